Context: an optimization exercise on an open-source flow, tuned for small area, a short achievable clock period and few clock cycles. The choices shown serve that exercise and are no tape-out recipe. At most, simulation tests tie the RTL to the original design; equivalence was not proved. Order is by start time. A run may have started before the one above it ended, and the first run may already hold edits. Some runs may be left out. An edit can pass the tests and still lose a function that they never use. No functional check of the RTL was part of runs 3 to 10, 37, 38 and 42 to 44. The clock cells of runs 16 to 30 and 32 to 44 come from the design's own scripts or RTL, not from TritonCTS. The clock input has no modelled driver; a real chip could not lean on it and would need a root buffer or a full tree.

===== flow/constraint.sdc =====
create_clock -name core_clock -period 6.0 [get_ports {clk}]
set_input_delay 1.2000 -clock core_clock [delete_from_list [all_inputs] [get_ports {clk}]]
set_output_delay 1.2000 -clock core_clock [all_outputs]
set_load 0.01 [all_outputs]

===== flow/run.sh =====
#!/bin/bash
# synth_recipe.tcl (not shown) runs the flow's synth.tcl, then flattens the netlist and writes it again
# the make line also repeats each setting of config.mk as NAME=value (left out here)
make -C /OpenROAD-flow-scripts/flow DESIGN_CONFIG=/design/flow/config.mk WORK_HOME=/design/flow/orfs CLKGATE_MAP_FILE= SYNTH_SCRIPT=/design/flow/synth_recipe.tcl finish

===== flow/config.mk =====
export PLATFORM = sky130hd
export DESIGN_NAME = frame_decoder
export DESIGN_NICKNAME = frame_decoder
export VERILOG_FILES = /design/flow/design.v
export SDC_FILE = /design/flow/constraint.sdc
export NUM_CORES = 4
export LEC_CHECK = 0
export ABC_AREA = 0
export CAP_MARGIN = 20
export CORE_MARGIN = 2
export CORE_UTILIZATION = 40
export SLEW_MARGIN = 20

===== flow/design.v =====
module frame_decoder (
    input  wire       clk,
    input  wire       rst,
    input  wire       rx_valid,
    input  wire [7:0] rx_data,
    output wire       rx_ready,
    output reg        fr_valid,
    output reg        fr_sof,
    output reg        fr_eof,
    output reg  [7:0] fr_data,
    output reg        err_valid,
    output reg  [1:0] err_code,
    output reg  [7:0] err_info
);
    localparam BUF_CAP      = 128;    
    localparam ERR_CHECKSUM = 2'd1;
    localparam ERR_LENGTH   = 2'd2;
    localparam ERR_OVERFLOW = 2'd3;
    localparam S_SIZE   = 3'd0;
    localparam S_SIZEHI = 3'd1;
    localparam S_CMD    = 3'd2;
    localparam S_PAY    = 3'd3;
    localparam S_CHK    = 3'd4;
    localparam S_OUT    = 3'd5;
    reg  [2:0]  st;
    reg  [7:0]  acc;        
    reg  [14:0] rem;        
    reg  [7:0]  cmd;
    reg  [7:0]  n;          
    reg         ovf;        
    reg  [7:0]  rd;         
    reg  [7:0]  pbuf [0:BUF_CAP-1];
    wire        take     = rx_valid && rx_ready;
    wire [7:0]  acc_next = acc ^ rx_data;
    wire [14:0] len_long = {rem[14:8], rx_data};
    assign rx_ready = (st != S_OUT);
    always @(posedge clk) begin
        if (take && st == S_PAY && n != BUF_CAP)
            pbuf[n[6:0]] <= rx_data;
    end
    always @(posedge clk) begin
        if (rst) begin
            st        <= S_SIZE;
            acc       <= 8'h00;
            ovf       <= 1'b0;
            fr_valid  <= 1'b0;
            err_valid <= 1'b0;
        end else begin
            fr_valid  <= 1'b0;
            err_valid <= 1'b0;
            if (st == S_OUT) begin
                fr_valid <= 1'b1;
                fr_sof   <= (rd == 8'd0);
                fr_eof   <= (rd == n);
                fr_data  <= (rd == 8'd0) ? cmd : pbuf[rd[6:0] - 7'd1];
                rd       <= rd + 8'd1;
                if (rd == n)
                    st <= S_SIZE;
            end else if (take) begin
                acc <= acc_next;
                case (st)
                    S_SIZE: begin
                        if (rx_data == 8'h00) begin
                        end else if (!rx_data[7]) begin
                            rem <= {8'd0, rx_data[6:0]};
                            st  <= S_CMD;
                        end else begin
                            rem <= {rx_data[6:0], 8'd0};
                            st  <= S_SIZEHI;
                        end
                    end
                    S_SIZEHI: begin
                        if (len_long == 15'd0) begin
                            err_valid <= 1'b1;
                            err_code  <= ERR_LENGTH;
                            err_info  <= 8'h00;
                            st        <= S_SIZE;
                            acc       <= 8'h00;
                        end else begin
                            rem <= len_long;
                            st  <= S_CMD;
                        end
                    end
                    S_CMD: begin
                        cmd <= rx_data;
                        n   <= 8'd0;
                        rem <= rem - 15'd1;
                        st  <= (rem == 15'd1) ? S_CHK : S_PAY;
                    end
                    S_PAY: begin
                        if (n == BUF_CAP)
                            ovf <= 1'b1;
                        else
                            n <= n + 8'd1;
                        rem <= rem - 15'd1;
                        if (rem == 15'd1)
                            st <= S_CHK;
                    end
                    default: begin   
                        if (acc_next != 8'h00 || ovf) begin
                            err_valid <= 1'b1;
                            err_code  <= (acc_next != 8'h00) ? ERR_CHECKSUM : ERR_OVERFLOW;
                            err_info  <= acc_next;
                            st        <= S_SIZE;
                            acc       <= 8'h00;
                            ovf       <= 1'b0;
                        end else begin
                            st <= S_OUT;
                            rd <= 8'd0;
                        end
                    end
                endcase
            end
        end
    end
endmodule

==> flow_metrics.tcl, run 1 <==
set metrics [dict create \
    grt_usage_pct 18.79 \
    outcome "no timing/DRC/antenna violations" \
    cp_slowest_cell "ha_4" \
    num_vias 22730 \
    grt-ovfl-total 0 \
    routed_via_density 5.708 \
    syn_area_um2 44070 \
    cts_buffer_depth 3 \
    drt_pass1_iterations 5 \
    cts_setup_buffers 0 \
    cts_buffers 111 \
    yosysTopAreaCell "edfxtp_1" \
    fin_nets 2497 \
    regArea_um2 32800 \
    worstHoldEndpoint "acc[3]" \
    cts_root_buf "clkbuf_16" \
    areaGrowthSynthToFinish_pct 12.29 \
    cts-resized-gates 0 \
    crit_fanout 35 \
    hold_ws_ps 503.6 \
    rsz0062_at_grt "false" \
    setup_viol 0 \
    dp.cells 3779 \
    rrSetupSlack_ps 1550 \
    synth_edf_count 1083 \
    yosysUniqueCellTypes 67 \
    hpwl_um 62790 \
    syn_nets 2439 \
    synth_common_cells "1083 x edfxtp_1, 220 x nor2_1, 205 x mux4_2" \
    period_needed_ps 4448 \
    wire_per_inst_um 26.65 \
    avgSynthCellArea_um2 18.20 \
    max_stage_delay_ps 790 \
    clock-sinks 1097 \
    gp_congestion 0.8455 \
    grt_pass1_vias 23140 \
    grt_start_max_net_pins 113 \
    drv_slew 0 \
    rows 121 \
    grt_pass1_wl_um 156200 \
    synth_top_flop_cell "edfxtp_1" \
    die_w_um 335.9 \
    first_iter_violations 2332 \
    cp.required_ps 6450 \
    clkTransAtPathRegs_ps 60 \
    cts_tree "done" \
    reg2reg_from "rd[0]" \
    tightest_slew_ps 1133 \
    antenna_cells 0 \
    r2r_end "fr_data[2]" \
    multiInputGateArea_um2 10640 \
    critical_path.most_common_cell "o21ai_0" \
    postSynthCellCount 2421 \
    synth_top_area_share_pct 73.79 \
    r2r_cells 9 \
    drive_above_1_share_pct 16.98 \
    synth.area.top_cells "edfxtp_1 74%, mux4_2 10%, mux2i_1 3.7%" \
    worstSkewPairLatency_ps 690 \
    hold_buffers 0 \
    nFillCells 9207 \
    die-area_um2 112800 \
    ys_seq_elements 1097 \
    hp-class "reg -> reg" \
    ant_nets 0 \
    yosysMostFrequentCell "edfxtp_1" \
    drc_errors 0 \
    io_pins 34 \
    start_util_pct 40.43 \
    hold_start "acc[3]" \
    fmax_ghz 0.2248 \
    slew_headroom_pct 24.49 \
    maxCapViolations 0 \
    whs_path_depth 2 \
    skew_ps 24.50 \
    cp-start-kind "register" \
    min_period_over_period_pct 74.14 \
    portBuffers 33 \
    yosysWarnings 1 \
    fin_cells 3982 \
    coreArea_um2 109000 \
    wirelength_um 106100 \
    hold_viol 0 \
    path_class "reg -> reg" \
    endpoint_kind "register" \
    grt_antenna_before_repair 1 \
    synth-async-reset-ratio_pct 0 \
    fin_setup_tns_ps 0 \
    htree_levels 3 \
    dieHeight_um 335.9 \
    seq_area_frac_synth_pct 74.43 \
    arrival_ps 4890 \
    cp_cell_sequence "inv_2 > ha_4 > buf_4 > mux4_2 > mux2i_1 > o21ai_0 > a41oi_1 > o21ai_0 > o2111a_1" \
]
## worst max-delay path, delay by kind of cell (launching register included)
kind	cells	cell delay, ps
buf+inv	2	880
flops	1	600
fa+ha+maj	1	790
mux	2	740
compound gates	4	1150
## per-stage QoR
step	utilization (%)	worst slack [ps]	cell area (um2)
6_report	45.40	1552	49490
3_5_place_dp	42.14	1606	45930
2_1_floorplan	-	2626	44070
5_1_grt	45.40	1414	49490
4_1_cts	45.38	1571	49460
3_3_place_gp	42.13	1693	45930
## sequential cells by signal, indices dropped and copies added (netlist names), 8 cells and up
signal    flops
pbuf       1024
rd            8
cmd           8
acc           8
n             8
rem          15
fr_data       8
err_info      8
## worst max-delay path by stage
stage	startpoint	endpoint
4_1_cts	rd[0]	fr_data[2]
6_report	rd[0]	fr_data[2]
2_1_floorplan	rd[0]	fr_data[1]
3_3_place_gp	rd[0]	fr_data[2]
3_5_place_dp	rd[0]	fr_data[2]
5_1_grt	rd[0]	fr_data[1]
## logic make-up after synthesis
group / synth area share (%)
flops: 74.43
simple gates: 5.803
mux: 14.20
compound gates: 2.933
buf+inv: 1.507
xor+xnor: 0.9255
fa+ha+maj: 0.1987
## routing by layer
metal,part of all wire [%],routed length [um],global-route usage (%)
met1,43,45770,26.72
met2,48,51260,30.35
met3,6.3,6696,2.964
met4,2.3,2405,4.828
met5,0,0,0
## cell usage in the layout, fill, tap and decap left out, types with 9 or more instances in the layout
cell type        count
dfxtp_1             14
buf_4               39
xor2_1              11
mux4_2             205
a22oi_1             15
nor2_1             220
edfxtp_1          1083
inv_1               13
mux2i_1            163
a32oi_1             15
clkinv_1            22
nand3_1             70
nand2_1            181
o22ai_1             11
nor3_1              18
bufinv_16            9
o21ai_0             54
clkbuf_1            17
a21oi_1             30
nand4_1             15
nand3b_1             9
xnor2_1             30
clkinv_2            21
clkdlybuf4s50_1     25
clkbuf_16          112
clkinvlp_4           9
## area by class of cell
type / instances / area share (%)
well taps: 1414 / 3.575
clock buffers: 129 / 5.792
flip-flops and latches: 1097 / 66.28
inverters: 14 / 0.1062
multi-input cells: 1183 / 21.50
repair buffers: 72 / 1.406
clock inverters: 73 / 1.340
Testbench counts, summed over its fixed seeds: cycles 45,555.
Power of run 1 is not shown: the default activity estimate is doubtful for this run.
==> run 2, diff against run 1 <==
==> flow/design.v (replaced) <==
module frame_decoder (
    input  wire       clk,
    input  wire       rst,
    input  wire       rx_valid,
    input  wire [7:0] rx_data,
    output wire       rx_ready,
    output wire       fr_valid,
    output wire       fr_sof,
    output wire       fr_eof,
    output wire [7:0] fr_data,
    output reg        err_valid,
    output reg  [1:0] err_code,
    output reg  [7:0] err_info
);
    localparam BUF_CAP      = 128;           
    localparam N            = BUF_CAP + 2;   
    localparam VD           = 8;             
    localparam ERR_CHECKSUM = 2'd1;
    localparam ERR_LENGTH   = 2'd2;
    localparam ERR_OVERFLOW = 2'd3;
    localparam S_SIZE   = 3'd0;
    localparam S_SIZEHI = 3'd1;
    localparam S_CMD    = 3'd2;
    localparam S_PAY    = 3'd3;
    localparam S_CHK    = 3'd4;
    reg  [8*N-1:0] ring;
    wire [7:0]     rdat = ring[8*N-1 -: 8];    
    reg  [7:0]  d;       
    reg  [7:0]  e;       
    reg  [7:0]  cnt;     
    reg  [VD-1:0] vq;    
    reg  [3:0]    vcnt;
    wire          vfull  = (vcnt == VD);
    wire          vempty = (vcnt == 4'd0);
    reg  [2:0]  st;
    reg  [7:0]  acc;        
    reg  [14:0] rem;        
    reg         nost;       
    reg  [2:0]  rst_q;      
    reg  [7:0]  rrem;
    reg         rhz;        
    reg         rout;       
    wire rd_go  = (e == 8'd0) && (cnt != 8'd0) && !(rst_q == S_CMD && vempty);
    wire wr_ok  = (d == 8'd0) && ((cnt != N) || rd_go);
    wire in_body = (st == S_CMD) || (st == S_PAY) || (st == S_CHK);
    assign rx_ready = (in_body && nost) ? 1'b1 :
                      (st == S_SIZE)    ? (wr_ok && !vfull) : wr_ok;
    wire        take     = rx_valid && rx_ready;
    wire [7:0]  acc_next = acc ^ rx_data;
    wire [14:0] len_long = {rem[14:8], rx_data};
    wire        wr    = (st == S_SIZE) ? wr_ok : (take && !(in_body && nost));
    wire [7:0]  wdata = take ? rx_data : 8'h00;
    always @(posedge clk)
        ring <= {ring[8*N-9:0], wr ? wdata : rdat};
    wire        rd_cmd = rd_go && (rst_q == S_CMD);
    assign fr_valid = rd_go && ((rst_q == S_CMD && vq[0]) || (rst_q == S_PAY && rout));
    assign fr_sof   = (rst_q == S_CMD);
    assign fr_eof   = (rrem == 8'd1);
    assign fr_data  = rdat;
    wire        vpush = take && (st == S_CHK) && !nost;
    wire        vpop  = rd_cmd;
    always @(posedge clk) begin
        if (rst) begin
            d    <= 8'd0;
            e    <= 8'd0;
            cnt  <= 8'd0;
            vcnt <= 4'd0;
        end else begin
            d    <= wr ? d : (d == 8'd0) ? N - 1 : d - 8'd1;
            e    <= rd_go ? e : (e == 8'd0) ? N - 1 : e - 8'd1;
            cnt  <= cnt + {7'd0, wr} - {7'd0, rd_go};
            vcnt <= vcnt + {3'd0, vpush} - {3'd0, vpop};
        end
    end
    always @(posedge clk) begin : vfifo
        integer i;
        for (i = 0; i < VD; i = i + 1) begin
            if (vpop) begin
                if (vpush && vcnt == i + 1)
                    vq[i] <= (acc_next == 8'h00);
                else if (i < VD - 1)
                    vq[i] <= vq[i+1];
            end else if (vpush && vcnt == i)
                vq[i] <= (acc_next == 8'h00);
        end
    end
    always @(posedge clk) begin
        if (rst) begin
            st        <= S_SIZE;
            acc       <= 8'h00;
            nost      <= 1'b0;
            err_valid <= 1'b0;
        end else begin
            err_valid <= 1'b0;
            if (take) begin
                acc <= acc_next;
                case (st)
                    S_SIZE: begin
                        if (rx_data == 8'h00) begin
                        end else if (!rx_data[7]) begin
                            rem <= {8'd0, rx_data[6:0]};
                            st  <= S_CMD;
                        end else begin
                            rem <= {rx_data[6:0], 8'd0};
                            st  <= S_SIZEHI;
                        end
                    end
                    S_SIZEHI: begin
                        if (len_long == 15'd0) begin
                            err_valid <= 1'b1;
                            err_code  <= ERR_LENGTH;
                            err_info  <= 8'h00;
                            st        <= S_SIZE;
                            acc       <= 8'h00;
                        end else begin
                            rem  <= len_long;
                            st   <= S_CMD;
                            nost <= (len_long > BUF_CAP + 1);
                        end
                    end
                    S_CMD: begin
                        rem <= rem - 15'd1;
                        st  <= (rem == 15'd1) ? S_CHK : S_PAY;
                    end
                    S_PAY: begin
                        rem <= rem - 15'd1;
                        if (rem == 15'd1)
                            st <= S_CHK;
                    end
                    default: begin   
                        if (acc_next != 8'h00 || nost) begin
                            err_valid <= 1'b1;
                            err_code  <= (acc_next != 8'h00) ? ERR_CHECKSUM : ERR_OVERFLOW;
                            err_info  <= acc_next;
                        end
                        st   <= S_SIZE;
                        acc  <= 8'h00;
                        nost <= 1'b0;
                    end
                endcase
            end
        end
    end
    always @(posedge clk) begin
        if (rst) begin
            rst_q <= S_SIZE;
        end else if (rd_go) begin
            case (rst_q)
                S_SIZE: begin
                    if (rdat == 8'h00) begin
                    end else if (!rdat[7]) begin
                        rrem  <= {1'b0, rdat[6:0]};
                        rst_q <= S_CMD;
                    end else begin
                        rhz   <= (rdat[6:0] == 7'd0);
                        rst_q <= S_SIZEHI;
                    end
                end
                S_SIZEHI: begin
                    if (rhz && rdat != 8'h00 && rdat <= BUF_CAP + 1) begin
                        rrem  <= rdat;
                        rst_q <= S_CMD;
                    end else
                        rst_q <= S_SIZE;
                end
                S_CMD: begin
                    rout  <= vq[0];
                    rrem  <= rrem - 8'd1;
                    rst_q <= (rrem == 8'd1) ? S_CHK : S_PAY;
                end
                S_PAY: begin
                    rrem  <= rrem - 8'd1;
                    if (rrem == 8'd1)
                        rst_q <= S_CHK;
                end
                default:     
                    rst_q <= S_SIZE;
            endcase
        end
    end
endmodule
==> flow_metrics.tcl, run 2 <==
set metrics [dict create \
    fin_setup_tns_ps 0 \
    die-area_um2 67110 \
    avgSynthCellArea_um2 15.98 \
    max_stage_delay_ps 600 \
    yosysWarnings 1 \
    start_util_pct 40.44 \
    wire_per_inst_um 12.34 \
    coreArea_um2 64350 \
    syn_area_um2 26020 \
    min_period_over_period_pct 73.75 \
    syn_nets 1668 \
    hp-class "reg -> reg" \
    largest_register_ffs 1040 \
    hold_viol 0 \
    portBuffers 33 \
    ys_seq_elements 1127 \
    cts_setup_buffers 0 \
    synth.area.top_cells "dfxtp_1 84%, edfxtp_1 4.3%, ha_1 1.3%" \
    setup_viol 0 \
    hold_buffers 0 \
    drc_errors 0 \
    dpl_worst_slack_ps 1218 \
    worstSetupEndpoint "fr_valid" \
    postSynthCellCount 1628 \
    grt_antenna_before_repair 0 \
    yosysTopAreaCell "dfxtp_1" \
    crit_start "e[2]" \
    antenna_cells 0 \
    drv_slew 0 \
    synth_top_area_share_pct 83.85 \
    htree_levels 3 \
    rows 93 \
    path_class "reg -> out" \
    drive_above_1_share_pct 9.906 \
    yosysUniqueCellTypes 59 \
    synth_top_flop_cell "dfxtp_1" \
    r2r_cells 16 \
    wirelength_um 32860 \
    grt_usage_pct 10.18 \
    endpoint_kind "output pin" \
    rrSetupSlack_ps 1940 \
    fin_nets 1767 \
    cp_slowest_cell "clkdlybuf4s50_1" \
    die_w_um 259.1 \
    fmax_ghz 0.2260 \
    grt_start_max_net_pins 44 \
    r2r_end "cnt[6]" \
    synth_edf_count 37 \
    synth_common_cells "1090 x dfxtp_1, 65 x nor2_1, 49 x nand2_1" \
    tightest_slew_ps 838.0 \
    cp-start-kind "register" \
    cts_root_buf "clkbuf_16" \
    yosysMostFrequentCell "dfxtp_1" \
    first_iter_violations 605 \
    seq_area_frac_synth_pct 88.12 \
    final_cell_mix "1090 x dfxtp_1, 99 x clkbuf_16, 65 x nor2_1" \
    areaGrowthSynthToFinish_pct 18.01 \
    cts_buffer_depth 3 \
    grt_pass1_vias 10960 \
    worstSkewPairLatency_ps 650 \
    period_needed_ps 4425 \
    post-route-util_pct 47.72 \
    skew_ps 33.09 \
    cp_cell_sequence "nor4_1 > nand3_1 > a311o_1 > nor3_1 > clkdlybuf4s50_1" \
    routed_via_density 4.083 \
    cp.required_ps 4800 \
    cts-resized-gates 0 \
    hpwl_um 17700 \
    arrival_ps 3220 \
    num_vias 10870 \
    synth-async-reset-ratio_pct 0 \
    grt_pass1_wl_um 55600 \
    clock-sinks 1127 \
    setup_ws_ps 1575 \
    cts_tree "done" \
    rsz0062_at_grt "false" \
    reg2reg_from "e[2]" \
    nFillCells 5348 \
    grt-ovfl-total 0 \
    clkTransAtPathRegs_ps 60 \
    layout_commonest_cell "dfxtp_1" \
    ant_nets 0 \
    slew_headroom_pct 43.93 \
    outcome "no timing/DRC/antenna violations" \
    dieHeight_um 259.1 \
    crit_fanout 12 \
    cts_buffers 98 \
    gp_congestion 0.7379 \
    maxCapViolations 0 \
    drt_pass1_iterations 4 \
    io_pins 34 \
]
==> run 2: critical path, delay by kind of cell, from the launching register on <==
family	cells	cell delay (ps)
AND/OR/NAND/NOR	3	1100
buffers and inverters	1	600
AO/OA/AOI/OAI	1	540
flip-flops	1	360
==> run 2: cell families after synthesis <==
kind of cell | count (synthesis) | share of synthesized area, %
buffers and inverters | 75 | 1.197
AO/OA/AOI/OAI | 124 | 3.020
flip-flops | 1127 | 88.12
multiplexers | 17 | 0.6635
XOR/XNOR | 35 | 1.178
adder cells (fa/ha/maj) | 29 | 1.452
AND/OR/NAND/NOR | 221 | 4.366
==> run 2: worst min path at each step <==
stage          startpoint    endpoint  slack (ps)  cells after the start
2_1_floorplan   ring[992]  ring[1000]         310                      0
3_3_place_gp    ring[521]   ring[529]         310                      0
3_5_place_dp    ring[575]   ring[583]         310                      0
4_1_cts         ring[104]   ring[112]         300                      0
5_1_grt         ring[104]   ring[112]         300                      0
6_report        ring[104]   ring[112]         290                      0
==> run 2: through the flow <==
step | cells | instance area [um2] | hold WS [ps]
2_1_floorplan | 1628 | 26020 | 309.6
3_3_place_gp | 2482 | 27290 | 310.5
3_5_place_dp | 2482 | 27290 | 312.1
4_1_cts | 2662 | 30700 | 300.9
5_1_grt | 2662 | 30710 | 299.1
6_report | 2662 | 30710 | 290.9
==> run 2: cell type report <==
class                      instances  area (um2)  share of cell area (%)
multi-input combinational        426        2799                   9.114
timing repair buffer              39       375.4                   1.222
tap                              855        1070                   3.484
clock inverter                    42       588.1                   1.915
clock buffer                     138        2814                   9.163
sequential                      1127       22930                   74.67
inverter                          35       131.4                  0.4278
==> run 2: routing by layer <==
| metal | track usage (%) | vias to the layer above | share of wire, % |
|---|---|---|---|
| li1 | - | 5487 | - |
| met1 | 14.69 | 5120 | 51 |
| met2 | 14.10 | 195 | 40 |
| met3 | 3.134 | 66 | 5.7 |
| met4 | 4.159 | 0 | 2.7 |
| met5 | 0 | - | 0 |
Testbench counts for the RTL of run 2, summed over its fixed seeds: cycles 24,999.
Power of run 2 is not shown: the default activity estimate is doubtful for this run.
==> run 3, diff against run 2 <==
==> flow/design.v (replaced) <==
module frame_decoder (
    input  wire       clk,
    input  wire       rst,
    input  wire       rx_valid,
    input  wire [7:0] rx_data,
    output wire       rx_ready,
    output reg        fr_valid,
    output reg        fr_sof,
    output reg        fr_eof,
    output reg  [7:0] fr_data,
    output reg        err_valid,
    output reg  [1:0] err_code,
    output wire [7:0] err_info
);
    localparam BUF_CAP = 128;           
    localparam N       = BUF_CAP + 2;   
    localparam VD      = 6;             
    localparam VW      = 3;             
    reg  [8*N-1:0] ring;
    wire [7:0]     rdat = ring[8*N-1 -: 8];    
    reg  [7:0] d;       
    reg        d0;      
    reg  [7:0] e;       
    reg        e0;      
    reg  [7:0] cnt;     
    reg        full;    
    reg        empty;   
    reg  [VD-1:0] vq;   
    reg  [VW-1:0] vcnt;
    reg           vempty, vfull;
    reg         w_size, w_sizehi, w_cmd, w_pay, w_chk;
    reg  [7:0]  acc;        
    reg  [14:0] rem;        
    reg         rem1;       
    reg         nost;       
    reg         rdy;        
    reg         r_size, r_sizehi, r_cmd, r_pay, r_chk;
    reg  [7:0]  rrem;
    reg         reof;       
    reg         rhz;        
    reg         rout;       
    assign rx_ready = rdy;
    assign err_info = acc;
    wire w_body = w_cmd | w_pay | w_chk;
    wire rd     = e0 & ~empty & ~(r_cmd & vempty);
    wire wr_ok  = d0 & (~full | rd);
    wire take   = rx_valid & rdy;
    wire wr     = w_size ? wr_ok : (take & ~(w_body & nost));
    wire [7:0] wdata = take ? rx_data : 8'h00;
    wire [7:0] acc_in   = w_size ? 8'h00 : acc;
    wire [7:0] acc_next = acc_in ^ rx_data;
    wire       acc_nz   = |acc_next;
    wire       dat_z    = ~|rx_data;
    wire vpush = take & w_chk & ~nost;
    wire vpop  = rd & r_cmd;
    always @(posedge clk)
        ring <= {ring[8*N-9:0], wr ? wdata : rdat};
    wire [7:0] d_n     = d0 ? (wr ? 8'd0 : N - 1) : d - 8'd1;
    wire       d0_n    = d0 ? wr : (d == 8'd1);
    wire [7:0] e_n     = e0 ? (rd ? 8'd0 : N - 1) : e - 8'd1;
    wire       e0_n    = e0 ? rd : (e == 8'd1);
    wire       up      = wr & ~rd;
    wire       dn      = rd & ~wr;
    wire [7:0] cnt_n   = up ? cnt + 8'd1 : dn ? cnt - 8'd1 : cnt;
    wire       full_n  = up ? (cnt == N - 1) : dn ? 1'b0 : full;
    wire       empty_n = dn ? (cnt == 8'd1) : up ? 1'b0 : empty;
    wire       vup      = vpush & ~vpop;
    wire       vdn      = vpop & ~vpush;
    wire [VW-1:0] vcnt_n = vup ? vcnt + 1'b1 : vdn ? vcnt - 1'b1 : vcnt;
    wire       vfull_n  = vup ? (vcnt == VD - 1) : vdn ? 1'b0 : vfull;
    wire       vempty_n = vdn ? (vcnt == 1) : vup ? 1'b0 : vempty;
    wire len0   = ~nost & dat_z;                   
    wire lenbig = nost | (rx_data > BUF_CAP + 1);  
    reg  w_size_n, w_sizehi_n, w_cmd_n, w_pay_n, w_chk_n, nost_n, rem1_n;
    reg  [14:0] rem_n;
    always @* begin
        w_size_n = w_size; w_sizehi_n = w_sizehi; w_cmd_n = w_cmd;
        w_pay_n = w_pay; w_chk_n = w_chk; nost_n = nost;
        rem_n = rem; rem1_n = rem1;
        if (take) begin
            if (w_size) begin
                rem_n  = {8'd0, rx_data[6:0]};
                rem1_n = (rx_data[6:0] == 7'd1);
                nost_n = rx_data[7] & (rx_data[6:0] != 7'd0);
                if (!dat_z) begin
                    w_size_n   = 1'b0;
                    w_cmd_n    = ~rx_data[7];
                    w_sizehi_n = rx_data[7];
                end
            end
            if (w_sizehi) begin
                rem_n      = {rem[6:0], rx_data};
                rem1_n     = ~nost & (rx_data == 8'd1);
                nost_n     = lenbig;
                w_sizehi_n = 1'b0;
                w_size_n   = len0;
                w_cmd_n    = ~len0;
            end
            if (w_cmd | w_pay) begin
                rem_n   = rem - 15'd1;
                rem1_n  = (rem == 15'd2);
                w_cmd_n = 1'b0;
                w_pay_n = ~rem1;
                w_chk_n = rem1;
            end
            if (w_chk) begin
                w_chk_n  = 1'b0;
                w_size_n = 1'b1;
                nost_n   = 1'b0;
            end
        end
    end
    wire rlen_ok = rhz & (rdat != 8'h00) & (rdat <= BUF_CAP + 1);
    reg  r_size_n, r_sizehi_n, r_cmd_n, r_pay_n, r_chk_n;
    always @* begin
        r_size_n = r_size; r_sizehi_n = r_sizehi; r_cmd_n = r_cmd;
        r_pay_n = r_pay; r_chk_n = r_chk;
        if (rd) begin
            if (r_size && rdat != 8'h00) begin
                r_size_n   = 1'b0;
                r_cmd_n    = ~rdat[7];
                r_sizehi_n = rdat[7];
            end
            if (r_sizehi) begin
                r_sizehi_n = 1'b0;
                r_cmd_n    = rlen_ok;
                r_size_n   = ~rlen_ok;
            end
            if (r_cmd | r_pay) begin
                r_cmd_n = 1'b0;
                r_pay_n = ~reof;
                r_chk_n = reof;
            end
            if (r_chk) begin
                r_chk_n  = 1'b0;
                r_size_n = 1'b1;
            end
        end
    end
    wire rd_n    = e0_n & ~empty_n & ~(r_cmd_n & vempty_n);
    wire wr_ok_n = d0_n & (~full_n | rd_n);
    wire w_body_n = w_cmd_n | w_pay_n | w_chk_n;
    wire rdy_n   = (w_body_n & nost_n) | (wr_ok_n & ~(w_size_n & vfull_n));
    always @(posedge clk) begin
        if (rst) begin
            d <= 8'd0;  d0 <= 1'b1;
            e <= 8'd0;  e0 <= 1'b1;
            cnt <= 8'd0; full <= 1'b0; empty <= 1'b1;
            vcnt <= 0; vfull <= 1'b0; vempty <= 1'b1;
            w_size <= 1'b1; w_sizehi <= 1'b0; w_cmd <= 1'b0; w_pay <= 1'b0; w_chk <= 1'b0;
            nost <= 1'b0;
            r_size <= 1'b1; r_sizehi <= 1'b0; r_cmd <= 1'b0; r_pay <= 1'b0; r_chk <= 1'b0;
            rdy <= 1'b1;
            fr_valid <= 1'b0;
            err_valid <= 1'b0;
        end else begin
            d <= d_n;  d0 <= d0_n;
            e <= e_n;  e0 <= e0_n;
            cnt <= cnt_n; full <= full_n; empty <= empty_n;
            vcnt <= vcnt_n; vfull <= vfull_n; vempty <= vempty_n;
            w_size <= w_size_n; w_sizehi <= w_sizehi_n; w_cmd <= w_cmd_n;
            w_pay <= w_pay_n; w_chk <= w_chk_n;
            nost <= nost_n;
            r_size <= r_size_n; r_sizehi <= r_sizehi_n; r_cmd <= r_cmd_n;
            r_pay <= r_pay_n; r_chk <= r_chk_n;
            rdy <= rdy_n;
            fr_valid  <= rd & ((r_cmd & vq[0]) | (r_pay & rout));
            err_valid <= take & ((w_sizehi & len0) | (w_chk & (acc_nz | nost)));
        end
    end
    always @(posedge clk) begin
        rem  <= rem_n;
        rem1 <= rem1_n;
        if (take)
            acc <= (w_sizehi & len0) ? 8'h00 : acc_next;
        err_code <= w_chk ? (acc_nz ? 2'd1 : 2'd3) : 2'd2;
        fr_sof   <= r_cmd;
        fr_eof   <= reof;
        fr_data  <= rdat;
    end
    always @(posedge clk) begin : vfifo
        integer i;
        for (i = 0; i < VD; i = i + 1) begin
            if (vpop) begin
                if (vpush && vcnt == i + 1)
                    vq[i] <= ~acc_nz;
                else if (i < VD - 1)
                    vq[i] <= vq[i+1];
            end else if (vpush && vcnt == i)
                vq[i] <= ~acc_nz;
        end
    end
    always @(posedge clk) begin
        if (rd) begin
            if (r_size) begin
                rrem <= {1'b0, rdat[6:0]};
                reof <= (rdat[6:0] == 7'd1);
                rhz  <= (rdat[6:0] == 7'd0);
            end
            if (r_sizehi) begin
                rrem <= rdat;
                reof <= (rdat == 8'd1);
            end
            if (r_cmd | r_pay) begin
                rrem <= rrem - 8'd1;
                reof <= (rrem == 8'd2);
            end
            if (r_cmd)
                rout <= vq[0];
        end
    end
endmodule
==> flow_metrics.tcl, run 3 <==
set metrics [dict create \
    rows 93 \
    yosysUniqueCellTypes 61 \
    synth_edf_count 37 \
    clkTransAtPathRegs_ps 60 \
    fin_setup_tns_ps 0 \
    yosysWarnings 1 \
    hpwl_um 17390 \
    hold_buffers 0 \
    largest_register_ffs 1040 \
    cts_tree "done" \
    path_class "in -> reg" \
    grt_start_max_net_pins 36 \
    fmax_ghz 0.2912 \
    drt_pass1_iterations 6 \
    synth-async-reset-ratio_pct 0 \
    start_util_pct 40.49 \
    cp_cell_sequence "clkdlybuf4s50_1 > nand2_1 > nor3_1 > a31oi_1 > buf_4 > inv_1 > ha_1 > or4_1 > a21oi_1 > o21ai_0 > xor2_1 > nor2_1" \
    cts_buffers 101 \
    slew_headroom_pct 32.37 \
    cp-start-kind "input pin" \
    cp_slowest_cell "or4_1" \
    grt_pass1_vias 11070 \
    hp-class "reg -> reg" \
    routed_via_density 4.116 \
    die-area_um2 67430 \
    syn_area_um2 26150 \
    cts-resized-gates 0 \
    grt_pass1_wl_um 54980 \
    ys_seq_elements 1140 \
    setup_viol 0 \
    cts_setup_buffers 0 \
    antenna_cells 0 \
    postSynthCellCount 1640 \
    synth_top_area_share_pct 84.44 \
    synth_common_cells "1103 x dfxtp_1, 83 x nor2_1, 63 x nand2_1" \
    grt_antenna_before_repair 0 \
    synth_top_flop_cell "dfxtp_1" \
    syn_nets 1672 \
    portBuffers 33 \
    nFillCells 5397 \
    coreArea_um2 64580 \
    seq_area_frac_synth_pct 88.69 \
    synth.area.top_cells "dfxtp_1 84%, edfxtp_1 4.2%, nor2_1 1.2%" \
    fin_nets 1785 \
    endpoint_kind "register" \
    htree_levels 3 \
    avgSynthCellArea_um2 15.94 \
    hold_ws_ps 278.3 \
    maxCapViolations 0 \
    drc_errors 0 \
    wirelength_um 32170 \
    clock-sinks 1140 \
    rsz0062_at_grt "false" \
    grt-ovfl-total 0 \
    max_stage_delay_ps 450 \
    path_buf_inv 3 \
    layout_commonest_cell "dfxtp_1" \
    cts_buffer_depth 3 \
    gp_congestion 0.7503 \
    drv_slew 0 \
    ant_nets 0 \
    skew_ps 65.52 \
    grt_usage_pct 9.918 \
    arrival_ps 3910 \
    first_iter_violations 585 \
    dieHeight_um 259.7 \
    worst_path_dominant_cell_family "simple AND/OR/NAND/NOR gates" \
    areaGrowthSynthToFinish_pct 18.89 \
    period_needed_ps 3433 \
    outcome "no timing/DRC/antenna violations" \
    crit_fanout 18 \
    final_cell_mix "1103 x dfxtp_1, 103 x clkbuf_16, 83 x nor2_1" \
    yosysTopAreaCell "dfxtp_1" \
    yosysMostFrequentCell "dfxtp_1" \
    min_period_over_period_pct 57.22 \
    worstSkewPairLatency_ps 670 \
    die_w_um 259.7 \
    drive_above_1_share_pct 9.831 \
    hold_viol 0 \
    tightest_slew_ps 1014 \
    io_pins 34 \
    wire_per_inst_um 11.98 \
    cts_root_buf "clkbuf_16" \
    cp.required_ps 6480 \
    num_vias 11060 \
]
==> run 3: cell types whose count changed after synthesis, sizes merged, moves of 8 or more <==
cell,delta
nor2,+17
a22o,-8
xor2,+8
dfxtp,+13
nand2,+13
inv,-10
mux2i,-14
and3,-8
o21ai,-9
==> run 3: cell families after synthesis <==
group / count (synthesis) / synth area share, %
AO/OA/AOI/OAI: 121 / 2.871
XOR/XNOR: 50 / 1.675
adder cells (fa/ha/maj): 21 / 1.005
buffers and inverters: 52 / 0.8182
flip-flops: 1140 / 88.69
multiplexers: 3 / 0.1244
AND/OR/NAND/NOR: 253 / 4.814
==> run 3: worst paths after layout <==
kind         depth (start not counted)  startpoint       end  slack (ps)
min reg2reg                          0    ring[46]  ring[54]         280
max                                 12    rx_valid    cnt[5]        2570
max reg2reg                         10          e0       rdy        2590
min                                  0    ring[46]  ring[54]         280
==> run 3: area by class of cell <==
cell class / count / area (um2) / area share (%)
multi-input cells: 448 / 2746 / 8.834
inverters: 26 / 97.59 / 0.3139
clock buffers: 139 / 2893 / 9.305
repair buffers: 36 / 352.8 / 1.135
well taps: 855 / 1070 / 3.441
flip-flops and latches: 1140 / 23190 / 74.60
clock inverters: 42 / 735.7 / 2.367
==> run 3: metal layers <==
layer | share of wire [%] | track usage (%) | vias to the layer above
met3 | 5.2 | 3.080 | 97
met1 | 52 | 14.11 | 5225
met4 | 3.9 | 4.837 | 0
li1 | - | - | 5538
met5 | 0 | 0 | -
met2 | 39 | 13.60 | 195
==> run 3: worst reg2reg max path, delay by kind of cell, from the launching register on <==
kind / cells / cell delay [ps]
and+or+nand+nor: 4 / 1410
AOI/OAI and AO/OA: 4 / 810
DFF: 1 / 450
buffers and inverters: 1 / 340
adders and majority gates: 1 / 240
==> run 3: per-stage QoR <==
stage | std cells | area (um2) | util (%) | worst slack, ps
2_1_floorplan | 1640 | 26150 | - | 2548
3_3_place_gp | 2505 | 27460 | 42.52 | 1933
3_5_place_dp | 2505 | 27460 | 42.52 | 1925
4_1_cts | 2686 | 31090 | 48.14 | 2573
5_1_grt | 2686 | 31090 | 48.14 | 2177
6_report | 2686 | 31090 | 48.14 | 2567
Power of run 3 is not shown: the default activity estimate is doubtful for this run.
==> run 4, diff against run 3 <==
--- a/flow/config.mk
+++ b/flow/config.mk
@@ -6,7 +6,9 @@
 export NUM_CORES = 4
 export LEC_CHECK = 0
 export ABC_AREA = 0
+export ABC_CLOCK_PERIOD_IN_PS = 2500
 export CAP_MARGIN = 20
 export CORE_MARGIN = 2
 export CORE_UTILIZATION = 40
+export SETUP_SLACK_MARGIN = 3.5
 export SLEW_MARGIN = 20
==> flow_metrics.tcl, run 4 <==
set metrics [dict create \
    outcome "no timing/DRC/antenna violations" \
    grt_pass1_wl_um 56200 \
    portBuffers 33 \
    synth_edf_count 37 \
    yosysWarnings 1 \
    synth_top_flop_cell "dfxtp_1" \
    slew_headroom_pct 32.85 \
    grt_antenna_before_repair 0 \
    coreArea_um2 64580 \
    wirelength_um 32660 \
    cp_slowest_cell "edfxtp_1" \
    syn_area_um2 26150 \
    routed_via_density 4.107 \
    yosysUniqueCellTypes 61 \
    ant_nets 0 \
    io_pins 34 \
    antenna_cells 0 \
    rsz0062_at_grt "true" \
    setup_viol 0 \
    final_cell_mix "1099 x dfxtp_1, 106 x clkbuf_16, 79 x nor2_1" \
    arrival_ps 1260 \
    maxCapViolations 0 \
    htree_levels 3 \
    path_class "reg -> out" \
    fin_setup_tns_ps 0 \
    hold_ws_ps 284.2 \
    ys_seq_elements 1140 \
    first_iter_violations 521 \
    seq_area_frac_synth_pct 88.69 \
    postSynthCellCount 1640 \
    crit_fanout 2 \
    top_layer_used "met4" \
    num_vias 11130 \
    largest_register_ffs 1040 \
    grt-ovfl-total 0 \
    yosysMostFrequentCell "dfxtp_1" \
    hold_viol 0 \
    gp_congestion 0.7692 \
    path_buf_inv 1 \
    fin_nets 1807 \
    cp_cell_sequence "buf_2" \
    wire_per_inst_um 12.05 \
    areaGrowthSynthToFinish_pct 19.56 \
    tightest_slew_ps 1007 \
    rows 93 \
    dieHeight_um 259.7 \
    cts_buffers 103 \
    wl_met1_um 16720 \
    dr_wl_met3_um 1713 \
    cts_tree "done" \
    grt_pass1_vias 11310 \
    synth_common_cells "1103 x dfxtp_1, 83 x nor2_1, 63 x nand2_1" \
    avgSynthCellArea_um2 15.94 \
    drive_above_1_share_pct 13.79 \
    die_w_um 259.7 \
    cp.required_ps 4800 \
    synth-async-reset-ratio_pct 0 \
    drt_pass1_iterations 4 \
    drv_slew 0 \
    synth.area.top_cells "dfxtp_1 84%, edfxtp_1 4.2%, nor2_1 1.2%" \
    wl_met2_um 12920 \
    cts_root_buf "clkbuf_16" \
    endpoint_kind "output pin" \
    fmax_ghz 0.4069 \
    die-area_um2 67430 \
    hp-class "reg -> reg" \
    min_period_over_period_pct 40.96 \
    start_util_pct 40.49 \
    grt_usage_pct 10.20 \
    syn_nets 1672 \
    yosysTopAreaCell "dfxtp_1" \
    cts_buffer_depth 3 \
    max_stage_delay_ps 450 \
    clkTransAtPathRegs_ps 60 \
    worst_path_dominant_cell_family "flip-flops" \
    cp-start-kind "register" \
    hpwl_um 17300 \
    clock-sinks 1140 \
    synth_top_area_share_pct 84.44 \
    layout_commonest_cell "dfxtp_1" \
    grt_start_max_net_pins 36 \
    worstSkewPairLatency_ps 650 \
    skew_ps 41.72 \
    drc_errors 0 \
    nFillCells 5424 \
    period_needed_ps 2458 \
]
-- run 4: cell types whose count changed in the layout (fill, tap and decap cells not counted), moves of 7 or more --
cell,previous run,this run
clkdlybuf4s50_1,33,1
buf_4,3,23
dlygate4sd2_1,0,13
buf_2,0,9
bufinv_16,14,6
clkinvlp_4,0,8
clkbuf_1,18,11
-- run 4: what timing repair did --
item                       CTS  global route
pin swaps                    5             5
setup buffers               19             3
setup endpoints to repair   63            16
hold buffers                 0             0
gates resized for setup     69            30
-- run 4: per-layer routing --
layer  GRT usage (%)  vias up
li1                -     5592
met1           14.52     5251
met2           13.89      184
met3           3.090      107
met4           5.284        0
met5               0        -
-- run 4: path summary, 6_finish.rpt --
check / slack, ps / depth (start not counted) / from / end
worst min register to register: 280 / 0 / ring[435] / ring[443]
worst max-delay path: 3540 / 1 / acc[6] / err_info[6]
worst min-delay path: 280 / 0 / ring[435] / ring[443]
worst max register to register: 3620 / 10 / r_cmd / rdy
-- run 4: final cells by class --
class / count / area, um2 / share of cell area [%]
sequential: 1140 / 23200 / 74.21
clock buffer: 140 / 3010 / 9.629
multi-input combinational: 448 / 2902 / 9.281
tap: 855 / 1070 / 3.422
clock inverter: 46 / 551.8 / 1.765
timing repair buffer: 56 / 422.9 / 1.353
inverter: 26 / 106.4 / 0.3402
-- run 4: stage by stage --
step,worst slack [ps],std cells,area [um2],util (%)
finish,3542,2711,31260,48.41
global route,3476,2711,31260,48.41
CTS,3306,2708,31220,48.34
detailed placement,2158,2503,27540,42.65
global placement,2227,2503,27540,42.65
floorplan,3015,1640,26260,-
-- run 4: kinds of logic (layout without fill, tap and decap cells) --
kind of cell	Yosys count	in the layout	share of synthesized area (%)
flops	1140	1140	88.69
simple gates	253	253	4.814
compound gates	121	121	2.871
buf+inv	52	268	0.8182
xor+xnor	50	50	1.675
fa+ha+maj	21	21	1.005
mux	3	3	0.1244
Power of run 4 is not shown: the default activity estimate is doubtful for this run.
==> run 5, diff against run 4 <==
--- a/flow/config.mk
+++ b/flow/config.mk
@@ -6,9 +6,11 @@
 export NUM_CORES = 4
 export LEC_CHECK = 0
 export ABC_AREA = 0
-export ABC_CLOCK_PERIOD_IN_PS = 2500
+export ABC_CLOCK_PERIOD_IN_PS = 2000
 export CAP_MARGIN = 20
 export CORE_MARGIN = 2
-export CORE_UTILIZATION = 40
-export SETUP_SLACK_MARGIN = 3.5
+export CORE_UTILIZATION = 60
+export CTS_BUF_LIST = sky130_fd_sc_hd__clkbuf_8
+export CTS_CLUSTER_SIZE = 30
+export SETUP_SLACK_MARGIN = 4.0
 export SLEW_MARGIN = 20
==> flow_metrics.tcl, run 5 <==
set metrics [dict create \
    multiInputGateArea_um2 3142 \
    synth_top_flop_cell "dfxtp_1" \
    reg2reg_from "empty" \
    portBuffers 33 \
    synth_common_cells "1103 x dfxtp_1, 83 x nor2_1, 63 x nand2_1" \
    cp_slowest_cell "edfxtp_1" \
    start_util_pct 60.70 \
    hold_buffers 0 \
    worstSkewPairLatency_ps 760 \
    cp-start-kind "register" \
    wirelength_um 33280 \
    synth.area.top_cells "dfxtp_1 84%, edfxtp_1 4.2%, nor2_1 1.2%" \
    synth_edf_count 37 \
    wire_per_inst_um 13.01 \
    clock-sinks 1140 \
    design_area_um2 30980 \
    grt_start_max_net_pins 36 \
    crit_fanout 2 \
    max_stage_delay_ps 430 \
    synth_top_area_share_pct 84.44 \
    grt-ovfl-total 0 \
    num_vias 11520 \
    arrival_ps 1360 \
    cts_buffer_depth 3 \
    setup_viol 0 \
    routed_via_density 4.502 \
    postSynthCellCount 1640 \
    drv_slew 0 \
    avgSynthCellArea_um2 15.94 \
    cp_cell_sequence "buf_2" \
    worst_path_dominant_cell_family "flip-flops" \
    endpoint_kind "output pin" \
    grt_usage_pct 15.45 \
    maxCapViolations 0 \
    drive_above_1_share_pct 19.97 \
    rows 76 \
    htree_levels 4 \
    hp-class "reg -> reg" \
    outcome "no timing/DRC/antenna violations" \
    syn_nets 1672 \
    grt_antenna_before_repair 1 \
    regArea_um2 23230 \
    fin_setup_tns_ps 0 \
    slew_headroom_pct 53.16 \
    antenna_cells 0 \
    largest_register_ffs 1040 \
    layout_commonest_cell "dfxtp_1" \
    yosysWarnings 1 \
    nFillCells 2878 \
    yosysMostFrequentCell "dfxtp_1" \
    cts_root_buf "clkbuf_8" \
    min_period_over_period_pct 42.59 \
    cts_buffers 159 \
    hpwl_um 16580 \
    fmax_ghz 0.3913 \
    drc_errors 0 \
    skew_ps 24.70 \
    fin_nets 1892 \
    ys_seq_elements 1140 \
    dieHeight_um 212.8 \
    gp_congestion 0.7805 \
    ant_nets 0 \
    die_w_um 212.8 \
    drt_pass1_iterations 5 \
    rsz0062_at_grt "true" \
    hold_viol 0 \
    cp.required_ps 4800 \
    cts_tree "done" \
    first_iter_violations 525 \
    tightest_slew_ps 701.8 \
    period_needed_ps 2555 \
    die-area_um2 45270 \
    path_class "reg -> out" \
    crit_start "acc[3]" \
    grt_pass1_vias 11730 \
    io_pins 34 \
    synth-async-reset-ratio_pct 0 \
    syn_area_um2 26150 \
    placed_cell_area_um2 27270 \
    seq_area_frac_synth_pct 88.69 \
    yosysTopAreaCell "dfxtp_1" \
    yosysUniqueCellTypes 61 \
    clkTransAtPathRegs_ps 60 \
    coreArea_um2 43080 \
    path_buf_inv 1 \
    grt_pass1_wl_um 55260 \
    final_cell_mix "1086 x dfxtp_1, 196 x clkbuf_8, 76 x inv_1" \
    areaGrowthSynthToFinish_pct 18.46 \
    hold_start "ring[955]" \
]
-- run 5: cell counts after synthesis --
Identical to the previous run, type by type.
-- run 5: logic make-up (layout without fill, tap and decap cells) --
logic type | after synthesis | after routing | share of synthesized area, %
AOI/OAI and AO/OA | 121 | 121 | 2.871
xor gates and xnor gates | 50 | 50 | 1.675
adders and majority gates | 21 | 21 | 1.005
buffers and inverters | 52 | 385 | 0.8182
DFF | 1140 | 1140 | 88.69
muxes | 3 | 3 | 0.1244
and+or+nand+nor | 253 | 253 | 4.814
-- run 5: stage by stage --
step	hold slack [ps]	util (%)	setup WS (ps)	std cells
2_1_floorplan	309.6	-	3015	1640
3_3_place_gp	309.7	63.30	2213	2234
3_5_place_dp	312.1	63.30	2163	2234
4_1_cts	308.7	71.01	3332	2538
5_1_grt	314.3	71.91	3367	2558
6_report	313.0	71.91	3445	2558
-- run 5: cell type report --
cell class                 instances  area share [%]
sequential                      1140           75.00
tap                              585           2.363
multi-input combinational        448           10.14
timing repair buffer              85           2.222
inverter                          26          0.3555
clock buffer                     196           8.709
clock inverter                    78           1.204
-- run 5: metal layers --
metal | routed length, um | vias up | GRT usage [%]
met1 | 16930 | 5410 | 21.11
met2 | 13620 | 238 | 21.12
met3 | 1729 | 76 | 5.221
li1 | - | 5793 | -
met4 | 1002 | 0 | 9.694
met5 | 0 | - | 0
-- run 5: final timing paths --
path / endpoint / slack [ps] / depth (start not counted)
max: err_info[3] / 3440 / 1
max reg2reg: rdy / 3740 / 10
min reg2reg: ring[963] / 310 / 0
min: ring[963] / 310 / 0
-- run 5: timing repair --
| action | in CTS | in global routing |
|---|---|---|
| setup endpoints to repair | 96 | 61 |
| resized for setup | 162 | 79 |
| setup buffers | 30 | 19 |
| pin swaps | 16 | 23 |
| cloned | 0 | 1 |
Power of run 5 is not shown: the default activity estimate is doubtful for this run.
==> run 6, diff against run 5 <==
--- a/flow/config.mk
+++ b/flow/config.mk
@@ -9,8 +9,6 @@
 export ABC_CLOCK_PERIOD_IN_PS = 2000
 export CAP_MARGIN = 20
 export CORE_MARGIN = 2
-export CORE_UTILIZATION = 60
-export CTS_BUF_LIST = sky130_fd_sc_hd__clkbuf_8
-export CTS_CLUSTER_SIZE = 30
+export CORE_UTILIZATION = 40
 export SETUP_SLACK_MARGIN = 4.0
 export SLEW_MARGIN = 20
==> flow_metrics.tcl, run 6 <==
set metrics [dict create \
    rows 93 \
    syn_area_um2 26150 \
    grt_pass1_vias 11220 \
    io_pins 34 \
    nFillCells 5462 \
    syn_nets 1672 \
    hold_ws_ps 288.4 \
    synth_top_flop_cell "dfxtp_1" \
    wirelength_um 33290 \
    first_iter_violations 520 \
    cts_buffer_depth 3 \
    reg2reg_from "r_cmd" \
    avgSynthCellArea_um2 15.94 \
    die-area_um2 67430 \
    worstHoldEndpoint "ring[376]" \
    final_cell_mix "1088 x dfxtp_1, 102 x clkbuf_16, 77 x nor2_1" \
    coreArea_um2 64580 \
    gp_congestion 0.7503 \
    skew_ps 40.56 \
    ys_seq_elements 1140 \
    maxCapViolations 0 \
    hold_start "ring[368]" \
    areaGrowthSynthToFinish_pct 20.77 \
    setup_ws_ps 3554 \
    max_stage_delay_ps 440 \
    path_class "reg -> out" \
    endpoint_kind "output pin" \
    worst-path-stages 1 \
    grt_antenna_before_repair 1 \
    dpl_worst_slack_ps 2192 \
    fmax_ghz 0.4089 \
    r2r_cells 10 \
    grt_pass1_wl_um 55520 \
    hpwl_um 17490 \
    clkTransAtPathRegs_ps 60 \
    start_util_pct 40.49 \
    multiInputGateArea_um2 3048 \
    htree_levels 3 \
    drc_errors 0 \
    post-route-util_pct 48.90 \
    largest_register_ffs 1040 \
    min_period_over_period_pct 40.76 \
    whs_path_depth 0 \
    path_buf_inv 1 \
    die_w_um 259.7 \
    hp-class "reg -> reg" \
    r2r_end "rdy" \
    dieHeight_um 259.7 \
    rrSetupSlack_ps 3700 \
    layout_commonest_cell "dfxtp_1" \
    portBuffers 33 \
    yosysTopAreaCell "dfxtp_1" \
    crit_fanout 4 \
    synth_edf_count 37 \
    antenna_cells 0 \
    outcome "no timing/DRC/antenna violations" \
    cts_root_buf "clkbuf_16" \
    clock-sinks 1140 \
    yosysMostFrequentCell "dfxtp_1" \
    seq_area_frac_synth_pct 88.69 \
    ant_nets 0 \
    slew_headroom_pct 53.70 \
    wire_per_inst_um 12.17 \
    yosysUniqueCellTypes 61 \
    cp.required_ps 4800 \
    regArea_um2 23220 \
    routed_via_density 4.121 \
    grt_usage_pct 10.08 \
    synth_common_cells "1103 x dfxtp_1, 83 x nor2_1, 63 x nand2_1" \
    cp_slowest_cell "edfxtp_1" \
    rsz0062_at_grt "true" \
    setup_viol 0 \
    worst_path_dominant_cell_family "flip-flops" \
    grt_start_max_net_pins 36 \
    cts_buffers 101 \
    hold_viol 0 \
    arrival_ps 1250 \
    worstSkewPairLatency_ps 660 \
    drt_pass1_iterations 4 \
    grt-ovfl-total 0 \
    num_vias 11280 \
    yosysWarnings 1 \
    cp_cell_sequence "buf_2" \
    synth.area.top_cells "dfxtp_1 84%, edfxtp_1 4.2%, nor2_1 1.2%" \
    drv_slew 0 \
    period_needed_ps 2446 \
    cp-start-kind "register" \
    cts_tree "done" \
    hold_buffers 0 \
    synth_top_area_share_pct 84.44 \
    postSynthCellCount 1640 \
    fin_setup_tns_ps 0 \
    synth-async-reset-ratio_pct 0 \
    fin_nets 1832 \
    drive_above_1_share_pct 17.01 \
    tightest_slew_ps 693.7 \
]
## run 6: cell counts after synthesis
No cell type changed its count.
## run 6: metrics by stage
step | std cells | instance area [um2]
after global placement | 2504 | 27610
after floorplan | 1640 | 26360
after CTS | 2723 | 31340
final | 2736 | 31580
after detailed placement | 2504 | 27610
after global routing | 2736 | 31580
## run 6: kinds of logic (layout without fill, tap and decap cells)
group	after synthesis	count (layout)	share of synthesized area [%]
AO/OA/AOI/OAI	121	121	2.871
XOR/XNOR	50	50	1.675
adder cells (fa/ha/maj)	21	21	1.005
buffers and inverters	52	293	0.8182
flip-flops	1140	1140	88.69
multiplexers	3	3	0.1244
AND/OR/NAND/NOR	253	253	4.814
## run 6: how the worst max path moves through the flow
stage                     startpoint          end  slack [ps]
after floorplan             rx_valid       cnt[5]        3020
after global placement      rx_valid       cnt[5]        2200
after detailed placement    rx_valid       cnt[5]        2190
after CTS                     acc[4]  err_info[4]        3480
after global routing          acc[4]  err_info[4]        3490
final                         acc[4]  err_info[4]        3550
## run 6: final cells by class
| cell class | count | area share [%] |
|---|---|---|
| Clock buffer | 150 | 9.477 |
| Clock inverter | 34 | 1.446 |
| Inverter | 26 | 0.3407 |
| Multi-Input combinational cell | 448 | 9.652 |
| Sequential cell | 1140 | 73.53 |
| Tap cell | 855 | 3.388 |
| Timing Repair Buffer | 83 | 2.163 |
## run 6: routing by layer
layer | wire length [um] | track usage, % | vias up | share of wire, %
met3 | 1553 | 3.070 | 90 | 4.7
met5 | 0 | 0 | - | 0
met2 | 13600 | 13.93 | 175 | 41
met1 | 17060 | 14.32 | 5365 | 51
li1 | - | - | 5646 | -
met4 | 1085 | 4.805 | 0 | 3.3
## run 6: what timing repair did
action / 4_1_cts / 5_1_grt
endpoints found under the setup margin: 97 / 66
cloned: 0 / 0
setup buffers: 35 / 13
pin swaps: 27 / 14
resized for setup: 188 / 34
Power of run 6 is not shown: the default activity estimate is doubtful for this run.
==> run 7, diff against run 6 <==
--- a/flow/config.mk
+++ b/flow/config.mk
@@ -6,9 +6,12 @@
 export NUM_CORES = 4
 export LEC_CHECK = 0
 export ABC_AREA = 0
-export ABC_CLOCK_PERIOD_IN_PS = 2000
+export ABC_CLOCK_PERIOD_IN_PS = 2500
 export CAP_MARGIN = 20
 export CORE_MARGIN = 2
-export CORE_UTILIZATION = 40
-export SETUP_SLACK_MARGIN = 4.0
+export CORE_UTILIZATION = 60
+export CTS_BUF_LIST = sky130_fd_sc_hd__clkbuf_16
+export CTS_CLUSTER_DIAMETER = 60
+export CTS_CLUSTER_SIZE = 36
+export SETUP_SLACK_MARGIN = 3.7
 export SLEW_MARGIN = 20
==> flow_metrics.tcl, run 7 <==
set metrics [dict create \
    cp.required_ps 4800 \
    yosysMostFrequentCell "dfxtp_1" \
    die_w_um 212.8 \
    die-area_um2 45270 \
    path_buf_inv 1 \
    synth-async-reset-ratio_pct 0 \
    fmax_ghz 0.4151 \
    cts_root_buf "clkbuf_16" \
    synth_common_cells "1103 x dfxtp_1, 83 x nor2_1, 63 x nand2_1" \
    num_vias 10700 \
    yosysWarnings 1 \
    maxCapViolations 0 \
    wirelength_um 31140 \
    tightest_slew_ps 1024 \
    drive_above_1_share_pct 11.38 \
    clock-sinks 1140 \
    cts_buffer_depth 3 \
    skew_ps 33.12 \
    synth_edf_count 37 \
    outcome "no timing/DRC/antenna violations" \
    start_util_pct 60.70 \
    setup_viol 0 \
    synth_top_flop_cell "dfxtp_1" \
    cp_slowest_cell "edfxtp_1" \
    portBuffers 33 \
    hold_viol 0 \
    wire_per_inst_um 13.29 \
    worstSkewPairLatency_ps 610 \
    seq_area_frac_synth_pct 88.69 \
    worst_path_dominant_cell_family "flip-flops" \
    drt_pass1_iterations 5 \
    final_cell_mix "1092 x dfxtp_1, 80 x nor2_1, 61 x nand2_1" \
    grt_start_max_net_pins 37 \
    dieHeight_um 212.8 \
    fin_nets 1759 \
    cts_tree "done" \
    cp_cell_sequence "buf_2" \
    io_pins 34 \
    first_iter_violations 704 \
    synth.area.top_cells "dfxtp_1 84%, edfxtp_1 4.2%, nor2_1 1.2%" \
    ant_nets 0 \
    slew_headroom_pct 31.47 \
    syn_area_um2 26150 \
    antenna_cells 0 \
    hp-class "reg -> reg" \
    arrival_ps 1210 \
    grt_pass1_vias 10090 \
    drv_slew 0 \
    cp-start-kind "register" \
    grt_usage_pct 13.94 \
    nFillCells 3052 \
    layout_commonest_cell "dfxtp_1" \
    yosysUniqueCellTypes 61 \
    avgSynthCellArea_um2 15.94 \
    largest_register_ffs 1040 \
    cts_buffers 46 \
    min_period_over_period_pct 40.16 \
    routed_via_density 4.565 \
    yosysTopAreaCell "dfxtp_1" \
    rsz0062_at_grt "true" \
    endpoint_kind "output pin" \
    rows 76 \
    path_class "reg -> out" \
    coreArea_um2 43080 \
    gp_congestion 0.7860 \
    grt_antenna_before_repair 1 \
    synth_top_area_share_pct 84.44 \
    ys_seq_elements 1140 \
    syn_nets 1672 \
    grt-ovfl-total 0 \
    crit_fanout 2 \
    drc_errors 0 \
    grt_pass1_wl_um 50490 \
    max_stage_delay_ps 440 \
    areaGrowthSynthToFinish_pct 11.08 \
    hpwl_um 16980 \
    fin_setup_tns_ps 0 \
    htree_levels 2 \
    period_needed_ps 2409 \
    clkTransAtPathRegs_ps 110 \
    postSynthCellCount 1640 \
]
## run 7: through the flow
step / utilization [%] / instances / setup slack, ps / hold slack, ps / instance area, um2
after global routing: 67.43 / 2343 / 3517 / 311.8 / 29050
after CTS: 67.14 / 2333 / 3549 / 302.2 / 28920
final: 67.43 / 2343 / 3591 / 305.7 / 29050
after floorplan: - / 1640 / 3015 / 309.6 / 26300
after global placement: 63.20 / 2233 / 2166 / 309.9 / 27220
after detailed placement: 63.20 / 2233 / 2128 / 312.1 / 27220
## run 7: path summary, 6_finish.rpt
check        startpoint          end  slack, ps  cells after the start
max              acc[2]  err_info[2]       3590                      1
min            ring[43]     ring[51]        310                      0
max reg2reg       r_cmd          rdy       3700                     10
min reg2reg    ring[43]     ring[51]        310                      0
## run 7: routing by layer
metal,GRT usage (%),wire (um)
met1,21.30,16630
met2,19.30,12240
met3,3.412,1506
met4,4.943,770
met5,0,0
## run 7: kinds of logic after synthesis
logic type / Yosys count / synth area share, %
XOR/XNOR: 50 / 1.675
AO/OA/AOI/OAI: 121 / 2.871
flip-flops: 1140 / 88.69
AND/OR/NAND/NOR: 253 / 4.814
buffers and inverters: 52 / 0.8182
multiplexers: 3 / 0.1244
adder cells (fa/ha/maj): 21 / 1.005
## run 7: what timing repair did
action / 4_1_cts / 5_1_grt
setup buffers: 21 / 9
gates cloned: 0 / 0
resized for setup: 159 / 26
hold buffers: 0 / 0
setup endpoints to repair: 100 / 35
pin swaps: 15 / 16
## run 7: cell type report
type                    count  area (um2)  share of cell area [%]
inverters                  26       106.4                  0.3662
clock buffers              46        1151                   3.963
multi-input cells         448        2960                   10.19
flip-flops and latches   1140       23210                   79.91
well taps                 585       732.0                   2.520
clock inverters            33       424.2                   1.460
repair buffers             65       460.4                   1.585
Power of run 7 is not shown: the default activity estimate is doubtful for this run.
==> run 8, diff against run 7 <==
--- a/flow/config.mk
+++ b/flow/config.mk
@@ -11,7 +11,7 @@
 export CORE_MARGIN = 2
 export CORE_UTILIZATION = 60
 export CTS_BUF_LIST = sky130_fd_sc_hd__clkbuf_16
-export CTS_CLUSTER_DIAMETER = 60
-export CTS_CLUSTER_SIZE = 36
+export CTS_CLUSTER_DIAMETER = 70
+export CTS_CLUSTER_SIZE = 32
 export SETUP_SLACK_MARGIN = 3.7
 export SLEW_MARGIN = 20
==> flow_metrics.tcl, run 8 <==
set metrics [dict create \
    routed_via_density 4.576 \
    arrival_ps 1230 \
    portBuffers 33 \
    cts_tree "done" \
    final_cell_mix "1089 x dfxtp_1, 80 x nor2_1, 61 x nand2_1" \
    setup_ws_ps 3574 \
    start_util_pct 60.70 \
    maxCapViolations 0 \
    max_stage_delay_ps 450 \
    setup_viol 0 \
    regArea_um2 23220 \
    drv_slew 0 \
    coreArea_um2 43080 \
    yosysUniqueCellTypes 61 \
    fin_setup_tns_ps 0 \
    cp_slowest_cell "edfxtp_1" \
    worstHoldEndpoint "ring[203]" \
    die-area_um2 45270 \
    path_class "reg -> out" \
    reg2reg_from "r_cmd" \
    dr_wl_met3_um 1361 \
    worst_path_dominant_cell_family "flip-flops" \
    cp_cell_sequence "buf_2" \
    fin_cells 2328 \
    yosysMostFrequentCell "dfxtp_1" \
    dieHeight_um 212.8 \
    top_layer_used "met4" \
    cts_buffers 44 \
    crit_fanout 2 \
    yosysTopAreaCell "dfxtp_1" \
    drive_above_1_share_pct 10.33 \
    tightest_slew_ps 1025 \
    cp.required_ps 4800 \
    grt_antenna_before_repair 1 \
    wirelength_um 30830 \
    drc_errors 0 \
    seq_area_frac_synth_pct 88.69 \
    yosysWarnings 1 \
    hold_ws_ps 326.0 \
    dpl_worst_slack_ps 2128 \
    rsz0062_at_grt "true" \
    min_period_over_period_pct 40.44 \
    antenna_cells 0 \
    period_needed_ps 2426 \
    synth_common_cells "1103 x dfxtp_1, 83 x nor2_1, 63 x nand2_1" \
    num_vias 10650 \
    clock-sinks 1140 \
    synth_edf_count 37 \
    syn_area_um2 26150 \
    drt_pass1_iterations 5 \
    cts_buffer_depth 3 \
    avgSynthCellArea_um2 15.94 \
    hp-class "reg -> reg" \
    synth_top_area_share_pct 84.44 \
    synth_top_flop_cell "dfxtp_1" \
    hold_buffers 0 \
    rows 76 \
    first_iter_violations 618 \
    die_w_um 212.8 \
    r2r_end "rdy" \
    rrSetupSlack_ps 3650 \
    worstSkewPairLatency_ps 610 \
    skew_ps 22.75 \
    nFillCells 3082 \
    hold_viol 0 \
    areaGrowthSynthToFinish_pct 10.21 \
    grt_pass1_vias 10000 \
    postSynthCellCount 1640 \
    outcome "no timing/DRC/antenna violations" \
    ant_nets 0 \
    grt_usage_pct 13.75 \
    synth-async-reset-ratio_pct 0 \
    layout_commonest_cell "dfxtp_1" \
    grt-ovfl-total 0 \
    cts_root_buf "clkbuf_16" \
    syn_nets 1672 \
    htree_levels 2 \
    endpoint_kind "output pin" \
    ys_seq_elements 1140 \
    wl_met1_um 16590 \
    io_pins 34 \
    clkTransAtPathRegs_ps 110 \
    hpwl_um 16980 \
    cp-start-kind "register" \
    fin_nets 1763 \
    grt_start_max_net_pins 36 \
    fmax_ghz 0.4122 \
    wl_met2_um 12170 \
    wire_per_inst_um 13.24 \
    path_buf_inv 1 \
    largest_register_ffs 1040 \
    synth.area.top_cells "dfxtp_1 84%, edfxtp_1 4.2%, nor2_1 1.2%" \
    grt_pass1_wl_um 49840 \
    multiInputGateArea_um2 2942 \
    dp.cells 2233 \
    hold_start "ring[195]" \
    r2r_cells 11 \
    gp_congestion 0.7860 \
    slew_headroom_pct 31.39 \
    whs_path_depth 0 \
]
[run 8: cell types whose count changed in the layout (fill, tap and decap cells not counted), moves of 4 or more]
cell        change
inv_6           -5
inv_8           -7
buf_2           -4
clkinvlp_4      -4
buf_6           +5
inv_1           +4
[run 8: how the worst max path moves through the flow]
stage | startpoint | to | slack (ps) | depth (start not counted)
after floorplan | rx_valid | cnt[5] | 3020 | 11
after global placement | rx_valid | cnt[5] | 2170 | 11
after detailed placement | rx_valid | cnt[5] | 2130 | 11
after CTS | acc[5] | err_info[5] | 3530 | 1
after global routing | rx_data[4] | rdy | 3510 | 6
final | acc[6] | err_info[6] | 3570 | 1
[run 8: cell type report]
type	count	area share (%)
Timing Repair Buffer	71	1.889
Sequential cell	1140	80.58
Tap cell	585	2.540
Clock inverter	13	0.5167
Inverter	26	0.3560
Clock buffer	45	3.908
Multi-Input combinational cell	448	10.21
[run 8: repair_timing]
action                                  CTS  global route
cloned                                    0             0
setup buffers                            21            15
endpoints found under the setup margin   94            35
hold endpoints to repair                  0             0
pin swaps                                16            15
gates resized for setup                 155            33
[run 8: kinds of logic after synthesis]
family,count (synthesis),share of synthesized area (%)
xor+xnor,50,1.675
flops,1140,88.69
buf+inv,52,0.8182
mux,3,0.1244
simple gates,253,4.814
compound gates,121,2.871
fa+ha+maj,21,1.005
[run 8: per-stage QoR]
step	area, um2	util (%)
CTS	28630	66.46
global route	28820	66.90
floorplan	26300	-
global placement	27220	63.20
detailed placement	27220	63.20
finish	28820	66.90
[run 8: metal layers]
| metal | vias to the layer above | track usage (%) |
|---|---|---|
| met4 | 0 | 4.509 |
| met2 | 162 | 19.21 |
| li1 | 5440 | - |
| met3 | 45 | 3.045 |
| met5 | - | 0 |
| met1 | 5005 | 21.22 |
Power of run 8 is not shown: the default activity estimate is doubtful for this run.
==> run 9, diff against run 8 <==
--- a/flow/design.v
+++ b/flow/design.v
@@ -41,14 +41,15 @@
     reg         rout;       
     assign rx_ready = rdy;
     assign err_info = acc;
-    wire w_body = w_cmd | w_pay | w_chk;
     wire rd     = e0 & ~empty & ~(r_cmd & vempty);
     wire wr_ok  = d0 & (~full | rd);
     wire take   = rx_valid & rdy;
-    wire wr     = w_size ? wr_ok : (take & ~(w_body & nost));
-    wire [7:0] wdata = take ? rx_data : 8'h00;
+    wire nskip  = (w_pay | w_chk) & nost;
+    wire wr     = w_size ? wr_ok : (take & ~nskip);
+    wire [7:0] wdata = (take & ~(w_cmd & nost)) ? rx_data : 8'h00;
     wire [7:0] acc_in   = w_size ? 8'h00 : acc;
     wire [7:0] acc_next = acc_in ^ rx_data;
+    wire [7:0] acc_tk   = acc_in ^ (rx_data & {8{take}});
     wire       acc_nz   = |acc_next;
     wire       dat_z    = ~|rx_data;
     wire vpush = take & w_chk & ~nost;
@@ -137,10 +138,35 @@
             end
         end
     end
-    wire rd_n    = e0_n & ~empty_n & ~(r_cmd_n & vempty_n);
-    wire wr_ok_n = d0_n & (~full_n | rd_n);
-    wire w_body_n = w_cmd_n | w_pay_n | w_chk_n;
-    wire rdy_n   = (w_body_n & nost_n) | (wr_ok_n & ~(w_size_n & vfull_n));
+    wire d_is1   = (d == 8'd1);
+    wire cnt_isN1 = (cnt == N - 1);
+    wire cnt_is1 = (cnt == 8'd1);
+    wire vcnt_isF1 = (vcnt == VD - 1);
+    wire vcnt_is1 = (vcnt == 1);
+    function rdy_f;
+        input tk;
+        reg wr_t, d0_t, up_t, dn_t, full_t, empty_t, vpush_t, vup_t, vdn_t;
+        reg vfull_t, vempty_t, rd_t, wrok_t, paychk_t, szm_t;
+        begin
+            wr_t     = w_size ? wr_ok : (tk & ~nskip);
+            d0_t     = d0 ? wr_t : d_is1;
+            up_t     = wr_t & ~rd;
+            dn_t     = rd & ~wr_t;
+            full_t   = up_t ? cnt_isN1 : dn_t ? 1'b0 : full;
+            empty_t  = dn_t ? cnt_is1 : up_t ? 1'b0 : empty;
+            vpush_t  = tk & w_chk & ~nost;
+            vup_t    = vpush_t & ~vpop;
+            vdn_t    = vpop & ~vpush_t;
+            vfull_t  = vup_t ? vcnt_isF1 : vdn_t ? 1'b0 : vfull;
+            vempty_t = vdn_t ? vcnt_is1 : vup_t ? 1'b0 : vempty;
+            rd_t     = e0_n & ~empty_t & ~(r_cmd_n & vempty_t);
+            wrok_t   = d0_t & (~full_t | rd_t);
+            paychk_t = tk ? (w_cmd | w_pay) : (w_pay | w_chk);
+            szm_t    = w_size | (tk & (w_sizehi | w_chk));
+            rdy_f    = (nost & paychk_t) | (wrok_t & ~(vfull_t & szm_t));
+        end
+    endfunction
+    wire rdy_n   = take ? rdy_f(1'b1) : rdy_f(1'b0);
     always @(posedge clk) begin
         if (rst) begin
             d <= 8'd0;  d0 <= 1'b1;
@@ -171,8 +197,7 @@
     always @(posedge clk) begin
         rem  <= rem_n;
         rem1 <= rem1_n;
-        if (take)
-            acc <= (w_sizehi & len0) ? 8'h00 : acc_next;
+        acc <= (take & w_sizehi & len0) ? 8'h00 : acc_tk;
         err_code <= w_chk ? (acc_nz ? 2'd1 : 2'd3) : 2'd2;
         fr_sof   <= r_cmd;
         fr_eof   <= reof;
==> flow/config.mk (replaced) <==
export PLATFORM = sky130hd
export DESIGN_NAME = frame_decoder
export DESIGN_NICKNAME = frame_decoder
export VERILOG_FILES = /design/flow/design.v
export SDC_FILE = /design/flow/constraint.sdc
export NUM_CORES = 4
export LEC_CHECK = 0
export ABC_AREA = 1
export ABC_CLOCK_PERIOD_IN_PS = 2200
export CAP_MARGIN = 20
export CORE_MARGIN = 2
export CORE_UTILIZATION = 60
export CTS_BUF_LIST = sky130_fd_sc_hd__clkbuf_16
export CTS_CLUSTER_DIAMETER = 70
export CTS_CLUSTER_SIZE = 32
export SETUP_SLACK_MARGIN = 3.8
export SLEW_MARGIN = 20
==> flow_metrics.tcl, run 9 <==
set metrics [dict create \
    outcome "no timing/DRC/antenna violations" \
    fin_setup_tns_ps 0 \
    path_class "reg -> out" \
    io_pins 34 \
    synth-async-reset-ratio_pct 0 \
    grt-ovfl-total 0 \
    die_w_um 212.5 \
    period_needed_ps 2315 \
    tightest_slew_ps 613.5 \
    arrival_ps 1120 \
    wirelength_um 31460 \
    dr_wl_met3_um 1344 \
    drive_above_1_share_pct 10.07 \
    rows 76 \
    cp-start-kind "register" \
    largest_register_ffs 1040 \
    maxCapViolations 0 \
    worstSkewPairLatency_ps 610 \
    rrSetupSlack_ps 3760 \
    syn_area_um2 26090 \
    final_cell_mix "1094 x dfxtp_1, 124 x nand2_1, 87 x inv_1" \
    layout_commonest_cell "dfxtp_1" \
    first_iter_violations 578 \
    num_vias 11010 \
    min_period_over_period_pct 38.59 \
    grt_pass1_wl_um 51860 \
    hp-class "reg -> reg" \
    ys_seq_elements 1140 \
    cp_slowest_cell "dfxtp_2" \
    syn_nets 1760 \
    hold_viol 0 \
    setup_viol 0 \
    wl_met1_um 16910 \
    r2r_cells 16 \
    start_util_pct 60.70 \
    synth_top_area_share_pct 85.25 \
    coreArea_um2 42980 \
    fmax_ghz 0.4319 \
    rsz0062_at_grt "true" \
    synth_edf_count 29 \
    wire_per_inst_um 13.04 \
    cts_root_buf "clkbuf_16" \
    dieHeight_um 212.5 \
    grt_usage_pct 14.30 \
    multiInputGateArea_um2 2746 \
    routed_via_density 4.564 \
    path_buf_inv 1 \
    grt_pass1_vias 10470 \
    areaGrowthSynthToFinish_pct 10.46 \
    max_stage_delay_ps 390 \
    die-area_um2 45160 \
    worst_path_dominant_cell_family "flip-flops" \
    clkTransAtPathRegs_ps 110 \
    yosysTopAreaCell "dfxtp_1" \
    yosysWarnings 1 \
    crit_fanout 1 \
    synth.area.top_cells "dfxtp_1 85%, edfxtp_1 3.3%, nand2_1 1.9%" \
    top_layer_used "met4" \
    drc_errors 0 \
    drv_slew 0 \
    htree_levels 2 \
    endpoint_kind "output pin" \
    cp.required_ps 4800 \
    yosysMostFrequentCell "dfxtp_1" \
    regArea_um2 23140 \
    yosysUniqueCellTypes 47 \
    ant_nets 0 \
    worst-path-stages 1 \
    nFillCells 3091 \
    fin_nets 1845 \
    cts_buffers 44 \
    synth_top_flop_cell "dfxtp_1" \
    grt_antenna_before_repair 0 \
    wl_met2_um 12480 \
    gp_congestion 0.7980 \
    synth_common_cells "1111 x dfxtp_1, 130 x nand2_1, 95 x inv_1" \
    drt_pass1_iterations 5 \
    cts_tree "done" \
    avgSynthCellArea_um2 15.10 \
    whs_path_depth 0 \
    seq_area_frac_synth_pct 88.59 \
    grt_start_max_net_pins 34 \
    postSynthCellCount 1728 \
    portBuffers 33 \
    slew_headroom_pct 58.97 \
    cts_buffer_depth 3 \
    clock-sinks 1140 \
    cp_cell_sequence "buf_6" \
    hpwl_um 17460 \
    antenna_cells 0 \
    skew_ps 28.88 \
]
-- run 9: cell count changes in the layout (fill, tap and decap cells not counted), sizes merged, moves of 21 or more --
cell and delta:
buf -21, inv +70, o21ai +28, nand2 +70
nand3 +25, xnor2 -24
-- run 9: cells by family after synthesis --
group / count (synthesis) / share of synthesized area [%]
flip-flops: 1140 / 88.59
adder cells (fa/ha/maj): 21 / 1.007
buffers and inverters: 114 / 1.712
XOR/XNOR: 25 / 0.8393
AO/OA/AOI/OAI: 147 / 3.228
AND/OR/NAND/NOR: 281 / 4.623
-- run 9: layout make-up --
| class | count | area share, % |
|---|---|---|
| well taps | 585 | 2.540 |
| inverters | 98 | 1.424 |
| repair buffers | 55 | 1.624 |
| clock inverters | 16 | 0.6730 |
| flip-flops and latches | 1140 | 80.30 |
| clock buffers | 45 | 3.908 |
| multi-input cells | 474 | 9.530 |
-- run 9: path summary, 6_finish.rpt --
kind	startpoint	endpoint
max	fr_eof	fr_eof
min	ring[409]	ring[417]
max reg2reg	r_cmd	cnt[4]
min reg2reg	ring[409]	ring[417]
-- run 9: metal layers --
layer  up-vias  track usage (%)
met5         -                0
met4         0            4.775
met3        49            3.442
met2       166            19.74
met1      5194            22.05
li1       5603                -
-- run 9: repair_timing --
item | 4_1_cts | 5_1_grt
setup buffers | 12 | 8
setup endpoints to repair | 70 | 56
pin swaps | 7 | 20
hold endpoints to repair | 0 | 0
gates resized for setup | 147 | 37
hold buffers | 0 | 0
-- run 9: per-stage QoR --
step	utilization (%)	instances	hold WS (ps)	area (um2)	setup WS [ps]
floorplan	-	1728	309.6	26200	3450
global placement	63.26	2332	309.8	27190	2580
detailed placement	63.26	2332	312.1	27190	2531
CTS	66.65	2405	311.4	28650	3647
global route	67.05	2413	316.2	28820	3637
finish	67.05	2413	312.9	28820	3685
Power of run 9 is not shown: the default activity estimate is doubtful for this run.
==> run 10, diff against run 9 <==
--- a/flow/config.mk
+++ b/flow/config.mk
@@ -5,7 +5,7 @@
 export SDC_FILE = /design/flow/constraint.sdc
 export NUM_CORES = 4
 export LEC_CHECK = 0
-export ABC_AREA = 1
+export ABC_AREA = 0
 export ABC_CLOCK_PERIOD_IN_PS = 2200
 export CAP_MARGIN = 20
 export CORE_MARGIN = 2
==> flow_metrics.tcl, run 10 <==
set metrics [dict create \
    outcome "no timing/DRC/antenna violations" \
    critical_path.most_common_cell "or4_4" \
    seq_area_frac_synth_pct 88.33 \
    cp_cell_sequence "or4_4 > or3_4 > a21bo_1 > or4_4 > a32oi_1 > o211ai_1" \
    grt_pass1_wl_um 51550 \
    hold_ws_ps 323.3 \
    setup_viol 0 \
    rsz0062_at_grt "true" \
    tightest_slew_ps 1008 \
    synth-async-reset-ratio_pct 0 \
    wire_per_inst_um 13.29 \
    rows 76 \
    synth-xor-area-share_pct 1.473 \
    avgSynthCellArea_um2 15.56 \
    synth-simple-area-share_pct 5.193 \
    hold_buffers 0 \
    synthMuxAreaShare_pct 0.03826 \
    synth_common_cells "1111 x dfxtp_1, 90 x nor2_1, 64 x nand2_1" \
    postSynthCellCount 1682 \
    multiInputGateArea_um2 3144 \
    fin_nets 1793 \
    yosysMostFrequentCell "dfxtp_1" \
    synth.area.top_cells "dfxtp_1 85%, edfxtp_1 3.3%, nor2_1 1.3%" \
    yosysTopAreaCell "dfxtp_1" \
    clock-sinks 1140 \
    path_class "reg -> reg" \
    die_w_um 212.8 \
    max_stage_delay_ps 530 \
    setup_ws_ps 3586 \
    final_cell_mix "1085 x dfxtp_1, 86 x nor2_1, 61 x nand2_1" \
    grt_start_max_net_pins 37 \
    dpl_worst_slack_ps 2396 \
    synth_top_flop_cell "dfxtp_1" \
    coreArea_um2 43080 \
    nFillCells 3102 \
    min_period_over_period_pct 40.23 \
    synth_top_area_share_pct 85.00 \
    endpoint_kind "register" \
    cts_root_buf "clkbuf_16" \
    ys_seq_elements 1140 \
    wirelength_um 31310 \
    clkTransAtPathRegs_ps 100 \
    maxCapViolations 0 \
    hpwl_um 17080 \
    first_iter_violations 639 \
    num_vias 10950 \
    regArea_um2 23170 \
    fmax_ghz 0.4143 \
    synth_comb_area_leader "simple AND/OR/NAND/NOR gates" \
    grt-ovfl-total 0 \
    yosysWarnings 1 \
    fin_setup_tns_ps 0 \
    skew_ps 19.02 \
    arrival_ps 2890 \
    hold_viol 0 \
    synth_fa_ha_area_share_pct 1.004 \
    htree_levels 2 \
    drv_slew 0 \
    start_util_pct 60.74 \
    routed_via_density 4.648 \
    syn_area_um2 26170 \
    drive_above_1_share_pct 11.47 \
    areaGrowthSynthToFinish_pct 10.60 \
    antenna_cells 0 \
    period_needed_ps 2414 \
    grt_pass1_vias 10270 \
    cp-start-kind "register" \
    crit_fanout 2 \
    cts_buffers 44 \
    layout_commonest_cell "dfxtp_1" \
    cp.required_ps 6470 \
    cp_slowest_cell "or4_4" \
    hp-class "reg -> reg" \
    gp_congestion 0.7865 \
    worstSkewPairLatency_ps 600 \
    drc_errors 0 \
    yosysUniqueCellTypes 56 \
    syn_nets 1714 \
    ant_nets 0 \
    dieHeight_um 212.8 \
    io_pins 34 \
    synth-compound-area-share_pct 3.156 \
    slew_headroom_pct 32.71 \
    grt_antenna_before_repair 0 \
    die-area_um2 45290 \
    synth_edf_count 29 \
    grt_usage_pct 14.13 \
    drt_pass1_iterations 4 \
    cts_buffer_depth 3 \
    portBuffers 33 \
    cts_tree "done" \
    largest_register_ffs 1040 \
]
==> run 10: changes by cell type in the layout (fill, tap and decap cells not counted), sizes merged, moves of 6 or more <==
cell / change
nor2b: +6
inv: -79
or3: +7
xnor2: +21
nor2: +11
nand2: -69
nand2b: +16
a21oi: -8
nor4bb: +7
nor3: +8
buf: +20
==> run 10: timing repair <==
action	CTS	global route
pin swaps	12	13
resized for setup	182	38
setup endpoints to repair	73	42
setup buffers	20	12
==> run 10: stage by stage <==
stage	utilization [%]	cell area [um2]	instances
final	67.18	28940	2355
after CTS	66.80	28780	2343
after global placement	63.36	27290	2268
after detailed placement	63.36	27290	2268
after global routing	67.18	28940	2355
after floorplan	-	26480	1682
==> run 10: layout make-up <==
type	instances	share of cell area [%]
sequential	1140	80.06
multi-input combinational	486	10.87
clock buffer	44	3.805
tap	585	2.529
timing repair buffer	68	1.846
clock inverter	11	0.5880
inverter	21	0.3027
==> run 10: worst max-delay path, delay by kind of cell, from the launching register on <==
| family | cells | cell delay, ps |
|---|---|---|
| AO/OA/AOI/OAI | 3 | 490 |
| flip-flops | 1 | 390 |
| AND/OR/NAND/NOR | 3 | 1410 |
==> run 10: routing by layer <==
layer | vias to the layer above | track usage, % | part of all wire [%]
li1 | 5559 | - | -
met1 | 5188 | 21.75 | 54
met2 | 143 | 19.70 | 39
met3 | 56 | 3.177 | 4.1
met4 | 0 | 4.702 | 2.6
met5 | - | 0 | 0
==> run 10: cell families (layout without fill, tap and decap cells) <==
| kind of cell | Yosys count | count (layout) |
|---|---|---|
| compound gates | 140 | 140 |
| xor+xnor | 44 | 44 |
| fa+ha+maj | 21 | 21 |
| buf+inv | 56 | 144 |
| flops | 1140 | 1140 |
| mux | 1 | 1 |
| simple gates | 280 | 280 |
==> run 10: final timing paths <==
check	from	endpoint	slack (ps)	depth (start not counted)
worst max-delay path	ring[1035]	rdy	3590	6
worst min-delay path	ring[158]	ring[166]	320	0
worst min register to register	ring[158]	ring[166]	320	0
worst max register to register	ring[1035]	rdy	3590	6
Power of run 10 is not shown: the default activity estimate is doubtful for this run.
==> run 11, diff against run 10 <==
--- a/flow/design.v
+++ b/flow/design.v
@@ -18,6 +18,29 @@
     localparam VW      = 3;             
     reg  [8*N-1:0] ring;
     wire [7:0]     rdat = ring[8*N-1 -: 8];    
+    function [7:0] lf_fwd;
+        input [7:0] s;
+        lf_fwd = {s[6:0], s[7] ^ s[5] ^ s[4] ^ s[3]};
+    endfunction
+    function [7:0] lf_back;
+        input [7:0] s;
+        lf_back = {s[0] ^ s[6] ^ s[5] ^ s[4], s[7:1]};
+    endfunction
+    function [7:0] lf_steps;    
+        input [7:0] s;
+        input integer k;
+        integer i;
+        begin
+            lf_steps = s;
+            for (i = 0; i < k; i = i + 1) lf_steps = lf_fwd(lf_steps);
+            for (i = 0; i < -k; i = i + 1) lf_steps = lf_back(lf_steps);
+        end
+    endfunction
+    localparam [7:0] LZ    = 8'h01;                  
+    localparam [7:0] LONE  = lf_steps(LZ, 1);        
+    localparam [7:0] LNM1  = lf_steps(LZ, N - 1);    
+    localparam [7:0] LWAIT = lf_steps(LZ, -(N - 1));  
+    localparam [7:0] LONE_BACK = lf_steps(LZ, -1);     
     reg  [7:0] d;       
     reg        d0;      
     reg  [7:0] e;       
@@ -56,20 +79,25 @@
     wire vpop  = rd & r_cmd;
     always @(posedge clk)
         ring <= {ring[8*N-9:0], wr ? wdata : rdat};
-    wire [7:0] d_n     = d0 ? (wr ? 8'd0 : N - 1) : d - 8'd1;
-    wire       d0_n    = d0 ? wr : (d == 8'd1);
-    wire [7:0] e_n     = e0 ? (rd ? 8'd0 : N - 1) : e - 8'd1;
-    wire       e0_n    = e0 ? rd : (e == 8'd1);
+    wire d_is1   = (d == LONE_BACK);
+    wire cnt_isN1 = (cnt == LNM1);
+    wire cnt_is1 = (cnt == LONE);
+    wire vcnt_isF1 = (vcnt == VD - 1);
+    wire vcnt_is1 = (vcnt == 1);
+    wire [7:0] d_n     = d0 ? LWAIT : lf_fwd(d);
+    wire       d0_n    = d0 ? wr : d_is1;
+    wire [7:0] e_n     = e0 ? LWAIT : lf_fwd(e);
+    wire       e0_n    = e0 ? rd : (e == LONE_BACK);
     wire       up      = wr & ~rd;
     wire       dn      = rd & ~wr;
-    wire [7:0] cnt_n   = up ? cnt + 8'd1 : dn ? cnt - 8'd1 : cnt;
-    wire       full_n  = up ? (cnt == N - 1) : dn ? 1'b0 : full;
-    wire       empty_n = dn ? (cnt == 8'd1) : up ? 1'b0 : empty;
+    wire [7:0] cnt_n   = up ? lf_fwd(cnt) : dn ? lf_back(cnt) : cnt;
+    wire       full_n  = up ? cnt_isN1 : dn ? 1'b0 : full;
+    wire       empty_n = dn ? cnt_is1 : up ? 1'b0 : empty;
     wire       vup      = vpush & ~vpop;
     wire       vdn      = vpop & ~vpush;
     wire [VW-1:0] vcnt_n = vup ? vcnt + 1'b1 : vdn ? vcnt - 1'b1 : vcnt;
-    wire       vfull_n  = vup ? (vcnt == VD - 1) : vdn ? 1'b0 : vfull;
-    wire       vempty_n = vdn ? (vcnt == 1) : vup ? 1'b0 : vempty;
+    wire       vfull_n  = vup ? vcnt_isF1 : vdn ? 1'b0 : vfull;
+    wire       vempty_n = vdn ? vcnt_is1 : vup ? 1'b0 : vempty;
     wire len0   = ~nost & dat_z;                   
     wire lenbig = nost | (rx_data > BUF_CAP + 1);  
     reg  w_size_n, w_sizehi_n, w_cmd_n, w_pay_n, w_chk_n, nost_n, rem1_n;
@@ -138,11 +166,6 @@
             end
         end
     end
-    wire d_is1   = (d == 8'd1);
-    wire cnt_isN1 = (cnt == N - 1);
-    wire cnt_is1 = (cnt == 8'd1);
-    wire vcnt_isF1 = (vcnt == VD - 1);
-    wire vcnt_is1 = (vcnt == 1);
     function rdy_f;
         input tk;
         reg wr_t, d0_t, up_t, dn_t, full_t, empty_t, vpush_t, vup_t, vdn_t;
@@ -169,9 +192,9 @@
     wire rdy_n   = take ? rdy_f(1'b1) : rdy_f(1'b0);
     always @(posedge clk) begin
         if (rst) begin
-            d <= 8'd0;  d0 <= 1'b1;
-            e <= 8'd0;  e0 <= 1'b1;
-            cnt <= 8'd0; full <= 1'b0; empty <= 1'b1;
+            d <= LZ;  d0 <= 1'b1;
+            e <= LZ;  e0 <= 1'b1;
+            cnt <= LZ; full <= 1'b0; empty <= 1'b1;
             vcnt <= 0; vfull <= 1'b0; vempty <= 1'b1;
             w_size <= 1'b1; w_sizehi <= 1'b0; w_cmd <= 1'b0; w_pay <= 1'b0; w_chk <= 1'b0;
             nost <= 1'b0;
--- a/flow/config.mk
+++ b/flow/config.mk
@@ -5,7 +5,7 @@
 export SDC_FILE = /design/flow/constraint.sdc
 export NUM_CORES = 4
 export LEC_CHECK = 0
-export ABC_AREA = 0
+export ABC_AREA = 1
 export ABC_CLOCK_PERIOD_IN_PS = 2200
 export CAP_MARGIN = 20
 export CORE_MARGIN = 2
==> flow_metrics.tcl, run 11 <==
set metrics [dict create \
    synth.area.top_cells "dfxtp_1 86%, edfxtp_1 3.4%, nand2_1 1.7%" \
    avgSynthCellArea_um2 15.17 \
    tightest_slew_ps 1046 \
    path_class "reg -> out" \
    slew_headroom_pct 29.94 \
    fin_setup_tns_ps 0 \
    layout_commonest_cell "dfxtp_1" \
    grt_pass1_vias 10380 \
    fin_nets 1818 \
    synth_common_cells "1111 x dfxtp_1, 119 x nand2_1, 98 x inv_1" \
    yosysWarnings 1 \
    cts_buffer_depth 3 \
    seq_area_frac_synth_pct 89.14 \
    gp_congestion 0.7763 \
    hold_viol 0 \
    drc_errors 0 \
    rrSetupSlack_ps 3980 \
    syn_area_um2 25930 \
    cts_buffers 44 \
    final_cell_mix "1094 x dfxtp_1, 116 x nand2_1, 92 x inv_1" \
    cp_slowest_cell "dfxtp_4" \
    hp-class "reg -> reg" \
    dp.cells 2313 \
    portBuffers 33 \
    period_needed_ps 2308 \
    first_iter_violations 571 \
    rsz0062_at_grt "true" \
    drv_slew 0 \
    skew_ps 33.30 \
    coreArea_um2 42890 \
    grt_start_max_net_pins 34 \
    start_util_pct 60.46 \
    synth_top_area_share_pct 85.78 \
    hpwl_um 17740 \
    routed_via_density 4.451 \
    cts_tree "done" \
    syn_nets 1734 \
    die_w_um 211.9 \
    drive_above_1_share_pct 8.960 \
    grt_antenna_before_repair 0 \
    max_stage_delay_ps 380 \
    grt_pass1_wl_um 51490 \
    fin_cells 2396 \
    rows 76 \
    worst_path_dominant_cell_family "flip-flops" \
    nFillCells 3123 \
    cp_cell_sequence "buf_6" \
    outcome "no timing/DRC/antenna violations" \
    crit_fanout 1 \
    cp-start-kind "register" \
    die-area_um2 44890 \
    yosysTopAreaCell "dfxtp_1" \
    synth_top_flop_cell "dfxtp_1" \
    hold_buffers 0 \
    clkTransAtPathRegs_ps 110 \
    grt_usage_pct 14.38 \
    cts_root_buf "clkbuf_16" \
    wirelength_um 30880 \
    wire_per_inst_um 12.89 \
    arrival_ps 1110 \
    postSynthCellCount 1709 \
    synth_edf_count 29 \
    yosysUniqueCellTypes 48 \
    cp.required_ps 4800 \
    min_period_over_period_pct 38.47 \
    clock-sinks 1140 \
    fmax_ghz 0.4332 \
    htree_levels 2 \
    synth-async-reset-ratio_pct 0 \
    io_pins 34 \
    dieHeight_um 211.9 \
    endpoint_kind "output pin" \
    largest_register_ffs 1040 \
    num_vias 10670 \
    maxCapViolations 0 \
    grt-ovfl-total 0 \
    path_buf_inv 1 \
    yosysMostFrequentCell "dfxtp_1" \
    areaGrowthSynthToFinish_pct 10.05 \
    worstSkewPairLatency_ps 610 \
    ys_seq_elements 1140 \
    ant_nets 0 \
    drt_pass1_iterations 5 \
    setup_viol 0 \
]
[run 11: changes by cell type in the layout (fill, tap and decap cells not counted), moves of 12 or more]
cell      delta
nand2_1     +55
inv_1       +72
buf_4       -12
xnor2_1     -22
nand2b_1    -16
[run 11: final timing paths]
path / startpoint / endpoint / cells past startpoint
min: ring[383] / ring[391] / 0
min reg2reg: ring[383] / ring[391] / 0
max: fr_sof / fr_sof / 1
max reg2reg: r_cmd / rrem[6] / 6
[run 11: area by class of cell]
cell class	count	area [um2]	share of cell area, %
clock buffer	46	1151	4.034
timing repair buffer	54	456.7	1.601
sequential	1140	23140	81.11
clock inverter	15	166.4	0.5832
multi-input combinational	450	2467	8.648
antenna	3	7.507	0.02631
tap	585	732.0	2.565
inverter	103	407.9	1.430
[run 11: logic make-up (layout without fill, tap and decap cells)]
| family | after synthesis | in the layout | synth area share (%) |
|---|---|---|---|
| other | 0 | 3 | 0 |
| adder cells (fa/ha/maj) | 14 | 14 | 0.6756 |
| flip-flops | 1140 | 1140 | 89.14 |
| AO/OA/AOI/OAI | 140 | 140 | 3.074 |
| AND/OR/NAND/NOR | 273 | 273 | 4.517 |
| buffers and inverters | 119 | 218 | 1.814 |
| XOR/XNOR | 23 | 23 | 0.7769 |
[run 11: timing repair]
item,CTS,global route
setup buffers,14,5
endpoints found under the setup margin,71,37
cloned,0,0
gates resized for setup,148,7
pin swaps,7,2
[run 11: layer usage]
metal	track usage, %	wire (um)
met5	0	0
met4	4.614	746
met3	3.516	1430
met2	20.53	12110
met1	21.60	16600
[run 11: stage by stage]
step                hold WS (ps)  area, um2  setup slack (ps)  util [%]
floorplan                  309.6      26030              3567         -
global placement           310.1      27020              2688     62.99
detailed placement         312.1      27020              2658     62.99
CTS                        323.2      28460              3645     66.36
global route               320.0      28520              3633     66.51
finish                     320.6      28530              3692     66.53
Testbench counts for the RTL of run 11, summed over its fixed seeds: cycles 25,007.
Power of run 11 is not shown: the default activity estimate is doubtful for this run.
==> run 12, diff against run 11 <==
--- a/flow/config.mk
+++ b/flow/config.mk
@@ -6,12 +6,11 @@
 export NUM_CORES = 4
 export LEC_CHECK = 0
 export ABC_AREA = 1
-export ABC_CLOCK_PERIOD_IN_PS = 2200
 export CAP_MARGIN = 20
 export CORE_MARGIN = 2
 export CORE_UTILIZATION = 60
 export CTS_BUF_LIST = sky130_fd_sc_hd__clkbuf_16
 export CTS_CLUSTER_DIAMETER = 70
 export CTS_CLUSTER_SIZE = 32
-export SETUP_SLACK_MARGIN = 3.8
+export SETUP_SLACK_MARGIN = 3.7
 export SLEW_MARGIN = 20
==> flow_metrics.tcl, run 12 <==
set metrics [dict create \
    outcome "no timing/DRC/antenna violations" \
    grt_usage_pct 14.15 \
    gp_congestion 0.7955 \
    rows 76 \
    cts_buffers 45 \
    fin_setup_tns_ps 0 \
    start_util_pct 60.46 \
    maxCapViolations 0 \
    yosysTopAreaCell "dfxtp_1" \
    ys_seq_elements 1140 \
    ant_nets 0 \
    hold_viol 0 \
    postSynthCellCount 1709 \
    period_needed_ps 2292 \
    layout_commonest_cell "dfxtp_1" \
    path_class "reg -> out" \
    fin_cells 2395 \
    setup_viol 0 \
    hp-class "reg -> reg" \
    dp.cells 2313 \
    num_vias 10740 \
    worstSkewPairLatency_ps 610 \
    wirelength_um 30880 \
    yosysWarnings 1 \
    cp.required_ps 4800 \
    first_iter_violations 563 \
    clock-sinks 1140 \
    dieHeight_um 211.9 \
    largest_register_ffs 1040 \
    coreArea_um2 42890 \
    cts_root_buf "clkbuf_16" \
    syn_area_um2 25930 \
    grt-ovfl-total 0 \
    syn_nets 1734 \
    drc_errors 0 \
    fin_nets 1822 \
    endpoint_kind "output pin" \
    die_w_um 211.9 \
    io_pins 34 \
    drive_above_1_share_pct 9.337 \
    synth_top_flop_cell "dfxtp_1" \
    grt_pass1_vias 10280 \
    hpwl_um 17640 \
    seq_area_frac_synth_pct 89.14 \
    max_stage_delay_ps 400 \
    post-route-util_pct 66.61 \
    drv_slew 0 \
    avgSynthCellArea_um2 15.17 \
    arrival_ps 1090 \
    grt_antenna_before_repair 0 \
    min_period_over_period_pct 38.21 \
    hold_buffers 0 \
    synth-async-reset-ratio_pct 0 \
    slew_headroom_pct 56.00 \
    areaGrowthSynthToFinish_pct 10.18 \
    wire_per_inst_um 12.89 \
    synth.area.top_cells "dfxtp_1 86%, edfxtp_1 3.4%, nand2_1 1.7%" \
    cp_cell_sequence "buf_6" \
    synth_top_area_share_pct 85.78 \
    synth_edf_count 29 \
    yosysUniqueCellTypes 48 \
    tightest_slew_ps 660.0 \
    grt_start_max_net_pins 34 \
    drt_pass1_iterations 5 \
    cts_tree "done" \
    routed_via_density 4.485 \
    synth_common_cells "1111 x dfxtp_1, 119 x nand2_1, 98 x inv_1" \
    yosysMostFrequentCell "dfxtp_1" \
    worst_path_dominant_cell_family "flip-flops" \
    rsz0062_at_grt "true" \
    cp-start-kind "register" \
    final_cell_mix "1095 x dfxtp_1, 115 x nand2_1, 90 x inv_1" \
    skew_ps 19.77 \
    fmax_ghz 0.4362 \
    cts_buffer_depth 3 \
    htree_levels 2 \
    crit_fanout 1 \
    grt_pass1_wl_um 50800 \
    clkTransAtPathRegs_ps 100 \
    portBuffers 33 \
    cp_slowest_cell "dfxtp_4" \
    die-area_um2 44890 \
    path_buf_inv 1 \
    antenna_cells 0 \
]
==> run 12: timing repair <==
item                       4_1_cts  5_1_grt
resized for setup              134       25
pin swaps                        8        5
hold endpoints to repair         0        0
setup endpoints to repair       47       40
setup buffers                   13        9
==> run 12: area by class of cell <==
type,instances,area (um2)
inverters,103,395.4
well taps,585,732.0
multi-input cells,450,2456
flip-flops and latches,1140,23140
repair buffers,57,476.7
fillers,3089,14320
clock buffers,46,1151
clock inverters,14,212.7
==> run 12: path summary, 6_finish.rpt <==
check | startpoint | endpoint | slack [ps] | cells after the start
worst min-delay path | ring[285] | ring[293] | 320 | 0
worst min register to register | ring[285] | ring[293] | 320 | 0
worst max-delay path | fr_sof | fr_sof | 3710 | 1
worst max register to register | r_cmd | rdy | 3960 | 12
==> run 12: layer usage <==
metal / vias to the layer above / track usage (%) / wire (um)
met1: 4992 / 21.47 / 16440
li1: 5509 / - / -
met5: - / 0 / 0
met3: 67 / 3.323 / 1387
met4: 0 / 5.561 / 946
met2: 174 / 19.59 / 12110
==> run 12: logic make-up (layout without fill, tap and decap cells) <==
kind of cell,after synthesis,in the layout,synth area share [%]
adder cells (fa/ha/maj),14,14,0.6756
AND/OR/NAND/NOR,273,273,4.517
XOR/XNOR,23,23,0.7769
buffers and inverters,119,220,1.814
flip-flops,1140,1140,89.14
AO/OA/AOI/OAI,140,140,3.074
==> run 12: stage by stage <==
step | setup slack [ps] | cell area, um2 | hold slack (ps)
after global routing | 3647 | 28570 | 323.7
after CTS | 3646 | 28420 | 313.2
final | 3708 | 28570 | 324.9
after floorplan | 3567 | 25990 | 309.6
after detailed placement | 2671 | 26970 | 312.1
after global placement | 2662 | 26970 | 310.2
Power of run 12 is not shown: the default activity estimate is doubtful for this run.
==> run 13, diff against run 12 <==
--- a/flow/config.mk
+++ b/flow/config.mk
@@ -12,5 +12,5 @@
 export CTS_BUF_LIST = sky130_fd_sc_hd__clkbuf_16
 export CTS_CLUSTER_DIAMETER = 70
 export CTS_CLUSTER_SIZE = 32
-export SETUP_SLACK_MARGIN = 3.7
+export SETUP_SLACK_MARGIN = 3.6
 export SLEW_MARGIN = 20
==> flow_metrics.tcl, run 13 <==
set metrics [dict create \
    outcome "no timing/DRC/antenna violations" \
    grt_start_max_net_pins 34 \
    path_class "reg -> out" \
    clkTransAtPathRegs_ps 110 \
    cp_slowest_cell "dfxtp_1" \
    path_buf_inv 1 \
    gp_congestion 0.7992 \
    hpwl_um 17780 \
    r2r_cells 13 \
    whs_path_depth 0 \
    routed_via_density 4.464 \
    drive_above_1_share_pct 8.264 \
    wire_per_inst_um 12.87 \
    grt_antenna_before_repair 1 \
    yosysWarnings 1 \
    rows 76 \
    worst_path_dominant_cell_family "flip-flops" \
    cts_buffers 45 \
    coreArea_um2 42890 \
    period_needed_ps 2342 \
    max_stage_delay_ps 330 \
    placed_cell_area_um2 26960 \
    grt-ovfl-total 0 \
    arrival_ps 1140 \
    final_cell_mix "1098 x dfxtp_1, 116 x nand2_1, 95 x inv_1" \
    yosysMostFrequentCell "dfxtp_1" \
    cp.required_ps 4800 \
    io_pins 34 \
    rsz0062_at_grt "false" \
    cts_root_buf "clkbuf_16" \
    syn_area_um2 25930 \
    fmax_ghz 0.4270 \
    maxCapViolations 0 \
    ys_seq_elements 1140 \
    hold_buffers 0 \
    synth_edf_count 29 \
    grt_pass1_wl_um 50530 \
    multiInputGateArea_um2 2426 \
    cts_buffer_depth 3 \
    areaGrowthSynthToFinish_pct 9.695 \
    hold_viol 0 \
    portBuffers 33 \
    htree_levels 2 \
    seq_area_frac_synth_pct 89.14 \
    largest_register_ffs 1040 \
    die_w_um 211.9 \
    num_vias 10660 \
    nFillCells 3114 \
    setup_viol 0 \
    cts_tree "done" \
    crit_fanout 1 \
    avgSynthCellArea_um2 15.17 \
    yosysTopAreaCell "dfxtp_1" \
    grt_usage_pct 14.00 \
    synth_common_cells "1111 x dfxtp_1, 119 x nand2_1, 98 x inv_1" \
    synth_top_flop_cell "dfxtp_1" \
    die-area_um2 44890 \
    yosysUniqueCellTypes 48 \
    postSynthCellCount 1709 \
    hp-class "reg -> reg" \
    drc_errors 0 \
    synth-async-reset-ratio_pct 0 \
    slew_headroom_pct 36.23 \
    synth.area.top_cells "dfxtp_1 86%, edfxtp_1 3.4%, nand2_1 1.7%" \
    first_iter_violations 633 \
    min_period_over_period_pct 39.03 \
    grt_pass1_vias 10340 \
    worst-path-stages 1 \
    drv_slew 0 \
    start_util_pct 60.46 \
    clock-sinks 1140 \
    fin_setup_tns_ps 0 \
    wirelength_um 30740 \
    skew_ps 16.45 \
    worstSkewPairLatency_ps 600 \
    fin_nets 1815 \
    drt_pass1_iterations 5 \
    synth_top_area_share_pct 85.78 \
    regArea_um2 23140 \
    cp_cell_sequence "clkdlybuf4s15_2" \
    syn_nets 1734 \
    design_area_um2 28440 \
    layout_commonest_cell "dfxtp_1" \
    dieHeight_um 211.9 \
    cp-start-kind "register" \
    ant_nets 0 \
    endpoint_kind "output pin" \
    tightest_slew_ps 956.6 \
]
[run 13: cell counts after synthesis]
Identical to the previous run, type by type.
[run 13: what timing repair did]
| action | 4_1_cts | 5_1_grt |
|---|---|---|
| gates resized for setup | 88 | 32 |
| setup buffers | 6 | 8 |
| pin swaps | 1 | 7 |
| endpoints found under the setup margin | 52 | 32 |
[run 13: kinds of logic after synthesis]
logic type / Yosys count / synth area share (%)
AO/OA/AOI/OAI: 140 / 3.074
XOR/XNOR: 23 / 0.7769
adder cells (fa/ha/maj): 14 / 0.6756
buffers and inverters: 119 / 1.814
flip-flops: 1140 / 89.14
AND/OR/NAND/NOR: 273 / 4.517
[run 13: path summary, 6_finish.rpt]
check / from / endpoint / slack (ps)
max: err_code[0] / err_code[0] / 3660
min: ring[200] / ring[208] / 320
min reg2reg: ring[200] / ring[208] / 320
max reg2reg: r_cmd / cnt[7] / 3800
[run 13: metrics by stage]
stage	utilization, %	hold slack, ps	std cells	worst slack, ps
floorplan	-	309.6	1709	3566
global placement	62.87	309.8	2313	2675
detailed placement	62.87	312.1	2313	2669
CTS	66.13	320.4	2379	3535
global route	66.31	313.9	2388	3601
finish	66.32	321.0	2389	3658
[run 13: final cells by class]
cell class	count	area share (%)
sequential	1140	81.35
inverter	103	1.399
tap	585	2.574
multi-input combinational	450	8.530
clock buffer	46	4.047
antenna	1	0.008799
timing repair buffer	50	1.452
clock inverter	14	0.6423
[run 13: layer usage]
metal  routed length [um]  vias to the layer above  track usage [%]  share of wire, %
li1                     -                     5497                -                 -
met1                16750                     4956            21.23                54
met2                11970                      147            19.73                39
met3                 1176                       64            3.175               3.8
met4                  839                        0            5.002               2.7
met5                    0                        -                0                 0
Power of run 13 is not shown: the default activity estimate is doubtful for this run.
==> run 14, diff against run 13 <==
--- a/flow/config.mk
+++ b/flow/config.mk
@@ -8,9 +8,9 @@
 export ABC_AREA = 1
 export CAP_MARGIN = 20
 export CORE_MARGIN = 2
-export CORE_UTILIZATION = 60
+export CORE_UTILIZATION = 66
 export CTS_BUF_LIST = sky130_fd_sc_hd__clkbuf_16
 export CTS_CLUSTER_DIAMETER = 70
 export CTS_CLUSTER_SIZE = 32
-export SETUP_SLACK_MARGIN = 3.6
+export SETUP_SLACK_MARGIN = 3.9
 export SLEW_MARGIN = 20
==> flow_metrics.tcl, run 14 <==
set metrics [dict create \
    busiest_layer "met1" \
    setup_ws_ps 3726 \
    slew_headroom_pct 31.60 \
    max_stage_delay_ps 380 \
    cts_buffers 43 \
    ant_nets 0 \
    synth_top_area_share_pct 85.78 \
    grt_use_met1_pct 24.22 \
    endpoint_kind "output pin" \
    largest_register_ffs 1040 \
    grt_usage_pct 15.66 \
    path_class "reg -> out" \
    wire_per_inst_um 13.40 \
    hold_viol 0 \
    clkTransAtPathRegs_ps 110 \
    yosysWarnings 1 \
    dpl_worst_slack_ps 2693 \
    r2r_cells 6 \
    avgSynthCellArea_um2 15.17 \
    crit_fanout 1 \
    yosysTopAreaCell "dfxtp_1" \
    htree_levels 2 \
    num_vias 10820 \
    cts_tree "done" \
    synth_top_flop_cell "dfxtp_1" \
    synth_edf_count 29 \
    fin_nets 1827 \
    r2r_end "rrem[3]" \
    post-route-util_pct 73.59 \
    hp-class "reg -> reg" \
    start_util_pct 66.93 \
    worstSkewPairLatency_ps 590 \
    seq_area_frac_synth_pct 89.14 \
    hold_ws_ps 318.5 \
    cp-start-kind "register" \
    drv_slew 0 \
    die_w_um 202.2 \
    worst_path_dominant_cell_family "flip-flops" \
    gp_congestion 0.8487 \
    rsz0062_at_grt "true" \
    rows 72 \
    routed_via_density 4.645 \
    setup_viol 0 \
    cp.required_ps 4800 \
    portBuffers 33 \
    antenna_cells 0 \
    postSynthCellCount 1709 \
    grt_antenna_before_repair 0 \
    syn_area_um2 25930 \
    grtUsageMet2_pct 21.98 \
    grt_pass1_vias 10460 \
    cts_root_buf "clkbuf_16" \
    hold_buffers 0 \
    wirelength_um 31220 \
    whs_path_depth 0 \
    cp_cell_sequence "buf_6" \
    dieHeight_um 202.2 \
    drive_above_1_share_pct 10.26 \
    grt_pass1_wl_um 51840 \
    min_period_over_period_pct 37.90 \
    synth.area.top_cells "dfxtp_1 86%, edfxtp_1 3.4%, nand2_1 1.7%" \
    period_needed_ps 2274 \
    fin_setup_tns_ps 0 \
    cts_buffer_depth 3 \
    layout_commonest_cell "dfxtp_1" \
    arrival_ps 1070 \
    hold_start "ring[243]" \
    drt_pass1_iterations 5 \
    grt_use_met3_pct 4.128 \
    die-area_um2 40880 \
    clock-sinks 1140 \
    outcome "no timing/DRC/antenna violations" \
    fmax_ghz 0.4398 \
    first_iter_violations 662 \
    yosysUniqueCellTypes 48 \
    grt_start_max_net_pins 34 \
    drc_errors 0 \
    areaGrowthSynthToFinish_pct 9.946 \
    maxCapViolations 0 \
    hpwl_um 17390 \
    io_pins 34 \
    path_buf_inv 1 \
    synth-async-reset-ratio_pct 0 \
    cp_slowest_cell "dfxtp_2" \
    coreArea_um2 38740 \
    reg2reg_from "r_cmd" \
    syn_nets 1734 \
    skew_ps 20.32 \
    synth_common_cells "1111 x dfxtp_1, 119 x nand2_1, 98 x inv_1" \
    yosysMostFrequentCell "dfxtp_1" \
    rrSetupSlack_ps 4060 \
    tightest_slew_ps 1021 \
    worstHoldEndpoint "ring[251]" \
    ys_seq_elements 1140 \
    grt-ovfl-total 0 \
    final_cell_mix "1089 x dfxtp_1, 116 x nand2_1, 91 x inv_1" \
]
run 14: cell count changes in the layout (fill, tap and decap cells not counted), sizes merged:
cell,previous run,this run
clkdlybuf4s15,7,4
clkinv,8,4
clkdlybuf4s50,3,1
dlygate4sd2,1,0
dlymetal6s2s,6,0
clkinvlp,1,3
buf,26,54
inv,108,106
clkbuf,53,50
diode,1,0
run 14: cells by family (layout without fill, tap and decap cells):
logic type / Yosys count / count (layout) / share of synthesized area, %
XOR/XNOR: 23 / 23 / 0.7769
buffers and inverters: 119 / 222 / 1.814
AO/OA/AOI/OAI: 140 / 140 / 3.074
adder cells (fa/ha/maj): 14 / 14 / 0.6756
AND/OR/NAND/NOR: 273 / 273 / 4.517
flip-flops: 1140 / 1140 / 89.14
run 14: layout make-up:
class                   count  area (um2)
clock inverters            10       108.9
fillers                  2513       10230
multi-input cells         450        2502
clock buffers              45        1126
inverters                 103       417.9
flip-flops and latches   1140       23150
well taps                 518       648.1
repair buffers             64       553.0
run 14: worst max path at each step:
stage	endpoint	startpoint	cells past startpoint	slack, ps
final	fr_sof	fr_sof	1	3730
after global routing	err_info[0]	acc[0]	1	3670
after CTS	fr_sof	fr_sof	1	3680
after detailed placement	cnt[7]	rx_valid	12	2690
after global placement	cnt[7]	rx_valid	12	2700
after floorplan	cnt[7]	rx_valid	12	3570
run 14: routing by layer:
layer / wire, um / up-vias
met1: 16400 / 5089
met4: 560 / 0
met5: 0 / -
met2: 12420 / 177
met3: 1842 / 40
li1: - / 5517
run 14: timing repair:
item,in CTS,in global routing
endpoints found under the setup margin,95,70
pin swaps,6,7
resized for setup,147,35
setup buffers,16,13
run 14: metrics by stage:
step / area (um2) / cells
after CTS: 28340 / 2317
final: 28510 / 2330
after detailed placement: 26940 / 2246
after global routing: 28510 / 2330
after floorplan: 26050 / 1709
after global placement: 26940 / 2246
Power of run 14 is not shown: the default activity estimate is doubtful for this run.
==> run 15, diff against run 14 <==
--- a/flow/config.mk
+++ b/flow/config.mk
@@ -8,9 +8,10 @@
 export ABC_AREA = 1
 export CAP_MARGIN = 20
 export CORE_MARGIN = 2
-export CORE_UTILIZATION = 66
+export CORE_UTILIZATION = 60
 export CTS_BUF_LIST = sky130_fd_sc_hd__clkbuf_16
 export CTS_CLUSTER_DIAMETER = 70
 export CTS_CLUSTER_SIZE = 32
-export SETUP_SLACK_MARGIN = 3.9
+export PLACE_DENSITY = 0.75
+export SETUP_SLACK_MARGIN = 3.7
 export SLEW_MARGIN = 20
==> flow_metrics.tcl, run 15 <==
set metrics [dict create \
    cp.required_ps 4800 \
    cts_root_buf "clkbuf_16" \
    drc_errors 0 \
    largest_register_ffs 1040 \
    maxCapViolations 0 \
    hold_viol 0 \
    r2r_end "cnt[7]" \
    seq_area_frac_synth_pct 89.14 \
    die-area_um2 44890 \
    skew_ps 20.37 \
    max_stage_delay_ps 410 \
    slew_headroom_pct 37.71 \
    cp_slowest_cell "dfxtp_4" \
    worst-path-stages 1 \
    cp_cell_sequence "buf_6" \
    num_vias 10850 \
    grt_pass1_vias 10880 \
    portBuffers 33 \
    hpwl_um 19620 \
    grt_usage_pct 16.14 \
    synth-async-reset-ratio_pct 0 \
    worstSetupEndpoint "err_code[1]" \
    synth_top_flop_cell "dfxtp_1" \
    antenna_cells 0 \
    dieHeight_um 211.9 \
    rrSetupSlack_ps 3880 \
    drt_pass1_iterations 5 \
    reg2reg_from "r_cmd" \
    worstSkewPairLatency_ps 600 \
    min_period_over_period_pct 38.57 \
    synth.area.top_cells "dfxtp_1 86%, edfxtp_1 3.4%, nand2_1 1.7%" \
    fin_setup_tns_ps 0 \
    r2r_cells 16 \
    outcome "no timing/DRC/antenna violations" \
    wire_per_inst_um 14.62 \
    grt-ovfl-total 0 \
    worst_path_dominant_cell_family "flip-flops" \
    synth_top_area_share_pct 85.78 \
    postSynthCellCount 1709 \
    avgSynthCellArea_um2 15.17 \
    die_w_um 211.9 \
    nFillCells 2894 \
    synth_common_cells "1111 x dfxtp_1, 119 x nand2_1, 98 x inv_1" \
    yosysWarnings 1 \
    grt_antenna_before_repair 0 \
    ys_seq_elements 1140 \
    gp_congestion 0.8305 \
    path_class "reg -> out" \
    coreArea_um2 42890 \
    rows 76 \
    endpoint_kind "output pin" \
    first_iter_violations 790 \
    routed_via_density 4.555 \
    start_util_pct 60.46 \
    cts_buffers 42 \
    wirelength_um 34840 \
    rsz0062_at_grt "true" \
    cts_buffer_depth 3 \
    ant_nets 0 \
    arrival_ps 1110 \
    path_buf_inv 1 \
    syn_nets 1734 \
    yosysMostFrequentCell "dfxtp_1" \
    setup_viol 0 \
    yosysTopAreaCell "dfxtp_1" \
    cts_tree "done" \
    grt_pass1_wl_um 56700 \
    grt_start_max_net_pins 34 \
    htree_levels 2 \
    io_pins 34 \
    syn_area_um2 25930 \
    fin_nets 1815 \
    hold_start "ring[442]" \
    clock-sinks 1140 \
    areaGrowthSynthToFinish_pct 9.237 \
    drv_slew 0 \
    clkTransAtPathRegs_ps 110 \
    period_needed_ps 2314 \
    final_cell_mix "1093 x dfxtp_1, 116 x nand2_1, 95 x inv_1" \
    hold_buffers 0 \
    drive_above_1_share_pct 8.176 \
    cp-start-kind "register" \
    fmax_ghz 0.4321 \
    crit_start "err_code[1]" \
    crit_fanout 1 \
    tightest_slew_ps 930.0 \
    layout_commonest_cell "dfxtp_1" \
    synth_edf_count 29 \
    hp-class "reg -> reg" \
    yosysUniqueCellTypes 48 \
]
-- run 15: cell counts after synthesis --
No cell type changed its count.
-- run 15: final cells by class --
cell class / count / area [um2] / share of cell area, %
clock inverters: 9 / 81.33 / 0.2872
flip-flops and latches: 1140 / 23160 / 81.76
clock buffers: 43 / 1076 / 3.799
well taps: 585 / 732.0 / 2.584
inverters: 103 / 395.4 / 1.396
multi-input cells: 450 / 2421 / 8.548
repair buffers: 53 / 459.2 / 1.621
-- run 15: cell families after synthesis --
logic type / count (synthesis) / synth area share, %
flops: 1140 / 89.14
buf+inv: 119 / 1.814
compound gates: 140 / 3.074
xor+xnor: 23 / 0.7769
fa+ha+maj: 14 / 0.6756
simple gates: 273 / 4.517
-- run 15: routing by layer --
layer	global-route usage (%)	wire length, um	vias up
li1	-	-	5479
met1	23.03	17100	5133
met2	25.05	15340	191
met3	2.908	1602	51
met4	5.634	797	0
met5	0	0	-
-- run 15: repair_timing --
| item | 4_1_cts | 5_1_grt |
|---|---|---|
| setup buffers | 10 | 8 |
| endpoints found under the setup margin | 47 | 42 |
| gates resized for setup | 145 | 13 |
| pin swaps | 7 | 7 |
| endpoints found under the hold margin | 0 | 0 |
-- run 15: worst min path at each step --
| stage | end | slack, ps | cells past startpoint |
|---|---|---|---|
| 3_3_place_gp | ring[203] | 310 | 0 |
| 4_1_cts | ring[155] | 320 | 0 |
| 5_1_grt | ring[52] | 330 | 0 |
| 2_1_floorplan | ring[1000] | 310 | 0 |
| 6_report | ring[450] | 330 | 0 |
| 3_5_place_dp | ring[287] | 310 | 0 |
-- run 15: per-stage QoR --
stage	hold WS, ps	utilization, %	cell area, um2	instances	setup slack (ps)
after floorplan	309.6	-	25990	1709	3567
after global placement	311.0	62.89	26970	2313	2674
after detailed placement	312.1	62.89	26970	2313	2691
after CTS	322.5	65.82	28230	2375	3621
after global routing	325.5	66.04	28320	2383	3626
final	325.7	66.04	28320	2383	3686
Power of run 15 is not shown: the default activity estimate is doubtful for this run.
==> run 16, diff against run 15 <==
==> flow/flow/run.sh (new file) <==
#!/bin/bash
# The standard layout, except for the clock tree: flow/pre_cts.tcl builds
# a two-level tree (clock port -> 4 root buffers -> 44 leaf buffers ->
# flip-flops) before the CTS step, in place of TritonCTS's three levels.
# The rest of the CTS step (legalisation, timing repair) runs as usual.
set -euo pipefail
here=$(pwd)
export PRE_CTS_TCL="$here/flow/pre_cts.tcl"
bash standard.sh > "$here/standard.log" 2>&1
==> flow/flow/pre_cts.tcl (new file) <==
# Runs in ORFS's CTS step, before clock_tree_synthesis. Builds a balanced
# two-level clock tree by hand and turns the clock_tree_synthesis call of the
# step into a no-op, so the step's legalisation and repair act on this tree.
# The flip-flop clock pins are split into equal clusters by recursive
# bisection of their locations; one leaf buffer per cluster sits at its
# centroid, and the leaves are split the same way among the root buffers,
# which the clock port drives directly.
set mt_nleaf 44
set mt_nroot 4
set mt_master sky130_fd_sc_hd__clkbuf_16

proc mt_split {pts k} {
  if {$k <= 1} { return [list $pts] }
  set xs [lmap p $pts {lindex $p 0}]
  set ys [lmap p $pts {lindex $p 1}]
  set dx [expr {[tcl::mathfunc::max {*}$xs] - [tcl::mathfunc::min {*}$xs]}]
  set dy [expr {[tcl::mathfunc::max {*}$ys] - [tcl::mathfunc::min {*}$ys]}]
  set idx [expr {$dx >= $dy ? 0 : 1}]
  set s [lsort -real -index $idx $pts]
  set k1 [expr {$k / 2}]
  set k2 [expr {$k - $k1}]
  set n1 [expr {int(round(double([llength $s]) * $k1 / $k))}]
  return [concat [mt_split [lrange $s 0 [expr {$n1 - 1}]] $k1] \
                 [mt_split [lrange $s $n1 end] $k2]]
}

proc mt_centroid {pts} {
  set sx 0.0
  set sy 0.0
  foreach p $pts {
    set sx [expr {$sx + [lindex $p 0]}]
    set sy [expr {$sy + [lindex $p 1]}]
  }
  set n [llength $pts]
  return [list [expr {int($sx / $n)}] [expr {int($sy / $n)}]]
}

proc mt_buffer {block m name xy net_in net_out} {
  set inst [odb::dbInst_create $block $m $name]
  $inst setLocation [lindex $xy 0] [lindex $xy 1]
  $inst setPlacementStatus PLACED
  [$inst findITerm A] connect $net_in
  [$inst findITerm X] connect $net_out
  [$inst findITerm VPWR] connect [$block findNet VDD]
  [$inst findITerm VGND] connect [$block findNet VSS]
  return $inst
}

proc mt_build {clkname nleaf nroot master} {
  set db [ord::get_db]
  set block [ord::get_db_block]
  set m [$db findMaster $master]
  set clk [$block findNet $clkname]
  set pts {}
  foreach it [$clk getITerms] {
    set bb [[$it getInst] getBBox]
    lappend pts [list [expr {([$bb xMin] + [$bb xMax]) / 2}] \
                      [expr {([$bb yMin] + [$bb yMax]) / 2}] $it]
  }
  puts "pre_cts: [llength $pts] clock sinks, $nleaf leaf buffers, $nroot root buffers"
  set leaves {}
  set i 0
  foreach c [mt_split $pts $nleaf] {
    set net [odb::dbNet_create $block "clknet_leaf_$i"]
    $net setSigType CLOCK
    foreach p $c {
      set it [lindex $p 2]
      $it disconnect
      $it connect $net
    }
    set xy [mt_centroid $c]
    lappend leaves [list [lindex $xy 0] [lindex $xy 1] $net $i]
    incr i
  }
  set j 0
  foreach g [mt_split $leaves $nroot] {
    set rnet [odb::dbNet_create $block "clknet_root_$j"]
    $rnet setSigType CLOCK
    foreach p $g {
      mt_buffer $block $m "clkbuf_leaf_[lindex $p 3]" [lrange $p 0 1] $rnet [lindex $p 2]
    }
    mt_buffer $block $m "clkbuf_root_$j" [mt_centroid $g] $clk $rnet
    incr j
  }
}

mt_build clk $mt_nleaf $mt_nroot $mt_master

rename clock_tree_synthesis tritoncts_clock_tree_synthesis
proc clock_tree_synthesis {args} {
  puts "pre_cts: clock tree already built; clock_tree_synthesis $args skipped"
  set_propagated_clock [all_clocks]
}
==> flow/standard.sh (new file) <==
#!/bin/bash
# synth_recipe.tcl (not shown) runs the flow's synth.tcl, then flattens the netlist and writes it again
# the make line also repeats each setting of config.mk as NAME=value (left out here)
make -C /OpenROAD-flow-scripts/flow DESIGN_CONFIG=/design/flow/config.mk WORK_HOME=/design/flow/orfs CLKGATE_MAP_FILE= SYNTH_SCRIPT=/design/flow/synth_recipe.tcl "${@:-finish}"
--- a/flow/config.mk
+++ b/flow/config.mk
@@ -9,9 +9,5 @@
 export CAP_MARGIN = 20
 export CORE_MARGIN = 2
 export CORE_UTILIZATION = 60
-export CTS_BUF_LIST = sky130_fd_sc_hd__clkbuf_16
-export CTS_CLUSTER_DIAMETER = 70
-export CTS_CLUSTER_SIZE = 32
-export PLACE_DENSITY = 0.75
-export SETUP_SLACK_MARGIN = 3.7
+export SETUP_SLACK_MARGIN = 3.9
 export SLEW_MARGIN = 20
removed: flow/run.sh
==> flow_metrics.tcl, run 16 <==
set metrics [dict create \
    yosysMostFrequentCell "dfxtp_1" \
    clkTransAtPathRegs_ps 90 \
    rrSetupSlack_ps 3930 \
    crit_fanout 6 \
    fin_nets 1836 \
    num_vias 10700 \
    endpoint_kind "register" \
    areaGrowthSynthToFinish_pct 10.87 \
    synth_top_area_share_pct 85.78 \
    period_needed_ps 2123 \
    start_util_pct 60.46 \
    io_pins 34 \
    routed_via_density 4.470 \
    wire_per_inst_um 12.43 \
    drt_pass1_iterations 5 \
    grt_pass1_vias 10070 \
    drv_slew 0 \
    grt-ovfl-total 0 \
    multiInputGateArea_um2 2618 \
    drc_errors 0 \
    dieHeight_um 211.9 \
    r2r_end "rrem[0]" \
    grt_usage_pct 13.02 \
    synth_common_cells "1111 x dfxtp_1, 119 x nand2_1, 98 x inv_1" \
    synth_edf_count 29 \
    syn_nets 1734 \
    avgSynthCellArea_um2 15.17 \
    grt_pass1_wl_um 48710 \
    wirelength_um 29760 \
    hpwl_um 16790 \
    rsz0062_at_grt "true" \
    coreArea_um2 42890 \
    first_iter_violations 653 \
    hold_buffers 0 \
    skew_ps 27.46 \
    fin_setup_tns_ps 0 \
    crit_start "rx_valid" \
    hold_start "ring[400]" \
    yosysUniqueCellTypes 48 \
    reg2reg_from "r_cmd" \
    cp-start-kind "input pin" \
    grt_start_max_net_pins 29 \
    synth_top_flop_cell "dfxtp_1" \
    worstSkewPairLatency_ps 420 \
    grt_antenna_before_repair 0 \
    ys_seq_elements 1140 \
    synth-async-reset-ratio_pct 0 \
    rows 76 \
    hold_viol 0 \
    fmax_ghz 0.4710 \
    nFillCells 3076 \
    path_class "in -> reg" \
    ant_nets 0 \
    cp.required_ps 6310 \
    arrival_ps 2430 \
    postSynthCellCount 1709 \
    regArea_um2 23140 \
    layout_commonest_cell "dfxtp_1" \
    seq_area_frac_synth_pct 89.14 \
    yosysTopAreaCell "dfxtp_1" \
    antenna_cells 0 \
    maxCapViolations 0 \
    setup_viol 0 \
    final_cell_mix "1094 x dfxtp_1, 116 x nand2_1, 87 x inv_1" \
    syn_area_um2 25930 \
    drive_above_1_share_pct 10.78 \
    yosysWarnings 1 \
    worstSetupEndpoint "cnt[4]" \
    min_period_over_period_pct 35.39 \
    largest_register_ffs 1040 \
    hp-class "reg -> reg" \
    portBuffers 33 \
    synth.area.top_cells "dfxtp_1 86%, edfxtp_1 3.4%, nand2_1 1.7%" \
    r2r_cells 6 \
    die_w_um 211.9 \
    tightest_slew_ps 1098 \
    slew_headroom_pct 26.47 \
    outcome "no timing/DRC/antenna violations" \
    gp_congestion 0.8509 \
    die-area_um2 44890 \
]
==> run 16: routing by layer <==
metal  GRT usage [%]  routed length (um)  part of all wire, %
met3           1.543                1081                  3.6
met1           21.70               16610                   56
met5               0                   0                    0
met2           17.92               11300                   38
met4           3.181                 775                  2.6
==> run 16: cell type report <==
cell class	count	area share, %
flip-flops and latches	1140	80.50
multi-input cells	450	9.106
plain buffers	48	4.179
well taps	585	2.546
repair buffers	68	2.168
inverters	103	1.506
==> run 16: how the worst min path moves through the flow <==
stage | to | slack (ps) | depth (start not counted)
6_report | ring[408] | 330 | 0
5_1_grt | ring[608] | 330 | 0
4_1_cts | ring[703] | 330 | 0
3_5_place_dp | ring[325] | 310 | 0
3_3_place_gp | ring[874] | 310 | 0
2_1_floorplan | ring[1000] | 310 | 0
==> run 16: metrics by stage <==
stage	cells	hold slack, ps	utilization [%]	area [um2]	setup WS (ps)
floorplan	1709	309.6	-	26050	3567
global placement	2313	310.3	63.02	27030	2728
detailed placement	2313	312.1	63.02	27030	2698
CTS	2384	327.2	66.34	28450	3884
global route	2394	329.7	67.03	28750	3813
finish	2394	325.6	67.03	28750	3877
==> run 16: timing repair <==
action,4_1_cts,5_1_grt
cloned,0,1
endpoints found under the hold margin,0,0
pin swaps,12,18
resized for setup,180,52
endpoints found under the setup margin,99,58
setup buffers,23,9
==> run 16: cells by family (layout without fill, tap and decap cells) <==
kind of cell,after synthesis,in the layout,synth area share (%)
AO/OA/AOI/OAI,140,140,3.074
XOR/XNOR,23,23,0.7769
adder cells (fa/ha/maj),14,14,0.6756
buffers and inverters,119,219,1.814
flip-flops,1140,1140,89.14
AND/OR/NAND/NOR,273,273,4.517
==> run 16: critical path, stage by stage <==
cell      delay [ps]
buf_8            100
nand2_8           80
clkinv_8          60
o21ai_4          180
clkinv_4          80
ha_4             260
buf_4            160
buf_4            140
o21ai_1          120
inv_1             40
Power of run 16 is not shown: the default activity estimate is doubtful for this run.
==> run 17, diff against run 16 <==
--- a/flow/config.mk
+++ b/flow/config.mk
@@ -8,6 +8,6 @@
 export ABC_AREA = 1
 export CAP_MARGIN = 20
 export CORE_MARGIN = 2
-export CORE_UTILIZATION = 60
-export SETUP_SLACK_MARGIN = 3.9
+export CORE_UTILIZATION = 66
+export SETUP_SLACK_MARGIN = 4.0
 export SLEW_MARGIN = 20
==> flow_metrics.tcl, run 17 <==
set metrics [dict create \
    yosysUniqueCellTypes 48 \
    cp-start-kind "register" \
    drv_slew 0 \
    first_iter_violations 579 \
    worstSkewPairLatency_ps 420 \
    wirelength_um 33540 \
    path_class "reg -> out" \
    dieHeight_um 202.2 \
    arrival_ps 910 \
    rrSetupSlack_ps 4010 \
    fmax_ghz 0.4739 \
    synth_common_cells "1111 x dfxtp_1, 119 x nand2_1, 98 x inv_1" \
    cp_cell_sequence "buf_6" \
    synth-async-reset-ratio_pct 0 \
    rows 72 \
    avgSynthCellArea_um2 15.17 \
    grt_usage_pct 16.03 \
    outcome "no timing/DRC/antenna violations" \
    seq_area_frac_synth_pct 89.14 \
    postSynthCellCount 1709 \
    rsz0062_at_grt "true" \
    ant_nets 0 \
    ys_seq_elements 1140 \
    synth_top_area_share_pct 85.78 \
    die-area_um2 40880 \
    worst-path-stages 1 \
    endpoint_kind "output pin" \
    setup_viol 0 \
    reg2reg_from "r_cmd" \
    hp-class "reg -> reg" \
    tightest_slew_ps 595.3 \
    slew_headroom_pct 60.19 \
    cp.required_ps 4800 \
    coreArea_um2 38740 \
    antenna_cells 0 \
    io_pins 34 \
    r2r_cells 15 \
    hold_viol 0 \
    synth_top_flop_cell "dfxtp_1" \
    crit_start "rdy" \
    period_needed_ps 2110 \
    worst_path_dominant_cell_family "flip-flops" \
    fin_nets 1852 \
    synth.area.top_cells "dfxtp_1 86%, edfxtp_1 3.4%, nand2_1 1.7%" \
    skew_ps 25.57 \
    portBuffers 33 \
    largest_register_ffs 1040 \
    yosysWarnings 1 \
    cp_slowest_cell "dfxtp_4" \
    synth_edf_count 29 \
    hpwl_um 17400 \
    final_cell_mix "1089 x dfxtp_1, 113 x nand2_1, 85 x inv_1" \
    r2r_end "rdy" \
    layout_commonest_cell "dfxtp_1" \
    yosysMostFrequentCell "dfxtp_1" \
    grt-ovfl-total 0 \
    fin_setup_tns_ps 0 \
    drive_above_1_share_pct 12.82 \
    maxCapViolations 0 \
    areaGrowthSynthToFinish_pct 11.81 \
    gp_congestion 0.8192 \
    routed_via_density 4.630 \
    drc_errors 0 \
    num_vias 10850 \
    grt_pass1_wl_um 54010 \
    die_w_um 202.2 \
    wire_per_inst_um 14.32 \
    syn_area_um2 25930 \
    drt_pass1_iterations 5 \
    start_util_pct 66.93 \
    path_buf_inv 1 \
    max_stage_delay_ps 380 \
    clkTransAtPathRegs_ps 110 \
    min_period_over_period_pct 35.17 \
    yosysTopAreaCell "dfxtp_1" \
    hold_buffers 0 \
    worstSetupEndpoint "rx_ready" \
    grt_pass1_vias 10780 \
    grt_antenna_before_repair 0 \
    syn_nets 1734 \
    crit_fanout 2 \
    grt_start_max_net_pins 27 \
]
## run 17: metal layers
layer  track usage, %  part of all wire, %
met5                0                    0
met2            24.48                   42
met3            2.822                  4.9
met4            3.363                  2.4
met1            24.36                   51
## run 17: repair_timing
item,CTS,global route
gates resized for setup,217,75
setup endpoints to repair,105,64
pin swaps,20,19
setup buffers,29,19
gates cloned,1,0
## run 17: cell families (layout without fill, tap and decap cells)
family | Yosys count | in the layout | synth area share, %
AO/OA/AOI/OAI | 140 | 140 | 3.074
XOR/XNOR | 23 | 23 | 0.7769
adder cells (fa/ha/maj) | 14 | 14 | 0.6756
buffers and inverters | 119 | 235 | 1.814
flip-flops | 1140 | 1140 | 89.14
AND/OR/NAND/NOR | 273 | 273 | 4.517
## run 17: metrics by stage
stage	hold slack, ps	instances	area [um2]	setup WS (ps)	utilization (%)
2_1_floorplan	309.6	1709	26070	3567	-
3_3_place_gp	311.3	2246	26970	2718	69.63
3_5_place_dp	312.1	2246	26970	2732	69.63
4_1_cts	328.9	2324	28560	3870	73.72
5_1_grt	332.0	2343	28990	3823	74.84
6_report	324.6	2343	28990	3890	74.84
## run 17: layout make-up
class / instances / area [um2]
plain buffers: 48 / 1201
fillers: 2425 / 9747
inverters: 103 / 447.9
multi-input cells: 450 / 2746
flip-flops and latches: 1140 / 23150
well taps: 518 / 648.1
repair buffers: 84 / 799.5
## run 17: worst reg2reg max path: stages, from the launching register on
cell and delay (ps):
dfxtp_4 390, nand2_1 80, inv_2 60, nor2_4 110, nand2_4 60, buf_4 160
buf_4 170, nor2_8 190, nand2_1 110, nand2_1 70, nand2_1 40, nand3b_1 150
nand2_1 60, nand2_1 50, a21oi_1 120, nand2_1 60
## run 17: how the worst min path moves through the flow
stage,start,to,cells past startpoint
finish,ring[312],ring[320],0
global route,ring[317],ring[325],0
CTS,ring[907],ring[915],0
detailed placement,ring[94],ring[102],0
global placement,ring[589],ring[597],0
floorplan,ring[992],ring[1000],0
Power of run 17 is not shown: the default activity estimate is doubtful for this run.
==> run 18, diff against run 17 <==
--- a/flow/flow/run.sh
+++ b/flow/flow/run.sh
@@ -3,7 +3,9 @@
 # a two-level tree (clock port -> 4 root buffers -> 44 leaf buffers ->
 # flip-flops) before the CTS step, in place of TritonCTS's three levels.
 # The rest of the CTS step (legalisation, timing repair) runs as usual.
+# Port buffers are buf_2 instead of the default delay-cell buffers.
 set -euo pipefail
 here=$(pwd)
 export PRE_CTS_TCL="$here/flow/pre_cts.tcl"
+export BUFFER_PORTS_ARGS="-buffer_cell sky130_fd_sc_hd__buf_2"
 bash standard.sh > "$here/standard.log" 2>&1
--- a/flow/config.mk
+++ b/flow/config.mk
@@ -8,6 +8,6 @@
 export ABC_AREA = 1
 export CAP_MARGIN = 20
 export CORE_MARGIN = 2
-export CORE_UTILIZATION = 66
-export SETUP_SLACK_MARGIN = 4.0
+export CORE_UTILIZATION = 60
+export SETUP_SLACK_MARGIN = 3.9
 export SLEW_MARGIN = 20
==> flow_metrics.tcl, run 18 <==
set metrics [dict create \
    routed_via_density 4.499 \
    skew_ps 30.68 \
    wire_per_inst_um 12.45 \
    syn_nets 1734 \
    yosysWarnings 1 \
    start_util_pct 60.46 \
    num_vias 10750 \
    hold_start "ring[5]" \
    seq_area_frac_synth_pct 89.14 \
    path_class "reg -> out" \
    endpoint_kind "output pin" \
    final_cell_mix "1093 x dfxtp_1, 112 x nand2_1, 87 x inv_1, 87 x nor2_1, 49 x o21ai_0" \
    hold_buffers 0 \
    grt_usage_pct 13.41 \
    rows 76 \
    clkTransAtPathRegs_ps 110 \
    postSynthCellCount 1709 \
    grt-ovfl-total 0 \
    areaGrowthSynthToFinish_pct 10.43 \
    crit_fanout 1 \
    portBuffers 33 \
    gp_congestion 0.8103 \
    die_w_um 211.9 \
    maxCapViolations 0 \
    grt_antenna_before_repair 0 \
    first_iter_violations 683 \
    period_needed_ps 2129 \
    synth_edf_count 29 \
    max_stage_delay_ps 400 \
    die-area_um2 44890 \
    hold_viol 0 \
    reg2reg_from "r_cmd" \
    arrival_ps 930 \
    yosysMostFrequentCell "dfxtp_1" \
    min_period_over_period_pct 35.48 \
    r2r_end "cnt[7]" \
    largest_register_ffs 1040 \
    cp.required_ps 4800 \
    drv_slew 0 \
    dieHeight_um 211.9 \
    coreArea_um2 42890 \
    grt_pass1_vias 10280 \
    drc_errors 0 \
    worstHoldEndpoint "ring[13]" \
    wirelength_um 29740 \
    synth_common_cells "1111 x dfxtp_1, 119 x nand2_1, 98 x inv_1" \
    synth_top_area_share_pct 85.78 \
    worst_path_dominant_cell_family "flip-flops" \
    yosysTopAreaCell "dfxtp_1" \
    tightest_slew_ps 1020 \
    syn_area_um2 25930 \
    ys_seq_elements 1140 \
    cp-start-kind "register" \
    drt_pass1_iterations 6 \
    r2r_cells 16 \
    synth_top_flop_cell "dfxtp_1" \
    yosysUniqueCellTypes 48 \
    layout_commonest_cell "dfxtp_1" \
    grt_pass1_wl_um 50360 \
    synth.area.top_cells "dfxtp_1 86%, edfxtp_1 3.4%, nand2_1 1.7%" \
    path_buf_inv 1 \
    rrSetupSlack_ps 4010 \
    ant_nets 0 \
    hp-class "reg -> reg" \
    fin_nets 1831 \
    fin_setup_tns_ps 0 \
    grt_start_max_net_pins 29 \
    hold_ws_ps 322.2 \
    setup_viol 0 \
    whs_path_depth 0 \
    cp_slowest_cell "dfxtp_4" \
    avgSynthCellArea_um2 15.17 \
    worstSkewPairLatency_ps 420 \
    rsz0062_at_grt "true" \
    fmax_ghz 0.4697 \
    cp_cell_sequence "buf_6" \
    outcome "no timing/DRC/antenna violations" \
    antenna_cells 0 \
    synth-async-reset-ratio_pct 0 \
    drive_above_1_share_pct 10.98 \
    hpwl_um 16700 \
    io_pins 34 \
    slew_headroom_pct 31.67 \
]
==> run 18: per-layer routing <==
| metal | track usage, % | wire length (um) |
|---|---|---|
| met5 | 0 | 0 |
| met4 | 3.060 | 709 |
| met3 | 1.928 | 1265 |
| met2 | 18.70 | 11380 |
| met1 | 21.96 | 16380 |
==> run 18: through the flow <==
stage	cells	cell area [um2]	worst slack [ps]	utilization, %
2_1_floorplan	1709	26050	3567	-
3_3_place_gp	2312	26850	3172	62.62
3_5_place_dp	2312	26850	3146	62.62
4_1_cts	2374	28300	3851	65.99
5_1_grt	2389	28630	3822	66.76
6_report	2389	28630	3871	66.76
==> run 18: what timing repair did <==
item	in CTS	in global routing
pin swaps	4	12
gates resized for setup	38	55
endpoints found under the setup margin	42	62
setup buffers	14	15
==> run 18: area by class of cell <==
class                      count  area [um2]
timing repair buffer          63       533.0
fill                        3095       14250
tap                          585       732.0
inverter                     103       425.4
multi-input combinational    450        2600
sequential                  1140       23140
buffer                        48        1201
==> run 18: cells by family after synthesis <==
logic type / share of synthesized area [%]
compound gates: 3.074
xor+xnor: 0.7769
fa+ha+maj: 0.6756
buf+inv: 1.814
flops: 89.14
simple gates: 4.517
==> run 18: worst max-delay path by stage <==
stage / cells past startpoint / end / start / slack [ps]
after floorplan: 12 / cnt[7] / rx_valid / 3570
after global placement: 12 / cnt[7] / rx_valid / 3170
after detailed placement: 12 / cnt[7] / rx_valid / 3150
after CTS: 1 / fr_sof / fr_sof / 3850
after global routing: 12 / cnt[7] / rx_valid / 3820
final: 1 / fr_sof / fr_sof / 3870
Power of run 18 is not shown: the default activity estimate is doubtful for this run.
==> run 19, diff against run 18 <==
--- a/flow/config.mk
+++ b/flow/config.mk
@@ -11,3 +11,4 @@
 export CORE_UTILIZATION = 60
 export SETUP_SLACK_MARGIN = 3.9
 export SLEW_MARGIN = 20
+export TNS_END_PERCENT = 5
==> flow_metrics.tcl, run 19 <==
set metrics [dict create \
    dieHeight_um 211.9 \
    drv_slew 0 \
    avgSynthCellArea_um2 15.17 \
    outcome "no timing/DRC/antenna violations" \
    synth_top_area_share_pct 85.78 \
    seq_area_frac_synth_pct 89.14 \
    ys_seq_elements 1140 \
    cp.required_ps 4800 \
    synth_common_cells "1111 x dfxtp_1, 119 x nand2_1, 98 x inv_1" \
    slew_headroom_pct 33.21 \
    final_cell_mix "1108 x dfxtp_1, 114 x nand2_1, 95 x inv_1" \
    synth.area.top_cells "dfxtp_1 86%, edfxtp_1 3.4%, nand2_1 1.7%" \
    num_vias 10590 \
    rows 76 \
    post-route-util_pct 65.77 \
    yosysWarnings 1 \
    skew_ps 34.92 \
    period_needed_ps 2191 \
    r2r_end "vq[5]" \
    grt_pass1_wl_um 49560 \
    grt_pass1_vias 10120 \
    hp-class "reg -> reg" \
    fmax_ghz 0.4564 \
    synth-simple-area-share_pct 4.517 \
    coreArea_um2 42890 \
    cp-start-kind "register" \
    antenna_cells 0 \
    worst_path_dominant_cell_family "flip-flops" \
    synth_top_flop_cell "dfxtp_1" \
    synthMuxAreaShare_pct 0 \
    gp_congestion 0.8142 \
    grt_usage_pct 13.25 \
    path_buf_inv 1 \
    maxCapViolations 0 \
    grt_antenna_before_repair 1 \
    hpwl_um 17320 \
    cp_cell_sequence "buf_2" \
    r2r_cells 8 \
    ant_nets 0 \
    synth_fa_ha_area_share_pct 0.6756 \
    dp.cells 2312 \
    tightest_slew_ps 997.2 \
    worstHoldEndpoint "ring[451]" \
    crit_fanout 1 \
    grt_start_max_net_pins 29 \
    endpoint_kind "output pin" \
    arrival_ps 990 \
    setup_viol 0 \
    hold_viol 0 \
    yosysTopAreaCell "dfxtp_1" \
    min_period_over_period_pct 36.52 \
    synth_comb_area_leader "simple AND/OR/NAND/NOR gates" \
    synth-compound-area-share_pct 3.074 \
    fin_cells 2375 \
    syn_area_um2 25930 \
    hold_start "ring[443]" \
    start_util_pct 60.46 \
    rrSetupSlack_ps 3930 \
    syn_nets 1734 \
    die_w_um 211.9 \
    wire_per_inst_um 12.61 \
    clkTransAtPathRegs_ps 90 \
    fin_setup_tns_ps 0 \
    drt_pass1_iterations 5 \
    synth-async-reset-ratio_pct 0 \
    layout_commonest_cell "dfxtp_1" \
    synth-xor-area-share_pct 0.7770 \
    largest_register_ffs 1040 \
    fin_nets 1817 \
    yosysUniqueCellTypes 48 \
    die-area_um2 44890 \
    io_pins 34 \
    grt-ovfl-total 0 \
    yosysMostFrequentCell "dfxtp_1" \
    synth_edf_count 29 \
    drive_above_1_share_pct 7.877 \
    routed_via_density 4.459 \
    postSynthCellCount 1709 \
    worstSkewPairLatency_ps 430 \
    first_iter_violations 579 \
    drc_errors 0 \
    rsz0062_at_grt "true" \
    path_class "reg -> out" \
    portBuffers 33 \
    max_stage_delay_ps 410 \
    reg2reg_from "w_size" \
    wirelength_um 29940 \
    areaGrowthSynthToFinish_pct 8.793 \
    whs_path_depth 0 \
    cp_slowest_cell "dfxtp_1" \
]
==> run 19: how the worst max path moves through the flow <==
stage | from | end | slack [ps] | cells past startpoint
after floorplan | rx_valid | cnt[7] | 3570 | 12
after global placement | rx_valid | cnt[7] | 3130 | 12
after detailed placement | rx_data[5] | acc[5] | 3110 | 9
after CTS | rdy | rx_ready | 3680 | 1
after global routing | rdy | rx_ready | 3770 | 1
final | fr_eof | fr_eof | 3810 | 1
==> run 19: cells by family (layout without fill, tap and decap cells) <==
group           count (synthesis)  in the layout
flops                        1140           1140
xor+xnor                       23             23
fa+ha+maj                      14             14
buf+inv                       119            200
compound gates                140            140
simple gates                  273            273
==> run 19: repair_timing <==
item	4_1_cts	5_1_grt
setup buffers	4	11
hold buffers	0	0
endpoints found under the hold margin	0	0
gates resized for setup	10	15
pin swaps	0	5
setup endpoints to repair	53	60
==> run 19: cell type report <==
cell class                 count  area, um2
inverter                     103      395.4
multi-input combinational    450       2465
fill                        3089      14680
sequential                  1140      23120
tap                          585      732.0
buffer                        48       1201
timing repair buffer          49      297.8
==> run 19: metrics by stage <==
| stage | hold slack (ps) | setup WS [ps] | area, um2 |
|---|---|---|---|
| after global placement | 311.2 | 3131 | 26790 |
| final | 314.1 | 3809 | 28210 |
| after global routing | 325.5 | 3767 | 28210 |
| after detailed placement | 312.1 | 3106 | 26790 |
| after floorplan | 309.6 | 3566 | 25980 |
| after CTS | 318.7 | 3683 | 28060 |
==> run 19: routing by layer <==
layer	track usage, %	part of all wire [%]	up-vias
met4	3.448	2.6	0
li1	-	-	5483
met5	0	0	-
met2	18.76	38	136
met1	21.41	55	4913
met3	1.691	4.0	58
Power of run 19 is not shown: the default activity estimate is doubtful for this run.
==> run 20, diff against run 19 <==
--- a/flow/config.mk
+++ b/flow/config.mk
@@ -9,6 +9,6 @@
 export CAP_MARGIN = 20
 export CORE_MARGIN = 2
 export CORE_UTILIZATION = 60
-export SETUP_SLACK_MARGIN = 3.9
+export SETUP_SLACK_MARGIN = 4.1
 export SLEW_MARGIN = 20
-export TNS_END_PERCENT = 5
+export TNS_END_PERCENT = 0
==> flow_metrics.tcl, run 20 <==
set metrics [dict create \
    outcome "no timing/DRC/antenna violations" \
    hp-class "reg -> reg" \
    start_util_pct 60.46 \
    drive_above_1_share_pct 9.611 \
    grt_usage_pct 13.63 \
    grt_pass1_wl_um 50560 \
    synth-async-reset-ratio_pct 0 \
    grt_start_max_net_pins 29 \
    grt-ovfl-total 0 \
    cp-start-kind "register" \
    postSynthCellCount 1709 \
    fmax_ghz 0.4681 \
    hpwl_um 18080 \
    yosysUniqueCellTypes 48 \
    syn_area_um2 25930 \
    areaGrowthSynthToFinish_pct 9.661 \
    hold_buffers 0 \
    clkTransAtPathRegs_ps 100 \
    syn_nets 1734 \
    drc_errors 0 \
    avgSynthCellArea_um2 15.17 \
    first_iter_violations 629 \
    period_needed_ps 2136 \
    cp_cell_sequence "buf_6" \
    nFillCells 3103 \
    cp_slowest_cell "dfxtp_4" \
    fin_setup_tns_ps 0 \
    cp.required_ps 4800 \
    max_stage_delay_ps 400 \
    wire_per_inst_um 13.01 \
    skew_ps 38.31 \
    placed_cell_area_um2 26790 \
    wirelength_um 31030 \
    ys_seq_elements 1140 \
    synth_common_cells "1111 x dfxtp_1, 119 x nand2_1, 98 x inv_1" \
    min_period_over_period_pct 35.61 \
    maxCapViolations 0 \
    worst_path_dominant_cell_family "flip-flops" \
    setup_viol 0 \
    design_area_um2 28430 \
    die_w_um 211.9 \
    gp_congestion 0.8690 \
    synth_top_flop_cell "dfxtp_1" \
    io_pins 34 \
    worstSkewPairLatency_ps 430 \
    largest_register_ffs 1040 \
    grt_antenna_before_repair 0 \
    coreArea_um2 42890 \
    die-area_um2 44890 \
    routed_via_density 4.441 \
    slew_headroom_pct 39.53 \
    hold_viol 0 \
    final_cell_mix "1096 x dfxtp_1, 115 x nand2_1, 91 x inv_1" \
    num_vias 10590 \
    layout_commonest_cell "dfxtp_1" \
    rows 76 \
    yosysTopAreaCell "dfxtp_1" \
    antenna_cells 0 \
    path_buf_inv 1 \
    synth.area.top_cells "dfxtp_1 86%, edfxtp_1 3.4%, nand2_1 1.7%" \
    grt_pass1_vias 10180 \
    synth_edf_count 29 \
    drv_slew 0 \
    synth_top_area_share_pct 85.78 \
    endpoint_kind "output pin" \
    path_class "reg -> out" \
    tightest_slew_ps 907.1 \
    ant_nets 0 \
    crit_fanout 1 \
    fin_nets 1827 \
    yosysWarnings 1 \
    rsz0062_at_grt "true" \
    yosysMostFrequentCell "dfxtp_1" \
    dieHeight_um 211.9 \
    drt_pass1_iterations 5 \
    portBuffers 33 \
    arrival_ps 940 \
    seq_area_frac_synth_pct 89.14 \
]
-- run 20: cell counts after synthesis --
No cell type changed its count.
-- run 20: cell families after synthesis --
logic type / share of synthesized area [%]
flip-flops: 89.14
buffers and inverters: 1.814
AO/OA/AOI/OAI: 3.074
AND/OR/NAND/NOR: 4.517
adder cells (fa/ha/maj): 0.6756
XOR/XNOR: 0.7769
-- run 20: area by class of cell --
class	instances	area, um2	share of cell area (%)
inverter	103	414.1	1.457
multi-input combinational	450	2514	8.841
timing repair buffer	59	427.9	1.505
buffer	48	1201	4.225
tap	585	732.0	2.574
sequential	1140	23140	81.40
-- run 20: final timing paths --
path | from | end | slack (ps) | cells past startpoint
worst min register to register | ring[341] | ring[349] | 320 | 0
worst max-delay path | err_code[0] | err_code[0] | 3860 | 1
worst min-delay path | ring[341] | ring[349] | 320 | 0
worst max register to register | r_cmd | empty | 3970 | 13
-- run 20: through the flow --
step / hold WS (ps) / cells / utilization, % / worst slack (ps)
3_3_place_gp: 309.7 / 2312 / 62.46 / 3108
2_1_floorplan: 309.6 / 1709 / - / 3566
5_1_grt: 316.2 / 2385 / 66.30 / 3826
6_report: 318.5 / 2385 / 66.30 / 3864
4_1_cts: 307.4 / 2368 / 65.62 / 3841
3_5_place_dp: 312.1 / 2312 / 62.46 / 3060
-- run 20: per-layer routing --
metal | vias up | global-route usage (%) | part of all wire, %
li1 | 5496 | - | -
met1 | 4920 | 21.29 | 55
met2 | 122 | 20.30 | 40
met3 | 54 | 2.121 | 3.9
met4 | 0 | 2.598 | 1.9
met5 | - | 0 | 0
-- run 20: worst reg2reg max path, stage by stage, from the launching register on --
cell        delay [ps]
dfxtp_4            400
nand2_1             70
inv_2              100
nor2_4              50
nand2_4            100
nand2_1            110
nand3_2            120
nand2_2             80
o21ai_4             80
inv_4               60
ha_4               330
clkinvlp_4         170
nand4_1            140
o211ai_1            90
-- run 20: timing repair --
| action | CTS | global route |
|---|---|---|
| setup buffers | 8 | 17 |
| pin swaps | 2 | 13 |
| endpoints found under the hold margin | 0 | 0 |
| endpoints found under the setup margin | 98 | 94 |
| resized for setup | 28 | 47 |
Power of run 20 is not shown: the default activity estimate is doubtful for this run.
==> run 21, diff against run 20 <==
--- a/flow/config.mk
+++ b/flow/config.mk
@@ -9,6 +9,6 @@
 export CAP_MARGIN = 20
 export CORE_MARGIN = 2
 export CORE_UTILIZATION = 60
-export SETUP_SLACK_MARGIN = 4.1
+export SETUP_SLACK_MARGIN = 4.4
 export SLEW_MARGIN = 20
-export TNS_END_PERCENT = 0
+export TNS_END_PERCENT = 5
==> flow_metrics.tcl, run 21 <==
set metrics [dict create \
    first_iter_violations 637 \
    cp_cell_sequence "buf_6" \
    layout_commonest_cell "dfxtp_1" \
    grt-ovfl-total 0 \
    fmax_ghz 0.4754 \
    ant_nets 0 \
    dieHeight_um 211.9 \
    wirelength_um 30230 \
    drv_slew 0 \
    cp.required_ps 4800 \
    clkTransAtPathRegs_ps 90 \
    path_buf_inv 1 \
    ys_seq_elements 1140 \
    arrival_ps 900 \
    hold_viol 0 \
    io_pins 34 \
    portBuffers 33 \
    cp_slowest_cell "dfxtp_4" \
    cp-start-kind "register" \
    synth_top_area_share_pct 85.78 \
    yosysMostFrequentCell "dfxtp_1" \
    path_class "reg -> out" \
    rsz0062_at_grt "true" \
    period_needed_ps 2103 \
    syn_area_um2 25930 \
    grt_pass1_wl_um 50070 \
    worst_path_dominant_cell_family "flip-flops" \
    final_cell_mix "1095 x dfxtp_1, 110 x nand2_1, 88 x inv_1, 88 x nor2_1, 52 x o21ai_0" \
    die_w_um 211.9 \
    synth_fa_ha_area_share_pct 0.6756 \
    yosysWarnings 1 \
    synthMuxAreaShare_pct 0 \
    endpoint_kind "output pin" \
    rows 76 \
    start_util_pct 60.46 \
    synth_common_cells "1111 x dfxtp_1, 119 x nand2_1, 98 x inv_1" \
    grt_start_max_net_pins 29 \
    hold_buffers 0 \
    drt_pass1_iterations 5 \
    synth-compound-area-share_pct 3.074 \
    avgSynthCellArea_um2 15.17 \
    synth-simple-area-share_pct 4.517 \
    syn_nets 1734 \
    grt_pass1_vias 10230 \
    setup_viol 0 \
    drive_above_1_share_pct 10.85 \
    grt_usage_pct 13.39 \
    synth.area.top_cells "dfxtp_1 86%, edfxtp_1 3.4%, nand2_1 1.7%" \
    die-area_um2 44890 \
    synth-async-reset-ratio_pct 0 \
    seq_area_frac_synth_pct 89.14 \
    routed_via_density 4.459 \
    maxCapViolations 0 \
    yosysUniqueCellTypes 48 \
    synth_edf_count 29 \
    hpwl_um 17320 \
    crit_fanout 1 \
    coreArea_um2 42890 \
    yosysTopAreaCell "dfxtp_1" \
    min_period_over_period_pct 35.06 \
    wire_per_inst_um 12.64 \
    postSynthCellCount 1709 \
    max_stage_delay_ps 370 \
    synth_comb_area_leader "simple AND/OR/NAND/NOR gates" \
    synth_top_flop_cell "dfxtp_1" \
    slew_headroom_pct 30.77 \
    drc_errors 0 \
    largest_register_ffs 1040 \
    outcome "no timing/DRC/antenna violations" \
    skew_ps 33.40 \
    grt_antenna_before_repair 1 \
    nFillCells 3064 \
    gp_congestion 0.8142 \
    areaGrowthSynthToFinish_pct 10.42 \
    num_vias 10670 \
    fin_setup_tns_ps 0 \
    tightest_slew_ps 1034 \
    antenna_cells 0 \
    fin_nets 1834 \
    worstSkewPairLatency_ps 420 \
    hp-class "reg -> reg" \
    synth-xor-area-share_pct 0.7770 \
]
-- run 21: kinds of logic after synthesis --
group | after synthesis
flip-flops | 1140
AND/OR/NAND/NOR | 273
XOR/XNOR | 23
AO/OA/AOI/OAI | 140
adder cells (fa/ha/maj) | 14
buffers and inverters | 119
-- run 21: final timing paths --
| path | startpoint | endpoint | slack [ps] | depth (start not counted) |
|---|---|---|---|---|
| setup / recovery | fr_eof | fr_eof | 3900 | 1 |
| hold / removal | ring[443] | ring[451] | 320 | 0 |
| setup reg to reg | nost | cnt[1] | 4030 | 12 |
| hold reg to reg | ring[443] | ring[451] | 320 | 0 |
-- run 21: layout make-up --
cell class | instances | area (um2) | share of cell area (%)
Buffer | 48 | 1201 | 4.195
Inverter | 103 | 420.4 | 1.468
Multi-Input combinational cell | 450 | 2592 | 9.055
Sequential cell | 1140 | 23140 | 80.82
Tap cell | 585 | 732.0 | 2.557
Timing Repair Buffer | 66 | 544.3 | 1.901
-- run 21: per-layer routing --
| layer | up-vias | GRT usage (%) | part of all wire, % |
|---|---|---|---|
| li1 | 5512 | - | - |
| met1 | 4944 | 21.57 | 54 |
| met2 | 152 | 18.93 | 38 |
| met3 | 59 | 1.706 | 4.9 |
| met4 | 0 | 3.691 | 2.8 |
| met5 | - | 0 | 0 |
-- run 21: per-stage QoR --
stage / util [%] / cell area [um2] / cells / hold slack, ps / setup slack (ps)
global route: 66.76 / 28630 / 2392 / 325.5 / 3840
detailed placement: 62.48 / 26790 / 2312 / 312.1 / 3106
floorplan: - / 25980 / 1709 / 309.6 / 3566
global placement: 62.48 / 26790 / 2312 / 311.2 / 3131
CTS: 66.07 / 28340 / 2379 / 318.7 / 3872
finish: 66.76 / 28630 / 2392 / 315.3 / 3897
-- run 21: repair_timing --
| action | 4_1_cts | 5_1_grt |
|---|---|---|
| setup endpoints to repair | 121 | 121 |
| resized for setup | 66 | 57 |
| pin swaps | 12 | 14 |
| setup buffers | 19 | 13 |
| gates cloned | 0 | 0 |
Power of run 21 is not shown: the default activity estimate is doubtful for this run.
==> run 22, diff against run 21 <==
--- a/flow/config.mk
+++ b/flow/config.mk
@@ -9,6 +9,6 @@
 export CAP_MARGIN = 20
 export CORE_MARGIN = 2
 export CORE_UTILIZATION = 60
-export SETUP_SLACK_MARGIN = 4.4
+export SETUP_SLACK_MARGIN = 4.1
 export SLEW_MARGIN = 20
 export TNS_END_PERCENT = 5
==> flow_metrics.tcl, run 22 <==
set metrics [dict create \
    largest_register_ffs 1040 \
    setup_viol 0 \
    drt_pass1_iterations 5 \
    period_needed_ps 2104 \
    clkTransAtPathRegs_ps 90 \
    grt_start_max_net_pins 29 \
    hold_ws_ps 314.7 \
    grt-ovfl-total 0 \
    start_util_pct 60.46 \
    synth-async-reset-ratio_pct 0 \
    skew_ps 35.01 \
    whs_path_depth 0 \
    routed_via_density 4.456 \
    fin_nets 1830 \
    dp.cells 2312 \
    crit_fanout 1 \
    avgSynthCellArea_um2 15.17 \
    cp_cell_sequence "buf_6" \
    hold_buffers 0 \
    synth_top_flop_cell "dfxtp_1" \
    gp_congestion 0.8142 \
    synth_comb_area_leader "simple AND/OR/NAND/NOR gates" \
    hpwl_um 17320 \
    hp-class "reg -> reg" \
    rrSetupSlack_ps 4030 \
    rsz0062_at_grt "true" \
    hold_viol 0 \
    drv_slew 0 \
    yosysUniqueCellTypes 48 \
    cp_slowest_cell "dfxtp_4" \
    arrival_ps 900 \
    yosysMostFrequentCell "dfxtp_1" \
    yosysWarnings 1 \
    die-area_um2 44890 \
    ys_seq_elements 1140 \
    syn_nets 1734 \
    rows 76 \
    dieHeight_um 211.9 \
    outcome "no timing/DRC/antenna violations" \
    areaGrowthSynthToFinish_pct 9.898 \
    tightest_slew_ps 1018 \
    worst_path_dominant_cell_family "flip-flops" \
    die_w_um 211.9 \
    fmax_ghz 0.4752 \
    coreArea_um2 42890 \
    fin_cells 2388 \
    min_period_over_period_pct 35.07 \
    io_pins 34 \
    cp-start-kind "register" \
    synth-simple-area-share_pct 4.517 \
    cp.required_ps 4800 \
    synth-xor-area-share_pct 0.7770 \
    portBuffers 33 \
    synth_fa_ha_area_share_pct 0.6756 \
    maxCapViolations 0 \
    endpoint_kind "output pin" \
    synth_top_area_share_pct 85.78 \
    postSynthCellCount 1709 \
    wirelength_um 30150 \
    synth_edf_count 29 \
    syn_area_um2 25930 \
    grt_usage_pct 13.35 \
    grt_pass1_vias 10190 \
    synth.area.top_cells "dfxtp_1 86%, edfxtp_1 3.4%, nand2_1 1.7%" \
    worst-path-stages 1 \
    first_iter_violations 634 \
    wire_per_inst_um 12.62 \
    path_buf_inv 1 \
    slew_headroom_pct 31.84 \
    fin_setup_tns_ps 0 \
    path_class "reg -> out" \
    yosysTopAreaCell "dfxtp_1" \
    layout_commonest_cell "dfxtp_1" \
    grt_antenna_before_repair 1 \
    drc_errors 0 \
    ant_nets 0 \
    r2r_cells 8 \
    drive_above_1_share_pct 9.928 \
    antenna_cells 0 \
    grt_pass1_wl_um 49930 \
    seq_area_frac_synth_pct 89.14 \
    synth_common_cells "1111 x dfxtp_1, 119 x nand2_1, 98 x inv_1" \
    worstSkewPairLatency_ps 420 \
    final_cell_mix "1096 x dfxtp_1, 114 x nand2_1, 90 x inv_1" \
    synthMuxAreaShare_pct 0 \
    num_vias 10640 \
    synth-compound-area-share_pct 3.074 \
    max_stage_delay_ps 370 \
]
[run 22: changes by cell type in the layout (fill, tap and decap cells not counted), moves of 2 or more]
cell and change:
a21oi_1 +4, nand2_1 +4, a21oi_2 -4, inv_1 +2
nand3_4 -2, o21ai_1 -4, nand2_2 -3, nand3_1 +2
o21ai_0 +4, buf_6 -5, buf_2 +2
[run 22: what timing repair did]
action / CTS / global route
setup buffers: 17 / 11
pin swaps: 6 / 11
setup endpoints to repair: 87 / 96
resized for setup: 48 / 42
[run 22: cell families after synthesis]
group                    Yosys count
adder cells (fa/ha/maj)           14
AND/OR/NAND/NOR                  273
XOR/XNOR                          23
flip-flops                      1140
AO/OA/AOI/OAI                    140
buffers and inverters            119
[run 22: final timing paths]
check	end	start
max	fr_eof	fr_eof
min	ring[451]	ring[443]
max reg2reg	vq[0]	w_size
min reg2reg	ring[451]	ring[443]
[run 22: stage by stage]
stage          utilization, %  instance area [um2]  setup WS (ps)
6_report                66.44                28490           3896
3_5_place_dp            62.48                26790           3106
2_1_floorplan               -                25980           3566
3_3_place_gp            62.48                26790           3131
4_1_cts                 65.91                28270           3872
5_1_grt                 66.44                28490           3848
[run 22: area by class of cell]
| class | count | area [um2] |
|---|---|---|
| inverter | 103 | 412.9 |
| timing repair buffer | 62 | 483.0 |
| tap | 585 | 732.0 |
| fill | 3068 | 14390 |
| buffer | 48 | 1201 |
| sequential | 1140 | 23140 |
| multi-input combinational | 450 | 2526 |
[run 22: layer usage]
layer  track usage (%)  up-vias  wire length [um]
met2             18.85      145             11650
met5                 0        -                 0
met3             1.676       53              1365
met1             21.58     4937             16360
met4             3.618        0               774
li1                  -     5505                 -
Power of run 22 is not shown: the default activity estimate is doubtful for this run.
==> run 23, diff against run 22 <==
--- a/flow/flow/run.sh
+++ b/flow/flow/run.sh
@@ -1,6 +1,6 @@
 #!/bin/bash
 # The standard layout, except for the clock tree: flow/pre_cts.tcl builds
-# a two-level tree (clock port -> 4 root buffers -> 44 leaf buffers ->
+# a two-level tree (clock port -> 4 root buffers -> 40 leaf buffers ->
 # flip-flops) before the CTS step, in place of TritonCTS's three levels.
 # The rest of the CTS step (legalisation, timing repair) runs as usual.
 # Port buffers are buf_2 instead of the default delay-cell buffers.
--- a/flow/flow/pre_cts.tcl
+++ b/flow/flow/pre_cts.tcl
@@ -5,7 +5,7 @@
 # bisection of their locations; one leaf buffer per cluster sits at its
 # centroid, and the leaves are split the same way among the root buffers,
 # which the clock port drives directly.
-set mt_nleaf 44
+set mt_nleaf 40
 set mt_nroot 4
 set mt_master sky130_fd_sc_hd__clkbuf_16
 
==> flow_metrics.tcl, run 23 <==
set metrics [dict create \
    cp_cell_sequence "buf_6" \
    max_stage_delay_ps 380 \
    r2r_cells 8 \
    rows 76 \
    path_buf_inv 1 \
    rrSetupSlack_ps 4020 \
    drc_errors 0 \
    cp-start-kind "register" \
    ys_seq_elements 1140 \
    crit_start "acc[5]" \
    slew_headroom_pct 31.90 \
    syn_area_um2 25930 \
    path_class "reg -> out" \
    largest_register_ffs 1040 \
    avgSynthCellArea_um2 15.17 \
    drive_above_1_share_pct 9.805 \
    outcome "no timing/DRC/antenna violations" \
    worstSkewPairLatency_ps 420 \
    postSynthCellCount 1709 \
    grt_pass1_wl_um 49620 \
    cp_slowest_cell "dfxtp_2" \
    synth.area.top_cells "dfxtp_1 86%, edfxtp_1 3.4%, nand2_1 1.7%" \
    yosysMostFrequentCell "dfxtp_1" \
    fin_nets 1822 \
    arrival_ps 910 \
    wire_per_inst_um 12.59 \
    antenna_cells 0 \
    grt_pass1_vias 10130 \
    hold_viol 0 \
    clkTransAtPathRegs_ps 110 \
    synth-async-reset-ratio_pct 0 \
    areaGrowthSynthToFinish_pct 9.454 \
    yosysUniqueCellTypes 48 \
    num_vias 10610 \
    syn_nets 1734 \
    crit_fanout 2 \
    die_w_um 211.9 \
    grt_antenna_before_repair 1 \
    yosysWarnings 1 \
    portBuffers 33 \
    hp-class "reg -> reg" \
    design_area_um2 28380 \
    worst_path_dominant_cell_family "flip-flops" \
    synth_top_area_share_pct 85.78 \
    gp_congestion 0.8142 \
    yosysTopAreaCell "dfxtp_1" \
    coreArea_um2 42890 \
    wirelength_um 29960 \
    seq_area_frac_synth_pct 89.14 \
    routed_via_density 4.458 \
    dp.cells 2312 \
    rsz0062_at_grt "true" \
    cp.required_ps 4800 \
    ant_nets 0 \
    final_cell_mix "1095 x dfxtp_1, 114 x nand2_1, 89 x inv_1" \
    drv_slew 0 \
    first_iter_violations 673 \
    fin_cells 2380 \
    skew_ps 35.63 \
    io_pins 34 \
    worstSetupEndpoint "err_info[5]" \
    hpwl_um 17320 \
    grt_start_max_net_pins 30 \
    dieHeight_um 211.9 \
    start_util_pct 60.46 \
    fin_setup_tns_ps 0 \
    placed_cell_area_um2 26790 \
    setup_viol 0 \
    drt_pass1_iterations 5 \
    min_period_over_period_pct 35.19 \
    tightest_slew_ps 1017 \
    grt_usage_pct 13.27 \
    synth_top_flop_cell "dfxtp_1" \
    die-area_um2 44890 \
    maxCapViolations 0 \
    worst-path-stages 1 \
    period_needed_ps 2111 \
    r2r_end "vq[0]" \
    fmax_ghz 0.4737 \
    synth_common_cells "1111 x dfxtp_1, 119 x nand2_1, 98 x inv_1" \
    reg2reg_from "w_size" \
    endpoint_kind "output pin" \
    synth_edf_count 29 \
    hold_buffers 0 \
    layout_commonest_cell "dfxtp_1" \
    grt-ovfl-total 0 \
    whs_path_depth 0 \
]
run 23: cell counts after synthesis:
No cell type changed its count.
run 23: cells by family (layout without fill, tap and decap cells):
| kind of cell | Yosys count | count (layout) | share of synthesized area [%] |
|---|---|---|---|
| and+or+nand+nor | 273 | 273 | 4.517 |
| AOI/OAI and AO/OA | 140 | 140 | 3.074 |
| buffers and inverters | 119 | 205 | 1.814 |
| adders and majority gates | 14 | 14 | 0.6756 |
| DFF | 1140 | 1140 | 89.14 |
| xor gates and xnor gates | 23 | 23 | 0.7769 |
run 23: area by class of cell:
class                      instances  area [um2]
timing repair buffer              58       436.7
multi-input combinational        450        2556
fill                            3068       14510
inverter                         103       412.9
sequential                      1140       23140
tap                              585       732.0
buffer                            44        1101
run 23: per-layer routing:
layer  track usage (%)  wire length [um]  part of all wire (%)  vias up
met4             3.327               783                   2.6        0
met2             18.87             11550                    39      142
met3             2.003              1522                   5.1       54
met5                 0                 0                     0        -
li1                  -                 -                     -     5486
met1             21.22             16110                    54     4928
run 23: worst min path at each step:
| stage | startpoint | endpoint |
|---|---|---|
| global placement | ring[435] | ring[443] |
| finish | ring[443] | ring[451] |
| CTS | ring[138] | ring[146] |
| floorplan | ring[992] | ring[1000] |
| global route | ring[443] | ring[451] |
| detailed placement | ring[996] | ring[1004] |
run 23: metrics by stage:
stage	utilization [%]	worst slack (ps)	hold slack, ps
after floorplan	-	3566	309.6
after detailed placement	62.48	3106	312.1
final	66.17	3889	317.0
after CTS	65.64	3862	314.1
after global placement	62.48	3131	311.2
after global routing	66.17	3838	318.4
run 23: repair_timing:
action / in CTS / in global routing
pin swaps: 6 / 10
setup buffers: 17 / 7
hold endpoints to repair: 0 / 0
resized for setup: 43 / 51
setup endpoints to repair: 85 / 94
Power of run 23 is not shown: the default activity estimate is doubtful for this run.
==> run 24, diff against run 23 <==
--- a/flow/flow/run.sh
+++ b/flow/flow/run.sh
@@ -1,6 +1,6 @@
 #!/bin/bash
 # The standard layout, except for the clock tree: flow/pre_cts.tcl builds
-# a two-level tree (clock port -> 4 root buffers -> 40 leaf buffers ->
+# a two-level tree (clock port -> 4 root buffers -> 44 leaf buffers ->
 # flip-flops) before the CTS step, in place of TritonCTS's three levels.
 # The rest of the CTS step (legalisation, timing repair) runs as usual.
 # Port buffers are buf_2 instead of the default delay-cell buffers.
--- a/flow/flow/pre_cts.tcl
+++ b/flow/flow/pre_cts.tcl
@@ -5,7 +5,7 @@
 # bisection of their locations; one leaf buffer per cluster sits at its
 # centroid, and the leaves are split the same way among the root buffers,
 # which the clock port drives directly.
-set mt_nleaf 40
+set mt_nleaf 44
 set mt_nroot 4
 set mt_master sky130_fd_sc_hd__clkbuf_16
 
--- a/flow/config.mk
+++ b/flow/config.mk
@@ -8,7 +8,7 @@
 export ABC_AREA = 1
 export CAP_MARGIN = 20
 export CORE_MARGIN = 2
-export CORE_UTILIZATION = 60
+export CORE_UTILIZATION = 66
 export SETUP_SLACK_MARGIN = 4.1
 export SLEW_MARGIN = 20
 export TNS_END_PERCENT = 5
==> flow_metrics.tcl, run 24 <==
set metrics [dict create \
    syn_area_um2 25930 \
    fin_nets 1825 \
    yosysWarnings 1 \
    maxCapViolations 0 \
    rsz0062_at_grt "true" \
    arrival_ps 910 \
    start_util_pct 66.93 \
    hpwl_um 17460 \
    drv_slew 0 \
    drive_above_1_share_pct 10.29 \
    first_iter_violations 551 \
    num_vias 10690 \
    grt_pass1_vias 10370 \
    min_period_over_period_pct 35.16 \
    yosysTopAreaCell "dfxtp_1" \
    seq_area_frac_synth_pct 89.14 \
    crit_fanout 2 \
    wire_per_inst_um 13.60 \
    whs_path_depth 0 \
    skew_ps 23.05 \
    cp_slowest_cell "dfxtp_2" \
    yosysMostFrequentCell "dfxtp_1" \
    r2r_cells 14 \
    worst_path_dominant_cell_family "flip-flops" \
    post-route-util_pct 73.49 \
    endpoint_kind "output pin" \
    cp.required_ps 4800 \
    final_cell_mix "1095 x dfxtp_1, 113 x nand2_1, 88 x inv_1" \
    reg2reg_from "r_cmd" \
    worstHoldEndpoint "ring[263]" \
    layout_commonest_cell "dfxtp_1" \
    ant_nets 0 \
    outcome "no timing/DRC/antenna violations" \
    tightest_slew_ps 1031 \
    ys_seq_elements 1140 \
    path_buf_inv 1 \
    synth_top_area_share_pct 85.78 \
    rows 72 \
    synth_top_flop_cell "dfxtp_1" \
    die-area_um2 40880 \
    synth.area.top_cells "dfxtp_1 86%, edfxtp_1 3.4%, nand2_1 1.7%" \
    synth_edf_count 29 \
    gp_congestion 0.8041 \
    die_w_um 202.2 \
    slew_headroom_pct 30.95 \
    worstSkewPairLatency_ps 410 \
    fmax_ghz 0.4740 \
    cp_cell_sequence "buf_6" \
    io_pins 34 \
    period_needed_ps 2110 \
    syn_nets 1734 \
    path_class "reg -> out" \
    portBuffers 33 \
    cp-start-kind "register" \
    grt_antenna_before_repair 0 \
    grt_start_max_net_pins 29 \
    routed_via_density 4.613 \
    yosysUniqueCellTypes 48 \
    clkTransAtPathRegs_ps 110 \
    rrSetupSlack_ps 4020 \
    drc_errors 0 \
    largest_register_ffs 1040 \
    max_stage_delay_ps 380 \
    drt_pass1_iterations 6 \
    synth_common_cells "1111 x dfxtp_1, 119 x nand2_1, 98 x inv_1" \
    grt-ovfl-total 0 \
    areaGrowthSynthToFinish_pct 9.792 \
    hold_viol 0 \
    avgSynthCellArea_um2 15.17 \
    fin_setup_tns_ps 0 \
    r2r_end "cnt[6]" \
    coreArea_um2 38740 \
    synth-async-reset-ratio_pct 0 \
    dieHeight_um 202.2 \
    postSynthCellCount 1709 \
    hp-class "reg -> reg" \
    grt_usage_pct 15.38 \
    setup_viol 0 \
    hold_start "ring[255]" \
    grt_pass1_wl_um 52010 \
    wirelength_um 31510 \
]
run 24: cell count changes in the layout (fill, tap and decap cells not counted), sizes merged:
| cell | delta |
|---|---|
| clkbuf | +4 |
| buf | -2 |
| diode | +1 |
| bufbuf | +1 |
| clkinv | -1 |
| inv | +1 |
run 24: per-layer routing:
layer	vias up	global-route usage (%)	part of all wire, %
met5	-	0	0
li1	5491	-	-
met3	48	2.709	5.7
met2	190	23.06	41
met1	4960	23.80	52
met4	0	3.102	2.1
run 24: layout make-up:
class,instances,area [um2]
inverter,103,414.1
fill,2479,10270
multi-input combinational,450,2605
timing repair buffer,57,457.9
antenna,1,2.502
buffer,48,1201
tap,518,648.1
sequential,1140,23140
run 24: how the worst max path moves through the flow:
stage | start | end | slack [ps] | depth (start not counted)
2_1_floorplan | rx_valid | cnt[7] | 3570 | 12
3_3_place_gp | rx_data[3] | acc[2] | 3140 | 9
3_5_place_dp | rx_data[5] | acc[1] | 3130 | 9
4_1_cts | acc[6] | err_info[6] | 3880 | 1
5_1_grt | acc[7] | err_info[7] | 3860 | 1
6_report | acc[6] | err_info[6] | 3890 | 1
run 24: worst reg2reg max path, stage by stage (launching register included):
cell	delay (ps)
dfxtp_4	390
nand2_1	90
inv_2	60
nor2_4	110
nand2_4	80
nand2_2	90
nand3_2	110
nand2_2	130
o21ai_4	70
inv_4	70
ha_4	150
bufbuf_16	260
o21ai_0	90
o21ai_1	160
inv_1	50
run 24: cells by family (layout without fill, tap and decap cells):
family          count (synthesis)  in the layout  share of synthesized area [%]
flops                        1140           1140                          89.14
simple gates                  273            273                          4.517
compound gates                140            140                          3.074
buf+inv                       119            208                          1.814
xor+xnor                       23             23                         0.7769
fa+ha+maj                      14             14                         0.6756
other cells                     0              1                              0
run 24: timing repair:
| action | 4_1_cts | 5_1_grt |
|---|---|---|
| setup buffers | 15 | 7 |
| gates cloned | 1 | 0 |
| gates resized for setup | 43 | 59 |
| endpoints found under the setup margin | 94 | 99 |
| hold buffers | 0 | 0 |
| pin swaps | 7 | 14 |
run 24: metrics by stage:
step                hold slack, ps  std cells  instance area [um2]  worst slack [ps]
floorplan                    309.6       1709                25980              3566
global placement             309.8       2245                26710              3142
CTS                          330.9       2309                28200              3878
global route                 330.6       2316                28460              3862
detailed placement           312.1       2245                26710              3128
finish                       325.8       2317                28470              3890
Power of run 24 is not shown: the default activity estimate is doubtful for this run.
==> run 25, diff against run 24 <==
--- a/flow/config.mk
+++ b/flow/config.mk
@@ -8,7 +8,8 @@
 export ABC_AREA = 1
 export CAP_MARGIN = 20
 export CORE_MARGIN = 2
-export CORE_UTILIZATION = 66
+export CORE_UTILIZATION = 60
+export PLACE_DENSITY = 0.7
 export SETUP_SLACK_MARGIN = 4.1
 export SLEW_MARGIN = 20
 export TNS_END_PERCENT = 5
==> flow_metrics.tcl, run 25 <==
set metrics [dict create \
    synth-async-reset-ratio_pct 0 \
    drc_errors 0 \
    portBuffers 33 \
    largest_register_ffs 1040 \
    areaGrowthSynthToFinish_pct 9.492 \
    cp_cell_sequence "buf_6" \
    dieHeight_um 211.9 \
    post-route-util_pct 66.20 \
    synth_edf_count 29 \
    die_w_um 211.9 \
    synth.area.top_cells "dfxtp_1 86%, edfxtp_1 3.4%, nand2_1 1.7%" \
    grt_usage_pct 14.05 \
    ys_seq_elements 1140 \
    clkTransAtPathRegs_ps 110 \
    syn_area_um2 25930 \
    first_iter_violations 662 \
    seq_area_frac_synth_pct 89.14 \
    skew_ps 32.03 \
    worst_path_dominant_cell_family "flip-flops" \
    maxCapViolations 0 \
    tightest_slew_ps 969.4 \
    syn_nets 1734 \
    final_cell_mix "1097 x dfxtp_1, 114 x nand2_1, 89 x inv_1" \
    coreArea_um2 42890 \
    num_vias 10770 \
    r2r_cells 14 \
    fin_nets 1825 \
    wire_per_inst_um 13.37 \
    yosysUniqueCellTypes 48 \
    hold_start "ring[94]" \
    synth_common_cells "1111 x dfxtp_1, 119 x nand2_1, 98 x inv_1" \
    crit_start "rdy" \
    r2r_end "cnt[7]" \
    yosysWarnings 1 \
    outcome "no timing/DRC/antenna violations" \
    layout_commonest_cell "dfxtp_1" \
    max_stage_delay_ps 380 \
    cp-start-kind "register" \
    synth_top_area_share_pct 85.78 \
    fin_setup_tns_ps 0 \
    hp-class "reg -> reg" \
    grt_antenna_before_repair 1 \
    grt-ovfl-total 0 \
    path_buf_inv 1 \
    io_pins 34 \
    routed_via_density 4.518 \
    arrival_ps 930 \
    fmax_ghz 0.4699 \
    drv_slew 0 \
    crit_fanout 2 \
    slew_headroom_pct 35.07 \
    postSynthCellCount 1709 \
    drt_pass1_iterations 5 \
    yosysMostFrequentCell "dfxtp_1" \
    worstSetupEndpoint "rx_ready" \
    gp_congestion 0.8359 \
    grt_start_max_net_pins 29 \
    setup_viol 0 \
    min_period_over_period_pct 35.47 \
    drive_above_1_share_pct 9.733 \
    hold_viol 0 \
    grt_pass1_vias 10500 \
    worst-path-stages 1 \
    reg2reg_from "nost" \
    path_class "reg -> out" \
    period_needed_ps 2128 \
    die-area_um2 44890 \
    avgSynthCellArea_um2 15.17 \
    worstSkewPairLatency_ps 420 \
    synth_top_flop_cell "dfxtp_1" \
    grt_pass1_wl_um 51880 \
    start_util_pct 60.46 \
    cp_slowest_cell "dfxtp_4" \
    cp.required_ps 4800 \
    ant_nets 0 \
    yosysTopAreaCell "dfxtp_1" \
    rrSetupSlack_ps 4010 \
    rsz0062_at_grt "true" \
    antenna_cells 0 \
    endpoint_kind "output pin" \
    hpwl_um 18160 \
    rows 76 \
    wirelength_um 31850 \
]
[run 25: cell counts after synthesis]
No cell type changed its count.
[run 25: logic make-up after synthesis]
logic type	count (synthesis)	share of synthesized area, %
DFF	1140	89.14
and+or+nand+nor	273	4.517
AOI/OAI and AO/OA	140	3.074
buffers and inverters	119	1.814
xor gates and xnor gates	23	0.7769
adders and majority gates	14	0.6756
[run 25: repair_timing]
action / CTS / global route
hold buffers: 0 / 0
gates cloned: 0 / 0
endpoints found under the setup margin: 101 / 100
pin swaps: 6 / 11
resized for setup: 42 / 37
setup buffers: 14 / 9
[run 25: metal layers]
metal / vias up / routed length (um) / GRT usage [%] / part of all wire [%]
li1: 5494 / - / - / -
met1: 5015 / 16520 / 21.62 / 52
met4: 0 / 786 / 3.545 / 2.5
met5: - / 0 / 0 / 0
met2: 199 / 13100 / 21.05 / 41
met3: 59 / 1440 / 2.032 / 4.5
[run 25: final cells by class]
cell class	count	area, um2
flip-flops and latches	1140	23140
fillers	3030	14500
multi-input cells	450	2516
plain buffers	48	1201
well taps	585	732.0
repair buffers	57	401.6
inverters	103	400.4
[run 25: worst min path at each step]
stage / end / slack (ps) / depth (start not counted)
6_report: ring[102] / 310 / 0
5_1_grt: ring[192] / 330 / 0
4_1_cts: ring[102] / 320 / 0
3_5_place_dp: ring[501] / 310 / 0
3_3_place_gp: ring[303] / 310 / 0
2_1_floorplan: ring[1000] / 310 / 0
[run 25: per-stage QoR]
step | hold WS (ps) | setup slack (ps) | instance area [um2] | cells
6_report | 314.8 | 3872 | 28390 | 2383
4_1_cts | 322.6 | 3858 | 28210 | 2374
3_3_place_gp | 310.4 | 3088 | 26790 | 2312
2_1_floorplan | 309.6 | 3566 | 25980 | 1709
5_1_grt | 334.6 | 3842 | 28390 | 2383
3_5_place_dp | 312.1 | 3080 | 26790 | 2312
Power of run 25 is not shown: the default activity estimate is doubtful for this run.
==> run 26, diff against run 25 <==
--- a/flow/config.mk
+++ b/flow/config.mk
@@ -5,11 +5,10 @@
 export SDC_FILE = /design/flow/constraint.sdc
 export NUM_CORES = 4
 export LEC_CHECK = 0
-export ABC_AREA = 1
+export ABC_AREA = 0
 export CAP_MARGIN = 20
 export CORE_MARGIN = 2
 export CORE_UTILIZATION = 60
-export PLACE_DENSITY = 0.7
 export SETUP_SLACK_MARGIN = 4.1
 export SLEW_MARGIN = 20
 export TNS_END_PERCENT = 5
==> flow_metrics.tcl, run 26 <==
set metrics [dict create \
    coreArea_um2 42890 \
    synth_top_flop_cell "dfxtp_1" \
    io_pins 34 \
    cp_cell_sequence "buf_4 > and2_4 > a2111oi_4 > nor2_1 > or2_4 > o32ai_2 > a22oi_1" \
    worst_path_dominant_cell_family "compound AO/OA/AOI/OAI gates" \
    portBuffers 33 \
    multiInputGateArea_um2 2790 \
    syn_area_um2 25990 \
    drive_above_1_share_pct 7.674 \
    wire_per_inst_um 13.03 \
    yosysMostFrequentCell "dfxtp_1" \
    setup_viol 0 \
    rsz0062_at_grt "true" \
    die_w_um 212.1 \
    setup_ws_ps 3732 \
    grt-ovfl-total 0 \
    num_vias 10580 \
    maxCapViolations 0 \
    ant_nets 0 \
    max_stage_delay_ps 340 \
    period_needed_ps 2268 \
    slew_headroom_pct 40.18 \
    ys_seq_elements 1140 \
    worstSkewPairLatency_ps 420 \
    synth.area.top_cells "dfxtp_1 86%, edfxtp_1 3.4%, nor2_1 1.4%" \
    drc_errors 0 \
    drt_pass1_iterations 4 \
    outcome "no timing/DRC/antenna violations" \
    grt_start_max_net_pins 44 \
    hold_ws_ps 319.5 \
    cp-start-kind "input pin" \
    synth_top_area_share_pct 85.58 \
    grt_pass1_vias 10090 \
    antenna_cells 0 \
    hold_viol 0 \
    gp_congestion 0.7925 \
    dieHeight_um 212.1 \
    cp.required_ps 6300 \
    hp-class "reg -> reg" \
    final_cell_mix "1103 x dfxtp_1, 94 x nor2_1, 63 x nand2_1" \
    first_iter_violations 702 \
    start_util_pct 60.60 \
    yosysUniqueCellTypes 57 \
    seq_area_frac_synth_pct 88.93 \
    avgSynthCellArea_um2 15.67 \
    yosysWarnings 1 \
    synth-async-reset-ratio_pct 0 \
    tightest_slew_ps 897.3 \
    path_buf_inv 1 \
    fmax_ghz 0.4410 \
    hpwl_um 16800 \
    dpl_worst_slack_ps 3007 \
    nFillCells 3129 \
    rrSetupSlack_ps 3750 \
    grt_pass1_wl_um 49890 \
    syn_nets 1683 \
    areaGrowthSynthToFinish_pct 8.652 \
    routed_via_density 4.591 \
    layout_commonest_cell "dfxtp_1" \
    die-area_um2 44990 \
    skew_ps 25.40 \
    crit_fanout 3 \
    endpoint_kind "register" \
    yosysTopAreaCell "dfxtp_1" \
    regArea_um2 23130 \
    fin_nets 1747 \
    hold_buffers 0 \
    rows 76 \
    synth_edf_count 29 \
    wirelength_um 30030 \
    clkTransAtPathRegs_ps 100 \
    min_period_over_period_pct 37.79 \
    largest_register_ffs 1040 \
    drv_slew 0 \
    fin_setup_tns_ps 0 \
    cp_slowest_cell "a2111oi_4" \
    post-route-util_pct 65.84 \
    path_class "in -> reg" \
    grt_antenna_before_repair 0 \
    synth_common_cells "1111 x dfxtp_1, 95 x nor2_1, 64 x nand2_1, 64 x o21ai_0, 37 x a21oi_1" \
    arrival_ps 2570 \
    postSynthCellCount 1658 \
    grt_usage_pct 13.31 \
]
-- run 26: final timing paths --
check	depth (start not counted)	end	startpoint
max	7	rdy	rx_valid
min reg2reg	0	ring[133]	ring[125]
min	0	ring[133]	ring[125]
max reg2reg	6	rdy	ring[1038]
-- run 26: metal layers --
metal | wire, um | global-route usage (%) | up-vias
met5 | 0 | 0 | -
met4 | 726 | 3.400 | 0
met3 | 1180 | 1.743 | 52
met2 | 11760 | 19.03 | 133
met1 | 16360 | 21.34 | 4978
li1 | - | - | 5420
-- run 26: kinds of logic (layout without fill, tap and decap cells) --
kind of cell             count (synthesis)  count (layout)  synth area share (%)
AO/OA/AOI/OAI                          145             145                 3.332
XOR/XNOR                                35              35                 1.180
adder cells (fa/ha/maj)                 14              14                0.6740
buffers and inverters                   53             115                0.7703
flip-flops                            1140            1140                 88.93
multiplexers                             7               7                0.2696
AND/OR/NAND/NOR                        264             264                 4.843
-- run 26: cell type report --
type                    instances  share of cell area [%]
inverters                      16                  0.2437
flip-flops and latches       1140                   81.90
well taps                     585                   2.592
repair buffers                 51                   1.125
plain buffers                  48                   4.254
multi-input cells             465                   9.881
-- run 26: stage by stage --
step | instances | instance area (um2)
final | 2305 | 28240
after global routing | 2305 | 28240
after CTS | 2305 | 28220
after detailed placement | 2241 | 26820
after global placement | 2241 | 26820
after floorplan | 1658 | 26100
-- run 26: what timing repair did --
action | 4_1_cts | 5_1_grt
endpoints found under the setup margin | 99 | 100
setup buffers | 16 | 0
pin swaps | 9 | 2
hold endpoints to repair | 0 | 0
resized for setup | 25 | 5
Power of run 26 is not shown: the default activity estimate is doubtful for this run.
==> run 27, diff against run 26 <==
==> flow/config.mk (replaced) <==
export PLATFORM = sky130hd
export DESIGN_NAME = frame_decoder
export DESIGN_NICKNAME = frame_decoder
export VERILOG_FILES = /design/flow/design.v
export SDC_FILE = /design/flow/constraint.sdc
export NUM_CORES = 4
export LEC_CHECK = 0
export ABC_AREA = 1
export CAP_MARGIN = 20
export CORE_MARGIN = 2
export CORE_UTILIZATION = 60
export SETUP_SLACK_MARGIN = 4.2
export SLEW_MARGIN = 20
export TNS_END_PERCENT = 10
==> flow_metrics.tcl, run 27 <==
set metrics [dict create \
    wirelength_um 30320 \
    fmax_ghz 0.4758 \
    grt_pass1_vias 10210 \
    yosysUniqueCellTypes 48 \
    synth-async-reset-ratio_pct 0 \
    arrival_ps 900 \
    routed_via_density 4.477 \
    areaGrowthSynthToFinish_pct 10.96 \
    final_cell_mix "1089 x dfxtp_1, 111 x nand2_1, 87 x nor2_1" \
    rows 76 \
    layout_commonest_cell "dfxtp_1" \
    fin_setup_tns_ps 0 \
    yosysTopAreaCell "dfxtp_1" \
    synthMuxAreaShare_pct 0 \
    fin_nets 1845 \
    postSynthCellCount 1709 \
    drc_errors 0 \
    rsz0062_at_grt "true" \
    max_stage_delay_ps 370 \
    die_w_um 211.9 \
    syn_nets 1734 \
    skew_ps 34.21 \
    fin_cells 2403 \
    synth-compound-area-share_pct 3.074 \
    hold_viol 0 \
    synth-simple-area-share_pct 4.517 \
    coreArea_um2 42890 \
    yosysWarnings 1 \
    hold_buffers 0 \
    largest_register_ffs 1040 \
    endpoint_kind "output pin" \
    grt_start_max_net_pins 29 \
    synth_edf_count 29 \
    synth-xor-area-share_pct 0.7770 \
    seq_area_frac_synth_pct 89.14 \
    r2r_cells 10 \
    drv_slew 0 \
    worstSkewPairLatency_ps 420 \
    min_period_over_period_pct 35.03 \
    dieHeight_um 211.9 \
    synth.area.top_cells "dfxtp_1 86%, edfxtp_1 3.4%, nand2_1 1.7%" \
    first_iter_violations 677 \
    tightest_slew_ps 1025 \
    crit_fanout 1 \
    synth_top_flop_cell "dfxtp_1" \
    synth_fa_ha_area_share_pct 0.6756 \
    clkTransAtPathRegs_ps 90 \
    num_vias 10760 \
    grt_antenna_before_repair 1 \
    outcome "no timing/DRC/antenna violations" \
    synth_common_cells "1111 x dfxtp_1, 119 x nand2_1, 98 x inv_1" \
    grt-ovfl-total 0 \
    r2r_end "rem[14]" \
    cp_slowest_cell "dfxtp_4" \
    synth_comb_area_leader "simple AND/OR/NAND/NOR gates" \
    die-area_um2 44890 \
    slew_headroom_pct 31.33 \
    io_pins 34 \
    path_buf_inv 1 \
    ant_nets 0 \
    dp.cells 2312 \
    worst_path_dominant_cell_family "flip-flops" \
    synth_top_area_share_pct 85.78 \
    yosysMostFrequentCell "dfxtp_1" \
    worstHoldEndpoint "ring[451]" \
    avgSynthCellArea_um2 15.17 \
    wire_per_inst_um 12.62 \
    period_needed_ps 2102 \
    portBuffers 33 \
    hpwl_um 17320 \
    cp-start-kind "register" \
    whs_path_depth 0 \
    antenna_cells 0 \
    rrSetupSlack_ps 4050 \
    maxCapViolations 0 \
    cp.required_ps 4800 \
    hp-class "reg -> reg" \
    grt_usage_pct 13.38 \
    drive_above_1_share_pct 12.38 \
    start_util_pct 60.46 \
    drt_pass1_iterations 5 \
    hold_start "ring[443]" \
    syn_area_um2 25930 \
    ys_seq_elements 1140 \
    gp_congestion 0.8142 \
    grt_pass1_wl_um 50040 \
    path_class "reg -> out" \
    reg2reg_from "rem[0]" \
    setup_viol 0 \
    cp_cell_sequence "buf_6" \
]
==> run 27: changes by cell type after synthesis, sizes merged, moves of 8 or more <==
cell    previous run  this run
and2              14         0
clkbuf            34        11
inv               14       102
nand2             64       123
nor2b              8         0
xnor2             26         7
==> run 27: worst max path at each step <==
stage | startpoint | end | slack, ps | cells after the start
finish | fr_eof | fr_eof | 3900 | 1
floorplan | rx_valid | cnt[7] | 3570 | 12
global placement | rx_valid | cnt[7] | 3130 | 12
detailed placement | rx_data[5] | acc[5] | 3110 | 9
CTS | rdy | rx_ready | 3870 | 1
global route | r_cmd | cnt[7] | 3840 | 16
==> run 27: timing repair <==
item | 4_1_cts | 5_1_grt
pin swaps | 14 | 18
resized for setup | 72 | 79
setup endpoints to repair | 109 | 105
setup buffers | 18 | 25
cloned | 0 | 0
==> run 27: layer usage <==
layer	vias to the layer above	GRT usage [%]	part of all wire (%)
li1	5535	-	-
met1	4994	21.54	54
met2	168	19.01	39
met3	62	1.676	4.4
met4	0	3.570	2.8
met5	-	0	0
==> run 27: final cells by class <==
type / count / area, um2
Buffer: 48 / 1201
Fill cell: 3045 / 14120
Inverter: 103 / 424.2
Multi-Input combinational cell: 450 / 2628
Sequential cell: 1140 / 23150
Tap cell: 585 / 732.0
Timing Repair Buffer: 77 / 636.9
==> run 27: logic make-up after synthesis <==
logic type / Yosys count
fa+ha+maj: 14
buf+inv: 119
compound gates: 140
simple gates: 273
flops: 1140
xor+xnor: 23
==> run 27: metrics by stage <==
stage | hold WS, ps | utilization (%) | worst slack (ps) | area, um2
2_1_floorplan | 309.6 | - | 3566 | 25980
3_3_place_gp | 311.2 | 62.48 | 3131 | 26790
3_5_place_dp | 312.1 | 62.48 | 3106 | 26790
4_1_cts | 318.7 | 66.06 | 3872 | 28330
5_1_grt | 325.5 | 67.08 | 3843 | 28770
6_report | 314.7 | 67.08 | 3898 | 28770
Power of run 27 is not shown: the default activity estimate is doubtful for this run.
==> run 28, diff against run 27 <==
--- a/flow/design.v
+++ b/flow/design.v
@@ -15,7 +15,6 @@
     localparam BUF_CAP = 128;           
     localparam N       = BUF_CAP + 2;   
     localparam VD      = 6;             
-    localparam VW      = 3;             
     reg  [8*N-1:0] ring;
     wire [7:0]     rdat = ring[8*N-1 -: 8];    
     function [7:0] lf_fwd;
@@ -49,8 +48,9 @@
     reg        full;    
     reg        empty;   
     reg  [VD-1:0] vq;   
-    reg  [VW-1:0] vcnt;
-    reg           vempty, vfull;
+    reg  [VD-1:0] vo;   
+    wire          vempty = ~vo[0];
+    wire          vfull  = vo[VD-1];
     reg         w_size, w_sizehi, w_cmd, w_pay, w_chk;
     reg  [7:0]  acc;        
     reg  [14:0] rem;        
@@ -82,8 +82,8 @@
     wire d_is1   = (d == LONE_BACK);
     wire cnt_isN1 = (cnt == LNM1);
     wire cnt_is1 = (cnt == LONE);
-    wire vcnt_isF1 = (vcnt == VD - 1);
-    wire vcnt_is1 = (vcnt == 1);
+    wire vcnt_isF1 = vo[VD-2];    
+    wire vcnt_is1 = ~vo[1];       
     wire [7:0] d_n     = d0 ? LWAIT : lf_fwd(d);
     wire       d0_n    = d0 ? wr : d_is1;
     wire [7:0] e_n     = e0 ? LWAIT : lf_fwd(e);
@@ -95,9 +95,7 @@
     wire       empty_n = dn ? cnt_is1 : up ? 1'b0 : empty;
     wire       vup      = vpush & ~vpop;
     wire       vdn      = vpop & ~vpush;
-    wire [VW-1:0] vcnt_n = vup ? vcnt + 1'b1 : vdn ? vcnt - 1'b1 : vcnt;
-    wire       vfull_n  = vup ? vcnt_isF1 : vdn ? 1'b0 : vfull;
-    wire       vempty_n = vdn ? vcnt_is1 : vup ? 1'b0 : vempty;
+    wire [VD-1:0] vo_n   = vup ? {vo[VD-2:0], 1'b1} : vdn ? {1'b0, vo[VD-1:1]} : vo;
     wire len0   = ~nost & dat_z;                   
     wire lenbig = nost | (rx_data > BUF_CAP + 1);  
     reg  w_size_n, w_sizehi_n, w_cmd_n, w_pay_n, w_chk_n, nost_n, rem1_n;
@@ -195,7 +193,7 @@
             d <= LZ;  d0 <= 1'b1;
             e <= LZ;  e0 <= 1'b1;
             cnt <= LZ; full <= 1'b0; empty <= 1'b1;
-            vcnt <= 0; vfull <= 1'b0; vempty <= 1'b1;
+            vo <= {VD{1'b0}};
             w_size <= 1'b1; w_sizehi <= 1'b0; w_cmd <= 1'b0; w_pay <= 1'b0; w_chk <= 1'b0;
             nost <= 1'b0;
             r_size <= 1'b1; r_sizehi <= 1'b0; r_cmd <= 1'b0; r_pay <= 1'b0; r_chk <= 1'b0;
@@ -206,7 +204,7 @@
             d <= d_n;  d0 <= d0_n;
             e <= e_n;  e0 <= e0_n;
             cnt <= cnt_n; full <= full_n; empty <= empty_n;
-            vcnt <= vcnt_n; vfull <= vfull_n; vempty <= vempty_n;
+            vo <= vo_n;
             w_size <= w_size_n; w_sizehi <= w_sizehi_n; w_cmd <= w_cmd_n;
             w_pay <= w_pay_n; w_chk <= w_chk_n;
             nost <= nost_n;
@@ -220,21 +218,23 @@
     always @(posedge clk) begin
         rem  <= rem_n;
         rem1 <= rem1_n;
-        acc <= (take & w_sizehi & len0) ? 8'h00 : acc_tk;
+        acc <= {acc_tk[7] & ~(take & w_sizehi & len0), acc_tk[6:0]};
         err_code <= w_chk ? (acc_nz ? 2'd1 : 2'd3) : 2'd2;
         fr_sof   <= r_cmd;
         fr_eof   <= reof;
         fr_data  <= rdat;
     end
+    wire [VD-1:0] vo_up = {1'b0, vo[VD-1:1]};    
+    wire [VD-1:0] vo_dn = {vo[VD-2:0], 1'b1};    
     always @(posedge clk) begin : vfifo
         integer i;
         for (i = 0; i < VD; i = i + 1) begin
             if (vpop) begin
-                if (vpush && vcnt == i + 1)
+                if (vpush && vo[i] && !vo_up[i])
                     vq[i] <= ~acc_nz;
                 else if (i < VD - 1)
                     vq[i] <= vq[i+1];
-            end else if (vpush && vcnt == i)
+            end else if (vpush && !vo[i] && vo_dn[i])
                 vq[i] <= ~acc_nz;
         end
     end
--- a/flow/config.mk
+++ b/flow/config.mk
@@ -9,6 +9,6 @@
 export CAP_MARGIN = 20
 export CORE_MARGIN = 2
 export CORE_UTILIZATION = 60
-export SETUP_SLACK_MARGIN = 4.2
+export SETUP_SLACK_MARGIN = 4.1
 export SLEW_MARGIN = 20
-export TNS_END_PERCENT = 10
+export TNS_END_PERCENT = 5
==> flow_metrics.tcl, run 28 <==
set metrics [dict create \
    yosysTopAreaCell "dfxtp_1" \
    path_buf_inv 1 \
    grt_usage_pct 13.19 \
    tightest_slew_ps 667.1 \
    min_period_over_period_pct 35.32 \
    slew_headroom_pct 55.53 \
    wire_per_inst_um 12.61 \
    reg2reg_from "rem[2]" \
    worstSkewPairLatency_ps 420 \
    grt_start_max_net_pins 34 \
    hpwl_um 17170 \
    nFillCells 3082 \
    hold_viol 0 \
    maxCapViolations 0 \
    dieHeight_um 211.9 \
    yosysWarnings 1 \
    ant_nets 0 \
    portBuffers 33 \
    start_util_pct 60.45 \
    rows 76 \
    routed_via_density 4.522 \
    avgSynthCellArea_um2 15.29 \
    grt_antenna_before_repair 0 \
    areaGrowthSynthToFinish_pct 8.866 \
    gp_congestion 0.8086 \
    io_pins 34 \
    synth_top_area_share_pct 85.56 \
    grt_pass1_wl_um 49410 \
    postSynthCellCount 1696 \
    hp-class "reg -> reg" \
    setup_viol 0 \
    skew_ps 26.90 \
    drv_slew 0 \
    wirelength_um 29760 \
    max_stage_delay_ps 400 \
    fin_setup_tns_ps 0 \
    synth.area.top_cells "dfxtp_1 86%, edfxtp_1 3.8%, nand2_1 1.6%" \
    syn_area_um2 25920 \
    endpoint_kind "output pin" \
    cp_cell_sequence "buf_6" \
    path_class "reg -> out" \
    coreArea_um2 42890 \
    die-area_um2 44890 \
    cp-start-kind "register" \
    synth_top_flop_cell "dfxtp_1" \
    drt_pass1_iterations 5 \
    worst_path_dominant_cell_family "flip-flops" \
    cp.required_ps 4800 \
    synth_common_cells "1108 x dfxtp_1, 109 x nand2_1, 96 x inv_1" \
    synth_edf_count 33 \
    yosysMostFrequentCell "dfxtp_1" \
    ys_seq_elements 1141 \
    syn_nets 1714 \
    yosysUniqueCellTypes 48 \
    placed_cell_area_um2 26770 \
    grt_pass1_vias 10070 \
    drc_errors 0 \
    period_needed_ps 2119 \
    cp_slowest_cell "dfxtp_4" \
    final_cell_mix "1091 x dfxtp_1, 105 x nand2_1, 90 x inv_1" \
    largest_register_ffs 1040 \
    crit_fanout 2 \
    arrival_ps 920 \
    crit_start "rdy" \
    grt-ovfl-total 0 \
    fmax_ghz 0.4719 \
    drive_above_1_share_pct 8.399 \
    num_vias 10670 \
    rsz0062_at_grt "true" \
    hold_buffers 0 \
    die_w_um 211.9 \
    hold_start "ring[81]" \
    seq_area_frac_synth_pct 89.38 \
    layout_commonest_cell "dfxtp_1" \
    first_iter_violations 592 \
    synth-async-reset-ratio_pct 0 \
    outcome "no timing/DRC/antenna violations" \
    clkTransAtPathRegs_ps 90 \
    design_area_um2 28220 \
    fin_nets 1794 \
]
==> run 28: cell families (layout without fill, tap and decap cells) <==
kind of cell	Yosys count	in the layout	synth area share, %
other	0	1	0
AND/OR/NAND/NOR	264	264	4.430
AO/OA/AOI/OAI	136	136	3.021
buffers and inverters	120	198	1.882
XOR/XNOR	28	28	0.9459
flip-flops	1141	1141	89.38
adder cells (fa/ha/maj)	7	7	0.3378
==> run 28: timing repair <==
action                     4_1_cts  5_1_grt
pin swaps                        2        2
gates resized for setup         19       31
setup endpoints to repair       79       94
setup buffers                    5        9
==> run 28: final cells by class <==
cell class              count  area [um2]  area share [%]
inverters                 101       390.4           1.383
well taps                 585       732.0           2.593
flip-flops and latches   1141       23200           82.19
multi-input cells         435        2390           8.467
repair buffers             49       311.5           1.104
diodes                      1       2.502        0.008866
plain buffers              48        1201           4.256
==> run 28: layer usage <==
metal  track usage (%)  routed length (um)  part of all wire [%]  vias to the layer above
met5                 0                   0                     0                        -
met4             2.841                 660                   2.2                        0
met3             1.869                1279                   4.3                       49
met2             18.87               11600                    39                      150
met1             21.29               16220                    54                     5023
li1                  -                   -                     -                     5449
==> run 28: through the flow <==
step                      utilization (%)  worst slack, ps  hold WS, ps  cells
after floorplan                         -             3663        309.6   1696
after global placement              62.42             3198        309.8   2296
after detailed placement            62.42             3166        312.1   2296
after CTS                           65.43             3853        320.0   2349
after global routing                65.80             3843        325.6   2359
final                               65.81             3881        324.2   2360
==> run 28: worst paths after layout <==
check / cells past startpoint / end / slack, ps
worst max-delay path: 1 / rx_ready / 3880
worst min-delay path: 0 / ring[89] / 320
worst max register to register: 9 / rem[11] / 4010
worst min register to register: 0 / ring[89] / 320
Testbench counts for the RTL of run 28, summed over its fixed seeds: cycles 25,007.
Power of run 28 is not shown: the default activity estimate is doubtful for this run.
==> run 29, diff against run 28 <==
--- a/flow/config.mk
+++ b/flow/config.mk
@@ -11,4 +11,4 @@
 export CORE_UTILIZATION = 60
 export SETUP_SLACK_MARGIN = 4.1
 export SLEW_MARGIN = 20
-export TNS_END_PERCENT = 5
+export TNS_END_PERCENT = 15
==> flow_metrics.tcl, run 29 <==
set metrics [dict create \
    tightest_slew_ps 685.3 \
    maxCapViolations 0 \
    avgSynthCellArea_um2 15.29 \
    postSynthCellCount 1696 \
    areaGrowthSynthToFinish_pct 9.411 \
    crit_fanout 2 \
    ys_seq_elements 1141 \
    max_stage_delay_ps 400 \
    seq_area_frac_synth_pct 89.38 \
    hold_buffers 0 \
    first_iter_violations 621 \
    hpwl_um 17170 \
    rows 76 \
    cp_slowest_cell "dfxtp_4" \
    grt_pass1_vias 10100 \
    synth_top_area_share_pct 85.56 \
    ant_nets 0 \
    drv_slew 0 \
    period_needed_ps 2126 \
    num_vias 10740 \
    drive_above_1_share_pct 9.162 \
    synth_edf_count 33 \
    drc_errors 0 \
    path_buf_inv 1 \
    drt_pass1_iterations 5 \
    wirelength_um 29980 \
    portBuffers 33 \
    io_pins 34 \
    syn_area_um2 25920 \
    cp-start-kind "register" \
    path_class "reg -> out" \
    layout_commonest_cell "dfxtp_1" \
    cp.required_ps 4800 \
    yosysTopAreaCell "dfxtp_1" \
    grt_usage_pct 13.22 \
    routed_via_density 4.540 \
    hold_start "ring[594]" \
    hp-class "reg -> reg" \
    fmax_ghz 0.4704 \
    hold_viol 0 \
    reg2reg_from "vo[0]" \
    start_util_pct 60.45 \
    slew_headroom_pct 54.31 \
    outcome "no timing/DRC/antenna violations" \
    synth_top_flop_cell "dfxtp_1" \
    synth.area.top_cells "dfxtp_1 86%, edfxtp_1 3.8%, nand2_1 1.6%" \
    fin_setup_tns_ps 0 \
    grt_antenna_before_repair 0 \
    synth-async-reset-ratio_pct 0 \
    rsz0062_at_grt "true" \
    worstSkewPairLatency_ps 420 \
    grt_pass1_wl_um 49490 \
    min_period_over_period_pct 35.43 \
    fin_nets 1799 \
    final_cell_mix "1096 x dfxtp_1, 105 x nand2_1, 88 x inv_1" \
    skew_ps 28.19 \
    coreArea_um2 42890 \
    clkTransAtPathRegs_ps 100 \
    die_w_um 211.9 \
    worst_path_dominant_cell_family "flip-flops" \
    yosysWarnings 1 \
    largest_register_ffs 1040 \
    syn_nets 1714 \
    dieHeight_um 211.9 \
    crit_start "rdy" \
    endpoint_kind "output pin" \
    yosysMostFrequentCell "dfxtp_1" \
    cp_cell_sequence "buf_6" \
    setup_viol 0 \
    wire_per_inst_um 12.68 \
    yosysUniqueCellTypes 48 \
    gp_congestion 0.8086 \
    grt-ovfl-total 0 \
    synth_common_cells "1108 x dfxtp_1, 109 x nand2_1, 96 x inv_1" \
    arrival_ps 930 \
    die-area_um2 44890 \
    grt_start_max_net_pins 34 \
]
==> run 29: cell counts after synthesis <==
Identical to the previous run, type by type.
==> run 29: layout make-up <==
cell class / instances / area [um2]
antenna: 1 / 2.502
buffer: 48 / 1201
fill: 3062 / 14520
inverter: 101 / 390.4
multi-input combinational: 435 / 2451
sequential: 1141 / 23190
tap: 585 / 732.0
timing repair buffer: 54 / 395.4
==> run 29: path summary, 6_finish.rpt <==
kind / slack (ps) / depth (start not counted) / endpoint
setup / recovery: 3870 / 1 / rx_ready
hold / removal: 320 / 0 / ring[602]
setup reg to reg: 4020 / 15 / cnt[7]
hold reg to reg: 320 / 0 / ring[602]
==> run 29: stage by stage <==
stage / hold WS [ps] / cell area, um2 / utilization [%] / worst slack, ps / instances
6_report: 322.6 / 28360 / 66.14 / 3874 / 2365
5_1_grt: 325.6 / 28360 / 66.13 / 3843 / 2364
4_1_cts: 320.0 / 28120 / 65.57 / 3853 / 2353
3_5_place_dp: 312.1 / 26770 / 62.42 / 3166 / 2296
3_3_place_gp: 309.8 / 26770 / 62.42 / 3198 / 2296
2_1_floorplan: 309.6 / 25990 / - / 3663 / 1696
==> run 29: layer usage <==
metal	wire, um	track usage [%]
met1	16330	21.34
met2	11700	18.98
met3	1285	1.854
met4	662	2.768
met5	0	0
==> run 29: cells by family after synthesis <==
kind of cell / Yosys count / synth area share (%)
flops: 1141 / 89.38
fa+ha+maj: 7 / 0.3378
simple gates: 264 / 4.430
xor+xnor: 28 / 0.9459
compound gates: 136 / 3.021
buf+inv: 120 / 1.882
==> run 29: repair_timing <==
action                     CTS  global route
resized for setup           25            47
pin swaps                    2            12
setup buffers                9            10
gates cloned                 0             0
setup endpoints to repair   79            88
Power of run 29 is not shown: the default activity estimate is doubtful for this run.
==> run 30, diff against run 29 <==
--- a/flow/config.mk
+++ b/flow/config.mk
@@ -9,6 +9,6 @@
 export CAP_MARGIN = 20
 export CORE_MARGIN = 2
 export CORE_UTILIZATION = 60
-export SETUP_SLACK_MARGIN = 4.1
+export SETUP_SLACK_MARGIN = 4.2
 export SLEW_MARGIN = 20
-export TNS_END_PERCENT = 15
+export TNS_END_PERCENT = 5
==> flow_metrics.tcl, run 30 <==
set metrics [dict create \
    num_vias 10730 \
    reg2reg_from "rem[2]" \
    worstSkewPairLatency_ps 420 \
    io_pins 34 \
    r2r_end "rem[11]" \
    dieHeight_um 211.9 \
    drv_slew 0 \
    wire_per_inst_um 12.62 \
    fin_setup_tns_ps 0 \
    areaGrowthSynthToFinish_pct 9.609 \
    hpwl_um 17170 \
    rows 76 \
    whs_path_depth 0 \
    cp-start-kind "register" \
    wirelength_um 29940 \
    drive_above_1_share_pct 10.13 \
    worstHoldEndpoint "ring[89]" \
    cp_cell_sequence "buf_6" \
    fin_nets 1806 \
    drc_errors 0 \
    portBuffers 33 \
    grt_pass1_vias 10070 \
    nFillCells 3055 \
    grt-ovfl-total 0 \
    synth.area.top_cells "dfxtp_1 86%, edfxtp_1 3.8%, nand2_1 1.6%" \
    yosysUniqueCellTypes 48 \
    gp_congestion 0.8086 \
    start_util_pct 60.45 \
    grt_start_max_net_pins 34 \
    fmax_ghz 0.4701 \
    regArea_um2 23210 \
    layout_commonest_cell "dfxtp_1" \
    avgSynthCellArea_um2 15.29 \
    synth-async-reset-ratio_pct 0 \
    hold_viol 0 \
    crit_fanout 2 \
    max_stage_delay_ps 400 \
    cp_slowest_cell "dfxtp_4" \
    yosysWarnings 1 \
    synth_edf_count 33 \
    arrival_ps 930 \
    slew_headroom_pct 55.64 \
    hold_buffers 0 \
    ant_nets 0 \
    yosysMostFrequentCell "dfxtp_1" \
    synth_top_flop_cell "dfxtp_1" \
    syn_nets 1714 \
    largest_register_ffs 1040 \
    die_w_um 211.9 \
    hp-class "reg -> reg" \
    setup_viol 0 \
    die-area_um2 44890 \
    r2r_cells 9 \
    multiInputGateArea_um2 2436 \
    grt_pass1_wl_um 49410 \
    skew_ps 28.73 \
    synth_common_cells "1108 x dfxtp_1, 109 x nand2_1, 96 x inv_1" \
    outcome "no timing/DRC/antenna violations" \
    min_period_over_period_pct 35.45 \
    yosysTopAreaCell "dfxtp_1" \
    maxCapViolations 0 \
    final_cell_mix "1087 x dfxtp_1, 105 x nand2_1, 84 x nor2_1" \
    rrSetupSlack_ps 4000 \
    endpoint_kind "output pin" \
    first_iter_violations 557 \
    clkTransAtPathRegs_ps 100 \
    period_needed_ps 2127 \
    hold_start "ring[81]" \
    ys_seq_elements 1141 \
    grt_usage_pct 13.19 \
    routed_via_density 4.522 \
    path_buf_inv 1 \
    path_class "reg -> out" \
    rsz0062_at_grt "true" \
    cp.required_ps 4800 \
    worst_path_dominant_cell_family "flip-flops" \
    seq_area_frac_synth_pct 89.38 \
    syn_area_um2 25920 \
    tightest_slew_ps 665.4 \
    coreArea_um2 42890 \
    grt_antenna_before_repair 0 \
    postSynthCellCount 1696 \
    synth_top_area_share_pct 85.56 \
    drt_pass1_iterations 5 \
]
-- run 30: cell count changes in the layout (fill, tap and decap cells not counted), moves of 3 or more --
cell	change
dfxtp_1	-9
clkinvlp_4	+3
inv_2	+4
inv_1	-7
dfxtp_2	+7
buf_4	+5
buf_2	+3
-- run 30: what timing repair did --
action | CTS | global route
setup buffers | 5 | 20
pin swaps | 2 | 10
setup endpoints to repair | 109 | 114
resized for setup | 19 | 72
cloned | 0 | 1
-- run 30: logic make-up after synthesis --
group / after synthesis / share of synthesized area [%]
simple gates: 264 / 4.430
fa+ha+maj: 7 / 0.3378
compound gates: 136 / 3.021
buf+inv: 120 / 1.882
xor+xnor: 28 / 0.9459
flops: 1141 / 89.38
-- run 30: how the worst max path moves through the flow --
stage                     slack, ps       end  cells past startpoint      from
after detailed placement       3170    cnt[7]                     10  rx_valid
after floorplan                3660    cnt[1]                      8  rx_valid
final                          3870  rx_ready                      1       rdy
after global placement         3200    cnt[7]                     10  rx_valid
after global routing           3840    cnt[7]                     10  rx_valid
after CTS                      3850  rx_ready                      1       rdy
-- run 30: metrics by stage --
| step | std cells | hold slack [ps] | cell area [um2] | utilization, % | setup slack (ps) |
|---|---|---|---|---|---|
| 2_1_floorplan | 1696 | 309.6 | 25990 | - | 3663 |
| 3_3_place_gp | 2296 | 309.8 | 26770 | 62.42 | 3198 |
| 3_5_place_dp | 2296 | 312.1 | 26770 | 62.42 | 3166 |
| 4_1_cts | 2349 | 320.0 | 28060 | 65.43 | 3853 |
| 5_1_grt | 2371 | 325.6 | 28410 | 66.25 | 3838 |
| 6_report | 2373 | 322.7 | 28420 | 66.26 | 3873 |
-- run 30: cell type report --
class                      count  area share [%]
buffer                        48           4.227
antenna                        2         0.01761
sequential                  1141           81.67
inverter                     101           1.431
multi-input combinational    435           8.573
tap                          585           2.576
timing repair buffer          60           1.479
timing repair inverter         1         0.02202
-- run 30: metal layers --
layer | share of wire [%] | up-vias | global-route usage, %
met5 | 0 | - | 0
met4 | 2.2 | 0 | 2.841
met3 | 4.9 | 49 | 1.869
met2 | 39 | 177 | 18.87
met1 | 54 | 5029 | 21.29
li1 | - | 5475 | -
-- run 30: worst reg2reg max path, stage by stage (launching register included) --
cell and delay (ps):
edfxtp_1 480, nor2_1 190, nand3_1 100, nor2_1 100, inv_1 80, nor3_1 320
nand4_1 170, xnor2_1 170, nand2_1 60, o21ai_0 80
Power of run 30 is not shown: the default activity estimate is doubtful for this run.
==> run 31, diff against run 30 <==
==> flow/flow/run.sh (replaced) <==
#!/bin/bash
# The standard layout, except for the clock tree: flow/pre_cts.tcl builds
# a two-level tree of inverters (clock port -> 4 root inverters -> 48 leaf
# inverters -> flip-flops) before the CTS step, in place of TritonCTS's three
# levels of buffers.
# The rest of the CTS step (legalisation, timing repair) runs as usual.
# Port buffers are buf_2 instead of the default delay-cell buffers.
set -euo pipefail
here=$(pwd)
export PRE_CTS_TCL="$here/flow/pre_cts.tcl"
export BUFFER_PORTS_ARGS="-buffer_cell sky130_fd_sc_hd__buf_2"
bash standard.sh > "$here/standard.log" 2>&1
--- a/flow/flow/pre_cts.tcl
+++ b/flow/flow/pre_cts.tcl
@@ -1,13 +1,15 @@
 # Runs in ORFS's CTS step, before clock_tree_synthesis. Builds a balanced
-# two-level clock tree by hand and turns the clock_tree_synthesis call of the
+# two-level clock tree of inverters by hand (two inversions, so every
+# flip-flop sees the clock's own polarity) and turns the clock_tree_synthesis call of the
 # step into a no-op, so the step's legalisation and repair act on this tree.
 # The flip-flop clock pins are split into equal clusters by recursive
-# bisection of their locations; one leaf buffer per cluster sits at its
-# centroid, and the leaves are split the same way among the root buffers,
+# bisection of their locations; one leaf inverter per cluster sits at its
+# centroid, and the leaves are split the same way among the root inverters,
 # which the clock port drives directly.
-set mt_nleaf 44
+set mt_nleaf 48
 set mt_nroot 4
-set mt_master sky130_fd_sc_hd__clkbuf_16
+set mt_root_master sky130_fd_sc_hd__clkinv_16
+set mt_leaf_master sky130_fd_sc_hd__clkinv_8
 
 proc mt_split {pts k} {
   if {$k <= 1} { return [list $pts] }
@@ -35,21 +37,22 @@
   return [list [expr {int($sx / $n)}] [expr {int($sy / $n)}]]
 }
 
-proc mt_buffer {block m name xy net_in net_out} {
+proc mt_inverter {block m name xy net_in net_out} {
   set inst [odb::dbInst_create $block $m $name]
   $inst setLocation [lindex $xy 0] [lindex $xy 1]
   $inst setPlacementStatus PLACED
   [$inst findITerm A] connect $net_in
-  [$inst findITerm X] connect $net_out
+  [$inst findITerm Y] connect $net_out
   [$inst findITerm VPWR] connect [$block findNet VDD]
   [$inst findITerm VGND] connect [$block findNet VSS]
   return $inst
 }
 
-proc mt_build {clkname nleaf nroot master} {
+proc mt_build {clkname nleaf nroot rmaster lmaster} {
   set db [ord::get_db]
   set block [ord::get_db_block]
-  set m [$db findMaster $master]
+  set rm [$db findMaster $rmaster]
+  set lm [$db findMaster $lmaster]
   set clk [$block findNet $clkname]
   set pts {}
   foreach it [$clk getITerms] {
@@ -77,14 +80,14 @@
     set rnet [odb::dbNet_create $block "clknet_root_$j"]
     $rnet setSigType CLOCK
     foreach p $g {
-      mt_buffer $block $m "clkbuf_leaf_[lindex $p 3]" [lrange $p 0 1] $rnet [lindex $p 2]
+      mt_inverter $block $lm "clkinv_leaf_[lindex $p 3]" [lrange $p 0 1] $rnet [lindex $p 2]
     }
-    mt_buffer $block $m "clkbuf_root_$j" [mt_centroid $g] $clk $rnet
+    mt_inverter $block $rm "clkinv_root_$j" [mt_centroid $g] $clk $rnet
     incr j
   }
 }
 
-mt_build clk $mt_nleaf $mt_nroot $mt_master
+mt_build clk $mt_nleaf $mt_nroot $mt_root_master $mt_leaf_master
 
 rename clock_tree_synthesis tritoncts_clock_tree_synthesis
 proc clock_tree_synthesis {args} {
--- a/flow/config.mk
+++ b/flow/config.mk
@@ -9,6 +9,6 @@
 export CAP_MARGIN = 20
 export CORE_MARGIN = 2
 export CORE_UTILIZATION = 60
-export SETUP_SLACK_MARGIN = 4.2
+export SETUP_SLACK_MARGIN = 4.1
 export SLEW_MARGIN = 20
 export TNS_END_PERCENT = 5
==> flow_metrics.tcl, run 31 <==
set metrics [dict create \
    postSynthCellCount 1696 \
    ys_seq_elements 1141 \
    yosysUniqueCellTypes 48 \
    hpwl_um 17170 \
    synth.area.top_cells "dfxtp_1 86%, edfxtp_1 3.8%, nand2_1 1.6%" \
    yosysMostFrequentCell "dfxtp_1" \
    start_util_pct 60.45 \
    io_pins 34 \
    synth_top_area_share_pct 85.56 \
    synth_edf_count 33 \
    haltStage "clock tree synthesis" \
    dp.cells 2296 \
    seq_area_frac_synth_pct 89.38 \
    synth_common_cells "1108 x dfxtp_1, 109 x nand2_1, 96 x inv_1" \
    yosysTopAreaCell "dfxtp_1" \
    gp_congestion 0.8086 \
    portBuffers 33 \
    die_w_um 211.9 \
    synth-async-reset-ratio_pct 0 \
    synth_top_flop_cell "dfxtp_1" \
    syn_nets 1714 \
    syn_area_um2 25920 \
    dieHeight_um 211.9 \
    outcome "aborted with a tool error" \
    error_line "[ERROR DPL-0038] Utilization greater than 100%, impossible to legalize" \
    avgSynthCellArea_um2 15.29 \
    rows 76 \
    yosysWarnings 1 \
]
## run 31: cell counts after synthesis
No cell type changed its count.
## run 31: kinds of logic after synthesis
kind of cell / count (synthesis) / share of synthesized area [%]
DFF: 1141 / 89.38
xor gates and xnor gates: 28 / 0.9459
and+or+nand+nor: 264 / 4.430
buffers and inverters: 120 / 1.882
AOI/OAI and AO/OA: 136 / 3.021
adders and majority gates: 7 / 0.3378
## run 31: how the worst min path moves through the flow
stage	start	to	cells after the start
2_1_floorplan	ring[992]	ring[1000]	0
3_3_place_gp	ring[850]	ring[858]	0
3_5_place_dp	ring[148]	ring[156]	0
## run 31: per-stage QoR
| stage | hold WS (ps) | utilization [%] | area (um2) | setup slack, ps |
|---|---|---|---|---|
| 2_1_floorplan | 309.6 | - | 25990 | 3663 |
| 3_3_place_gp | 309.8 | 62.42 | 26770 | 3198 |
| 3_5_place_dp | 312.1 | 62.42 | 26770 | 3166 |
==> run 32, diff against run 31 <==
--- a/flow/flow/pre_cts.tcl
+++ b/flow/flow/pre_cts.tcl
@@ -94,3 +94,10 @@
   puts "pre_cts: clock tree already built; clock_tree_synthesis $args skipped"
   set_propagated_clock [all_clocks]
 }
+
+# The step next clones each clock-tree inverter for every flip-flop it
+# drives, which would undo the tree; the tree needs none of that.
+rename repair_clock_inverters orfs_repair_clock_inverters
+proc repair_clock_inverters {args} {
+  puts "pre_cts: repair_clock_inverters skipped"
+}
==> flow_metrics.tcl, run 32 <==
set metrics [dict create \
    drc_errors 0 \
    layout_commonest_cell "dfxtp_1" \
    rrSetupSlack_ps 4080 \
    yosysUniqueCellTypes 48 \
    clkTransAtPathRegs_ps 100 \
    synth-xor-area-share_pct 0.9459 \
    reg2reg_from "rem[5]" \
    grt_pass1_wl_um 49370 \
    syn_nets 1714 \
    grt_start_max_net_pins 34 \
    num_vias 10810 \
    synth_fa_ha_area_share_pct 0.3378 \
    drive_above_1_share_pct 9.692 \
    drt_pass1_iterations 6 \
    dieHeight_um 211.9 \
    synth_top_area_share_pct 85.56 \
    min_period_over_period_pct 33.95 \
    rsz0062_at_grt "true" \
    wire_per_inst_um 12.61 \
    tightest_slew_ps 676.2 \
    first_iter_violations 535 \
    final_cell_mix "1095 x dfxtp_1, 107 x nand2_1, 88 x inv_1" \
    io_pins 34 \
    synth-compound-area-share_pct 3.021 \
    cp_slowest_cell "nand4_4" \
    hold_start "ring[488]" \
    hp-class "reg -> reg" \
    yosysTopAreaCell "dfxtp_1" \
    hpwl_um 17170 \
    synth_comb_area_leader "simple AND/OR/NAND/NOR gates" \
    synth_top_flop_cell "dfxtp_1" \
    worstHoldEndpoint "ring[496]" \
    path_class "in -> reg" \
    yosysWarnings 1 \
    portBuffers 33 \
    grt_usage_pct 13.21 \
    synth-simple-area-share_pct 4.431 \
    cp_cell_sequence "buf_2 > inv_1 > xor2_2 > nor2_2 > nand4_4 > a21oi_1" \
    worstSkewPairLatency_ps 330 \
    largest_register_ffs 1040 \
    yosysMostFrequentCell "dfxtp_1" \
    max_stage_delay_ps 200 \
    gp_congestion 0.8086 \
    slew_headroom_pct 54.92 \
    arrival_ps 2200 \
    avgSynthCellArea_um2 15.29 \
    fmax_ghz 0.4908 \
    synth_common_cells "1108 x dfxtp_1, 109 x nand2_1, 96 x inv_1" \
    grt_antenna_before_repair 0 \
    postSynthCellCount 1696 \
    hold_viol 0 \
    routed_via_density 4.558 \
    synthMuxAreaShare_pct 0 \
    coreArea_um2 42890 \
    grt-ovfl-total 0 \
    grt_pass1_vias 10140 \
    outcome "no timing/DRC/antenna violations" \
    seq_area_frac_synth_pct 89.38 \
    r2r_cells 6 \
    syn_area_um2 25920 \
    cp.required_ps 6170 \
    r2r_end "rem[14]" \
    die_w_um 211.9 \
    areaGrowthSynthToFinish_pct 8.291 \
    synth-async-reset-ratio_pct 0 \
    fin_nets 1805 \
    rows 76 \
    die-area_um2 44890 \
    fin_setup_tns_ps 0 \
    crit_fanout 7 \
    cp-start-kind "input pin" \
    skew_ps 38.23 \
    synth.area.top_cells "dfxtp_1 86%, edfxtp_1 3.8%, nand2_1 1.6%" \
    start_util_pct 60.45 \
    ys_seq_elements 1141 \
    period_needed_ps 2037 \
    maxCapViolations 0 \
    ant_nets 0 \
    wirelength_um 29900 \
    synth_edf_count 33 \
    whs_path_depth 0 \
    setup_viol 0 \
    endpoint_kind "register" \
    drv_slew 0 \
]
run 32: cell counts after synthesis:
Identical to the previous run, type by type.
run 32: how the worst max path moves through the flow:
stage                          start     endpoint  slack [ps]  cells past startpoint
after floorplan             rx_valid       cnt[1]        3660                      8
after global placement      rx_valid       cnt[7]        3200                     10
after detailed placement    rx_valid       cnt[7]        3170                     10
after CTS                     acc[6]  err_info[6]        3970                      1
after global routing      rx_data[3]    err_valid        3930                      7
final                     rx_data[3]        vq[2]        3960                      6
run 32: routing by layer:
layer | wire length (um) | global-route usage, % | vias to the layer above | part of all wire [%]
li1 | - | - | 5492 | -
met1 | 16170 | 21.09 | 5071 | 54
met2 | 11580 | 18.97 | 187 | 39
met3 | 1360 | 1.780 | 61 | 4.5
met4 | 791 | 3.448 | 0 | 2.6
met5 | 0 | 0 | - | 0
run 32: stage by stage:
stage                     hold slack, ps  cells  setup slack, ps  utilization [%]  cell area, um2
after floorplan                    309.6   1696             3663                -           25990
after global placement             309.8   2296             3198            62.42           26770
after detailed placement           312.1   2296             3166            62.42           26770
after CTS                          319.3   2363             3971            65.14           27930
after global routing               328.5   2370             3932            65.45           28070
final                              319.2   2372             3963            65.46           28070
run 32: what timing repair did:
item | in CTS | in global routing
pin swaps | 11 | 8
resized for setup | 43 | 28
setup endpoints to repair | 103 | 90
hold buffers | 0 | 0
setup buffers | 14 | 7
cloned | 1 | 0
run 32: logic make-up after synthesis:
group | Yosys count
flops | 1141
simple gates | 264
compound gates | 136
buf+inv | 120
xor+xnor | 28
fa+ha+maj | 7
run 32: layout make-up:
class	instances	area (um2)
repair buffers	55	386.6
well taps	585	732.0
flip-flops and latches	1141	23190
inverters	153	1289
multi-input cells	436	2469
fillers	3069	14810
diodes	2	5.005
run 32: worst max-delay path: cells and delay by family:
family	cells	cell delay, ps
and+or+nand+nor	2	350
buffers and inverters	2	260
AOI/OAI and AO/OA	1	200
xor gates and xnor gates	1	190
Power of run 32 is not shown: the default activity estimate is doubtful for this run.
==> run 33, diff against run 32 <==
--- a/flow/flow/pre_cts.tcl
+++ b/flow/flow/pre_cts.tcl
@@ -60,7 +60,7 @@
     lappend pts [list [expr {([$bb xMin] + [$bb xMax]) / 2}] \
                       [expr {([$bb yMin] + [$bb yMax]) / 2}] $it]
   }
-  puts "pre_cts: [llength $pts] clock sinks, $nleaf leaf buffers, $nroot root buffers"
+  puts "pre_cts: [llength $pts] clock sinks, $nleaf leaf inverters, $nroot root inverters"
   set leaves {}
   set i 0
   foreach c [mt_split $pts $nleaf] {
==> flow_metrics.tcl, run 33 <==
set metrics [dict create \
    outcome "no timing/DRC/antenna violations" \
    min_period_over_period_pct 33.95 \
    hold_viol 0 \
    endpoint_kind "register" \
    drv_slew 0 \
    wire_per_inst_um 12.61 \
    period_needed_ps 2037 \
    fin_nets 1805 \
    num_vias 10810 \
    die-area_um2 44890 \
    areaGrowthSynthToFinish_pct 8.291 \
    syn_nets 1714 \
    grt_start_max_net_pins 34 \
    gp_congestion 0.8086 \
    synth_edf_count 33 \
    coreArea_um2 42890 \
    skew_ps 38.23 \
    grt_usage_pct 13.21 \
    arrival_ps 2200 \
    ant_nets 0 \
    slew_headroom_pct 54.92 \
    synth_common_cells "1108 x dfxtp_1, 109 x nand2_1, 96 x inv_1" \
    clkTransAtPathRegs_ps 100 \
    die_w_um 211.9 \
    io_pins 34 \
    design_area_um2 28070 \
    yosysUniqueCellTypes 48 \
    maxCapViolations 0 \
    avgSynthCellArea_um2 15.29 \
    path_class "in -> reg" \
    yosysWarnings 1 \
    grt_pass1_vias 10140 \
    first_iter_violations 535 \
    fin_setup_tns_ps 0 \
    final_cell_mix "1095 x dfxtp_1, 107 x nand2_1, 88 x inv_1" \
    hp-class "reg -> reg" \
    grt_pass1_wl_um 49370 \
    synth_top_flop_cell "dfxtp_1" \
    drc_errors 0 \
    cp.required_ps 6170 \
    rsz0062_at_grt "true" \
    cp-start-kind "input pin" \
    ys_seq_elements 1141 \
    drt_pass1_iterations 6 \
    layout_commonest_cell "dfxtp_1" \
    setup_viol 0 \
    hpwl_um 17170 \
    seq_area_frac_synth_pct 89.38 \
    routed_via_density 4.558 \
    start_util_pct 60.45 \
    yosysMostFrequentCell "dfxtp_1" \
    hold_buffers 0 \
    yosysTopAreaCell "dfxtp_1" \
    largest_register_ffs 1040 \
    wirelength_um 29900 \
    syn_area_um2 25920 \
    portBuffers 33 \
    synth_top_area_share_pct 85.56 \
    crit_fanout 7 \
    postSynthCellCount 1696 \
    grt-ovfl-total 0 \
    grt_antenna_before_repair 0 \
    placed_cell_area_um2 26770 \
    drive_above_1_share_pct 9.692 \
    worstSkewPairLatency_ps 330 \
    dieHeight_um 211.9 \
    synth-async-reset-ratio_pct 0 \
    fmax_ghz 0.4908 \
    rows 76 \
    synth.area.top_cells "dfxtp_1 86%, edfxtp_1 3.8%, nand2_1 1.6%" \
    tightest_slew_ps 676.2 \
]
## run 33: cell counts in the layout (fill, tap and decap cells not counted)
Identical to the previous run, type by type.
## run 33: cell type report
| class | instances | area [um2] |
|---|---|---|
| diodes | 2 | 5.005 |
| fillers | 3069 | 14810 |
| inverters | 153 | 1289 |
| well taps | 585 | 732.0 |
| repair buffers | 55 | 386.6 |
| multi-input cells | 436 | 2469 |
| flip-flops and latches | 1141 | 23190 |
## run 33: through the flow
step	cells	setup slack (ps)	util (%)	hold slack, ps
after floorplan	1696	3663	-	309.6
final	2372	3963	65.46	319.2
after global routing	2370	3932	65.45	328.5
after CTS	2363	3971	65.14	319.3
after detailed placement	2296	3166	62.42	312.1
after global placement	2296	3198	62.42	309.8
## run 33: repair_timing
action / in CTS / in global routing
pin swaps: 11 / 8
cloned: 1 / 0
setup buffers: 14 / 7
endpoints found under the setup margin: 103 / 90
gates resized for setup: 43 / 28
## run 33: per-layer routing
layer	up-vias	track usage (%)	routed length, um
met5	-	0	0
met4	0	3.448	791
met3	61	1.780	1360
met2	187	18.97	11580
met1	5071	21.09	16170
li1	5492	-	-
## run 33: cell families (layout without fill, tap and decap cells)
kind of cell,count (synthesis),in the layout,synth area share (%)
simple gates,264,265,4.430
other cells,0,2,0
compound gates,136,136,3.021
fa+ha+maj,7,7,0.3378
xor+xnor,28,28,0.9459
buf+inv,120,208,1.882
flops,1141,1141,89.38
## run 33: final timing paths
path | start | slack (ps) | end | depth (start not counted)
worst max-delay path | rx_data[3] | 3960 | vq[2] | 6
worst min register to register | ring[488] | 320 | ring[496] | 0
worst max register to register | rem[5] | 4080 | rem[14] | 6
worst min-delay path | ring[488] | 320 | ring[496] | 0
## run 33: critical path, stage by stage
cell     delay [ps]
buf_2           150
inv_1           110
xor2_2          190
nor2_2          150
nand4_4         200
a21oi_1         200
Power of run 33 is not shown: the default activity estimate is doubtful for this run.
==> run 34, diff against run 33 <==
--- a/flow/config.mk
+++ b/flow/config.mk
@@ -9,6 +9,6 @@
 export CAP_MARGIN = 20
 export CORE_MARGIN = 2
 export CORE_UTILIZATION = 60
-export SETUP_SLACK_MARGIN = 4.1
+export SETUP_SLACK_MARGIN = 4.25
 export SLEW_MARGIN = 20
 export TNS_END_PERCENT = 5
==> flow_metrics.tcl, run 34 <==
set metrics [dict create \
    outcome "no timing/DRC/antenna violations" \
    syn_nets 1714 \
    synth_top_flop_cell "dfxtp_1" \
    final_cell_mix "1088 x dfxtp_1, 106 x nand2_1, 81 x inv_1, 81 x nor2_1, 59 x o21ai_0" \
    hold_viol 0 \
    grt_usage_pct 13.25 \
    drt_pass1_iterations 5 \
    reg2reg_from "rem[5]" \
    rsz0062_at_grt "true" \
    path_buf_inv 2 \
    grt_antenna_before_repair 0 \
    avgSynthCellArea_um2 15.29 \
    tightest_slew_ps 652.6 \
    r2r_cells 6 \
    ys_seq_elements 1141 \
    rows 76 \
    regArea_um2 23210 \
    synth_top_area_share_pct 85.56 \
    start_util_pct 60.45 \
    grt_start_max_net_pins 34 \
    fin_nets 1817 \
    fmax_ghz 0.4881 \
    setup_viol 0 \
    coreArea_um2 42890 \
    dp.cells 2296 \
    period_needed_ps 2049 \
    die_w_um 211.9 \
    path_class "in -> reg" \
    yosysUniqueCellTypes 48 \
    largest_register_ffs 1040 \
    cp-start-kind "input pin" \
    drv_slew 0 \
    portBuffers 33 \
    gp_congestion 0.8086 \
    drive_above_1_share_pct 11.46 \
    num_vias 10840 \
    nFillCells 3062 \
    multiInputGateArea_um2 2514 \
    yosysTopAreaCell "dfxtp_1" \
    clkTransAtPathRegs_ps 100 \
    endpoint_kind "register" \
    areaGrowthSynthToFinish_pct 8.977 \
    min_period_over_period_pct 34.15 \
    grt_pass1_wl_um 49540 \
    first_iter_violations 551 \
    cp.required_ps 6170 \
    yosysWarnings 1 \
    hp-class "reg -> reg" \
    r2r_end "rem[14]" \
    seq_area_frac_synth_pct 89.38 \
    rrSetupSlack_ps 4090 \
    io_pins 34 \
    wirelength_um 30160 \
    hpwl_um 17170 \
    arrival_ps 2220 \
    cp_cell_sequence "buf_2 > inv_1 > xor2_2 > nor2_2 > nand4_4 > a21oi_1" \
    drc_errors 0 \
    die-area_um2 44890 \
    worst-path-stages 6 \
    fin_cells 2383 \
    layout_commonest_cell "dfxtp_1" \
    worstSkewPairLatency_ps 330 \
    crit_start "rx_data[3]" \
    synth_edf_count 33 \
    dieHeight_um 211.9 \
    crit_fanout 7 \
    routed_via_density 4.547 \
    postSynthCellCount 1696 \
    synth.area.top_cells "dfxtp_1 86%, edfxtp_1 3.8%, nand2_1 1.6%" \
    synth_common_cells "1108 x dfxtp_1, 109 x nand2_1, 96 x inv_1" \
    grt_pass1_vias 10170 \
    worstSetupEndpoint "vq[2]" \
    cp_slowest_cell "nand4_4" \
    ant_nets 0 \
    syn_area_um2 25920 \
    maxCapViolations 0 \
    synth-async-reset-ratio_pct 0 \
    worst_path_dominant_cell_family "simple AND/OR/NAND/NOR gates" \
    yosysMostFrequentCell "dfxtp_1" \
    grt-ovfl-total 0 \
    slew_headroom_pct 56.49 \
    skew_ps 40.88 \
    wire_per_inst_um 12.66 \
    max_stage_delay_ps 200 \
    fin_setup_tns_ps 0 \
]
run 34: cell counts after synthesis:
Identical to the previous run, type by type.
run 34: layer usage:
layer	global-route usage, %	part of all wire (%)
met2	19.02	39
met5	0	0
met4	3.497	2.5
met1	21.11	54
met3	1.839	4.6
run 34: worst min path at each step:
stage,from,to,cells past startpoint
3_3_place_gp,ring[850],ring[858],0
5_1_grt,ring[594],ring[602],0
3_5_place_dp,ring[148],ring[156],0
2_1_floorplan,ring[992],ring[1000],0
4_1_cts,ring[81],ring[89],0
6_report,ring[488],ring[496],0
run 34: worst reg2reg max path, stage by stage (launching register included):
cell and delay, ps:
edfxtp_1 510, nor2_1 130, inv_1 90, nor4_2 480
nand4_1 180, o21ai_0 190, o22ai_1 90
run 34: layout make-up:
class,count,area share [%]
flip-flops and latches,1141,82.14
multi-input cells,436,8.897
inverters,153,4.615
well taps,585,2.591
repair buffers,67,1.745
diodes,1,0.008857
run 34: per-stage QoR:
stage | cell area (um2) | setup WS, ps | hold WS, ps | util, %
CTS | 27980 | 3971 | 319.3 | 65.24
global route | 28250 | 3933 | 328.5 | 65.87
detailed placement | 26770 | 3166 | 312.1 | 62.42
finish | 28250 | 3951 | 320.0 | 65.88
floorplan | 25990 | 3663 | 309.6 | -
global placement | 26770 | 3198 | 309.8 | 62.42
run 34: repair_timing:
item,in CTS,in global routing
hold buffers,0,0
gates cloned,1,0
setup buffers,16,17
setup endpoints to repair,123,111
pin swaps,14,10
gates resized for setup,48,55
run 34: cells by family after synthesis:
logic type | synth area share, %
flops | 89.38
simple gates | 4.430
compound gates | 3.021
buf+inv | 1.882
xor+xnor | 0.9459
fa+ha+maj | 0.3378
Power of run 34 is not shown: the default activity estimate is doubtful for this run.
==> run 35, diff against run 34 <==
--- a/flow/flow/run.sh
+++ b/flow/flow/run.sh
@@ -1,6 +1,6 @@
 #!/bin/bash
 # The standard layout, except for the clock tree: flow/pre_cts.tcl builds
-# a two-level tree of inverters (clock port -> 4 root inverters -> 48 leaf
+# a two-level tree of inverters (clock port -> 4 root inverters -> 38 leaf
 # inverters -> flip-flops) before the CTS step, in place of TritonCTS's three
 # levels of buffers.
 # The rest of the CTS step (legalisation, timing repair) runs as usual.
--- a/flow/flow/pre_cts.tcl
+++ b/flow/flow/pre_cts.tcl
@@ -6,7 +6,7 @@
 # bisection of their locations; one leaf inverter per cluster sits at its
 # centroid, and the leaves are split the same way among the root inverters,
 # which the clock port drives directly.
-set mt_nleaf 48
+set mt_nleaf 38
 set mt_nroot 4
 set mt_root_master sky130_fd_sc_hd__clkinv_16
 set mt_leaf_master sky130_fd_sc_hd__clkinv_8
--- a/flow/config.mk
+++ b/flow/config.mk
@@ -9,6 +9,6 @@
 export CAP_MARGIN = 20
 export CORE_MARGIN = 2
 export CORE_UTILIZATION = 60
-export SETUP_SLACK_MARGIN = 4.25
+export SETUP_SLACK_MARGIN = 4.1
 export SLEW_MARGIN = 20
 export TNS_END_PERCENT = 5
==> flow_metrics.tcl, run 35 <==
set metrics [dict create \
    grt_pass1_vias 10040 \
    syn_area_um2 25920 \
    synth_common_cells "1108 x dfxtp_1, 109 x nand2_1, 96 x inv_1" \
    setup_viol 0 \
    die_w_um 211.9 \
    gp_congestion 0.8086 \
    rows 76 \
    grt_pass1_wl_um 49290 \
    start_util_pct 60.45 \
    syn_nets 1714 \
    fin_nets 1798 \
    fmax_ghz 0.4877 \
    final_cell_mix "1090 x dfxtp_1, 106 x nand2_1, 85 x inv_1" \
    synth_top_flop_cell "dfxtp_1" \
    die-area_um2 44890 \
    wl_met1_um 16380 \
    grt_start_max_net_pins 34 \
    antenna_cells 0 \
    cp-start-kind "input pin" \
    arrival_ps 2230 \
    rsz0062_at_grt "true" \
    top_layer_used "met4" \
    yosysWarnings 1 \
    synth-async-reset-ratio_pct 0 \
    wl_met2_um 11560 \
    portBuffers 33 \
    outcome "no timing/DRC/antenna violations" \
    drv_slew 0 \
    cp.required_ps 6180 \
    worstSkewPairLatency_ps 290 \
    layout_commonest_cell "dfxtp_1" \
    routed_via_density 4.538 \
    areaGrowthSynthToFinish_pct 7.833 \
    setup_ws_ps 3950 \
    fin_setup_tns_ps 0 \
    num_vias 10720 \
    dieHeight_um 211.9 \
    period_needed_ps 2050 \
    avgSynthCellArea_um2 15.29 \
    synth_top_area_share_pct 85.56 \
    synth.area.top_cells "dfxtp_1 86%, edfxtp_1 3.8%, nand2_1 1.6%" \
    clkTransAtPathRegs_ps 110 \
    tightest_slew_ps 696.8 \
    yosysMostFrequentCell "dfxtp_1" \
    hold_buffers 0 \
    wirelength_um 29850 \
    grt-ovfl-total 0 \
    ys_seq_elements 1141 \
    synth_edf_count 33 \
    maxCapViolations 0 \
    yosysTopAreaCell "dfxtp_1" \
    io_pins 34 \
    hpwl_um 17170 \
    ant_nets 0 \
    hold_viol 0 \
    drc_errors 0 \
    seq_area_frac_synth_pct 89.38 \
    coreArea_um2 42890 \
    wire_per_inst_um 12.63 \
    post-route-util_pct 65.19 \
    dr_wl_met3_um 1163 \
    postSynthCellCount 1696 \
    grt_usage_pct 13.20 \
    grt_antenna_before_repair 0 \
    path_class "in -> reg" \
    yosysUniqueCellTypes 48 \
    skew_ps 32.66 \
    crit_fanout 7 \
    first_iter_violations 566 \
    drive_above_1_share_pct 9.674 \
    hp-class "reg -> reg" \
    endpoint_kind "register" \
    min_period_over_period_pct 34.17 \
    largest_register_ffs 1040 \
    dpl_worst_slack_ps 3166 \
    slew_headroom_pct 53.55 \
    drt_pass1_iterations 5 \
]
[run 35: path summary, 6_finish.rpt]
kind / from / endpoint / cells after the start / slack [ps]
setup / recovery: rx_data[3] / vq[5] / 7 / 3950
hold / removal: ring[147] / ring[155] / 0 / 300
setup reg to reg: rem[5] / rem[14] / 6 / 4080
hold reg to reg: ring[147] / ring[155] / 0 / 300
[run 35: critical path, cell delays in order]
cell and delay [ps]:
buf_2 140, inv_1 100, xor2_2 180, nor2_2 160
nand4_4 200, buf_4 190, inv_1 40
[run 35: cell type report]
class,instances,area [um2]
tap,585,732.0
multi-input combinational,436,2459
sequential,1141,23200
timing repair buffer,58,434.2
fill,3117,14930
inverter,143,1129
[run 35: logic make-up (layout without fill, tap and decap cells)]
kind of cell / Yosys count / count (layout) / synth area share [%]
and+or+nand+nor: 264 / 265 / 4.430
xor gates and xnor gates: 28 / 28 / 0.9459
adders and majority gates: 7 / 7 / 0.3378
buffers and inverters: 120 / 201 / 1.882
DFF: 1141 / 1141 / 89.38
AOI/OAI and AO/OA: 136 / 136 / 3.021
[run 35: per-layer routing]
metal,GRT usage (%),up-vias
met5,0,-
met4,3.400,0
met3,1.795,59
met2,18.90,170
met1,21.12,5030
li1,-,5464
[run 35: through the flow]
step,area [um2],std cells,hold WS (ps)
after floorplan,25990,1696,309.6
after global placement,26770,2296,309.8
after detailed placement,26770,2296,312.1
after CTS,27780,2353,315.3
after global routing,27960,2363,324.3
final,27960,2363,302.7
[run 35: timing repair]
action / in CTS / in global routing
gates cloned: 1 / 0
gates resized for setup: 47 / 32
setup buffers: 14 / 9
pin swaps: 14 / 3
setup endpoints to repair: 102 / 89
Power of run 35 is not shown: the default activity estimate is doubtful for this run.
==> run 36, diff against run 35 <==
--- a/flow/flow/run.sh
+++ b/flow/flow/run.sh
@@ -1,6 +1,6 @@
 #!/bin/bash
 # The standard layout, except for the clock tree: flow/pre_cts.tcl builds
-# a two-level tree of inverters (clock port -> 4 root inverters -> 38 leaf
+# a two-level tree of inverters (clock port -> 4 root inverters -> 42 leaf
 # inverters -> flip-flops) before the CTS step, in place of TritonCTS's three
 # levels of buffers.
 # The rest of the CTS step (legalisation, timing repair) runs as usual.
--- a/flow/flow/pre_cts.tcl
+++ b/flow/flow/pre_cts.tcl
@@ -6,7 +6,7 @@
 # bisection of their locations; one leaf inverter per cluster sits at its
 # centroid, and the leaves are split the same way among the root inverters,
 # which the clock port drives directly.
-set mt_nleaf 38
+set mt_nleaf 42
 set mt_nroot 4
 set mt_root_master sky130_fd_sc_hd__clkinv_16
 set mt_leaf_master sky130_fd_sc_hd__clkinv_8
==> flow_metrics.tcl, run 36 <==
set metrics [dict create \
    cp-start-kind "input pin" \
    seq_area_frac_synth_pct 89.38 \
    first_iter_violations 570 \
    ys_seq_elements 1141 \
    synth-xor-area-share_pct 0.9459 \
    drc_errors 0 \
    drive_above_1_share_pct 9.809 \
    skew_ps 34.74 \
    largest_register_ffs 1040 \
    hold_start "ring[145]" \
    worstHoldEndpoint "ring[153]" \
    r2r_end "cnt[7]" \
    antenna_cells 0 \
    arrival_ps 2230 \
    slew_headroom_pct 55.54 \
    worstSkewPairLatency_ps 300 \
    synth.area.top_cells "dfxtp_1 86%, edfxtp_1 3.8%, nand2_1 1.6%" \
    drv_slew 0 \
    hold_viol 0 \
    synth-compound-area-share_pct 3.021 \
    dieHeight_um 211.9 \
    synth-async-reset-ratio_pct 0 \
    start_util_pct 60.45 \
    avgSynthCellArea_um2 15.29 \
    hpwl_um 17170 \
    fin_nets 1804 \
    setup_viol 0 \
    post-route-util_pct 65.42 \
    yosysWarnings 1 \
    period_needed_ps 2012 \
    io_pins 34 \
    num_vias 10820 \
    grt-ovfl-total 0 \
    synth-simple-area-share_pct 4.431 \
    grt_start_max_net_pins 34 \
    synth_comb_area_leader "simple AND/OR/NAND/NOR gates" \
    rrSetupSlack_ps 4090 \
    grt_antenna_before_repair 0 \
    crit_fanout 6 \
    syn_area_um2 25920 \
    postSynthCellCount 1696 \
    ant_nets 0 \
    wirelength_um 30050 \
    whs_path_depth 0 \
    final_cell_mix "1092 x dfxtp_1, 107 x nand2_1, 86 x inv_1" \
    setup_ws_ps 3988 \
    tightest_slew_ps 666.8 \
    grt_pass1_wl_um 49820 \
    layout_commonest_cell "dfxtp_1" \
    cp.required_ps 6220 \
    synth_top_area_share_pct 85.56 \
    coreArea_um2 42890 \
    rsz0062_at_grt "true" \
    grt_usage_pct 13.34 \
    dpl_worst_slack_ps 3166 \
    rows 76 \
    syn_nets 1714 \
    areaGrowthSynthToFinish_pct 8.224 \
    grt_pass1_vias 10200 \
    path_class "in -> reg" \
    die-area_um2 44890 \
    yosysMostFrequentCell "dfxtp_1" \
    die_w_um 211.9 \
    drt_pass1_iterations 5 \
    reg2reg_from "vo[0]" \
    min_period_over_period_pct 33.53 \
    synthMuxAreaShare_pct 0 \
    clkTransAtPathRegs_ps 110 \
    placed_cell_area_um2 26770 \
    r2r_cells 15 \
    synth_fa_ha_area_share_pct 0.3378 \
    worst_path_dominant_cell_family "compound AO/OA/AOI/OAI gates" \
    cp_cell_sequence "buf_12 > nand2_8 > a21oi_4 > ha_4 > a21oi_2 > o21ai_1 > xor2_1 > nand2_1 > o211ai_1 > inv_1" \
    endpoint_kind "register" \
    cp_slowest_cell "a21oi_4" \
    routed_via_density 4.568 \
    max_stage_delay_ps 180 \
    outcome "no timing/DRC/antenna violations" \
    path_buf_inv 2 \
    wire_per_inst_um 12.68 \
    hp-class "reg -> reg" \
    fin_setup_tns_ps 0 \
    yosysUniqueCellTypes 48 \
    maxCapViolations 0 \
    fmax_ghz 0.4971 \
    design_area_um2 28060 \
    gp_congestion 0.8086 \
    yosysTopAreaCell "dfxtp_1" \
    synth_top_flop_cell "dfxtp_1" \
    portBuffers 33 \
    synth_edf_count 33 \
    synth_common_cells "1108 x dfxtp_1, 109 x nand2_1, 96 x inv_1" \
]
-- run 36: cell counts after synthesis --
Identical to the previous run, type by type.
-- run 36: through the flow --
step                      hold WS [ps]  instances
after floorplan                  309.6       1696
after global placement           309.8       2296
after detailed placement         312.1       2296
after CTS                        310.0       2358
after global routing             317.6       2369
final                            303.8       2369
-- run 36: worst max-delay path by stage --
stage,cells after the start,slack [ps],endpoint,startpoint
2_1_floorplan,8,3660,cnt[1],rx_valid
3_3_place_gp,10,3200,cnt[7],rx_valid
3_5_place_dp,10,3170,cnt[7],rx_valid
4_1_cts,1,3970,err_info[6],acc[6]
5_1_grt,10,3900,cnt[7],rx_valid
6_report,10,3990,cnt[7],rx_valid
-- run 36: kinds of logic (layout without fill, tap and decap cells) --
family	count (synthesis)	after routing
AO/OA/AOI/OAI	136	136
XOR/XNOR	28	28
adder cells (fa/ha/maj)	7	7
buffers and inverters	120	207
flip-flops	1141	1141
AND/OR/NAND/NOR	264	265
-- run 36: what timing repair did --
action	4_1_cts	5_1_grt
setup endpoints to repair	103	91
gates cloned	1	0
resized for setup	44	49
setup buffers	15	11
hold buffers	0	0
pin swaps	11	10
-- run 36: routing by layer --
metal / up-vias / share of wire, % / GRT usage [%] / routed length, um
li1: 5486 / - / - / -
met1: 5072 / 54 / 21.08 / 16170
met2: 202 / 39 / 19.29 / 11700
met3: 61 / 4.4 / 1.780 / 1322
met4: 0 / 2.9 / 3.715 / 861
met5: - / 0 / 0 / 0
-- run 36: cell type report --
cell class,instances,area [um2]
multi-input combinational,436,2465
tap,585,732.0
fill,3079,14830
inverter,147,1196
sequential,1141,23200
timing repair buffer,60,466.7
Power of run 36 is not shown: the default activity estimate is doubtful for this run.
==> run 37, diff against run 36 <==
--- a/flow/design.v
+++ b/flow/design.v
@@ -54,12 +54,10 @@
     reg         w_size, w_sizehi, w_cmd, w_pay, w_chk;
     reg  [7:0]  acc;        
     reg  [14:0] rem;        
-    reg         rem1;       
     reg         nost;       
     reg         rdy;        
     reg         r_size, r_sizehi, r_cmd, r_pay, r_chk;
     reg  [7:0]  rrem;
-    reg         reof;       
     reg         rhz;        
     reg         rout;       
     assign rx_ready = rdy;
@@ -67,6 +65,8 @@
     wire rd     = e0 & ~empty & ~(r_cmd & vempty);
     wire wr_ok  = d0 & (~full | rd);
     wire take   = rx_valid & rdy;
+    wire rem1   = (rem == 15'd1);
+    wire reof   = (rrem == 8'd1);
     wire nskip  = (w_pay | w_chk) & nost;
     wire wr     = w_size ? wr_ok : (take & ~nskip);
     wire [7:0] wdata = (take & ~(w_cmd & nost)) ? rx_data : 8'h00;
@@ -98,16 +98,15 @@
     wire [VD-1:0] vo_n   = vup ? {vo[VD-2:0], 1'b1} : vdn ? {1'b0, vo[VD-1:1]} : vo;
     wire len0   = ~nost & dat_z;                   
     wire lenbig = nost | (rx_data > BUF_CAP + 1);  
-    reg  w_size_n, w_sizehi_n, w_cmd_n, w_pay_n, w_chk_n, nost_n, rem1_n;
+    reg  w_size_n, w_sizehi_n, w_cmd_n, w_pay_n, w_chk_n, nost_n;
     reg  [14:0] rem_n;
     always @* begin
         w_size_n = w_size; w_sizehi_n = w_sizehi; w_cmd_n = w_cmd;
         w_pay_n = w_pay; w_chk_n = w_chk; nost_n = nost;
-        rem_n = rem; rem1_n = rem1;
+        rem_n = rem;
         if (take) begin
             if (w_size) begin
-                rem_n  = {8'd0, rx_data[6:0]};
-                rem1_n = (rx_data[6:0] == 7'd1);
+                rem_n  = {7'd0, rx_data};    
                 nost_n = rx_data[7] & (rx_data[6:0] != 7'd0);
                 if (!dat_z) begin
                     w_size_n   = 1'b0;
@@ -117,7 +116,6 @@
             end
             if (w_sizehi) begin
                 rem_n      = {rem[6:0], rx_data};
-                rem1_n     = ~nost & (rx_data == 8'd1);
                 nost_n     = lenbig;
                 w_sizehi_n = 1'b0;
                 w_size_n   = len0;
@@ -125,7 +123,6 @@
             end
             if (w_cmd | w_pay) begin
                 rem_n   = rem - 15'd1;
-                rem1_n  = (rem == 15'd2);
                 w_cmd_n = 1'b0;
                 w_pay_n = ~rem1;
                 w_chk_n = rem1;
@@ -217,7 +214,6 @@
     end
     always @(posedge clk) begin
         rem  <= rem_n;
-        rem1 <= rem1_n;
         acc <= {acc_tk[7] & ~(take & w_sizehi & len0), acc_tk[6:0]};
         err_code <= w_chk ? (acc_nz ? 2'd1 : 2'd3) : 2'd2;
         fr_sof   <= r_cmd;
@@ -240,19 +236,12 @@
     end
     always @(posedge clk) begin
         if (rd) begin
-            if (r_size) begin
-                rrem <= {1'b0, rdat[6:0]};
-                reof <= (rdat[6:0] == 7'd1);
+            if (r_size | r_sizehi)
+                rrem <= rdat;
+            if (r_size)
                 rhz  <= (rdat[6:0] == 7'd0);
-            end
-            if (r_sizehi) begin
-                rrem <= rdat;
-                reof <= (rdat == 8'd1);
-            end
-            if (r_cmd | r_pay) begin
+            if (r_cmd | r_pay)
                 rrem <= rrem - 8'd1;
-                reof <= (rrem == 8'd2);
-            end
             if (r_cmd)
                 rout <= vq[0];
         end
==> flow_metrics.tcl, run 37 <==
set metrics [dict create \
    outcome "no timing/DRC/antenna violations" \
    crit_fanout 6 \
    yosysMostFrequentCell "dfxtp_1" \
    rows 75 \
    busiest_layer "met1" \
    whs_path_depth 0 \
    tightest_slew_ps 1084 \
    setup_ws_ps 3862 \
    yosysTopAreaCell "dfxtp_1" \
    clkTransAtPathRegs_ps 110 \
    setup_viol 0 \
    hpwl_um 17310 \
    avgSynthCellArea_um2 15.26 \
    drv_slew 0 \
    io_pins 34 \
    grt_pass1_vias 10110 \
    wirelength_um 29860 \
    endpoint_kind "register" \
    grt_use_met1_pct 21.20 \
    die-area_um2 44650 \
    maxCapViolations 0 \
    routed_via_density 4.569 \
    grt_pass1_wl_um 49280 \
    hold_start "ring[935]" \
    path_class "in -> reg" \
    wire_per_inst_um 12.89 \
    period_needed_ps 2138 \
    hold_viol 0 \
    grtUsageMet2_pct 19.16 \
    grt-ovfl-total 0 \
    die_w_um 211.3 \
    synth-async-reset-ratio_pct 0 \
    min_period_over_period_pct 35.63 \
    hp-class "reg -> reg" \
    syn_nets 1708 \
    dp.cells 2245 \
    synth.area.top_cells "dfxtp_1 86%, edfxtp_1 3.6%, nand2_1 1.7%" \
    drive_above_1_share_pct 8.830 \
    regArea_um2 23130 \
    portBuffers 33 \
    rsz0062_at_grt "true" \
    worstSkewPairLatency_ps 310 \
    r2r_cells 17 \
    cp.required_ps 6210 \
    fin_setup_tns_ps 0 \
    areaGrowthSynthToFinish_pct 7.739 \
    crit_start "rx_valid" \
    fin_nets 1798 \
    ys_seq_elements 1139 \
    dpl_worst_slack_ps 3244 \
    layout_commonest_cell "dfxtp_1" \
    cp-start-kind "input pin" \
    yosysUniqueCellTypes 42 \
    synth_common_cells "1108 x dfxtp_1, 114 x nand2_1, 87 x inv_1" \
    start_util_pct 61.06 \
    synth_top_flop_cell "dfxtp_1" \
    synth_top_area_share_pct 86.02 \
    drt_pass1_iterations 5 \
    grt_use_met3_pct 1.914 \
    reg2reg_from "vo[0]" \
    slew_headroom_pct 27.06 \
    postSynthCellCount 1690 \
    grt_start_max_net_pins 33 \
    fmax_ghz 0.4677 \
    first_iter_violations 536 \
    largest_register_ffs 1040 \
    skew_ps 45.89 \
    seq_area_frac_synth_pct 89.63 \
    grt_usage_pct 13.27 \
    syn_area_um2 25790 \
    drc_errors 0 \
    coreArea_um2 42230 \
    antenna_cells 0 \
    nFillCells 3120 \
    grt_antenna_before_repair 1 \
    multiInputGateArea_um2 2365 \
    arrival_ps 2350 \
    num_vias 10590 \
    final_cell_mix "1101 x dfxtp_1, 111 x nand2_1, 84 x inv_1" \
    synth_edf_count 31 \
    gp_congestion 0.8231 \
    yosysWarnings 1 \
    ant_nets 0 \
    dieHeight_um 211.3 \
    fin_cells 2317 \
]
==> run 37: repair_timing <==
item                                    CTS  global route
hold endpoints to repair                  0             0
endpoints found under the setup margin   95            97
setup buffers                            15            10
hold buffers                              0             0
gates resized for setup                  30            22
gates cloned                              1             0
pin swaps                                 8             4
==> run 37: per-layer routing <==
metal  up-vias  routed length, um
met2       158              11640
li1       5442                  -
met5         -                  0
met4         0                733
met1      4931              16290
met3        56               1198
==> run 37: area by class of cell <==
class | count | share of cell area [%]
Timing Repair Buffer | 59 | 1.491
Tap cell | 539 | 2.427
Multi-Input combinational cell | 434 | 8.512
Sequential cell | 1139 | 83.25
Inverter | 146 | 4.319
==> run 37: logic make-up after synthesis <==
family	Yosys count	synth area share, %
AO/OA/AOI/OAI	139	2.907
XOR/XNOR	27	0.9170
adder cells (fa/ha/maj)	7	0.3396
buffers and inverters	118	1.834
flip-flops	1139	89.63
AND/OR/NAND/NOR	260	4.372
==> run 37: worst paths after layout <==
path                    end  slack [ps]
setup / recovery     cnt[7]        3860
hold / removal    ring[943]         300
setup reg to reg     cnt[7]        3970
hold reg to reg   ring[943]         300
==> run 37: stage by stage <==
stage	cell area, um2	hold slack (ps)	utilization (%)
6_report	27780	301.8	65.79
5_1_grt	27780	307.5	65.79
4_1_cts	27630	302.9	65.43
3_5_place_dp	26600	312.1	62.99
3_3_place_gp	26600	310.3	62.99
2_1_floorplan	25870	309.6	-
==> run 37: worst max-delay path, cell delays in order <==
cell and delay (ps):
buf_12 110, nand2_8 80, inv_8 30, o21ai_4 160, inv_6 50, ha_4 190
a21oi_2 110, o21ai_1 90, xor2_1 140, nand2_1 70, o211ai_1 70, inv_1 50
Power of run 37 is not shown: the default activity estimate is doubtful for this run.
==> run 38, diff against run 37 <==
--- a/flow/config.mk
+++ b/flow/config.mk
@@ -9,6 +9,6 @@
 export CAP_MARGIN = 20
 export CORE_MARGIN = 2
 export CORE_UTILIZATION = 60
-export SETUP_SLACK_MARGIN = 4.1
+export SETUP_SLACK_MARGIN = 4.2
 export SLEW_MARGIN = 20
 export TNS_END_PERCENT = 5
==> flow_metrics.tcl, run 38 <==
set metrics [dict create \
    arrival_ps 2370 \
    synth_common_cells "1108 x dfxtp_1, 114 x nand2_1, 87 x inv_1" \
    synth_top_area_share_pct 86.02 \
    die_w_um 211.3 \
    nFillCells 3118 \
    drive_above_1_share_pct 8.881 \
    fmax_ghz 0.4624 \
    drc_errors 0 \
    r2r_cells 16 \
    synth.area.top_cells "dfxtp_1 86%, edfxtp_1 3.6%, nand2_1 1.7%" \
    hold_buffers 0 \
    antenna_cells 0 \
    coreArea_um2 42230 \
    synth_top_flop_cell "dfxtp_1" \
    postSynthCellCount 1690 \
    syn_area_um2 25790 \
    drv_slew 0 \
    fin_nets 1799 \
    endpoint_kind "register" \
    grt-ovfl-total 0 \
    io_pins 34 \
    wirelength_um 29870 \
    cp-start-kind "input pin" \
    areaGrowthSynthToFinish_pct 7.754 \
    outcome "no timing/DRC/antenna violations" \
    min_period_over_period_pct 36.04 \
    num_vias 10610 \
    syn_nets 1708 \
    rrSetupSlack_ps 3950 \
    hold_ws_ps 301.5 \
    final_cell_mix "1100 x dfxtp_1, 112 x nand2_1, 84 x inv_1" \
    ys_seq_elements 1139 \
    start_util_pct 61.06 \
    grt_usage_pct 13.27 \
    crit_fanout 6 \
    largest_register_ffs 1040 \
    path_class "in -> reg" \
    synth_edf_count 31 \
    maxCapViolations 0 \
    avgSynthCellArea_um2 15.26 \
    rsz0062_at_grt "true" \
    setup_viol 0 \
    layout_commonest_cell "dfxtp_1" \
    worstSkewPairLatency_ps 310 \
    seq_area_frac_synth_pct 89.63 \
    grt_pass1_vias 10120 \
    cp.required_ps 6210 \
    whs_path_depth 0 \
    yosysWarnings 1 \
    dieHeight_um 211.3 \
    fin_setup_tns_ps 0 \
    ant_nets 0 \
    yosysTopAreaCell "dfxtp_1" \
    hpwl_um 17310 \
    rows 75 \
    routed_via_density 4.577 \
    skew_ps 46.63 \
    yosysMostFrequentCell "dfxtp_1" \
    hold_viol 0 \
    hp-class "reg -> reg" \
    slew_headroom_pct 26.06 \
    first_iter_violations 523 \
    period_needed_ps 2163 \
    tightest_slew_ps 1099 \
    clkTransAtPathRegs_ps 110 \
    grt_antenna_before_repair 1 \
    drt_pass1_iterations 4 \
    grt_start_max_net_pins 33 \
    gp_congestion 0.8231 \
    grt_pass1_wl_um 49290 \
    yosysUniqueCellTypes 42 \
    die-area_um2 44650 \
    portBuffers 33 \
    wire_per_inst_um 12.88 \
    synth-async-reset-ratio_pct 0 \
]
==> run 38: metal layers <==
metal / GRT usage (%) / vias to the layer above / part of all wire, %
met5: 0 / - / 0
met3: 1.914 / 56 / 3.9
met1: 21.22 / 4946 / 55
li1: - / 5446 / -
met4: 3.011 / 0 / 2.5
met2: 19.14 / 162 / 39
==> run 38: worst max-delay path: stages <==
cell,delay [ps]
buf_12,110
nand2_8,80
inv_8,30
o21ai_4,160
inv_6,40
ha_4,180
buf_4,140
nand2_1,50
o21ai_0,110
o21ai_1,200
inv_1,50
==> run 38: final timing paths <==
check,start,endpoint
min reg2reg,ring[935],ring[943]
max,rx_valid,cnt[6]
max reg2reg,vo[0],cnt[6]
min,ring[935],ring[943]
==> run 38: timing repair <==
item,CTS,global route
cloned,1,0
gates resized for setup,27,21
pin swaps,6,4
endpoints found under the hold margin,0,0
endpoints found under the setup margin,105,105
setup buffers,15,11
==> run 38: cell families after synthesis <==
family | synth area share [%]
AOI/OAI and AO/OA | 2.907
DFF | 89.63
adders and majority gates | 0.3396
buffers and inverters | 1.834
xor gates and xnor gates | 0.9170
and+or+nand+nor | 4.372
==> run 38: cell type report <==
type / instances / area, um2 / area share, %
Inverter: 146 / 1200 / 4.318
Timing Repair Buffer: 60 / 414.1 / 1.491
Tap cell: 539 / 674.4 / 2.427
Multi-Input combinational cell: 434 / 2367 / 8.520
Sequential cell: 1139 / 23130 / 83.24
==> run 38: metrics by stage <==
stage / instance area [um2] / instances / worst slack [ps] / util, %
3_3_place_gp: 26600 / 2245 / 3235 / 62.99
3_5_place_dp: 26600 / 2245 / 3244 / 62.99
2_1_floorplan: 25870 / 1690 / 3574 / -
5_1_grt: 27790 / 2318 / 3796 / 65.80
4_1_cts: 27630 / 2307 / 3915 / 65.43
6_report: 27790 / 2318 / 3837 / 65.80
Power of run 38 is not shown: the default activity estimate is doubtful for this run.
==> run 39, diff against run 38 <==
==> flow/design.v: back to that of run 28 <==
--- a/flow/flow/pre_cts.tcl
+++ b/flow/flow/pre_cts.tcl
@@ -87,6 +87,32 @@
   }
 }
 
+# Each flip-flop that drives an output port's buffer goes next to that
+# buffer (the port side of the layout), before the tree is clustered.
+proc mt_move_out_flops {} {
+  set block [ord::get_db_block]
+  set n 0
+  foreach bt [$block getBTerms] {
+    if {[$bt getIoType] ne "OUTPUT"} { continue }
+    foreach it [[$bt getNet] getITerms] {
+      if {![$it isOutputSignal]} { continue }
+      set buf [$it getInst]
+      set a [$buf findITerm A]
+      if {$a eq "NULL" || [$a getNet] eq "NULL"} { continue }
+      foreach it2 [[$a getNet] getITerms] {
+        if {![$it2 isOutputSignal]} { continue }
+        set ff [$it2 getInst]
+        if {![string match *__df* [[$ff getMaster] getName]]} { continue }
+        set loc [$buf getLocation]
+        $ff setLocation [lindex $loc 0] [lindex $loc 1]
+        incr n
+      }
+    }
+  }
+  puts "pre_cts: moved $n output flip-flops next to their port buffers"
+}
+mt_move_out_flops
+
 mt_build clk $mt_nleaf $mt_nroot $mt_root_master $mt_leaf_master
 
 rename clock_tree_synthesis tritoncts_clock_tree_synthesis
--- a/flow/config.mk
+++ b/flow/config.mk
@@ -9,6 +9,6 @@
 export CAP_MARGIN = 20
 export CORE_MARGIN = 2
 export CORE_UTILIZATION = 60
-export SETUP_SLACK_MARGIN = 4.2
+export SETUP_SLACK_MARGIN = 4.1
 export SLEW_MARGIN = 20
 export TNS_END_PERCENT = 5
==> flow_metrics.tcl, run 39 <==
set metrics [dict create \
    outcome "no timing/DRC/antenna violations" \
    arrival_ps 2230 \
    drive_above_1_share_pct 9.927 \
    hold_viol 0 \
    gp_congestion 0.8086 \
    drv_slew 0 \
    syn_area_um2 25920 \
    cp_slowest_cell "nand4_4" \
    setup_viol 0 \
    cp.required_ps 6170 \
    grt_antenna_before_repair 0 \
    num_vias 10830 \
    dr_wl_met3_um 1235 \
    fmax_ghz 0.4841 \
    hpwl_um 17170 \
    rows 76 \
    cp_cell_sequence "buf_2 > inv_2 > xor2_2 > nor2_2 > nand4_4 > nand2_2 > a311oi_2" \
    avgSynthCellArea_um2 15.29 \
    syn_nets 1714 \
    grt_start_max_net_pins 34 \
    final_cell_mix "1094 x dfxtp_1, 106 x nand2_1, 85 x inv_1" \
    setup_ws_ps 3934 \
    hold_buffers 0 \
    reg2reg_from "rem[5]" \
    slew_headroom_pct 55.31 \
    regArea_um2 23190 \
    postSynthCellCount 1696 \
    yosysMostFrequentCell "dfxtp_1" \
    synth_edf_count 33 \
    wirelength_um 30450 \
    wl_met1_um 16390 \
    ant_nets 0 \
    worstSkewPairLatency_ps 290 \
    routed_via_density 4.574 \
    fin_setup_tns_ps 0 \
    synth_top_flop_cell "dfxtp_1" \
    grt-ovfl-total 0 \
    wire_per_inst_um 12.86 \
    min_period_over_period_pct 34.43 \
    drc_errors 0 \
    hold_start "ring[144]" \
    cp-start-kind "input pin" \
    dp.cells 2296 \
    seq_area_frac_synth_pct 89.38 \
    yosysTopAreaCell "dfxtp_1" \
    worst_path_dominant_cell_family "simple AND/OR/NAND/NOR gates" \
    die_w_um 211.9 \
    synth_common_cells "1108 x dfxtp_1, 109 x nand2_1, 96 x inv_1" \
    nFillCells 3072 \
    fin_nets 1803 \
    period_needed_ps 2066 \
    dieHeight_um 211.9 \
    die-area_um2 44890 \
    path_buf_inv 2 \
    tightest_slew_ps 670.4 \
    clkTransAtPathRegs_ps 100 \
    synth-async-reset-ratio_pct 0 \
    rrSetupSlack_ps 4090 \
    maxCapViolations 0 \
    crit_fanout 7 \
    portBuffers 33 \
    yosysUniqueCellTypes 48 \
    top_layer_used "met4" \
    max_stage_delay_ps 210 \
    io_pins 34 \
    first_iter_violations 627 \
    antenna_cells 0 \
    largest_register_ffs 1040 \
    grt_pass1_wl_um 49820 \
    fin_cells 2368 \
    ys_seq_elements 1141 \
    synth_top_area_share_pct 85.56 \
    start_util_pct 60.45 \
    path_class "in -> reg" \
    yosysWarnings 1 \
    coreArea_um2 42890 \
    rsz0062_at_grt "true" \
    multiInputGateArea_um2 2470 \
    endpoint_kind "register" \
    synth.area.top_cells "dfxtp_1 86%, edfxtp_1 3.8%, nand2_1 1.6%" \
    drt_pass1_iterations 5 \
    grt_usage_pct 13.41 \
    grt_pass1_vias 10120 \
    layout_commonest_cell "dfxtp_1" \
    dpl_worst_slack_ps 3166 \
    wl_met2_um 12000 \
    areaGrowthSynthToFinish_pct 8.016 \
    crit_start "rx_data[7]" \
    skew_ps 27.52 \
    post-route-util_pct 65.30 \
    hp-class "reg -> reg" \
]
[run 39: cell types whose count changed after synthesis, sizes merged, moves of 3 or more]
cell / previous run / this run
nor2: 80 / 89
o21ai: 74 / 66
nand2: 119 / 112
nand4: 4 / 11
a21oi: 43 / 38
o32ai: 0 / 3
[run 39: what timing repair did]
| action | CTS | global route |
|---|---|---|
| pin swaps | 13 | 5 |
| setup buffers | 19 | 6 |
| endpoints found under the setup margin | 103 | 90 |
| gates resized for setup | 62 | 19 |
| gates cloned | 1 | 0 |
[run 39: worst paths after layout]
path | endpoint | depth (start not counted)
max | err_valid | 7
max reg2reg | rem[14] | 6
min | ring[152] | 0
min reg2reg | ring[152] | 0
[run 39: cell type report]
| class | instances | area share (%) |
|---|---|---|
| flip-flops and latches | 1141 | 82.82 |
| multi-input cells | 436 | 8.820 |
| inverters | 147 | 4.267 |
| well taps | 585 | 2.614 |
| repair buffers | 59 | 1.479 |
[run 39: stage by stage]
step / instance area (um2) / hold WS [ps]
after floorplan: 25990 / 309.6
after global placement: 26770 / 309.8
final: 28000 / 310.6
after detailed placement: 26770 / 312.1
after global routing: 28000 / 319.9
after CTS: 27910 / 315.3
[run 39: worst register-to-register path: cells and delay by family, from the launching register on]
family          cells  cell delay, ps
compound gates      2             280
buf+inv             1              90
flops               1             510
simple gates        3             800
[run 39: cells by family after synthesis]
kind of cell / after synthesis / share of synthesized area, %
AO/OA/AOI/OAI: 136 / 3.021
flip-flops: 1141 / 89.38
adder cells (fa/ha/maj): 7 / 0.3378
XOR/XNOR: 28 / 0.9459
AND/OR/NAND/NOR: 264 / 4.430
buffers and inverters: 120 / 1.882
[run 39: metal layers]
metal | GRT usage (%) | up-vias
li1 | - | 5476
met1 | 21.60 | 5103
met2 | 19.32 | 192
met3 | 1.498 | 60
met4 | 3.424 | 0
met5 | 0 | -
Testbench counts for the RTL of run 39, summed over its fixed seeds: cycles 25,007.
Power of run 39 is not shown: the default activity estimate is doubtful for this run.
==> run 40, diff against run 39 <==
--- a/flow/config.mk
+++ b/flow/config.mk
@@ -9,6 +9,6 @@
 export CAP_MARGIN = 20
 export CORE_MARGIN = 2
 export CORE_UTILIZATION = 60
-export SETUP_SLACK_MARGIN = 4.1
+export SETUP_SLACK_MARGIN = 4.2
 export SLEW_MARGIN = 20
-export TNS_END_PERCENT = 5
+export TNS_END_PERCENT = 20
==> flow_metrics.tcl, run 40 <==
set metrics [dict create \
    postSynthCellCount 1696 \
    endpoint_kind "register" \
    cp_cell_sequence "buf_12 > nand2_8 > a21oi_4 > ha_4 > buf_4 > buf_6 > nand2_2 > o21ai_2 > a21oi_1 > o21ai_1" \
    maxCapViolations 0 \
    hold_buffers 0 \
    final_cell_mix "1090 x dfxtp_1, 103 x nand2_1, 80 x nor2_1" \
    drt_pass1_iterations 5 \
    rsz0062_at_grt "true" \
    cp_slowest_cell "ha_4" \
    cp.required_ps 6200 \
    hpwl_um 17170 \
    rrSetupSlack_ps 4050 \
    skew_ps 27.07 \
    first_iter_violations 558 \
    avgSynthCellArea_um2 15.29 \
    min_period_over_period_pct 34.25 \
    synth-compound-area-share_pct 3.021 \
    r2r_end "cnt[0]" \
    outcome "no timing/DRC/antenna violations" \
    synth-async-reset-ratio_pct 0 \
    crit_fanout 7 \
    clkTransAtPathRegs_ps 110 \
    worstSkewPairLatency_ps 290 \
    grt_antenna_before_repair 0 \
    die_w_um 211.9 \
    grt_usage_pct 13.59 \
    synth.area.top_cells "dfxtp_1 86%, edfxtp_1 3.8%, nand2_1 1.6%" \
    portBuffers 33 \
    setup_viol 0 \
    hold_viol 0 \
    synthMuxAreaShare_pct 0 \
    setup_ws_ps 3945 \
    yosysUniqueCellTypes 48 \
    layout_commonest_cell "dfxtp_1" \
    r2r_cells 12 \
    yosysMostFrequentCell "dfxtp_1" \
    routed_via_density 4.569 \
    period_needed_ps 2055 \
    tightest_slew_ps 665.5 \
    placed_cell_area_um2 26770 \
    path_class "in -> reg" \
    ys_seq_elements 1141 \
    cp-start-kind "input pin" \
    dpl_worst_slack_ps 3166 \
    dieHeight_um 211.9 \
    die-area_um2 44890 \
    grt_pass1_wl_um 50450 \
    fmax_ghz 0.4866 \
    synth_top_area_share_pct 85.56 \
    drv_slew 0 \
    synth-simple-area-share_pct 4.431 \
    areaGrowthSynthToFinish_pct 10.16 \
    hold_start "ring[144]" \
    io_pins 34 \
    design_area_um2 28560 \
    fin_setup_tns_ps 0 \
    synth_fa_ha_area_share_pct 0.3378 \
    antenna_cells 0 \
    synth-xor-area-share_pct 0.9459 \
    synth_common_cells "1108 x dfxtp_1, 109 x nand2_1, 96 x inv_1" \
    reg2reg_from "nost" \
    synth_comb_area_leader "simple AND/OR/NAND/NOR gates" \
    slew_headroom_pct 55.63 \
    drive_above_1_share_pct 13.45 \
    yosysTopAreaCell "dfxtp_1" \
    seq_area_frac_synth_pct 89.38 \
    largest_register_ffs 1040 \
    max_stage_delay_ps 170 \
    gp_congestion 0.8086 \
    drc_errors 0 \
    nFillCells 3020 \
    arrival_ps 2260 \
    syn_area_um2 25920 \
    whs_path_depth 0 \
    start_util_pct 60.45 \
    coreArea_um2 42890 \
    wirelength_um 31050 \
    rows 76 \
    hp-class "reg -> reg" \
    grt_pass1_vias 10230 \
    synth_edf_count 33 \
    fin_nets 1827 \
    yosysWarnings 1 \
    num_vias 10930 \
    grt-ovfl-total 0 \
    synth_top_flop_cell "dfxtp_1" \
    grt_start_max_net_pins 34 \
    syn_nets 1714 \
    wire_per_inst_um 12.98 \
    ant_nets 0 \
    worstHoldEndpoint "ring[152]" \
]
[run 40: changes by cell type in the layout (fill, tap and decap cells not counted), moves of 10 or more]
cell     change
buf_6       +17
o21ai_0     -17
buf_4       +10
a21oi_1     -10
[run 40: logic make-up (layout without fill, tap and decap cells)]
logic type               count (synthesis)  count (layout)
adder cells (fa/ha/maj)                  7               7
AND/OR/NAND/NOR                        264             265
flip-flops                            1141            1141
XOR/XNOR                                28              28
buffers and inverters                  120             230
AO/OA/AOI/OAI                          136             136
[run 40: worst max-delay path by stage]
stage                 to  startpoint  depth (start not counted)  slack, ps
5_1_grt           cnt[4]    rx_valid                         10       3930
3_5_place_dp      cnt[7]    rx_valid                         10       3170
6_report          cnt[0]    rx_valid                         10       3940
3_3_place_gp      cnt[7]    rx_valid                         10       3200
2_1_floorplan     cnt[1]    rx_valid                          8       3660
4_1_cts        err_valid  rx_data[2]                          6       3970
[run 40: per-layer routing]
| metal | wire length (um) | GRT usage, % |
|---|---|---|
| met1 | 16370 | 21.32 |
| met2 | 12450 | 19.87 |
| met3 | 1431 | 2.077 |
| met4 | 802 | 3.278 |
| met5 | 0 | 0 |
[run 40: what timing repair did]
action | 4_1_cts | 5_1_grt
endpoints found under the setup margin | 116 | 96
resized for setup | 123 | 70
cloned | 2 | 0
setup buffers | 29 | 19
pin swaps | 36 | 29
[run 40: cell type report]
cell class                      count  area, um2  share of cell area, %
Sequential cell                  1141      23200                  81.24
Inverter                          147       1219                  4.267
Multi-Input combinational cell    436       2666                  9.336
Timing Repair Buffer               83      740.7                  2.594
Tap cell                          585      732.0                  2.563
[run 40: metrics by stage]
| step | instances | util [%] | hold slack (ps) |
|---|---|---|---|
| 2_1_floorplan | 1696 | - | 309.6 |
| 4_1_cts | 2373 | 65.68 | 315.3 |
| 5_1_grt | 2392 | 66.59 | 319.9 |
| 3_3_place_gp | 2296 | 62.42 | 309.8 |
| 3_5_place_dp | 2296 | 62.42 | 312.1 |
| 6_report | 2392 | 66.59 | 310.9 |
[run 40: worst max-delay path: cells and delay by family]
| kind | cells | cell delay (ps) |
|---|---|---|
| simple gates | 2 | 160 |
| buf+inv | 3 | 360 |
| compound gates | 4 | 360 |
| fa+ha+maj | 1 | 170 |
Power of run 40 is not shown: the default activity estimate is doubtful for this run.
==> run 41, diff against run 40 <==
--- a/flow/config.mk
+++ b/flow/config.mk
@@ -11,4 +11,4 @@
 export CORE_UTILIZATION = 60
 export SETUP_SLACK_MARGIN = 4.2
 export SLEW_MARGIN = 20
-export TNS_END_PERCENT = 20
+export TNS_END_PERCENT = 100
==> flow_metrics.tcl, run 41 <==
set metrics [dict create \
    min_period_over_period_pct 33.72 \
    grt_pass1_vias 10410 \
    grt_antenna_before_repair 0 \
    synth_top_flop_cell "dfxtp_1" \
    synthMuxAreaShare_pct 0 \
    synth-async-reset-ratio_pct 0 \
    areaGrowthSynthToFinish_pct 12.80 \
    ant_nets 0 \
    hold_viol 0 \
    postSynthCellCount 1696 \
    seq_area_frac_synth_pct 89.38 \
    gp_congestion 0.7995 \
    clkTransAtPathRegs_ps 110 \
    hp-class "reg -> reg" \
    start_util_pct 60.45 \
    wirelength_um 31910 \
    cp.required_ps 6210 \
    layout_commonest_cell "dfxtp_1" \
    hpwl_um 17610 \
    dieHeight_um 211.9 \
    largest_register_ffs 1040 \
    synth_fa_ha_area_share_pct 0.3378 \
    fin_nets 1859 \
    grt_pass1_wl_um 51500 \
    grt-ovfl-total 0 \
    syn_nets 1714 \
    yosysUniqueCellTypes 48 \
    synth-compound-area-share_pct 3.021 \
    ys_seq_elements 1141 \
    yosysMostFrequentCell "dfxtp_1" \
    synth_comb_area_leader "simple AND/OR/NAND/NOR gates" \
    whs_path_depth 0 \
    syn_area_um2 25920 \
    wire_per_inst_um 13.16 \
    arrival_ps 2230 \
    io_pins 34 \
    crit_fanout 6 \
    period_needed_ps 2023 \
    drive_above_1_share_pct 18.33 \
    fin_setup_tns_ps 0 \
    yosysWarnings 1 \
    final_cell_mix "1076 x dfxtp_1, 89 x nand2_1, 70 x inv_1" \
    worstSkewPairLatency_ps 310 \
    drv_slew 0 \
    nFillCells 2977 \
    r2r_cells 14 \
    die-area_um2 44890 \
    avgSynthCellArea_um2 15.29 \
    grt_usage_pct 13.90 \
    rrSetupSlack_ps 4080 \
    antenna_cells 0 \
    path_class "in -> reg" \
    slew_headroom_pct 59.60 \
    multiInputGateArea_um2 2903 \
    synth_edf_count 33 \
    setup_viol 0 \
    num_vias 10970 \
    grt_start_max_net_pins 34 \
    drt_pass1_iterations 4 \
    rsz0062_at_grt "true" \
    drc_errors 0 \
    synth_top_area_share_pct 85.56 \
    skew_ps 39.65 \
    synth-xor-area-share_pct 0.9459 \
    regArea_um2 23220 \
    fmax_ghz 0.4943 \
    synth_common_cells "1108 x dfxtp_1, 109 x nand2_1, 96 x inv_1" \
    coreArea_um2 42890 \
    hold_buffers 0 \
    synth.area.top_cells "dfxtp_1 86%, edfxtp_1 3.8%, nand2_1 1.6%" \
    synth-simple-area-share_pct 4.431 \
    cp-start-kind "input pin" \
    tightest_slew_ps 604.0 \
    first_iter_violations 519 \
    die_w_um 211.9 \
    routed_via_density 4.525 \
    maxCapViolations 0 \
    endpoint_kind "register" \
    portBuffers 33 \
    outcome "no timing/DRC/antenna violations" \
    yosysTopAreaCell "dfxtp_1" \
    rows 76 \
]
## run 41: cells by family (layout without fill, tap and decap cells)
family / Yosys count / after routing
buffers and inverters: 120 / 262
AND/OR/NAND/NOR: 264 / 265
adder cells (fa/ha/maj): 7 / 7
AO/OA/AOI/OAI: 136 / 136
XOR/XNOR: 28 / 28
flip-flops: 1141 / 1141
## run 41: layer usage
metal | track usage (%) | routed length [um] | up-vias
met5 | 0 | 0 | -
met4 | 3.351 | 747 | 0
met3 | 2.107 | 1359 | 59
met2 | 20.15 | 12970 | 140
met1 | 21.97 | 16840 | 5165
li1 | - | - | 5604
## run 41: what timing repair did
action / 4_1_cts / 5_1_grt
pin swaps: 43 / 43
setup buffers: 45 / 35
gates cloned: 1 / 1
endpoints found under the hold margin: 0 / 0
gates resized for setup: 153 / 130
endpoints found under the setup margin: 119 / 80
## run 41: critical path, cell delays in order
cell and delay, ps:
buf_12 120, nand2_8 80, a21oi_4 70, ha_4 180, buf_4 130, buf_8 130
nand2_2 70, o21ai_2 50, a21oi_1 110, o21ai_1 70
## run 41: area by class of cell
cell class | count | area share, %
multi-input cells | 436 | 9.926
inverters | 147 | 4.201
well taps | 585 | 2.503
flip-flops and latches | 1141 | 79.40
repair buffers | 115 | 3.970
## run 41: through the flow
step | instance area (um2) | utilization (%) | worst slack (ps) | hold WS, ps | std cells
after floorplan | 26110 | - | 3663 | 309.6 | 1696
after global placement | 26850 | 62.61 | 3023 | 309.6 | 2296
after detailed placement | 26850 | 62.61 | 3010 | 312.1 | 2296
after CTS | 28560 | 66.61 | 3975 | 306.4 | 2388
after global routing | 29240 | 68.19 | 3916 | 315.3 | 2424
final | 29240 | 68.19 | 3977 | 301.4 | 2424
## run 41: path summary, 6_finish.rpt
check / start / end
worst min-delay path: ring[216] / ring[224]
worst max-delay path: rx_valid / cnt[0]
worst min register to register: ring[216] / ring[224]
worst max register to register: r_cmd / cnt[7]
Power of run 41 is not shown: the default activity estimate is doubtful for this run.
==> run 42, diff against run 41 <==
--- a/flow/design.v
+++ b/flow/design.v
@@ -57,6 +57,7 @@
     reg         rem1;       
     reg         nost;       
     reg         rdy;        
+    reg         lf;         
     reg         r_size, r_sizehi, r_cmd, r_pay, r_chk;
     reg  [7:0]  rrem;
     reg         reof;       
@@ -72,10 +73,15 @@
     wire [7:0] wdata = (take & ~(w_cmd & nost)) ? rx_data : 8'h00;
     wire [7:0] acc_in   = w_size ? 8'h00 : acc;
     wire [7:0] acc_next = acc_in ^ rx_data;
-    wire [7:0] acc_tk   = acc_in ^ (rx_data & {8{take}});
+    wire [7:0] dat_tk   = rx_data & {8{take}};
+    wire [7:0] acc_tk   = w_size ? {1'b0, dat_tk[6:0]}
+                                 : acc ^ dat_tk ^ {take & w_cmd & lf, 7'd0};
     wire       acc_nz   = |acc_next;
     wire       dat_z    = ~|rx_data;
     wire vpush = take & w_chk & ~nost;
+    reg        pend;
+    wire       vval = (acc == 8'h00);
+    wire       vhead;    
     wire vpop  = rd & r_cmd;
     always @(posedge clk)
         ring <= {ring[8*N-9:0], wr ? wdata : rdat};
@@ -200,7 +206,9 @@
             rdy <= 1'b1;
             fr_valid <= 1'b0;
             err_valid <= 1'b0;
+            pend <= 1'b0;
         end else begin
+            pend <= vpush;
             d <= d_n;  d0 <= d0_n;
             e <= e_n;  e0 <= e0_n;
             cnt <= cnt_n; full <= full_n; empty <= empty_n;
@@ -211,31 +219,35 @@
             r_size <= r_size_n; r_sizehi <= r_sizehi_n; r_cmd <= r_cmd_n;
             r_pay <= r_pay_n; r_chk <= r_chk_n;
             rdy <= rdy_n;
-            fr_valid  <= rd & ((r_cmd & vq[0]) | (r_pay & rout));
+            fr_valid  <= rd & ((r_cmd & vhead) | (r_pay & rout));
             err_valid <= take & ((w_sizehi & len0) | (w_chk & (acc_nz | nost)));
         end
     end
     always @(posedge clk) begin
         rem  <= rem_n;
         rem1 <= rem1_n;
-        acc <= {acc_tk[7] & ~(take & w_sizehi & len0), acc_tk[6:0]};
+        acc <= acc_tk;
+        if (take & w_size)
+            lf <= rx_data[7];
         err_code <= w_chk ? (acc_nz ? 2'd1 : 2'd3) : 2'd2;
         fr_sof   <= r_cmd;
         fr_eof   <= reof;
         fr_data  <= rdat;
     end
     wire [VD-1:0] vo_up = {1'b0, vo[VD-1:1]};    
-    wire [VD-1:0] vo_dn = {vo[VD-2:0], 1'b1};    
+    wire [VD-1:0] vlast = vo & ~vo_up;           
+    wire [VD-1:0] vlast_up = {1'b0, vlast[VD-1:1]};
+    assign vhead = (pend & vlast[0]) ? vval : vq[0];
     always @(posedge clk) begin : vfifo
         integer i;
         for (i = 0; i < VD; i = i + 1) begin
             if (vpop) begin
-                if (vpush && vo[i] && !vo_up[i])
-                    vq[i] <= ~acc_nz;
+                if (pend && vlast_up[i])
+                    vq[i] <= vval;
                 else if (i < VD - 1)
                     vq[i] <= vq[i+1];
-            end else if (vpush && !vo[i] && vo_dn[i])
-                vq[i] <= ~acc_nz;
+            end else if (pend && vlast[i])
+                vq[i] <= vval;
         end
     end
     always @(posedge clk) begin
@@ -254,7 +266,7 @@
                 reof <= (rrem == 8'd2);
             end
             if (r_cmd)
-                rout <= vq[0];
+                rout <= vhead;
         end
     end
 endmodule
--- a/flow/config.mk
+++ b/flow/config.mk
@@ -9,6 +9,6 @@
 export CAP_MARGIN = 20
 export CORE_MARGIN = 2
 export CORE_UTILIZATION = 60
-export SETUP_SLACK_MARGIN = 4.2
+export SETUP_SLACK_MARGIN = 4.1
 export SLEW_MARGIN = 20
-export TNS_END_PERCENT = 100
+export TNS_END_PERCENT = 5
==> flow_metrics.tcl, run 42 <==
set metrics [dict create \
    outcome "no timing/DRC/antenna violations" \
    grtUsageMet2_pct 19.72 \
    antenna_cells 0 \
    wire_per_inst_um 12.92 \
    setup_viol 0 \
    grt_pass1_wl_um 50760 \
    path_class "in -> reg" \
    synth.area.top_cells "dfxtp_1 86%, edfxtp_1 3.5%, nand2_1 1.6%" \
    skew_ps 22.55 \
    synth_top_area_share_pct 85.81 \
    gp_congestion 0.8441 \
    period_needed_ps 2143 \
    slew_headroom_pct 30.82 \
    clkTransAtPathRegs_ps 110 \
    arrival_ps 2320 \
    yosysWarnings 1 \
    cp-start-kind "input pin" \
    fin_nets 1806 \
    post-route-util_pct 64.96 \
    crit_fanout 4 \
    first_iter_violations 631 \
    dieHeight_um 212.0 \
    grt_antenna_before_repair 1 \
    io_pins 34 \
    grt_use_met1_pct 21.82 \
    drt_pass1_iterations 5 \
    fmax_ghz 0.4667 \
    grt_usage_pct 13.65 \
    layout_commonest_cell "dfxtp_1" \
    start_util_pct 60.55 \
    nFillCells 3119 \
    num_vias 10690 \
    worstSkewPairLatency_ps 290 \
    drv_slew 0 \
    synth_common_cells "1113 x dfxtp_1, 111 x nand2_1, 93 x inv_1" \
    maxCapViolations 0 \
    yosysUniqueCellTypes 47 \
    ant_nets 0 \
    synth_edf_count 30 \
    yosysTopAreaCell "dfxtp_1" \
    wirelength_um 30630 \
    rrSetupSlack_ps 3910 \
    endpoint_kind "register" \
    grt-ovfl-total 0 \
    portBuffers 33 \
    grt_start_max_net_pins 34 \
    syn_nets 1727 \
    hpwl_um 17630 \
    die_w_um 212.0 \
    tightest_slew_ps 1033 \
    rsz0062_at_grt "true" \
    yosysMostFrequentCell "dfxtp_1" \
    die-area_um2 44960 \
    drc_errors 0 \
    hold_ws_ps 323.2 \
    hold_viol 0 \
    drive_above_1_share_pct 7.727 \
    ys_seq_elements 1143 \
    synth_top_flop_cell "dfxtp_1" \
    largest_register_ffs 1040 \
    postSynthCellCount 1709 \
    coreArea_um2 42890 \
    hp-class "reg -> reg" \
    grt_use_met3_pct 1.905 \
    syn_area_um2 25970 \
    fin_setup_tns_ps 0 \
    cp.required_ps 6180 \
    grt_pass1_vias 10230 \
    rows 76 \
    routed_via_density 4.507 \
    seq_area_frac_synth_pct 89.27 \
    final_cell_mix "1108 x dfxtp_1, 109 x nand2_1, 90 x inv_1" \
    avgSynthCellArea_um2 15.19 \
    areaGrowthSynthToFinish_pct 7.290 \
    synth-async-reset-ratio_pct 0 \
    min_period_over_period_pct 35.71 \
    busiest_layer "met1" \
]
-- run 42: worst max-delay path: stages --
cell and delay [ps]:
buf_2 130, nor2_1 160, nand3_1 120, nor3_2 150, nand3_1 180, a31oi_1 380
-- run 42: per-stage QoR --
step / cells / instance area (um2) / worst slack, ps
after global routing: 2371 / 27860 / 3763
after global placement: 2310 / 26840 / 3119
after floorplan: 1709 / 26040 / 3517
final: 2371 / 27860 / 3857
after detailed placement: 2310 / 26840 / 3105
after CTS: 2367 / 27810 / 3888
-- run 42: cells by family (layout without fill, tap and decap cells) --
kind of cell / after synthesis / after routing / share of synthesized area (%)
adder cells (fa/ha/maj): 7 / 7 / 0.3373
AO/OA/AOI/OAI: 139 / 139 / 3.060
multiplexers: 1 / 1 / 0.03855
AND/OR/NAND/NOR: 265 / 266 / 4.409
buffers and inverters: 124 / 200 / 1.869
XOR/XNOR: 30 / 30 / 1.012
flip-flops: 1143 / 1143 / 89.27
-- run 42: path summary, 6_finish.rpt --
check              endpoint  cells past startpoint  startpoint
setup / recovery  err_valid                      6  rx_data[3]
hold / removal    ring[662]                      0   ring[654]
setup reg to reg   fr_valid                      6      acc[1]
hold reg to reg   ring[662]                      0   ring[654]
-- run 42: timing repair --
action	4_1_cts	5_1_grt
pin swaps	5	2
endpoints found under the setup margin	83	89
hold buffers	0	0
setup buffers	10	4
gates resized for setup	20	11
cloned	1	0
-- run 42: area by class of cell --
class,instances,area [um2],share of cell area [%]
Multi-Input combinational cell,443,2391,8.582
Timing Repair Buffer,48,320.3,1.150
Tap cell,585,732.0,2.627
Sequential cell,1143,23190,83.25
Inverter,152,1224,4.392
-- run 42: metal layers --
layer / part of all wire, % / vias to the layer above
li1: - / 5488
met1: 55 / 4999
met2: 39 / 152
met3: 4.1 / 48
met4: 2.3 / 0
met5: 0 / -
Power of run 42 is not shown: the default activity estimate is doubtful for this run.
==> run 43, diff against run 42 <==
--- a/flow/config.mk
+++ b/flow/config.mk
@@ -11,4 +11,4 @@
 export CORE_UTILIZATION = 60
 export SETUP_SLACK_MARGIN = 4.1
 export SLEW_MARGIN = 20
-export TNS_END_PERCENT = 5
+export TNS_END_PERCENT = 100
==> flow_metrics.tcl, run 43 <==
set metrics [dict create \
    maxCapViolations 0 \
    syn_area_um2 25970 \
    worstSkewPairLatency_ps 320 \
    path_class "in -> reg" \
    synth_edf_count 30 \
    num_vias 10990 \
    whs_path_depth 0 \
    clkTransAtPathRegs_ps 120 \
    path_buf_inv 6 \
    setup_viol 0 \
    routed_via_density 4.547 \
    min_period_over_period_pct 35.41 \
    drc_errors 0 \
    hp-class "reg -> reg" \
    io_pins 34 \
    ys_seq_elements 1143 \
    yosysUniqueCellTypes 47 \
    worstHoldEndpoint "ring[528]" \
    die-area_um2 44960 \
    yosysMostFrequentCell "dfxtp_1" \
    drt_pass1_iterations 5 \
    grt-ovfl-total 0 \
    slew_headroom_pct 60.22 \
    fin_nets 1849 \
    fin_setup_tns_ps 0 \
    first_iter_violations 534 \
    cp_slowest_cell "ha_4" \
    ant_nets 0 \
    synth_common_cells "1113 x dfxtp_1, 111 x nand2_1, 93 x inv_1" \
    coreArea_um2 42890 \
    r2r_cells 12 \
    yosysTopAreaCell "dfxtp_1" \
    yosysWarnings 1 \
    endpoint_kind "register" \
    grt_pass1_vias 10400 \
    crit_fanout 5 \
    synth_top_flop_cell "dfxtp_1" \
    period_needed_ps 2125 \
    grt_start_max_net_pins 34 \
    hold_buffers 0 \
    tightest_slew_ps 594.9 \
    wire_per_inst_um 13.11 \
    synth-async-reset-ratio_pct 0 \
    fmax_ghz 0.4706 \
    critical_path.most_common_cell "buf_4" \
    arrival_ps 2360 \
    layout_commonest_cell "dfxtp_1" \
    grt_usage_pct 13.90 \
    skew_ps 49.82 \
    hold_start "ring[520]" \
    grt_antenna_before_repair 0 \
    worst_path_dominant_cell_family "buffers and inverters" \
    cp.required_ps 6240 \
    synth_top_area_share_pct 85.81 \
    r2r_end "cnt[6]" \
    reg2reg_from "nost" \
    outcome "no timing/DRC/antenna violations" \
    hpwl_um 17230 \
    start_util_pct 60.55 \
    areaGrowthSynthToFinish_pct 10.57 \
    dpl_worst_slack_ps 3127 \
    largest_register_ffs 1040 \
    cp_cell_sequence "buf_12 > nand2_8 > inv_8 > o21ai_4 > clkinv_4 > ha_4 > buf_4 > buf_4 > nand2_2 > o21ai_2 > o21ai_1 > inv_1" \
    drv_slew 0 \
    setup_ws_ps 3875 \
    hold_viol 0 \
    gp_congestion 0.7800 \
    synth.area.top_cells "dfxtp_1 86%, edfxtp_1 3.5%, nand2_1 1.6%" \
    dieHeight_um 212.0 \
    max_stage_delay_ps 180 \
    die_w_um 212.0 \
    wirelength_um 31680 \
    cp-start-kind "input pin" \
    final_cell_mix "1088 x dfxtp_1, 100 x nand2_1, 81 x inv_1" \
    grt_pass1_wl_um 51650 \
    rrSetupSlack_ps 3970 \
    postSynthCellCount 1709 \
    drive_above_1_share_pct 14.11 \
    rows 76 \
    syn_nets 1727 \
    rsz0062_at_grt "true" \
    seq_area_frac_synth_pct 89.27 \
    avgSynthCellArea_um2 15.19 \
    portBuffers 33 \
]
==> run 43: changes by cell type in the layout (fill, tap and decap cells not counted), moves of 10 or more <==
cell	change
o21ai_0	-13
buf_2	-23
a21oi_1	-10
nor2_1	-10
dfxtp_1	-20
buf_6	+24
buf_4	+37
dfxtp_2	+17
==> run 43: cell type report <==
| cell class | instances | area (um2) |
|---|---|---|
| multi-input combinational | 443 | 2694 |
| fill | 3052 | 14170 |
| sequential | 1143 | 23230 |
| antenna | 2 | 5.005 |
| tap | 585 | 732.0 |
| inverter | 152 | 1229 |
| timing repair buffer | 91 | 825.8 |
==> run 43: metrics by stage <==
step	std cells	utilization [%]	instance area (um2)	hold slack (ps)
floorplan	1709	-	26080	309.6
detailed placement	2310	62.67	26880	312.1
CTS	2383	65.62	28140	312.3
global route	2414	66.94	28710	327.1
finish	2416	66.95	28710	314.7
global placement	2310	62.67	26880	310.4
==> run 43: kinds of logic (layout without fill, tap and decap cells) <==
family,after synthesis,in the layout,synth area share (%)
XOR/XNOR,30,30,1.012
adder cells (fa/ha/maj),7,7,0.3373
other,0,2,0
AO/OA/AOI/OAI,139,139,3.060
AND/OR/NAND/NOR,265,266,4.409
buffers and inverters,124,243,1.869
multiplexers,1,1,0.03855
flip-flops,1143,1143,89.27
==> run 43: how the worst max path moves through the flow <==
stage	start	endpoint	slack, ps	depth (start not counted)
finish	rx_valid	cnt[6]	3880	12
global route	nost	cnt[7]	3790	12
CTS	rx_valid	cnt[7]	3910	12
detailed placement	rx_valid	cnt[7]	3130	12
global placement	rx_valid	cnt[7]	3150	12
floorplan	rx_valid	cnt[7]	3520	12
==> run 43: repair_timing <==
action	CTS	global route
pin swaps	17	36
setup endpoints to repair	82	58
setup buffers	26	31
gates cloned	1	0
gates resized for setup	73	104
endpoints found under the hold margin	0	0
==> run 43: per-layer routing <==
layer	up-vias	track usage (%)	wire [um]
met2	190	20.28	12900
met5	-	0	0
met3	78	1.669	1206
li1	5580	-	-
met4	0	4.881	1111
met1	5137	21.54	16460
Power of run 43 is not shown: the default activity estimate is doubtful for this run.
==> run 44, diff against run 43 <==
--- a/flow/flow/pre_cts.tcl
+++ b/flow/flow/pre_cts.tcl
@@ -87,32 +87,6 @@
   }
 }
 
-# Each flip-flop that drives an output port's buffer goes next to that
-# buffer (the port side of the layout), before the tree is clustered.
-proc mt_move_out_flops {} {
-  set block [ord::get_db_block]
-  set n 0
-  foreach bt [$block getBTerms] {
-    if {[$bt getIoType] ne "OUTPUT"} { continue }
-    foreach it [[$bt getNet] getITerms] {
-      if {![$it isOutputSignal]} { continue }
-      set buf [$it getInst]
-      set a [$buf findITerm A]
-      if {$a eq "NULL" || [$a getNet] eq "NULL"} { continue }
-      foreach it2 [[$a getNet] getITerms] {
-        if {![$it2 isOutputSignal]} { continue }
-        set ff [$it2 getInst]
-        if {![string match *__df* [[$ff getMaster] getName]]} { continue }
-        set loc [$buf getLocation]
-        $ff setLocation [lindex $loc 0] [lindex $loc 1]
-        incr n
-      }
-    }
-  }
-  puts "pre_cts: moved $n output flip-flops next to their port buffers"
-}
-mt_move_out_flops
-
 mt_build clk $mt_nleaf $mt_nroot $mt_root_master $mt_leaf_master
 
 rename clock_tree_synthesis tritoncts_clock_tree_synthesis
--- a/flow/config.mk
+++ b/flow/config.mk
@@ -11,4 +11,4 @@
 export CORE_UTILIZATION = 60
 export SETUP_SLACK_MARGIN = 4.1
 export SLEW_MARGIN = 20
-export TNS_END_PERCENT = 100
+export TNS_END_PERCENT = 5
==> flow_metrics.tcl, run 44 <==
set metrics [dict create \
    outcome "no timing/DRC/antenna violations" \
    setup_viol 0 \
    ant_nets 0 \
    hold_viol 0 \
    fmax_ghz 0.4733 \
    endpoint_kind "register" \
    drv_slew 0 \
    drt_pass1_iterations 5 \
    grt_pass1_vias 10090 \
    hold_buffers 0 \
    rsz0062_at_grt "true" \
    synth-compound-area-share_pct 3.060 \
    skew_ps 45.60 \
    first_iter_violations 501 \
    fin_setup_tns_ps 0 \
    worstSkewPairLatency_ps 310 \
    synth-simple-area-share_pct 4.409 \
    areaGrowthSynthToFinish_pct 7.705 \
    fin_cells 2375 \
    final_cell_mix "1106 x dfxtp_1, 107 x nand2_1, 88 x inv_1" \
    coreArea_um2 42890 \
    grt-ovfl-total 0 \
    antenna_cells 0 \
    grt_pass1_wl_um 49990 \
    yosysTopAreaCell "dfxtp_1" \
    rows 76 \
    crit_fanout 5 \
    hp-class "reg -> reg" \
    dp.cells 2310 \
    drc_errors 0 \
    synth-async-reset-ratio_pct 0 \
    synth_top_area_share_pct 85.81 \
    period_needed_ps 2113 \
    die-area_um2 44960 \
    grt_usage_pct 13.38 \
    portBuffers 33 \
    dieHeight_um 212.0 \
    hpwl_um 17630 \
    synth_common_cells "1113 x dfxtp_1, 111 x nand2_1, 93 x inv_1" \
    gp_congestion 0.8441 \
    synth_comb_area_leader "simple AND/OR/NAND/NOR gates" \
    wirelength_um 30220 \
    fin_nets 1810 \
    grt_start_max_net_pins 34 \
    synth_edf_count 30 \
    yosysMostFrequentCell "dfxtp_1" \
    multiInputGateArea_um2 2440 \
    ys_seq_elements 1143 \
    grt_antenna_before_repair 1 \
    regArea_um2 23190 \
    synthMuxAreaShare_pct 0.03855 \
    yosysUniqueCellTypes 47 \
    nFillCells 3161 \
    maxCapViolations 0 \
    avgSynthCellArea_um2 15.19 \
    cp.required_ps 6220 \
    clkTransAtPathRegs_ps 120 \
    wire_per_inst_um 12.72 \
    layout_commonest_cell "dfxtp_1" \
    synth.area.top_cells "dfxtp_1 86%, edfxtp_1 3.5%, nand2_1 1.6%" \
    postSynthCellCount 1709 \
    min_period_over_period_pct 35.21 \
    synth-xor-area-share_pct 1.012 \
    syn_nets 1727 \
    routed_via_density 4.502 \
    yosysWarnings 1 \
    slew_headroom_pct 58.12 \
    num_vias 10690 \
    arrival_ps 2340 \
    largest_register_ffs 1040 \
    synth_top_flop_cell "dfxtp_1" \
    syn_area_um2 25970 \
    seq_area_frac_synth_pct 89.27 \
    tightest_slew_ps 628.2 \
    start_util_pct 60.55 \
    path_class "in -> reg" \
    drive_above_1_share_pct 8.603 \
    synth_fa_ha_area_share_pct 0.3373 \
    cp-start-kind "input pin" \
    io_pins 34 \
    die_w_um 212.0 \
    post-route-util_pct 65.21 \
]
-- run 44: layer usage --
layer | GRT usage, % | vias to the layer above | wire, um
li1 | - | 5492 | -
met1 | 21.65 | 5000 | 16370
met2 | 19.23 | 155 | 11870
met3 | 1.654 | 46 | 1238
met4 | 3.011 | 0 | 739
met5 | 0 | - | 0
-- run 44: stage by stage --
stage               worst slack, ps  hold WS, ps  cell area [um2]
detailed placement             3105        312.1            26840
finish                         3887        306.0            27970
CTS                            3908        305.1            27840
global route                   3789        316.0            27970
floorplan                      3517        309.6            26040
global placement               3119        311.1            26840
-- run 44: layout make-up --
type | instances | share of cell area [%]
inverter | 152 | 4.393
tap | 585 | 2.617
multi-input combinational | 443 | 8.724
timing repair buffer | 52 | 1.338
sequential | 1143 | 82.93
-- run 44: worst max-delay path, stage by stage --
cell and delay (ps):
buf_12 110, nand2_8 70, inv_8 40, o21ai_4 150, clkinv_4 80, ha_4 190, a21oi_2 110, o21ai_2 70
xor2_1 130, nand2_1 60, o211ai_1 80, inv_1 50
-- run 44: cells by family (layout without fill, tap and decap cells) --
kind of cell | Yosys count | after routing
flops | 1143 | 1143
simple gates | 265 | 266
compound gates | 139 | 139
buf+inv | 124 | 204
xor+xnor | 30 | 30
fa+ha+maj | 7 | 7
mux | 1 | 1
-- run 44: worst paths after layout --
check / endpoint / depth (start not counted) / start / slack [ps]
hold reg to reg: ring[437] / 0 / ring[429] / 310
setup / recovery: cnt[7] / 12 / rx_valid / 3890
setup reg to reg: fr_valid / 6 / acc[1] / 3900
hold / removal: ring[437] / 0 / ring[429] / 310
-- run 44: timing repair --
item                                    4_1_cts  5_1_grt
endpoints found under the setup margin       81       76
cloned                                        1        0
pin swaps                                     8        6
resized for setup                            27       27
setup buffers                                12        6
hold endpoints to repair                      0        0
Power of run 44 is not shown: the default activity estimate is doubtful for this run.

[port drivers added, routing unchanged]
Ports are ideal in the flow. The routed layouts listed here were re-timed in OpenROAD. Step 1: set_driving_cell puts a clkbuf_16 on clk and a buf_2 on each other input, an assumption about the parent block. Step 2 moves the port delays by t, midway between the first and last clock arrival at a register: inputs arrive t later, outputs are due t later. That takes back most of the time a late clock gives input paths. Slacks: no drivers / after step 1 / after step 2; pairs: no drivers / after step 1.
run	t, ns	slack for setup (ns)	worst setup path after step 2	clock arrival spread, ns	pins driven straight from the clock port
run 1	0.745	1.552 / 1.552 / 1.552	register to register	0.028 / 0.028	1
run 2	0.690	1.575 / 1.518 / 1.177	input to register	0.037 / 0.036	1
run 3	0.688	2.567 / 2.586 / 1.909	input to register	0.070 / 0.070	1
run 4	0.693	3.542 / 3.484 / 2.928	input to register	0.052 / 0.052	1
run 5	0.798	3.445 / 3.392 / 2.935	input to register	0.027 / 0.027	1
run 6	0.695	3.554 / 3.495 / 2.957	input to register	0.049 / 0.050	1
run 7	0.649	3.591 / 3.537 / 2.968	input to register	0.039 / 0.038	1
run 8	0.651	3.574 / 3.517 / 2.961	input to register	0.024 / 0.024	1
run 9	0.656	3.685 / 3.627 / 3.232	input to register	0.032 / 0.032	1
run 10	0.648	3.586 / 3.586 / 3.166	input to register	0.024 / 0.024	1
run 11	0.650	3.692 / 3.635 / 3.286	input to register	0.037 / 0.038	1
run 12	0.647	3.708 / 3.655 / 3.156	input to register	0.024 / 0.023	1
run 13	0.643	3.658 / 3.606 / 3.063	input to register	0.020 / 0.019	1
run 14	0.635	3.726 / 3.672 / 3.332	input to register	0.023 / 0.023	1
run 15	0.643	3.686 / 3.632 / 3.174	input to register	0.025 / 0.025	1
run 16	0.518	3.877 / 3.785 / 3.438	input to register	0.028 / 0.029	4
run 17	0.518	3.890 / 3.774 / 3.447	input to register	0.028 / 0.029	4
run 18	0.520	3.871 / 3.754 / 3.470	input to register	0.034 / 0.034	4
run 19	0.521	3.809 / 3.694 / 3.437	input to register	0.040 / 0.040	4
run 20	0.524	3.864 / 3.746 / 3.418	input to register	0.044 / 0.043	4
run 21	0.522	3.897 / 3.781 / 3.478	input to register	0.038 / 0.037	4
run 22	0.520	3.896 / 3.780 / 3.478	input to register	0.041 / 0.041	4
run 23	0.523	3.889 / 3.771 / 3.485	input to register	0.048 / 0.048	4
run 24	0.515	3.890 / 3.775 / 3.457	input to register	0.029 / 0.028	4
run 25	0.518	3.872 / 3.757 / 3.473	input to register	0.039 / 0.039	4
run 26	0.516	3.732 / 3.639 / 3.297	input to register	0.032 / 0.032	4
run 27	0.519	3.898 / 3.784 / 3.474	input to register	0.039 / 0.040	4
run 28	0.523	3.881 / 3.763 / 3.458	input to register	0.038 / 0.038	4
run 29	0.524	3.874 / 3.756 / 3.471	input to register	0.038 / 0.039	4
run 30	0.524	3.873 / 3.755 / 3.464	input to register	0.039 / 0.039	4
run 32	0.544	3.963 / 3.745 / 3.628	input to register	0.047 / 0.047	4
run 33	0.544	3.963 / 3.745 / 3.628	input to register	0.047 / 0.047	4
run 34	0.548	3.951 / 3.743 / 3.621	input to register	0.050 / 0.050	4
run 35	0.514	3.950 / 3.768 / 3.620	input to register	0.052 / 0.053	4
run 36	0.526	3.988 / 3.757 / 3.633	input to register	0.051 / 0.051	4
run 37	0.534	3.862 / 3.687 / 3.501	input to register	0.059 / 0.060	4
run 38	0.533	3.837 / 3.697 / 3.478	input to register	0.059 / 0.059	4
run 39	0.522	3.934 / 3.759 / 3.620	input to register	0.051 / 0.052	4
run 40	0.522	3.945 / 3.762 / 3.606	input to register	0.050 / 0.051	4
run 41	0.528	3.977 / 3.772 / 3.616	input to register	0.046 / 0.047	4
run 42	0.525	3.857 / 3.668 / 3.535	input to register	0.031 / 0.032	4
run 43	0.541	3.875 / 3.755 / 3.519	input to register	0.054 / 0.055	4
run 44	0.537	3.887 / 3.691 / 3.545	input to register	0.049 / 0.050	4
After both steps every run listed still meets setup and hold. The setup slack of run 3, which loses most, moves by +0.019 ns with the drivers and by -0.658 ns with both steps.
